Context: an optimization exercise on an open-source flow, tuned for a short achievable clock period. The choices shown serve that exercise and are no tape-out recipe.
RTL that was checked went through simulation tests only; none was proved equivalent to the original.
The runs stand in the order in which they began. Some may have run side by side, so a run need not build on the results above it, and the first need not be the original design.
Some runs may be left out. An edit can pass the tests and still lose a function that they never use.
Only the layout flow was run in runs 5, 6, 9 to 11, 13 to 17, 19 to 21, 23, 24 and 26 to 29; the RTL was not checked for function there.
The clock cells of runs 9, 11, 13 to 16 and 18 to 29 come from the design's own scripts or RTL, not from TritonCTS.
No driver is modelled on the clock port, so clock power and skew are understated where the tree is cut down; a real chip needs a root buffer or a tree.
Power figures rest on the tool's default switching activity, not on a simulated workload.

## config.mk

```make
export PLATFORM = sky130hd
export DESIGN_NAME = fcp
export DESIGN_NICKNAME = fcp
export VERILOG_FILES = /design/flow/design.v
export SDC_FILE = /design/flow/constraint.sdc
export NUM_CORES = 4
export LEC_CHECK = 0
export CAP_MARGIN = 20
export CORE_MARGIN = 2
export CORE_UTILIZATION = 40
export PLACE_DENSITY = 0.6
export SLEW_MARGIN = 20
```

## design.v

```verilog
module fcp #(
    parameter PMAX = 64                  
) (
    input  wire        clk,
    input  wire        rst,              
    input  wire        req_valid,
    input  wire [35:0] req,
    output reg         rsp_valid,
    output reg  [49:0] rsp
);
    localparam [3:0] OP_NOP      = 4'h0,
                     OP_CSINIT   = 4'h1,
                     OP_CSADD    = 4'h2,
                     OP_CSFIN    = 4'h3,
                     OP_ENCSTART = 4'h4,
                     OP_ENCPAY   = 4'h5,
                     OP_ENCEMIT  = 4'h6,
                     OP_ENCABORT = 4'h7,
                     OP_HDPUSH   = 4'h8,
                     OP_HDGET    = 4'h9,
                     OP_HDCLR    = 4'hA,
                     OP_PACK     = 4'hB,
                     OP_UNPACK   = 4'hC;
    localparam [1:0] ST_OK            = 2'd0,
                     ST_REFUSED_STATE = 2'd1,
                     ST_REFUSED_LEN   = 2'd2,
                     ST_ILLEGAL_OP    = 2'd3;
    localparam [1:0] E_IDLE = 2'd0,
                     E_FILL = 2'd1,
                     E_EMIT = 2'd2;
    localparam [7:0] PROTO_VER = 8'h03;
    localparam [7:0] CS_INIT   = 8'hFF;
    localparam       AW        = $clog2(PMAX);
    wire [3:0]  opsel = req[35:32];
    wire [31:0] arg   = req[31:0];
    reg  [7:0]  acc;         
    reg  [1:0]  estate;      
    reg  [7:0]  t_type;
    reg  [7:0]  t_id;
    reg  [15:0] t_len;
    reg  [15:0] pcnt;        
    reg  [16:0] eidx;        
    reg  [2:0]  hcnt;        
    reg         hvalid;
    reg  [7:0]  h_ck;
    reg  [7:0]  h_ver;
    reg  [7:0]  h_type;
    reg  [7:0]  h_id;
    reg  [15:0] h_len;
    reg  [7:0]  pbuf [0:PMAX-1];
    wire        enc_idle = (estate == E_IDLE);
    wire        enc_fill = (estate == E_FILL);
    wire        enc_emit = (estate == E_EMIT);
    wire [7:0]  b       = arg[7:0];
    wire [15:0] s_len   = arg[31:16];
    wire [7:0]  hdr_acc = CS_INIT + PROTO_VER + arg[7:0] + arg[15:8]
                        + s_len[7:0] + s_len[15:8];
    wire [16:0] pay_idx  = eidx - 17'd6;
    wire [7:0]  pay_byte = pbuf[pay_idx[AW-1:0]];
    wire        emit_last = (eidx == {1'b0, t_len} + 17'd5);
    reg  [7:0]  emit_byte;
    always @(*) begin
        case (eidx)
            17'd0:   emit_byte = acc ^ 8'hFF;
            17'd1:   emit_byte = PROTO_VER;
            17'd2:   emit_byte = t_type;
            17'd3:   emit_byte = t_id;
            17'd4:   emit_byte = t_len[7:0];
            17'd5:   emit_byte = t_len[15:8];
            default: emit_byte = pay_byte;
        endcase
    end
    reg  [1:0]  status;
    reg  [47:0] data;
    always @(*) begin
        status = ST_OK;
        data   = 48'd0;
        case (opsel)
            OP_NOP: ;
            OP_CSINIT, OP_CSADD:
                if (!enc_idle) status = ST_REFUSED_STATE;
            OP_CSFIN:
                if (!enc_idle) status = ST_REFUSED_STATE;
                else           data[7:0] = acc ^ 8'hFF;
            OP_ENCSTART:
                if (!enc_idle)                 status = ST_REFUSED_STATE;
                else if (s_len > PMAX)         status = ST_REFUSED_LEN;
            OP_ENCPAY:
                if (!enc_fill) status = ST_REFUSED_STATE;
            OP_ENCEMIT:
                if (!enc_emit) status = ST_REFUSED_STATE;
                else           data[8:0] = {emit_last, emit_byte};
            OP_ENCABORT: ;
            OP_HDPUSH:
                data[0] = (hcnt == 3'd5);
            OP_HDGET:
                if (!hvalid) status = ST_REFUSED_STATE;
                else         data = {h_len, h_id, h_type, h_ver, h_ck};
            OP_HDCLR: ;
            OP_PACK:
                data[31:0] = {arg[27:6], arg[5:0], 1'b0, 3'b000};
            OP_UNPACK:
                data[31:0] = {arg[2:0], arg[3], arg[31:10], arg[9:4]};
            default:
                status = ST_ILLEGAL_OP;
        endcase
    end
    wire        do_op = req_valid && (status == ST_OK);
    always @(posedge clk) begin
        if (rst) begin
            acc    <= CS_INIT;
            estate <= E_IDLE;
            pcnt   <= 16'd0;
            eidx   <= 17'd0;
            hcnt   <= 3'd0;
            hvalid <= 1'b0;
        end else if (do_op) begin
            case (opsel)
                OP_CSINIT: acc <= CS_INIT;
                OP_CSADD:  acc <= acc + b;
                OP_ENCSTART: begin
                    t_type <= arg[7:0];
                    t_id   <= arg[15:8];
                    t_len  <= s_len;
                    pcnt   <= 16'd0;
                    eidx   <= 17'd0;
                    acc    <= hdr_acc;
                    estate <= (s_len == 16'd0) ? E_EMIT : E_FILL;
                end
                OP_ENCPAY: begin
                    acc  <= acc + b;
                    pcnt <= pcnt + 16'd1;
                    if (pcnt + 16'd1 == t_len)
                        estate <= E_EMIT;
                end
                OP_ENCEMIT: begin
                    eidx <= eidx + 17'd1;
                    if (emit_last)
                        estate <= E_IDLE;
                end
                OP_ENCABORT: estate <= E_IDLE;
                OP_HDPUSH: begin
                    case (hcnt)
                        3'd0: begin h_ck  <= b; hvalid <= 1'b0; end
                        3'd1: h_ver  <= b;
                        3'd2: h_type <= b;
                        3'd3: h_id   <= b;
                        3'd4: h_len[7:0]  <= b;
                        default: begin h_len[15:8] <= b; hvalid <= 1'b1; end
                    endcase
                    hcnt <= (hcnt == 3'd5) ? 3'd0 : hcnt + 3'd1;
                end
                OP_HDCLR: begin
                    hcnt   <= 3'd0;
                    hvalid <= 1'b0;
                end
                default: ;
            endcase
        end
    end
    always @(posedge clk) begin
        if (!rst && do_op && opsel == OP_ENCPAY)
            pbuf[pcnt[AW-1:0]] <= b;
    end
    always @(posedge clk) begin
        if (rst) begin
            rsp_valid <= 1'b0;
        end else begin
            rsp_valid <= req_valid;
            if (req_valid)
                rsp <= {status, data};
        end
    end
endmodule
```

## constraint.sdc

```tcl
create_clock -name core_clock -period 4.5 [get_ports {clk}]
set_input_delay 0.9000 -clock core_clock [delete_from_list [all_inputs] [get_ports {clk}]]
set_output_delay 0.9000 -clock core_clock [all_outputs]
set_load 0.01 [all_outputs]
```

## run.sh

```bash
#!/bin/bash
# synth_recipe.tcl (not shown) runs the flow's synth.tcl, then flattens the netlist and writes it again
# the make line also repeats each setting of config.mk as NAME=value (left out here)
make -C /OpenROAD-flow-scripts/flow DESIGN_CONFIG=/design/flow/config.mk WORK_HOME=/design/flow/orfs CLKGATE_MAP_FILE= SYNTH_SCRIPT=/design/flow/synth_recipe.tcl finish
```

==> metrics.md, run 1 <==
| Metric | Value |
|---|---|
| All-Layer GR Usage | 19.89% |
| Most frequent cells in the layout | edfxtp_1, mux4_2, nor2_1 |
| Setup ws final | 608.5 ps |
| Setup Buffers After CTS | 0 |
| Vias post-DR | between 15000 and 20000 |
| Final HPWL DP | 47990 µm |
| Layout area overhead | 16.49% |
| WL final | between 70000 and 80000 µm |
| Crit path kind | in2reg |
| Internal power | between 0.01 and 0.015 W |
| Core area | 0.07283 mm² |
| Worst-path fanout max | 2 |
| Nets | 1991 |
| FILL cells | 6155 |
| Power per Cell Area | slightly below 400 mW/mm² |
| Chip Height | approximately 280 µm |
| Vias in the first global route | 16700 |
| Vias per inst | 5.658 |
| Worst min-delay path category | reg2reg |
| RD Place Congestion | roughly 0.89 |
| Power share of the combinational group | 4.6% |
| Io pins | 90 |
| RSZ-0062 raised after global routing | false |
| Final Hold Fails | 0 |
| Pre-CTS WS | -56.40 ps |
| Cts hold-fix bufs | 0 |
| Rows | 99 |
| Final period util | between 80 and 90% |
| Tightest Pin Transition | around 950 ps |
| Reg power frac | between 50% and 60% |
| DRT antenna net count | 0 |
| Switch share | 21.90% |
| Max Clock Freq | 257.0 MHz |
| DR iter-0 viols | 1959 |
| Post-CTS resize count | 0 |
| Setup Viol. Count Final | 0 |
| R2r setup slk | approximately 940 ps |
| Net Sw Power | 0.002952 W |
| Outcome | finished clean |
| Root buffer cell | clkbuf_16 |
| First-pass GRT wire length | approximately 110000 µm |
| Residual DRC | 0 |
| DR WL/cell | between 20 and 30 µm |
| Synth Area per Inst | 16.94 µm² |
| Critical Path End Type | register |
| Req. time, crit path | 5020 ps |
| Clock power share | between 40 and 50% |
| Post-synthesis cell type count | 73 |
| CTS tree | built |
| FFs w/ async S/R, synth | 0% |
| Clk sinks | 690 |
| Layout Skew | between 30 and 40 ps |
| Synth Register Bits | 690 |
| GRT overflow | 0 |
| # port buffers | 89 |
| Period minus WS final | 3892 ps |
| Max Root-Sink Buffers | 3 |
| Clock-pin slew on the worst setup and hold paths | 60 ps |
| Number of enable flip-flop cells after synthesis | approximately 640 |
| Clock Latency Late Sink | 630 ps |
| Cell count after placement | 2797 |
| Critical Path Start Type | primary input |
| Die width | 275.2 µm |
| Leak | 11.08 nW |
| Max VDD drop | 0.0003124 V |
| CTS HTree Levels | 3 |
| Die ar. | 0.07573 mm² |
| 1st-pass router iterations | 9 |
| Post-Syn Area | 0.02942 mm² |
| Total CTS buffers | 73 |
| Worst EP arrival | around 4400 ps |
| Slew headroom | ~37% |
| Yosys warns | 1 |
| Commonest non-fill, non-tap cell in the layout | edfxtp_1 |
| MaxCap Viol Count | 0 |
| Largest net degree at the start of global routing | approximately 130 |
| Initial antenna violation count | 3 |
| Initial Utilization | 40.39% |
| Layout cell share with drive strength beyond 1 | 21.15% |
| Non-Filler Instances | 2932 |
| Top FF cell, synth | edfxtp_1 |
| Seq/Total Area, Yosys | 68.80% |
| Final Max Slew Viols | 0 |
| Synth Instances | 1737 |
[cell type report]
cell class	instances	area, µm²	area share [%]
sequential	690	20250	59.08
clock inverter	41	366.6	1.070
timing repair buffer	201	1745	5.093
tap	959	1200	3.501
multi-input combinational	861	8452	24.66
inverter	87	326.6	0.9529
clock buffer	92	1929	5.630
antenna	1	2.502	0.007302
[metal layers]
| metal | vias up | track usage (%) | share of wire (%) | wire [µm] |
|---|---|---|---|---|
| li1 | 7219 | - | - | - |
| met1 | 8656 | 28.04 | 43 | 31960 |
| met2 | 605 | 31.68 | 48 | 35910 |
| met3 | 106 | 3.814 | 7.3 | 5483 |
| met4 | 2 | 5.491 | 2.2 | 1623 |
| met5 | - | 0 | 0.013 | 10 |
[worst paths after layout]
path,startpoint,to,cells after the start
setup / recovery,req[8],acc[6],15
hold / removal,h_len[13],rsp[45],1
hold reg to reg,h_len[13],rsp[45],1
setup reg to reg,eidx[2],rsp[4],7
[synthesized netlist by cell type (11+ instances only)]
master,number,area (µm²)
xnor2_1,55,481.7
fa_1,15,300.3
and3_1,15,93.84
nor3_1,19,95.09
and2_1,30,187.7
buf_1,12,45.04
a222oi_1,26,260.3
mux4_2,167,3761
a21oi_1,43,215.2
nor2_1,151,566.8
nand4_1,15,93.84
buf_2,25,125.1
edfxtp_1,642,19280
o21ai_0,32,160.2
nand2b_1,11,68.82
clkbuf_1,51,191.4
nand2_1,49,183.9
dfxtp_1,48,960.9
ha_1,23,287.8
inv_1,84,315.3
a221oi_1,14,122.6
xor2_1,23,201.4
nand3_1,29,145.1
[per-stage QoR]
stage	total power, W	TNS [ps]	util, %	hold WS (ps)	area (µm²)
after floorplan	0.007477	0	-	469.7	29430
after global placement	0.007785	-92.75	43.87	479.9	31950
after detailed placement	0.007797	-56.40	43.88	509.3	31960
after CTS	0.01358	0	47.03	522.0	34260
after global routing	0.01387	0	47.05	536.7	34270
final	0.01348	0	47.05	522.6	34270
[logic make-up after synthesis]
kind of cell             count (synthesis)  share of synthesized area [%]
flip-flops                             690                          68.80
AO/OA/AOI/OAI                          189                          4.649
XOR/XNOR                                78                          2.322
AND/OR/NAND/NOR                        379                          6.406
multiplexers                           177                          13.14
adder cells (fa/ha/maj)                 38                          1.999
buffers and inverters                  186                          2.684
[critical path: stages]
cell             delay (ps)
clkdlybuf4s50_1         450
fa_1                    510
inv_1                    50
fa_1                    480
inv_1                    50
ha_1                    210
fa_1                    450
a21o_1                  200
a21oi_1                 190
o21bai_1                 80
a21oi_1                 190
xnor2_1                  90
a221oi_1                230
nor2_1                   60
a211o_1                 280
[power by group through the flow]
stage               Clock, W  Sequential, W  Combinational (W)
floorplan                  0        0.00718           0.000300
detailed placement         0        0.00717           0.000623
finish               0.00582        0.00704           0.000625
global placement           0        0.00717           0.000612
CTS                  0.00591        0.00704           0.000629
global route         0.00615        0.00704           0.000684
[flip-flops by register name, summed over array words and instances, names as in the netlist, 8 cells and up]
| name | cells |
|---|---|
| h_type | 8 |
| t_type | 8 |
| t_len | 16 |
| t_id | 8 |
| h_len | 16 |
| eidx | 17 |
| rsp | 50 |
| pcnt | 16 |
| pbuf | 512 |
| acc | 8 |
| h_ver | 8 |
| h_ck | 8 |
| h_id | 8 |
==> run 2: changes to the inputs <==
==> design.v (replaced) <==
module fcp #(
    parameter PMAX = 64                  
) (
    input  wire        clk,
    input  wire        rst,              
    input  wire        req_valid,
    input  wire [35:0] req,
    output reg         rsp_valid,
    output reg  [49:0] rsp
);
    localparam [7:0] PROTO_VER = 8'h03;
    localparam [7:0] CS_INIT   = 8'hFF;
    localparam       NOH       = PMAX + 6;    
    wire [3:0]  opsel = req[35:32];
    wire [31:0] arg   = req[31:0];
    wire [7:0]  b     = arg[7:0];
    wire [15:0] s_len = arg[31:16];
    reg         st_idle, st_fill, st_emit;    
    reg  [7:0]  acc_a;       
    reg  [7:0]  acc_p;       
    reg         acc_sv;      
    reg  [7:0]  t_sum;       
    reg  [7:0]  t_type;
    reg  [7:0]  t_id;
    reg  [6:0]  t_len;       
    reg  [PMAX:0]   pc;      
    reg  [6:0]  prem;        
    reg         plast;       
    reg         wen;         
    reg  [7:0]  wd;
    reg  [NOH-1:0]  oh;      
    reg  [6:0]  eidx;
    reg  [7:0]  eb;          
    reg         elast;       
    reg  [5:0]  hc;          
    reg         hvalid;
    reg  [47:0] hdr;         
    reg  [7:0]  pbuf [0:PMAX-1];
    wire o_csinit  = (opsel == 4'h1);
    wire o_csadd   = (opsel == 4'h2);
    wire o_csfin   = (opsel == 4'h3);
    wire o_encst   = (opsel == 4'h4);
    wire o_encpay  = (opsel == 4'h5);
    wire o_encemit = (opsel == 4'h6);
    wire o_abort   = (opsel == 4'h7);
    wire o_push    = (opsel == 4'h8);
    wire o_get     = (opsel == 4'h9);
    wire o_hdclr   = (opsel == 4'hA);
    wire o_pack    = (opsel == 4'hB);
    wire o_unpack  = (opsel == 4'hC);
    wire o_ill     = (opsel[3:2] == 2'b11) && (opsel[1:0] != 2'b00);
    wire len_big   = (|s_len[15:7]) || (s_len[6] && (|s_len[5:0]));
    wire v         = req_valid && !rst;
    wire a_csinit  = v && o_csinit && st_idle;
    wire a_csadd   = v && o_csadd  && st_idle;
    wire a_encst   = v && o_encst  && st_idle && !len_big;
    wire a_encpay  = v && o_encpay && st_fill;
    wire a_emit    = v && o_encemit && st_emit;
    wire a_abort   = v && o_abort;
    wire a_push    = v && o_push;
    wire a_hdclr   = v && o_hdclr;
    wire [7:0]  acc_x   = acc_sv ? t_sum : acc_a;
    wire [7:0]  acc_y   = acc_sv ? t_id  : acc_p;
    wire [7:0]  acc_cur = acc_x + acc_y + {7'd0, acc_sv};
    reg  [7:0]  pay_nx;
    integer j;
    always @(*) begin
        pay_nx = 8'd0;
        for (j = 0; j < PMAX; j = j + 1)
            pay_nx = pay_nx | (pbuf[j] & {8{oh[j+5]}});
    end
    wire [7:0]  nb = ({8{oh[0]}} & PROTO_VER)
                   | ({8{oh[1]}} & t_type)
                   | ({8{oh[2]}} & t_id)
                   | ({8{oh[3]}} & {1'b0, t_len})
                   | pay_nx;
    wire [47:0] hdr_g = hdr & {48{hvalid}};
    wire g_cs   = o_csfin && st_idle;
    wire g_em   = o_encemit && st_emit;
    wire g_acc  = g_cs || (g_em && oh[0]);
    wire g_eb   = g_em && !oh[0];
    wire [1:0]  status;
    assign status[0] = ((o_csinit || o_csadd || o_csfin || o_encst) && !st_idle)
                     || (o_encpay && !st_fill)
                     || (o_encemit && !st_emit)
                     || (o_get && !hvalid)
                     || o_ill;
    assign status[1] = (o_encst && st_idle && len_big) || o_ill;
    wire [31:0] pack_w   = {arg[27:6], arg[5:0], 4'b0000};
    wire [31:0] unpack_w = {arg[2:0], arg[3], arg[31:10], arg[9:4]};
    wire [47:0] data = ({48{g_acc}}    & {40'd0, ~acc_cur})
                     | ({48{g_eb}}     & {40'd0, eb})
                     | ({48{g_em}}     & {39'd0, elast, 8'd0})
                     | ({48{o_push}}   & {47'd0, hc[5]})
                     | ({48{o_get}}    & hdr_g)
                     | ({48{o_pack}}   & {16'd0, pack_w})
                     | ({48{o_unpack}} & {16'd0, unpack_w});
    always @(posedge clk) begin
        rsp_valid <= v;
        rsp       <= {status, data};
    end
    always @(posedge clk) begin
        if (rst) begin
            st_idle <= 1'b1;
            st_fill <= 1'b0;
            st_emit <= 1'b0;
        end else if (a_abort) begin
            st_idle <= 1'b1;
            st_fill <= 1'b0;
            st_emit <= 1'b0;
        end else if (a_encst) begin
            st_idle <= 1'b0;
            st_fill <= (s_len != 16'd0);
            st_emit <= (s_len == 16'd0);
        end else if (a_encpay && plast) begin
            st_fill <= 1'b0;
            st_emit <= 1'b1;
        end else if (a_emit && elast) begin
            st_emit <= 1'b0;
            st_idle <= 1'b1;
        end
    end
    always @(posedge clk) begin
        if (rst || a_csinit)
            acc_a <= CS_INIT;
        else
            acc_a <= acc_cur;
        acc_p  <= (a_csadd || a_encpay) ? b : 8'd0;
        acc_sv <= a_encst;
    end
    always @(posedge clk) begin
        if (st_idle) begin
            t_sum  <= arg[7:0] + s_len[7:0] + 8'd1;
            t_type <= arg[7:0];
            t_id   <= arg[15:8];
            t_len  <= s_len[6:0];
        end
    end
    always @(posedge clk) begin
        if (st_idle) begin
            pc    <= {{PMAX{1'b0}}, 1'b1};
            prem  <= s_len[6:0];
            plast <= (s_len[6:0] == 7'd1);
        end else if (a_encpay) begin
            pc    <= {pc[PMAX-1:0], 1'b0};
            prem  <= prem - 7'd1;
            plast <= (prem == 7'd2);
        end
        wen <= a_encpay;
        wd  <= b;
    end
    integer i;
    always @(posedge clk) begin
        for (i = 0; i < PMAX; i = i + 1)
            if (wen && pc[i+1])
                pbuf[i] <= wd;
    end
    always @(posedge clk) begin
        if (!st_emit) begin
            oh    <= {{(NOH-1){1'b0}}, 1'b1};
            eidx  <= 7'd0;
            elast <= 1'b0;
        end else if (a_emit) begin
            oh    <= {oh[NOH-2:0], 1'b0};
            eidx  <= eidx + 7'd1;
            elast <= (eidx == t_len + 7'd4);
            eb    <= nb;
        end
    end
    always @(posedge clk) begin
        if (rst || a_hdclr) begin
            hc     <= 6'b000001;
            hvalid <= 1'b0;
        end else if (a_push) begin
            hc <= {hc[4:0], hc[5]};
            if (hc[0]) hvalid <= 1'b0;
            if (hc[5]) hvalid <= 1'b1;
        end
    end
    genvar g;
    generate
        for (g = 0; g < 6; g = g + 1) begin : g_hdr
            always @(posedge clk)
                if (a_push && hc[g])
                    hdr[8*g +: 8] <= b;
        end
    endgenerate
endmodule
==> metrics.md, run 2 <==
| Metric | Value |
|---|---|
| Outcome | finished clean |
| Critical Path Start Type | register |
| Slew headroom | 20.63% (-16 points) |
| Simple-gate share of the synthesized area | 9.437% (+3.0 points) |
| Setup TNS | 0 ps (unchanged) |
| Period minus WS final | 3002 ps (-889.8 ps) |
| Clock Latency Late Sink | 670 ps (+40 ps) |
| Post-Syn Area | 0.03044 mm² (+3.5%) |
| # diodes | 0 (-1) |
| Clock power share | 45.6% (+2.4 points) |
| Leak | 11.93 nW (+7.7%) |
| Clock-pin slew on the worst setup and hold paths | 60 ps (about the same) |
| Area contributors post-synth | edfxtp_1, dfxtp_1, nand2_1, a221oi_1, a22o_1 |
| Internal power | 0.01263 W (+20%) |
| GRT overflow | 0 (unchanged) |
| Most instantiated cells after synthesis | edfxtp_1, nand2_1, dfxtp_1 |
| Largest family of logic cells by synthesized area | compound AO/OA/AOI/OAI gates |
| Max Clock Freq | 333.1 MHz (+30%) |
| Commonest non-fill, non-tap cell in the layout | edfxtp_1 |
| First-pass GRT wire length | 140800 µm (+28%) |
| Initial Utilization | 40.22% (-0.17 points) |
| Nets | 2264 (+14%) |
| Cts hold-fix bufs | 0 (unchanged) |
| Synth Instances | 2132 (+23%) |
| Slowest cell on crit path | a221oi_1 |
| Adder-cell area share of the yosys netlist | 0.8960% (-1.1 points) |
| CTS tree | built |
| Post-route cell area | 0.03521 mm² (+2.7%) |
| Tightest Pin Transition | 1190 ps (+238.0 ps) |
| Complex-gate fraction of the synthesized area | 10.85% (+6.2 points) |
| # port buffers | 89 (unchanged) |
| Most common cell on crit path | nand4_1 |
| Top-area cell type share of the netlist area | 59.88% (-5.7 points) |
| Worst EP arrival | 3300 ps (-1110 ps) |
| Worst min-delay path category | reg2reg |
| Min Hold Slack | 435.6 ps (-87.01 ps) |
| Max VDD drop | 0.0004678 V (+50%) |
| DRT antenna net count | 0 (unchanged) |
| Core area | 0.07570 mm² (+3.9%) |
| FILL cells | 6479 (+5.3%) |
| Req. time, crit path | 4800 ps (-220 ps) |
| Die ar. | 0.07833 mm² (+3.4%) |
| Setup Buffers After CTS | 0 (unchanged) |
| Final period util | 66.71% (-20 points) |
| Rows | 101 (+2.0%) |
| Power per Cell Area | 450.9 mW/mm² (+15%) |
| Chip Height | 279.9 µm (+1.7%) |
| Final Max Slew Viols | 0 (unchanged) |
| Switch share | 20.45% (-1.5 points) |
| RD Place Congestion | 0.9215 (+3.4%) |
| Slowest stage delay, CP | 920 ps (+410 ps) |
| Synth Area per Inst | 14.28 µm² (-16%) |
| Critical path cell sequence | buf_4, a22o_1, a221oi_1, nand4_1, nor3_1, nand4_1 |
| Post-CTS resize count | 0 (unchanged) |
| Vias per inst | 6.125 (+8.3%) |
| DR WL/cell | 31.05 µm (+21%) |
| Setup Viol. Count Final | 0 (unchanged) |
| Count leader, synth | edfxtp_1 |
| Initial antenna violation count | 1 (-2) |
| RSZ-0062 raised after global routing | false |
| Io pins | 90 (unchanged) |
| Top Family by Delay on Critical Path | compound AO/OA/AOI/OAI gates |
| Number of enable flip-flop cells after synthesis | 607 (-5.5%) |
| Vias in the first global route | 18760 (+12%) |
| Layout area overhead | 15.65% |
| Die width | 279.9 µm (+1.7%) |
| All-Layer GR Usage | 25.55% (+5.7 points) |
| Vias post-DR | 19940 (+20%) |
| Worst-path fanout max | 6 (+4) |
| Yosys warns | 2 (+1) |
| WL final | 101100 µm (+35%) |
| FFs w/ async S/R, synth | 0% (unchanged) |
| Residual DRC | 0 (unchanged) |
| Largest register FFs | 512 (unchanged) |
| Clk sinks | 836 (+21%) |
| Placed cell area | 0.03231 mm² (+1.1%) |
| MaxCap Viol Count | 0 (unchanged) |
| Fin util | 46.51% (-0.54 points) |
| Most frequent cells in the layout | edfxtp_1, nand2_1, dfxtp_1 |
| Critical Path End Type | register |
| Synth Register Bits | 836 (+21%) |
| Top FF cell, synth | edfxtp_1 |
| 1st-pass router iterations | 9 (unchanged) |
| DR iter-0 viols | 3327 (+70%) |
| WP buf/inv | 1 (-2) |
| Largest area contributor in the netlist | edfxtp_1 |
| Mux cell area share after synthesis | 0.6083% (-13 points) |
| Final HPWL DP | 64320 µm (+34%) |
| Layout cell share with drive strength beyond 1 | 8.871% (-12 points) |
| Seq/Total Area, Yosys | 74.94% (+6.1 points) |
| XOR/XNOR Fraction of Synth Area | 0.8631% (-1.5 points) |
| Crit path kind | reg2reg |
| Post-synthesis cell type count | 54 (-26%) |
| CTS HTree Levels | 3 (unchanged) |
| Power share of the combinational group | 1.9% (-2.7 points) |
| Largest net degree at the start of global routing | 79 (-41%) |
| Final Hold Fails | 0 (unchanged) |
| Net Sw Power | 0.003246 W (+10%) |
| Total CTS buffers | 85 (+16%) |
| Layout Skew | 43.60 ps (+9.205 ps) |
| Root buffer cell | clkbuf_16 |
| Max Root-Sink Buffers | 3 (unchanged) |
| Reg power frac | 52.5% (+0.3 points) |
run 2: cell types whose count changed after synthesis, moves of 35 or more:
cell      delta
nor2_1     -122
inv_1       -37
a22o_1      +87
nand3_1     +67
clkbuf_1    +65
a221oi_1    +76
xnor2_1     -37
nand2_1    +255
mux4_2     -167
a21oi_1     +38
edfxtp_1    -35
and2_1      +63
a22oi_1     +84
dfxtp_1    +181
run 2: kinds of logic (layout without fill, tap and decap cells):
| logic type | after synthesis | count (layout) |
|---|---|---|
| buf+inv | 189 | 334 |
| compound gates | 430 | 430 |
| fa+ha+maj | 20 | 20 |
| xor+xnor | 30 | 30 |
| flops | 836 | 836 |
| simple gates | 610 | 610 |
| mux | 17 | 17 |
run 2: area by class of cell:
class	instances	area, µm²	area share [%]
Timing Repair Buffer	127	1176	3.341
Inverter	48	181.4	0.5153
Multi-Input combinational cell	1107	6898	19.59
Clock buffer	115	2361	6.706
Tap cell	978	1224	3.476
Sequential cell	836	22830	64.86
Clock inverter	44	531.8	1.510
run 2: metal layers:
| metal | up-vias | global-route usage, % | wire length, µm |
|---|---|---|---|
| li1 | 8244 | - | - |
| met4 | 2 | 10.56 | 4100 |
| met5 | - | 0 | 18 |
| met2 | 1379 | 38.81 | 45320 |
| met1 | 10100 | 35.58 | 39340 |
| met3 | 214 | 5.638 | 12280 |
run 2: power groups by stage:
| stage | sequential (W) | combinational, W | clock [W] |
|---|---|---|---|
| finish | 0.00833 | 0.000301 | 0.00724 |
| global route | 0.00833 | 0.000319 | 0.00760 |
| CTS | 0.00833 | 0.000298 | 0.00729 |
| detailed placement | 0.00850 | 0.000296 | 0 |
| global placement | 0.00850 | 0.000291 | 0 |
| floorplan | 0.00851 | 0.0000899 | 0 |
run 2: path summary, 6_finish.rpt:
check / from / endpoint / slack [ps] / cells past startpoint
min reg2reg: hdr[41] / rsp[41] / 440 / 1
max reg2reg: oh[12] / eb[4] / 1500 / 6
max: oh[12] / eb[4] / 1500 / 6
min: hdr[41] / rsp[41] / 440 / 1
run 2: per-stage QoR:
stage	std cells	setup slack [ps]	power, W
floorplan	2132	1556	0.008605
global placement	3096	1100	0.008788
detailed placement	3096	1101	0.008794
CTS	3255	1614	0.01592
global route	3255	1480	0.01625
finish	3255	1498	0.01588
==> run 3: changes to the inputs <==
--- a/config.mk
+++ b/config.mk
@@ -5,8 +5,10 @@
 export SDC_FILE = /design/flow/constraint.sdc
 export NUM_CORES = 4
 export LEC_CHECK = 0
+export ABC_CLOCK_PERIOD_IN_PS = 1500
 export CAP_MARGIN = 20
 export CORE_MARGIN = 2
 export CORE_UTILIZATION = 40
 export PLACE_DENSITY = 0.6
+export SETUP_SLACK_MARGIN = 2.8
 export SLEW_MARGIN = 20
==> metrics.md, run 3 <==
| Metric | Value |
|---|---|
| Outcome | finished clean |
| Register area | 0.02301 mm² (+0.78%) |
| Final period util | 56.20% (-11 points) |
| Commonest non-fill, non-tap cell in the layout | edfxtp_1 |
| Layout Skew | 26.98 ps (-16.62 ps) |
| Clock Latency Late Sink | 640 ps (-30 ps) |
| # diodes | 0 (unchanged) |
| Layout cell share with drive strength beyond 1 | 32.64% (+24 points) |
| Synth Area per Inst | 14.28 µm² (unchanged) |
| Top FF cell, synth | edfxtp_1 |
| Vias in the first global route | 19480 (+3.8%) |
| R2r setup slk | 1970 ps (+470 ps) |
| Req. time, crit path | 4870 ps (+70 ps) |
| Reg2reg path depth | 7 (+1) |
| Worst-path fanout max | 10 (+4) |
| Post-route cell area | 0.03878 mm² (+10%) |
| Rows | 101 (unchanged) |
| Residual DRC | 0 (unchanged) |
| Area contributors post-synth | edfxtp_1, dfxtp_1, nand2_1, a221oi_1, a22o_1 |
| Max Clock Freq | 395.4 MHz (+19%) |
| Top-area cell type share of the netlist area | 59.88% (unchanged) |
| Nets | 2395 (+5.8%) |
| Reg2Reg Launch Point | oh[29] |
| Final HPWL DP | 64190 µm (-0.21%) |
| Max VDD drop | 0.0003715 V (-21%) |
| All-Layer GR Usage | 27.63% (+2.1 points) |
| Post-Syn Area | 0.03044 mm² (unchanged) |
| Placed cell area | 0.03255 mm² (+0.74%) |
| WP buf/inv | 1 (unchanged) |
| Io pins | 90 (unchanged) |
| Reg-to-reg endpoint | eb[1] |
| Footprint of the multi-input gates | 0.008397 mm² (+22%) |
| 1st-pass router iterations | 10 (+1) |
| Root buffer cell | clkbuf_16 |
| Post-synthesis cell type count | 54 (unchanged) |
| Total CTS buffers | 83 (-2.4%) |
| DR iter-0 viols | 3237 (-2.7%) |
| Largest area contributor in the netlist | edfxtp_1 |
| Worst min-delay path category | reg2reg |
| Top Family by Delay on Critical Path | simple AND/OR/NAND/NOR gates |
| Clock-pin slew on the worst setup and hold paths | 60 ps (about the same) |
| Cts hold-fix bufs | 0 (unchanged) |
| DRT antenna net count | 0 (unchanged) |
| Synth Instances | 2132 (unchanged) |
| CTS HTree Levels | 3 (unchanged) |
| Tightest Pin Transition | 1096 ps (-94.41 ps) |
| Synth Register Bits | 836 (unchanged) |
| DR WL/cell | 33.35 µm (+7.4%) |
| Most frequent cells in the layout | edfxtp_1, nand2_1, dfxtp_1 |
| Core area | 0.07570 mm² (unchanged) |
| Initial antenna violation count | 4 (+3) |
| Final Hold Fails | 0 (unchanged) |
| Die ar. | 0.07833 mm² (unchanged) |
| Power per Cell Area | 405.4 mW/mm² (-10%) |
| Crit path kind | reg2reg |
| GRT overflow | 0 (unchanged) |
| Slowest cell on crit path | or4_4 |
| Clk sinks | 836 (unchanged) |
| Worst EP arrival | 2900 ps (-400 ps) |
| Critical Path End Type | register |
| Seq/Total Area, Yosys | 74.94% (unchanged) |
| FFs w/ async S/R, synth | 0% (unchanged) |
| Initial Utilization | 40.22% (unchanged) |
| CP startpoint | oh[29] |
| Critical Path End | eb[1] |
| RSZ-0062 raised after global routing | true |
| WL final | 112800 µm (+12%) |
| Setup Viol. Count Final | 0 (unchanged) |
| Setup TNS | 0 ps (unchanged) |
| Critical path cell sequence | buf_4, a22o_1, a221oi_2, nand3_2, nor4_4, nand4_1, or4_4 |
| Slew headroom | 26.93% (+6.3 points) |
| MaxCap Viol Count | 0 (unchanged) |
| Number of enable flip-flop cells after synthesis | 607 (unchanged) |
| Final Max Slew Viols | 0 (unchanged) |
| Critical Path Start Type | register |
| Most instantiated cells after synthesis | edfxtp_1, nand2_1, dfxtp_1 |
| FILL cells | 6076 (-6.2%) |
| Count leader, synth | edfxtp_1 |
| Chip Height | 279.9 µm (unchanged) |
| Vias per inst | 6.285 (+2.6%) |
| Layout area overhead | 27.39% |
| Die width | 279.9 µm (unchanged) |
| Yosys warns | 2 (unchanged) |
| Slowest stage delay, CP | 530 ps (-390 ps) |
| First-pass GRT wire length | 150100 µm (+6.6%) |
| Largest register FFs | 512 (unchanged) |
| Vias post-DR | 21260 (+6.6%) |
| Critical path depth in cells | 7 (+1) |
| Leak | 13.73 nW (+15%) |
| Max Root-Sink Buffers | 3 (unchanged) |
| CTS tree | built |
| Largest net degree at the start of global routing | 78 (-1.3%) |
| # port buffers | 89 (unchanged) |
| RD Place Congestion | 0.9032 (-2.0%) |
| Period minus WS final | 2529 ps (-472.7 ps) |
-- run 3: worst min-delay path by stage --
stage                     depth (start not counted)     from      end  slack [ps]
after CTS                                         2   pc[12]   pc[13]         450
after global placement                            2    oh[4]    oh[5]         430
after floorplan                                   2    oh[4]    oh[5]         420
after global routing                              1  hdr[41]  rsp[41]         460
after detailed placement                          1  hdr[35]  rsp[35]         440
final                                             2   pc[12]   pc[13]         440
-- run 3: cells by family (layout without fill, tap and decap cells) --
kind of cell             Yosys count  count (layout)  synth area share, %
XOR/XNOR                          30              30               0.8631
AND/OR/NAND/NOR                  610             612                9.437
flip-flops                       836             836                74.94
AO/OA/AOI/OAI                    430             430                10.85
adder cells (fa/ha/maj)           20              20               0.8960
multiplexers                      17              17               0.6083
buffers and inverters            189             460                2.413
-- run 3: final cells by class --
type	count	area share, %
clock buffers	117	6.004
clock inverters	37	1.023
inverters	48	0.6775
multi-input cells	1109	21.65
flip-flops and latches	836	59.34
well taps	978	3.155
repair buffers	254	8.056
repair inverters	4	0.09356
-- run 3: metal layers --
metal  track usage, %  part of all wire, %  up-vias
li1                 -                    -     8544
met1            37.12                   36    10740
met2            41.81                   44     1634
met3            6.939                   14      335
met4            13.70                  5.9        4
met5                0                0.023        -
-- run 3: power breakdown --
| group | switching (W) | internal [W] | total, W |
|---|---|---|---|
| Sequential | 0.0000351 | 0.00828 | 0.00831 |
| Clock | 0.00297 | 0.00404 | 0.00701 |
| Combinational | 0.000235 | 0.000162 | 0.000397 |
-- run 3: repair_timing --
action                                  in CTS  in global routing
pin swaps                                   69                118
resized for setup                          634                251
setup buffers                               65                 35
endpoints found under the setup margin     867                408
cloned                                      21                 10
-- run 3: through the flow --
step / hold slack, ps / utilization, % / power (W) / setup slack, ps / cells
2_1_floorplan: 416.4 / - / 0.008623 / 2009 / 2132
3_3_place_gp: 427.6 / 42.98 / 0.008800 / 1087 / 3097
3_5_place_dp: 435.8 / 43.00 / 0.008808 / 1062 / 3098
4_1_cts: 448.9 / 49.36 / 0.01570 / 2040 / 3338
5_1_grt: 462.6 / 51.23 / 0.01606 / 1940 / 3383
6_report: 444.2 / 51.23 / 0.01572 / 1971 / 3383
-- run 3: worst reg2reg max path, stage by stage (launching register included) --
cell      delay, ps
dfxtp_1         290
buf_4           200
a22o_1          280
a221oi_2        230
nand3_2         230
nor4_4          200
nand4_1         320
or4_4           530
==> run 4: changes to the inputs <==
--- a/config.mk
+++ b/config.mk
@@ -8,7 +8,9 @@
 export ABC_CLOCK_PERIOD_IN_PS = 1500
 export CAP_MARGIN = 20
 export CORE_MARGIN = 2
-export CORE_UTILIZATION = 40
-export PLACE_DENSITY = 0.6
+export CORE_UTILIZATION = 55
+export CTS_CLUSTER_DIAMETER = 60
+export CTS_CLUSTER_SIZE = 30
+export PLACE_DENSITY = 0.7
 export SETUP_SLACK_MARGIN = 2.8
 export SLEW_MARGIN = 20
==> metrics.md, run 4 <==
| Metric | Value |
|---|---|
| Top FF cell, synth | edfxtp_1 |
| # diodes | 0 (unchanged) |
| CP startpoint | oh[29] |
| Setup Viol. Count Final | 0 (unchanged) |
| # port buffers | 89 (unchanged) |
| FFs w/ async S/R, synth | 0% (unchanged) |
| Setup TNS | 0 ps (unchanged) |
| M1 GR Usage | 48.47% (+11 points) |
| Io pins | 90 (unchanged) |
| Initial antenna violation count | 0 (-4) |
| Vias post-DR | 20420 (-4.0%) |
| Initial Utilization | 55.47% (+15 points) |
| Yosys warns | 2 (unchanged) |
| Vias in the first global route | 18910 (-2.9%) |
| Power per Cell Area | 384.4 mW/mm² (-5.2%) |
| Top-area cell type share of the netlist area | 59.88% (unchanged) |
| Chip Height | 239.3 µm (-15%) |
| Reg power frac | 60.1% (+7.2 points) |
| Worst EP arrival | 3030 ps (+130 ps) |
| 1st-pass router iterations | 10 (unchanged) |
| Die width | 239.3 µm (-15%) |
| Max Clock Freq | 377.6 MHz (-4.5%) |
| Commonest non-fill, non-tap cell in the layout | edfxtp_1 |
| Switch share | 22.35% (+1.7 points) |
| Most frequent cells in the layout | edfxtp_1, nand2_1, dfxtp_1 |
| Slew headroom | 41.27% (+14 points) |
| Final Hold Fails | 0 (unchanged) |
| Non-Filler Instances | 2983 (-12%) |
| Critical Path End Type | register |
| Power share of the combinational group | 2.8% (+0.3 points) |
| Clock Latency Late Sink | 640 ps (about the same) |
| Largest net degree at the start of global routing | 81 (+3.8%) |
| Number of enable flip-flop cells after synthesis | 607 (unchanged) |
| First-pass GRT wire length | 140900 µm (-6.2%) |
| RSZ-0062 raised after global routing | true |
| Internal power | 0.01072 W (-14%) |
| Die ar. | 0.05725 mm² (-27%) |
| GRT overflow | 0 (unchanged) |
| R2r setup slk | 1850 ps (-120 ps) |
| FILL cells | 3785 (-38%) |
| Final HPWL DP | 62170 µm (-3.1%) |
| Period minus WS final | 2648 ps (+119.0 ps) |
| Req. time, crit path | 4880 ps (about the same) |
| Largest register FFs | 512 (unchanged) |
| Vias per inst | 6.845 (+8.9%) |
| Layout cell share with drive strength beyond 1 | 25.49% (-7.1 points) |
| Critical Path Start Type | register |
| M2 GR Usage | 51.57% (+9.8 points) |
| Cell count after placement | 2820 (-9.0%) |
| Most instantiated cells after synthesis | edfxtp_1, nand2_1, dfxtp_1 |
| All-Layer GR Usage | 35.48% (+7.9 points) |
| Worst min-delay path category | in2reg |
| Largest area contributor in the netlist | edfxtp_1 |
| Reg2Reg Launch Point | oh[29] |
| RD Place Congestion | 0.9340 (+3.4%) |
| Tightest Pin Transition | 880.9 ps (-215.2 ps) |
| Layout Skew | 36.37 ps (+9.397 ps) |
| Total CTS buffers | 45 (-46%) |
| Synth Area per Inst | 14.28 µm² (unchanged) |
| Seq/Total Area, Yosys | 74.94% (unchanged) |
| Count leader, synth | edfxtp_1 |
| DR iter-0 viols | 3806 (+18%) |
| Rows | 86 (-15%) |
| CTS HTree Levels | 2 (-1) |
| Layout area overhead | 18.01% |
| CTS tree | built |
| Clock-pin slew on the worst setup and hold paths | 100 ps (+40 ps) |
| Synth Register Bits | 836 (unchanged) |
| WL final | 102300 µm (-9.3%) |
| Residual DRC | 0 (unchanged) |
| Root buffer cell | clkbuf_16 |
| Worst-path fanout max | 10 (unchanged) |
| Area contributors post-synth | edfxtp_1, dfxtp_1, nand2_1, a221oi_1, a22o_1 |
| Met3 Use GR | 11.72% (+4.8 points) |
| Synth Instances | 2132 (unchanged) |
| Clock power share | 37.1% (-7.5 points) |
| Max Root-Sink Buffers | 3 (unchanged) |
| Net Sw Power | 0.003086 W (-4.8%) |
| Hold Path Origin | req[1] |
| MaxCap Viol Count | 0 (unchanged) |
| Post-Syn Area | 0.03044 mm² (unchanged) |
| Core area | 0.05488 mm² (-28%) |
| Outcome | finished clean |
| GR peak layer | met2 |
| DRT antenna net count | 0 (unchanged) |
| Crit path kind | reg2reg |
| Clk sinks | 836 (unchanged) |
| Leak | 12.46 nW (-9.3%) |
| Final Max Slew Viols | 0 (unchanged) |
| Cts hold-fix bufs | 0 (unchanged) |
| Nets | 2301 (-3.9%) |
| Post-synthesis cell type count | 54 (unchanged) |
| Final period util | 58.85% (+2.6 points) |
| Max VDD drop | 0.0002805 V (-24%) |
| DR WL/cell | 34.29 µm (+2.8%) |
run 4: path summary, 6_finish.rpt:
check / cells after the start / to
setup / recovery: 6 / eb[1]
hold / removal: 1 / wd[1]
setup reg to reg: 6 / eb[1]
hold reg to reg: 1 / rsp[45]
run 4: power by group through the flow:
stage | logic [W] | clock network, W | registers (W)
2_1_floorplan | 0.000107 | 0 | 0.00852
3_3_place_gp | 0.000312 | 0 | 0.00849
3_5_place_dp | 0.000321 | 0 | 0.00849
4_1_cts | 0.000365 | 0.00509 | 0.00830
5_1_grt | 0.000408 | 0.00537 | 0.00830
6_report | 0.000391 | 0.00512 | 0.00830
run 4: cell families (layout without fill, tap and decap cells):
family | Yosys count | count (layout) | synth area share (%)
muxes | 17 | 17 | 0.6083
buffers and inverters | 189 | 336 | 2.413
xor gates and xnor gates | 30 | 30 | 0.8631
adders and majority gates | 20 | 20 | 0.8960
and+or+nand+nor | 610 | 610 | 9.437
AOI/OAI and AO/OA | 430 | 430 | 10.85
DFF | 836 | 836 | 74.94
run 4: worst max-delay path: stages (launching register included):
cell	delay, ps
dfxtp_4	440
a22o_1	310
a221oi_4	280
nand3_2	220
nor4_4	200
nand4_1	390
or4_4	550
run 4: per-stage QoR:
stage                     util [%]  setup WS, ps  area (µm²)  power (W)  hold WS (ps)
after floorplan                  -          2009       30880   0.008623         416.4
after global placement       58.59          1148       32150   0.008798         429.1
after detailed placement     58.59          1059       32150   0.008808         432.2
after CTS                    64.46          1989       35370    0.01376         379.7
after global routing         65.47          1921       35930    0.01408         377.4
final                        65.47          1852       35930    0.01381         387.6
run 4: timing repair:
action / CTS / global route
pin swaps: 60 / 40
endpoints found under the setup margin: 865 / 236
cloned: 7 / 1
setup buffers: 52 / 19
resized for setup: 610 / 93
run 4: metal layers:
layer  wire (µm)  up-vias
met5           0        -
met4        5693        0
met3       16440      274
met2       44720     1741
met1       35420    10100
li1            -     8306
run 4: cell type report:
cell class	instances	area [µm²]	share of cell area (%)
timing repair buffer	202	2108	5.868
clock buffer	50	1197	3.333
timing repair inverter	2	20.02	0.05572
sequential	836	23010	64.04
multi-input combinational	1107	7941	22.10
clock inverter	34	520.5	1.449
inverter	48	251.5	0.7000
tap	704	880.8	2.452
==> run 5: changes to the inputs <==
==> design.v (replaced) <==
module fcp #(
    parameter PMAX = 64                  
) (
    input  wire        clk,
    input  wire        rst,              
    input  wire        req_valid,
    input  wire [35:0] req,
    output reg         rsp_valid,
    output reg  [49:0] rsp
);
    localparam [7:0] PROTO_VER = 8'h03;
    localparam [7:0] CS_INIT   = 8'hFF;
    function [7:0] ks_add;
        input [7:0] x;
        input [7:0] y;
        input       ci;
        reg   [7:0] g0, p0, g1, p1, g2, p2, g3;
        reg   [8:0] c;
        integer n;
        begin
            g0 = x & y;
            p0 = x ^ y;
            g0[0] = g0[0] | (p0[0] & ci);
            for (n = 0; n < 8; n = n + 1) begin
                if (n >= 1) begin
                    g1[n] = g0[n] | (p0[n] & g0[n-1]);
                    p1[n] = p0[n] & p0[n-1];
                end else begin
                    g1[n] = g0[n];
                    p1[n] = p0[n];
                end
            end
            for (n = 0; n < 8; n = n + 1) begin
                if (n >= 2) begin
                    g2[n] = g1[n] | (p1[n] & g1[n-2]);
                    p2[n] = p1[n] & p1[n-2];
                end else begin
                    g2[n] = g1[n];
                    p2[n] = p1[n];
                end
            end
            for (n = 0; n < 8; n = n + 1) begin
                if (n >= 4)
                    g3[n] = g2[n] | (p2[n] & g2[n-4]);
                else
                    g3[n] = g2[n];
            end
            c[0] = ci;
            for (n = 0; n < 8; n = n + 1)
                c[n+1] = g3[n];
            ks_add = p0 ^ c[7:0];
        end
    endfunction
    function [7:0] add3;
        input [7:0] x;
        input [7:0] y;
        input [7:0] z;
        reg   [7:0] s, m;
        begin
            s    = x ^ y ^ z;
            m    = (x & y) | (x & z) | (y & z);
            add3 = ks_add(s, {m[6:0], 1'b0}, 1'b0);
        end
    endfunction
    wire [3:0]  opsel = req[35:32];
    wire [31:0] arg   = req[31:0];
    wire [7:0]  b     = arg[7:0];
    wire [15:0] s_len = arg[31:16];
    reg         st_idle, st_fill, st_emit;    
    reg  [7:0]  acc_a;       
    reg  [7:0]  acc_q;       
    reg  [7:0]  t_type;
    reg  [7:0]  t_id;
    reg  [6:0]  t_len;       
    reg  [PMAX:0]   pc;      
    reg  [6:0]  prem;        
    reg         plast;       
    reg         wen;         
    reg  [7:0]  wd;
    reg  [6:0]  kh;          
    reg  [6:0]  eidx;
    reg         elast;       
    reg         sp;          
    reg  [5:0]  hc;          
    reg         hvalid;
    reg  [47:0] hdr;         
    reg  [7:0]  pbuf [0:PMAX-1];
    wire o_csinit  = (opsel == 4'h1);
    wire o_csadd   = (opsel == 4'h2);
    wire o_csfin   = (opsel == 4'h3);
    wire o_encst   = (opsel == 4'h4);
    wire o_encpay  = (opsel == 4'h5);
    wire o_encemit = (opsel == 4'h6);
    wire o_abort   = (opsel == 4'h7);
    wire o_push    = (opsel == 4'h8);
    wire o_get     = (opsel == 4'h9);
    wire o_hdclr   = (opsel == 4'hA);
    wire o_pack    = (opsel == 4'hB);
    wire o_unpack  = (opsel == 4'hC);
    wire o_ill     = (opsel[3:2] == 2'b11) && (opsel[1:0] != 2'b00);
    wire len_hi0   = ~|s_len[15:7];
    wire len_lo0   = ~|s_len[5:0];
    wire len_zero  = len_hi0 && !s_len[6] && len_lo0;
    wire len_big   = !len_hi0 || (s_len[6] && !len_lo0);
    wire len_nz_ok = len_hi0 && (s_len[6] ? len_lo0 : !len_lo0);    
    wire v         = req_valid && !rst;
    wire a_csinit  = v && o_csinit && st_idle;
    wire a_csadd   = v && o_csadd  && st_idle;
    wire a_encst   = v && o_encst  && st_idle && !len_big;
    wire a_encpay  = v && o_encpay && st_fill;
    wire a_emit    = v && o_encemit && st_emit;
    wire a_abort   = v && o_abort;
    wire a_push    = v && o_push;
    wire a_hdclr   = v && o_hdclr;
    wire [7:0]  pay_head = sp ? pbuf[1] : pbuf[0];
    wire [7:0]  ebyte = ({8{kh[0]}} & ~acc_a)
                      | ({8{kh[1]}} & PROTO_VER)
                      | ({8{kh[2]}} & t_type)
                      | ({8{kh[3]}} & t_id)
                      | ({8{kh[4]}} & {1'b0, t_len})
                      | ({8{kh[6]}} & pay_head);
    wire [47:0] hdr_g = hdr & {48{hvalid}};
    wire g_cs   = o_csfin && st_idle;
    wire g_em   = o_encemit && st_emit;
    wire [1:0]  status;
    assign status[0] = ((o_csinit || o_csadd || o_csfin || o_encst) && !st_idle)
                     || (o_encpay && !st_fill)
                     || (o_encemit && !st_emit)
                     || (o_get && !hvalid)
                     || o_ill;
    assign status[1] = (o_encst && st_idle && len_big) || o_ill;
    wire [31:0] pack_w   = {arg[27:6], arg[5:0], 4'b0000};
    wire [31:0] unpack_w = {arg[2:0], arg[3], arg[31:10], arg[9:4]};
    wire [47:0] data = ({48{g_cs}}     & {40'd0, ~acc_a})
                     | ({48{g_em}}     & {39'd0, elast, ebyte})
                     | ({48{o_push}}   & {47'd0, hc[5]})
                     | ({48{o_get}}    & hdr_g)
                     | ({48{o_pack}}   & {16'd0, pack_w})
                     | ({48{o_unpack}} & {16'd0, unpack_w});
    always @(posedge clk) begin
        rsp_valid <= v;
        rsp       <= {status, data};
    end
    wire stay = !rst && !a_abort;
    always @(posedge clk) begin
        st_idle <= rst || a_abort
                || (st_idle && !a_encst)
                || (a_emit && elast);
        st_fill <= stay && ((st_fill && !(a_encpay && plast))
                         || (a_encst && !len_zero));
        st_emit <= stay && ((st_emit && !(a_emit && elast))
                         || (a_encpay && plast)
                         || (a_encst && len_zero));
    end
    wire [7:0] acc_fold = ks_add(acc_a, acc_q, 1'b0);
    wire [7:0] acc_add  = add3(acc_a, acc_q, b);
    wire [7:0] acc_hdr  = add3(arg[7:0], arg[15:8], 8'd2);    
    always @(posedge clk) begin
        if (rst || a_csinit)
            acc_a <= CS_INIT;
        else if (a_encst)
            acc_a <= acc_hdr;
        else if (a_csadd || a_encpay)
            acc_a <= acc_add;
        else
            acc_a <= acc_fold;
        acc_q <= a_encst ? s_len[7:0] : 8'd0;
    end
    always @(posedge clk) begin
        if (st_idle) begin
            t_type <= arg[7:0];
            t_id   <= arg[15:8];
            t_len  <= s_len[6:0];
        end
    end
    always @(posedge clk) begin
        if (st_idle) begin
            pc    <= {{PMAX{1'b0}}, 1'b1};
            prem  <= s_len[6:0];
            plast <= (s_len[6:0] == 7'd1);
        end else if (a_encpay) begin
            pc    <= {pc[PMAX-1:0], 1'b0};
            prem  <= prem - 7'd1;
            plast <= (prem == 7'd2);
        end
        wen <= a_encpay;
        wd  <= b;
    end
    integer i;
    always @(posedge clk) begin
        for (i = 0; i < PMAX; i = i + 1) begin
            if (sp) begin
                if (i < PMAX - 1)
                    pbuf[i] <= pbuf[i+1];
            end else if (wen && pc[i+1]) begin
                pbuf[i] <= wd;
            end
        end
    end
    always @(posedge clk) begin
        if (!st_emit) begin
            kh    <= 7'b0000001;
            eidx  <= 7'd0;
            elast <= 1'b0;
        end else if (a_emit) begin
            kh    <= kh[6] ? kh : {kh[5:0], 1'b0};
            eidx  <= eidx + 7'd1;
            elast <= (eidx == t_len + 7'd4);
        end
        sp <= a_emit && kh[6];
    end
    always @(posedge clk) begin
        if (rst || a_hdclr) begin
            hc     <= 6'b000001;
            hvalid <= 1'b0;
        end else if (a_push) begin
            hc <= {hc[4:0], hc[5]};
            if (hc[0]) hvalid <= 1'b0;
            if (hc[5]) hvalid <= 1'b1;
        end
    end
    genvar g;
    generate
        for (g = 0; g < 6; g = g + 1) begin : g_hdr
            always @(posedge clk)
                if (a_push && hc[g])
                    hdr[8*g +: 8] <= b;
        end
    endgenerate
endmodule
==> config.mk (replaced) <==
export PLATFORM = sky130hd
export DESIGN_NAME = fcp
export DESIGN_NICKNAME = fcp
export VERILOG_FILES = /design/flow/design.v
export SDC_FILE = /design/flow/constraint.sdc
export NUM_CORES = 4
export LEC_CHECK = 0
export ABC_CLOCK_PERIOD_IN_PS = 1000
export CAP_MARGIN = 20
export CORE_MARGIN = 2
export CORE_UTILIZATION = 60
export PLACE_DENSITY = 0.75
export SETUP_SLACK_MARGIN = 2.8
export SLEW_MARGIN = 20
==> metrics.md, run 5 <==
| Metric | Value |
|---|---|
| Outcome | finished clean |
| Yosys warns | 2 (unchanged) |
| Critical Path Start Type | primary input |
| Vias per inst | 6.061 (-11%) |
| Slew headroom | 30.58% (-11 points) |
| Worst min-delay path category | reg2reg |
| CTS tree | built |
| Largest area contributor in the netlist | edfxtp_1 |
| Vias post-DR | 21430 (+5.0%) |
| Clock power share | 42.6% (+5.5 points) |
| Final HPWL DP | 38450 µm (-38%) |
| Internal power | 0.01123 W (+4.8%) |
| Io pins | 90 (unchanged) |
| Pre-CTS WS | 762.2 ps (-297.3 ps) |
| Leak | 14.06 nW (+13%) |
| Chip Height | 227.9 µm (-4.8%) |
| Layout cell share with drive strength beyond 1 | 21.02% (-4.5 points) |
| DRT antenna net count | 0 (unchanged) |
| Layout area overhead | 22.48% |
| Period minus WS final | 2778 ps (+130.2 ps) |
| # port buffers | 89 (unchanged) |
| FFs w/ async S/R, synth | 0% (unchanged) |
| Initial antenna violation count | 0 (unchanged) |
| RSZ-0062 raised after global routing | true |
| Final Max Slew Viols | 0 (unchanged) |
| Critical Path End Type | register |
| DR iter-0 viols | 2684 (-29%) |
| Vias in the first global route | 21180 (+12%) |
| RD Place Congestion | 0.8968 (-4.0%) |
| Commonest non-fill, non-tap cell in the layout | nand2_1 |
| Switch share | 21.16% (-1.2 points) |
| Die width | 227.9 µm (-4.8%) |
| Post-Syn Area | 0.03007 mm² (-1.2%) |
| FILL cells | 2930 (-23%) |
| Setup Viol. Count Final | 0 (unchanged) |
| Final period util | 61.74% (+2.9 points) |
| Post-synthesis cell type count | 60 (+11%) |
| GRT overflow | 0 (unchanged) |
| Worst EP arrival | 3320 ps (+290 ps) |
| # diodes | 0 (unchanged) |
| Synth Area per Inst | 11.28 µm² (-21%) |
| Number of enable flip-flop cells after synthesis | 591 (-2.6%) |
| Setup TNS | 0 ps (unchanged) |
| Nets | 2883 (+25%) |
| Tightest Pin Transition | 1041 ps (+160.4 ps) |
| Most instantiated cells after synthesis | nand2_1, edfxtp_1, dfxtp_1 |
| Rows | 82 (-4.7%) |
| Count leader, synth | nand2_1 |
| Synth Instances | 2665 (+25%) |
| DR WL/cell | 23.26 µm (-32%) |
| Top-area cell type share of the netlist area | 59.03% (-0.85 points) |
| Crit path kind | in2reg |
| CTS HTree Levels | 3 (+1) |
| Req. time, crit path | 5040 ps (+160 ps) |
| Clk sinks | 758 (-9.3%) |
| All-Layer GR Usage | 30.23% (-5.3 points) |
| Top FF cell, synth | edfxtp_1 |
| WL final | 82250 µm (-20%) |
| Synth Register Bits | 758 (-9.3%) |
| Root buffer cell | clkbuf_16 |
| MaxCap Viol Count | 0 (unchanged) |
| Residual DRC | 0 (unchanged) |
| Setup ws final | 1722 ps (-130.2 ps) |
| Reg power frac | 53.3% (-6.8 points) |
| Clock Latency Late Sink | 610 ps (-30 ps) |
| 1st-pass router iterations | 8 (-2) |
| Largest register FFs | 512 (unchanged) |
| Core area | 0.04976 mm² (-9.3%) |
| Final Hold Fails | 0 (unchanged) |
| Total power draw | 0.01425 W (+3.2%) |
| Largest net degree at the start of global routing | 149 (+84%) |
| Clock-pin slew on the worst setup and hold paths | 60 ps (-40 ps) |
| Initial Utilization | 60.42% (+5.0 points) |
| Power per Cell Area | 386.9 mW/mm² (+0.67%) |
| Area contributors post-synth | edfxtp_1, nand2_1, dfxtp_1, clkbuf_1, a21o_1 |
| Layout Skew | 20.85 ps (-15.52 ps) |
| Net Sw Power | 0.003015 W (-2.3%) |
| Max Clock Freq | 359.9 MHz (-4.7%) |
| Most frequent cells in the layout | nand2_1, edfxtp_1, dfxtp_1 |
| Power share of the combinational group | 4.2% (+1.4 points) |
| First-pass GRT wire length | 121200 µm (-14%) |
| Die ar. | 0.05192 mm² (-9.3%) |
| Max VDD drop | 0.0003485 V (+24%) |
| Max Root-Sink Buffers | 3 (unchanged) |
| Seq/Total Area, Yosys | 70.15% (-4.8 points) |
| Worst-path fanout max | 2 (-8) |
| Total CTS buffers | 74 (+64%) |
| Min Hold Slack | 446.5 ps (+58.87 ps) |
## run 5: final cells by class
type                            count  area (µm²)  area share, %
Sequential cell                   758       21160          57.46
Timing Repair Buffer              222        2788          7.570
Clock inverter                     28       249.0         0.6761
Multi-Input combinational cell   1698        9464          25.70
Clock buffer                      108        2083          5.657
Timing Repair inverter              2       46.29         0.1257
Tap cell                          672       840.8          2.283
Inverter                           48       192.7         0.5232
## run 5: kinds of logic after synthesis
family / after synthesis / share of synthesized area [%]
DFF: 758 / 70.15
adders and majority gates: 40 / 1.914
other: 1 / 0.01247
buffers and inverters: 225 / 2.921
and+or+nand+nor: 1312 / 17.25
xor gates and xnor gates: 36 / 1.049
muxes: 12 / 0.4120
AOI/OAI and AO/OA: 281 / 6.292
## run 5: final timing paths
| check | startpoint | endpoint | slack [ps] | cells past startpoint |
|---|---|---|---|---|
| worst max-delay path | req[1] | acc_a[5] | 1720 | 15 |
| worst min-delay path | hdr[37] | rsp[37] | 450 | 1 |
| worst max register to register | acc_a[1] | acc_a[5] | 1750 | 14 |
| worst min register to register | hdr[37] | rsp[37] | 450 | 1 |
## run 5: metrics by stage
stage | std cells | util [%] | cell area (µm²)
after floorplan | 2665 | - | 30470
after global placement | 3277 | 63.42 | 31560
after detailed placement | 3277 | 63.42 | 31560
after CTS | 3509 | 71.80 | 35730
after global routing | 3536 | 74.01 | 36830
final | 3536 | 74.01 | 36830
## run 5: repair_timing
action                     in CTS  in global routing
setup endpoints to repair    1262                311
hold buffers                    0                  0
pin swaps                     109                 78
setup buffers                  68                 18
gates cloned                   28                  9
gates resized for setup       552                214
## run 5: power by group through the flow
stage | logic [W] | clock network (W) | registers, W
after floorplan | 0.000272 | 0 | 0.00773
after global placement | 0.000477 | 0 | 0.00773
after detailed placement | 0.000490 | 0 | 0.00773
after CTS | 0.000551 | 0.00607 | 0.00759
after global routing | 0.000635 | 0.00635 | 0.00759
final | 0.000593 | 0.00607 | 0.00759
## run 5: critical path: stages
cell and delay (ps):
buf_8 100, fa_1 530, ha_4 200, fa_2 380, a211oi_2 220, buf_4 140, buf_4 100, buf_4 90
buf_4 90, buf_4 90, buf_4 90, nor2_2 40, nor3_2 170, a211oi_2 60, o21ai_1 110
## run 5: metal layers
metal | GRT usage [%] | share of wire, % | vias up
met3 | 5.550 | 10 | 275
li1 | - | - | 9322
met5 | 0 | 0 | -
met4 | 13.50 | 4.6 | 0
met1 | 40.29 | 37 | 10530
met2 | 48.96 | 48 | 1302
==> run 6: changes to the inputs <==
==> config.mk (replaced) <==
export PLATFORM = sky130hd
export DESIGN_NAME = fcp
export DESIGN_NICKNAME = fcp
export VERILOG_FILES = /design/flow/design.v
export SDC_FILE = /design/flow/constraint.sdc
export NUM_CORES = 4
export LEC_CHECK = 0
export ABC_CLOCK_PERIOD_IN_PS = 1500
export CAP_MARGIN = 20
export CORE_MARGIN = 2
export CORE_UTILIZATION = 40
export PLACE_DENSITY = 0.6
export SETUP_SLACK_MARGIN = 2.8
export SLEW_MARGIN = 20
==> metrics.md, run 6 <==
| Metric | Value |
|---|---|
| Period minus WS final | 2697 ps (-80.71 ps) |
| Layout Skew | 23.15 ps (+2.293 ps) |
| DR WL/cell | 20.51 µm (-12%) |
| 1st-pass router iterations | 8 (unchanged) |
| RSZ-0062 raised after global routing | true |
| Switch share | 21.54% (+0.38 points) |
| Yosys warns | 2 (unchanged) |
| Initial Utilization | 40.39% (-20 points) |
| WL final | 78670 µm (-4.3%) |
| Setup ws final | 1803 ps (+80.71 ps) |
| # port buffers | 89 (unchanged) |
| Cell count after placement | 3578 (+9.2%) |
| Vias post-DR | 20310 (-5.2%) |
| Total power draw | 0.01489 W (+4.5%) |
| Reg power frac | 50.9% (-2.4 points) |
| Die width | 278.2 µm (+22%) |
| Setup Viol. Count Final | 0 (unchanged) |
| Synth Register Bits | 758 (unchanged) |
| Power share of the combinational group | 4.2% (about the same) |
| DR iter-0 viols | 2099 (-22%) |
| # diodes | 0 (unchanged) |
| Outcome | finished clean |
| Req. time, crit path | 5050 ps (about the same) |
| Register area | 0.02115 mm² (about the same) |
| Top FF cell, synth | edfxtp_1 |
| Critical path cell sequence | buf_8, fa_1, ha_4, fa_2, a211oi_2, o21bai_1, a21oi_1, xnor2_1, mux2_2, o211ai_1 |
| Clk sinks | 758 (unchanged) |
| Total CTS buffers | 77 (+4.1%) |
| Internal power | 0.01168 W (+4.0%) |
| DRT antenna net count | 0 (unchanged) |
| Final period util | 59.94% (-1.8 points) |
| Pre-CTS WS | 806.4 ps (+44.28 ps) |
| Max Clock Freq | 370.7 MHz (+3.0%) |
| Slowest stage delay, CP | 510 ps (-20 ps) |
| Footprint of the multi-input gates | 0.008838 mm² (-6.6%) |
| Final Hold Fails | 0 (unchanged) |
| Die ar. | 0.07738 mm² (+49%) |
| Leak | 13.97 nW (-0.58%) |
| Clock power share | 44.8% (+2.2 points) |
| Crit path kind | in2reg |
| WP buf/inv | 1 (-6) |
| Critical Path Start Type | primary input |
| Tightest Pin Transition | 818.8 ps (-222.4 ps) |
| Most instantiated cells after synthesis | nand2_1, edfxtp_1, dfxtp_1 |
| Synth Instances | 2665 (unchanged) |
| Post-synthesis cell type count | 60 (unchanged) |
| Top-area cell type share of the netlist area | 59.03% (unchanged) |
| Largest area contributor in the netlist | edfxtp_1 |
| Power per Cell Area | 405.2 mW/mm² (+4.7%) |
| Area contributors post-synth | edfxtp_1, nand2_1, dfxtp_1, clkbuf_1, a21o_1 |
| Number of enable flip-flop cells after synthesis | 591 (unchanged) |
| Clock-pin slew on the worst setup and hold paths | 60 ps (about the same) |
| FFs w/ async S/R, synth | 0% (unchanged) |
| First-pass GRT wire length | 119000 µm (-1.8%) |
| Synth Area per Inst | 11.28 µm² (unchanged) |
| Final Max Slew Viols | 0 (unchanged) |
| Chip Height | 278.2 µm (+22%) |
| Vias per inst | 5.295 (-13%) |
| Worst EP arrival | 3250 ps (-70 ps) |
| Clock Latency Late Sink | 630 ps (+20 ps) |
| Max Root-Sink Buffers | 3 (unchanged) |
| Slowest cell on crit path | fa_1 |
| Count leader, synth | nand2_1 |
| Setup TNS | 0 ps (unchanged) |
| R2r setup slk | 1840 ps (+90 ps) |
| CTS tree | built |
| Layout area overhead | 22.18% |
| Worst-path fanout max | 2 (unchanged) |
| Non-Filler Instances | 3836 (+8.5%) |
| Initial antenna violation count | 0 (unchanged) |
| Net Sw Power | 0.003206 W (+6.3%) |
| Worst min-delay path category | reg2reg |
| All-Layer GR Usage | 19.78% (-10 points) |
| Nets | 2882 (-0.035%) |
| Post-Syn Area | 0.03007 mm² (unchanged) |
| Root buffer cell | clkbuf_16 |
| Core area | 0.07445 mm² (+50%) |
| CTS HTree Levels | 3 (unchanged) |
| Seq/Total Area, Yosys | 70.15% (unchanged) |
| Max VDD drop | 0.0002684 V (-23%) |
| Rows | 100 (+22%) |
| Fin util | 49.34% (-25 points) |
| MaxCap Viol Count | 0 (unchanged) |
| Top Family by Delay on Critical Path | adder cells |
| Commonest non-fill, non-tap cell in the layout | nand2_1 |
| GRT overflow | 0 (unchanged) |
| Largest register FFs | 512 (unchanged) |
| Slew headroom | 45.41% (+15 points) |
| Layout cell share with drive strength beyond 1 | 17.58% (-3.4 points) |
| Largest net degree at the start of global routing | 108 (-28%) |
| Io pins | 90 (unchanged) |
| FILL cells | 6518 (+120%) |
| Residual DRC | 0 (unchanged) |
| Vias in the first global route | 20010 (-5.6%) |
| RD Place Congestion | 0.8538 (-4.8%) |
| Most frequent cells in the layout | nand2_1, edfxtp_1, dfxtp_1 |
| Critical Path End Type | register |
| Final HPWL DP | 39460 µm (+2.6%) |
[run 6: layout make-up]
cell class	instances	share of cell area [%]
tap	969	3.301
timing repair buffer	225	7.357
clock inverter	44	1.349
sequential	758	57.58
inverter	48	0.5109
clock buffer	99	5.838
multi-input combinational	1693	24.06
[run 6: power by group through the flow]
stage          clock, W  combinational, W  sequential [W]
3_5_place_dp          0          0.000495         0.00773
3_3_place_gp          0          0.000487         0.00773
4_1_cts         0.00674          0.000616         0.00758
6_report        0.00667          0.000631         0.00758
2_1_floorplan         0          0.000272         0.00773
5_1_grt         0.00702          0.000682         0.00758
[run 6: metal layers]
metal	track usage (%)	wire, µm
met4	6.376	2233
met1	26.92	34010
met3	3.056	4840
met5	0	0
met2	32.55	37580
[run 6: kinds of logic (layout without fill, tap and decap cells)]
group / count (synthesis) / in the layout / share of synthesized area [%]
compound gates: 281 / 281 / 6.292
simple gates: 1312 / 1323 / 17.25
fa+ha+maj: 40 / 40 / 1.914
other cells: 1 / 1 / 0.01247
xor+xnor: 36 / 36 / 1.049
buf+inv: 225 / 416 / 2.921
mux: 12 / 12 / 0.4120
flops: 758 / 758 / 70.15
[run 6: through the flow]
| step | instance area [µm²] | hold slack (ps) |
|---|---|---|
| floorplan | 30470 | 409.3 |
| global placement | 31940 | 434.3 |
| detailed placement | 31940 | 437.3 |
| CTS | 36200 | 451.2 |
| global route | 36730 | 460.1 |
| finish | 36730 | 449.3 |
[run 6: final timing paths]
path / startpoint / to / depth (start not counted)
setup reg to reg: acc_a[1] / acc_a[7] / 9
setup / recovery: req[1] / acc_a[7] / 10
hold / removal: hdr[37] / rsp[37] / 1
hold reg to reg: hdr[37] / rsp[37] / 1
[run 6: worst reg2reg max path, cell delays in order, from the launching register on]
cell      delay (ps)
dfxtp_4          350
fa_1             500
ha_4             190
fa_2             370
a211oi_2         220
o21bai_1         110
a21oi_1          170
xnor2_1          150
mux2_2           360
o211ai_1         170
[run 6: repair_timing]
action / 4_1_cts / 5_1_grt
pin swaps: 51 / 35
cloned: 24 / 8
endpoints found under the hold margin: 0 / 0
resized for setup: 507 / 86
setup buffers: 63 / 20
endpoints found under the setup margin: 1278 / 380
hold buffers: 0 / 0
==> run 7: changes to the inputs <==
--- a/design.v
+++ b/design.v
@@ -10,56 +10,57 @@
 );
     localparam [7:0] PROTO_VER = 8'h03;
     localparam [7:0] CS_INIT   = 8'hFF;
-    function [7:0] ks_add;
+    function [7:0] pp_add;
         input [7:0] x;
         input [7:0] y;
-        input       ci;
-        reg   [7:0] g0, p0, g1, p1, g2, p2, g3;
-        reg   [8:0] c;
+        reg   [7:0] g, p, t, g1, t1, g2, t2, g3;
         integer n;
         begin
-            g0 = x & y;
-            p0 = x ^ y;
-            g0[0] = g0[0] | (p0[0] & ci);
+            g = x & y;
+            p = x ^ y;
+            t = x | y;
             for (n = 0; n < 8; n = n + 1) begin
                 if (n >= 1) begin
-                    g1[n] = g0[n] | (p0[n] & g0[n-1]);
-                    p1[n] = p0[n] & p0[n-1];
+                    g1[n] = g[n] | ((x[n] & x[n-1]) & y[n-1])
+                                 | ((y[n] & x[n-1]) & y[n-1]);
+                    t1[n] = t[n] & t[n-1];
                 end else begin
-                    g1[n] = g0[n];
-                    p1[n] = p0[n];
+                    g1[n] = g[n];
+                    t1[n] = t[n];
                 end
             end
             for (n = 0; n < 8; n = n + 1) begin
                 if (n >= 2) begin
-                    g2[n] = g1[n] | (p1[n] & g1[n-2]);
-                    p2[n] = p1[n] & p1[n-2];
+                    g2[n] = g1[n] | (t1[n] & g1[n-2]);
+                    t2[n] = t1[n] & t1[n-2];
                 end else begin
                     g2[n] = g1[n];
-                    p2[n] = p1[n];
+                    t2[n] = t1[n];
                 end
             end
             for (n = 0; n < 8; n = n + 1) begin
                 if (n >= 4)
-                    g3[n] = g2[n] | (p2[n] & g2[n-4]);
+                    g3[n] = g2[n] | (t2[n] & g2[n-4]);
                 else
                     g3[n] = g2[n];
             end
-            c[0] = ci;
-            for (n = 0; n < 8; n = n + 1)
-                c[n+1] = g3[n];
-            ks_add = p0 ^ c[7:0];
+            pp_add = p ^ {g3[6:0], 1'b0};
         end
     endfunction
-    function [7:0] add3;
+    function [7:0] csa_s;
         input [7:0] x;
         input [7:0] y;
         input [7:0] z;
-        reg   [7:0] s, m;
+        csa_s = x ^ y ^ z;
+    endfunction
+    function [7:0] csa_c;
+        input [7:0] x;
+        input [7:0] y;
+        input [7:0] z;
+        reg   [7:0] m;
         begin
-            s    = x ^ y ^ z;
-            m    = (x & y) | (x & z) | (y & z);
-            add3 = ks_add(s, {m[6:0], 1'b0}, 1'b0);
+            m     = (x & y) | (x & z) | (y & z);
+            csa_c = {m[6:0], 1'b0};
         end
     endfunction
     wire [3:0]  opsel = req[35:32];
@@ -67,8 +68,8 @@
     wire [7:0]  b     = arg[7:0];
     wire [15:0] s_len = arg[31:16];
     reg         st_idle, st_fill, st_emit;    
-    reg  [7:0]  acc_a;       
-    reg  [7:0]  acc_q;       
+    reg  [7:0]  acc_s;       
+    reg  [7:0]  acc_c;
     reg  [7:0]  t_type;
     reg  [7:0]  t_id;
     reg  [6:0]  t_len;       
@@ -113,7 +114,8 @@
     wire a_push    = v && o_push;
     wire a_hdclr   = v && o_hdclr;
     wire [7:0]  pay_head = sp ? pbuf[1] : pbuf[0];
-    wire [7:0]  ebyte = ({8{kh[0]}} & ~acc_a)
+    wire [7:0]  acc_n = ~pp_add(acc_s, acc_c);     
+    wire [7:0]  ebyte = ({8{kh[0]}} & acc_n)
                       | ({8{kh[1]}} & PROTO_VER)
                       | ({8{kh[2]}} & t_type)
                       | ({8{kh[3]}} & t_id)
@@ -131,7 +133,7 @@
     assign status[1] = (o_encst && st_idle && len_big) || o_ill;
     wire [31:0] pack_w   = {arg[27:6], arg[5:0], 4'b0000};
     wire [31:0] unpack_w = {arg[2:0], arg[3], arg[31:10], arg[9:4]};
-    wire [47:0] data = ({48{g_cs}}     & {40'd0, ~acc_a})
+    wire [47:0] data = ({48{g_cs}}     & {40'd0, acc_n})
                      | ({48{g_em}}     & {39'd0, elast, ebyte})
                      | ({48{o_push}}   & {47'd0, hc[5]})
                      | ({48{o_get}}    & hdr_g)
@@ -152,19 +154,19 @@
                          || (a_encpay && plast)
                          || (a_encst && len_zero));
     end
-    wire [7:0] acc_fold = ks_add(acc_a, acc_q, 1'b0);
-    wire [7:0] acc_add  = add3(acc_a, acc_q, b);
-    wire [7:0] acc_hdr  = add3(arg[7:0], arg[15:8], 8'd2);    
-    always @(posedge clk) begin
-        if (rst || a_csinit)
-            acc_a <= CS_INIT;
-        else if (a_encst)
-            acc_a <= acc_hdr;
-        else if (a_csadd || a_encpay)
-            acc_a <= acc_add;
-        else
-            acc_a <= acc_fold;
-        acc_q <= a_encst ? s_len[7:0] : 8'd0;
+    wire [7:0] hs1 = csa_s(arg[7:0], arg[15:8], s_len[7:0]);
+    wire [7:0] hc1 = csa_c(arg[7:0], arg[15:8], s_len[7:0]);
+    always @(posedge clk) begin
+        if (rst || a_csinit) begin
+            acc_s <= CS_INIT;
+            acc_c <= 8'd0;
+        end else if (a_encst) begin
+            acc_s <= csa_s(hs1, hc1, 8'd2);
+            acc_c <= csa_c(hs1, hc1, 8'd2);
+        end else if (a_csadd || a_encpay) begin
+            acc_s <= csa_s(acc_s, acc_c, b);
+            acc_c <= csa_c(acc_s, acc_c, b);
+        end
     end
     always @(posedge clk) begin
         if (st_idle) begin
==> metrics.md, run 7 <==
| Metric | Value |
|---|---|
| RSZ-0062 raised after global routing | true |
| CTS tree | built |
| Seq/Total Area, Yosys | 69.64% (-0.50 points) |
| Residual DRC | 0 (unchanged) |
| Largest area contributor in the netlist | edfxtp_1 |
| Final Max Slew Viols | 0 (unchanged) |
| Footprint of the multi-input gates | 0.009981 mm² (+13%) |
| All-Layer GR Usage | 19.93% (+0.15 points) |
| Largest net degree at the start of global routing | 108 (unchanged) |
| Vias in the first global route | 20660 (+3.3%) |
| Top-area cell type share of the netlist area | 58.66% (-0.37 points) |
| Rows | 100 (unchanged) |
| 1st-pass router iterations | 7 (-1) |
| Die width | 279.0 µm (+0.31%) |
| Reg2Reg Launch Point | sp |
| MaxCap Viol Count | 0 (unchanged) |
| Synth Instances | 2673 (+0.30%) |
| Vias post-DR | 20870 (+2.7%) |
| RD Place Congestion | 0.8763 (+2.6%) |
| Pre-CTS WS | 988.4 ps (+181.9 ps) |
| Slowest stage delay, CP | 490 ps (-20 ps) |
| Critical Path Start Type | primary input |
| Io pins | 90 (unchanged) |
| Cts hold-fix bufs | 0 (unchanged) |
| Fin util | 51.82% (+2.5 points) |
| # port buffers | 89 (unchanged) |
| CTS HTree Levels | 3 (unchanged) |
| Tightest Pin Transition | 926.6 ps (+107.7 ps) |
| Critical Path End Type | register |
| Nets | 2917 (+1.2%) |
| Root buffer cell | clkbuf_16 |
| Req. time, crit path | 5030 ps (-20 ps) |
| Layout Skew | 35.39 ps (+12.24 ps) |
| Chip Height | 279.0 µm (+0.31%) |
| Setup Viol. Count Final | 0 (unchanged) |
| Placed cell area | 0.03264 mm² (+2.2%) |
| Total CTS buffers | 81 (+5.2%) |
| Crit path kind | in2reg |
| Total power draw | 0.01484 W (-0.32%) |
| Setup ws final | 2441 ps (+638.9 ps) |
| Post-synthesis cell type count | 68 (+13%) |
| Final period util | 45.75% (-14 points) |
| Initial antenna violation count | 0 (unchanged) |
| Yosys warns | 2 (unchanged) |
| DRT antenna net count | 0 (unchanged) |
| Top FF cell, synth | edfxtp_1 |
| Core area | 0.07470 mm² (+0.34%) |
| Clk sinks | 757 (-0.13%) |
| Critical path cell sequence | clkdlybuf4s15_1, inv_1, fa_2, ha_1, nand2_1, mux2_4 |
| DR iter-0 viols | 1845 (-12%) |
| First-pass GRT wire length | 121400 µm (+2.0%) |
| Worst min-delay path category | reg2reg |
| Area contributors post-synth | edfxtp_1, nand2_1, dfxtp_1, clkbuf_1, a21o_1 |
| DR WL/cell | 20.72 µm (+1.0%) |
| Register area | 0.02115 mm² (about the same) |
| Clock-pin slew on the worst setup and hold paths | 60 ps (about the same) |
| Post-route cell area | 0.03871 mm² (+5.4%) |
| Layout cell share with drive strength beyond 1 | 25.34% (+7.8 points) |
| Final Hold Fails | 0 (unchanged) |
| FFs w/ async S/R, synth | 0% (unchanged) |
| Hold Path Origin | hdr[34] |
| Period minus WS final | 2059 ps (-638.9 ps) |
| Max VDD drop | 0.0002779 V (+3.6%) |
| Number of enable flip-flop cells after synthesis | 591 (unchanged) |
| Post-Syn Area | 0.03025 mm² (+0.62%) |
| WL final | 80450 µm (+2.3%) |
| Leak | 14.86 nW (+6.4%) |
| Power per Cell Area | 383.3 mW/mm² (-5.4%) |
| Most frequent cells in the layout | nand2_1, edfxtp_1, dfxtp_1 |
| WP buf/inv | 2 (+1) |
| Commonest non-fill, non-tap cell in the layout | nand2_1 |
| Setup TNS | 0 ps (unchanged) |
| Synth Register Bits | 757 (-0.13%) |
| Synth Area per Inst | 11.32 µm² (+0.32%) |
| Worst EP arrival | 2590 ps (-660 ps) |
| Layout area overhead | 27.95% |
| GRT overflow | 0 (unchanged) |
| Vias per inst | 5.375 (+1.5%) |
| Top Family by Delay on Critical Path | buffers and inverters |
| Max Root-Sink Buffers | 3 (unchanged) |
| Largest register FFs | 512 (unchanged) |
| Slowest cell on crit path | clkdlybuf4s15_1 |
| Die ar. | 0.07785 mm² (+0.62%) |
| CP startpoint | req[16] |
| Clock Latency Late Sink | 640 ps (about the same) |
| Outcome | finished clean |
| Max Clock Freq | 485.8 MHz (+31%) |
| Count leader, synth | nand2_1 |
| Initial Utilization | 40.50% (+0.12 points) |
| Most instantiated cells after synthesis | nand2_1, edfxtp_1, clkbuf_1, dfxtp_1, a21oi_1 |
| Slew headroom | 38.14% (-7.3 points) |
| Final HPWL DP | 40820 µm (+3.4%) |
| FILL cells | 6310 (-3.2%) |
| Worst-path fanout max | 7 (+5) |
==> run 7: routing by layer <==
| layer | wire length (µm) | vias to the layer above | track usage [%] |
|---|---|---|---|
| met5 | 0 | - | 0 |
| met4 | 2232 | 0 | 6.355 |
| met3 | 5295 | 161 | 4.092 |
| met2 | 37620 | 754 | 31.99 |
| met1 | 35290 | 10490 | 27.20 |
| li1 | - | 9457 | - |
==> run 7: final cells by class <==
type / count / area share (%)
well taps: 969 / 3.132
inverters: 66 / 0.7467
multi-input cells: 1668 / 25.78
repair buffers: 266 / 8.582
diodes: 1 / 0.006465
clock inverters: 29 / 0.8016
repair inverters: 3 / 0.1616
flip-flops and latches: 757 / 54.64
clock buffers: 123 / 6.148
==> run 7: cells by family after synthesis <==
family | count (synthesis) | synth area share [%]
muxes | 29 | 0.9967
AOI/OAI and AO/OA | 271 | 6.253
adders and majority gates | 35 | 1.770
DFF | 757 | 69.64
xor gates and xnor gates | 27 | 0.7816
buffers and inverters | 252 | 3.201
and+or+nand+nor | 1302 | 17.35
==> run 7: through the flow <==
stage	cells	hold WS, ps
floorplan	2673	409.3
global placement	3581	434.7
detailed placement	3581	441.1
CTS	3840	451.3
global route	3881	446.1
finish	3882	447.1
==> run 7: repair_timing <==
action                                   CTS  global route
pin swaps                                 42           107
setup buffers                             88            30
resized for setup                        563           256
endpoints found under the setup margin  1270           608
gates cloned                              19            11
==> run 7: power by group <==
part | internal, W | total, W | switching [W]
Clock | 0.00388 | 0.00669 | 0.00281
Sequential | 0.00755 | 0.00758 | 0.0000254
Combinational | 0.000218 | 0.000571 | 0.000353
==> run 7: worst paths after layout <==
kind / to / depth (start not counted) / slack [ps]
worst min register to register: rsp[34] / 1 / 450
worst min-delay path: rsp[34] / 1 / 450
worst max register to register: rsp[7] / 4 / 2690
worst max-delay path: acc_s[1] / 6 / 2440
==> run 7: worst register-to-register path, stage by stage (launching register included) <==
cell,delay (ps)
dfxtp_4,390
mux2_4,320
a222oi_1,460
o211ai_1,260
a31o_2,280
==> run 8: changes to the inputs <==
==> config.mk (replaced) <==
export PLATFORM = sky130hd
export DESIGN_NAME = fcp
export DESIGN_NICKNAME = fcp
export VERILOG_FILES = /design/flow/design.v
export SDC_FILE = /design/flow/constraint.sdc
export NUM_CORES = 4
export LEC_CHECK = 0
export ABC_CLOCK_PERIOD_IN_PS = 800
export CAP_MARGIN = 20
export CORE_MARGIN = 2
export CORE_UTILIZATION = 55
export PLACE_DENSITY = 0.7
export SETUP_SLACK_MARGIN = 2.5
export SLEW_MARGIN = 20
==> metrics.md, run 8 <==
| Metric | Value |
|---|---|
| Outcome | finished clean |
| Area contributors post-synth | edfxtp_1, nand2_1, dfxtp_1, clkbuf_1, a21o_1 |
| Number of enable flip-flop cells after synthesis | 591 (unchanged) |
| Setup ws final | 2431 ps (-10.42 ps) |
| Max VDD drop | 0.0002991 V (+7.6%) |
| Layout area overhead | 15.37% |
| Top FF cell, synth | edfxtp_1 |
| FFs w/ async S/R, synth | 0% (unchanged) |
| All-Layer GR Usage | 25.01% (+5.1 points) |
| Slowest stage delay, CP | 540 ps (+50 ps) |
| CTS HTree Levels | 3 (unchanged) |
| Final HPWL DP | 39180 µm (-4.0%) |
| Residual DRC | 0 (unchanged) |
| CTS tree | built |
| WL final | 70640 µm (-12%) |
| Rows | 85 (-15%) |
| Chip Height | 238.5 µm (-15%) |
| Final Hold Fails | 0 (unchanged) |
| Max Clock Freq | 483.3 MHz (-0.50%) |
| Largest area contributor in the netlist | edfxtp_1 |
| Clock-pin slew on the worst setup and hold paths | 60 ps (about the same) |
| First-pass GRT wire length | 111600 µm (-8.1%) |
| Critical Path End Type | register |
| Synth Area per Inst | 11.32 µm² (unchanged) |
| Critical path cell sequence | buf_8, or4_4, o31a_4, or3_4, a211o_1 |
| Die ar. | 0.05690 mm² (-27%) |
| Largest register FFs | 512 (unchanged) |
| Worst EP arrival | 2560 ps (-30 ps) |
| Vias per inst | 5.761 (+7.2%) |
| Req. time, crit path | 4990 ps (-40 ps) |
| Max Root-Sink Buffers | 3 (unchanged) |
| Core area | 0.05413 mm² (-28%) |
| DRT antenna net count | 0 (unchanged) |
| Initial antenna violation count | 0 (unchanged) |
| Most frequent cells in the layout | nand2_1, edfxtp_1, dfxtp_1 |
| Total power draw | 0.01429 W (-3.7%) |
| Synth Register Bits | 757 (unchanged) |
| Seq/Total Area, Yosys | 69.64% (unchanged) |
| # port buffers | 89 (unchanged) |
| Largest net degree at the start of global routing | 217 (+100%) |
| Fin util | 64.48% (+13 points) |
| Commonest non-fill, non-tap cell in the layout | nand2_1 |
| Count leader, synth | nand2_1 |
| Worst min-delay path category | reg2reg |
| RSZ-0062 raised after global routing | true |
| Pre-CTS WS | 918.9 ps (-69.48 ps) |
| Die width | 238.5 µm (-15%) |
| Final Max Slew Viols | 0 (unchanged) |
| Layout cell share with drive strength beyond 1 | 13.35% (-12 points) |
| Slowest cell on crit path | or4_4 |
| Period minus WS final | 2069 ps (+10.42 ps) |
| Critical Path Start Type | primary input |
| Layout Skew | 26.90 ps (-8.488 ps) |
| Total CTS buffers | 76 (-6.2%) |
| DR iter-0 viols | 2158 (+17%) |
| # diodes | 0 (-1) |
| Setup TNS | 0 ps (unchanged) |
| Most instantiated cells after synthesis | nand2_1, edfxtp_1, clkbuf_1, dfxtp_1, a21oi_1 |
| WP buf/inv | 1 (-1) |
| Nets | 2814 (-3.5%) |
| Vias in the first global route | 20010 (-3.2%) |
| Initial Utilization | 55.89% (+15 points) |
| Crit path kind | in2reg |
| Clock Latency Late Sink | 620 ps (-20 ps) |
| Top-area cell type share of the netlist area | 58.66% (unchanged) |
| Slew headroom | 45.27% (+7.1 points) |
| Leak | 13.47 nW (-9.3%) |
| Worst-path fanout max | 6 (-1) |
| Post-Syn Area | 0.03025 mm² (unchanged) |
| Final period util | 45.98% (+0.23 points) |
| Cts hold-fix bufs | 0 (unchanged) |
| Power per Cell Area | 409.3 mW/mm² (+6.8%) |
| GRT overflow | 0 (unchanged) |
| Io pins | 90 (unchanged) |
| RD Place Congestion | 0.8755 (about the same) |
| Post-synthesis cell type count | 68 (unchanged) |
| Top Family by Delay on Critical Path | simple AND/OR/NAND/NOR gates |
| MaxCap Viol Count | 0 (unchanged) |
| Synth Instances | 2673 (unchanged) |
| Min Hold Slack | 448.9 ps (+1.777 ps) |
| Setup Viol. Count Final | 0 (unchanged) |
| Root buffer cell | clkbuf_16 |
| Vias post-DR | 20150 (-3.4%) |
| Tightest Pin Transition | 821.0 ps (-105.6 ps) |
| Yosys warns | 2 (unchanged) |
| Clk sinks | 757 (unchanged) |
| DR WL/cell | 20.19 µm (-2.6%) |
| 1st-pass router iterations | 12 (+5) |
run 8: cell types whose count changed in the layout (fill, tap and decap cells not counted), moves of 38 or more:
cell,before,now
nand2_4,57,5
nand2_1,1091,1163
buf_6,81,26
a21o_4,60,1
buf_2,9,47
a21o_1,6,65
a21oi_2,70,4
a21oi_1,12,78
run 8: layout make-up:
cell class                      instances  area (µm²)
Multi-Input combinational cell       1668        8638
Clock buffer                          102        2093
Tap cell                              696       870.8
Inverter                               66       267.8
Fill cell                            3999       19230
Sequential cell                       757       21120
Clock inverter                         38       356.6
Timing Repair Buffer                  171        1563
run 8: where the power goes:
part,leakage [nW],switching [W],internal [W]
combinational,5.57,0.000318,0.000166
sequential,6.72,0.0000251,0.00755
clock,1.19,0.00265,0.00358
run 8: through the flow:
step                      instance area [µm²]  cells
after detailed placement                31730   3301
after global routing                    34900   3498
final                                   34900   3498
after global placement                  31730   3301
after CTS                               34770   3494
after floorplan                         30630   2673
run 8: worst paths after layout:
kind           start           to  slack (ps)  cells past startpoint
min reg2reg   hdr[4]       rsp[4]         450                      2
max reg2reg       sp  pbuf[57][7]        2570                      4
min           hdr[4]       rsp[4]         450                      2
max          req[21]     acc_s[7]        2430                      5
run 8: repair_timing:
action                     in CTS  in global routing
resized for setup             369                 45
setup buffers                  44                  3
setup endpoints to repair    1187                134
cloned                          9                  1
pin swaps                      16                 12
run 8: kinds of logic (layout without fill, tap and decap cells):
logic type,Yosys count,after routing,share of synthesized area [%]
buffers and inverters,252,377,3.201
muxes,29,29,0.9967
AOI/OAI and AO/OA,271,271,6.253
and+or+nand+nor,1302,1306,17.35
adders and majority gates,35,35,1.770
DFF,757,757,69.64
xor gates and xnor gates,27,27,0.7816
run 8: per-layer routing:
layer  part of all wire, %  global-route usage (%)
met1                    44                   36.40
met2                    46                   38.46
met3                   7.7                   4.353
met5                     0                       0
met4                   2.5                   8.485
run 8: worst min-delay path, delay by kind of cell, from the launching register on:
kind	cells	cell delay [ps]
simple gates	1	50
flops	1	320
compound gates	1	60
==> run 9: changes to the inputs <==
--- a/design.v
+++ b/design.v
@@ -73,9 +73,10 @@
     reg  [7:0]  t_type;
     reg  [7:0]  t_id;
     reg  [6:0]  t_len;       
-    reg  [PMAX:0]   pc;      
+    reg  [PMAX-1:0] pc;      
     reg  [6:0]  prem;        
-    reg         plast;       
+    reg         prem1;       
+    reg         prem2;       
     reg         wen;         
     reg  [7:0]  wd;
     reg  [6:0]  kh;          
@@ -104,6 +105,7 @@
     wire len_zero  = len_hi0 && !s_len[6] && len_lo0;
     wire len_big   = !len_hi0 || (s_len[6] && !len_lo0);
     wire len_nz_ok = len_hi0 && (s_len[6] ? len_lo0 : !len_lo0);    
+    wire plast     = wen ? prem2 : prem1;
     wire v         = req_valid && !rst;
     wire a_csinit  = v && o_csinit && st_idle;
     wire a_csadd   = v && o_csadd  && st_idle;
@@ -177,13 +179,15 @@
     end
     always @(posedge clk) begin
         if (st_idle) begin
-            pc    <= {{PMAX{1'b0}}, 1'b1};
+            pc    <= {{(PMAX-1){1'b0}}, 1'b1};
             prem  <= s_len[6:0];
-            plast <= (s_len[6:0] == 7'd1);
-        end else if (a_encpay) begin
-            pc    <= {pc[PMAX-1:0], 1'b0};
+            prem1 <= (s_len[6:0] == 7'd1);
+            prem2 <= (s_len[6:0] == 7'd2);
+        end else if (wen) begin
+            pc    <= {pc[PMAX-2:0], 1'b0};
             prem  <= prem - 7'd1;
-            plast <= (prem == 7'd2);
+            prem1 <= (prem == 7'd2);
+            prem2 <= (prem == 7'd3);
         end
         wen <= a_encpay;
         wd  <= b;
@@ -194,7 +198,7 @@
             if (sp) begin
                 if (i < PMAX - 1)
                     pbuf[i] <= pbuf[i+1];
-            end else if (wen && pc[i+1]) begin
+            end else if (wen && pc[i]) begin
                 pbuf[i] <= wd;
             end
         end
==> flow/run.sh (new file) <==
#!/bin/bash
# Standard layout, with the clock tree built by flow/tree.tcl (two levels of
# clkbuf_16) instead of TritonCTS. Full output of the ORFS run goes to
# flow_standard.log in the work folder; ORFS's own per-step logs stay under orfs/logs.
set -euo pipefail
W=$(pwd)
export PRE_CTS_TCL="$W/flow/tree.tcl"
bash standard.sh > "$W/flow_standard.log" 2>&1
==> flow/tree.tcl (new file) <==
# PRE_CTS hook: build a two-level clock tree by hand in place of TritonCTS.
# The clock port drives NROOT clkbuf_16 buffers; each drives the clkbuf_16
# leaf buffers of its region; each leaf drives at most LEAF_MAX flip-flops.
# Regions and leaf clusters come from recursive bisection of the flip-flop
# positions (alternating x and y at the median).

set LEAF_MAX 28
set NROOT_LEVELS 2   ;# 2 bisections -> 4 root buffers
set BUF sky130_fd_sc_hd__clkbuf_16

set db    [ord::get_db]
set block [ord::get_db_block]
set master [$db findMaster $BUF]
set clknet [$block findNet clk]

set sinks {}
foreach it [$clknet getITerms] {
  set inst [$it getInst]
  set bb [$inst getBBox]
  set x [expr {([$bb xMin] + [$bb xMax]) / 2}]
  set y [expr {([$bb yMin] + [$bb yMax]) / 2}]
  lappend sinks [list $x $y $it]
}
puts "tree.tcl: [llength $sinks] clock sinks"

proc bisect {items axis} {
  set s [lsort -integer -index $axis $items]
  set h [expr {[llength $s] / 2}]
  return [list [lrange $s 0 [expr {$h - 1}]] [lrange $s $h end]]
}

# split items until each part has at most max entries
proc split_to {items axis max} {
  if {[llength $items] <= $max} { return [list $items] }
  lassign [bisect $items $axis] a b
  set na [expr {1 - $axis}]
  return [concat [split_to $a $na $max] [split_to $b $na $max]]
}

proc split_levels {items axis levels} {
  if {$levels == 0} { return [list $items] }
  lassign [bisect $items $axis] a b
  set na [expr {1 - $axis}]
  return [concat [split_levels $a $na [expr {$levels - 1}]] [split_levels $b $na [expr {$levels - 1}]]]
}

proc centroid {items} {
  set sx 0; set sy 0
  foreach e $items { set sx [expr {$sx + [lindex $e 0]}]; set sy [expr {$sy + [lindex $e 1]}] }
  set n [llength $items]
  return [list [expr {$sx / $n}] [expr {$sy / $n}]]
}

proc place_buf {block master name x y} {
  set inst [odb::dbInst_create $block $master $name]
  set w [[$inst getMaster] getWidth]
  set h [[$inst getMaster] getHeight]
  $inst setLocation [expr {$x - $w / 2}] [expr {$y - $h / 2}]
  $inst setPlacementStatus PLACED
  return $inst
}

set regions [split_levels $sinks 0 $NROOT_LEVELS]
set r 0
set nleaf 0
foreach reg $regions {
  set leaves [split_to $reg [expr {$NROOT_LEVELS % 2}] $LEAF_MAX]
  set rnet [odb::dbNet_create $block "clknet_r$r"]
  $rnet setSigType CLOCK
  set lc {}
  foreach lf $leaves {
    lassign [centroid $lf] x y
    lappend lc [list $x $y]
    set li [place_buf $block $master "clkbuf_leaf_r${r}_$nleaf" $x $y]
    set lnet [odb::dbNet_create $block "clknet_leaf_$nleaf"]
    $lnet setSigType CLOCK
    [$li findITerm X] connect $lnet
    [$li findITerm A] connect $rnet
    foreach e $lf {
      set it [lindex $e 2]
      $it disconnect
      $it connect $lnet
    }
    incr nleaf
  }
  lassign [centroid $lc] x y
  set ri [place_buf $block $master "clkbuf_root_$r" $x $y]
  [$ri findITerm X] connect $rnet
  [$ri findITerm A] connect $clknet
  incr r
}
$clknet setSigType CLOCK
puts "tree.tcl: $r root buffers, $nleaf leaf buffers"

global_connect
set_propagated_clock [all_clocks]

# TritonCTS is replaced by the tree above
rename clock_tree_synthesis clock_tree_synthesis_unused
proc clock_tree_synthesis {args} { puts "tree.tcl: clock tree built by hand, TritonCTS skipped" }
==> standard.sh (new file) <==
#!/bin/bash
# synth_recipe.tcl (not shown) runs the flow's synth.tcl, then flattens the netlist and writes it again
# the make line also repeats each setting of config.mk as NAME=value (left out here)
make -C /OpenROAD-flow-scripts/flow DESIGN_CONFIG=/design/flow/config.mk WORK_HOME=/design/flow/orfs CLKGATE_MAP_FILE= SYNTH_SCRIPT=/design/flow/synth_recipe.tcl "${@:-finish}"
--- a/config.mk
+++ b/config.mk
@@ -8,7 +8,7 @@
 export ABC_CLOCK_PERIOD_IN_PS = 800
 export CAP_MARGIN = 20
 export CORE_MARGIN = 2
-export CORE_UTILIZATION = 55
-export PLACE_DENSITY = 0.7
+export CORE_UTILIZATION = 40
+export PLACE_DENSITY = 0.6
 export SETUP_SLACK_MARGIN = 2.5
 export SLEW_MARGIN = 20
removed: run.sh
==> metrics.md, run 9 <==
| Metric | Value |
|---|---|
| Commonest non-fill, non-tap cell in the layout | nand2_1 |
| Area contributors post-synth | edfxtp_1, nand2_1, dfxtp_1, mux2i_1, clkbuf_1 |
| Final period util | 48.93% (+3.0 points) |
| Setup ws final | 2298 ps (-132.9 ps) |
| Slew headroom | 39.27% (-6.0 points) |
| Initial antenna violation count | 0 (unchanged) |
| Clock-pin slew on the worst setup and hold paths | 90 ps (+30 ps) |
| Min Hold Slack | 440.9 ps (-7.983 ps) |
| Max VDD drop | 0.0003781 V (+26%) |
| DRT antenna net count | 0 (unchanged) |
| Final Hold Fails | 0 (unchanged) |
| Worst-path fanout max | 5 (-1) |
| Largest register FFs | 512 (unchanged) |
| Most frequent cells in the layout | nand2_1, edfxtp_1, dfxtp_1 |
| Switch share | 20.25% (-0.68 points) |
| Nets | 2733 (-2.9%) |
| RSZ-0062 raised after global routing | true |
| Clock power share | 29.8% (-14 points) |
| Io pins | 90 (unchanged) |
| # port buffers | 89 (unchanged) |
| Rows | 100 (+18%) |
| Seq/Total Area, Yosys | 69.51% (-0.13 points) |
| Layout Skew | 22.01 ps (-4.888 ps) |
| Tightest Pin Transition | 910.9 ps (+89.92 ps) |
| Post-synthesis cell type count | 68 (unchanged) |
| MaxCap Viol Count | 0 (unchanged) |
| Number of enable flip-flop cells after synthesis | 592 (+0.17%) |
| Worst EP arrival | 2490 ps (-70 ps) |
| Largest net degree at the start of global routing | 219 (+0.92%) |
| Top FF cell, synth | edfxtp_1 |
| DR WL/cell | 18.94 µm (-6.2%) |
| Die ar. | 0.07803 mm² (+37%) |
| Internal power | 0.009170 W (-19%) |
| All-Layer GR Usage | 17.11% (-7.9 points) |
| RD Place Congestion | 0.9293 (+6.1%) |
| Most instantiated cells after synthesis | nand2_1, edfxtp_1, dfxtp_1 |
| Yosys warns | 2 (unchanged) |
| Largest area contributor in the netlist | edfxtp_1 |
| Setup TNS | 0 ps (unchanged) |
| FILL cells | 6789 (+70%) |
| Core area | 0.07470 mm² (+38%) |
| Reg power frac | 65.8% (+13 points) |
| Layout cell share with drive strength beyond 1 | 9.111% (-4.2 points) |
| Layout area overhead | 12.80% |
| Critical Path End Type | register |
| Period minus WS final | 2202 ps (+132.9 ps) |
| Final Max Slew Viols | 0 (unchanged) |
| Initial Utilization | 40.60% (-15 points) |
| Vias per inst | 5.283 (-8.3%) |
| Chip Height | 279.3 µm (+17%) |
| WL final | 68660 µm (-2.8%) |
| Residual DRC | 0 (unchanged) |
| 1st-pass router iterations | 6 (-6) |
| Critical Path Start Type | primary input |
| First-pass GRT wire length | 108400 µm (-2.9%) |
| Clock Latency Late Sink | 390 ps (-230 ps) |
| Net Sw Power | 0.002328 W (-22%) |
| Post-Syn Area | 0.03033 mm² (+0.24%) |
| Cts hold-fix bufs | 0 (unchanged) |
| Crit path kind | in2reg |
| GRT overflow | 0 (unchanged) |
| Vias post-DR | 19150 (-5.0%) |
| DR iter-0 viols | 1468 (-32%) |
| Power share of the combinational group | 4.4% (+1.0 points) |
| Setup Viol. Count Final | 0 (unchanged) |
| FFs w/ async S/R, synth | 0% (unchanged) |
| Pre-CTS WS | 939.1 ps (+20.24 ps) |
| Synth Area per Inst | 11.57 µm² (+2.3%) |
| Req. time, crit path | 4790 ps (-200 ps) |
| Outcome | finished clean |
| # diodes | 0 (unchanged) |
| Top-area cell type share of the netlist area | 58.62% (about the same) |
| Synth Register Bits | 757 (unchanged) |
| Worst min-delay path category | reg2reg |
| Synth Instances | 2620 (-2.0%) |
| Count leader, synth | nand2_1 |
| Max Clock Freq | 454.2 MHz (-6.0%) |
| Leak | 12.85 nW (-4.6%) |
| Die width | 279.3 µm (+17%) |
| Final HPWL DP | 40800 µm (+4.1%) |
| Vias in the first global route | 19370 (-3.2%) |
| Power per Cell Area | 336.1 mW/mm² (-18%) |
run 9: cell types whose count changed in the layout (fill, tap and decap cells not counted), sizes merged, moves of 47 or more:
cell	delta
nand2	-83
mux2i	+71
buf	-47
nor2	+71
a21oi	-70
clkbuf	-63
run 9: final cells by class:
| class | count | area [µm²] | share of cell area (%) |
|---|---|---|---|
| tap | 969 | 1212 | 3.544 |
| timing repair buffer | 176 | 1902 | 5.560 |
| inverter | 42 | 186.4 | 0.5450 |
| multi-input combinational | 1645 | 8912 | 26.05 |
| buffer | 36 | 900.9 | 2.634 |
| sequential | 757 | 21090 | 61.66 |
run 9: what timing repair did:
action | in CTS | in global routing
gates resized for setup | 205 | 81
endpoints found under the hold margin | 0 | 0
pin swaps | 18 | 20
endpoints found under the setup margin | 942 | 351
setup buffers | 30 | 14
gates cloned | 8 | 1
run 9: cells by family after synthesis:
| family | Yosys count | share of synthesized area, % |
|---|---|---|
| and+or+nand+nor | 1291 | 17.21 |
| DFF | 757 | 69.51 |
| buffers and inverters | 218 | 2.756 |
| AOI/OAI and AO/OA | 200 | 4.914 |
| muxes | 93 | 3.078 |
| adders and majority gates | 36 | 1.807 |
| xor gates and xnor gates | 25 | 0.7220 |
run 9: path summary, 6_finish.rpt:
kind	endpoint	slack (ps)	cells after the start	from
min	rsp[45]	440	1	hdr[45]
max	st_idle	2300	5	req[21]
max reg2reg	rsp[7]	2570	4	st_idle
min reg2reg	rsp[45]	440	1	hdr[45]
run 9: through the flow:
step	utilization [%]	total power [W]	cells	area (µm²)
3_3_place_gp	43.18	0.008181	3536	32250
2_1_floorplan	-	0.007961	2620	30570
5_1_grt	45.79	0.01188	3625	34210
4_1_cts	45.37	0.01159	3610	33890
6_report	45.79	0.01150	3625	34210
3_5_place_dp	43.18	0.008188	3536	32250
run 9: power groups by stage:
stage / clock network [W] / registers, W / logic (W)
after floorplan: 0 / 0.00772 / 0.000239
after global placement: 0 / 0.00772 / 0.000457
after detailed placement: 0 / 0.00772 / 0.000465
after CTS: 0.00353 / 0.00756 / 0.000497
after global routing: 0.00376 / 0.00757 / 0.000557
final: 0.00343 / 0.00756 / 0.000503
run 9: critical path, stage by stage:
cell     delay, ps
buf_8          100
or3_4          390
o41a_4         360
or3_4          380
a221o_1        350
run 9: per-layer routing:
metal  vias up  track usage (%)  routed length (µm)
li1       8927                -                   -
met4         0            4.094                1892
met5         -                0                   0
met2       444            28.76               32690
met3       105            1.868                3296
met1      9676            23.84               30780
==> run 10: changes to the inputs <==
==> design.v (replaced) <==
module fcp #(
    parameter PMAX = 64                  
) (
    input  wire        clk,
    input  wire        rst,              
    input  wire        req_valid,
    input  wire [35:0] req,
    output reg         rsp_valid,
    output reg  [49:0] rsp
);
    wire [3:0]  opsel = req[35:32];
    wire [31:0] arg   = req[31:0];
    wire [7:0]  b     = arg[7:0];
    wire [15:0] s_len = arg[31:16];
    reg         st_idle, st_fill, st_emit;    
    reg  [7:0]  acc_s;       
    reg  [7:0]  acc_c;
    reg  [7:0]  t_type;
    reg  [7:0]  t_id;
    reg  [6:0]  t_len;       
    reg  [PMAX-1:0] pc;      
    reg  [6:0]  prem;        
    reg         prem1;       
    reg         prem2;       
    reg         wen;         
    reg  [7:0]  wd;
    reg  [6:0]  kh;          
    reg  [6:0]  eidx;
    reg         elast;       
    reg         sp;          
    reg  [5:0]  hc;          
    reg         hvalid;
    reg  [47:0] hdr;         
    reg  [7:0]  pbuf [0:PMAX-1];
    wire plast = wen ? prem2 : prem1;
    wire v, a_csinit, a_encst, a_encpay, a_emit, a_push, a_hdclr;
    wire acc_en, acc_init, acc_hdr;
    wire n_idle, n_fill, n_emit;
    wire g_cs, g_em, g_push, g_get, g_pack, g_unpack;
    wire [1:0] status;
    fcp_dec u_dec (
        .req_valid(req_valid), .rst(rst), .opsel(opsel), .s_len(s_len),
        .st_idle(st_idle), .st_fill(st_fill), .st_emit(st_emit),
        .hvalid(hvalid), .plast(plast), .elast(elast),
        .v(v), .a_csinit(a_csinit), .a_encst(a_encst), .a_encpay(a_encpay),
        .a_emit(a_emit), .a_push(a_push), .a_hdclr(a_hdclr),
        .acc_en(acc_en), .acc_init(acc_init), .acc_hdr(acc_hdr),
        .n_idle(n_idle), .n_fill(n_fill), .n_emit(n_emit),
        .g_cs(g_cs), .g_em(g_em), .g_push(g_push), .g_get(g_get),
        .g_pack(g_pack), .g_unpack(g_unpack), .status(status)
    );
    wire [7:0] acc_n;        
    fcp_obs u_obs (.acc_s(acc_s), .acc_c(acc_c), .acc_n(acc_n));
    wire [7:0] ebyte;
    fcp_emux u_emux (
        .kh(kh), .acc_n(acc_n), .t_type(t_type), .t_id(t_id), .t_len(t_len),
        .sp(sp), .p0(pbuf[0]), .p1(pbuf[1]), .ebyte(ebyte)
    );
    wire [47:0] data;
    fcp_rmux u_rmux (
        .g_cs(g_cs), .g_em(g_em), .g_push(g_push), .g_get(g_get),
        .g_pack(g_pack), .g_unpack(g_unpack), .acc_n(acc_n), .ebyte(ebyte),
        .elast(elast), .hc5(hc[5]), .hvalid(hvalid), .hdr(hdr), .arg(arg),
        .data(data)
    );
    always @(posedge clk) begin
        rsp_valid <= v;
        rsp       <= {status, data};
    end
    always @(posedge clk) begin
        st_idle <= n_idle;
        st_fill <= n_fill;
        st_emit <= n_emit;
    end
    wire [7:0] acc_s_d, acc_c_d;
    fcp_accn u_accn (
        .acc_s(acc_s), .acc_c(acc_c), .b(b), .type_b(arg[7:0]),
        .id_b(arg[15:8]), .len_b(s_len[7:0]), .init(acc_init), .hdr(acc_hdr),
        .acc_s_d(acc_s_d), .acc_c_d(acc_c_d)
    );
    always @(posedge clk) begin
        if (acc_en) begin
            acc_s <= acc_s_d;
            acc_c <= acc_c_d;
        end
    end
    always @(posedge clk) begin
        if (st_idle) begin
            t_type <= arg[7:0];
            t_id   <= arg[15:8];
            t_len  <= s_len[6:0];
        end
    end
    always @(posedge clk) begin
        if (st_idle) begin
            pc    <= {{(PMAX-1){1'b0}}, 1'b1};
            prem  <= s_len[6:0];
            prem1 <= (s_len[6:0] == 7'd1);
            prem2 <= (s_len[6:0] == 7'd2);
        end else if (wen) begin
            pc    <= {pc[PMAX-2:0], 1'b0};
            prem  <= prem - 7'd1;
            prem1 <= (prem == 7'd2);
            prem2 <= (prem == 7'd3);
        end
        wen <= a_encpay;
        wd  <= b;
    end
    integer i;
    always @(posedge clk) begin
        for (i = 0; i < PMAX; i = i + 1) begin
            if (sp) begin
                if (i < PMAX - 1)
                    pbuf[i] <= pbuf[i+1];
            end else if (wen && pc[i]) begin
                pbuf[i] <= wd;
            end
        end
    end
    always @(posedge clk) begin
        if (!st_emit) begin
            kh    <= 7'b0000001;
            eidx  <= 7'd0;
            elast <= 1'b0;
        end else if (a_emit) begin
            kh    <= kh[6] ? kh : {kh[5:0], 1'b0};
            eidx  <= eidx + 7'd1;
            elast <= (eidx == t_len + 7'd4);
        end
        sp <= a_emit && kh[6];
    end
    always @(posedge clk) begin
        if (rst || a_hdclr) begin
            hc     <= 6'b000001;
            hvalid <= 1'b0;
        end else if (a_push) begin
            hc <= {hc[4:0], hc[5]};
            if (hc[0]) hvalid <= 1'b0;
            if (hc[5]) hvalid <= 1'b1;
        end
    end
    genvar g;
    generate
        for (g = 0; g < 6; g = g + 1) begin : g_hdr
            always @(posedge clk)
                if (a_push && hc[g])
                    hdr[8*g +: 8] <= b;
        end
    endgenerate
endmodule
module fcp_dec (
    input  wire        req_valid,
    input  wire        rst,
    input  wire [3:0]  opsel,
    input  wire [15:0] s_len,
    input  wire        st_idle,
    input  wire        st_fill,
    input  wire        st_emit,
    input  wire        hvalid,
    input  wire        plast,
    input  wire        elast,
    output wire        v,
    output wire        a_csinit,
    output wire        a_encst,
    output wire        a_encpay,
    output wire        a_emit,
    output wire        a_push,
    output wire        a_hdclr,
    output wire        acc_en,
    output wire        acc_init,
    output wire        acc_hdr,
    output wire        n_idle,
    output wire        n_fill,
    output wire        n_emit,
    output wire        g_cs,
    output wire        g_em,
    output wire        g_push,
    output wire        g_get,
    output wire        g_pack,
    output wire        g_unpack,
    output wire [1:0]  status
);
    wire o_csinit  = (opsel == 4'h1);
    wire o_csadd   = (opsel == 4'h2);
    wire o_csfin   = (opsel == 4'h3);
    wire o_encst   = (opsel == 4'h4);
    wire o_encpay  = (opsel == 4'h5);
    wire o_encemit = (opsel == 4'h6);
    wire o_abort   = (opsel == 4'h7);
    wire o_push    = (opsel == 4'h8);
    wire o_get     = (opsel == 4'h9);
    wire o_hdclr   = (opsel == 4'hA);
    wire o_pack    = (opsel == 4'hB);
    wire o_unpack  = (opsel == 4'hC);
    wire o_ill     = (opsel[3:2] == 2'b11) && (opsel[1:0] != 2'b00);
    wire len_hi0   = ~|s_len[15:7];
    wire len_lo0   = ~|s_len[5:0];
    wire len_zero  = len_hi0 && !s_len[6] && len_lo0;
    wire len_big   = !len_hi0 || (s_len[6] && !len_lo0);
    assign v         = req_valid && !rst;
    assign a_csinit  = v && o_csinit && st_idle;
    wire   a_csadd   = v && o_csadd  && st_idle;
    assign a_encst   = v && o_encst  && st_idle && !len_big;
    assign a_encpay  = v && o_encpay && st_fill;
    assign a_emit    = v && o_encemit && st_emit;
    wire   a_abort   = v && o_abort;
    assign a_push    = v && o_push;
    assign a_hdclr   = v && o_hdclr;
    assign acc_en    = rst || a_csinit || a_encst || a_csadd || a_encpay;
    assign acc_init  = rst || o_csinit;
    assign acc_hdr   = o_encst;
    wire stay = !rst && !a_abort;
    assign n_idle = rst || a_abort
                 || (st_idle && !a_encst)
                 || (a_emit && elast);
    assign n_fill = stay && ((st_fill && !(a_encpay && plast))
                          || (a_encst && !len_zero));
    assign n_emit = stay && ((st_emit && !(a_emit && elast))
                          || (a_encpay && plast)
                          || (a_encst && len_zero));
    assign g_cs     = o_csfin && st_idle;
    assign g_em     = o_encemit && st_emit;
    assign g_push   = o_push;
    assign g_get    = o_get;
    assign g_pack   = o_pack;
    assign g_unpack = o_unpack;
    assign status[0] = ((o_csinit || o_csadd || o_csfin || o_encst) && !st_idle)
                     || (o_encpay && !st_fill)
                     || (o_encemit && !st_emit)
                     || (o_get && !hvalid)
                     || o_ill;
    assign status[1] = (o_encst && st_idle && len_big) || o_ill;
endmodule
module fcp_accn (
    input  wire [7:0] acc_s,
    input  wire [7:0] acc_c,
    input  wire [7:0] b,
    input  wire [7:0] type_b,
    input  wire [7:0] id_b,
    input  wire [7:0] len_b,
    input  wire       init,
    input  wire       hdr,
    output wire [7:0] acc_s_d,
    output wire [7:0] acc_c_d
);
    function [7:0] pp_add;
        input [7:0] x;
        input [7:0] y;
        reg   [7:0] g, p, t, g1, t1, g2, t2, g3;
        integer n;
        begin
            g = x & y;
            p = x ^ y;
            t = x | y;
            for (n = 0; n < 8; n = n + 1) begin
                if (n >= 1) begin
                    g1[n] = g[n] | ((x[n] & x[n-1]) & y[n-1])
                                 | ((y[n] & x[n-1]) & y[n-1]);
                    t1[n] = t[n] & t[n-1];
                end else begin
                    g1[n] = g[n];
                    t1[n] = t[n];
                end
            end
            for (n = 0; n < 8; n = n + 1) begin
                if (n >= 2) begin
                    g2[n] = g1[n] | (t1[n] & g1[n-2]);
                    t2[n] = t1[n] & t1[n-2];
                end else begin
                    g2[n] = g1[n];
                    t2[n] = t1[n];
                end
            end
            for (n = 0; n < 8; n = n + 1) begin
                if (n >= 4)
                    g3[n] = g2[n] | (t2[n] & g2[n-4]);
                else
                    g3[n] = g2[n];
            end
            pp_add = p ^ {g3[6:0], 1'b0};
        end
    endfunction
    function [7:0] csa_s;
        input [7:0] x;
        input [7:0] y;
        input [7:0] z;
        csa_s = x ^ y ^ z;
    endfunction
    function [7:0] csa_c;
        input [7:0] x;
        input [7:0] y;
        input [7:0] z;
        reg   [7:0] m;
        begin
            m     = (x & y) | (x & z) | (y & z);
            csa_c = {m[6:0], 1'b0};
        end
    endfunction
    wire [7:0] hs1 = csa_s(type_b, id_b, len_b);
    wire [7:0] hc1 = csa_c(type_b, id_b, len_b);
    assign acc_s_d = init ? 8'hFF : hdr ? csa_s(hs1, hc1, 8'd2) : csa_s(acc_s, acc_c, b);
    assign acc_c_d = init ? 8'h00 : hdr ? csa_c(hs1, hc1, 8'd2) : csa_c(acc_s, acc_c, b);
endmodule
module fcp_obs (
    input  wire [7:0] acc_s,
    input  wire [7:0] acc_c,
    output wire [7:0] acc_n
);
    function [7:0] pp_add;
        input [7:0] x;
        input [7:0] y;
        reg   [7:0] g, p, t, g1, t1, g2, t2, g3;
        integer n;
        begin
            g = x & y;
            p = x ^ y;
            t = x | y;
            for (n = 0; n < 8; n = n + 1) begin
                if (n >= 1) begin
                    g1[n] = g[n] | ((x[n] & x[n-1]) & y[n-1])
                                 | ((y[n] & x[n-1]) & y[n-1]);
                    t1[n] = t[n] & t[n-1];
                end else begin
                    g1[n] = g[n];
                    t1[n] = t[n];
                end
            end
            for (n = 0; n < 8; n = n + 1) begin
                if (n >= 2) begin
                    g2[n] = g1[n] | (t1[n] & g1[n-2]);
                    t2[n] = t1[n] & t1[n-2];
                end else begin
                    g2[n] = g1[n];
                    t2[n] = t1[n];
                end
            end
            for (n = 0; n < 8; n = n + 1) begin
                if (n >= 4)
                    g3[n] = g2[n] | (t2[n] & g2[n-4]);
                else
                    g3[n] = g2[n];
            end
            pp_add = p ^ {g3[6:0], 1'b0};
        end
    endfunction
    function [7:0] csa_s;
        input [7:0] x;
        input [7:0] y;
        input [7:0] z;
        csa_s = x ^ y ^ z;
    endfunction
    function [7:0] csa_c;
        input [7:0] x;
        input [7:0] y;
        input [7:0] z;
        reg   [7:0] m;
        begin
            m     = (x & y) | (x & z) | (y & z);
            csa_c = {m[6:0], 1'b0};
        end
    endfunction
    assign acc_n = ~pp_add(acc_s, acc_c);
endmodule
module fcp_emux (
    input  wire [6:0] kh,
    input  wire [7:0] acc_n,
    input  wire [7:0] t_type,
    input  wire [7:0] t_id,
    input  wire [6:0] t_len,
    input  wire       sp,
    input  wire [7:0] p0,
    input  wire [7:0] p1,
    output wire [7:0] ebyte
);
    localparam [7:0] PROTO_VER = 8'h03;
    wire [7:0] pay_head = sp ? p1 : p0;
    assign ebyte = ({8{kh[0]}} & acc_n)
                 | ({8{kh[1]}} & PROTO_VER)
                 | ({8{kh[2]}} & t_type)
                 | ({8{kh[3]}} & t_id)
                 | ({8{kh[4]}} & {1'b0, t_len})
                 | ({8{kh[6]}} & pay_head);
endmodule
module fcp_rmux (
    input  wire        g_cs,
    input  wire        g_em,
    input  wire        g_push,
    input  wire        g_get,
    input  wire        g_pack,
    input  wire        g_unpack,
    input  wire [7:0]  acc_n,
    input  wire [7:0]  ebyte,
    input  wire        elast,
    input  wire        hc5,
    input  wire        hvalid,
    input  wire [47:0] hdr,
    input  wire [31:0] arg,
    output wire [47:0] data
);
    wire [31:0] pack_w   = {arg[27:6], arg[5:0], 4'b0000};
    wire [31:0] unpack_w = {arg[2:0], arg[3], arg[31:10], arg[9:4]};
    assign data = ({48{g_cs}}     & {40'd0, acc_n})
                | ({48{g_em}}     & {39'd0, elast, ebyte})
                | ({48{g_push}}   & {47'd0, hc5})
                | ({48{g_get}}    & (hdr & {48{hvalid}}))
                | ({48{g_pack}}   & {16'd0, pack_w})
                | ({48{g_unpack}} & {16'd0, unpack_w});
endmodule
==> run.sh (new file) <==
#!/bin/bash
# synth_recipe.tcl (not shown) runs the flow's synth.tcl, then flattens the netlist and writes it again
# the make line also repeats each setting of config.mk as NAME=value (left out here)
make -C /OpenROAD-flow-scripts/flow DESIGN_CONFIG=/design/flow/config.mk WORK_HOME=/design/flow/orfs CLKGATE_MAP_FILE= SYNTH_SCRIPT=/design/flow/synth_recipe.tcl finish
--- a/config.mk
+++ b/config.mk
@@ -12,3 +12,5 @@
 export PLACE_DENSITY = 0.6
 export SETUP_SLACK_MARGIN = 2.5
 export SLEW_MARGIN = 20
+export SYNTH_HIERARCHICAL = 1
+export SYNTH_MINIMUM_KEEP_SIZE = 0
removed: flow/run.sh
removed: flow/tree.tcl
removed: standard.sh
==> metrics.md, run 10 <==
| Metric | Value |
|---|---|
| Final period util | 50.53% (+1.6 points) |
| First-pass GRT wire length | 108500 µm (about the same) |
| DRT antenna net count | 0 (unchanged) |
| Commonest non-fill, non-tap cell in the layout | nand2_1 |
| Cts hold-fix bufs | 0 (unchanged) |
| Power share of the combinational group | 4.7% (+0.3 points) |
| Power per Cell Area | 421.0 mW/mm² (+25%) |
| WL final | 68790 µm (+0.18%) |
| Vias in the first global route | 19330 (-0.21%) |
| Setup TNS | 0 ps (unchanged) |
| Max Root-Sink Buffers | 3 |
| Clk sinks | between 700 and 800 |
| Most common cell on crit path | a22oi_1 |
| Worst-path fanout max | 4 (-1) |
| Critical Path Start Type | register |
| Clock-pin slew on the worst setup and hold paths | 60 ps (-30 ps) |
| 1st-pass router iterations | 5 (-1) |
| MaxCap Viol Count | 0 (unchanged) |
| CTS tree | built |
| Min Hold Slack | 459.4 ps (+18.42 ps) |
| Chip Height | 280.6 µm (+0.44%) |
| Vias post-DR | 19040 (-0.58%) |
| Clock power share | 44.2% (+14 points) |
| Nets | 2758 (+0.91%) |
| Final HPWL DP | 39630 µm (-2.9%) |
| Initial Utilization | 40.35% (-0.24 points) |
| Reg power frac | 51.1% (-15 points) |
| DR WL/cell | 18.47 µm (-2.5%) |
| Outcome | finished clean |
| Worst EP arrival | 2800 ps (+310 ps) |
| Initial antenna violation count | 0 (unchanged) |
| Largest register FFs | 512 (unchanged) |
| Rows | 101 (+1.0%) |
| Setup Viol. Count Final | 0 (unchanged) |
| Total CTS buffers | between 70 and 80 |
| Tightest Pin Transition | 837.5 ps (-73.46 ps) |
| Die ar. | 0.07872 mm² (+0.89%) |
| Vias per inst | 5.112 (-3.2%) |
| RD Place Congestion | 0.8892 (-4.3%) |
| Max VDD drop | 0.0002972 V (-21%) |
| Clock Latency Late Sink | 640 ps (+250 ps) |
| Layout cell share with drive strength beyond 1 | 13.54% (+4.4 points) |
| Net Sw Power | 0.003277 W (+41%) |
| Req. time, crit path | 5020 ps (+230 ps) |
| Period minus WS final | 2274 ps (+71.95 ps) |
| Io pins | 90 (unchanged) |
| Layout Skew | 26.10 ps (+4.086 ps) |
| Slew headroom | 44.17% (+4.9 points) |
| Max Clock Freq | 439.8 MHz (-3.2%) |
| Layout area overhead | 16.16% |
| Crit path kind | reg2reg |
| GRT overflow | 0 (unchanged) |
| Die width | 280.6 µm (+0.44%) |
| Critical Path End Type | register |
| CTS HTree Levels | 3 |
| Core area | 0.07582 mm² (+1.5%) |
| Internal power | 0.01169 W (+27%) |
| # port buffers | 89 (unchanged) |
| Yosys warns | 11 (+9) |
| Final Hold Fails | 0 (unchanged) |
| Synth Area per Inst | 11.65 µm² (+0.63%) |
| Leak | 13.49 nW (+4.9%) |
| Slowest stage delay, CP | 430 ps (+40 ps) |
| # diodes | 0 (unchanged) |
| Post-Syn Area | 0.03060 mm² (+0.90%) |
| Most frequent cells in the layout | nand2_1, edfxtp_1, dfxtp_1 |
| Critical path cell sequence | buf_6, o211a_4, o21ai_2, a31o_2, o311ai_2, a22oi_1, o211ai_1, a22oi_1, nand3_1 |
| RSZ-0062 raised after global routing | true |
| Switch share | 21.90% (+1.7 points) |
| Root buffer cell | clkbuf_16 |
| DR iter-0 viols | 1783 (+21%) |
| All-Layer GR Usage | 17.42% (+0.31 points) |
| Synth Instances | 2627 (+0.27%) |
| Largest net degree at the start of global routing | 122 (-44%) |
| Final Max Slew Viols | 0 (unchanged) |
| Slowest cell on crit path | edfxtp_1 |
| Residual DRC | 0 (unchanged) |
| Worst min-delay path category | reg2reg |
-- run 10: per-stage QoR --
step,utilization (%),std cells,power [W],worst slack (ps),cell area (µm²)
2_1_floorplan,-,2627,0.008140,2197,30680
3_3_place_gp,42.46,3540,0.008390,1151,32200
3_5_place_dp,42.46,3540,0.008405,1099,32200
4_1_cts,46.59,3716,0.01506,2267,35330
5_1_grt,46.87,3725,0.01543,2084,35540
6_report,46.87,3725,0.01496,2226,35540
-- run 10: repair_timing --
| action | 4_1_cts | 5_1_grt |
|---|---|---|
| resized for setup | 377 | 67 |
| setup buffers | 24 | 8 |
| pin swaps | 21 | 29 |
| setup endpoints to repair | 1114 | 210 |
| cloned | 5 | 1 |
-- run 10: routing by layer --
| layer | routed length (µm) | global-route usage (%) | vias to the layer above | part of all wire (%) |
|---|---|---|---|---|
| li1 | - | - | 9024 | - |
| met1 | 31130 | 23.91 | 9416 | 45 |
| met2 | 31730 | 27.82 | 467 | 46 |
| met3 | 3740 | 3.039 | 134 | 5.4 |
| met4 | 2181 | 6.294 | 0 | 3.2 |
| met5 | 0 | 0 | - | 0 |
-- run 10: power by group through the flow --
stage                     Sequential (W)  Combinational, W  Clock, W
after floorplan                  0.00778          0.000357         0
after detailed placement         0.00779          0.000615         0
after CTS                        0.00764          0.000663   0.00675
after global routing             0.00764          0.000778   0.00701
after global placement           0.00779          0.000601         0
final                            0.00764          0.000704   0.00662
-- run 10: path summary, 6_finish.rpt --
check	start	endpoint	slack [ps]	cells after the start
worst min-delay path	hdr[22]	rsp[22]	460	2
worst min register to register	hdr[22]	rsp[22]	460	2
worst max register to register	acc_s[1]	rsp[6]	2230	9
worst max-delay path	acc_s[1]	rsp[6]	2230	9
-- run 10: cell type report --
| class | count | area [µm²] |
|---|---|---|
| fillers | 6731 | 40280 |
| flip-flops and latches | 758 | 21320 |
| multi-input cells | 1642 | 8712 |
| clock buffers | 112 | 2275 |
| repair buffers | 148 | 1431 |
| well taps | 978 | 1224 |
| clock inverters | 35 | 382.9 |
| inverters | 52 | 195.2 |
-- run 10: worst max-delay path, delay by kind of cell, from the launching register on --
kind            cells  cell delay (ps)
simple gates        1              100
flops               1              430
buf+inv             1              160
compound gates      7             1480
==> run 11: changes to the inputs <==
==> flow/run.sh (new file) <==
#!/bin/bash
# Standard layout, with the clock tree built by flow/tree.tcl (two levels of
# clkbuf_16) instead of TritonCTS. Full output of the ORFS run goes to
# flow_standard.log in the work folder; ORFS's own per-step logs stay under orfs/logs.
set -euo pipefail
W=$(pwd)
export PRE_CTS_TCL="$W/flow/tree.tcl"
bash standard.sh > "$W/flow_standard.log" 2>&1
==> flow/tree.tcl: back to that of run 9 <==
==> standard.sh (new file) <==
#!/bin/bash
# synth_recipe.tcl (not shown) runs the flow's synth.tcl, then flattens the netlist and writes it again
# the make line also repeats each setting of config.mk as NAME=value (left out here)
make -C /OpenROAD-flow-scripts/flow DESIGN_CONFIG=/design/flow/config.mk WORK_HOME=/design/flow/orfs CLKGATE_MAP_FILE= SYNTH_SCRIPT=/design/flow/synth_recipe.tcl "${@:-finish}"
removed: run.sh
==> metrics.md, run 11 <==
| Metric | Value |
|---|---|
| Post-route cell area | 0.03388 mm² (-4.7%) |
| Post-Syn Area | 0.03060 mm² (unchanged) |
| Power per Cell Area | 347.1 mW/mm² (-18%) |
| Placed cell area | 0.03220 mm² (unchanged) |
| Vias in the first global route | 18870 (-2.4%) |
| Final period util | 50.45% (-0.077 points) |
| Layout Skew | 19.20 ps (-6.898 ps) |
| Hold Path Cell Cnt | 2 (unchanged) |
| Nets | 2725 (-1.2%) |
| Io pins | 90 (unchanged) |
| RD Place Congestion | 0.8892 (unchanged) |
| All-Layer GR Usage | 16.62% (-0.80 points) |
| Final Hold Fails | 0 (unchanged) |
| Max VDD drop | 0.0002967 V (-0.15%) |
| Final Max Slew Viols | 0 (unchanged) |
| Reg2Reg Launch Point | acc_s[1] |
| Slowest cell on crit path | edfxtp_1 |
| Hold Path Origin | hdr[11] |
| DR WL/cell | 18.54 µm (+0.39%) |
| Clock-pin slew on the worst setup and hold paths | 100 ps (+40 ps) |
| Worst-path fanout max | 4 (unchanged) |
| Largest net degree at the start of global routing | 122 (unchanged) |
| Synth Instances | 2627 (unchanged) |
| Worst EP arrival | 2530 ps (-270 ps) |
| Outcome | finished clean |
| Req. time, crit path | 4760 ps (-260 ps) |
| Setup Viol. Count Final | 0 (unchanged) |
| Rows | 101 (unchanged) |
| GRT overflow | 0 (unchanged) |
| Reg2reg path depth | 10 (+1) |
| Setup TNS | 0 ps (unchanged) |
| Fin util | 44.68% (-2.2 points) |
| # port buffers | 89 (unchanged) |
| Reg-to-reg endpoint | rsp[3] |
| Pre-CTS WS | 1099 ps (unchanged) |
| Worst min-delay path category | reg2reg |
| Largest register FFs | 512 (unchanged) |
| Crit path kind | reg2reg |
| DRT antenna net count | 0 (unchanged) |
| 1st-pass router iterations | 7 (+2) |
| Final HPWL DP | 39630 µm (unchanged) |
| Yosys warns | 11 (unchanged) |
| Critical path cell sequence | inv_1, ha_4, nor3b_4, nor3_2, buf_4, xor2_1, a22oi_1, o211ai_1, a222oi_1, nand2_1 |
| Max Clock Freq | 440.5 MHz (+0.15%) |
| Period minus WS final | 2270 ps (-3.470 ps) |
| Critical Path Start Type | register |
| Chip Height | 280.6 µm (unchanged) |
| Hold path endpoint | rsp[11] |
| R2r setup slk | 2230 ps (about the same) |
| Vias per inst | 5.151 (+0.78%) |
| MaxCap Viol Count | 0 (unchanged) |
| Total power draw | 0.01176 W (-21%) |
| Die ar. | 0.07872 mm² (unchanged) |
| Vias post-DR | 18670 (-2.0%) |
| First-pass GRT wire length | 106200 µm (-2.0%) |
| Tightest Pin Transition | 705.2 ps (-132.3 ps) |
| Most frequent cells in the layout | nand2_1, edfxtp_1, dfxtp_1 |
| RSZ-0062 raised after global routing | true |
| Leak | 12.76 nW (-5.4%) |
| Critical Path End Type | register |
| Slew headroom | 52.81% (+8.6 points) |
| Cts hold-fix bufs | 0 (unchanged) |
| Die width | 280.6 µm (unchanged) |
| Initial antenna violation count | 0 (unchanged) |
| DR iter-0 viols | 1492 (-16%) |
| Initial Utilization | 40.35% (unchanged) |
| Layout cell share with drive strength beyond 1 | 8.730% (-4.8 points) |
| Slowest stage delay, CP | 440 ps (about the same) |
| WL final | 67180 µm (-2.3%) |
| Core area | 0.07582 mm² (unchanged) |
| Clock Latency Late Sink | 390 ps (-250 ps) |
| # diodes | 0 (unchanged) |
| Residual DRC | 0 (unchanged) |
| Setup ws final | 2230 ps (+3.470 ps) |
| Layout area overhead | 10.71% |
| Synth Area per Inst | 11.65 µm² (unchanged) |
| Commonest non-fill, non-tap cell in the layout | nand2_1 |
run 11: power breakdown:
group	internal (W)	switching [W]
registers	0.00759	0.0000362
logic	0.000283	0.000438
clock network	0.00144	0.00197
total	0.00932	0.00244
run 11: timing repair:
item                       4_1_cts  5_1_grt
setup buffers                   32        9
gates resized for setup        280       67
setup endpoints to repair     1112      122
pin swaps                       44       29
cloned                           5        2
run 11: per-stage QoR:
stage                     hold slack (ps)  std cells
final                               463.6       3624
after global placement              437.4       3540
after floorplan                     409.3       2627
after CTS                           470.7       3613
after global routing                491.3       3624
after detailed placement            442.0       3540
run 11: worst max-delay path, delay by kind of cell (launching register included):
kind | cells | cell delay [ps]
fa+ha+maj | 1 | 170
xor+xnor | 1 | 180
flops | 1 | 440
simple gates | 3 | 530
compound gates | 3 | 560
buf+inv | 2 | 250
run 11: how the worst max path moves through the flow:
stage               startpoint  endpoint  slack (ps)
finish                acc_s[1]    rsp[3]        2230
global route          acc_c[1]    rsp[7]        2110
CTS                   acc_s[1]    rsp[7]        2260
detailed placement     req[33]   eidx[5]        1100
global placement       req[33]   eidx[5]        1150
floorplan              req[35]   eidx[5]        2200
run 11: final cells by class:
cell class,instances,area (µm²)
buffer,36,900.9
fill,6875,41950
inverter,52,200.2
multi-input combinational,1642,8775
sequential,758,21270
tap,978,1224
timing repair buffer,158,1504
run 11: layer usage:
metal | share of wire (%) | routed length [µm] | up-vias | track usage [%]
met5 | 0 | 0 | - | 0
met4 | 2.0 | 1334 | 0 | 3.318
met3 | 4.7 | 3137 | 69 | 1.790
met2 | 47 | 31860 | 423 | 27.92
met1 | 46 | 30850 | 9307 | 23.43
li1 | - | - | 8870 | -
==> run 12: changes to the inputs <==
==> design.v: back to that of run 7 <==
==> run.sh (new file) <==
#!/bin/bash
# synth_recipe.tcl (not shown) runs the flow's synth.tcl, then flattens the netlist and writes it again
# the make line also repeats each setting of config.mk as NAME=value (left out here)
make -C /OpenROAD-flow-scripts/flow DESIGN_CONFIG=/design/flow/config.mk WORK_HOME=/design/flow/orfs CLKGATE_MAP_FILE= SYNTH_SCRIPT=/design/flow/synth_recipe.tcl finish
--- a/config.mk
+++ b/config.mk
@@ -12,5 +12,3 @@
 export PLACE_DENSITY = 0.6
 export SETUP_SLACK_MARGIN = 2.5
 export SLEW_MARGIN = 20
-export SYNTH_HIERARCHICAL = 1
-export SYNTH_MINIMUM_KEEP_SIZE = 0
removed: flow/run.sh
removed: flow/tree.tcl
removed: standard.sh
==> metrics.md, run 12 <==
| Metric | Value |
|---|---|
| Largest net degree at the start of global routing | 216 (+77%) |
| Worst-path fanout max | 5 (+1) |
| FILL cells | 6548 (-4.8%) |
| Req. time, crit path | 5010 ps (+250 ps) |
| Clk sinks | 757 |
| Setup TNS | 0 ps (unchanged) |
| 1st-pass router iterations | 6 (-1) |
| Synth Register Bits | 757 |
| Most frequent cells in the layout | nand2_1, edfxtp_1, dfxtp_1 |
| Clock Latency Late Sink | 620 ps (+230 ps) |
| Area contributors post-synth | edfxtp_1, nand2_1, dfxtp_1, clkbuf_1, a21o_1 |
| Reg power frac | 50.7% (-14 points) |
| Max Root-Sink Buffers | 3 |
| Clock-pin slew on the worst setup and hold paths | 60 ps (-40 ps) |
| Layout Skew | 29.92 ps (+10.72 ps) |
| RSZ-0062 raised after global routing | true |
| Power per Cell Area | 417.2 mW/mm² (+20%) |
| Crit path kind | in2reg |
| Layout area overhead | 18.41% |
| Power share of the combinational group | 3.3% (-2.8 points) |
| CTS tree | built |
| Vias in the first global route | 19720 (+4.5%) |
| FFs w/ async S/R, synth | 0% |
| Max Clock Freq | 483.7 MHz (+9.8%) |
| Met3 Use GR | 3.230% (+1.4 points) |
| Seq/Total Area, Yosys | 69.64% |
| Worst min-delay path category | reg2reg |
| Tightest Pin Transition | 760.0 ps (+54.83 ps) |
| Mux cell area share after synthesis | 0.9967% |
| Count leader, synth | nand2_1 |
| Critical Path Start Type | primary input |
| XOR/XNOR Fraction of Synth Area | 0.7816% |
| Fin util | 47.96% (+3.3 points) |
| Most instantiated cells after synthesis | nand2_1, edfxtp_1, clkbuf_1, dfxtp_1, a21oi_1 |
| Internal power | 0.01187 W (+27%) |
| Period minus WS final | 2067 ps (-203.0 ps) |
| Post-synthesis cell type count | around 70 |
| Total CTS buffers | between 80 and 90 |
| Residual DRC | 0 (unchanged) |
| Die width | 279.0 µm (-0.55%) |
| First-pass GRT wire length | 111200 µm (+4.7%) |
| # port buffers | 89 (unchanged) |
| Root buffer cell | clkbuf_16 |
| Final Hold Fails | 0 (unchanged) |
| Synth Instances | 2673 (+1.8%) |
| Cts hold-fix bufs | 0 (unchanged) |
| Complex-gate fraction of the synthesized area | approximately 6.3% |
| Adder-cell area share of the yosys netlist | under 10% |
| DR iter-0 viols | 1703 (+14%) |
| DR WL/cell | 18.84 µm (+1.6%) |
| Nets | 2819 (+3.4%) |
| Largest family of logic cells by synthesized area | simple AND/OR/NAND/NOR gates |
| Largest register FFs | 512 (unchanged) |
| Top FF cell, synth | edfxtp_1 |
| Leak | 13.73 nW (+7.6%) |
| Simple-gate share of the synthesized area | 17.35% |
| Setup Viol. Count Final | 0 (unchanged) |
| CTS HTree Levels | 3 |
| Final period util | 45.94% (-4.5 points) |
| M1 GR Usage | 24.91% (+1.5 points) |
| Number of enable flip-flop cells after synthesis | 591 |
| DRT antenna net count | 0 (unchanged) |
| Switch share | 20.59% (-0.17 points) |
| Initial Utilization | 40.50% (+0.15 points) |
| WL final | 71230 µm (+6.0%) |
| Post-Syn Area | 0.03025 mm² (-1.1%) |
| Chip Height | 279.0 µm (-0.55%) |
| Max VDD drop | 0.0003083 V (+3.9%) |
| Layout cell share with drive strength beyond 1 | 14.27% (+5.5 points) |
| M2 GR Usage | 28.99% (+1.1 points) |
| Synth Area per Inst | 11.32 µm² (-2.8%) |
| Slew headroom | 49.33% (-3.5 points) |
| Final Max Slew Viols | 0 (unchanged) |
| Pre-CTS WS | 1024 ps (-74.64 ps) |
| Vias per inst | 5.182 (+0.60%) |
| Clock power share | 46.0% (+17 points) |
| Final HPWL DP | 40290 µm (+1.7%) |
| GR peak layer | met2 |
| GRT overflow | 0 (unchanged) |
| Core area | 0.07470 mm² (-1.5%) |
| Rows | 100 (-0.99%) |
| Commonest non-fill, non-tap cell in the layout | nand2_1 |
| Critical Path End Type | register |
| Yosys warns | 2 (-9) |
| Io pins | 90 (unchanged) |
| RD Place Congestion | 0.8848 (-0.49%) |
| MaxCap Viol Count | 0 (unchanged) |
| Top-area cell type share of the netlist area | 58.66% |
| Setup ws final | 2433 ps (+203.0 ps) |
| Net Sw Power | 0.003077 W (+26%) |
| Initial antenna violation count | 1 (+1) |
| Die ar. | 0.07785 mm² (-1.1%) |
| All-Layer GR Usage | 18.10% (+1.5 points) |
| Vias post-DR | 19600 (+5.0%) |
| Outcome | finished clean |
| Worst EP arrival | 2570 ps (+40 ps) |
| Largest area contributor in the netlist | edfxtp_1 |
[run 12: final cells by class]
class / instances / area, µm² / share of cell area, %
multi-input cells: 1664 / 8605 / 24.02
diodes: 1 / 2.502 / 0.006985
repair buffers: 175 / 1832 / 5.113
clock inverters: 44 / 470.5 / 1.313
flip-flops and latches: 757 / 21130 / 58.99
clock buffers: 105 / 2305 / 6.433
well taps: 969 / 1212 / 3.384
inverters: 66 / 265.3 / 0.7404
[run 12: critical path, stage by stage]
cell and delay (ps):
buf_8 100, or4_4 550, o31a_4 340, or3_4 420
a211o_1 260
[run 12: repair_timing]
action                     4_1_cts  5_1_grt
setup endpoints to repair     1090      330
pin swaps                       16        9
gates cloned                     4        2
setup buffers                   38        7
resized for setup              388       58
[run 12: cell families (layout without fill, tap and decap cells)]
family,after synthesis,in the layout
flops,757,757
compound gates,271,271
other cells,0,1
mux,29,29
simple gates,1302,1302
xor+xnor,27,27
fa+ha+maj,35,35
buf+inv,252,390
[run 12: power by group through the flow]
stage                     Combinational, W  Sequential (W)  Clock [W]
after floorplan                   0.000241         0.00772          0
after global placement            0.000451         0.00772          0
after detailed placement          0.000461         0.00772          0
after CTS                         0.000485         0.00758    0.00702
after global routing              0.000542         0.00758    0.00729
final                             0.000488         0.00758    0.00688
[run 12: routing by layer]
| layer | part of all wire, % | vias up |
|---|---|---|
| li1 | - | 9213 |
| met1 | 45 | 9736 |
| met2 | 47 | 516 |
| met3 | 5.3 | 130 |
| met4 | 2.7 | 0 |
| met5 | 0 | - |
[run 12: worst paths after layout]
path	depth (start not counted)	endpoint	startpoint	slack, ps
max	5	acc_s[7]	req[21]	2430
max reg2reg	4	pbuf[34][2]	sp	2550
min reg2reg	2	rsp[30]	hdr[30]	440
min	2	rsp[30]	hdr[30]	440
[run 12: through the flow]
stage / hold slack [ps] / total power (W) / instance area, µm² / std cells
5_1_grt: 447.5 / 0.01541 / 35820 / 3781
6_report: 438.7 / 0.01494 / 35820 / 3781
3_5_place_dp: 436.8 / 0.008183 / 32110 / 3580
4_1_cts: 444.1 / 0.01508 / 35540 / 3771
3_3_place_gp: 433.7 / 0.008174 / 32110 / 3580
2_1_floorplan: 409.3 / 0.007961 / 30630 / 2673
==> run 13: changes to the inputs <==
==> design.v (replaced) <==
module fcp #(
    parameter PMAX = 64                  
) (
    input  wire        clk,
    input  wire        rst,              
    input  wire        req_valid,
    input  wire [35:0] req,
    output reg         rsp_valid,
    output reg  [49:0] rsp
);
    wire [3:0]  opsel = req[35:32];
    wire [31:0] arg   = req[31:0];
    wire [7:0]  b     = arg[7:0];
    wire [15:0] s_len = arg[31:16];
    reg         st_idle, st_fill, st_emit;    
    reg  [7:0]  acc_s;       
    reg  [7:0]  acc_c;
    reg  [7:0]  t_type;
    reg  [7:0]  t_id;
    reg  [6:0]  t_len;       
    reg  [PMAX-1:0] pc;      
    reg  [6:0]  prem;        
    reg         prem1;       
    reg         prem2;       
    reg         wen;         
    reg  [7:0]  wd;
    reg  [6:0]  kh;          
    reg  [6:0]  eidx;
    reg         elast;       
    reg         sp;          
    reg  [5:0]  hc;          
    reg         hvalid;
    reg  [47:0] hdr;         
    reg  [7:0]  pbuf [0:PMAX-1];
    wire plast = wen ? prem2 : prem1;
    wire v, a_csinit, a_encst, a_encpay, a_emit, a_push, a_hdclr;
    wire acc_en, acc_init, acc_hdr;
    wire n_idle, n_fill, n_emit;
    wire g_acc, g_eb, g_em, g_push, g_get, g_pack, g_unpack;
    wire [1:0] status;
    fcp_dec u_dec (
        .req_valid(req_valid), .rst(rst), .opsel(opsel), .s_len(s_len),
        .st_idle(st_idle), .st_fill(st_fill), .st_emit(st_emit),
        .hvalid(hvalid), .plast(plast), .elast(elast), .kh0(kh[0]),
        .v(v), .a_csinit(a_csinit), .a_encst(a_encst), .a_encpay(a_encpay),
        .a_emit(a_emit), .a_push(a_push), .a_hdclr(a_hdclr),
        .n_idle(n_idle), .n_fill(n_fill), .n_emit(n_emit),
        .g_acc(g_acc), .g_eb(g_eb), .g_em(g_em), .g_push(g_push),
        .g_get(g_get), .g_pack(g_pack), .g_unpack(g_unpack), .status(status)
    );
    fcp_accen u_accen (
        .req_valid(req_valid), .rst(rst), .opsel(opsel), .s_len(s_len),
        .st_idle(st_idle), .st_fill(st_fill),
        .acc_en(acc_en), .acc_init(acc_init), .acc_hdr(acc_hdr)
    );
    wire [7:0] acc_n;        
    fcp_obs u_obs (.acc_s(acc_s), .acc_c(acc_c), .acc_n(acc_n));
    wire [7:0] ebyte;
    fcp_emux u_emux (
        .kh(kh), .t_type(t_type), .t_id(t_id), .t_len(t_len),
        .sp(sp), .p0(pbuf[0]), .p1(pbuf[1]), .ebyte(ebyte)
    );
    wire [47:0] rest, data;
    fcp_rmux u_rmux (
        .g_eb(g_eb), .g_em(g_em), .g_push(g_push), .g_get(g_get),
        .g_pack(g_pack), .g_unpack(g_unpack), .ebyte(ebyte),
        .elast(elast), .hc5(hc[5]), .hvalid(hvalid), .hdr(hdr), .arg(arg),
        .data(rest)
    );
    fcp_fin u_fin (.g_acc(g_acc), .acc_n(acc_n), .rest(rest), .data(data));
    always @(posedge clk) begin
        rsp_valid <= v;
        rsp       <= {status, data};
    end
    always @(posedge clk) begin
        st_idle <= n_idle;
        st_fill <= n_fill;
        st_emit <= n_emit;
    end
    wire [7:0] acc_s_d, acc_c_d;
    fcp_accn u_accn (
        .acc_s(acc_s), .acc_c(acc_c), .b(b), .type_b(arg[7:0]),
        .id_b(arg[15:8]), .len_b(s_len[7:0]), .init(acc_init), .hdr(acc_hdr),
        .acc_s_d(acc_s_d), .acc_c_d(acc_c_d)
    );
    always @(posedge clk) begin
        if (acc_en) begin
            acc_s <= acc_s_d;
            acc_c <= acc_c_d;
        end
    end
    always @(posedge clk) begin
        if (st_idle) begin
            t_type <= arg[7:0];
            t_id   <= arg[15:8];
            t_len  <= s_len[6:0];
        end
    end
    always @(posedge clk) begin
        if (st_idle) begin
            pc    <= {{(PMAX-1){1'b0}}, 1'b1};
            prem  <= s_len[6:0];
            prem1 <= (s_len[6:0] == 7'd1);
            prem2 <= (s_len[6:0] == 7'd2);
        end else if (wen) begin
            pc    <= {pc[PMAX-2:0], 1'b0};
            prem  <= prem - 7'd1;
            prem1 <= (prem == 7'd2);
            prem2 <= (prem == 7'd3);
        end
        wen <= a_encpay;
        wd  <= b;
    end
    integer i;
    always @(posedge clk) begin
        for (i = 0; i < PMAX; i = i + 1) begin
            if (sp) begin
                if (i < PMAX - 1)
                    pbuf[i] <= pbuf[i+1];
            end else if (wen && pc[i]) begin
                pbuf[i] <= wd;
            end
        end
    end
    always @(posedge clk) begin
        if (!st_emit) begin
            kh    <= 7'b0000001;
            eidx  <= 7'd0;
            elast <= 1'b0;
        end else if (a_emit) begin
            kh    <= kh[6] ? kh : {kh[5:0], 1'b0};
            eidx  <= eidx + 7'd1;
            elast <= (eidx == t_len + 7'd4);
        end
        sp <= a_emit && kh[6];
    end
    always @(posedge clk) begin
        if (rst || a_hdclr) begin
            hc     <= 6'b000001;
            hvalid <= 1'b0;
        end else if (a_push) begin
            hc <= {hc[4:0], hc[5]};
            if (hc[0]) hvalid <= 1'b0;
            if (hc[5]) hvalid <= 1'b1;
        end
    end
    genvar g;
    generate
        for (g = 0; g < 6; g = g + 1) begin : g_hdr
            always @(posedge clk)
                if (a_push && hc[g])
                    hdr[8*g +: 8] <= b;
        end
    endgenerate
endmodule
module fcp_dec (
    input  wire        req_valid,
    input  wire        rst,
    input  wire [3:0]  opsel,
    input  wire [15:0] s_len,
    input  wire        st_idle,
    input  wire        st_fill,
    input  wire        st_emit,
    input  wire        hvalid,
    input  wire        plast,
    input  wire        elast,
    input  wire        kh0,
    output wire        v,
    output wire        a_csinit,
    output wire        a_encst,
    output wire        a_encpay,
    output wire        a_emit,
    output wire        a_push,
    output wire        a_hdclr,
    output wire        n_idle,
    output wire        n_fill,
    output wire        n_emit,
    output wire        g_acc,
    output wire        g_eb,
    output wire        g_em,
    output wire        g_push,
    output wire        g_get,
    output wire        g_pack,
    output wire        g_unpack,
    output wire [1:0]  status
);
    wire o_csinit  = (opsel == 4'h1);
    wire o_csadd   = (opsel == 4'h2);
    wire o_csfin   = (opsel == 4'h3);
    wire o_encst   = (opsel == 4'h4);
    wire o_encpay  = (opsel == 4'h5);
    wire o_encemit = (opsel == 4'h6);
    wire o_abort   = (opsel == 4'h7);
    wire o_push    = (opsel == 4'h8);
    wire o_get     = (opsel == 4'h9);
    wire o_hdclr   = (opsel == 4'hA);
    wire o_pack    = (opsel == 4'hB);
    wire o_unpack  = (opsel == 4'hC);
    wire o_ill     = (opsel[3:2] == 2'b11) && (opsel[1:0] != 2'b00);
    wire len_hi0   = ~|s_len[15:7];
    wire len_lo0   = ~|s_len[5:0];
    wire len_zero  = len_hi0 && !s_len[6] && len_lo0;
    wire len_big   = !len_hi0 || (s_len[6] && !len_lo0);
    assign v         = req_valid && !rst;
    assign a_csinit  = v && o_csinit && st_idle;
    wire   a_csadd   = v && o_csadd  && st_idle;
    assign a_encst   = v && o_encst  && st_idle && !len_big;
    assign a_encpay  = v && o_encpay && st_fill;
    assign a_emit    = v && o_encemit && st_emit;
    wire   a_abort   = v && o_abort;
    assign a_push    = v && o_push;
    assign a_hdclr   = v && o_hdclr;
    wire stay = !rst && !a_abort;
    assign n_idle = rst || a_abort
                 || (st_idle && !a_encst)
                 || (a_emit && elast);
    assign n_fill = stay && ((st_fill && !(a_encpay && plast))
                          || (a_encst && !len_zero));
    assign n_emit = stay && ((st_emit && !(a_emit && elast))
                          || (a_encpay && plast)
                          || (a_encst && len_zero));
    assign g_acc    = (o_csfin && st_idle) || (o_encemit && st_emit && kh0);
    assign g_eb     = o_encemit && st_emit && !kh0;
    assign g_em     = o_encemit && st_emit;
    assign g_push   = o_push;
    assign g_get    = o_get;
    assign g_pack   = o_pack;
    assign g_unpack = o_unpack;
    assign status[0] = ((o_csinit || o_csadd || o_csfin || o_encst) && !st_idle)
                     || (o_encpay && !st_fill)
                     || (o_encemit && !st_emit)
                     || (o_get && !hvalid)
                     || o_ill;
    assign status[1] = (o_encst && st_idle && len_big) || o_ill;
endmodule
module fcp_accen (
    input  wire        req_valid,
    input  wire        rst,
    input  wire [3:0]  opsel,
    input  wire [15:0] s_len,
    input  wire        st_idle,
    input  wire        st_fill,
    output wire        acc_en,
    output wire        acc_init,
    output wire        acc_hdr
);
    wire len_big = (|s_len[15:7]) || (s_len[6] && (|s_len[5:0]));
    wire v       = req_valid && !rst;
    assign acc_en   = rst
                   || (v && st_idle && (opsel == 4'h1 || opsel == 4'h2
                                        || (opsel == 4'h4 && !len_big)))
                   || (v && st_fill && opsel == 4'h5);
    assign acc_init = rst || (opsel == 4'h1);
    assign acc_hdr  = (opsel == 4'h4);
endmodule
module fcp_accn (
    input  wire [7:0] acc_s,
    input  wire [7:0] acc_c,
    input  wire [7:0] b,
    input  wire [7:0] type_b,
    input  wire [7:0] id_b,
    input  wire [7:0] len_b,
    input  wire       init,
    input  wire       hdr,
    output wire [7:0] acc_s_d,
    output wire [7:0] acc_c_d
);
    function [7:0] pp_add;
        input [7:0] x;
        input [7:0] y;
        reg   [7:0] g, p, t, g1, t1, g2, t2, g3;
        integer n;
        begin
            g = x & y;
            p = x ^ y;
            t = x | y;
            for (n = 0; n < 8; n = n + 1) begin
                if (n >= 1) begin
                    g1[n] = g[n] | ((x[n] & x[n-1]) & y[n-1])
                                 | ((y[n] & x[n-1]) & y[n-1]);
                    t1[n] = t[n] & t[n-1];
                end else begin
                    g1[n] = g[n];
                    t1[n] = t[n];
                end
            end
            for (n = 0; n < 8; n = n + 1) begin
                if (n >= 2) begin
                    g2[n] = g1[n] | (t1[n] & g1[n-2]);
                    t2[n] = t1[n] & t1[n-2];
                end else begin
                    g2[n] = g1[n];
                    t2[n] = t1[n];
                end
            end
            for (n = 0; n < 8; n = n + 1) begin
                if (n >= 4)
                    g3[n] = g2[n] | (t2[n] & g2[n-4]);
                else
                    g3[n] = g2[n];
            end
            pp_add = p ^ {g3[6:0], 1'b0};
        end
    endfunction
    function [7:0] csa_s;
        input [7:0] x;
        input [7:0] y;
        input [7:0] z;
        csa_s = x ^ y ^ z;
    endfunction
    function [7:0] csa_c;
        input [7:0] x;
        input [7:0] y;
        input [7:0] z;
        reg   [7:0] m;
        begin
            m     = (x & y) | (x & z) | (y & z);
            csa_c = {m[6:0], 1'b0};
        end
    endfunction
    wire [7:0] hs1 = csa_s(type_b, id_b, len_b);
    wire [7:0] hc1 = csa_c(type_b, id_b, len_b);
    assign acc_s_d = init ? 8'hFF : hdr ? csa_s(hs1, hc1, 8'd2) : csa_s(acc_s, acc_c, b);
    assign acc_c_d = init ? 8'h00 : hdr ? csa_c(hs1, hc1, 8'd2) : csa_c(acc_s, acc_c, b);
endmodule
module fcp_obs (
    input  wire [7:0] acc_s,
    input  wire [7:0] acc_c,
    output wire [7:0] acc_n
);
    function [7:0] pp_add;
        input [7:0] x;
        input [7:0] y;
        reg   [7:0] g, p, t, g1, t1, g2, t2, g3;
        integer n;
        begin
            g = x & y;
            p = x ^ y;
            t = x | y;
            for (n = 0; n < 8; n = n + 1) begin
                if (n >= 1) begin
                    g1[n] = g[n] | ((x[n] & x[n-1]) & y[n-1])
                                 | ((y[n] & x[n-1]) & y[n-1]);
                    t1[n] = t[n] & t[n-1];
                end else begin
                    g1[n] = g[n];
                    t1[n] = t[n];
                end
            end
            for (n = 0; n < 8; n = n + 1) begin
                if (n >= 2) begin
                    g2[n] = g1[n] | (t1[n] & g1[n-2]);
                    t2[n] = t1[n] & t1[n-2];
                end else begin
                    g2[n] = g1[n];
                    t2[n] = t1[n];
                end
            end
            for (n = 0; n < 8; n = n + 1) begin
                if (n >= 4)
                    g3[n] = g2[n] | (t2[n] & g2[n-4]);
                else
                    g3[n] = g2[n];
            end
            pp_add = p ^ {g3[6:0], 1'b0};
        end
    endfunction
    function [7:0] csa_s;
        input [7:0] x;
        input [7:0] y;
        input [7:0] z;
        csa_s = x ^ y ^ z;
    endfunction
    function [7:0] csa_c;
        input [7:0] x;
        input [7:0] y;
        input [7:0] z;
        reg   [7:0] m;
        begin
            m     = (x & y) | (x & z) | (y & z);
            csa_c = {m[6:0], 1'b0};
        end
    endfunction
    assign acc_n = ~pp_add(acc_s, acc_c);
endmodule
module fcp_emux (
    input  wire [6:0] kh,
    input  wire [7:0] t_type,
    input  wire [7:0] t_id,
    input  wire [6:0] t_len,
    input  wire       sp,
    input  wire [7:0] p0,
    input  wire [7:0] p1,
    output wire [7:0] ebyte
);
    localparam [7:0] PROTO_VER = 8'h03;
    wire [7:0] pay_head = sp ? p1 : p0;
    assign ebyte = ({8{kh[1]}} & PROTO_VER)
                 | ({8{kh[2]}} & t_type)
                 | ({8{kh[3]}} & t_id)
                 | ({8{kh[4]}} & {1'b0, t_len})
                 | ({8{kh[6]}} & pay_head);
endmodule
module fcp_rmux (
    input  wire        g_eb,
    input  wire        g_em,
    input  wire        g_push,
    input  wire        g_get,
    input  wire        g_pack,
    input  wire        g_unpack,
    input  wire [7:0]  ebyte,
    input  wire        elast,
    input  wire        hc5,
    input  wire        hvalid,
    input  wire [47:0] hdr,
    input  wire [31:0] arg,
    output wire [47:0] data
);
    wire [31:0] pack_w   = {arg[27:6], arg[5:0], 4'b0000};
    wire [31:0] unpack_w = {arg[2:0], arg[3], arg[31:10], arg[9:4]};
    assign data = ({48{g_eb}}     & {40'd0, ebyte})
                | ({48{g_em}}     & {39'd0, elast, 8'd0})
                | ({48{g_push}}   & {47'd0, hc5})
                | ({48{g_get}}    & (hdr & {48{hvalid}}))
                | ({48{g_pack}}   & {16'd0, pack_w})
                | ({48{g_unpack}} & {16'd0, unpack_w});
endmodule
module fcp_fin (
    input  wire        g_acc,
    input  wire [7:0]  acc_n,
    input  wire [47:0] rest,
    output wire [47:0] data
);
    assign data = {rest[47:8], rest[7:0] | (acc_n & {8{g_acc}})};
endmodule
==> flow/run.sh (new file) <==
#!/bin/bash
# Standard layout, with the clock tree built by flow/tree.tcl (two levels of
# clkbuf_16) instead of TritonCTS. Full output of the ORFS run goes to
# flow_standard.log in the work folder; ORFS's own per-step logs stay under orfs/logs.
set -euo pipefail
W=$(pwd)
export PRE_CTS_TCL="$W/flow/tree.tcl"
bash standard.sh > "$W/flow_standard.log" 2>&1
==> flow/tree.tcl (new file) <==
# PRE_CTS hook: build a two-level clock tree by hand in place of TritonCTS.
# The clock port drives NROOT clkbuf_16 buffers; each drives the clkbuf_16
# leaf buffers of its region; each leaf drives at most LEAF_MAX flip-flops.
# Regions and leaf clusters come from recursive bisection of the flip-flop
# positions (alternating x and y at the median).

set LEAF_MAX 28
set NROOT_LEVELS 2   ;# 2 bisections -> 4 root buffers
set BUF sky130_fd_sc_hd__clkbuf_16

set db    [ord::get_db]
set block [ord::get_db_block]
set master [$db findMaster $BUF]
set clknet [$block findNet clk]

# Port buffers: the flow leaves delay cells (clkdlybuf4s50_1) at the ports;
# use plain buffers so the port paths start fast.
foreach bt [$block getBTerms] {
  set net [$bt getNet]
  if {[$net getName] == "clk"} continue
  foreach it [$net getITerms] {
    set inst [$it getInst]
    if {[$bt getIoType] == "INPUT"} {
      replace_cell [$inst getName] sky130_fd_sc_hd__buf_8
    } else {
      replace_cell [$inst getName] sky130_fd_sc_hd__buf_4
    }
  }
}

set sinks {}
foreach it [$clknet getITerms] {
  set inst [$it getInst]
  set bb [$inst getBBox]
  set x [expr {([$bb xMin] + [$bb xMax]) / 2}]
  set y [expr {([$bb yMin] + [$bb yMax]) / 2}]
  lappend sinks [list $x $y $it]
}
puts "tree.tcl: [llength $sinks] clock sinks"

proc bisect {items axis} {
  set s [lsort -integer -index $axis $items]
  set h [expr {[llength $s] / 2}]
  return [list [lrange $s 0 [expr {$h - 1}]] [lrange $s $h end]]
}

# split items until each part has at most max entries
proc split_to {items axis max} {
  if {[llength $items] <= $max} { return [list $items] }
  lassign [bisect $items $axis] a b
  set na [expr {1 - $axis}]
  return [concat [split_to $a $na $max] [split_to $b $na $max]]
}

proc split_levels {items axis levels} {
  if {$levels == 0} { return [list $items] }
  lassign [bisect $items $axis] a b
  set na [expr {1 - $axis}]
  return [concat [split_levels $a $na [expr {$levels - 1}]] [split_levels $b $na [expr {$levels - 1}]]]
}

proc centroid {items} {
  set sx 0; set sy 0
  foreach e $items { set sx [expr {$sx + [lindex $e 0]}]; set sy [expr {$sy + [lindex $e 1]}] }
  set n [llength $items]
  return [list [expr {$sx / $n}] [expr {$sy / $n}]]
}

proc place_buf {block master name x y} {
  set inst [odb::dbInst_create $block $master $name]
  set w [[$inst getMaster] getWidth]
  set h [[$inst getMaster] getHeight]
  $inst setLocation [expr {$x - $w / 2}] [expr {$y - $h / 2}]
  $inst setPlacementStatus PLACED
  return $inst
}

set regions [split_levels $sinks 0 $NROOT_LEVELS]
set r 0
set nleaf 0
foreach reg $regions {
  set leaves [split_to $reg [expr {$NROOT_LEVELS % 2}] $LEAF_MAX]
  set rnet [odb::dbNet_create $block "clknet_r$r"]
  $rnet setSigType CLOCK
  set lc {}
  foreach lf $leaves {
    lassign [centroid $lf] x y
    lappend lc [list $x $y]
    set li [place_buf $block $master "clkbuf_leaf_r${r}_$nleaf" $x $y]
    set lnet [odb::dbNet_create $block "clknet_leaf_$nleaf"]
    $lnet setSigType CLOCK
    [$li findITerm X] connect $lnet
    [$li findITerm A] connect $rnet
    foreach e $lf {
      set it [lindex $e 2]
      $it disconnect
      $it connect $lnet
    }
    incr nleaf
  }
  lassign [centroid $lc] x y
  set ri [place_buf $block $master "clkbuf_root_$r" $x $y]
  [$ri findITerm X] connect $rnet
  [$ri findITerm A] connect $clknet
  incr r
}
$clknet setSigType CLOCK
puts "tree.tcl: $r root buffers, $nleaf leaf buffers"

global_connect
set_propagated_clock [all_clocks]

# TritonCTS is replaced by the tree above
rename clock_tree_synthesis clock_tree_synthesis_unused
proc clock_tree_synthesis {args} { puts "tree.tcl: clock tree built by hand, TritonCTS skipped" }
==> standard.sh (new file) <==
#!/bin/bash
# synth_recipe.tcl (not shown) runs the flow's synth.tcl, then flattens the netlist and writes it again
# the make line also repeats each setting of config.mk as NAME=value (left out here)
make -C /OpenROAD-flow-scripts/flow DESIGN_CONFIG=/design/flow/config.mk WORK_HOME=/design/flow/orfs CLKGATE_MAP_FILE= SYNTH_SCRIPT=/design/flow/synth_recipe.tcl "${@:-finish}"
--- a/config.mk
+++ b/config.mk
@@ -12,3 +12,5 @@
 export PLACE_DENSITY = 0.6
 export SETUP_SLACK_MARGIN = 2.5
 export SLEW_MARGIN = 20
+export SYNTH_HIERARCHICAL = 1
+export SYNTH_MINIMUM_KEEP_SIZE = 0
removed: run.sh
==> metrics.md, run 13 <==
| Metric | Value |
|---|---|
| Power share of the combinational group | 5.5% (+2.2 points) |
| RD Place Congestion | 0.8686 (-1.8%) |
| Synth Area per Inst | 11.61 µm² (+2.6%) |
| Synth Instances | 2666 (-0.26%) |
| Layout area overhead | 10.01% |
| Core area | 0.07708 mm² (+3.2%) |
| Vias per inst | 5.084 (-1.9%) |
| Slowest cell on crit path | or4_1 |
| FILL cells | 7158 (+9.3%) |
| Most frequent cells in the layout | nand2_1, edfxtp_1, dfxtp_1 |
| Setup TNS | 0 ps (unchanged) |
| Internal power | 0.009295 W (-22%) |
| Slew headroom | 50.30% (+0.97 points) |
| Power per Cell Area | 343.7 mW/mm² (-18%) |
| Req. time, crit path | 4620 ps (-390 ps) |
| Initial Utilization | 40.17% (-0.33 points) |
| Outcome | finished clean |
| Reg power frac | 65.2% (+15 points) |
| Hold Path Origin | hdr[30] |
| Net Sw Power | 0.002415 W (-22%) |
| # diodes | 0 (-1) |
| Largest net degree at the start of global routing | 125 (-42%) |
| Cts hold-fix bufs | 0 (unchanged) |
| Post-route cell area | 0.03406 mm² (-4.9%) |
| Placed cell area | 0.03244 mm² (+1.0%) |
| Residual DRC | 0 (unchanged) |
| Nets | 2725 (-3.3%) |
| Crit path kind | in2reg |
| Yosys warns | 11 (+9) |
| Critical Path End Type | register |
| Max VDD drop | 0.0002593 V (-16%) |
| Period minus WS final | 2269 ps (+201.8 ps) |
| DR WL/cell | 18.16 µm (-3.6%) |
| Clock-pin slew on the worst setup and hold paths | 90 ps (+30 ps) |
| Worst min-delay path category | reg2reg |
| Io pins | 90 (unchanged) |
| Hold path endpoint | rsp[30] |
| Chip Height | 282.2 µm (+1.1%) |
| Reg2reg path depth | 3 (-1) |
| Post-Syn Area | 0.03096 mm² (+2.3%) |
| First-pass GRT wire length | 106500 µm (-4.2%) |
| Vias post-DR | 18740 (-4.4%) |
| Commonest non-fill, non-tap cell in the layout | nand2_1 |
| Max Clock Freq | 440.7 MHz (-8.9%) |
| Die ar. | 0.07965 mm² (+2.3%) |
| Setup Viol. Count Final | 0 (unchanged) |
| Leak | 12.83 nW (-6.5%) |
| Rows | 102 (+2.0%) |
| Switch share | 20.62% (+0.031 points) |
| Most common cell on crit path | buf_12 |
| R2r setup slk | 2610 ps (+60 ps) |
| DRT antenna net count | 0 (unchanged) |
| Final Hold Fails | 0 (unchanged) |
| Layout Skew | 29.41 ps (-0.5077 ps) |
| RSZ-0062 raised after global routing | true |
| Layout cell share with drive strength beyond 1 | 9.751% (-4.5 points) |
| Largest register FFs | 512 (unchanged) |
| Critical path cell sequence | buf_8, buf_12, or4_1, o31a_1, o211ai_4, buf_4, buf_12 |
| Clock power share | 29.3% (-17 points) |
| Reg2Reg Launch Point | sp |
| GRT overflow | 0 (unchanged) |
| Critical Path Start Type | primary input |
| Worst-path fanout max | 8 (+3) |
| Vias in the first global route | 19080 (-3.3%) |
| Clock Latency Late Sink | 400 ps (-220 ps) |
| 1st-pass router iterations | 5 (-1) |
| All-Layer GR Usage | 16.59% (-1.5 points) |
| # port buffers | 89 (unchanged) |
| Final Max Slew Viols | 0 (unchanged) |
| DR iter-0 viols | 1431 (-16%) |
| MaxCap Viol Count | 0 (unchanged) |
| Total power draw | 0.01171 W (-22%) |
| Slowest stage delay, CP | 520 ps (-30 ps) |
| Worst EP arrival | 2390 ps (-180 ps) |
| Hold Path Cell Cnt | 2 (unchanged) |
| Final period util | 50.43% (+4.5 points) |
| WL final | 66930 µm (-6.0%) |
| Initial antenna violation count | 0 (-1) |
| Final HPWL DP | 39350 µm (-2.3%) |
| Tightest Pin Transition | 741.4 ps (-18.62 ps) |
| Die width | 282.2 µm (+1.1%) |
| Reg-to-reg endpoint | pbuf[7][3] |
| CP startpoint | req[17] |
-- run 13: timing repair --
action                     4_1_cts  5_1_grt
cloned                           4        2
gates resized for setup         30       20
setup buffers                   16       17
pin swaps                        8        8
setup endpoints to repair      977      131
-- run 13: worst max path at each step --
| stage | cells after the start | to | slack, ps |
|---|---|---|---|
| after floorplan | 3 | acc_c[0] | 2080 |
| after global placement | 5 | acc_c[2] | 1220 |
| after detailed placement | 5 | acc_c[0] | 1100 |
| after CTS | 7 | acc_c[5] | 2260 |
| after global routing | 7 | acc_c[5] | 2240 |
| final | 7 | acc_c[5] | 2230 |
-- run 13: worst max-delay path, delay by kind of cell --
kind,cells,cell delay [ps]
simple gates,1,520
compound gates,2,480
buf+inv,4,490
-- run 13: per-layer routing --
| layer | track usage [%] | wire (µm) |
|---|---|---|
| met5 | 0 | 0 |
| met1 | 23.03 | 30280 |
| met2 | 28.32 | 31870 |
| met4 | 3.053 | 1411 |
| met3 | 1.933 | 3367 |
-- run 13: layout make-up --
class                      count  area, µm²  share of cell area [%]
buffer                        36      900.9                   2.645
timing repair buffer         159       1808                   5.308
inverter                      55      206.4                  0.6061
sequential                   758      21270                   62.45
tap                         1040       1301                   3.820
multi-input combinational   1638       8576                   25.18
-- run 13: power groups by stage --
stage / clock network (W) / logic, W / registers (W)
after global placement: 0 / 0.000580 / 0.00780
after floorplan: 0 / 0.000346 / 0.00779
after CTS: 0.00353 / 0.000631 / 0.00764
final: 0.00343 / 0.000638 / 0.00764
after global routing: 0.00376 / 0.000712 / 0.00765
after detailed placement: 0 / 0.000594 / 0.00780
-- run 13: metrics by stage --
stage | utilization [%] | setup WS (ps) | hold slack [ps] | std cells
after floorplan | - | 2076 | 409.3 | 2666
after global placement | 42.09 | 1224 | 448.6 | 3611
after detailed placement | 42.09 | 1102 | 452.9 | 3611
after CTS | 43.87 | 2262 | 474.4 | 3667
after global routing | 44.19 | 2237 | 494.6 | 3686
final | 44.19 | 2231 | 472.7 | 3686
==> run 14: changes to the inputs <==
--- a/design.v
+++ b/design.v
@@ -15,6 +15,9 @@
     reg         st_idle, st_fill, st_emit;    
     reg  [7:0]  acc_s;       
     reg  [7:0]  acc_c;
+    reg         acc_sv;      
+    reg  [7:0]  hdr_s;       
+    reg  [7:0]  hdr_c;       
     reg  [7:0]  t_type;
     reg  [7:0]  t_id;
     reg  [6:0]  t_len;       
@@ -34,12 +37,15 @@
     reg  [7:0]  pbuf [0:PMAX-1];
     wire plast = wen ? prem2 : prem1;
     wire v, a_csinit, a_encst, a_encpay, a_emit, a_push, a_hdclr;
-    wire acc_en, acc_init, acc_hdr;
+    wire acc_en, acc_init, acc_add;
     wire n_idle, n_fill, n_emit;
     wire g_acc, g_eb, g_em, g_push, g_get, g_pack, g_unpack;
     wire [1:0] status;
+    wire len_big, len_zero;
+    fcp_len u_len (.s_len(s_len), .len_big(len_big), .len_zero(len_zero));
     fcp_dec u_dec (
-        .req_valid(req_valid), .rst(rst), .opsel(opsel), .s_len(s_len),
+        .req_valid(req_valid), .rst(rst), .opsel(opsel),
+        .len_big(len_big), .len_zero(len_zero),
         .st_idle(st_idle), .st_fill(st_fill), .st_emit(st_emit),
         .hvalid(hvalid), .plast(plast), .elast(elast), .kh0(kh[0]),
         .v(v), .a_csinit(a_csinit), .a_encst(a_encst), .a_encpay(a_encpay),
@@ -49,12 +55,13 @@
         .g_get(g_get), .g_pack(g_pack), .g_unpack(g_unpack), .status(status)
     );
     fcp_accen u_accen (
-        .req_valid(req_valid), .rst(rst), .opsel(opsel), .s_len(s_len),
-        .st_idle(st_idle), .st_fill(st_fill),
-        .acc_en(acc_en), .acc_init(acc_init), .acc_hdr(acc_hdr)
+        .req_valid(req_valid), .rst(rst), .opsel(opsel),
+        .st_idle(st_idle), .st_fill(st_fill), .acc_sv(acc_sv),
+        .acc_en(acc_en), .acc_init(acc_init), .acc_add(acc_add)
     );
     wire [7:0] acc_n;        
-    fcp_obs u_obs (.acc_s(acc_s), .acc_c(acc_c), .acc_n(acc_n));
+    wire [7:0] eff_s, eff_c;
+    fcp_obs u_obs (.acc_s(eff_s), .acc_c(eff_c), .acc_n(acc_n));
     wire [7:0] ebyte;
     fcp_emux u_emux (
         .kh(kh), .t_type(t_type), .t_id(t_id), .t_len(t_len),
@@ -78,16 +85,27 @@
         st_emit <= n_emit;
     end
     wire [7:0] acc_s_d, acc_c_d;
+    assign eff_s = acc_sv ? hdr_s : acc_s;
+    assign eff_c = acc_sv ? hdr_c : acc_c;
+    wire [7:0] hdr_s_d, hdr_c_d;
     fcp_accn u_accn (
-        .acc_s(acc_s), .acc_c(acc_c), .b(b), .type_b(arg[7:0]),
-        .id_b(arg[15:8]), .len_b(s_len[7:0]), .init(acc_init), .hdr(acc_hdr),
+        .acc_s(eff_s), .acc_c(eff_c), .b(b), .init(acc_init), .add(acc_add),
         .acc_s_d(acc_s_d), .acc_c_d(acc_c_d)
     );
+    fcp_hsum u_hsum (
+        .type_b(arg[7:0]), .id_b(arg[15:8]), .len_b(s_len[7:0]),
+        .hdr_s(hdr_s_d), .hdr_c(hdr_c_d)
+    );
     always @(posedge clk) begin
         if (acc_en) begin
             acc_s <= acc_s_d;
             acc_c <= acc_c_d;
         end
+        acc_sv <= a_encst;
+        if (st_idle) begin
+            hdr_s <= hdr_s_d;
+            hdr_c <= hdr_c_d;
+        end
     end
     always @(posedge clk) begin
         if (st_idle) begin
@@ -157,7 +175,8 @@
     input  wire        req_valid,
     input  wire        rst,
     input  wire [3:0]  opsel,
-    input  wire [15:0] s_len,
+    input  wire        len_big,
+    input  wire        len_zero,
     input  wire        st_idle,
     input  wire        st_fill,
     input  wire        st_emit,
@@ -197,10 +216,6 @@
     wire o_pack    = (opsel == 4'hB);
     wire o_unpack  = (opsel == 4'hC);
     wire o_ill     = (opsel[3:2] == 2'b11) && (opsel[1:0] != 2'b00);
-    wire len_hi0   = ~|s_len[15:7];
-    wire len_lo0   = ~|s_len[5:0];
-    wire len_zero  = len_hi0 && !s_len[6] && len_lo0;
-    wire len_big   = !len_hi0 || (s_len[6] && !len_lo0);
     assign v         = req_valid && !rst;
     assign a_csinit  = v && o_csinit && st_idle;
     wire   a_csadd   = v && o_csadd  && st_idle;
@@ -237,31 +252,24 @@
     input  wire        req_valid,
     input  wire        rst,
     input  wire [3:0]  opsel,
-    input  wire [15:0] s_len,
     input  wire        st_idle,
     input  wire        st_fill,
+    input  wire        acc_sv,
     output wire        acc_en,
     output wire        acc_init,
-    output wire        acc_hdr
+    output wire        acc_add
 );
-    wire len_big = (|s_len[15:7]) || (s_len[6] && (|s_len[5:0]));
-    wire v       = req_valid && !rst;
-    assign acc_en   = rst
-                   || (v && st_idle && (opsel == 4'h1 || opsel == 4'h2
-                                        || (opsel == 4'h4 && !len_big)))
-                   || (v && st_fill && opsel == 4'h5);
-    assign acc_init = rst || (opsel == 4'h1);
-    assign acc_hdr  = (opsel == 4'h4);
+    wire v = req_valid && !rst;
+    assign acc_add  = v && ((st_idle && opsel == 4'h2) || (st_fill && opsel == 4'h5));
+    assign acc_init = rst || (v && st_idle && opsel == 4'h1);
+    assign acc_en   = acc_init || acc_sv || acc_add;
 endmodule
 module fcp_accn (
     input  wire [7:0] acc_s,
     input  wire [7:0] acc_c,
     input  wire [7:0] b,
-    input  wire [7:0] type_b,
-    input  wire [7:0] id_b,
-    input  wire [7:0] len_b,
     input  wire       init,
-    input  wire       hdr,
+    input  wire       add,
     output wire [7:0] acc_s_d,
     output wire [7:0] acc_c_d
 );
@@ -318,10 +326,73 @@
             csa_c = {m[6:0], 1'b0};
         end
     endfunction
+    assign acc_s_d = init ? 8'hFF : add ? csa_s(acc_s, acc_c, b) : acc_s;
+    assign acc_c_d = init ? 8'h00 : add ? csa_c(acc_s, acc_c, b) : acc_c;
+endmodule
+module fcp_hsum (
+    input  wire [7:0] type_b,
+    input  wire [7:0] id_b,
+    input  wire [7:0] len_b,
+    output wire [7:0] hdr_s,
+    output wire [7:0] hdr_c
+);
+    function [7:0] pp_add;
+        input [7:0] x;
+        input [7:0] y;
+        reg   [7:0] g, p, t, g1, t1, g2, t2, g3;
+        integer n;
+        begin
+            g = x & y;
+            p = x ^ y;
+            t = x | y;
+            for (n = 0; n < 8; n = n + 1) begin
+                if (n >= 1) begin
+                    g1[n] = g[n] | ((x[n] & x[n-1]) & y[n-1])
+                                 | ((y[n] & x[n-1]) & y[n-1]);
+                    t1[n] = t[n] & t[n-1];
+                end else begin
+                    g1[n] = g[n];
+                    t1[n] = t[n];
+                end
+            end
+            for (n = 0; n < 8; n = n + 1) begin
+                if (n >= 2) begin
+                    g2[n] = g1[n] | (t1[n] & g1[n-2]);
+                    t2[n] = t1[n] & t1[n-2];
+                end else begin
+                    g2[n] = g1[n];
+                    t2[n] = t1[n];
+                end
+            end
+            for (n = 0; n < 8; n = n + 1) begin
+                if (n >= 4)
+                    g3[n] = g2[n] | (t2[n] & g2[n-4]);
+                else
+                    g3[n] = g2[n];
+            end
+            pp_add = p ^ {g3[6:0], 1'b0};
+        end
+    endfunction
+    function [7:0] csa_s;
+        input [7:0] x;
+        input [7:0] y;
+        input [7:0] z;
+        csa_s = x ^ y ^ z;
+    endfunction
+    function [7:0] csa_c;
+        input [7:0] x;
+        input [7:0] y;
+        input [7:0] z;
+        reg   [7:0] m;
+        begin
+            m     = (x & y) | (x & z) | (y & z);
+            csa_c = {m[6:0], 1'b0};
+        end
+    endfunction
     wire [7:0] hs1 = csa_s(type_b, id_b, len_b);
     wire [7:0] hc1 = csa_c(type_b, id_b, len_b);
-    assign acc_s_d = init ? 8'hFF : hdr ? csa_s(hs1, hc1, 8'd2) : csa_s(acc_s, acc_c, b);
-    assign acc_c_d = init ? 8'h00 : hdr ? csa_c(hs1, hc1, 8'd2) : csa_c(acc_s, acc_c, b);
+    assign hdr_s = csa_s(hs1, hc1, 8'd2);
+    assign hdr_c = csa_c(hs1, hc1, 8'd2);
 endmodule
 module fcp_obs (
     input  wire [7:0] acc_s,
@@ -433,3 +504,31 @@
 );
     assign data = {rest[47:8], rest[7:0] | (acc_n & {8{g_acc}})};
 endmodule
+module fcp_len (
+    input  wire [15:0] s_len,
+    output wire        len_big,
+    output wire        len_zero
+);
+    wire n1, n2, n3, n4, n5, hi_any, lo_any;
+    fcp_nor3  u_n1 (.a(s_len[15]), .b(s_len[14]), .c(s_len[13]), .y(n1));
+    fcp_nor3  u_n2 (.a(s_len[12]), .b(s_len[11]), .c(s_len[10]), .y(n2));
+    fcp_nor3  u_n3 (.a(s_len[9]),  .b(s_len[8]),  .c(s_len[7]),  .y(n3));
+    fcp_nor3  u_n4 (.a(s_len[5]),  .b(s_len[4]),  .c(s_len[3]),  .y(n4));
+    fcp_nor3  u_n5 (.a(s_len[2]),  .b(s_len[1]),  .c(s_len[0]),  .y(n5));
+    fcp_nand3 u_hi (.a(n1), .b(n2), .c(n3), .y(hi_any));      
+    fcp_nand2 u_lo (.a(n4), .b(n5), .y(lo_any));             
+    fcp_a21o  u_bg (.a1(s_len[6]), .a2(lo_any), .b1(hi_any), .x(len_big));
+    fcp_nor3  u_z  (.a(hi_any), .b(s_len[6]), .c(lo_any), .y(len_zero));
+endmodule
+module fcp_nor3 (input wire a, input wire b, input wire c, output wire y);
+    assign y = ~(a | b | c);
+endmodule
+module fcp_nand3 (input wire a, input wire b, input wire c, output wire y);
+    assign y = ~(a & b & c);
+endmodule
+module fcp_nand2 (input wire a, input wire b, output wire y);
+    assign y = ~(a & b);
+endmodule
+module fcp_a21o (input wire a1, input wire a2, input wire b1, output wire x);
+    assign x = (a1 & a2) | b1;
+endmodule
--- a/config.mk
+++ b/config.mk
@@ -10,7 +10,7 @@
 export CORE_MARGIN = 2
 export CORE_UTILIZATION = 40
 export PLACE_DENSITY = 0.6
-export SETUP_SLACK_MARGIN = 2.5
+export SETUP_SLACK_MARGIN = 2.75
 export SLEW_MARGIN = 20
 export SYNTH_HIERARCHICAL = 1
 export SYNTH_MINIMUM_KEEP_SIZE = 0
==> metrics.md, run 14 <==
| Metric | Value |
|---|---|
| Crit path kind | reg2reg |
| Io pins | 90 (unchanged) |
| Clock-pin slew on the worst setup and hold paths | 100 ps (about the same) |
| GRT overflow | 0 (unchanged) |
| Clock Latency Late Sink | 400 ps (about the same) |
| Initial Utilization | 40.25% (+0.085 points) |
| Critical Path End Type | register |
| Synth Instances | 2705 (+1.5%) |
| Yosys warns | 12 (+1) |
| Nets | 2826 (+3.7%) |
| 1st-pass router iterations | 8 (+3) |
| Final HPWL DP | 39200 µm (-0.38%) |
| Largest register FFs | 512 (unchanged) |
| All-Layer GR Usage | 17.70% (+1.1 points) |
| DR iter-0 viols | 1656 (+16%) |
| MaxCap Viol Count | 0 (unchanged) |
| M2 GR Usage | 29.33% (+1.0 points) |
| Most frequent cells in the layout | nand2_1, edfxtp_1, dfxtp_1 |
| Residual DRC | 0 (unchanged) |
| Critical Path Start Type | register |
| Max VDD drop | 0.0003253 V (+25%) |
| Vias per inst | 5.223 (+2.7%) |
| Clock power share | 29.0% (-0.3 points) |
| Fin util | 46.55% (+2.4 points) |
| Die ar. | 0.08151 mm² (+2.3%) |
| Reg2Reg Launch Point | acc_sv |
| Final period util | 48.57% (-1.9 points) |
| DR WL/cell | 19.99 µm (+10%) |
| Layout area overhead | 15.65% |
| WL final | 75900 µm (+13%) |
| GR peak layer | met2 |
| Vias in the first global route | 19290 (+1.1%) |
| Req. time, crit path | 4800 ps (+180 ps) |
| Final Max Slew Viols | 0 (unchanged) |
| # diodes | 0 (unchanged) |
| Internal power | 0.009504 W (+2.3%) |
| Slew headroom | 24.09% (-26 points) |
| DRT antenna net count | 0 (unchanged) |
| Min Hold Slack | 478.1 ps (+5.353 ps) |
| Outcome | finished clean |
| Cts hold-fix bufs | 0 (unchanged) |
| Vias post-DR | 19830 (+5.8%) |
| RD Place Congestion | 0.8341 (-4.0%) |
| Worst EP arrival | 2490 ps (+100 ps) |
| Power per Cell Area | 326.7 mW/mm² (-4.9%) |
| Power share of the combinational group | 5.7% (+0.2 points) |
| Synth Area per Inst | 11.72 µm² (+0.89%) |
| Setup TNS | 0 ps (unchanged) |
| Non-Filler Instances | 3797 (+3.0%) |
| Largest net degree at the start of global routing | 109 (-13%) |
| R2r setup slk | 2310 ps (-300 ps) |
| Final Hold Fails | 0 (unchanged) |
| Layout Skew | 30.08 ps (+0.6626 ps) |
| Critical Path End | rsp[7] |
| Reg power frac | 65.3% (about the same) |
| Met3 Use GR | 1.651% (-0.28 points) |
| Chip Height | 285.5 µm (+1.2%) |
| Total power draw | 0.01198 W (+2.3%) |
| First-pass GRT wire length | 115300 µm (+8.2%) |
| Net Sw Power | 0.002473 W (+2.4%) |
| Die width | 285.5 µm (+1.2%) |
| Core area | 0.07874 mm² (+2.2%) |
| Layout cell share with drive strength beyond 1 | 18.71% (+9.0 points) |
| # port buffers | 89 (unchanged) |
| Reg2reg path depth | 7 (+4) |
| Switch share | 20.65% (+0.025 points) |
| Post-Syn Area | 0.03170 mm² (+2.4%) |
| CP startpoint | acc_sv |
| Cell count after placement | 3648 (+1.0%) |
| Worst min-delay path category | reg2reg |
| Setup Viol. Count Final | 0 (unchanged) |
| Max Clock Freq | 457.5 MHz (+3.8%) |
| RSZ-0062 raised after global routing | true |
| Reg-to-reg endpoint | rsp[7] |
| M1 GR Usage | 25.61% (+2.6 points) |
| Rows | 103 (+0.98%) |
| Worst-path fanout max | 8 (unchanged) |
| Initial antenna violation count | 1 (+1) |
| Tightest Pin Transition | 1137 ps (+395.7 ps) |
| Leak | 13.62 nW (+6.1%) |
| Period minus WS final | 2186 ps (-83.56 ps) |
| Commonest non-fill, non-tap cell in the layout | nand2_1 |
==> run 14: cell type report <==
class                           instances  area (µm²)
Inverter                               60       290.3
Fill cell                            6999       42090
Multi-Input combinational cell       1668        9507
Tap cell                             1050        1314
Buffer                                 36       900.9
Sequential cell                       775       21840
Timing Repair Buffer                  208        2801
==> run 14: worst min-delay path by stage <==
stage	startpoint	endpoint	cells past startpoint
2_1_floorplan	wd[0]	pbuf[63][0]	0
3_3_place_gp	wd[7]	pbuf[63][7]	0
3_5_place_dp	wd[1]	pbuf[63][1]	0
4_1_cts	hdr[10]	rsp[10]	2
5_1_grt	hdr[37]	rsp[37]	1
6_report	hdr[26]	rsp[26]	2
==> run 14: per-stage QoR <==
stage / cell area [µm²] / worst slack [ps]
after floorplan: 32120 / 2249
after global placement: 33290 / 1229
after detailed placement: 33290 / 1139
after CTS: 35730 / 2328
after global routing: 36660 / 2314
final: 36660 / 2314
==> run 14: critical path, cell delays in order, from the launching register on <==
cell	delay [ps]
dfxtp_4	440
buf_12	170
mux2_4	360
o211a_4	260
o31ai_2	260
o211ai_1	220
xnor2_1	170
a21o_1	190
==> run 14: power by group through the flow <==
stage	logic, W	registers [W]	clock network [W]
6_report	0.000681	0.00782	0.00347
4_1_cts	0.000624	0.00782	0.00355
5_1_grt	0.000740	0.00783	0.00377
2_1_floorplan	0.000305	0.00797	0
3_5_place_dp	0.000532	0.00798	0
3_3_place_gp	0.000519	0.00798	0
==> run 14: repair_timing <==
action / 4_1_cts / 5_1_grt
setup buffers: 50 / 32
endpoints found under the setup margin: 1251 / 305
cloned: 22 / 9
pin swaps: 32 / 39
resized for setup: 200 / 134
==> run 14: routing by layer <==
metal | vias up | share of wire [%]
li1 | 9131 | -
met1 | 9963 | 45
met2 | 638 | 47
met3 | 101 | 5.9
met4 | 0 | 2.3
met5 | - | 0
==> run 15: changes to the inputs <==
==> design.v: back to that of run 9 <==
--- a/config.mk
+++ b/config.mk
@@ -12,5 +12,3 @@
 export PLACE_DENSITY = 0.6
 export SETUP_SLACK_MARGIN = 2.75
 export SLEW_MARGIN = 20
-export SYNTH_HIERARCHICAL = 1
-export SYNTH_MINIMUM_KEEP_SIZE = 0
==> metrics.md, run 15 <==
| Metric | Value |
|---|---|
| Vias post-DR | 19710 (-0.60%) |
| Period minus WS final | 2223 ps (+37.14 ps) |
| Largest register FFs | 512 (unchanged) |
| Layout Skew | 33.67 ps (+3.596 ps) |
| Post-Syn Area | 0.03033 mm² (-4.3%) |
| MaxCap Viol Count | 0 (unchanged) |
| DR iter-0 viols | 1759 (+6.2%) |
| First-pass GRT wire length | 117000 µm (+1.5%) |
| Die ar. | 0.07803 mm² (-4.3%) |
| Power per Cell Area | 324.3 mW/mm² (-0.73%) |
| # port buffers | 89 (unchanged) |
| Slew headroom | 56.50% (+32 points) |
| Io pins | 90 (unchanged) |
| Final HPWL DP | 41480 µm (+5.8%) |
| Top FF cell, synth | edfxtp_1 |
| Area contributors post-synth | edfxtp_1, nand2_1, dfxtp_1, mux2i_1, clkbuf_1 |
| Final Hold Fails | 0 (unchanged) |
| Final Max Slew Viols | 0 (unchanged) |
| Top Family by Delay on Critical Path | simple AND/OR/NAND/NOR gates |
| Rows | 100 (-2.9%) |
| Most instantiated cells after synthesis | nand2_1, edfxtp_1, dfxtp_1 |
| DR WL/cell | 20.64 µm (+3.2%) |
| Hold path endpoint | rsp[42] |
| Non-Filler Instances | 3694 (-2.7%) |
| Count leader, synth | nand2_1 |
| Leak | 13.33 nW (-2.1%) |
| Worst-path fanout max | 5 (-3) |
| GRT overflow | 0 (unchanged) |
| Fin util | 47.97% (+1.4 points) |
| 1st-pass router iterations | 5 (-3) |
| Total power draw | 0.01162 W (-3.0%) |
| CP startpoint | req[18] |
| Clock-pin slew on the worst setup and hold paths | 90 ps (about the same) |
| Post-synthesis cell type count | 68 |
| Most frequent cells in the layout | nand2_1, edfxtp_1, dfxtp_1 |
| Req. time, crit path | 4770 ps (-30 ps) |
| Most common cell on crit path | or3_4 |
| # diodes | 0 (unchanged) |
| Hold Path Origin | hdr[42] |
| R2r setup slk | 2640 ps (+330 ps) |
| Hold Path Cell Cnt | 1 (-1) |
| Setup Viol. Count Final | 0 (unchanged) |
| Commonest non-fill, non-tap cell in the layout | nand2_1 |
| Vias per inst | 5.337 (+2.2%) |
| Critical Path End Type | register |
| RSZ-0062 raised after global routing | true |
| Crit path kind | in2reg |
| Yosys warns | 2 (-10) |
| Chip Height | 279.3 µm (-2.2%) |
| Setup TNS | 0 ps (unchanged) |
| Worst EP arrival | 2500 ps (about the same) |
| Clock Latency Late Sink | 400 ps (about the same) |
| Number of enable flip-flop cells after synthesis | 592 |
| Top-area cell type share of the netlist area | a little under 60% |
| All-Layer GR Usage | 18.95% (+1.3 points) |
| Reg2Reg Launch Point | st_emit |
| Vias in the first global route | 19730 (+2.3%) |
| Tightest Pin Transition | 651.8 ps (-485.3 ps) |
| Critical path depth in cells | 5 (-2) |
| Cell count after placement | 3530 (-3.2%) |
| Cts hold-fix bufs | 0 (unchanged) |
| RD Place Congestion | 0.8270 (-0.85%) |
| Synth Area per Inst | 11.57 µm² (-1.2%) |
| Seq/Total Area, Yosys | 69.51% |
| Slowest cell on crit path | or3_4 |
| Die width | 279.3 µm (-2.2%) |
| Layout cell share with drive strength beyond 1 | 17.32% (-1.4 points) |
| WL final | 76240 µm (+0.45%) |
| FFs w/ async S/R, synth | 0% |
| Max VDD drop | 0.0003102 V (-4.6%) |
| Synth Instances | 2620 (-3.1%) |
| Outcome | finished clean |
| Critical Path Start Type | primary input |
| Slowest stage delay, CP | 420 ps (-20 ps) |
| Layout area overhead | 18.17% |
| Core area | 0.07470 mm² (-5.1%) |
| Largest area contributor in the netlist | edfxtp_1 |
| Initial antenna violation count | 0 (-1) |
| Residual DRC | 0 (unchanged) |
| Worst min-delay path category | reg2reg |
| Reg2reg path depth | 5 (-2) |
| Initial Utilization | 40.60% (+0.34 points) |
| Critical path cell sequence | buf_12, or3_4, o41a_1, or3_4, a221o_1 |
| DRT antenna net count | 0 (unchanged) |
| Max Clock Freq | 449.9 MHz (-1.7%) |
| Nets | 2802 (-0.85%) |
| Reg-to-reg endpoint | eidx[4] |
| Largest net degree at the start of global routing | 84 (-23%) |
| Synth Register Bits | 757 |
| Final period util | 49.39% (+0.83 points) |
| FILL cells | 6550 (-6.4%) |
| WP buf/inv | 1 (unchanged) |
run 15: worst max path at each step:
stage / end
after floorplan: st_idle
after global placement: acc_s[3]
after detailed placement: acc_s[4]
after CTS: st_idle
after global routing: st_idle
final: st_idle
run 15: layer usage:
metal	routed length (µm)	part of all wire (%)	global-route usage [%]	up-vias
met5	0	0	0	-
met1	33140	43	26.26	9866
met3	4419	5.8	2.652	129
met2	36550	48	31.46	617
li1	-	-	-	9102
met4	2130	2.8	4.784	0
run 15: repair_timing:
action / in CTS / in global routing
pin swaps: 29 / 34
setup buffers: 75 / 28
hold endpoints to repair: 0 / 0
setup endpoints to repair: 1268 / 290
resized for setup: 195 / 88
cloned: 21 / 4
run 15: cell type report:
class                   instances  area, µm²  area share (%)
flip-flops and latches        757      21150           59.01
inverters                      42      207.7          0.5796
well taps                     969       1212           3.383
multi-input cells            1657       9295           25.94
plain buffers                  36      900.9           2.514
repair buffers                233       3072           8.572
run 15: power by group:
group          switching (W)  internal (W)  leakage (nW)  total [W]
combinational       0.000354      0.000256          6.15   0.000610
clock                0.00200       0.00144         0.444    0.00344
sequential         0.0000305       0.00754          6.73    0.00757
total                0.00238       0.00924          13.3     0.0116
run 15: through the flow:
stage	setup WS, ps	hold WS (ps)	cell area (µm²)
floorplan	1875	409.3	30890
global placement	1060	435.7	32400
detailed placement	990.9	434.9	32400
CTS	2243	452.2	35210
global route	2258	470.5	35840
finish	2277	449.3	35840
run 15: worst register-to-register path, cell delays in order, from the launching register on:
cell and delay [ps]:
dfxtp_2 610, inv_1 440, nor3_4 320, buf_6 150, nand4_1 110, mux2i_1 140
run 15: cell families (layout without fill, tap and decap cells):
| logic type | Yosys count | after routing | synth area share [%] |
|---|---|---|---|
| AOI/OAI and AO/OA | 200 | 200 | 4.914 |
| and+or+nand+nor | 1291 | 1303 | 17.21 |
| xor gates and xnor gates | 25 | 25 | 0.7220 |
| muxes | 93 | 93 | 3.078 |
| DFF | 757 | 757 | 69.51 |
| buffers and inverters | 218 | 311 | 2.756 |
| adders and majority gates | 36 | 36 | 1.807 |
==> run 16: changes to the inputs <==
==> design.v (replaced) <==
module fcp #(
    parameter PMAX = 64                  
) (
    input  wire        clk,
    input  wire        rst,              
    input  wire        req_valid,
    input  wire [35:0] req,
    output reg         rsp_valid,
    output reg  [49:0] rsp
);
    wire [3:0]  opsel = req[35:32];
    wire [31:0] arg   = req[31:0];
    wire [7:0]  b     = arg[7:0];
    wire [15:0] s_len = arg[31:16];
    reg         st_idle, st_fill, st_emit;    
    reg  [7:0]  acc_s;       
    reg  [7:0]  acc_c;
    reg         acc_sv;      
    reg  [7:0]  hdr_s;       
    reg  [7:0]  hdr_c;       
    reg  [7:0]  t_type;
    reg  [7:0]  t_id;
    reg  [6:0]  t_len;       
    reg  [PMAX-1:0] pc;      
    reg  [6:0]  prem;        
    reg         prem1;       
    reg         prem2;       
    reg         wen;         
    reg  [7:0]  wd;
    reg  [6:0]  kh;          
    reg  [6:0]  eidx;
    reg         elast;       
    reg         sp;          
    reg  [5:0]  hc;          
    reg         hvalid;
    reg  [47:0] hdr;         
    reg         pp_v;        
    reg  [7:0]  pp_b;
    reg  [5:0]  pp_pos;
    wire [47:0] hdr_eff;     
    reg  [7:0]  pbuf [0:PMAX-1];
    wire plast = wen ? prem2 : prem1;
    wire v, a_csinit, a_encst, a_encpay, a_emit, a_push, a_hdclr;
    wire acc_en, acc_init, acc_add;
    wire n_idle, n_fill, n_emit;
    wire g_acc_a, g_acc_h, g_eb, g_em, g_push, g_get, g_pack, g_unpack;
    wire [1:0] status;
    wire len_big, len_zero;
    fcp_len u_len (.s_len(s_len), .len_big(len_big), .len_zero(len_zero));
    fcp_dec u_dec (
        .req_valid(req_valid), .rst(rst), .opsel(opsel),
        .len_big(len_big), .len_zero(len_zero),
        .st_idle(st_idle), .st_fill(st_fill), .st_emit(st_emit),
        .hvalid(hvalid), .plast(plast), .elast(elast), .kh0(kh[0]),
        .v(v), .a_csinit(a_csinit), .a_encst(a_encst), .a_encpay(a_encpay),
        .a_emit(a_emit), .a_push(a_push), .a_hdclr(a_hdclr),
        .n_idle(n_idle), .n_fill(n_fill), .n_emit(n_emit),
        .acc_sv(acc_sv), .g_acc_a(g_acc_a), .g_acc_h(g_acc_h), .g_eb(g_eb), .g_em(g_em), .g_push(g_push),
        .g_get(g_get), .g_pack(g_pack), .g_unpack(g_unpack), .status(status)
    );
    fcp_accen u_accen (
        .req_valid(req_valid), .rst(rst), .opsel(opsel),
        .st_idle(st_idle), .st_fill(st_fill), .acc_sv(acc_sv),
        .acc_en(acc_en), .acc_init(acc_init), .acc_add(acc_add)
    );
    wire [7:0] acc_n;        
    wire [7:0] eff_s, eff_c;
    wire [7:0] hdr_n;        
    fcp_obs u_obs_a (.acc_s(acc_s), .acc_c(acc_c), .acc_n(acc_n));
    fcp_obs u_obs_h (.acc_s(hdr_s), .acc_c(hdr_c), .acc_n(hdr_n));
    wire [7:0] ebyte;
    fcp_emux u_emux (
        .kh(kh), .t_type(t_type), .t_id(t_id), .t_len(t_len),
        .sp(sp), .p0(pbuf[0]), .p1(pbuf[1]), .ebyte(ebyte)
    );
    wire [47:0] rest, data;
    fcp_rmux u_rmux (
        .g_eb(g_eb), .g_em(g_em), .g_push(g_push), .g_get(g_get),
        .g_pack(g_pack), .g_unpack(g_unpack), .ebyte(ebyte),
        .elast(elast), .hc5(hc[5]), .hvalid(hvalid), .hdr(hdr_eff), .arg(arg),
        .data(rest)
    );
    fcp_fin u_fin (.g_acc_a(g_acc_a), .acc_n(acc_n), .g_acc_h(g_acc_h), .hdr_n(hdr_n),
                   .rest(rest), .data(data));
    always @(posedge clk) begin
        rsp_valid <= v;
        rsp       <= {status, data};
    end
    always @(posedge clk) begin
        st_idle <= n_idle;
        st_fill <= n_fill;
        st_emit <= n_emit;
    end
    wire [7:0] acc_s_d, acc_c_d;
    assign eff_s = acc_sv ? hdr_s : acc_s;
    assign eff_c = acc_sv ? hdr_c : acc_c;
    wire [7:0] hdr_s_d, hdr_c_d;
    fcp_accn u_accn (
        .acc_s(eff_s), .acc_c(eff_c), .b(b), .init(acc_init), .add(acc_add),
        .acc_s_d(acc_s_d), .acc_c_d(acc_c_d)
    );
    fcp_hsum u_hsum (
        .type_b(arg[7:0]), .id_b(arg[15:8]), .len_b(s_len[7:0]),
        .hdr_s(hdr_s_d), .hdr_c(hdr_c_d)
    );
    always @(posedge clk) begin
        if (acc_en) begin
            acc_s <= acc_s_d;
            acc_c <= acc_c_d;
        end
        acc_sv <= a_encst;
        if (st_idle) begin
            hdr_s <= hdr_s_d;
            hdr_c <= hdr_c_d;
        end
    end
    always @(posedge clk) begin
        if (st_idle) begin
            t_type <= arg[7:0];
            t_id   <= arg[15:8];
            t_len  <= s_len[6:0];
        end
    end
    always @(posedge clk) begin
        if (st_idle) begin
            pc    <= {{(PMAX-1){1'b0}}, 1'b1};
            prem  <= s_len[6:0];
            prem1 <= (s_len[6:0] == 7'd1);
            prem2 <= (s_len[6:0] == 7'd2);
        end else if (wen) begin
            pc    <= {pc[PMAX-2:0], 1'b0};
            prem  <= prem - 7'd1;
            prem1 <= (prem == 7'd2);
            prem2 <= (prem == 7'd3);
        end
        wen <= a_encpay;
        wd  <= b;
    end
    integer i;
    always @(posedge clk) begin
        for (i = 0; i < PMAX; i = i + 1) begin
            if (sp) begin
                if (i < PMAX - 1)
                    pbuf[i] <= pbuf[i+1];
            end else if (wen && pc[i]) begin
                pbuf[i] <= wd;
            end
        end
    end
    always @(posedge clk) begin
        if (!st_emit) begin
            kh    <= 7'b0000001;
            eidx  <= 7'd0;
            elast <= 1'b0;
        end else if (a_emit) begin
            kh    <= kh[6] ? kh : {kh[5:0], 1'b0};
            eidx  <= eidx + 7'd1;
            elast <= (eidx == t_len + 7'd4);
        end
        sp <= a_emit && kh[6];
    end
    always @(posedge clk) begin
        if (rst || a_hdclr) begin
            hc     <= 6'b000001;
            hvalid <= 1'b0;
        end else if (a_push) begin
            hc <= {hc[4:0], hc[5]};
            if (hc[0]) hvalid <= 1'b0;
            if (hc[5]) hvalid <= 1'b1;
        end
    end
    always @(posedge clk) begin
        pp_v   <= a_push;
        pp_b   <= b;
        pp_pos <= hc;
    end
    genvar g;
    generate
        for (g = 0; g < 6; g = g + 1) begin : g_hdr
            always @(posedge clk)
                if (pp_v && pp_pos[g])
                    hdr[8*g +: 8] <= pp_b;
            assign hdr_eff[8*g +: 8] = (pp_v && pp_pos[g]) ? pp_b : hdr[8*g +: 8];
        end
    endgenerate
endmodule
module fcp_dec (
    input  wire        req_valid,
    input  wire        rst,
    input  wire [3:0]  opsel,
    input  wire        len_big,
    input  wire        len_zero,
    input  wire        st_idle,
    input  wire        st_fill,
    input  wire        st_emit,
    input  wire        hvalid,
    input  wire        plast,
    input  wire        elast,
    input  wire        kh0,
    output wire        v,
    output wire        a_csinit,
    output wire        a_encst,
    output wire        a_encpay,
    output wire        a_emit,
    output wire        a_push,
    output wire        a_hdclr,
    output wire        n_idle,
    output wire        n_fill,
    output wire        n_emit,
    input  wire        acc_sv,
    output wire        g_acc_a,
    output wire        g_acc_h,
    output wire        g_eb,
    output wire        g_em,
    output wire        g_push,
    output wire        g_get,
    output wire        g_pack,
    output wire        g_unpack,
    output wire [1:0]  status
);
    wire o_csinit  = (opsel == 4'h1);
    wire o_csadd   = (opsel == 4'h2);
    wire o_csfin   = (opsel == 4'h3);
    wire o_encst   = (opsel == 4'h4);
    wire o_encpay  = (opsel == 4'h5);
    wire o_encemit = (opsel == 4'h6);
    wire o_abort   = (opsel == 4'h7);
    wire o_push    = (opsel == 4'h8);
    wire o_get     = (opsel == 4'h9);
    wire o_hdclr   = (opsel == 4'hA);
    wire o_pack    = (opsel == 4'hB);
    wire o_unpack  = (opsel == 4'hC);
    wire o_ill     = (opsel[3:2] == 2'b11) && (opsel[1:0] != 2'b00);
    assign v         = req_valid && !rst;
    assign a_csinit  = v && o_csinit && st_idle;
    wire   a_csadd   = v && o_csadd  && st_idle;
    assign a_encst   = v && o_encst  && st_idle && !len_big;
    assign a_encpay  = v && o_encpay && st_fill;
    assign a_emit    = v && o_encemit && st_emit;
    wire   a_abort   = v && o_abort;
    assign a_push    = v && o_push;
    assign a_hdclr   = v && o_hdclr;
    wire stay = !rst && !a_abort;
    assign n_idle = rst || a_abort
                 || (st_idle && !a_encst)
                 || (a_emit && elast);
    assign n_fill = stay && ((st_fill && !(a_encpay && plast))
                          || (a_encst && !len_zero));
    assign n_emit = stay && ((st_emit && !(a_emit && elast))
                          || (a_encpay && plast)
                          || (a_encst && len_zero));
    wire   g_acc    = (o_csfin && st_idle) || (o_encemit && st_emit && kh0);
    assign g_acc_a  = g_acc && !acc_sv;
    assign g_acc_h  = g_acc && acc_sv;
    assign g_eb     = o_encemit && st_emit && !kh0;
    assign g_em     = o_encemit && st_emit;
    assign g_push   = o_push;
    assign g_get    = o_get;
    assign g_pack   = o_pack;
    assign g_unpack = o_unpack;
    assign status[0] = ((o_csinit || o_csadd || o_csfin || o_encst) && !st_idle)
                     || (o_encpay && !st_fill)
                     || (o_encemit && !st_emit)
                     || (o_get && !hvalid)
                     || o_ill;
    assign status[1] = (o_encst && st_idle && len_big) || o_ill;
endmodule
module fcp_accen (
    input  wire        req_valid,
    input  wire        rst,
    input  wire [3:0]  opsel,
    input  wire        st_idle,
    input  wire        st_fill,
    input  wire        acc_sv,
    output wire        acc_en,
    output wire        acc_init,
    output wire        acc_add
);
    wire v = req_valid && !rst;
    assign acc_add  = v && ((st_idle && opsel == 4'h2) || (st_fill && opsel == 4'h5));
    assign acc_init = rst || (v && st_idle && opsel == 4'h1);
    assign acc_en   = acc_init || acc_sv || acc_add;
endmodule
module fcp_accn (
    input  wire [7:0] acc_s,
    input  wire [7:0] acc_c,
    input  wire [7:0] b,
    input  wire       init,
    input  wire       add,
    output wire [7:0] acc_s_d,
    output wire [7:0] acc_c_d
);
    function [7:0] pp_add;
        input [7:0] x;
        input [7:0] y;
        reg   [7:0] g, p, t, g1, t1, g2, t2, g3;
        integer n;
        begin
            g = x & y;
            p = x ^ y;
            t = x | y;
            for (n = 0; n < 8; n = n + 1) begin
                if (n >= 1) begin
                    g1[n] = g[n] | ((x[n] & x[n-1]) & y[n-1])
                                 | ((y[n] & x[n-1]) & y[n-1]);
                    t1[n] = t[n] & t[n-1];
                end else begin
                    g1[n] = g[n];
                    t1[n] = t[n];
                end
            end
            for (n = 0; n < 8; n = n + 1) begin
                if (n >= 2) begin
                    g2[n] = g1[n] | (t1[n] & g1[n-2]);
                    t2[n] = t1[n] & t1[n-2];
                end else begin
                    g2[n] = g1[n];
                    t2[n] = t1[n];
                end
            end
            for (n = 0; n < 8; n = n + 1) begin
                if (n >= 4)
                    g3[n] = g2[n] | (t2[n] & g2[n-4]);
                else
                    g3[n] = g2[n];
            end
            pp_add = p ^ {g3[6:0], 1'b0};
        end
    endfunction
    function [7:0] csa_s;
        input [7:0] x;
        input [7:0] y;
        input [7:0] z;
        csa_s = x ^ y ^ z;
    endfunction
    function [7:0] csa_c;
        input [7:0] x;
        input [7:0] y;
        input [7:0] z;
        reg   [7:0] m;
        begin
            m     = (x & y) | (x & z) | (y & z);
            csa_c = {m[6:0], 1'b0};
        end
    endfunction
    assign acc_s_d = init ? 8'hFF : add ? csa_s(acc_s, acc_c, b) : acc_s;
    assign acc_c_d = init ? 8'h00 : add ? csa_c(acc_s, acc_c, b) : acc_c;
endmodule
module fcp_hsum (
    input  wire [7:0] type_b,
    input  wire [7:0] id_b,
    input  wire [7:0] len_b,
    output wire [7:0] hdr_s,
    output wire [7:0] hdr_c
);
    function [7:0] pp_add;
        input [7:0] x;
        input [7:0] y;
        reg   [7:0] g, p, t, g1, t1, g2, t2, g3;
        integer n;
        begin
            g = x & y;
            p = x ^ y;
            t = x | y;
            for (n = 0; n < 8; n = n + 1) begin
                if (n >= 1) begin
                    g1[n] = g[n] | ((x[n] & x[n-1]) & y[n-1])
                                 | ((y[n] & x[n-1]) & y[n-1]);
                    t1[n] = t[n] & t[n-1];
                end else begin
                    g1[n] = g[n];
                    t1[n] = t[n];
                end
            end
            for (n = 0; n < 8; n = n + 1) begin
                if (n >= 2) begin
                    g2[n] = g1[n] | (t1[n] & g1[n-2]);
                    t2[n] = t1[n] & t1[n-2];
                end else begin
                    g2[n] = g1[n];
                    t2[n] = t1[n];
                end
            end
            for (n = 0; n < 8; n = n + 1) begin
                if (n >= 4)
                    g3[n] = g2[n] | (t2[n] & g2[n-4]);
                else
                    g3[n] = g2[n];
            end
            pp_add = p ^ {g3[6:0], 1'b0};
        end
    endfunction
    function [7:0] csa_s;
        input [7:0] x;
        input [7:0] y;
        input [7:0] z;
        csa_s = x ^ y ^ z;
    endfunction
    function [7:0] csa_c;
        input [7:0] x;
        input [7:0] y;
        input [7:0] z;
        reg   [7:0] m;
        begin
            m     = (x & y) | (x & z) | (y & z);
            csa_c = {m[6:0], 1'b0};
        end
    endfunction
    wire [7:0] hs1 = csa_s(type_b, id_b, len_b);
    wire [7:0] hc1 = csa_c(type_b, id_b, len_b);
    assign hdr_s = csa_s(hs1, hc1, 8'd2);
    assign hdr_c = csa_c(hs1, hc1, 8'd2);
endmodule
module fcp_obs (
    input  wire [7:0] acc_s,
    input  wire [7:0] acc_c,
    output wire [7:0] acc_n
);
    function [7:0] pp_add;
        input [7:0] x;
        input [7:0] y;
        reg   [7:0] g, p, t, g1, t1, g2, t2, g3;
        integer n;
        begin
            g = x & y;
            p = x ^ y;
            t = x | y;
            for (n = 0; n < 8; n = n + 1) begin
                if (n >= 1) begin
                    g1[n] = g[n] | ((x[n] & x[n-1]) & y[n-1])
                                 | ((y[n] & x[n-1]) & y[n-1]);
                    t1[n] = t[n] & t[n-1];
                end else begin
                    g1[n] = g[n];
                    t1[n] = t[n];
                end
            end
            for (n = 0; n < 8; n = n + 1) begin
                if (n >= 2) begin
                    g2[n] = g1[n] | (t1[n] & g1[n-2]);
                    t2[n] = t1[n] & t1[n-2];
                end else begin
                    g2[n] = g1[n];
                    t2[n] = t1[n];
                end
            end
            for (n = 0; n < 8; n = n + 1) begin
                if (n >= 4)
                    g3[n] = g2[n] | (t2[n] & g2[n-4]);
                else
                    g3[n] = g2[n];
            end
            pp_add = p ^ {g3[6:0], 1'b0};
        end
    endfunction
    function [7:0] csa_s;
        input [7:0] x;
        input [7:0] y;
        input [7:0] z;
        csa_s = x ^ y ^ z;
    endfunction
    function [7:0] csa_c;
        input [7:0] x;
        input [7:0] y;
        input [7:0] z;
        reg   [7:0] m;
        begin
            m     = (x & y) | (x & z) | (y & z);
            csa_c = {m[6:0], 1'b0};
        end
    endfunction
    assign acc_n = ~pp_add(acc_s, acc_c);
endmodule
module fcp_emux (
    input  wire [6:0] kh,
    input  wire [7:0] t_type,
    input  wire [7:0] t_id,
    input  wire [6:0] t_len,
    input  wire       sp,
    input  wire [7:0] p0,
    input  wire [7:0] p1,
    output wire [7:0] ebyte
);
    localparam [7:0] PROTO_VER = 8'h03;
    wire [7:0] pay_head = sp ? p1 : p0;
    assign ebyte = ({8{kh[1]}} & PROTO_VER)
                 | ({8{kh[2]}} & t_type)
                 | ({8{kh[3]}} & t_id)
                 | ({8{kh[4]}} & {1'b0, t_len})
                 | ({8{kh[6]}} & pay_head);
endmodule
module fcp_rmux (
    input  wire        g_eb,
    input  wire        g_em,
    input  wire        g_push,
    input  wire        g_get,
    input  wire        g_pack,
    input  wire        g_unpack,
    input  wire [7:0]  ebyte,
    input  wire        elast,
    input  wire        hc5,
    input  wire        hvalid,
    input  wire [47:0] hdr,
    input  wire [31:0] arg,
    output wire [47:0] data
);
    wire [31:0] pack_w   = {arg[27:6], arg[5:0], 4'b0000};
    wire [31:0] unpack_w = {arg[2:0], arg[3], arg[31:10], arg[9:4]};
    assign data = ({48{g_eb}}     & {40'd0, ebyte})
                | ({48{g_em}}     & {39'd0, elast, 8'd0})
                | ({48{g_push}}   & {47'd0, hc5})
                | ({48{g_get}}    & (hdr & {48{hvalid}}))
                | ({48{g_pack}}   & {16'd0, pack_w})
                | ({48{g_unpack}} & {16'd0, unpack_w});
endmodule
module fcp_fin (
    input  wire        g_acc_a,
    input  wire [7:0]  acc_n,
    input  wire        g_acc_h,
    input  wire [7:0]  hdr_n,
    input  wire [47:0] rest,
    output wire [47:0] data
);
    assign data = {rest[47:8],
                   rest[7:0] | (acc_n & {8{g_acc_a}}) | (hdr_n & {8{g_acc_h}})};
endmodule
module fcp_len (
    input  wire [15:0] s_len,
    output wire        len_big,
    output wire        len_zero
);
    wire n1, n2, n3, n4, n5, hi_any, lo_any;
    fcp_nor3  u_n1 (.a(s_len[15]), .b(s_len[14]), .c(s_len[13]), .y(n1));
    fcp_nor3  u_n2 (.a(s_len[12]), .b(s_len[11]), .c(s_len[10]), .y(n2));
    fcp_nor3  u_n3 (.a(s_len[9]),  .b(s_len[8]),  .c(s_len[7]),  .y(n3));
    fcp_nor3  u_n4 (.a(s_len[5]),  .b(s_len[4]),  .c(s_len[3]),  .y(n4));
    fcp_nor3  u_n5 (.a(s_len[2]),  .b(s_len[1]),  .c(s_len[0]),  .y(n5));
    fcp_nand3 u_hi (.a(n1), .b(n2), .c(n3), .y(hi_any));      
    fcp_nand2 u_lo (.a(n4), .b(n5), .y(lo_any));             
    fcp_a21o  u_bg (.a1(s_len[6]), .a2(lo_any), .b1(hi_any), .x(len_big));
    fcp_nor3  u_z  (.a(hi_any), .b(s_len[6]), .c(lo_any), .y(len_zero));
endmodule
module fcp_nor3 (input wire a, input wire b, input wire c, output wire y);
    assign y = ~(a | b | c);
endmodule
module fcp_nand3 (input wire a, input wire b, input wire c, output wire y);
    assign y = ~(a & b & c);
endmodule
module fcp_nand2 (input wire a, input wire b, output wire y);
    assign y = ~(a & b);
endmodule
module fcp_a21o (input wire a1, input wire a2, input wire b1, output wire x);
    assign x = (a1 & a2) | b1;
endmodule
--- a/config.mk
+++ b/config.mk
@@ -12,3 +12,5 @@
 export PLACE_DENSITY = 0.6
 export SETUP_SLACK_MARGIN = 2.75
 export SLEW_MARGIN = 20
+export SYNTH_HIERARCHICAL = 1
+export SYNTH_MINIMUM_KEEP_SIZE = 0
==> metrics.md, run 16 <==
| Metric | Value |
|---|---|
| Commonest non-fill, non-tap cell in the layout | nand2_1 |
| Period minus WS final | 2101 ps (-121.9 ps) |
| Slew headroom | 53.39% (-3.1 points) |
| Critical Path Start Type | primary input |
| Min Hold Slack | 377.2 ps (-72.10 ps) |
| Most frequent cells in the layout | nand2_1, edfxtp_1, dfxtp_1 |
| Final HPWL DP | 44800 µm (+8.0%) |
| Clock-pin slew on the worst setup and hold paths | 100 ps (about the same) |
| Largest net degree at the start of global routing | 119 (+42%) |
| Vias post-DR | 20500 (+4.0%) |
| Layout Skew | 24.66 ps (-9.014 ps) |
| Chip Height | 288.7 µm (+3.3%) |
| Reg2reg path depth | 7 (+2) |
| Reg power frac | 64.6% (-0.6 points) |
| M1 WL | 35670 µm (+7.6%) |
| Rows | 104 (+4.0%) |
| Setup Viol. Count Final | 0 (unchanged) |
| Slowest cell on crit path | a211o_1 |
| Switch share | 21.36% (+0.87 points) |
| Worst EP arrival | 2250 ps (-250 ps) |
| RD Place Congestion | 0.8702 (+5.2%) |
| Initial Utilization | 40.32% (-0.28 points) |
| MaxCap Viol Count | 0 (unchanged) |
| Net Sw Power | 0.002601 W (+9.2%) |
| Met2 wire length | 35750 µm (-2.2%) |
| Initial antenna violation count | 0 (unchanged) |
| RSZ-0062 raised after global routing | true |
| Synth Instances | 2825 (+7.8%) |
| Slowest stage delay, CP | 260 ps (-160 ps) |
| DR WL/cell | 19.79 µm (-4.1%) |
| Pre-CTS WS | 1147 ps (+156.5 ps) |
| GRT overflow | 0 (unchanged) |
| Setup ws final | 2399 ps (+121.9 ps) |
| Clock Latency Late Sink | 400 ps (about the same) |
| Footprint of the multi-input gates | 0.01025 mm² (+10%) |
| Clock power share | 28.7% (-0.9 points) |
| Yosys warns | 12 (+10) |
| DR iter-0 viols | 1839 (+4.5%) |
| Tightest Pin Transition | 699.1 ps (+47.33 ps) |
| Vias per inst | 5.234 (-1.9%) |
| Leak | 13.94 nW (+4.6%) |
| Critical Path End Type | register |
| # diodes | 0 (unchanged) |
| Core area | 0.08042 mm² (+7.7%) |
| Power per Cell Area | 329.6 mW/mm² (+1.6%) |
| Vias in the first global route | 20120 (+2.0%) |
| Final Max Slew Viols | 0 (unchanged) |
| All-Layer GR Usage | 18.20% (-0.75 points) |
| Uppermost layer routed | met4 |
| Layout cell share with drive strength beyond 1 | 19.15% (+1.8 points) |
| Placed cell area | 0.03400 mm² (+4.9%) |
| Post-Syn Area | 0.03242 mm² (+6.9%) |
| Residual DRC | 0 (unchanged) |
| Crit path kind | in2reg |
| # port buffers | 89 (unchanged) |
| Setup TNS | 0 ps (unchanged) |
| Internal power | 0.009577 W (+3.6%) |
| Total power draw | 0.01218 W (+4.8%) |
| Die ar. | 0.08334 mm² (+6.8%) |
| Worst-path fanout max | 14 (+9) |
| Worst min-delay path category | reg2reg |
| 1st-pass router iterations | 7 (+2) |
| Max VDD drop | 0.0004308 V (+39%) |
| Die width | 288.7 µm (+3.3%) |
| Io pins | 90 (unchanged) |
| DRT antenna net count | 0 (unchanged) |
| Largest register FFs | 512 (unchanged) |
| Post-route cell area | 0.03694 mm² (+3.1%) |
| WL final | 77510 µm (+1.7%) |
| First-pass GRT wire length | 120000 µm (+2.6%) |
| Synth Area per Inst | 11.48 µm² (-0.85%) |
| Hold Path Cell Cnt | 0 (-1) |
| Nets | 2948 (+5.2%) |
| DR WL met3 | 4681 µm (+5.9%) |
| Register area | 0.02152 mm² (+1.7%) |
| Final period util | 46.68% (-2.7 points) |
| Final Hold Fails | 0 (unchanged) |
| FILL cells | 7250 (+11%) |
| Req. time, crit path | 4650 ps (-120 ps) |
| Power share of the combinational group | 6.7% (+1.4 points) |
| Critical path cell sequence | buf_8, and2b_2, a32oi_2, nor3b_2, buf_6, buf_4, clkbuf_16, a211o_1 |
| Layout area overhead | 13.94% |
| Outcome | finished clean |
| Max Clock Freq | 476.0 MHz (+5.8%) |
-- run 16: cell type report --
class                   instances  area share, %
plain buffers                  36          2.439
inverters                      69         0.8298
multi-input cells            1757          27.75
flip-flops and latches        782          58.25
well taps                    1060          3.590
repair buffers                212          7.147
-- run 16: metal layers --
layer / global-route usage [%] / vias up
li1: - / 9513
met1: 26.76 / 10290
met2: 29.29 / 615
met3: 2.409 / 75
met4: 2.964 / 0
met5: 0 / -
-- run 16: power groups by stage --
stage	logic, W	registers, W	clock network [W]
floorplan	0.000440	0.00801	0
global placement	0.000682	0.00804	0
detailed placement	0.000696	0.00804	0
CTS	0.000756	0.00787	0.00359
global route	0.000891	0.00788	0.00382
finish	0.000812	0.00787	0.00350
-- run 16: metrics by stage --
step	util (%)	cells
5_1_grt	45.94	3916
4_1_cts	45.06	3874
3_5_place_dp	42.28	3777
2_1_floorplan	-	2826
3_3_place_gp	42.28	3777
6_report	45.94	3916
-- run 16: worst paths after layout --
path / from / to / slack [ps]
hold reg to reg: hc[1] / pp_pos[1] / 380
setup / recovery: req[32] / acc_s[1] / 2400
setup reg to reg: st_idle / acc_s[1] / 2510
hold / removal: hc[1] / pp_pos[1] / 380
-- run 16: what timing repair did --
action	4_1_cts	5_1_grt
setup endpoints to repair	1136	436
pin swaps	12	27
hold endpoints to repair	0	0
hold buffers	0	0
setup buffers	48	39
cloned	13	3
resized for setup	161	105
-- run 16: worst max-delay path: cells and delay by family --
family	cells	cell delay (ps)
buf+inv	4	580
compound gates	2	460
simple gates	2	290
==> run 17: changes to the inputs <==
==> run.sh (new file) <==
#!/bin/bash
# synth_recipe.tcl (not shown) runs the flow's synth.tcl, then flattens the netlist and writes it again
# the make line also repeats each setting of config.mk as NAME=value (left out here)
make -C /OpenROAD-flow-scripts/flow DESIGN_CONFIG=/design/flow/config.mk WORK_HOME=/design/flow/orfs CLKGATE_MAP_FILE= SYNTH_SCRIPT=/design/flow/synth_recipe.tcl finish
removed: flow/run.sh
removed: flow/tree.tcl
removed: standard.sh
==> metrics.md, run 17 <==
| Metric | Value |
|---|---|
| Outcome | finished clean |
| Chip Height | 288.7 µm (unchanged) |
| Critical Path End Type | primary output |
| Layout Skew | 36.71 ps (+12.05 ps) |
| Die width | 288.7 µm (unchanged) |
| Most frequent cells in the layout | nand2_1, edfxtp_1, dfxtp_1 |
| Die ar. | 0.08334 mm² (unchanged) |
| Initial Utilization | 40.32% (unchanged) |
| Vias in the first global route | 20780 (+3.3%) |
| Max Clock Freq | 480.0 MHz (+0.85%) |
| Largest net degree at the start of global routing | 119 (unchanged) |
| Post-Syn Area | 0.03242 mm² (unchanged) |
| Critical path cell sequence | buf_6 |
| GRT overflow | 0 (unchanged) |
| Synth Instances | 2825 (unchanged) |
| Crit path kind | reg2out |
| Critical Path Start Type | register |
| Core area | 0.08042 mm² (unchanged) |
| Total CTS buffers | 82 |
| Max VDD drop | 0.0003498 V (-19%) |
| Top Family by Delay on Critical Path | flip-flops |
| DRT antenna net count | 0 (unchanged) |
| Leak | 14.72 nW (+5.5%) |
| Slew headroom | 48.27% (-5.1 points) |
| 1st-pass router iterations | 7 (unchanged) |
| Final Hold Fails | 0 (unchanged) |
| MaxCap Viol Count | 0 (unchanged) |
| Power per Cell Area | 405.5 mW/mm² (+23%) |
| Final period util | 46.29% (-0.39 points) |
| Slowest stage delay, CP | 410 ps (+150 ps) |
| Clk sinks | slightly below 800 |
| Clock-pin slew on the worst setup and hold paths | 60 ps (-40 ps) |
| # diodes | 0 (unchanged) |
| RSZ-0062 raised after global routing | true |
| CTS HTree Levels | 3 |
| Synth Area per Inst | 11.48 µm² (unchanged) |
| DR iter-0 viols | 1668 (-9.3%) |
| Worst min-delay path category | reg2reg |
| # port buffers | 89 (unchanged) |
| RD Place Congestion | 0.8702 (unchanged) |
| Pre-CTS WS | 1147 ps (unchanged) |
| Vias per inst | 5.147 (-1.7%) |
| Setup TNS | 0 ps (unchanged) |
| Rows | 104 (unchanged) |
| CTS tree | built |
| WP buf/inv | 1 (-3) |
| Worst-path fanout max | 1 (-13) |
| Layout area overhead | 17.88% |
| Clock Latency Late Sink | 650 ps (+250 ps) |
| Setup ws final | 2417 ps (+17.66 ps) |
| Setup Viol. Count Final | 0 (unchanged) |
| Slowest cell on crit path | dfxtp_4 |
| Period minus WS final | 2083 ps (-17.66 ps) |
| Worst EP arrival | 1180 ps (-1070 ps) |
| Yosys warns | 12 (unchanged) |
| Final HPWL DP | 44800 µm (unchanged) |
| Max Root-Sink Buffers | 3 |
| Residual DRC | 0 (unchanged) |
| First-pass GRT wire length | 123000 µm (+2.5%) |
| Cts hold-fix bufs | 0 (unchanged) |
| Commonest non-fill, non-tap cell in the layout | nand2_1 |
| Layout cell share with drive strength beyond 1 | 20.30% (+1.2 points) |
| Req. time, crit path | 3600 ps (-1050 ps) |
| Tightest Pin Transition | 775.9 ps (+76.80 ps) |
| Nets | 2976 (+0.95%) |
| Io pins | 90 (unchanged) |
| Vias post-DR | 20670 (+0.82%) |
| Root buffer cell | clkbuf_16 |
| Final Max Slew Viols | 0 (unchanged) |
| Largest register FFs | 512 (unchanged) |
| WL final | 78710 µm (+1.5%) |
| All-Layer GR Usage | 18.96% (+0.76 points) |
| Initial antenna violation count | 0 (unchanged) |
| DR WL/cell | 19.60 µm (-0.95%) |
| Total power draw | 0.01550 W (+27%) |
## run 17: stage by stage
stage	cells	cell area [µm²]	utilization, %	hold WS [ps]
after floorplan	2826	32810	-	350.0
after global placement	3777	34000	42.28	356.2
after detailed placement	3777	34000	42.28	359.8
after CTS	3986	37820	47.03	368.5
after global routing	4015	38220	47.52	379.8
final	4015	38220	47.52	371.9
## run 17: layout make-up
type	instances	area, µm²
timing repair buffer	197	2188
clock buffer	110	2292
multi-input combinational	1754	10140
fill	7134	42200
sequential	782	21520
tap	1060	1326
inverter	69	304.0
clock inverter	43	450.4
## run 17: metal layers
metal  vias up  share of wire (%)  wire length [µm]  global-route usage (%)
li1       9640                  -                 -                       -
met3       134                5.9              4637                   3.341
met1     10290                 46             36570                   27.43
met4         0                2.3              1781                   5.348
met2       597                 45             35720                   29.35
met5         -                  0                 0                       0
## run 17: path summary, 6_finish.rpt
kind              slack (ps)   endpoint  depth (start not counted)  startpoint
setup / recovery        2420    rsp[18]                          1     rsp[18]
hold / removal           370  pp_pos[4]                          0       hc[4]
setup reg to reg        2490   acc_s[1]                          5    acc_s[1]
hold reg to reg          370  pp_pos[4]                          0       hc[4]
## run 17: what timing repair did
action / in CTS / in global routing
pin swaps: 23 / 26
endpoints found under the setup margin: 1158 / 522
gates resized for setup: 497 / 100
cloned: 11 / 2
setup buffers: 45 / 27
## run 17: power breakdown
| part | switching [W] | leakage (nW) | internal, W |
|---|---|---|---|
| combinational | 0.000462 | 6.40 | 0.000295 |
| clock | 0.00289 | 1.36 | 0.00397 |
| sequential | 0.0000768 | 6.95 | 0.00780 |
## run 17: worst register-to-register path: cells and delay by family (launching register included)
kind	cells	cell delay, ps
flops	1	460
fa+ha+maj	1	450
compound gates	1	300
mux	1	280
buf+inv	2	270
==> run 18: changes to the inputs <==
--- a/design.v
+++ b/design.v
@@ -41,7 +41,7 @@
     reg  [7:0]  pbuf [0:PMAX-1];
     wire plast = wen ? prem2 : prem1;
     wire v, a_csinit, a_encst, a_encpay, a_emit, a_push, a_hdclr;
-    wire acc_en, acc_init, acc_add;
+    wire acc_init, acc_add, acc_init_c, acc_add_c;
     wire n_idle, n_fill, n_emit;
     wire g_acc_a, g_acc_h, g_eb, g_em, g_push, g_get, g_pack, g_unpack;
     wire [1:0] status;
@@ -61,7 +61,12 @@
     fcp_accen u_accen (
         .req_valid(req_valid), .rst(rst), .opsel(opsel),
         .st_idle(st_idle), .st_fill(st_fill), .acc_sv(acc_sv),
-        .acc_en(acc_en), .acc_init(acc_init), .acc_add(acc_add)
+        .acc_init(acc_init), .acc_add(acc_add)
+    );
+    fcp_accen u_accen_c (
+        .req_valid(req_valid), .rst(rst), .opsel(opsel),
+        .st_idle(st_idle), .st_fill(st_fill), .acc_sv(acc_sv),
+        .acc_init(acc_init_c), .acc_add(acc_add_c)
     );
     wire [7:0] acc_n;        
     wire [7:0] eff_s, eff_c;
@@ -95,19 +100,22 @@
     assign eff_s = acc_sv ? hdr_s : acc_s;
     assign eff_c = acc_sv ? hdr_c : acc_c;
     wire [7:0] hdr_s_d, hdr_c_d;
-    fcp_accn u_accn (
+    wire [7:0] acc_s_nc, acc_c_ns;
+    fcp_accn u_accn_s (
         .acc_s(eff_s), .acc_c(eff_c), .b(b), .init(acc_init), .add(acc_add),
-        .acc_s_d(acc_s_d), .acc_c_d(acc_c_d)
+        .acc_s_d(acc_s_d), .acc_c_d(acc_s_nc)
+    );
+    fcp_accn u_accn_c (
+        .acc_s(eff_s), .acc_c(eff_c), .b(b), .init(acc_init_c), .add(acc_add_c),
+        .acc_s_d(acc_c_ns), .acc_c_d(acc_c_d)
     );
     fcp_hsum u_hsum (
         .type_b(arg[7:0]), .id_b(arg[15:8]), .len_b(s_len[7:0]),
         .hdr_s(hdr_s_d), .hdr_c(hdr_c_d)
     );
     always @(posedge clk) begin
-        if (acc_en) begin
-            acc_s <= acc_s_d;
-            acc_c <= acc_c_d;
-        end
+        acc_s <= acc_s_d;    
+        acc_c <= acc_c_d;    
         acc_sv <= a_encst;
         if (st_idle) begin
             hdr_s <= hdr_s_d;
@@ -272,14 +280,12 @@
     input  wire        st_idle,
     input  wire        st_fill,
     input  wire        acc_sv,
-    output wire        acc_en,
     output wire        acc_init,
     output wire        acc_add
 );
     wire v = req_valid && !rst;
     assign acc_add  = v && ((st_idle && opsel == 4'h2) || (st_fill && opsel == 4'h5));
     assign acc_init = rst || (v && st_idle && opsel == 4'h1);
-    assign acc_en   = acc_init || acc_sv || acc_add;
 endmodule
 module fcp_accn (
     input  wire [7:0] acc_s,
@@ -343,8 +349,8 @@
             csa_c = {m[6:0], 1'b0};
         end
     endfunction
-    assign acc_s_d = init ? 8'hFF : add ? csa_s(acc_s, acc_c, b) : acc_s;
-    assign acc_c_d = init ? 8'h00 : add ? csa_c(acc_s, acc_c, b) : acc_c;
+    assign acc_s_d = add ? csa_s(acc_s, acc_c, b) : init ? 8'hFF : acc_s;
+    assign acc_c_d = add ? csa_c(acc_s, acc_c, b) : init ? 8'h00 : acc_c;
 endmodule
 module fcp_hsum (
     input  wire [7:0] type_b,
==> flow/run.sh (new file) <==
#!/bin/bash
# Standard layout, with the clock tree built by flow/tree.tcl (two levels of
# clkbuf_16) instead of TritonCTS. Full output of the ORFS run goes to
# flow_standard.log in the work folder; ORFS's own per-step logs stay under orfs/logs.
set -euo pipefail
W=$(pwd)
export PRE_CTS_TCL="$W/flow/tree.tcl"
bash standard.sh > "$W/flow_standard.log" 2>&1
==> flow/tree.tcl: back to that of run 13 <==
==> standard.sh (new file) <==
#!/bin/bash
# synth_recipe.tcl (not shown) runs the flow's synth.tcl, then flattens the netlist and writes it again
# the make line also repeats each setting of config.mk as NAME=value (left out here)
make -C /OpenROAD-flow-scripts/flow DESIGN_CONFIG=/design/flow/config.mk WORK_HOME=/design/flow/orfs CLKGATE_MAP_FILE= SYNTH_SCRIPT=/design/flow/synth_recipe.tcl "${@:-finish}"
removed: run.sh
==> metrics.md, run 18 <==
| Metric | Value |
|---|---|
| Power share of the combinational group | 6.8% (+1.9 points) |
| All-Layer GR Usage | 17.77% (-1.2 points) |
| Slowest stage delay, CP | 350 ps (-60 ps) |
| Reg power frac | 64.5% (+14 points) |
| Core area | 0.08042 mm² (unchanged) |
| Die ar. | 0.08332 mm² (about the same) |
| Layout cell share with drive strength beyond 1 | 20.38% (+0.076 points) |
| Layout Skew | 26.65 ps (-10.07 ps) |
| Synth Instances | 2843 (+0.64%) |
| RD Place Congestion | 0.8577 (-1.4%) |
| Initial antenna violation count | 0 (unchanged) |
| WP buf/inv | 4 (+3) |
| Reg-to-reg endpoint | rsp[7] |
| Pre-CTS WS | 1367 ps (+220.0 ps) |
| Cts hold-fix bufs | 0 (unchanged) |
| Max VDD drop | 0.0002133 V (-39%) |
| Crit path kind | in2reg |
| Layout area overhead | 16.01% |
| Final period util | 43.54% (-2.8 points) |
| Setup ws final | 2541 ps (+123.9 ps) |
| Clock power share | 28.7% (-16 points) |
| Largest net degree at the start of global routing | 131 (+10%) |
| 1st-pass router iterations | 9 (+2) |
| DR iter-0 viols | 1830 (+9.7%) |
| Initial Utilization | 40.31% (about the same) |
| Slew headroom | 52.85% (+4.6 points) |
| Critical Path Start Type | primary input |
| # diodes | 0 (unchanged) |
| Post-Syn Area | 0.03241 mm² (about the same) |
| Outcome | finished clean |
| Die width | 288.7 µm (about the same) |
| Req. time, crit path | 4790 ps (+1190 ps) |
| Yosys warns | 12 (unchanged) |
| Max Clock Freq | 510.4 MHz (+6.3%) |
| Reg2reg path depth | 7 (+2) |
| Placed cell area | 0.03391 mm² (-0.26%) |
| Rows | 104 (unchanged) |
| Slowest cell on crit path | a222oi_1 |
| Largest register FFs | 512 (unchanged) |
| Final HPWL DP | 42560 µm (-5.0%) |
| R2r setup slk | 2550 ps (+60 ps) |
| Post-route cell area | 0.03760 mm² (-1.6%) |
| Top Family by Delay on Critical Path | compound AO/OA/AOI/OAI gates |
| Critical Path End | rsp[6] |
| Worst-path fanout max | 8 (+7) |
| DR WL/cell | 20.18 µm (+3.0%) |
| Final Max Slew Viols | 0 (unchanged) |
| Synth Area per Inst | 11.40 µm² (-0.66%) |
| MaxCap Viol Count | 0 (unchanged) |
| Net Sw Power | 0.002607 W (-24%) |
| Final Hold Fails | 0 (unchanged) |
| Most common cell on crit path | buf_12 |
| Switch share | 21.42% (-0.71 points) |
| Critical path cell sequence | buf_12, buf_12, buf_4, buf_6, nor2_4, and2_4, a222oi_1, nand2_1, a221o_1 |
| Residual DRC | 0 (unchanged) |
| Io pins | 90 (unchanged) |
| Reg2Reg Launch Point | hdr_s[2] |
| Leak | 14.28 nW (-3.0%) |
| Vias post-DR | 20800 (+0.67%) |
| Worst min-delay path category | reg2reg |
| Clock Latency Late Sink | 400 ps (-250 ps) |
| Setup TNS | 0 ps (unchanged) |
| Critical path depth in cells | 9 (+8) |
| Power per Cell Area | 323.6 mW/mm² (-20%) |
| DRT antenna net count | 0 (unchanged) |
| Vias per inst | 5.267 (+2.3%) |
| WL final | 79720 µm (+1.3%) |
| Worst EP arrival | 2250 ps (+1070 ps) |
| # port buffers | 89 (unchanged) |
| GRT overflow | 0 (unchanged) |
| Internal power | 0.009561 W (-21%) |
| Chip Height | 288.7 µm (about the same) |
| CP startpoint | req[33] |
| Vias in the first global route | 20740 (-0.19%) |
| Nets | 2989 (+0.44%) |
| RSZ-0062 raised after global routing | true |
| Most frequent cells in the layout | nand2_1, edfxtp_1, dfxtp_1 |
| Commonest non-fill, non-tap cell in the layout | nand2_1 |
| First-pass GRT wire length | 118500 µm (-3.6%) |
| Critical Path End Type | register |
| Tightest Pin Transition | 706.3 ps (-69.62 ps) |
| Clock-pin slew on the worst setup and hold paths | 100 ps (+40 ps) |
| Period minus WS final | 1959 ps (-123.9 ps) |
| Setup Viol. Count Final | 0 (unchanged) |
## run 18: worst reg2reg max path, delay by kind of cell (launching register included)
family                   cells  cell delay (ps)
AO/OA/AOI/OAI                3              710
XOR/XNOR                     1              160
adder cells (fa/ha/maj)      1              220
buffers and inverters        2              280
flip-flops                   1              480
## run 18: layout make-up
cell class / instances / area (µm²)
Timing Repair Buffer: 225 / 2973
Fill cell: 7175 / 42810
Multi-Input combinational cell: 1774 / 10700
Buffer: 36 / 900.9
Inverter: 73 / 319.1
Sequential cell: 782 / 21380
Tap cell: 1060 / 1326
## run 18: stage by stage
| step | cells | power (W) | utilization [%] | hold slack, ps |
|---|---|---|---|---|
| 4_1_cts | 3900 | 0.01214 | 45.39 | 377.5 |
| 2_1_floorplan | 2844 | 0.008373 | - | 350.0 |
| 3_5_place_dp | 3790 | 0.008651 | 42.16 | 363.8 |
| 3_3_place_gp | 3790 | 0.008647 | 42.16 | 355.2 |
| 5_1_grt | 3950 | 0.01255 | 46.76 | 386.6 |
| 6_report | 3950 | 0.01217 | 46.76 | 378.2 |
## run 18: routing by layer
layer	GRT usage [%]	vias up	share of wire, %
met1	24.97	10520	44
met2	29.45	599	47
met4	4.265	0	2.6
li1	-	9570	-
met3	2.148	114	5.6
met5	0	-	0
## run 18: worst min-delay path by stage
stage	startpoint	slack, ps	cells after the start	end
final	hc[4]	380	0	pp_pos[4]
after global placement	hc[4]	360	0	pp_pos[4]
after global routing	hc[4]	390	0	pp_pos[4]
after CTS	hc[0]	380	0	pp_pos[0]
after floorplan	hc[2]	350	0	pp_pos[2]
after detailed placement	hc[0]	360	0	pp_pos[0]
## run 18: power by group through the flow
stage | sequential (W) | clock [W] | combinational [W]
2_1_floorplan | 0.00797 | 0 | 0.000399
3_3_place_gp | 0.00802 | 0 | 0.000631
4_1_cts | 0.00784 | 0.00356 | 0.000747
3_5_place_dp | 0.00801 | 0 | 0.000640
6_report | 0.00785 | 0.00350 | 0.000823
5_1_grt | 0.00785 | 0.00380 | 0.000893
## run 18: what timing repair did
action / CTS / global route
setup endpoints to repair: 1102 / 823
gates cloned: 12 / 15
setup buffers: 62 / 35
resized for setup: 230 / 151
pin swaps: 46 / 66
hold endpoints to repair: 0 / 0
==> run 19: changes to the inputs <==
--- a/design.v
+++ b/design.v
@@ -79,14 +79,21 @@
         .sp(sp), .p0(pbuf[0]), .p1(pbuf[1]), .ebyte(ebyte)
     );
     wire [47:0] rest, data;
-    fcp_rmux u_rmux (
-        .g_eb(g_eb), .g_em(g_em), .g_push(g_push), .g_get(g_get),
-        .g_pack(g_pack), .g_unpack(g_unpack), .ebyte(ebyte),
-        .elast(elast), .hc5(hc[5]), .hvalid(hvalid), .hdr(hdr_eff), .arg(arg),
-        .data(rest)
-    );
+    wire [47:0] pack_w   = {16'd0, arg[27:6], arg[5:0], 4'b0000};
+    wire [47:0] unpack_w = {16'd0, arg[2:0], arg[3], arg[31:10], arg[9:4]};
+    genvar sl;
+    generate
+        for (sl = 0; sl < 4; sl = sl + 1) begin : g_rs
+            fcp_rslice u_rs (
+                .opsel(opsel), .hvalid(hvalid), .hdr(hdr_eff[12*sl +: 12]),
+                .pk(pack_w[12*sl +: 12]), .up(unpack_w[12*sl +: 12]),
+                .d(rest[12*sl +: 12])
+            );
+        end
+    endgenerate
     fcp_fin u_fin (.g_acc_a(g_acc_a), .acc_n(acc_n), .g_acc_h(g_acc_h), .hdr_n(hdr_n),
-                   .rest(rest), .data(data));
+                   .g_eb(g_eb), .ebyte(ebyte), .g_em(g_em), .elast(elast),
+                   .g_push(g_push), .hc5(hc[5]), .rest(rest), .data(data));
     always @(posedge clk) begin
         rsp_valid <= v;
         rsp       <= {status, data};
@@ -155,17 +162,18 @@
             end
         end
     end
+    wire [6:0] kh_d, eidx_d;
+    wire       elast_d;
+    fcp_emitn u_emitn (
+        .st_emit(st_emit), .a_emit(a_emit), .kh(kh), .eidx(eidx),
+        .elast(elast), .t_len(t_len), .kh_d(kh_d), .eidx_d(eidx_d),
+        .elast_d(elast_d)
+    );
     always @(posedge clk) begin
-        if (!st_emit) begin
-            kh    <= 7'b0000001;
-            eidx  <= 7'd0;
-            elast <= 1'b0;
-        end else if (a_emit) begin
-            kh    <= kh[6] ? kh : {kh[5:0], 1'b0};
-            eidx  <= eidx + 7'd1;
-            elast <= (eidx == t_len + 7'd4);
-        end
-        sp <= a_emit && kh[6];
+        kh    <= kh_d;
+        eidx  <= eidx_d;
+        elast <= elast_d;
+        sp    <= a_emit && kh[6];
     end
     always @(posedge clk) begin
         if (rst || a_hdclr) begin
@@ -495,40 +503,36 @@
                  | ({8{kh[4]}} & {1'b0, t_len})
                  | ({8{kh[6]}} & pay_head);
 endmodule
-module fcp_rmux (
-    input  wire        g_eb,
-    input  wire        g_em,
-    input  wire        g_push,
-    input  wire        g_get,
-    input  wire        g_pack,
-    input  wire        g_unpack,
-    input  wire [7:0]  ebyte,
-    input  wire        elast,
-    input  wire        hc5,
+module fcp_rslice (
+    input  wire [3:0]  opsel,
     input  wire        hvalid,
-    input  wire [47:0] hdr,
-    input  wire [31:0] arg,
-    output wire [47:0] data
+    input  wire [11:0] hdr,
+    input  wire [11:0] pk,
+    input  wire [11:0] up,
+    output wire [11:0] d
 );
-    wire [31:0] pack_w   = {arg[27:6], arg[5:0], 4'b0000};
-    wire [31:0] unpack_w = {arg[2:0], arg[3], arg[31:10], arg[9:4]};
-    assign data = ({48{g_eb}}     & {40'd0, ebyte})
-                | ({48{g_em}}     & {39'd0, elast, 8'd0})
-                | ({48{g_push}}   & {47'd0, hc5})
-                | ({48{g_get}}    & (hdr & {48{hvalid}}))
-                | ({48{g_pack}}   & {16'd0, pack_w})
-                | ({48{g_unpack}} & {16'd0, unpack_w});
+    assign d = ({12{opsel == 4'h9 && hvalid}} & hdr)
+             | ({12{opsel == 4'hB}} & pk)
+             | ({12{opsel == 4'hC}} & up);
 endmodule
 module fcp_fin (
     input  wire        g_acc_a,
     input  wire [7:0]  acc_n,
     input  wire        g_acc_h,
     input  wire [7:0]  hdr_n,
+    input  wire        g_eb,
+    input  wire [7:0]  ebyte,
+    input  wire        g_em,
+    input  wire        elast,
+    input  wire        g_push,
+    input  wire        hc5,
     input  wire [47:0] rest,
     output wire [47:0] data
 );
-    assign data = {rest[47:8],
-                   rest[7:0] | (acc_n & {8{g_acc_a}}) | (hdr_n & {8{g_acc_h}})};
+    assign data = {rest[47:9],
+                   rest[8] | (g_em & elast),
+                   rest[7:0] | (acc_n & {8{g_acc_a}}) | (hdr_n & {8{g_acc_h}})
+                             | (ebyte & {8{g_eb}}) | {7'd0, g_push & hc5}};
 endmodule
 module fcp_len (
     input  wire [15:0] s_len,
@@ -558,3 +562,24 @@
 module fcp_a21o (input wire a1, input wire a2, input wire b1, output wire x);
     assign x = (a1 & a2) | b1;
 endmodule
+module fcp_emitn (
+    input  wire       st_emit,
+    input  wire       a_emit,
+    input  wire [6:0] kh,
+    input  wire [6:0] eidx,
+    input  wire       elast,
+    input  wire [6:0] t_len,
+    output wire [6:0] kh_d,
+    output wire [6:0] eidx_d,
+    output wire       elast_d
+);
+    wire [6:0] kh_n    = st_emit ? (kh[6] ? kh : {kh[5:0], 1'b0}) : 7'b0000001;
+    wire [6:0] kh_h    = st_emit ? kh : 7'b0000001;
+    wire [6:0] eidx_n  = st_emit ? eidx + 7'd1 : 7'd0;
+    wire [6:0] eidx_h  = st_emit ? eidx : 7'd0;
+    wire       elast_n = st_emit && (eidx == t_len + 7'd4);
+    wire       elast_h = st_emit && elast;
+    assign kh_d    = a_emit ? kh_n    : kh_h;
+    assign eidx_d  = a_emit ? eidx_n  : eidx_h;
+    assign elast_d = a_emit ? elast_n : elast_h;
+endmodule
==> metrics.md, run 19 <==
| Metric | Value |
|---|---|
| Critical path cell sequence | buf_12, buf_12, nor2b_4, nand3_4, nor2_4, buf_6, nor2b_4, mux2i_2, nor2b_1 |
| Req. time, crit path | 4790 ps (about the same) |
| Critical Path End Type | register |
| Worst EP arrival | 2200 ps (-50 ps) |
| Layout cell share with drive strength beyond 1 | 19.70% (-0.68 points) |
| Most frequent cells in the layout | nand2_1, edfxtp_1, dfxtp_1 |
| # diodes | 0 (unchanged) |
| Commonest non-fill, non-tap cell in the layout | nand2_1 |
| Leak | 14.06 nW (-1.5%) |
| Crit path kind | in2reg |
| Vias post-DR | 20740 (-0.32%) |
| Vias per inst | 5.179 (-1.7%) |
| Vias in the first global route | 21050 (+1.5%) |
| DR iter-0 viols | 1447 (-21%) |
| Switch share | 21.59% (+0.16 points) |
| Io pins | 90 (unchanged) |
| Min Hold Slack | 358.6 ps (-19.62 ps) |
| Largest register FFs | 512 (unchanged) |
| Power per Cell Area | 325.7 mW/mm² (+0.63%) |
| Slowest cell on crit path | nor2b_4 |
| Clock Latency Late Sink | 390 ps (about the same) |
| MaxCap Viol Count | 0 (unchanged) |
| Outcome | finished clean |
| Slowest stage delay, CP | 270 ps (-80 ps) |
| Max Clock Freq | 524.1 MHz (+2.7%) |
| Max VDD drop | 0.0002123 V (-0.47%) |
| Core area | 0.08185 mm² (+1.8%) |
| Final period util | 42.40% (-1.1 points) |
| Power share of the combinational group | 7.6% (+0.8 points) |
| All-Layer GR Usage | 18.15% (+0.38 points) |
| Die width | 291.2 µm (+0.89%) |
| Rows | 105 (+0.96%) |
| Internal power | 0.009620 W (+0.61%) |
| Final Hold Fails | 0 (unchanged) |
| Clock power share | 28.5% (-0.2 points) |
| Final Max Slew Viols | 0 (unchanged) |
| Final HPWL DP | 45430 µm (+6.8%) |
| 1st-pass router iterations | 5 (-4) |
| Post-Syn Area | 0.03300 mm² (+1.8%) |
| Cts hold-fix bufs | 0 (unchanged) |
| Setup Viol. Count Final | 0 (unchanged) |
| RSZ-0062 raised after global routing | true |
| RD Place Congestion | 0.8624 (+0.55%) |
| FILL cells | 7315 (+2.0%) |
| Residual DRC | 0 (unchanged) |
| Synth Area per Inst | 11.54 µm² (+1.2%) |
| Setup TNS | 0 ps (unchanged) |
| Critical Path Start Type | primary input |
| DRT antenna net count | 0 (unchanged) |
| Slew headroom | 50.96% (-1.9 points) |
| Worst min-delay path category | reg2reg |
| Die ar. | 0.08481 mm² (+1.8%) |
| Largest net degree at the start of global routing | 119 (-9.2%) |
| Reg power frac | 63.9% (-0.6 points) |
| # port buffers | 89 (unchanged) |
| DR WL/cell | 19.94 µm (-1.2%) |
| WP buf/inv | 3 (-1) |
| Period minus WS final | 1908 ps (-51.22 ps) |
| GRT overflow | 0 (unchanged) |
| Clock-pin slew on the worst setup and hold paths | 100 ps (about the same) |
| Initial Utilization | 40.32% (about the same) |
| Initial antenna violation count | 0 (unchanged) |
| Synth Instances | 2859 (+0.56%) |
| Tightest Pin Transition | 734.5 ps (+28.24 ps) |
| Worst-path fanout max | 8 (unchanged) |
| Layout Skew | 21.92 ps (-4.730 ps) |
| WL final | 79830 µm (+0.13%) |
| Chip Height | 291.2 µm (+0.89%) |
| First-pass GRT wire length | 123600 µm (+4.3%) |
| Yosys warns | 12 (unchanged) |
| Nets | 3033 (+1.5%) |
| Top Family by Delay on Critical Path | simple AND/OR/NAND/NOR gates |
| Net Sw Power | 0.002648 W (+1.6%) |
| Layout area overhead | 14.16% |
## run 19: through the flow
step / total power, W / instances / utilization (%) / worst slack, ps / cell area [µm²]
2_1_floorplan: 0.008432 / 2895 / - / 2330 / 33320
3_3_place_gp: 0.008733 / 3854 / 42.18 / 1318 / 34520
3_5_place_dp: 0.008745 / 3854 / 42.18 / 1194 / 34520
4_1_cts: 0.01229 / 3955 / 45.14 / 2621 / 36940
5_1_grt: 0.01267 / 4004 / 46.03 / 2555 / 37670
6_report: 0.01227 / 4004 / 46.03 / 2592 / 37670
## run 19: power by group through the flow
stage          Clock [W]  Combinational [W]  Sequential, W
3_5_place_dp           0           0.000721        0.00802
2_1_floorplan          0           0.000448        0.00798
5_1_grt          0.00381            0.00101        0.00785
6_report         0.00349           0.000931        0.00784
3_3_place_gp           0           0.000711        0.00802
4_1_cts          0.00358           0.000865        0.00784
## run 19: final cells by class
| type | instances | area [µm²] | share of cell area [%] |
|---|---|---|---|
| timing repair buffer | 225 | 2855 | 7.579 |
| buffer | 36 | 900.9 | 2.391 |
| sequential | 782 | 21370 | 56.71 |
| inverter | 74 | 322.8 | 0.8569 |
| multi-input combinational | 1817 | 10890 | 28.90 |
| tap | 1070 | 1339 | 3.554 |
## run 19: path summary, 6_finish.rpt
check	slack (ps)	start	to	cells after the start
hold reg to reg	360	hc[1]	pp_pos[1]	0
setup reg to reg	2620	hdr_s[2]	rsp[7]	7
hold / removal	360	hc[1]	pp_pos[1]	0
setup / recovery	2590	req[34]	kh[4]	9
## run 19: what timing repair did
action | in CTS | in global routing
endpoints found under the setup margin | 1220 | 439
pin swaps | 17 | 33
gates resized for setup | 185 | 90
setup buffers | 51 | 47
gates cloned | 14 | 2
## run 19: metal layers
metal  track usage (%)  vias to the layer above  wire length (µm)
li1                  -                     9729                 -
met1             25.65                    10440             35950
met2             30.75                      478             38360
met3             1.894                       92              4002
met4             2.907                        0              1519
met5                 0                        -                 0
==> run 20: changes to the inputs <==
--- a/config.mk
+++ b/config.mk
@@ -8,9 +8,9 @@
 export ABC_CLOCK_PERIOD_IN_PS = 800
 export CAP_MARGIN = 20
 export CORE_MARGIN = 2
-export CORE_UTILIZATION = 40
-export PLACE_DENSITY = 0.6
-export SETUP_SLACK_MARGIN = 2.75
+export CORE_UTILIZATION = 55
+export PLACE_DENSITY = 0.7
+export SETUP_SLACK_MARGIN = 2.8
 export SLEW_MARGIN = 20
 export SYNTH_HIERARCHICAL = 1
 export SYNTH_MINIMUM_KEEP_SIZE = 0
==> metrics.md, run 20 <==
| Metric | Value |
|---|---|
| Outcome | finished clean |
| Layout area overhead | 14.40% |
| RSZ-0062 raised after global routing | true |
| Commonest non-fill, non-tap cell in the layout | nand2_1 |
| Setup Viol. Count Final | 0 (unchanged) |
| # diodes | 0 (unchanged) |
| Final period util | 43.70% (+1.3 points) |
| 1st-pass router iterations | 6 (+1) |
| Hold path endpoint | pp_pos[4] |
| Critical Path Start Type | primary input |
| DRT antenna net count | 0 (unchanged) |
| Layout cell share with drive strength beyond 1 | 22.04% (+2.3 points) |
| Period minus WS final | 1967 ps (+58.48 ps) |
| Yosys warns | 12 (unchanged) |
| Slew headroom | 45.91% (-5.1 points) |
| Most frequent cells in the layout | nand2_1, edfxtp_1, dfxtp_1 |
| Setup TNS | 0 ps (unchanged) |
| RD Place Congestion | 0.8798 (+2.0%) |
| Rows | 89 (-15%) |
| Vias post-DR | 21290 (+2.7%) |
| Most common cell on crit path | buf_6 |
| CP startpoint | req[32] |
| FILL cells | 4414 (-40%) |
| Worst EP arrival | 2270 ps (+70 ps) |
| Residual DRC | 0 (unchanged) |
| Layout Skew | 43.28 ps (+21.36 ps) |
| Crit path kind | in2reg |
| Setup ws final | 2533 ps (-58.48 ps) |
| Critical path cell sequence | buf_8, buf_12, nor2b_4, nand3_4, nor2_4, buf_4, buf_6, buf_6, nand2_2, xnor2_1, and2_1 |
| Die width | 249.0 µm (-15%) |
| R2r setup slk | 2610 ps (about the same) |
| All-Layer GR Usage | 23.53% (+5.4 points) |
| Total power draw | 0.01226 W (about the same) |
| Critical Path End Type | register |
| DR WL/cell | 20.71 µm (+3.9%) |
| MaxCap Viol Count | 0 (unchanged) |
| Slowest cell on crit path | nor2_4 |
| Largest register FFs | 512 (unchanged) |
| Reg2Reg Launch Point | hdr_s[0] |
| Reg2reg path depth | 7 (unchanged) |
| Pre-CTS WS | 852.2 ps (-342.1 ps) |
| WL final | 77360 µm (-3.1%) |
| Power per Cell Area | 324.7 mW/mm² (-0.31%) |
| Clock Latency Late Sink | 410 ps (+20 ps) |
| Synth Instances | 2859 (unchanged) |
| Worst min-delay path category | reg2reg |
| Hold Path Origin | hc[4] |
| Max VDD drop | 0.0002929 V (+38%) |
| Max Clock Freq | 508.5 MHz (-3.0%) |
| Tightest Pin Transition | 807.0 ps (+72.47 ps) |
| Register area | 0.02137 mm² (about the same) |
| Min Hold Slack | 378.8 ps (+20.21 ps) |
| Die ar. | 0.06198 mm² (-27%) |
| Nets | 3062 (+0.96%) |
| Synth Area per Inst | 11.54 µm² (unchanged) |
| Worst-path fanout max | 8 (unchanged) |
| Leak | 14.18 nW (+0.82%) |
| Footprint of the multi-input gates | 0.01100 mm² (+1.0%) |
| Core area | 0.05913 mm² (-28%) |
| Final Max Slew Viols | 0 (unchanged) |
| Chip Height | 249.0 µm (-15%) |
| Slowest stage delay, CP | 250 ps (-20 ps) |
| Cell count after placement | 3555 (-7.8%) |
| Final Hold Fails | 0 (unchanged) |
| Vias in the first global route | 20810 (-1.2%) |
| Vias per inst | 5.699 (+10%) |
| Clock-pin slew on the worst setup and hold paths | 100 ps (about the same) |
| DR iter-0 viols | 1867 (+29%) |
| Req. time, crit path | 4810 ps (+20 ps) |
| Initial antenna violation count | 2 (+2) |
| Reg-to-reg endpoint | rsp[7] |
| Cts hold-fix bufs | 0 (unchanged) |
| Io pins | 90 (unchanged) |
| Non-Filler Instances | 3736 (-6.7%) |
| Final HPWL DP | 43640 µm (-4.0%) |
| First-pass GRT wire length | 117400 µm (-5.1%) |
| Initial Utilization | 55.81% (+15 points) |
| Largest net degree at the start of global routing | 114 (-4.2%) |
| # port buffers | 89 (unchanged) |
| Post-Syn Area | 0.03300 mm² (unchanged) |
| GRT overflow | 0 (unchanged) |
| Hold Path Cell Cnt | 0 (unchanged) |
run 20: layer usage:
metal / wire length, µm / global-route usage [%] / part of all wire, %
met1: 32680 / 32.73 / 42
met2: 37780 / 39.98 / 49
met3: 5168 / 3.187 / 6.7
met4: 1707 / 4.450 / 2.2
met5: 23 / 0 / 0.030
run 20: worst max path at each step:
stage	slack (ps)	endpoint
floorplan	2330	eidx[6]
detailed placement	850	kh[1]
finish	2530	eidx[2]
global route	2480	eidx[5]
global placement	940	kh[5]
CTS	2590	kh[1]
run 20: cell type report:
cell class | count | share of cell area (%)
timing repair buffer | 253 | 8.425
sequential | 782 | 56.61
inverter | 74 | 0.8684
buffer | 36 | 2.386
tap | 773 | 2.562
multi-input combinational | 1818 | 29.15
run 20: power by group:
group | switching (W) | internal [W] | total, W | leakage, nW
registers | 0.0000754 | 0.00777 | 0.00784 | 6.94
clock network | 0.00204 | 0.00145 | 0.00349 | 0.444
logic | 0.000517 | 0.000408 | 0.000926 | 6.79
total | 0.00263 | 0.00962 | 0.0123 | 14.2
run 20: worst max-delay path: cells and delay by family:
family / cells / cell delay [ps]
AND/OR/NAND/NOR: 5 / 690
XOR/XNOR: 1 / 110
buffers and inverters: 5 / 560
run 20: per-stage QoR:
step                area [µm²]  util [%]
floorplan                33320         -
global placement         34110     57.69
global route             37750     63.84
finish                   37750     63.84
CTS                      36850     62.32
detailed placement       34110     57.69
run 20: what timing repair did:
action,CTS,global route
gates cloned,11,8
endpoints found under the setup margin,1231,766
setup buffers,73,53
resized for setup,267,91
pin swaps,35,23
==> run 21: changes to the inputs <==
--- a/config.mk
+++ b/config.mk
@@ -8,8 +8,8 @@
 export ABC_CLOCK_PERIOD_IN_PS = 800
 export CAP_MARGIN = 20
 export CORE_MARGIN = 2
-export CORE_UTILIZATION = 55
-export PLACE_DENSITY = 0.7
+export CORE_UTILIZATION = 65
+export PLACE_DENSITY = 0.8
 export SETUP_SLACK_MARGIN = 2.8
 export SLEW_MARGIN = 20
 export SYNTH_HIERARCHICAL = 1
==> metrics.md, run 21 <==
| Metric | Value |
|---|---|
| Critical path cell sequence | buf_8, buf_12, nor2b_4, nand3_4, nor2_4, buf_6, nor2b_4, mux2i_1, nor2b_1 |
| Total power draw | 0.01225 W (about the same) |
| GRT overflow | 0 (unchanged) |
| Initial Utilization | 65.78% (+10 points) |
| Req. time, crit path | 4770 ps (-40 ps) |
| Slowest cell on crit path | nor2b_4 |
| DR WL/cell | 22.02 µm (+6.4%) |
| Nets | 3042 (-0.65%) |
| Post-route cell area | 0.03737 mm² (-1.0%) |
| Chip Height | 229.3 µm (-7.9%) |
| Post-Syn Area | 0.03300 mm² (unchanged) |
| WL final | 79660 µm (+3.0%) |
| Largest net degree at the start of global routing | 149 (+31%) |
| DRT antenna net count | 0 (unchanged) |
| Worst EP arrival | 2200 ps (-70 ps) |
| RD Place Congestion | 0.9094 (+3.4%) |
| Max Clock Freq | 517.8 MHz (+1.8%) |
| Final HPWL DP | 43340 µm (-0.69%) |
| Power per Cell Area | 327.7 mW/mm² (+0.95%) |
| 1st-pass router iterations | 6 (unchanged) |
| Slowest stage delay, CP | 250 ps (about the same) |
| Layout cell share with drive strength beyond 1 | 20.66% (-1.4 points) |
| Most frequent cells in the layout | nand2_1, edfxtp_1, dfxtp_1 |
| M2 GR Usage | 47.31% (+7.3 points) |
| Max VDD drop | 0.0003120 V (+6.5%) |
| R2r setup slk | 2590 ps (-20 ps) |
| Residual DRC | 0 (unchanged) |
| Io pins | 90 (unchanged) |
| Most common cell on crit path | nor2b_4 |
| Setup Viol. Count Final | 0 (unchanged) |
| M1 GR Usage | 40.97% (+8.2 points) |
| Outcome | finished clean |
| Critical Path Start Type | primary input |
| RSZ-0062 raised after global routing | true |
| Rows | 82 (-7.9%) |
| Die ar. | 0.05259 mm² (-15%) |
| Final Max Slew Viols | 0 (unchanged) |
| DR iter-0 viols | 2371 (+27%) |
| # port buffers | 89 (unchanged) |
| GR peak layer | met2 |
| Core area | 0.05017 mm² (-15%) |
| Worst-path fanout max | 8 (unchanged) |
| All-Layer GR Usage | 28.96% (+5.4 points) |
| Initial antenna violation count | 1 (-1) |
| First-pass GRT wire length | 120200 µm (+2.4%) |
| Clock Latency Late Sink | 400 ps (about the same) |
| Vias in the first global route | 21070 (+1.3%) |
| Min Hold Slack | 376.8 ps (-1.976 ps) |
| Layout Skew | 31.42 ps (-11.86 ps) |
| Setup TNS | 0 ps (unchanged) |
| Clock-pin slew on the worst setup and hold paths | 100 ps (about the same) |
| Leak | 14.07 nW (-0.73%) |
| Synth Instances | 2859 (unchanged) |
| Commonest non-fill, non-tap cell in the layout | nand2_1 |
| Placed cell area | 0.03401 mm² (-0.30%) |
| Final period util | 42.92% (-0.78 points) |
| Cts hold-fix bufs | 0 (unchanged) |
| Tightest Pin Transition | 834.4 ps (+27.40 ps) |
| Vias post-DR | 21760 (+2.2%) |
| Critical Path End Type | register |
| Period minus WS final | 1931 ps (-35.22 ps) |
| Cell count after placement | 3459 (-2.7%) |
| Final Hold Fails | 0 (unchanged) |
| Slew headroom | 44.07% (-1.8 points) |
| Layout area overhead | 13.24% |
| Largest register FFs | 512 (unchanged) |
| Worst min-delay path category | reg2reg |
| Met3 Use GR | 4.432% (+1.2 points) |
| Die width | 229.3 µm (-7.9%) |
| Synth Area per Inst | 11.54 µm² (unchanged) |
| Vias per inst | 6.017 (+5.6%) |
| Yosys warns | 12 (unchanged) |
| MaxCap Viol Count | 0 (unchanged) |
| Non-Filler Instances | 3617 (-3.2%) |
| Crit path kind | in2reg |
==> run 21: power by group <==
group	switching, W	internal, W
clock network	0.00203	0.00144
logic	0.000518	0.000391
registers	0.0000866	0.00777
total	0.00264	0.00961
==> run 21: stage by stage <==
stage          util, %  setup WS [ps]
3_3_place_gp     67.79           1290
5_1_grt          74.47           2519
2_1_floorplan        -           2330
4_1_cts          73.12           2609
3_5_place_dp     67.79           1061
6_report         74.48           2569
==> run 21: per-layer routing <==
layer,up-vias,part of all wire [%],wire [µm]
met5,-,0.020,16
met4,2,2.9,2336
met3,184,8.4,6675
met2,1037,48,38190
met1,10790,41,32440
li1,9747,-,-
==> run 21: layout make-up <==
cell class / count / area [µm²]
Antenna cell: 2 / 5.005
Buffer: 36 / 900.9
Fill cell: 3136 / 12800
Inverter: 74 / 330.3
Multi-Input combinational cell: 1820 / 11030
Sequential cell: 782 / 21350
Tap cell: 672 / 840.8
Timing Repair Buffer: 231 / 2908
==> run 21: worst max-delay path: cells and delay by family <==
family,cells,cell delay (ps)
and+or+nand+nor,5,670
muxes,1,240
buffers and inverters,3,370
==> run 21: path summary, 6_finish.rpt <==
check                                 end    start  cells past startpoint
worst max-delay path                kh[4]  req[32]                      9
worst min-delay path            pp_pos[4]    hc[4]                      0
worst max register to register     rsp[3]     pp_v                      6
worst min register to register  pp_pos[4]    hc[4]                      0
==> run 21: repair_timing <==
| action | 4_1_cts | 5_1_grt |
|---|---|---|
| endpoints found under the setup margin | 1244 | 843 |
| pin swaps | 25 | 32 |
| setup buffers | 64 | 37 |
| resized for setup | 237 | 86 |
| gates cloned | 16 | 3 |
==> run 22: changes to the inputs <==
==> design.v: back to that of run 18 <==
--- a/config.mk
+++ b/config.mk
@@ -8,8 +8,8 @@
 export ABC_CLOCK_PERIOD_IN_PS = 800
 export CAP_MARGIN = 20
 export CORE_MARGIN = 2
-export CORE_UTILIZATION = 65
-export PLACE_DENSITY = 0.8
+export CORE_UTILIZATION = 55
+export PLACE_DENSITY = 0.7
 export SETUP_SLACK_MARGIN = 2.8
 export SLEW_MARGIN = 20
 export SYNTH_HIERARCHICAL = 1
==> metrics.md, run 22 <==
| Metric | Value |
|---|---|
| Nets | 2999 (-1.4%) |
| Tightest Pin Transition | 674.0 ps (-160.5 ps) |
| Layout cell share with drive strength beyond 1 | 21.34% (+0.69 points) |
| Commonest non-fill, non-tap cell in the layout | nand2_1 |
| Largest net degree at the start of global routing | 107 (-28%) |
| Final Max Slew Viols | 0 (unchanged) |
| DR WL/cell | 21.28 µm (-3.4%) |
| Worst EP arrival | 2170 ps (-30 ps) |
| Crit path kind | in2reg |
| Rows | 88 (+7.3%) |
| # port buffers | 89 (unchanged) |
| # diodes | 0 (-2) |
| Setup Viol. Count Final | 0 (unchanged) |
| Cts hold-fix bufs | 0 (unchanged) |
| Outcome | finished clean |
| Setup TNS | 0 ps (unchanged) |
| Power per Cell Area | 329.5 mW/mm² (+0.54%) |
| Leak | 14.18 nW (+0.74%) |
| GRT overflow | 0 (unchanged) |
| DR iter-0 viols | 1853 (-22%) |
| Yosys warns | 12 (unchanged) |
| Max VDD drop | 0.0003425 V (+9.8%) |
| RD Place Congestion | 0.8902 (-2.1%) |
| Clock-pin slew on the worst setup and hold paths | 100 ps (about the same) |
| Largest register FFs | 512 (unchanged) |
| Layout Skew | 30.28 ps (-1.139 ps) |
| Layout area overhead | 14.05% |
| Final period util | 41.51% (-1.4 points) |
| Die ar. | 0.06089 mm² (+16%) |
| Placed cell area | 0.03357 mm² (-1.3%) |
| Pre-CTS WS | 1233 ps (+171.9 ps) |
| Residual DRC | 0 (unchanged) |
| All-Layer GR Usage | 25.03% (-3.9 points) |
| Max Clock Freq | 535.4 MHz (+3.4%) |
| Final HPWL DP | 43250 µm (-0.20%) |
| DRT antenna net count | 0 (unchanged) |
| Vias post-DR | 21010 (-3.4%) |
| First-pass GRT wire length | 118800 µm (-1.2%) |
| Post-Syn Area | 0.03241 mm² (-1.8%) |
| Initial Utilization | 55.86% (-9.9 points) |
| Io pins | 90 (unchanged) |
| Post-route cell area | 0.03697 mm² (-1.1%) |
| Worst-path fanout max | 5 (-3) |
| Worst min-delay path category | reg2reg |
| Synth Area per Inst | 11.40 µm² (-1.2%) |
| Critical Path End Type | register |
| Setup ws final | 2632 ps (+63.58 ps) |
| RSZ-0062 raised after global routing | true |
| MaxCap Viol Count | 0 (unchanged) |
| Req. time, crit path | 4800 ps (+30 ps) |
| Final Hold Fails | 0 (unchanged) |
| Die width | 246.8 µm (+7.6%) |
| Clock Latency Late Sink | 400 ps (about the same) |
| Chip Height | 246.8 µm (+7.6%) |
| Min Hold Slack | 371.9 ps (-4.911 ps) |
| Vias in the first global route | 20540 (-2.5%) |
| Period minus WS final | 1868 ps (-63.58 ps) |
| Vias per inst | 5.733 (-4.7%) |
| Core area | 0.05803 mm² (+16%) |
| 1st-pass router iterations | 6 (unchanged) |
| Slew headroom | 55.07% (+11 points) |
| WL final | 78000 µm (-2.1%) |
| Synth Instances | 2843 (-0.56%) |
| Initial antenna violation count | 0 (-1) |
| Most frequent cells in the layout | nand2_1, edfxtp_1, dfxtp_1 |
| Critical Path Start Type | primary input |
-- run 22: power by group --
| group | total, W | switching (W) | internal, W |
|---|---|---|---|
| combinational | 0.000848 | 0.000481 | 0.000367 |
| sequential | 0.00784 | 0.0000811 | 0.00776 |
| clock | 0.00349 | 0.00204 | 0.00145 |
| total | 0.0122 | 0.00260 | 0.00958 |
-- run 22: path summary, 6_finish.rpt --
kind,from,to,slack [ps],cells past startpoint
worst max-delay path,req[33],eidx[6],2630,9
worst min-delay path,hc[1],pp_pos[1],370,0
worst max register to register,t_type[4],rsp[4],2640,5
worst min register to register,hc[1],pp_pos[1],370,0
-- run 22: area by class of cell --
class                           instances  area (µm²)
Timing Repair Buffer                  235        2930
Inverter                               73       321.6
Multi-Input combinational cell       1774       10470
Sequential cell                       782       21390
Buffer                                 36       900.9
Fill cell                            4347       21060
Tap cell                              765       957.2
-- run 22: per-layer routing --
| metal | GRT usage [%] | share of wire, % | routed length, µm |
|---|---|---|---|
| met1 | 35.92 | 43 | 33220 |
| met2 | 40.93 | 47 | 36660 |
| met3 | 3.180 | 7.7 | 6045 |
| met4 | 5.865 | 2.7 | 2078 |
| met5 | 0 | 0 | 0 |
-- run 22: stage by stage --
stage | utilization [%] | instances | power (W)
after global placement | 57.85 | 3499 | 0.008636
after CTS | 62.52 | 3626 | 0.01215
after floorplan | - | 2844 | 0.008373
after detailed placement | 57.85 | 3499 | 0.008652
after global routing | 63.71 | 3665 | 0.01251
final | 63.71 | 3665 | 0.01218
-- run 22: timing repair --
action / 4_1_cts / 5_1_grt
endpoints found under the setup margin: 1171 / 550
gates cloned: 20 / 4
resized for setup: 237 / 121
hold endpoints to repair: 0 / 0
setup buffers: 71 / 35
pin swaps: 37 / 42
-- run 22: critical path, cell delays in order --
cell	delay (ps)
buf_12	90
nor2b_4	200
nand3_4	120
nor2_4	140
buf_6	130
and3_4	180
nand4_1	110
xnor2_1	140
and2_1	150
==> run 23: changes to the inputs <==
--- a/design.v
+++ b/design.v
@@ -18,6 +18,7 @@
     reg         acc_sv;      
     reg  [7:0]  hdr_s;       
     reg  [7:0]  hdr_c;       
+    reg  [7:0]  hdr_n;       
     reg  [7:0]  t_type;
     reg  [7:0]  t_id;
     reg  [6:0]  t_len;       
@@ -70,23 +71,28 @@
     );
     wire [7:0] acc_n;        
     wire [7:0] eff_s, eff_c;
-    wire [7:0] hdr_n;        
     fcp_obs u_obs_a (.acc_s(acc_s), .acc_c(acc_c), .acc_n(acc_n));
-    fcp_obs u_obs_h (.acc_s(hdr_s), .acc_c(hdr_c), .acc_n(hdr_n));
     wire [7:0] ebyte;
     fcp_emux u_emux (
         .kh(kh), .t_type(t_type), .t_id(t_id), .t_len(t_len),
         .sp(sp), .p0(pbuf[0]), .p1(pbuf[1]), .ebyte(ebyte)
     );
     wire [47:0] rest, data;
-    fcp_rmux u_rmux (
-        .g_eb(g_eb), .g_em(g_em), .g_push(g_push), .g_get(g_get),
-        .g_pack(g_pack), .g_unpack(g_unpack), .ebyte(ebyte),
-        .elast(elast), .hc5(hc[5]), .hvalid(hvalid), .hdr(hdr_eff), .arg(arg),
-        .data(rest)
-    );
+    wire [47:0] pack_w   = {16'd0, arg[27:6], arg[5:0], 4'b0000};
+    wire [47:0] unpack_w = {16'd0, arg[2:0], arg[3], arg[31:10], arg[9:4]};
+    genvar sl;
+    generate
+        for (sl = 0; sl < 4; sl = sl + 1) begin : g_rs
+            fcp_rslice u_rs (
+                .opsel(opsel), .hvalid(hvalid), .hdr(hdr_eff[12*sl +: 12]),
+                .pk(pack_w[12*sl +: 12]), .up(unpack_w[12*sl +: 12]),
+                .d(rest[12*sl +: 12])
+            );
+        end
+    endgenerate
     fcp_fin u_fin (.g_acc_a(g_acc_a), .acc_n(acc_n), .g_acc_h(g_acc_h), .hdr_n(hdr_n),
-                   .rest(rest), .data(data));
+                   .g_eb(g_eb), .ebyte(ebyte), .g_em(g_em), .elast(elast),
+                   .g_push(g_push), .hc5(hc[5]), .rest(rest), .data(data));
     always @(posedge clk) begin
         rsp_valid <= v;
         rsp       <= {status, data};
@@ -113,6 +119,8 @@
         .type_b(arg[7:0]), .id_b(arg[15:8]), .len_b(s_len[7:0]),
         .hdr_s(hdr_s_d), .hdr_c(hdr_c_d)
     );
+    wire [7:0] hdr_n_d;
+    fcp_hsum0 u_hsum0 (.type_b(arg[7:0]), .id_b(arg[15:8]), .hdr_n(hdr_n_d));
     always @(posedge clk) begin
         acc_s <= acc_s_d;    
         acc_c <= acc_c_d;    
@@ -120,6 +128,7 @@
         if (st_idle) begin
             hdr_s <= hdr_s_d;
             hdr_c <= hdr_c_d;
+            hdr_n <= hdr_n_d;
         end
     end
     always @(posedge clk) begin
@@ -155,17 +164,18 @@
             end
         end
     end
+    wire [6:0] kh_d, eidx_d;
+    wire       elast_d;
+    fcp_emitn u_emitn (
+        .st_emit(st_emit), .a_emit(a_emit), .kh(kh), .eidx(eidx),
+        .elast(elast), .t_len(t_len), .kh_d(kh_d), .eidx_d(eidx_d),
+        .elast_d(elast_d)
+    );
     always @(posedge clk) begin
-        if (!st_emit) begin
-            kh    <= 7'b0000001;
-            eidx  <= 7'd0;
-            elast <= 1'b0;
-        end else if (a_emit) begin
-            kh    <= kh[6] ? kh : {kh[5:0], 1'b0};
-            eidx  <= eidx + 7'd1;
-            elast <= (eidx == t_len + 7'd4);
-        end
-        sp <= a_emit && kh[6];
+        kh    <= kh_d;
+        eidx  <= eidx_d;
+        elast <= elast_d;
+        sp    <= a_emit && kh[6];
     end
     always @(posedge clk) begin
         if (rst || a_hdclr) begin
@@ -417,6 +427,66 @@
     assign hdr_s = csa_s(hs1, hc1, 8'd2);
     assign hdr_c = csa_c(hs1, hc1, 8'd2);
 endmodule
+module fcp_hsum0 (
+    input  wire [7:0] type_b,
+    input  wire [7:0] id_b,
+    output wire [7:0] hdr_n
+);
+    function [7:0] pp_add;
+        input [7:0] x;
+        input [7:0] y;
+        reg   [7:0] g, p, t, g1, t1, g2, t2, g3;
+        integer n;
+        begin
+            g = x & y;
+            p = x ^ y;
+            t = x | y;
+            for (n = 0; n < 8; n = n + 1) begin
+                if (n >= 1) begin
+                    g1[n] = g[n] | ((x[n] & x[n-1]) & y[n-1])
+                                 | ((y[n] & x[n-1]) & y[n-1]);
+                    t1[n] = t[n] & t[n-1];
+                end else begin
+                    g1[n] = g[n];
+                    t1[n] = t[n];
+                end
+            end
+            for (n = 0; n < 8; n = n + 1) begin
+                if (n >= 2) begin
+                    g2[n] = g1[n] | (t1[n] & g1[n-2]);
+                    t2[n] = t1[n] & t1[n-2];
+                end else begin
+                    g2[n] = g1[n];
+                    t2[n] = t1[n];
+                end
+            end
+            for (n = 0; n < 8; n = n + 1) begin
+                if (n >= 4)
+                    g3[n] = g2[n] | (t2[n] & g2[n-4]);
+                else
+                    g3[n] = g2[n];
+            end
+            pp_add = p ^ {g3[6:0], 1'b0};
+        end
+    endfunction
+    function [7:0] csa_s;
+        input [7:0] x;
+        input [7:0] y;
+        input [7:0] z;
+        csa_s = x ^ y ^ z;
+    endfunction
+    function [7:0] csa_c;
+        input [7:0] x;
+        input [7:0] y;
+        input [7:0] z;
+        reg   [7:0] m;
+        begin
+            m     = (x & y) | (x & z) | (y & z);
+            csa_c = {m[6:0], 1'b0};
+        end
+    endfunction
+    assign hdr_n = ~pp_add(csa_s(type_b, id_b, 8'd2), csa_c(type_b, id_b, 8'd2));
+endmodule
 module fcp_obs (
     input  wire [7:0] acc_s,
     input  wire [7:0] acc_c,
@@ -495,40 +565,36 @@
                  | ({8{kh[4]}} & {1'b0, t_len})
                  | ({8{kh[6]}} & pay_head);
 endmodule
-module fcp_rmux (
-    input  wire        g_eb,
-    input  wire        g_em,
-    input  wire        g_push,
-    input  wire        g_get,
-    input  wire        g_pack,
-    input  wire        g_unpack,
-    input  wire [7:0]  ebyte,
-    input  wire        elast,
-    input  wire        hc5,
+module fcp_rslice (
+    input  wire [3:0]  opsel,
     input  wire        hvalid,
-    input  wire [47:0] hdr,
-    input  wire [31:0] arg,
-    output wire [47:0] data
+    input  wire [11:0] hdr,
+    input  wire [11:0] pk,
+    input  wire [11:0] up,
+    output wire [11:0] d
 );
-    wire [31:0] pack_w   = {arg[27:6], arg[5:0], 4'b0000};
-    wire [31:0] unpack_w = {arg[2:0], arg[3], arg[31:10], arg[9:4]};
-    assign data = ({48{g_eb}}     & {40'd0, ebyte})
-                | ({48{g_em}}     & {39'd0, elast, 8'd0})
-                | ({48{g_push}}   & {47'd0, hc5})
-                | ({48{g_get}}    & (hdr & {48{hvalid}}))
-                | ({48{g_pack}}   & {16'd0, pack_w})
-                | ({48{g_unpack}} & {16'd0, unpack_w});
+    assign d = ({12{opsel == 4'h9 && hvalid}} & hdr)
+             | ({12{opsel == 4'hB}} & pk)
+             | ({12{opsel == 4'hC}} & up);
 endmodule
 module fcp_fin (
     input  wire        g_acc_a,
     input  wire [7:0]  acc_n,
     input  wire        g_acc_h,
     input  wire [7:0]  hdr_n,
+    input  wire        g_eb,
+    input  wire [7:0]  ebyte,
+    input  wire        g_em,
+    input  wire        elast,
+    input  wire        g_push,
+    input  wire        hc5,
     input  wire [47:0] rest,
     output wire [47:0] data
 );
-    assign data = {rest[47:8],
-                   rest[7:0] | (acc_n & {8{g_acc_a}}) | (hdr_n & {8{g_acc_h}})};
+    assign data = {rest[47:9],
+                   rest[8] | (g_em & elast),
+                   rest[7:0] | (acc_n & {8{g_acc_a}}) | (hdr_n & {8{g_acc_h}})
+                             | (ebyte & {8{g_eb}}) | {7'd0, g_push & hc5}};
 endmodule
 module fcp_len (
     input  wire [15:0] s_len,
@@ -558,3 +624,24 @@
 module fcp_a21o (input wire a1, input wire a2, input wire b1, output wire x);
     assign x = (a1 & a2) | b1;
 endmodule
+module fcp_emitn (
+    input  wire       st_emit,
+    input  wire       a_emit,
+    input  wire [6:0] kh,
+    input  wire [6:0] eidx,
+    input  wire       elast,
+    input  wire [6:0] t_len,
+    output wire [6:0] kh_d,
+    output wire [6:0] eidx_d,
+    output wire       elast_d
+);
+    wire [6:0] kh_n    = st_emit ? (kh[6] ? kh : {kh[5:0], 1'b0}) : 7'b0000001;
+    wire [6:0] kh_h    = st_emit ? kh : 7'b0000001;
+    wire [6:0] eidx_n  = st_emit ? eidx + 7'd1 : 7'd0;
+    wire [6:0] eidx_h  = st_emit ? eidx : 7'd0;
+    wire       elast_n = st_emit && (eidx == t_len + 7'd4);
+    wire       elast_h = st_emit && elast;
+    assign kh_d    = a_emit ? kh_n    : kh_h;
+    assign eidx_d  = a_emit ? eidx_n  : eidx_h;
+    assign elast_d = a_emit ? elast_n : elast_h;
+endmodule
==> metrics.md, run 23 <==
| Metric | Value |
|---|---|
| DR iter-0 viols | 1626 (-12%) |
| R2r setup slk | 2560 ps (-80 ps) |
| Crit path kind | in2reg |
| Yosys warns | 13 (+1) |
| Min Hold Slack | 377.0 ps (+5.070 ps) |
| Io pins | 90 (unchanged) |
| Worst EP arrival | 2340 ps (+170 ps) |
| Layout area overhead | 13.95% (about the same) |
| Outcome | finished clean |
| MaxCap Viol Count | 0 (unchanged) |
| Most frequent cells in the layout | nand2_1, edfxtp_1, dfxtp_1 |
| Post-Syn Area | 0.03331 mm² (+2.8%) |
| Hold path endpoint | pp_pos[4] |
| Setup Viol. Count Final | 0 (unchanged) |
| Max VDD drop | 0.0003300 V (-3.6%) |
| # port buffers | 89 (unchanged) |
| Final HPWL DP | 43340 µm (+0.20%) |
| Hold Path Cell Cnt | 0 (unchanged) |
| Final Max Slew Viols | 0 (unchanged) |
| Final period util | 44.60% (+3.1 points) |
| Clock-pin slew on the worst setup and hold paths | 100 ps (about the same) |
| Reg2Reg Launch Point | sp |
| 1st-pass router iterations | 6 (unchanged) |
| Reg2reg path depth | 3 (-2) |
| Largest register FFs | 512 (unchanged) |
| Fin util | 63.13% (-0.58 points) |
| # diodes | 0 (unchanged) |
| Power per Cell Area | 322.6 mW/mm² (-2.1%) |
| Cell count after placement | 3586 (+2.5%) |
| Cts hold-fix bufs | 0 (unchanged) |
| Layout cell share with drive strength beyond 1 | 21.45% (+0.10 points) |
| RD Place Congestion | 0.8712 (-2.1%) |
| Slew headroom | 46.01% (-9.1 points) |
| Final Hold Fails | 0 (unchanged) |
| WL final | 76600 µm (-1.8%) |
| DRT antenna net count | 0 (unchanged) |
| Vias post-DR | 21030 (+0.081%) |
| First-pass GRT wire length | 117700 µm (-0.93%) |
| Leak | 14.14 nW (-0.24%) |
| All-Layer GR Usage | 23.66% (-1.4 points) |
| Tightest Pin Transition | 805.5 ps (+131.5 ps) |
| Worst-path fanout max | 8 (+3) |
| RSZ-0062 raised after global routing | true |
| Initial antenna violation count | 0 (unchanged) |
| Period minus WS final | 2007 ps (+139.2 ps) |
| Clock Latency Late Sink | 400 ps (about the same) |
| Residual DRC | 0 (unchanged) |
| Synth Area per Inst | 11.58 µm² (+1.6%) |
| Commonest non-fill, non-tap cell in the layout | nand2_1 |
| Non-Filler Instances | 3729 (+1.7%) |
| Layout Skew | 33.23 ps (+2.942 ps) |
| GRT overflow | 0 (unchanged) |
| Core area | 0.06013 mm² (+3.6%) |
| Vias per inst | 5.639 (-1.6%) |
| Chip Height | 250.1 µm (+1.4%) |
| DR WL/cell | 20.54 µm (-3.5%) |
| Critical Path End Type | register |
| Initial Utilization | 55.40% (-0.46 points) |
| Critical Path Start Type | primary input |
| Synth Instances | 2876 (+1.2%) |
| Nets | 3051 (+1.7%) |
| Hold Path Origin | hc[4] |
| Die ar. | 0.06256 mm² (+2.7%) |
| Reg-to-reg endpoint | pbuf[52][6] |
| Largest net degree at the start of global routing | 145 (+36%) |
| Rows | 90 (+2.3%) |
| Die width | 250.1 µm (+1.4%) |
| Worst min-delay path category | reg2reg |
| Vias in the first global route | 20670 (+0.65%) |
| CP startpoint | req[32] |
| Setup TNS | 0 ps (unchanged) |
| Req. time, crit path | 4830 ps (+30 ps) |
| Max Clock Freq | 498.3 MHz (-6.9%) |
## run 23: metal layers
layer	GRT usage, %	vias up	wire [µm]	part of all wire [%]
li1	-	9779	-	-
met1	33.36	10460	33150	43
met2	39.12	666	36480	48
met3	3.315	124	4858	6.3
met4	5.697	0	2109	2.8
met5	0	-	0	0
## run 23: cell type report
class / instances / area, µm²
plain buffers: 36 / 900.9
fillers: 4518 / 22170
inverters: 74 / 351.6
multi-input cells: 1828 / 11300
flip-flops and latches: 790 / 21600
well taps: 782 / 978.4
repair buffers: 219 / 2824
## run 23: where the power goes
group          leakage (nW)  total (W)  switching, W  internal, W
Combinational          6.67   0.000841      0.000472     0.000369
Sequential             7.03    0.00794     0.0000675      0.00787
Clock                 0.444    0.00346       0.00202      0.00144
## run 23: worst max-delay path: stages
cell and delay, ps:
buf_8 100, buf_12 120, buf_12 130, nand4bb_4 210
a2111oi_4 350, buf_4 210, buf_12 150, nand2_1 60
o21ai_1 90
## run 23: worst max-delay path by stage
stage / end / depth (start not counted)
2_1_floorplan: hdr_n[5] / 6
3_3_place_gp: kh[5] / 8
3_5_place_dp: kh[2] / 8
4_1_cts: pbuf[1][4] / 4
5_1_grt: hdr_n[5] / 7
6_report: acc_s[3] / 9
## run 23: per-stage QoR
step	power (W)	setup WS [ps]	instance area, µm²
floorplan	0.008475	2296	33790
global placement	0.008732	1034	34610
detailed placement	0.008748	926.6	34610
CTS	0.01226	2534	37320
global route	0.01264	2460	37960
finish	0.01225	2493	37960
## run 23: what timing repair did
action	4_1_cts	5_1_grt
pin swaps	42	33
setup endpoints to repair	1149	688
cloned	16	3
setup buffers	61	27
endpoints found under the hold margin	0	0
gates resized for setup	263	113
==> run 24: changes to the inputs <==
--- a/flow/tree.tcl
+++ b/flow/tree.tcl
@@ -25,6 +25,13 @@
     } else {
       replace_cell [$inst getName] sky130_fd_sc_hd__buf_4
     }
+  }
+}
+
+# Response flip-flops drive the output buffers: use the x2 drive strength.
+foreach inst [$block getInsts] {
+  if {[string match {rsp*} [$inst getName]] && [[$inst getMaster] getName] == "sky130_fd_sc_hd__dfxtp_1"} {
+    replace_cell [$inst getName] sky130_fd_sc_hd__dfxtp_2
   }
 }
 
==> metrics.md, run 24 <==
| Metric | Value |
|---|---|
| Outcome | finished clean |
| Hold Path Cell Cnt | 0 (unchanged) |
| Final period util | 44.66% (+0.059 points) |
| Worst min-delay path category | reg2reg |
| Commonest non-fill, non-tap cell in the layout | nand2_1 |
| M1 WL | 33130 µm (about the same) |
| Yosys warns | 13 (unchanged) |
| Most frequent cells in the layout | nand2_1, edfxtp_1, dfxtp_1 |
| FILL cells | 4537 (+0.42%) |
| Rows | 90 (unchanged) |
| Tightest Pin Transition | 791.6 ps (-13.91 ps) |
| Vias per inst | 5.654 (+0.25%) |
| GRT overflow | 0 (unchanged) |
| Clock-pin slew on the worst setup and hold paths | 90 ps (about the same) |
| Synth Area per Inst | 11.58 µm² (unchanged) |
| Die ar. | 0.06256 mm² (unchanged) |
| Slowest cell on crit path | buf_4 |
| Final HPWL DP | 43340 µm (unchanged) |
| Final Hold Fails | 0 (unchanged) |
| Vias in the first global route | 20680 (+0.044%) |
| Largest register FFs | 512 (unchanged) |
| Setup ws final | 2490 ps (-2.650 ps) |
| Clock Latency Late Sink | 400 ps (about the same) |
| Power per Cell Area | 323.0 mW/mm² (+0.12%) |
| Met2 wire length | 36390 µm (-0.25%) |
| Critical Path End Type | register |
| Reg2reg path depth | 4 (+1) |
| Layout cell share with drive strength beyond 1 | 20.96% (-0.49 points) |
| Hold path endpoint | pp_pos[4] |
| Period minus WS final | 2010 ps (+2.650 ps) |
| Crit path kind | in2reg |
| DRT antenna net count | 0 (unchanged) |
| Initial Utilization | 55.40% (unchanged) |
| Layout Skew | 36.01 ps (+2.781 ps) |
| RSZ-0062 raised after global routing | true |
| Max Clock Freq | 497.6 MHz (-0.13%) |
| DR WL met3 | 4852 µm (-0.12%) |
| 1st-pass router iterations | 7 (+1) |
| Layout area overhead | 13.77% |
| Residual DRC | 0 (unchanged) |
| Chip Height | 250.1 µm (unchanged) |
| Register area | 0.02159 mm² (about the same) |
| Setup TNS | 0 ps (unchanged) |
| # diodes | 0 (unchanged) |
| Reg2Reg Launch Point | sp |
| Largest net degree at the start of global routing | 145 (unchanged) |
| Synth Instances | 2876 (unchanged) |
| Hold Path Origin | hc[4] |
| Vias post-DR | 21070 (+0.17%) |
| Max VDD drop | 0.0003274 V (-0.79%) |
| Pre-CTS WS | 926.6 ps (unchanged) |
| Reg-to-reg endpoint | pbuf[4][4] |
| Worst EP arrival | 2300 ps (-40 ps) |
| Post-Syn Area | 0.03331 mm² (unchanged) |
| Uppermost layer routed | met5 |
| Critical Path Start Type | primary input |
| Nets | 3048 (-0.098%) |
| RD Place Congestion | 0.8712 (unchanged) |
| DR iter-0 viols | 1693 (+4.1%) |
| Core area | 0.06013 mm² (unchanged) |
| Worst-path fanout max | 5 (-3) |
| R2r setup slk | 2550 ps (about the same) |
| First-pass GRT wire length | 117600 µm (about the same) |
| # port buffers | 89 (unchanged) |
| All-Layer GR Usage | 23.62% (-0.042 points) |
| MaxCap Viol Count | 0 (unchanged) |
| Critical path cell sequence | buf_8, buf_12, nor2b_4, nand3_4, nor2_4, buf_6, nand4_1, buf_4, xnor2_2, and2_1 |
| Slew headroom | 46.94% (+0.93 points) |
| DR WL/cell | 20.47 µm (-0.36%) |
| Leak | 14.17 nW (+0.18%) |
| Final Max Slew Viols | 0 (unchanged) |
| Slowest stage delay, CP | 190 ps (-160 ps) |
| Initial antenna violation count | 1 (+1) |
| Setup Viol. Count Final | 0 (unchanged) |
| Footprint of the multi-input gates | 0.01128 mm² (-0.18%) |
| WL final | 76260 µm (-0.44%) |
| Req. time, crit path | 4790 ps (-40 ps) |
| Cts hold-fix bufs | 0 (unchanged) |
| Die width | 250.1 µm (unchanged) |
| Io pins | 90 (unchanged) |
==> run 24: routing by layer <==
layer | vias up | global-route usage, %
met5 | - | 0
met3 | 119 | 3.024
met2 | 673 | 39.39
met1 | 10500 | 33.43
met4 | 2 | 5.115
li1 | 9770 | -
==> run 24: critical path, delay by kind of cell <==
kind                   cells  cell delay (ps)
XOR/XNOR                   1              110
buffers and inverters      4              560
AND/OR/NAND/NOR            5              720
==> run 24: area by class of cell <==
type	instances	area share, %
Inverter	74	0.9276
Timing Repair Buffer	216	7.365
Multi-Input combinational cell	1828	29.77
Sequential cell	790	56.98
Buffer	36	2.377
Tap cell	782	2.582
==> run 24: stage by stage <==
step	instance area (µm²)	utilization (%)	hold slack, ps	std cells	total power (W)
after floorplan	33790	-	350.0	2912	0.008475
after global placement	34610	57.56	358.0	3586	0.008732
after detailed placement	34610	57.56	364.7	3586	0.008748
after CTS	37290	62.01	378.7	3697	0.01226
after global routing	37900	63.03	390.6	3726	0.01263
final	37900	63.03	377.6	3726	0.01224
==> run 24: worst max path at each step <==
stage	start	end	slack, ps
floorplan	req[10]	hdr_n[5]	2300
global placement	req[35]	kh[5]	1030
detailed placement	req[35]	kh[2]	930
CTS	req[2]	hdr_n[5]	2540
global route	req[32]	eidx[3]	2440
finish	req[32]	eidx[3]	2490
==> run 24: timing repair <==
item                                    in CTS  in global routing
setup buffers                               58                 27
endpoints found under the setup margin    1150                717
gates cloned                                17                  2
pin swaps                                   37                 43
resized for setup                          202                110
==> run 24: power by group <==
part	internal [W]	leakage [nW]	switching (W)
registers	0.00787	7.03	0.0000682
clock network	0.00144	0.444	0.00202
logic	0.000367	6.70	0.000466
total	0.00968	14.2	0.00256
==> run 25: changes to the inputs <==
==> design.v: back to that of run 18 <==
==> metrics.md, run 25 <==
| Metric | Value |
|---|---|
| Outcome | finished clean |
| GRT overflow | 0 (unchanged) |
| Clock Latency Late Sink | 400 ps (about the same) |
| Cts hold-fix bufs | 0 (unchanged) |
| Critical Path End Type | register |
| WL final | 77600 µm (+1.7%) |
| Clock-pin slew on the worst setup and hold paths | 100 ps (about the same) |
| Pre-CTS WS | 1233 ps (+306.2 ps) |
| Final period util | 41.71% (-3.0 points) |
| Setup Viol. Count Final | 0 (unchanged) |
| Die ar. | 0.06089 mm² (-2.7%) |
| Hold path endpoint | pp_pos[1] |
| Core area | 0.05803 mm² (-3.5%) |
| Register area | 0.02139 mm² (-0.93%) |
| Largest net degree at the start of global routing | 107 (-26%) |
| Synth Area per Inst | 11.40 µm² (-1.6%) |
| RD Place Congestion | 0.8902 (+2.2%) |
| Largest register FFs | 512 (unchanged) |
| Slew headroom | 53.62% (+6.7 points) |
| Reg2Reg Launch Point | t_type[4] |
| Final HPWL DP | 43250 µm (-0.20%) |
| Reg power frac | 64.4% (-0.5 points) |
| Initial antenna violation count | 2 (+1) |
| Residual DRC | 0 (unchanged) |
| Met2 wire length | 36460 µm (+0.20%) |
| Nets | 2997 (-1.7%) |
| Crit path kind | reg2reg |
| 1st-pass router iterations | 7 (unchanged) |
| Critical Path Start Type | register |
| Net Sw Power | 0.002602 W (+1.7%) |
| Die width | 246.8 µm (-1.3%) |
| First-pass GRT wire length | 118900 µm (+1.1%) |
| Worst-path fanout max | 1 (-4) |
| Worst EP arrival | 2170 ps (-130 ps) |
| Worst min-delay path category | reg2reg |
| Setup TNS | 0 ps (unchanged) |
| FILL cells | 4377 (-3.5%) |
| Power share of the combinational group | 7.0% (+0.2 points) |
| Reg2reg path depth | 5 (+1) |
| Hold Path Cell Cnt | 0 (unchanged) |
| Synth Instances | 2843 (-1.1%) |
| Setup ws final | 2623 ps (+132.8 ps) |
| Tightest Pin Transition | 695.7 ps (-95.90 ps) |
| Final Hold Fails | 0 (unchanged) |
| Layout area overhead | 13.82% (about the same) |
| Leak | 14.14 nW (-0.23%) |
| Chip Height | 246.8 µm (-1.3%) |
| Max VDD drop | 0.0003544 V (+8.2%) |
| DR WL met3 | 5591 µm (+15%) |
| DR iter-0 viols | 2019 (+19%) |
| Reg-to-reg endpoint | rsp[4] |
| Uppermost layer routed | met5 |
| Yosys warns | 12 (-1) |
| Vias post-DR | 20960 (-0.50%) |
| Vias in the first global route | 20460 (-1.1%) |
| MaxCap Viol Count | 0 (unchanged) |
| Power per Cell Area | 330.0 mW/mm² (+2.2%) |
| All-Layer GR Usage | 24.97% (+1.3 points) |
| # port buffers | 89 (unchanged) |
| M1 WL | 33530 µm (+1.2%) |
| DRT antenna net count | 0 (unchanged) |
| Internal power | 0.009574 W (-1.1%) |
| Post-Syn Area | 0.03241 mm² (-2.7%) |
| Hold Path Origin | hc[1] |
| Switch share | 21.37% (+0.48 points) |
| Final Max Slew Viols | 0 (unchanged) |
| Rows | 88 (-2.2%) |
| Footprint of the multi-input gates | 0.01044 mm² (-7.5%) |
| Req. time, crit path | 4790 ps (about the same) |
| Most frequent cells in the layout | nand2_1, edfxtp_1, dfxtp_1 |
| Io pins | 90 (unchanged) |
| Commonest non-fill, non-tap cell in the layout | nand2_1 |
| R2r setup slk | 2620 ps (+70 ps) |
| RSZ-0062 raised after global routing | true |
| DR WL/cell | 21.18 µm (+3.5%) |
| Layout cell share with drive strength beyond 1 | 21.05% (+0.091 points) |
| Layout Skew | 29.98 ps (-6.030 ps) |
| Initial Utilization | 55.86% (+0.46 points) |
| Period minus WS final | 1877 ps (-132.8 ps) |
| Vias per inst | 5.720 (+1.2%) |
| Max Clock Freq | 532.8 MHz (+7.1%) |
| Clock power share | 28.6% (+0.3 points) |
## run 25: changes by cell type in the layout (fill, tap and decap cells not counted), moves of 14 or more
cell / previous run / this run
and3_1: 0 / 16
nand3_1: 4 / 34
dfxtp_2: 48 / 62
buf_4: 67 / 91
dfxtp_1: 165 / 145
o2bb2ai_1: 48 / 0
a22oi_2: 48 / 27
nand2_1: 1039 / 1069
conb_1: 38 / 2
## run 25: worst max-delay path: stages (launching register included)
cell	delay [ps]
edfxtp_1	430
a222oi_1	380
o21ai_1	200
a222oi_1	410
nand2_1	100
a221o_1	260
## run 25: power groups by stage
| stage | logic [W] | clock network, W | registers [W] |
|---|---|---|---|
| after CTS | 0.000784 | 0.00352 | 0.00784 |
| after global routing | 0.000912 | 0.00375 | 0.00785 |
| after floorplan | 0.000399 | 0 | 0.00797 |
| after detailed placement | 0.000638 | 0 | 0.00801 |
| after global placement | 0.000620 | 0 | 0.00802 |
| final | 0.000849 | 0.00348 | 0.00784 |
## run 25: worst max path at each step
stage,to,cells after the start,slack [ps],start
floorplan,eidx[6],9,2330,req[35]
CTS,rsp[5],7,2600,hdr_c[2]
detailed placement,rsp[39],5,1230,req[35]
global route,rsp[5],7,2560,acc_s[2]
finish,rsp[4],5,2620,t_type[4]
global placement,rsp[29],6,1330,req[35]
## run 25: per-stage QoR
stage | utilization [%] | power [W] | cell area [µm²] | instances | hold slack (ps)
6_report | 63.58 | 0.01218 | 36890 | 3664 | 369.0
5_1_grt | 63.57 | 0.01251 | 36890 | 3663 | 396.2
4_1_cts | 62.44 | 0.01215 | 36230 | 3628 | 376.5
3_5_place_dp | 57.85 | 0.008652 | 33570 | 3499 | 365.3
3_3_place_gp | 57.85 | 0.008636 | 33570 | 3499 | 355.9
2_1_floorplan | - | 0.008373 | 32730 | 2844 | 350.0
## run 25: final cells by class
class                   instances  share of cell area, %
flip-flops and latches        782                  57.99
inverters                      73                 0.8717
diodes                          1               0.006783
multi-input cells            1773                  28.29
repair buffers                234                  7.797
plain buffers                  36                  2.442
well taps                     765                  2.595
## run 25: repair_timing
item                       in CTS  in global routing
pin swaps                      39                 40
resized for setup             188                115
setup buffers                  75                 31
cloned                         18                  4
setup endpoints to repair    1171                464
## run 25: per-layer routing
metal / GRT usage [%] / vias to the layer above
met5: 0 / -
met4: 5.298 / 2
met3: 2.540 / 136
met2: 41.02 / 803
met1: 36.30 / 10440
li1: - / 9575
==> run 26: changes to the inputs <==
--- a/design.v
+++ b/design.v
@@ -73,11 +73,15 @@
     wire [7:0] hdr_n;        
     fcp_obs u_obs_a (.acc_s(acc_s), .acc_c(acc_c), .acc_n(acc_n));
     fcp_obs u_obs_h (.acc_s(hdr_s), .acc_c(hdr_c), .acc_n(hdr_n));
-    wire [7:0] ebyte;
+    reg  [7:0] ebyte;
+    wire [7:0] nbyte;
     fcp_emux u_emux (
         .kh(kh), .t_type(t_type), .t_id(t_id), .t_len(t_len),
-        .sp(sp), .p0(pbuf[0]), .p1(pbuf[1]), .ebyte(ebyte)
+        .sp(sp), .p0(pbuf[0]), .p1(pbuf[1]), .p2(pbuf[2]), .nbyte(nbyte)
     );
+    always @(posedge clk)
+        if (a_emit)
+            ebyte <= nbyte;
     wire [47:0] rest, data;
     fcp_rmux u_rmux (
         .g_eb(g_eb), .g_em(g_em), .g_push(g_push), .g_get(g_get),
@@ -485,15 +489,18 @@
     input  wire       sp,
     input  wire [7:0] p0,
     input  wire [7:0] p1,
-    output wire [7:0] ebyte
+    input  wire [7:0] p2,
+    output wire [7:0] nbyte
 );
     localparam [7:0] PROTO_VER = 8'h03;
     wire [7:0] pay_head = sp ? p1 : p0;
-    assign ebyte = ({8{kh[1]}} & PROTO_VER)
-                 | ({8{kh[2]}} & t_type)
-                 | ({8{kh[3]}} & t_id)
-                 | ({8{kh[4]}} & {1'b0, t_len})
-                 | ({8{kh[6]}} & pay_head);
+    wire [7:0] pay_next = sp ? p2 : p1;
+    assign nbyte = ({8{kh[0]}} & PROTO_VER)
+                 | ({8{kh[1]}} & t_type)
+                 | ({8{kh[2]}} & t_id)
+                 | ({8{kh[3]}} & {1'b0, t_len})
+                 | ({8{kh[5]}} & pay_head)
+                 | ({8{kh[6]}} & pay_next);
 endmodule
 module fcp_rmux (
     input  wire        g_eb,
--- a/flow/tree.tcl
+++ b/flow/tree.tcl
@@ -25,13 +25,6 @@
     } else {
       replace_cell [$inst getName] sky130_fd_sc_hd__buf_4
     }
-  }
-}
-
-# Response flip-flops drive the output buffers: use the x2 drive strength.
-foreach inst [$block getInsts] {
-  if {[string match {rsp*} [$inst getName]] && [[$inst getMaster] getName] == "sky130_fd_sc_hd__dfxtp_1"} {
-    replace_cell [$inst getName] sky130_fd_sc_hd__dfxtp_2
   }
 }
 
==> metrics.md, run 26 <==
| Metric | Value |
|---|---|
| Critical Path Start Type | primary input |
| Io pins | 90 (unchanged) |
| Max Clock Freq | 510.1 MHz (-4.3%) |
| Clock-pin slew on the worst setup and hold paths | 100 ps (about the same) |
| Critical path depth in cells | 7 (+2) |
| RD Place Congestion | 0.9304 (+4.5%) |
| Critical Path End Type | register |
| Residual DRC | 0 (unchanged) |
| WP buf/inv | 3 (+3) |
| Met3 Use GR | 2.413% (-0.13 points) |
| Critical path cell sequence | buf_12, buf_6, nand4b_1, a2111oi_4, buf_6, nor3_4, a21oi_2 |
| Core area | 0.05902 mm² (+1.7%) |
| Final Max Slew Viols | 0 (unchanged) |
| Die width | 248.3 µm (+0.60%) |
| DR WL/cell | 21.36 µm (+0.84%) |
| Slowest stage delay, CP | 520 ps (+90 ps) |
| # diodes | 0 (-1) |
| Clock Latency Late Sink | 400 ps (about the same) |
| Vias post-DR | 21430 (+2.2%) |
| Worst-path fanout max | 8 (+7) |
| Most common cell on crit path | buf_6 |
| Layout cell share with drive strength beyond 1 | 21.45% (+0.40 points) |
| Outcome | finished clean |
| Hold path endpoint | pp_pos[4] |
| Most frequent cells in the layout | nand2_1, edfxtp_1, dfxtp_1 |
| Vias per inst | 5.784 (+1.1%) |
| Non-Filler Instances | 3705 (+1.1%) |
| Initial antenna violation count | 0 (-2) |
| Initial Utilization | 55.59% (-0.26 points) |
| DRT antenna net count | 0 (unchanged) |
| Req. time, crit path | 4840 ps (+50 ps) |
| Max VDD drop | 0.0002959 V (-17%) |
| 1st-pass router iterations | 6 (-1) |
| Reg2Reg Launch Point | hdr_s[2] |
| RSZ-0062 raised after global routing | true |
| Leak | 14.42 nW (+2.0%) |
| Layout area overhead | 14.45% |
| Layout Skew | 28.69 ps (-1.284 ps) |
| Nets | 3031 (+1.1%) |
| Commonest non-fill, non-tap cell in the layout | nand2_1 |
| GR peak layer | met2 |
| Slew headroom | 51.48% (-2.1 points) |
| MaxCap Viol Count | 0 (unchanged) |
| Tightest Pin Transition | 726.9 ps (+31.17 ps) |
| Reg2reg path depth | 5 (unchanged) |
| Reg-to-reg endpoint | rsp[7] |
| Yosys warns | 12 (unchanged) |
| # port buffers | 89 (unchanged) |
| Synth Area per Inst | 11.41 µm² (about the same) |
| Worst EP arrival | 2300 ps (+130 ps) |
| Power per Cell Area | 328.0 mW/mm² (-0.63%) |
| All-Layer GR Usage | 24.73% (-0.24 points) |
| DR iter-0 viols | 2064 (+2.2%) |
| Largest register FFs | 512 (unchanged) |
| Post-Syn Area | 0.03281 mm² (+1.2%) |
| Cell count after placement | 3534 (+1.0%) |
| Setup TNS | 0 ps (unchanged) |
| Worst min-delay path category | reg2reg |
| Final Hold Fails | 0 (unchanged) |
| Die ar. | 0.06163 mm² (+1.2%) |
| Slowest cell on crit path | a2111oi_4 |
| Chip Height | 248.3 µm (+0.60%) |
| Rows | 89 (+1.1%) |
| Hold Path Cell Cnt | 0 (unchanged) |
| First-pass GRT wire length | 120000 µm (+0.97%) |
| Top Family by Delay on Critical Path | compound AO/OA/AOI/OAI gates |
| Hold Path Origin | hc[4] |
| Crit path kind | in2reg |
| Period minus WS final | 1961 ps (+83.76 ps) |
| Setup Viol. Count Final | 0 (unchanged) |
| Final period util | 43.57% (+1.9 points) |
| M2 GR Usage | 41.39% (+0.37 points) |
| Largest net degree at the start of global routing | 126 (+18%) |
| GRT overflow | 0 (unchanged) |
| M1 GR Usage | 35.38% (-0.93 points) |
| Final HPWL DP | 42710 µm (-1.2%) |
| Synth Instances | 2876 (+1.2%) |
| R2r setup slk | 2650 ps (+30 ps) |
| WL final | 79120 µm (+2.0%) |
| Vias in the first global route | 20810 (+1.7%) |
==> run 26: metal layers <==
layer	wire length [µm]	up-vias
met4	2723	0
met5	0	-
met3	5418	168
met2	37760	776
met1	33220	10770
li1	-	9713
==> run 26: what timing repair did <==
item / 4_1_cts / 5_1_grt
setup buffers: 88 / 28
endpoints found under the setup margin: 1251 / 427
pin swaps: 42 / 47
hold buffers: 0 / 0
gates cloned: 14 / 5
resized for setup: 246 / 112
==> run 26: final cells by class <==
type                            instances  area, µm²
Fill cell                            4503      21470
Tap cell                              773      967.2
Multi-Input combinational cell       1791      10730
Sequential cell                       790      21610
Inverter                               74      330.3
Buffer                                 36      900.9
Timing Repair Buffer                  241       3017
==> run 26: worst register-to-register path, stage by stage (launching register included) <==
cell	delay (ps)
edfxtp_1	500
o211a_1	310
o31ai_2	270
o211ai_1	180
xnor2_1	180
a221o_1	310
==> run 26: worst max path at each step <==
stage,start,slack (ps),end
after floorplan,req[35],2240,eidx[5]
after global placement,req[33],1080,eidx[5]
after detailed placement,req[33],1020,eidx[5]
after CTS,hdr_s[2],2640,rsp[5]
after global routing,req[33],2540,acc_s[7]
final,req[33],2540,acc_s[7]
==> run 26: through the flow <==
stage | util [%] | total power, W | instance area [µm²] | setup WS [ps] | hold WS [ps]
2_1_floorplan | - | 0.008455 | 33160 | 2240 | 350.0
3_3_place_gp | 57.59 | 0.008714 | 33990 | 1083 | 356.6
6_report | 63.63 | 0.01232 | 37550 | 2539 | 375.4
4_1_cts | 62.40 | 0.01226 | 36830 | 2635 | 374.2
5_1_grt | 63.63 | 0.01267 | 37550 | 2540 | 380.1
3_5_place_dp | 57.59 | 0.008732 | 33990 | 1019 | 361.2
==> run 26: power breakdown <==
part	internal, W	total (W)	switching, W
Clock	0.00144	0.00349	0.00205
Combinational	0.000399	0.000906	0.000507
Sequential	0.00784	0.00792	0.0000722
Total	0.00969	0.0123	0.00263
==> run 27: changes to the inputs <==
--- a/config.mk
+++ b/config.mk
@@ -8,9 +8,9 @@
 export ABC_CLOCK_PERIOD_IN_PS = 800
 export CAP_MARGIN = 20
 export CORE_MARGIN = 2
-export CORE_UTILIZATION = 55
-export PLACE_DENSITY = 0.7
-export SETUP_SLACK_MARGIN = 2.8
+export CORE_UTILIZATION = 40
+export PLACE_DENSITY = 0.6
+export SETUP_SLACK_MARGIN = 2.75
 export SLEW_MARGIN = 20
 export SYNTH_HIERARCHICAL = 1
 export SYNTH_MINIMUM_KEEP_SIZE = 0
==> metrics.md, run 27 <==
| Metric | Value |
|---|---|
| Outcome | finished clean |
| Yosys warns | 12 (unchanged) |
| Max VDD drop | 0.0002802 V (-5.3%) |
| First-pass GRT wire length | 117600 µm (-2.0%) |
| Net Sw Power | 0.002590 W (-1.5%) |
| Hold Path Cell Cnt | 0 (unchanged) |
| Nets | 2981 (-1.6%) |
| Critical Path End Type | register |
| Total power draw | 0.01221 W (-0.90%) |
| Internal power | 0.009616 W (-0.75%) |
| Largest net degree at the start of global routing | 125 (-0.79%) |
| Largest register FFs | 512 (unchanged) |
| MaxCap Viol Count | 0 (unchanged) |
| Reg2reg path depth | 7 (+2) |
| Hold Path Origin | hc[4] |
| Critical Path Start Type | primary input |
| Footprint of the multi-input gates | 0.01048 mm² (-2.3%) |
| Chip Height | 290.4 µm (+17%) |
| FILL cells | 7400 (+64%) |
| # diodes | 0 (unchanged) |
| Reg2Reg Launch Point | hdr_c[5] |
| Tightest Pin Transition | 695.3 ps (-31.52 ps) |
| Layout Skew | 30.68 ps (+1.983 ps) |
| Core area | 0.08158 mm² (+38%) |
| WL final | 74900 µm (-5.3%) |
| Final HPWL DP | 44390 µm (+3.9%) |
| Setup TNS | 0 ps (unchanged) |
| Cts hold-fix bufs | 0 (unchanged) |
| Max Clock Freq | 500.4 MHz (-1.9%) |
| Setup Viol. Count Final | 0 (unchanged) |
| 1st-pass router iterations | 7 (+1) |
| Worst min-delay path category | reg2reg |
| Crit path kind | in2reg |
| All-Layer GR Usage | 16.97% (-7.8 points) |
| Vias post-DR | 20650 (-3.6%) |
| R2r setup slk | 2590 ps (-60 ps) |
| Synth Area per Inst | 11.41 µm² (unchanged) |
| Initial antenna violation count | 0 (unchanged) |
| Placed cell area | 0.03442 mm² (+1.3%) |
| Final Hold Fails | 0 (unchanged) |
| Vias per inst | 5.224 (-9.7%) |
| Fin util | 45.50% (-18 points) |
| Most frequent cells in the layout | nand2_1, edfxtp_1, dfxtp_1 |
| Rows | 105 (+18%) |
| Hold path endpoint | pp_pos[4] |
| Io pins | 90 (unchanged) |
| Slew headroom | 53.58% (+2.1 points) |
| Power per Cell Area | 328.8 mW/mm² (+0.25%) |
| Commonest non-fill, non-tap cell in the layout | nand2_1 |
| Final period util | 44.41% (+0.84 points) |
| Worst-path fanout max | 8 (unchanged) |
| # port buffers | 89 (unchanged) |
| DRT antenna net count | 0 (unchanged) |
| Die ar. | 0.08434 mm² (+37%) |
| Synth Instances | 2876 (unchanged) |
| Clock power share | 28.9% (+0.5 points) |
| DR iter-0 viols | 1471 (-29%) |
| Clock Latency Late Sink | 400 ps (about the same) |
| Req. time, crit path | 4840 ps (about the same) |
| DR WL/cell | 18.95 µm (-11%) |
| RD Place Congestion | 0.9106 (-2.1%) |
| Die width | 290.4 µm (+17%) |
| RSZ-0062 raised after global routing | true |
| Initial Utilization | 40.22% (-15 points) |
| Power share of the combinational group | 6.3% (-1.1 points) |
| Final Max Slew Viols | 0 (unchanged) |
| Period minus WS final | 1998 ps (+37.76 ps) |
| Post-route cell area | 0.03712 mm² (-1.1%) |
| Leak | 13.99 nW (-3.0%) |
| Layout cell share with drive strength beyond 1 | 19.54% (-1.9 points) |
| Worst EP arrival | 2340 ps (+40 ps) |
| Clock-pin slew on the worst setup and hold paths | 110 ps (about the same) |
| Switch share | 21.22% (-0.12 points) |
| Vias in the first global route | 20590 (-1.0%) |
| Post-Syn Area | 0.03281 mm² (unchanged) |
| Register area | 0.02160 mm² (about the same) |
| Reg-to-reg endpoint | rsp[7] |
| Residual DRC | 0 (unchanged) |
| Layout area overhead | 13.14% |
| GRT overflow | 0 (unchanged) |
| Reg power frac | 64.8% (+0.5 points) |
## run 27: cell type report
| type | count | area share (%) |
|---|---|---|
| timing repair buffer | 195 | 6.670 |
| sequential | 790 | 58.19 |
| inverter | 74 | 0.8763 |
| multi-input combinational | 1787 | 28.23 |
| tap | 1070 | 3.606 |
| buffer | 36 | 2.427 |
## run 27: worst max-delay path by stage
stage / startpoint / end / slack, ps / depth (start not counted)
after global placement: req[32] / eidx[5] / 1320 / 7
after floorplan: req[35] / eidx[5] / 2240 / 8
after CTS: req[33] / eidx[5] / 2550 / 8
after global routing: req[33] / acc_s[1] / 2450 / 9
final: req[33] / acc_s[1] / 2500 / 9
after detailed placement: req[32] / eidx[5] / 1270 / 7
## run 27: stage by stage
stage,hold WS [ps],cells,setup WS [ps]
2_1_floorplan,350.0,2877,2240
3_3_place_gp,356.5,3838,1320
3_5_place_dp,357.8,3838,1272
4_1_cts,368.3,3932,2546
5_1_grt,373.1,3952,2451
6_report,362.2,3952,2502
## run 27: repair_timing
action                                   CTS  global route
pin swaps                                 24            34
gates cloned                               8             5
resized for setup                        195           109
setup buffers                             50            15
endpoints found under the setup margin  1159           474
## run 27: power groups by stage
stage / Sequential, W / Clock [W] / Combinational, W
final: 0.00791 / 0.00353 / 0.000767
after global routing: 0.00792 / 0.00384 / 0.000840
after CTS: 0.00791 / 0.00363 / 0.000744
after detailed placement: 0.00809 / 0 / 0.000640
after global placement: 0.00809 / 0 / 0.000627
after floorplan: 0.00806 / 0 / 0.000399
## run 27: worst max-delay path: stages
cell and delay (ps):
buf_8 100, buf_4 140, buf_16 130, nand4b_1 240, a2111oi_4 380, buf_4 200
buf_8 140, nand2_1 50, o21ai_1 60
## run 27: metal layers
| layer | wire, µm | up-vias | share of wire, % | global-route usage, % |
|---|---|---|---|---|
| li1 | - | 9610 | - | - |
| met1 | 34120 | 10460 | 46 | 23.99 |
| met2 | 36230 | 490 | 48 | 29.10 |
| met3 | 3216 | 90 | 4.3 | 1.277 |
| met4 | 1329 | 0 | 1.8 | 2.807 |
| met5 | 0 | - | 0 | 0 |
==> run 28: changes to the inputs <==
--- a/design.v
+++ b/design.v
@@ -73,15 +73,11 @@
     wire [7:0] hdr_n;        
     fcp_obs u_obs_a (.acc_s(acc_s), .acc_c(acc_c), .acc_n(acc_n));
     fcp_obs u_obs_h (.acc_s(hdr_s), .acc_c(hdr_c), .acc_n(hdr_n));
-    reg  [7:0] ebyte;
-    wire [7:0] nbyte;
+    wire [7:0] ebyte;
     fcp_emux u_emux (
         .kh(kh), .t_type(t_type), .t_id(t_id), .t_len(t_len),
-        .sp(sp), .p0(pbuf[0]), .p1(pbuf[1]), .p2(pbuf[2]), .nbyte(nbyte)
+        .sp(sp), .p0(pbuf[0]), .p1(pbuf[1]), .ebyte(ebyte)
     );
-    always @(posedge clk)
-        if (a_emit)
-            ebyte <= nbyte;
     wire [47:0] rest, data;
     fcp_rmux u_rmux (
         .g_eb(g_eb), .g_em(g_em), .g_push(g_push), .g_get(g_get),
@@ -287,9 +283,25 @@
     output wire        acc_init,
     output wire        acc_add
 );
-    wire v = req_valid && !rst;
-    assign acc_add  = v && ((st_idle && opsel == 4'h2) || (st_fill && opsel == 4'h5));
-    assign acc_init = rst || (v && st_idle && opsel == 4'h1);
+    wire q, m5, m2, m;
+    fcp_and1n2 u_q  (.a(req_valid), .b(rst), .c(opsel[3]), .y(q));
+    fcp_and2n1 u_m5 (.a(st_fill), .b(opsel[2]), .c(opsel[1]), .y(m5));
+    fcp_and2n1 u_m2 (.a(st_idle), .b(opsel[1]), .c(opsel[2]), .y(m2));
+    fcp_mux2   u_m  (.s(opsel[0]), .a(m5), .b(m2), .y(m));
+    fcp_and2   u_ad (.a(q), .b(m), .y(acc_add));
+    assign acc_init = rst || (req_valid && st_idle && opsel == 4'h1);
+endmodule
+module fcp_and1n2 (input wire a, input wire b, input wire c, output wire y);
+    assign y = a & ~b & ~c;
+endmodule
+module fcp_and2n1 (input wire a, input wire b, input wire c, output wire y);
+    assign y = a & b & ~c;
+endmodule
+module fcp_mux2 (input wire s, input wire a, input wire b, output wire y);
+    assign y = s ? a : b;
+endmodule
+module fcp_and2 (input wire a, input wire b, output wire y);
+    assign y = a & b;
 endmodule
 module fcp_accn (
     input  wire [7:0] acc_s,
@@ -489,18 +501,15 @@
     input  wire       sp,
     input  wire [7:0] p0,
     input  wire [7:0] p1,
-    input  wire [7:0] p2,
-    output wire [7:0] nbyte
+    output wire [7:0] ebyte
 );
     localparam [7:0] PROTO_VER = 8'h03;
     wire [7:0] pay_head = sp ? p1 : p0;
-    wire [7:0] pay_next = sp ? p2 : p1;
-    assign nbyte = ({8{kh[0]}} & PROTO_VER)
-                 | ({8{kh[1]}} & t_type)
-                 | ({8{kh[2]}} & t_id)
-                 | ({8{kh[3]}} & {1'b0, t_len})
-                 | ({8{kh[5]}} & pay_head)
-                 | ({8{kh[6]}} & pay_next);
+    assign ebyte = ({8{kh[1]}} & PROTO_VER)
+                 | ({8{kh[2]}} & t_type)
+                 | ({8{kh[3]}} & t_id)
+                 | ({8{kh[4]}} & {1'b0, t_len})
+                 | ({8{kh[6]}} & pay_head);
 endmodule
 module fcp_rmux (
     input  wire        g_eb,
==> metrics.md, run 28 <==
| Metric | Value |
|---|---|
| Outcome | finished clean |
| Period minus WS final | 1989 ps (-9.650 ps) |
| Io pins | 90 (unchanged) |
| 1st-pass router iterations | 5 (-2) |
| Critical Path End Type | register |
| Yosys warns | 12 (unchanged) |
| Setup TNS | 0 ps (unchanged) |
| Worst min-delay path category | reg2reg |
| Synth Area per Inst | 11.41 µm² (about the same) |
| Reg2Reg Launch Point | hdr_s[0] |
| Most frequent cells in the layout | nand2_1, edfxtp_1, dfxtp_1 |
| DRT antenna net count | 0 (unchanged) |
| Commonest non-fill, non-tap cell in the layout | nand2_1 |
| Total power draw | 0.01214 W (-0.57%) |
| GRT overflow | 0 (unchanged) |
| Vias in the first global route | 20430 (-0.76%) |
| Max VDD drop | 0.0002717 V (-3.0%) |
| Layout area overhead | 14.54% |
| Initial antenna violation count | 0 (unchanged) |
| Layout Skew | 31.98 ps (+1.302 ps) |
| Die width | 288.8 µm (-0.57%) |
| Hold Path Origin | hc[2] |
| Chip Height | 288.8 µm (-0.57%) |
| Largest register FFs | 512 (unchanged) |
| DR WL/cell | 20.11 µm (+6.1%) |
| Cts hold-fix bufs | 0 (unchanged) |
| Die ar. | 0.08338 mm² (-1.1%) |
| Tightest Pin Transition | 841.2 ps (+145.9 ps) |
| Critical Path Start Type | primary input |
| RD Place Congestion | 0.8505 (-6.6%) |
| Crit path kind | in2reg |
| Final Max Slew Viols | 0 (unchanged) |
| CP startpoint | req[33] |
| Pre-CTS WS | 1201 ps (-71.35 ps) |
| Nets | 2970 (-0.37%) |
| Post-Syn Area | 0.03243 mm² (-1.1%) |
| # port buffers | 89 (unchanged) |
| RSZ-0062 raised after global routing | true |
| Clock-pin slew on the worst setup and hold paths | 100 ps (about the same) |
| Setup Viol. Count Final | 0 (unchanged) |
| Worst EP arrival | 2270 ps (-70 ps) |
| Slew headroom | 43.84% (-9.7 points) |
| Vias per inst | 5.275 (+0.97%) |
| Leak | 13.96 nW (-0.26%) |
| Clock Latency Late Sink | 400 ps (about the same) |
| Cell count after placement | 3792 (-1.2%) |
| Core area | 0.08042 mm² (-1.4%) |
| Largest net degree at the start of global routing | 147 (+18%) |
| Residual DRC | 0 (unchanged) |
| Req. time, crit path | 4780 ps (-60 ps) |
| First-pass GRT wire length | 119600 µm (+1.8%) |
| Rows | 104 (-0.95%) |
| Setup ws final | 2511 ps (+9.650 ps) |
| Worst-path fanout max | 8 (unchanged) |
| FILL cells | 7303 (-1.3%) |
| DR iter-0 viols | 1901 (+29%) |
| Layout cell share with drive strength beyond 1 | 21.04% (+1.5 points) |
| Final Hold Fails | 0 (unchanged) |
| Final period util | 44.19% (-0.21 points) |
| Power per Cell Area | 326.7 mW/mm² (-0.63%) |
| Final HPWL DP | 43610 µm (-1.7%) |
| WL final | 79040 µm (+5.5%) |
| Synth Instances | 2843 (-1.1%) |
| Max Clock Freq | 502.8 MHz (+0.49%) |
| All-Layer GR Usage | 18.08% (+1.1 points) |
| Non-Filler Instances | 3931 (-0.53%) |
| # diodes | 0 (unchanged) |
| Vias post-DR | 20740 (+0.44%) |
| Initial Utilization | 40.33% (+0.12 points) |
| MaxCap Viol Count | 0 (unchanged) |
[run 28: cell count changes in the layout (fill, tap and decap cells not counted), sizes merged, moves of 8 or more]
cell,previous run,this run
buf,189,200
nor2,106,97
nand3,47,38
mux2i,75,84
mux2,77,67
edfxtp,568,560
nand2,1088,1078
[run 28: layer usage]
layer,wire (µm),up-vias,track usage [%]
met1,35850,10630,25.55
met3,3740,71,2.077
met2,38140,500,30.47
li1,-,9536,-
met4,1309,0,2.990
met5,0,-,0
[run 28: layout make-up]
class,count,area [µm²],share of cell area [%]
Sequential cell,782,21380,57.55
Multi-Input combinational cell,1775,10550,28.39
Timing Repair Buffer,209,2693,7.248
Tap cell,1060,1326,3.570
Buffer,36,900.9,2.425
Inverter,69,306.5,0.8252
[run 28: final timing paths]
path / to / slack (ps) / cells after the start
setup / recovery: rsp[7] / 2510 / 10
hold / removal: pp_pos[2] / 380 / 0
setup reg to reg: rsp[7] / 2610 / 6
hold reg to reg: pp_pos[2] / 380 / 0
[run 28: critical path, cell delays in order]
cell and delay, ps:
buf_8 100, buf_12 130, buf_8 120, nand2_4 60
buf_4 120, buf_6 90, buf_6 90, a2bb2oi_4 200
nor2_4 90, a221o_1 370
[run 28: power breakdown]
part	total, W	leakage [nW]	switching, W	internal (W)
Clock	0.00349	0.444	0.00204	0.00144
Sequential	0.00784	6.94	0.0000804	0.00776
Combinational	0.000805	6.57	0.000459	0.000346
Total	0.0121	14.0	0.00258	0.00955
[run 28: repair_timing]
| action | CTS | global route |
|---|---|---|
| resized for setup | 188 | 168 |
| setup endpoints to repair | 1140 | 777 |
| gates cloned | 13 | 9 |
| setup buffers | 45 | 36 |
| pin swaps | 38 | 58 |
[run 28: per-stage QoR]
step	utilization, %	instance area [µm²]	hold slack, ps
after detailed placement	42.22	33960	361.1
after CTS	45.00	36190	374.5
after floorplan	-	32770	350.0
after global routing	46.20	37150	389.5
after global placement	42.22	33960	353.4
final	46.20	37150	383.7
==> run 29: changes to the inputs <==
--- a/config.mk
+++ b/config.mk
@@ -8,9 +8,9 @@
 export ABC_CLOCK_PERIOD_IN_PS = 800
 export CAP_MARGIN = 20
 export CORE_MARGIN = 2
-export CORE_UTILIZATION = 40
-export PLACE_DENSITY = 0.6
-export SETUP_SLACK_MARGIN = 2.75
+export CORE_UTILIZATION = 55
+export PLACE_DENSITY = 0.7
+export SETUP_SLACK_MARGIN = 2.8
 export SLEW_MARGIN = 20
 export SYNTH_HIERARCHICAL = 1
 export SYNTH_MINIMUM_KEEP_SIZE = 0
==> metrics.md, run 29 <==
| Metric | Value |
|---|---|
| Outcome | finished clean |
| DRT antenna net count | 0 (unchanged) |
| Setup Viol. Count Final | 0 (unchanged) |
| Most frequent cells in the layout | nand2_1, edfxtp_1, dfxtp_1 |
| Footprint of the multi-input gates | 0.01056 mm² (about the same) |
| Vias post-DR | 20900 (+0.76%) |
| Power per Cell Area | 329.9 mW/mm² (+0.97%) |
| Synth Instances | 2843 (unchanged) |
| Largest net degree at the start of global routing | 141 (-4.1%) |
| Setup ws final | 2545 ps (+33.80 ps) |
| Cell count after placement | 3509 (-7.5%) |
| DR iter-0 viols | 2049 (+7.8%) |
| Layout cell share with drive strength beyond 1 | 20.33% (-0.71 points) |
| Reg power frac | 64.6% (about the same) |
| Slowest stage delay, CP | 380 ps (about the same) |
| Register area | 0.02137 mm² (about the same) |
| Pre-CTS WS | 1144 ps (-57.03 ps) |
| # diodes | 0 (unchanged) |
| Final Max Slew Viols | 0 (unchanged) |
| Nets | 2996 (+0.88%) |
| Non-Filler Instances | 3670 (-6.6%) |
| Reg2reg path depth | 6 (unchanged) |
| Vias in the first global route | 20260 (-0.85%) |
| Max Clock Freq | 511.5 MHz (+1.7%) |
| Residual DRC | 0 (unchanged) |
| Die ar. | 0.06093 mm² (-27%) |
| Fin util | 62.74% (+17 points) |
| Initial antenna violation count | 1 (+1) |
| Post-route cell area | 0.03682 mm² (-0.89%) |
| Worst-path fanout max | 4 (-4) |
| Tightest Pin Transition | 698.8 ps (-142.4 ps) |
| Slowest cell on crit path | and4b_4 |
| WP buf/inv | 2 (-4) |
| Critical Path End Type | register |
| Setup TNS | 0 ps (unchanged) |
| Req. time, crit path | 4810 ps (+30 ps) |
| DR WL/cell | 20.89 µm (+3.9%) |
| Internal power | 0.009577 W (+0.23%) |
| Commonest non-fill, non-tap cell in the layout | nand2_1 |
| R2r setup slk | 2600 ps (about the same) |
| RSZ-0062 raised after global routing | true |
| RD Place Congestion | 0.9075 (+6.7%) |
| First-pass GRT wire length | 115600 µm (-3.4%) |
| Io pins | 90 (unchanged) |
| Chip Height | 246.8 µm (-15%) |
| Switch share | 21.15% (-0.12 points) |
| Critical Path Start Type | primary input |
| Layout Skew | 37.71 ps (+5.728 ps) |
| Hold Path Origin | hc[3] |
| Hold path endpoint | pp_pos[3] |
| Largest register FFs | 512 (unchanged) |
| Core area | 0.05869 mm² (-27%) |
| Vias per inst | 5.693 (+7.9%) |
| Max VDD drop | 0.0004211 V (+55%) |
| Final period util | 43.44% (-0.75 points) |
| GRT overflow | 0 (unchanged) |
| Critical path cell sequence | buf_8, buf_12, nor3_4, nand2_2, a21o_1, and4b_4, nand2_2, a31oi_4 |
| Final Hold Fails | 0 (unchanged) |
| Slew headroom | 53.35% (+9.5 points) |
| Clock-pin slew on the worst setup and hold paths | 90 ps (about the same) |
| Net Sw Power | 0.002569 W (-0.49%) |
| Cts hold-fix bufs | 0 (unchanged) |
| Reg-to-reg endpoint | rsp[7] |
| Period minus WS final | 1955 ps (-33.80 ps) |
| Hold Path Cell Cnt | 0 (unchanged) |
| Leak | 14.23 nW (+2.0%) |
| Crit path kind | in2reg |
| Most common cell on crit path | nand2_2 |
| Power share of the combinational group | 7.0% (+0.4 points) |
| Clock Latency Late Sink | 400 ps (about the same) |
| Die width | 246.8 µm (-15%) |
| Worst EP arrival | 2260 ps (about the same) |
| Layout area overhead | 13.52% |
| Synth Area per Inst | 11.41 µm² (unchanged) |
| Placed cell area | 0.03361 mm² (-1.0%) |
| 1st-pass router iterations | 6 (+1) |
| Final HPWL DP | 42760 µm (-1.9%) |
| Rows | 89 (-14%) |
| WL final | 76670 µm (-3.0%) |
| Yosys warns | 12 (unchanged) |
| Post-Syn Area | 0.03243 mm² (unchanged) |
| Top Family by Delay on Critical Path | simple AND/OR/NAND/NOR gates |
| FILL cells | 4400 (-40%) |
| Clock power share | 28.5% (-0.2 points) |
| Worst min-delay path category | reg2reg |
| # port buffers | 89 (unchanged) |
| Initial Utilization | 55.27% (+15 points) |
| Reg2Reg Launch Point | hdr_c[2] |
| All-Layer GR Usage | 24.13% (+6.1 points) |
| MaxCap Viol Count | 0 (unchanged) |
[run 29: through the flow]
step	hold WS (ps)	total power (W)
floorplan	350.0	0.008374
global placement	358.4	0.008628
detailed placement	361.5	0.008647
CTS	374.9	0.01213
global route	383.0	0.01251
finish	379.6	0.01215
[run 29: worst max path at each step]
stage          startpoint       to  slack, ps  cells past startpoint
6_report          req[21]  st_emit       2550                      8
4_1_cts           req[21]  st_emit       2660                      8
5_1_grt          hdr_c[5]   rsp[7]       2510                      7
2_1_floorplan     req[35]  eidx[6]       2330                      9
3_3_place_gp      req[33]  eidx[6]       1250                      9
3_5_place_dp      req[33]  eidx[6]       1140                      9
[run 29: routing by layer]
layer,part of all wire (%),routed length [µm],vias up,track usage (%)
met5,0,0,-,0
met3,7.4,5691,132,3.668
li1,-,-,9583,-
met4,3.0,2321,0,6.343
met2,47,36010,799,38.91
met1,43,32650,10380,34.37
[run 29: repair_timing]
item | in CTS | in global routing
setup buffers | 72 | 35
gates cloned | 12 | 6
hold endpoints to repair | 0 | 0
endpoints found under the setup margin | 1227 | 836
pin swaps | 37 | 37
gates resized for setup | 230 | 89
[run 29: power by group through the flow]
stage	sequential (W)	clock, W	combinational, W
floorplan	0.00797	0	0.000400
global placement	0.00801	0	0.000617
detailed placement	0.00801	0	0.000638
CTS	0.00785	0.00352	0.000761
global route	0.00785	0.00375	0.000910
finish	0.00784	0.00346	0.000845
[run 29: final cells by class]
class / instances / area share (%)
buffer: 36 / 2.447
inverter: 69 / 0.8257
multi-input combinational: 1778 / 28.67
sequential: 782 / 58.03
tap: 773 / 2.627
timing repair buffer: 232 / 7.408

## static timing again, ports no longer ideal
Ports are ideal in the flow. The routed layouts listed here were re-timed in OpenROAD. Step 1 (the two cells are an assumption about what drives the block):
set clk [get_ports {clk}]
set_driving_cell -lib_cell sky130_fd_sc_hd__clkbuf_16 $clk
set_driving_cell -lib_cell sky130_fd_sc_hd__buf_2 [delete_from_list [all_inputs] $clk]
Step 2 moves the port delays by t, midway between the first and last clock arrival at a register: inputs arrive t later, outputs are due t later. That takes back most of the time a late clock gives input paths. Slacks: no drivers / after step 1 / after step 2; pairs: no drivers / after step 1.
run | t, ns | slack for setup (ns) | worst hold slack (ns) | worst slew at a driven data input, ns
run 1 | 0.675 | 0.608 / 0.645 / -0.030 | 0.523 / 0.523 / 0.523 | 0.22
run 2 | 0.712 | 1.498 / 1.498 / 1.014 | 0.436 / 0.436 / 0.436 | 0.05
run 3 | 0.695 | 1.971 / 1.971 / 1.540 | 0.444 / 0.444 / 0.444 | 0.08
run 4 | 0.686 | 1.852 / 1.852 / 1.553 | 0.388 / 0.369 / 0.454 | 0.07
run 5 | 0.655 | 1.722 / 1.739 / 1.084 | 0.446 / 0.446 / 0.446 | 0.07
run 6 | 0.681 | 1.803 / 1.815 / 1.134 | 0.449 / 0.449 / 0.449 | 0.07
run 7 | 0.685 | 2.441 / 2.416 / 1.789 | 0.447 / 0.447 / 0.447 | 0.06
run 8 | 0.667 | 2.431 / 2.442 / 1.784 | 0.449 / 0.449 / 0.449 | 0.05
run 9 | 0.514 | 2.298 / 2.389 / 1.875 | 0.441 / 0.441 / 0.441 | 0.06
run 10 | 0.697 | 2.226 / 2.226 / 1.835 | 0.459 / 0.459 / 0.459 | 0.06
run 11 | 0.505 | 2.230 / 2.230 / 2.090 | 0.464 / 0.464 / 0.464 | 0.10
run 12 | 0.674 | 2.433 / 2.438 / 1.779 | 0.439 / 0.439 / 0.439 | 0.06
run 13 | 0.506 | 2.231 / 2.313 / 1.807 | 0.473 / 0.473 / 0.473 | 0.08
run 14 | 0.512 | 2.314 / 2.314 / 1.931 | 0.478 / 0.478 / 0.478 | 0.13
run 15 | 0.515 | 2.277 / 2.353 / 1.838 | 0.449 / 0.449 / 0.449 | 0.10
run 16 | 0.516 | 2.399 / 2.484 / 1.968 | 0.377 / 0.377 / 0.377 | 0.07
run 17 | 0.693 | 2.417 / 2.352 / 1.859 | 0.372 / 0.372 / 0.372 | 0.07
run 18 | 0.520 | 2.541 / 2.538 / 2.091 | 0.378 / 0.378 / 0.378 | 0.08
run 19 | 0.521 | 2.592 / 2.567 / 2.132 | 0.359 / 0.359 / 0.359 | 0.12
run 20 | 0.519 | 2.533 / 2.581 / 2.096 | 0.379 / 0.379 / 0.379 | 0.08
run 21 | 0.506 | 2.569 / 2.556 / 2.050 | 0.377 / 0.377 / 0.377 | 0.22
run 22 | 0.506 | 2.632 / 2.543 / 2.090 | 0.372 / 0.372 / 0.372 | 0.16
run 23 | 0.501 | 2.493 / 2.551 / 2.050 | 0.377 / 0.377 / 0.377 | 0.16
run 24 | 0.508 | 2.490 / 2.523 / 2.015 | 0.378 / 0.378 / 0.378 | 0.16
run 25 | 0.508 | 2.623 / 2.567 / 2.115 | 0.369 / 0.369 / 0.369 | 0.15
run 26 | 0.510 | 2.539 / 2.502 / 1.992 | 0.375 / 0.375 / 0.375 | 0.18
run 27 | 0.514 | 2.502 / 2.571 / 2.057 | 0.362 / 0.362 / 0.362 | 0.07
run 28 | 0.516 | 2.511 / 2.582 / 2.084 | 0.384 / 0.384 / 0.384 | 0.10
run 29 | 0.504 | 2.545 / 2.581 / 2.125 | 0.380 / 0.380 / 0.380 | 0.09
Met with ideal ports but missed after step 2: setup timing in run 1. The setup slack of run 6, which loses most, moves by +0.012 ns with the drivers and by -0.669 ns with both steps.
